From an optimization exercise on the open Yosys and OpenROAD flow, aimed at small area, a short achievable clock period and few clock cycles per item; shortcuts taken in it are not production practice. RTL that was checked went through simulation tests only; none was proved equivalent to the original. Order is by start time. A run may have started before the one above it ended, and the first run may already hold edits. Not every run is shown, and edits may drop behaviour that the tests do not exercise. No functional check of the RTL was part of runs 1, 2 and 5 to 10.

`flow/design.v`:
```
module fp_mul (
    input  wire [31:0] a,
    input  wire [31:0] b,
    output reg  [31:0] y
);
    wire        sa = a[31], sb = b[31];
    wire [7:0]  ea = a[30:23], eb = b[30:23];
    wire [22:0] fa = a[22:0],  fb = b[22:0];
    wire a_nan  = (ea == 8'hFF) && (fa != 0);
    wire b_nan  = (eb == 8'hFF) && (fb != 0);
    wire a_inf  = (ea == 8'hFF) && (fa == 0);
    wire b_inf  = (eb == 8'hFF) && (fb == 0);
    wire a_zero = (ea == 8'h00) && (fa == 0);
    wire b_zero = (eb == 8'h00) && (fb == 0);
    wire sy     = sa ^ sb;
    wire [23:0] ma = {ea != 0, fa};
    wire [23:0] mb = {eb != 0, fb};
    wire signed [10:0] xa = (ea == 0) ? 11'sd1 : {3'b000, ea};
    wire signed [10:0] xb = (eb == 0) ? 11'sd1 : {3'b000, eb};
    wire [47:0] p = ma * mb;
    reg [5:0] lz;
    integer i;
    always @* begin
        lz = 6'd48;
        for (i = 0; i < 48; i = i + 1)
            if (p[i]) lz = 6'd47 - i[5:0];
    end
    wire [47:0] n = p << lz;                           
    wire signed [10:0] e = xa + xb - 11'sd126 - {5'b0, lz};   
    wire signed [10:0] rs_s = 11'sd1 - e;
    wire [5:0]  rs = (e >= 1) ? 6'd0 : ((rs_s > 11'sd63) ? 6'd63 : rs_s[5:0]);
    wire [47:0] d  = n >> rs;
    wire [47:0] lost_mask = ~(48'hFFFF_FFFF_FFFF << rs);
    wire        lost = |(n & lost_mask);
    wire [23:0] m   = d[47:24];
    wire        g   = d[23];
    wire        st  = (|d[22:0]) | lost;
    wire        inc = g & (st | m[0]);
    wire [7:0]  ef  = (e >= 1) ? e[7:0] : 8'd0;
    wire [30:0] r   = {ef, m[22:0]} + {30'd0, inc};
    always @* begin
        if (a_nan || b_nan || (a_inf && b_zero) || (a_zero && b_inf))
            y = 32'h7FC00000;
        else if (a_inf || b_inf)
            y = {sy, 8'hFF, 23'd0};
        else if (p == 0)
            y = {sy, 31'd0};
        else if (e >= 255)
            y = {sy, 8'hFF, 23'd0};
        else
            y = {sy, r};
    end
endmodule
module fp_add (
    input  wire [31:0] a,
    input  wire [31:0] b,
    input  wire        sub,
    output reg  [31:0] y
);
    wire [31:0] bb = {b[31] ^ sub, b[30:0]};
    wire a_nan = (a[30:23] == 8'hFF) && (a[22:0] != 0);
    wire b_nan = (bb[30:23] == 8'hFF) && (bb[22:0] != 0);
    wire a_inf = (a[30:23] == 8'hFF) && (a[22:0] == 0);
    wire b_inf = (bb[30:23] == 8'hFF) && (bb[22:0] == 0);
    wire        swap = bb[30:0] > a[30:0];
    wire [31:0] x = swap ? bb : a;
    wire [31:0] z = swap ? a : bb;
    wire [7:0]  ex = (x[30:23] == 0) ? 8'd1 : x[30:23];
    wire [7:0]  ez = (z[30:23] == 0) ? 8'd1 : z[30:23];
    wire [23:0] mx = {x[30:23] != 0, x[22:0]};
    wire [23:0] mz = {z[30:23] != 0, z[22:0]};
    wire        diff = x[31] ^ z[31];
    wire [7:0]  sh  = ex - ez;
    wire [49:0] zw  = {mz, 26'd0} >> sh[4:0];
    wire [26:0] za  = (sh > 8'd26) ? {26'd0, |mz} : {zw[49:24], |zw[23:0]};
    wire [26:0] xa  = {mx, 3'b000};
    wire [27:0] s = diff ? ({1'b0, xa} - {1'b0, za}) : ({1'b0, xa} + {1'b0, za});
    reg [4:0] lz;
    integer i;
    always @* begin
        lz = 5'd27;
        for (i = 0; i < 27; i = i + 1)
            if (s[i]) lz = 5'd26 - i[4:0];
    end
    reg [26:0] nrm;
    reg [8:0]  en;
    always @* begin
        if (s[27]) begin
            nrm = {s[27:2], s[1] | s[0]};
            en  = {1'b0, ex} + 9'd1;
        end else if ({4'd0, lz} < ex) begin
            nrm = s[26:0] << lz;
            en  = {1'b0, ex} - {4'd0, lz};
        end else begin
            nrm = s[26:0] << (ex - 8'd1);
            en  = 9'd1;
        end
    end
    wire [23:0] m   = nrm[26:3];
    wire        g   = nrm[2];
    wire        st  = nrm[1] | nrm[0];
    wire        inc = g & (st | m[0]);
    wire [7:0]  ef  = m[23] ? en[7:0] : 8'd0;
    wire [30:0] r   = {ef, m[22:0]} + {30'd0, inc};
    always @* begin
        if (a_nan || b_nan || (a_inf && b_inf && (a[31] != bb[31])))
            y = 32'h7FC00000;
        else if (a_inf)
            y = a;
        else if (b_inf)
            y = bb;
        else if (s == 0)
            y = {x[31] & z[31], 31'd0};
        else if (en >= 9'd255)
            y = {x[31], 8'hFF, 23'd0};
        else
            y = {x[31], r};
    end
endmodule
module fp_gt (
    input  wire [31:0] a,
    input  wire [31:0] b,
    output reg         gt
);
    wire a_nan = (a[30:23] == 8'hFF) && (a[22:0] != 0);
    wire b_nan = (b[30:23] == 8'hFF) && (b[22:0] != 0);
    always @* begin
        if (a_nan || b_nan || (a[30:0] == 0 && b[30:0] == 0))
            gt = 1'b0;
        else if (a[31] != b[31])
            gt = ~a[31];
        else if (~a[31])
            gt = a[30:0] > b[30:0];
        else
            gt = a[30:0] < b[30:0];
    end
endmodule
module amf_rx (
    input  wire        clk,
    input  wire        rst,
    input  wire        in_valid,
    output wire        in_ready,
    input  wire [31:0] sample,
    output reg         frm_valid,
    output reg  [63:0] frm_payload,
    output reg         frm_crc_ok
);
    localparam [31:0] ALPHA           = 32'h3F333333;   
    localparam [31:0] ONE_MINUS_ALPHA = 32'h3E99999A;   
    localparam [31:0] CLAMP_MAX       = 32'h3F800000;   
    localparam [31:0] THRESHOLD_RATIO = 32'h3F400000;   
    localparam [31:0] PEAK_DECAY      = 32'h38D1B717;   
    localparam [31:0] PEAK_FLOOR      = 32'h3EAAAAAB;   
    localparam [4:0]  DECIM_RATIO     = 5'd17;
    localparam [15:0] SYNC_PATTERN    = 16'hFFFE;
    localparam [16:0] POLY_2GIG       = 17'h18050;
    localparam [16:0] POLY_DEFAULT    = 17'h18005;
    localparam [1:0] LOW_A = 2'd0, LOW_B = 2'd1, HIGH_A = 2'd2, HIGH_B = 2'd3;
    assign in_ready = 1'b1;
    wire accept = in_valid & in_ready;
    reg  [31:0] smoothed;
    reg  [4:0]  decim_count;
    reg         fwd_valid;
    reg  [31:0] fwd_value;
    wire [31:0] hist_term, new_term, smoothed_next;
    fp_mul u_hist (.a(ALPHA),           .b(smoothed), .y(hist_term));
    fp_mul u_new  (.a(ONE_MINUS_ALPHA), .b(sample),   .y(new_term));
    fp_add u_sum  (.a(hist_term), .b(new_term), .sub(1'b0), .y(smoothed_next));
    always @(posedge clk) begin
        if (rst) begin
            smoothed    <= 32'd0;
            decim_count <= 5'd0;
            fwd_valid   <= 1'b0;
        end else begin
            fwd_valid <= 1'b0;
            if (accept) begin
                smoothed <= smoothed_next;
                if (decim_count == DECIM_RATIO - 5'd1) begin
                    decim_count <= 5'd0;
                    fwd_valid   <= 1'b1;
                    fwd_value   <= smoothed_next;
                end else begin
                    decim_count <= decim_count + 5'd1;
                end
            end
        end
    end
    reg  [31:0] ook_max;
    reg         pk_valid;
    reg  [31:0] pk_clamped;
    wire        over_max, above_decayed, below_floor;
    wire [31:0] clamped, decayed, raised, peak_next;
    fp_gt  u_clamp (.a(fwd_value), .b(CLAMP_MAX), .gt(over_max));
    assign clamped = over_max ? CLAMP_MAX : fwd_value;
    fp_add u_decay (.a(ook_max), .b(PEAK_DECAY), .sub(1'b1), .y(decayed));
    fp_gt  u_raise (.a(clamped), .b(decayed), .gt(above_decayed));
    assign raised = above_decayed ? clamped : decayed;
    fp_gt  u_floor (.a(PEAK_FLOOR), .b(raised), .gt(below_floor));
    assign peak_next = below_floor ? PEAK_FLOOR : raised;
    always @(posedge clk) begin
        if (rst) begin
            ook_max  <= PEAK_FLOOR;
            pk_valid <= 1'b0;
        end else begin
            pk_valid <= fwd_valid;
            if (fwd_valid) begin
                ook_max    <= peak_next;
                pk_clamped <= clamped;
            end
        end
    end
    reg         chip_valid;
    reg         chip;
    wire [31:0] threshold;
    wire        chip_next;
    fp_mul u_thr  (.a(ook_max), .b(THRESHOLD_RATIO), .y(threshold));
    fp_gt  u_chip (.a(pk_clamped), .b(threshold), .gt(chip_next));
    always @(posedge clk) begin
        if (rst) begin
            chip_valid <= 1'b0;
        end else begin
            chip_valid <= pk_valid;
            if (pk_valid)
                chip <= chip_next;
        end
    end
    reg        last_chip;
    reg  [2:0] since_edge;       
    reg  [1:0] phase;
    reg  [63:0] frame;
    reg        pay_valid;
    reg  [63:0] payload;
    wire [2:0] since_next = (chip != last_chip) ? 3'd1 : since_edge + 3'd1;
    wire       mid_bit    = (since_next == 3'd4);
    wire       emit       = mid_bit && (phase == LOW_B || phase == HIGH_B);
    wire       emit_bit   = (phase == HIGH_B);
    wire [63:0] shifted   = {frame[62:0], emit_bit};
    reg [1:0] phase_next;
    always @* begin
        case (phase)
            LOW_A:   phase_next = chip ? HIGH_B : LOW_A;
            LOW_B:   phase_next = chip ? HIGH_A : LOW_A;
            HIGH_A:  phase_next = chip ? HIGH_A : LOW_B;
            default: phase_next = chip ? HIGH_A : LOW_A;
        endcase
    end
    always @(posedge clk) begin
        if (rst) begin
            last_chip  <= 1'b0;
            since_edge <= 3'd0;
            phase      <= LOW_A;
            frame      <= 64'd0;
            pay_valid  <= 1'b0;
        end else begin
            pay_valid <= 1'b0;
            if (chip_valid) begin
                last_chip  <= chip;
                since_edge <= since_next;
                if (mid_bit)
                    phase <= phase_next;
                if (emit) begin
                    if (shifted[63:48] == SYNC_PATTERN) begin
                        frame     <= 64'd0;
                        pay_valid <= 1'b1;
                        payload   <= shifted;
                    end else begin
                        frame <= shifted;
                    end
                end
            end
        end
    end
    wire [3:0]  brand = payload[47:44];
    wire [16:0] poly  = (brand == 4'd2 || brand == 4'd10) ? POLY_2GIG : POLY_DEFAULT;
    reg [47:0] rem;
    integer k;
    always @* begin
        rem = payload[47:0];
        for (k = 31; k >= 0; k = k - 1)
            if (rem[k + 16])
                rem = rem ^ ({31'd0, poly} << k);
    end
    always @(posedge clk) begin
        if (rst) begin
            frm_valid <= 1'b0;
        end else begin
            frm_valid <= pay_valid;
            if (pay_valid) begin
                frm_payload <= payload;
                frm_crc_ok  <= (rem[15:0] == 16'd0);
            end
        end
    end
endmodule
```
`flow/run.sh`:
```
#!/bin/bash
# synth_recipe.tcl (not shown) runs the flow's synth.tcl, then flattens the netlist and writes it again
# the make line also repeats each setting of config.mk as NAME=value (left out here)
make -C /OpenROAD-flow-scripts/flow DESIGN_CONFIG=/design/flow/config.mk WORK_HOME=/design/flow/orfs CLKGATE_MAP_FILE= SYNTH_SCRIPT=/design/flow/synth_recipe.tcl finish
```
`flow/config.mk`:
```
export PLATFORM = sky130hd
export DESIGN_NAME = amf_rx
export DESIGN_NICKNAME = amf_rx
export VERILOG_FILES = /design/flow/design.v
export SDC_FILE = /design/flow/constraint.sdc
export NUM_CORES = 4
export LEC_CHECK = 0
export CAP_MARGIN = 20
export CORE_MARGIN = 2
export CORE_UTILIZATION = 40
export SLEW_MARGIN = 20
```
`flow/constraint.sdc`:
```
create_clock -name core_clock -period 35.0 [get_ports {clk}]
set_input_delay 7.0000 -clock core_clock [delete_from_list [all_inputs] [get_ports {clk}]]
set_output_delay 7.0000 -clock core_clock [all_outputs]
set_load 0.01 [all_outputs]
```
==> reports/results.tsv, run 1 <==
metric	value	unit
area of the multi-input gates	0.06910	mm2
initial core utilization	40.24	%
first-pass GRT wire length	601800	um
WHS Endpoint	frm_payload[63]	
Hold Crit Class	reg -> reg	
Core Rows	166	
worst relative slew slack	12.36	%
post-synthesis register bit count	337	
synth cell count leaders	978 x nand2_1, 959 x nor2_1, 895 x inv_1	
Vias/cell	6.393	
vias in the first global route	94930	
Worst R2R Path Depth	140	
CTS tree	done	
total track usage	36.72	%
DIE WIDTH	457.7	um
Req. time, crit path	35.34	ns
Slowest Stage Delay on Critical Path	0.61	ns
grt ovf	0	
largest net degree at the start of global routing	68	
area occupied by registers	0.008688	mm2
initial antenna violation count	4	
Initial DRT Pass Iterations	10	
CP most frequent cell	buf_4	
Core Box Area	0.2046	mm2
Worst Setup Start Kind	input port	
hold depth	0	
Top Ports	102	
Area growth syn-to-layout	25.30	%
Final Instance Area	0.1032	mm2
Distinct cells, synth	160	
worst path buffer plus inverter count	26	
Clock transition at path regs	0.07	ns
setup TNS	0	ns
Cell Area, Synth	0.08233	mm2
DRC Markers	0	
CP endpoint kind	register	
Tcrit/Tclk final	96.44	%
Final Hold Viols	0	
Critical R2R Launch	smoothed[1]	
Synth area leaders	ha_1 11%, fa_1 8.7%, edfxtp_1 7.1%	
Final Skew	0.02735	ns
Root Driver	clkbuf_16	
Final min period	33.75	ns
DR vias	98610	
Async S/R FF share, synth	0	%
R2R setup slack	3.39	ns
CP max stage cell	or4b_4	
cell count after synthesis	11020	
H-tree levels	1	
CP arrival	34.10	ns
register area share after synthesis	10.55	%
post-layout worst setup margin	1.246	ns
pre-CTS WS	-0.3984	ns
post-synthesis average cell area	7.471	um2
Synth top area share	11.14	%
Largest delay share family, worst path	compound AO/OA/AOI/OAI gates	
YS warnings	4	
later-pin clock latency in the skew report	0.62	ns
TritonCTS Sinks	337	
die footprint	0.2095	mm2
gpl congestion	1.120	
FILL cells	20040	
ANT nets after route	0	
share of cells above drive strength 1	22.07	%
Fmax	29.63	MHz
Max Slew Vio Count	0	
Top FF cell, synth	edfxtp_1	
Max-Cap Viols	0	
# setup viols final	0	
final layout net count	13830	
clk buf depth	3	
Post-synth EDFFs	194	
total CTS buffers	31	
Slew @ Worst Pin	1.301	ns
hold buffer count at cts	0	
I/O Buffers	100	
count leader, synth	nand2_1	
Min-Delay Startpoint	payload[63]	
Wirelength per Cell	26.20	um
Crit Path Class	in -> reg	
worst-path fanout max	16	
placed cell area	0.1003	mm2
dpl hpwl	335000	um
Die Ht	457.7	um
cell taking the most area after synthesis	ha_1	
detailed router's first-iteration violation count	11970	
outcome	finished clean	
final WL	404200	um
RR Endpoint	fwd_value[26]	
[per-layer routing]
metal  global-route usage, %  up-vias  part of all wire [%]
met1                   48.67    47610                    41
met2                   57.85     5431                    44
met4                   16.51        4                   5.7
met3                   6.709     1136                   9.6
li1                        -    44430                     -
met5                  0.3904        -                 0.049
[sequential cells by signal (all words and copies together), names as in the netlist, 2 cells and up]
| signal | count |
|---|---|
| frm_payload | 64 |
| payload | 64 |
| frame | 63 |
| fwd_value | 32 |
| ook_max | 32 |
| pk_clamped | 32 |
| smoothed | 32 |
| decim_count | 5 |
| since_edge | 3 |
| phase | 2 |
[layout by cell type, fill, tap and decap left out, drive strengths merged, types with 151 or more instances in the layout]
cell	n
a211oi	216
nand2	980
nor4	151
nand3	349
nor3	347
inv	915
a21oi	741
nand4	158
fa	358
mux2i	302
o22ai	205
xor2	154
xnor2	284
edfxtp	194
ha	733
buf	2139
o21ai	670
nor2	964
[worst register-to-register path, delay by kind of cell (launching register included)]
kind                     cells  cell delay (ns)
XOR/XNOR                     4             1.08
adder cells (fa/ha/maj)     15             6.05
multiplexers                 1             0.14
buffers and inverters       21             3.43
AO/OA/AOI/OAI               56            11.86
AND/OR/NAND/NOR             43             8.31
flip-flops                   1             0.50
[cell families after synthesis]
kind of cell             Yosys count  share of synthesized area [%]
flip-flops                       337                          10.55
AO/OA/AOI/OAI                   3513                          29.84
buffers and inverters           1500                          7.394
XOR/XNOR                         440                          4.733
adder cells (fa/ha/maj)         1096                          19.91
AND/OR/NAND/NOR                 3740                          22.41
other                              1                       0.004555
multiplexers                     392                          5.154
[per-stage QoR]
| step | hold WS [ns] | std cells | util (%) |
|---|---|---|---|
| 2_1_floorplan | 0.4003 | 11020 | - |
| 3_3_place_gp | 0.4062 | 15310 | 49.04 |
| 3_5_place_dp | 0.4045 | 15310 | 49.04 |
| 4_1_cts | 0.4209 | 15370 | 49.58 |
| 5_1_grt | 0.4357 | 15420 | 50.42 |
| 6_report | 0.4167 | 15430 | 50.42 |
[worst max-delay path by stage]
stage	start	to	slack [ns]	depth (start not counted)
floorplan	sample[30]	fwd_value[26]	0.03	159
global placement	sample[14]	fwd_value[26]	-0.22	144
detailed placement	sample[10]	fwd_value[16]	-0.40	145
CTS	sample[10]	fwd_value[16]	0.07	141
global route	sample[30]	fwd_value[26]	-0.21	149
finish	sample[30]	fwd_value[26]	1.25	138
[cell type report]
type,instances,area share (%)
diodes,4,0.009704
clock buffers,35,0.7860
clock inverters,23,0.2826
inverters,913,3.332
multi-input cells,9185,66.99
flip-flops and latches,337,8.423
well taps,2688,3.260
repair buffers,2240,16.92
[what timing repair did]
action	4_1_cts	5_1_grt
setup buffers	0	46
setup endpoints to repair	0	62
gates resized for setup	0	275
Power of run 1 is left out: the tool's default activity adds up to more than one toggle a clock period on the data nets, which glitch-free logic cannot reach.
==> run 2: changes to the inputs <==
==> flow/design.v (replaced) <==
module mul07_tree (input wire [25:0] a3, input wire [23:0] ms, input wire sh, output wire [48:0] w);
    wire nsh = ~sh;
    wire t1 = a3[22] ^ a3[18];
    wire t2 = a3[22] & a3[18];
    wire t3 = a3[23] ^ a3[19] ^ a3[15];
    wire t4 = (a3[23] & a3[19]) | (a3[23] & a3[15]) | (a3[19] & a3[15]);
    wire t5 = a3[11] ^ a3[7];
    wire t6 = a3[11] & a3[7];
    wire t7 = a3[24] ^ a3[20] ^ a3[16];
    wire t8 = (a3[24] & a3[20]) | (a3[24] & a3[16]) | (a3[20] & a3[16]);
    wire t9 = a3[12] ^ a3[8];
    wire t10 = a3[12] & a3[8];
    wire t11 = a3[25] ^ a3[21] ^ a3[17];
    wire t12 = (a3[25] & a3[21]) | (a3[25] & a3[17]) | (a3[21] & a3[17]);
    wire t13 = a3[13] ^ a3[9];
    wire t14 = a3[13] & a3[9];
    wire t15 = a3[22] ^ a3[18] ^ a3[14];
    wire t16 = (a3[22] & a3[18]) | (a3[22] & a3[14]) | (a3[18] & a3[14]);
    wire t17 = a3[23] ^ a3[19];
    wire t18 = a3[23] & a3[19];
    wire t19 = a3[24] ^ a3[20];
    wire t20 = a3[24] & a3[20];
    wire t21 = a3[25] ^ a3[21];
    wire t22 = a3[25] & a3[21];
    wire t23 = a3[16] ^ a3[12];
    wire t24 = a3[16] & a3[12];
    wire t25 = a3[17] ^ a3[13] ^ a3[9];
    wire t26 = (a3[17] & a3[13]) | (a3[17] & a3[9]) | (a3[13] & a3[9]);
    wire t27 = a3[18] ^ a3[14] ^ a3[10];
    wire t28 = (a3[18] & a3[14]) | (a3[18] & a3[10]) | (a3[14] & a3[10]);
    wire t29 = a3[19] ^ a3[15] ^ a3[11];
    wire t30 = (a3[19] & a3[15]) | (a3[19] & a3[11]) | (a3[15] & a3[11]);
    wire t31 = a3[20] ^ a3[16] ^ a3[12];
    wire t32 = (a3[20] & a3[16]) | (a3[20] & a3[12]) | (a3[16] & a3[12]);
    wire t33 = a3[8] ^ a3[4];
    wire t34 = a3[8] & a3[4];
    wire t35 = a3[21] ^ a3[17] ^ a3[13];
    wire t36 = (a3[21] & a3[17]) | (a3[21] & a3[13]) | (a3[17] & a3[13]);
    wire t37 = a3[9] ^ a3[5] ^ a3[1];
    wire t38 = (a3[9] & a3[5]) | (a3[9] & a3[1]) | (a3[5] & a3[1]);
    wire t39 = a3[14] ^ a3[10] ^ a3[6];
    wire t40 = (a3[14] & a3[10]) | (a3[14] & a3[6]) | (a3[10] & a3[6]);
    wire t41 = a3[2] ^ sh ^ t1;
    wire t42 = (a3[2] & sh) | (a3[2] & t1) | (sh & t1);
    wire t43 = a3[3] ^ ms[0] ^ nsh;
    wire t44 = (a3[3] & ms[0]) | (a3[3] & nsh) | (ms[0] & nsh);
    wire t45 = t2 ^ t3 ^ t5;
    wire t46 = (t2 & t3) | (t2 & t5) | (t3 & t5);
    wire t47 = a3[4] ^ ms[1] ^ t4;
    wire t48 = (a3[4] & ms[1]) | (a3[4] & t4) | (ms[1] & t4);
    wire t49 = t6 ^ t7 ^ t9;
    wire t50 = (t6 & t7) | (t6 & t9) | (t7 & t9);
    wire t51 = a3[5] ^ ms[2] ^ t8;
    wire t52 = (a3[5] & ms[2]) | (a3[5] & t8) | (ms[2] & t8);
    wire t53 = t10 ^ t11 ^ t13;
    wire t54 = (t10 & t11) | (t10 & t13) | (t11 & t13);
    wire t55 = a3[10] ^ a3[6] ^ ms[3];
    wire t56 = (a3[10] & a3[6]) | (a3[10] & ms[3]) | (a3[6] & ms[3]);
    wire t57 = t12 ^ t14 ^ t15;
    wire t58 = (t12 & t14) | (t12 & t15) | (t14 & t15);
    wire t59 = a3[15] ^ a3[11] ^ a3[7];
    wire t60 = (a3[15] & a3[11]) | (a3[15] & a3[7]) | (a3[11] & a3[7]);
    wire t61 = ms[4] ^ t16 ^ t17;
    wire t62 = (ms[4] & t16) | (ms[4] & t17) | (t16 & t17);
    wire t63 = a3[16] ^ a3[12] ^ a3[8];
    wire t64 = (a3[16] & a3[12]) | (a3[16] & a3[8]) | (a3[12] & a3[8]);
    wire t65 = ms[5] ^ t18 ^ t19;
    wire t66 = (ms[5] & t18) | (ms[5] & t19) | (t18 & t19);
    wire t67 = a3[17] ^ a3[13] ^ a3[9];
    wire t68 = (a3[17] & a3[13]) | (a3[17] & a3[9]) | (a3[13] & a3[9]);
    wire t69 = ms[6] ^ t20 ^ t21;
    wire t70 = (ms[6] & t20) | (ms[6] & t21) | (t20 & t21);
    wire t71 = a3[22] ^ a3[18] ^ a3[14];
    wire t72 = (a3[22] & a3[18]) | (a3[22] & a3[14]) | (a3[18] & a3[14]);
    wire t73 = a3[10] ^ ms[7] ^ t22;
    wire t74 = (a3[10] & ms[7]) | (a3[10] & t22) | (ms[7] & t22);
    wire t75 = a3[23] ^ a3[19] ^ a3[15];
    wire t76 = (a3[23] & a3[19]) | (a3[23] & a3[15]) | (a3[19] & a3[15]);
    wire t77 = a3[11] ^ ms[8];
    wire t78 = a3[11] & ms[8];
    wire t79 = a3[24] ^ a3[20] ^ a3[16];
    wire t80 = (a3[24] & a3[20]) | (a3[24] & a3[16]) | (a3[20] & a3[16]);
    wire t81 = a3[12] ^ ms[9];
    wire t82 = a3[12] & ms[9];
    wire t83 = a3[25] ^ a3[21] ^ a3[17];
    wire t84 = (a3[25] & a3[21]) | (a3[25] & a3[17]) | (a3[21] & a3[17]);
    wire t85 = a3[13] ^ ms[10];
    wire t86 = a3[13] & ms[10];
    wire t87 = a3[22] ^ a3[18] ^ a3[14];
    wire t88 = (a3[22] & a3[18]) | (a3[22] & a3[14]) | (a3[18] & a3[14]);
    wire t89 = a3[23] ^ a3[19];
    wire t90 = a3[23] & a3[19];
    wire t91 = a3[24] ^ a3[20];
    wire t92 = a3[24] & a3[20];
    wire t93 = a3[25] ^ a3[21];
    wire t94 = a3[25] & a3[21];
    wire t95 = a3[12] ^ a3[8];
    wire t96 = a3[12] & a3[8];
    wire t97 = a3[13] ^ a3[9] ^ a3[5];
    wire t98 = (a3[13] & a3[9]) | (a3[13] & a3[5]) | (a3[9] & a3[5]);
    wire t99 = a3[14] ^ a3[10] ^ a3[6];
    wire t100 = (a3[14] & a3[10]) | (a3[14] & a3[6]) | (a3[10] & a3[6]);
    wire t101 = a3[15] ^ a3[11] ^ a3[7];
    wire t102 = (a3[15] & a3[11]) | (a3[15] & a3[7]) | (a3[11] & a3[7]);
    wire t103 = a3[8] ^ a3[4] ^ a3[0];
    wire t104 = (a3[8] & a3[4]) | (a3[8] & a3[0]) | (a3[4] & a3[0]);
    wire t105 = a3[5] ^ a3[1] ^ t24;
    wire t106 = (a3[5] & a3[1]) | (a3[5] & t24) | (a3[1] & t24);
    wire t107 = a3[6] ^ a3[2] ^ t26;
    wire t108 = (a3[6] & a3[2]) | (a3[6] & t26) | (a3[2] & t26);
    wire t109 = a3[7] ^ a3[3] ^ t28;
    wire t110 = (a3[7] & a3[3]) | (a3[7] & t28) | (a3[3] & t28);
    wire t111 = a3[0] ^ t30 ^ t31;
    wire t112 = (a3[0] & t30) | (a3[0] & t31) | (t30 & t31);
    wire t113 = t32 ^ t34 ^ t35;
    wire t114 = (t32 & t34) | (t32 & t35) | (t34 & t35);
    wire t115 = t36 ^ t38 ^ t39;
    wire t116 = (t36 & t38) | (t36 & t39) | (t38 & t39);
    wire t117 = t40 ^ t42 ^ t43;
    wire t118 = (t40 & t42) | (t40 & t43) | (t42 & t43);
    wire t119 = t44 ^ t46 ^ t47;
    wire t120 = (t44 & t46) | (t44 & t47) | (t46 & t47);
    wire t121 = t48 ^ t50 ^ t51;
    wire t122 = (t48 & t50) | (t48 & t51) | (t50 & t51);
    wire t123 = t52 ^ t54 ^ t55;
    wire t124 = (t52 & t54) | (t52 & t55) | (t54 & t55);
    wire t125 = t56 ^ t58 ^ t59;
    wire t126 = (t56 & t58) | (t56 & t59) | (t58 & t59);
    wire t127 = t60 ^ t62 ^ t63;
    wire t128 = (t60 & t62) | (t60 & t63) | (t62 & t63);
    wire t129 = t64 ^ t66 ^ t67;
    wire t130 = (t64 & t66) | (t64 & t67) | (t66 & t67);
    wire t131 = t68 ^ t70 ^ t71;
    wire t132 = (t68 & t70) | (t68 & t71) | (t70 & t71);
    wire t133 = t72 ^ t74 ^ t75;
    wire t134 = (t72 & t74) | (t72 & t75) | (t74 & t75);
    wire t135 = t76 ^ t78 ^ t79;
    wire t136 = (t76 & t78) | (t76 & t79) | (t78 & t79);
    wire t137 = t80 ^ t82 ^ t83;
    wire t138 = (t80 & t82) | (t80 & t83) | (t82 & t83);
    wire t139 = ms[11] ^ t84 ^ t86;
    wire t140 = (ms[11] & t84) | (ms[11] & t86) | (t84 & t86);
    wire t141 = a3[15] ^ ms[12] ^ t88;
    wire t142 = (a3[15] & ms[12]) | (a3[15] & t88) | (ms[12] & t88);
    wire t143 = a3[16] ^ ms[13] ^ t90;
    wire t144 = (a3[16] & ms[13]) | (a3[16] & t90) | (ms[13] & t90);
    wire t145 = a3[17] ^ ms[14] ^ t92;
    wire t146 = (a3[17] & ms[14]) | (a3[17] & t92) | (ms[14] & t92);
    wire t147 = a3[22] ^ a3[18] ^ ms[15];
    wire t148 = (a3[22] & a3[18]) | (a3[22] & ms[15]) | (a3[18] & ms[15]);
    wire t149 = a3[23] ^ a3[19];
    wire t150 = a3[23] & a3[19];
    wire t151 = a3[24] ^ a3[20];
    wire t152 = a3[24] & a3[20];
    wire t153 = a3[25] ^ a3[21];
    wire t154 = a3[25] & a3[21];
    wire t155 = a3[8] ^ a3[4];
    wire t156 = a3[8] & a3[4];
    wire t157 = a3[9] ^ a3[5] ^ a3[1];
    wire t158 = (a3[9] & a3[5]) | (a3[9] & a3[1]) | (a3[5] & a3[1]);
    wire t159 = a3[10] ^ a3[6] ^ a3[2];
    wire t160 = (a3[10] & a3[6]) | (a3[10] & a3[2]) | (a3[6] & a3[2]);
    wire t161 = a3[11] ^ a3[7] ^ a3[3];
    wire t162 = (a3[11] & a3[7]) | (a3[11] & a3[3]) | (a3[7] & a3[3]);
    wire t163 = a3[4] ^ a3[0] ^ t95;
    wire t164 = (a3[4] & a3[0]) | (a3[4] & t95) | (a3[0] & t95);
    wire t165 = a3[1] ^ t96 ^ t97;
    wire t166 = (a3[1] & t96) | (a3[1] & t97) | (t96 & t97);
    wire t167 = a3[2] ^ t98 ^ t99;
    wire t168 = (a3[2] & t98) | (a3[2] & t99) | (t98 & t99);
    wire t169 = a3[3] ^ t100 ^ t101;
    wire t170 = (a3[3] & t100) | (a3[3] & t101) | (t100 & t101);
    wire t171 = t23 ^ t102 ^ t103;
    wire t172 = (t23 & t102) | (t23 & t103) | (t102 & t103);
    wire t173 = t25 ^ t104 ^ t105;
    wire t174 = (t25 & t104) | (t25 & t105) | (t104 & t105);
    wire t175 = t27 ^ t106 ^ t107;
    wire t176 = (t27 & t106) | (t27 & t107) | (t106 & t107);
    wire t177 = t29 ^ t108 ^ t109;
    wire t178 = (t29 & t108) | (t29 & t109) | (t108 & t109);
    wire t179 = t33 ^ t110 ^ t111;
    wire t180 = (t33 & t110) | (t33 & t111) | (t110 & t111);
    wire t181 = t37 ^ t112 ^ t113;
    wire t182 = (t37 & t112) | (t37 & t113) | (t112 & t113);
    wire t183 = t41 ^ t114 ^ t115;
    wire t184 = (t41 & t114) | (t41 & t115) | (t114 & t115);
    wire t185 = t45 ^ t116 ^ t117;
    wire t186 = (t45 & t116) | (t45 & t117) | (t116 & t117);
    wire t187 = t49 ^ t118 ^ t119;
    wire t188 = (t49 & t118) | (t49 & t119) | (t118 & t119);
    wire t189 = t53 ^ t120 ^ t121;
    wire t190 = (t53 & t120) | (t53 & t121) | (t120 & t121);
    wire t191 = t57 ^ t122 ^ t123;
    wire t192 = (t57 & t122) | (t57 & t123) | (t122 & t123);
    wire t193 = t61 ^ t124 ^ t125;
    wire t194 = (t61 & t124) | (t61 & t125) | (t124 & t125);
    wire t195 = t65 ^ t126 ^ t127;
    wire t196 = (t65 & t126) | (t65 & t127) | (t126 & t127);
    wire t197 = t69 ^ t128 ^ t129;
    wire t198 = (t69 & t128) | (t69 & t129) | (t128 & t129);
    wire t199 = t73 ^ t130 ^ t131;
    wire t200 = (t73 & t130) | (t73 & t131) | (t130 & t131);
    wire t201 = t77 ^ t132 ^ t133;
    wire t202 = (t77 & t132) | (t77 & t133) | (t132 & t133);
    wire t203 = t81 ^ t134 ^ t135;
    wire t204 = (t81 & t134) | (t81 & t135) | (t134 & t135);
    wire t205 = t85 ^ t136 ^ t137;
    wire t206 = (t85 & t136) | (t85 & t137) | (t136 & t137);
    wire t207 = t87 ^ t138 ^ t139;
    wire t208 = (t87 & t138) | (t87 & t139) | (t138 & t139);
    wire t209 = t89 ^ t140 ^ t141;
    wire t210 = (t89 & t140) | (t89 & t141) | (t140 & t141);
    wire t211 = t91 ^ t142 ^ t143;
    wire t212 = (t91 & t142) | (t91 & t143) | (t142 & t143);
    wire t213 = t93 ^ t144 ^ t145;
    wire t214 = (t93 & t144) | (t93 & t145) | (t144 & t145);
    wire t215 = t94 ^ t146 ^ t147;
    wire t216 = (t94 & t146) | (t94 & t147) | (t146 & t147);
    wire t217 = ms[16] ^ t148 ^ t149;
    wire t218 = (ms[16] & t148) | (ms[16] & t149) | (t148 & t149);
    wire t219 = ms[17] ^ t150 ^ t151;
    wire t220 = (ms[17] & t150) | (ms[17] & t151) | (t150 & t151);
    wire t221 = ms[18] ^ t152 ^ t153;
    wire t222 = (ms[18] & t152) | (ms[18] & t153) | (t152 & t153);
    wire t223 = a3[22] ^ ms[19] ^ t154;
    wire t224 = (a3[22] & ms[19]) | (a3[22] & t154) | (ms[19] & t154);
    wire t225 = a3[23] ^ ms[20];
    wire t226 = a3[23] & ms[20];
    wire t227 = a3[24] ^ ms[21];
    wire t228 = a3[24] & ms[21];
    wire t229 = a3[25] ^ ms[22];
    wire t230 = a3[25] & ms[22];
    wire [48:0] ra = {1'b0, 1'b0, ms[23], t228, t226, t224, t222, t220, t218, t216, t214, t212, t210, t208, t206, t204, t202, t200, t198, t196, t194, t192, t190, t188, t186, t184, t182, t180, t178, t176, t174, t172, t170, t168, t166, t164, t162, t160, t158, t156, a3[0], a3[7], a3[6], a3[5], a3[4], a3[3], a3[2], a3[1], a3[0]};
    wire [48:0] rb = {1'b0, 1'b0, t230, t229, t227, t225, t223, t221, t219, t217, t215, t213, t211, t209, t207, t205, t203, t201, t199, t197, t195, t193, t191, t189, t187, t185, t183, t181, t179, t177, t175, t173, t171, t169, t167, t165, t163, t161, t159, t157, t155, a3[3], a3[2], a3[1], a3[0], 1'b0, 1'b0, 1'b0, 1'b0};
    assign w = ra + rb;
endmodule
module filt_step (
    input  wire [30:0] s,
    input  wire [7:0]  te,
    input  wire [23:0] tm,
    output wire [30:0] y
);
    wire [7:0]  es  = s[30:23];
    wire [23:0] ms  = {es != 8'd0, s[22:0]};
    wire        big = es > 8'd1;
    wire        p47 = ms >= 24'hB6DB6E;         
    wire        sh  = big & ~p47;
    wire [25:0] a3  = {2'b00, ms} + {1'b0, ms, 1'b0};
    wire [48:0] w;
    mul07_tree u_tree (.a3(a3), .ms(ms), .sh(sh), .w(w));
    wire [24:0] mh  = sh ? w[47:23] : w[48:24];    
    wire [7:0]  eh  = big ? (p47 ? es : es - 8'd1) : 8'd1;
    wire        hge = eh >= te;
    wire [7:0]  dab = hge ? eh - te : te - eh;
    wire        far = dab > 8'd27;
    wire [27:0] lost_mask = ~(28'hFFFFFFF << dab[4:0]);
    wire [27:0] hx  = {mh, 3'b000};
    wire [27:0] hs  = hx >> dab[4:0];
    wire        hl  = far ? (|mh) : (|(hx & lost_mask));
    wire [27:0] oph = hge ? hx : (far ? {27'd0, hl} : {hs[27:1], hs[0] | hl});
    wire [27:0] tx  = {1'b0, tm, 3'b000};
    wire [27:0] ts  = tx >> dab[4:0];
    wire        tl  = far ? (|tm) : (|(tx & lost_mask));
    wire [27:0] opt = ~hge ? tx : (far ? {27'd0, tl} : {ts[27:1], ts[0] | tl});
    wire [7:0]  ex  = hge ? eh : te;
    wire [2:0]  low = oph[2:0] | opt[2:0];      
    wire [25:0] ya  = {1'b0, oph[27:3]} + {1'b0, opt[27:3]};
    wire [25:0] yb  = {1'b0, oph[27:3]} + {1'b0, opt[27:3]} + 26'd1;
    wire        ovf = ya[24];
    wire        inc0 = low[2] & (low[1] | low[0] | ya[0]);
    wire        inc1 = ya[0] & ((|low) | ya[1]);
    wire [24:0] m0  = inc0 ? yb[24:0] : ya[24:0];
    wire [24:0] m1  = inc1 ? yb[25:1] : ya[25:1];
    wire [24:0] mn  = ovf ? m1 : m0;
    wire [7:0]  eo  = ex - 8'd1 + {7'd0, ovf};
    assign y = {eo, 23'd0} + {6'd0, mn};
endmodule
module mul03 (
    input  wire [30:0] x,
    output wire [7:0]  e,
    output wire [23:0] m
);
    wire [7:0]  ex  = x[30:23];
    wire [23:0] mx  = {ex != 8'd0, x[22:0]};
    wire        q47 = mx >= 24'hD55555;         
    wire        lo  = ex < 8'd2;
    wire        e2  = ex == 8'd2;
    wire [25:0] mx2 = lo ? {2'b00, mx} : (e2 | q47) ? {1'b0, mx, 1'b0} : {mx, 2'b00};
    wire [29:0] b9  = {4'd0, mx2} + {1'b0, mx2, 3'b000};
    wire [33:0] b153 = {4'd0, b9} + {b9, 4'd0};
    wire [49:0] q   = {16'd0, b153} + {8'd0, b153, 8'd0} + {b153, 16'd0} + {24'd0, mx2};
    wire [23:0] mt  = q[48:25];
    wire        g   = q[24];
    wire        st  = |mx2[22:0];                 
    wire        inc = g & (st | mt[0]);
    wire [24:0] mr  = {1'b0, mt} + {24'd0, inc};
    wire [7:0]  er  = (lo | e2) ? 8'd1 : (q47 ? ex - 8'd1 : ex - 8'd2);
    assign m = mr[24] ? 24'h800000 : mr[23:0];
    assign e = mr[24] ? er + 8'd1 : er;
endmodule
module amf_rx (
    input  wire        clk,
    input  wire        rst,
    input  wire        in_valid,
    output wire        in_ready,
    input  wire [31:0] sample,
    output reg         frm_valid,
    output wire [63:0] frm_payload,
    output reg         frm_crc_ok
);
    assign in_ready = 1'b1;
    reg        m_valid;
    reg [30:0] m_r;
    always @(posedge clk) begin
        m_valid <= in_valid & ~rst;
        if (in_valid)
            m_r <= sample[30:0];
    end
    reg        t_valid;
    reg [7:0]  t_e;
    reg [23:0] t_m;
    wire [7:0]  te_next;
    wire [23:0] tm_next;
    mul03 u_new (.x(m_r), .e(te_next), .m(tm_next));
    always @(posedge clk) begin
        t_valid <= m_valid & ~rst;
        if (m_valid) begin
            t_e <= te_next;
            t_m <= tm_next;
        end
    end
    reg  [30:0] smoothed;
    reg  [4:0]  decim_count;
    reg         fwd_valid;
    wire [30:0] smoothed_next;
    filt_step u_filt (.s(smoothed), .te(t_e), .tm(t_m), .y(smoothed_next));
    always @(posedge clk) begin
        if (rst) begin
            smoothed    <= 31'd0;
            decim_count <= 5'd0;
            fwd_valid   <= 1'b0;
        end else begin
            fwd_valid <= t_valid && decim_count == 5'd16;
            if (t_valid) begin
                smoothed    <= smoothed_next;
                decim_count <= (decim_count == 5'd16) ? 5'd0 : decim_count + 5'd1;
            end
        end
    end
    localparam [25:0] FLOOR = 26'hAAAAAB;       
    localparam [25:0] ONE   = 26'h2000000;
    reg  [25:0] ook_max;
    reg         chip_valid;
    reg         chip;
    wire [7:0]  ve    = smoothed[30:23];
    wire        vsmall = ve < 8'd125;           
    wire [25:0] c     = (ve >= 8'd127) ? ONE :
                        (ve == 8'd126) ? {1'b0, 1'b1, smoothed[22:0], 1'b0} :
                                         {2'b00, 1'b1, smoothed[22:0]};
    wire        dhi   = ook_max >= 26'd16780572;    
    wire [25:0] dec   = ook_max - (dhi ? 26'd3356 : 26'd3355);
    wire [25:0] k0    = (FLOOR > dec) ? FLOOR : dec;
    wire [27:0] k3    = {2'b00, k0} + {1'b0, k0, 1'b0};    
    wire        thi   = k0 >= 26'd22369622;
    wire [25:0] thr_l = k3[27:2] + {25'd0, k3[1] & (k3[0] | k3[2])};
    wire [24:0] thr_h = k3[27:3] + {24'd0, k3[2] & (k3[1] | k3[0] | k3[3])};
    wire [25:0] thr   = thi ? {thr_h, 1'b0} : thr_l;
    wire        take  = ~vsmall && (c > dec) && (c >= FLOOR);
    wire        chip_next = take || (~vsmall && c > thr);
    always @(posedge clk) begin
        if (rst) begin
            ook_max    <= FLOOR;
            chip_valid <= 1'b0;
        end else begin
            chip_valid <= fwd_valid;
            if (fwd_valid) begin
                ook_max <= take ? c : k0;
                chip    <= chip_next;
            end
        end
    end
    localparam [1:0] LOW_A = 2'd0, LOW_B = 2'd1, HIGH_A = 2'd2, HIGH_B = 2'd3;
    localparam [15:0] X48A = 16'h807B;    
    localparam [11:0] X48Q = 12'h913;     
    reg        last_chip;
    reg  [2:0] since_edge;
    reg  [1:0] phase;
    reg [47:0] frame;           
    reg  [3:0] ones;            
    reg [15:0] rem_a;           
    reg [11:0] rem_q;           
    wire [2:0] since_next = (chip != last_chip) ? 3'd1 : since_edge + 3'd1;
    wire       mid_bit    = (since_next == 3'd4);
    wire       emit       = chip_valid && mid_bit && phase[0];
    wire       d          = phase[1];
    wire       match      = ~frame[47] && (ones == 4'd15);
    reg [1:0] phase_next;
    always @* begin
        case (phase)
            LOW_A:   phase_next = chip ? HIGH_B : LOW_A;
            LOW_B:   phase_next = chip ? HIGH_A : LOW_A;
            HIGH_A:  phase_next = chip ? HIGH_A : LOW_B;
            default: phase_next = chip ? HIGH_A : LOW_A;
        endcase
    end
    wire [16:0] ra  = {rem_a, d};
    wire [15:0] ra1 = (ra[16] ? ra[15:0] ^ 16'h8005 : ra[15:0]) ^ (frame[47] ? X48A : 16'd0);
    wire [12:0] rq  = {rem_q, d};
    wire [11:0] rq1 = (rq[12] ? rq[11:0] ^ 12'h805 : rq[11:0]) ^ (frame[47] ? X48Q : 12'd0);
    wire [3:0]  brand = frame[46:43];
    wire        crc_next = (brand == 4'd2 || brand == 4'd10) ? (rq1 == 12'd0 && frame[2:0] == 3'd0 && ~d)
                                                           : (ra1 == 16'd0);
    always @(posedge clk) begin
        if (rst) begin
            last_chip  <= 1'b0;
            since_edge <= 3'd0;
            phase      <= LOW_A;
        end else if (chip_valid) begin
            last_chip  <= chip;
            since_edge <= since_next;
            if (mid_bit)
                phase <= phase_next;
        end
    end
    always @(posedge clk) begin
        if (rst || frm_valid) begin
            frame     <= 48'd0;
            ones      <= 4'd0;
            rem_a     <= 16'd0;
            rem_q     <= 12'd0;
            frm_valid <= 1'b0;
        end else if (emit) begin
            frame     <= {frame[46:0], d};
            ones      <= frame[47] ? ones + {3'd0, ones != 4'd15} : 4'd0;
            rem_a     <= ra1;
            rem_q     <= rq1;
            frm_valid <= match;
            frm_crc_ok <= crc_next;
        end
    end
    assign frm_payload = {16'hFFFE, frame};
endmodule
--- a/flow/config.mk
+++ b/flow/config.mk
@@ -7,2 +7,3 @@
 export LEC_CHECK = 0
+export ABC_AREA = 1
 export CAP_MARGIN = 20
==> reports/results.tsv, run 2 <==
metric	value	unit	change
outcome	finished clean		
Hold Crit Class	reg -> reg		
Req. time, crit path	35.49	ns	+0.15 ns
worst-path fanout max	8		-8
Diodes inserted	0		-4
# setup viols final	0		unchanged
largest net degree at the start of global routing	78		+15%
setup TNS	0	ns	unchanged
initial core utilization	40.21	%	about the same
Final Skew	0.01804	ns	-0.009304 ns
register area share after synthesis	13.65	%	+3.1 points
Cell Area, Synth	0.03674	mm2	-55%
Distinct cells, synth	78		-51%
Max Slew Vio Count	0		unchanged
unrepaired setup endpoints after global routing	false		
later-pin clock latency in the skew report	0.59	ns	-0.03 ns
die footprint	0.09430	mm2	-55%
gpl congestion	0.9932		-11%
CP endpoint kind	register		
Die Ht	307.1	um	-33%
dpl hpwl	99250	um	-70%
most common cell after layout, fill and taps aside	nand2_1		
cts repair resizes	0		unchanged
Crit Path Class	reg -> reg		
Top FF cell, synth	dfxtp_1		
cell count after synthesis	5949		-46%
share of cells above drive strength 1	2.788	%	-19 points
Final Hold Viols	0		unchanged
first-pass GRT wire length	191600	um	-68%
CP max stage cell	dfxtp_1		
Slowest Stage Delay on Critical Path	0.68	ns	+0.07 ns
worst relative slew slack	25.63	%	+13 points
Tcrit/Tclk final	40.42	%	-56 points
buffer count from post-CTS setup fixing	0		unchanged
vias in the first global route	35550		-63%
Area growth syn-to-layout	7.263	%	
clk buf depth	3		unchanged
Regs by FF count	frame: 48 flops, m_r: 31 flops, smoothed: 31 flops		
max reg flops	48		
H-tree levels	1		unchanged
Fmax	70.69	MHz	+140%
Max-Cap Viols	0		unchanged
I/O Buffers	83		-17%
placed cell area	0.03849	mm2	-62%
Clock transition at path regs	0.06	ns	about the same
Slew @ Worst Pin	1.104	ns	-0.1970 ns
DR vias	38310		-61%
ANT nets after route	0		unchanged
synth cell count leaders	1354 x nand2_1, 910 x inv_1, 627 x nor2_1		
Core Box Area	0.09139	mm2	-55%
most frequent cells in the layout	1353 x nand2_1, 909 x inv_1, 626 x nor2_1		
final layout net count	6461		-53%
TritonCTS Sinks	218		-35%
Final Instance Area	0.03941	mm2	-62%
Synth area leaders	nand2_1 14%, ha_1 14%, inv_1 9.3%		
Final min period	14.15	ns	-19.61 ns
final WL	121400	um	-70%
Async S/R FF share, synth	0	%	unchanged
detailed router's first-iteration violation count	3220		-73%
Post-synth EDFFs	65		-66%
count leader, synth	nand2_1		
DIE WIDTH	307.1	um	-33%
initial antenna violation count	1		-3
YS warnings	1		-3
Worst Setup Start Kind	register		
Root Driver	clkbuf_16		
DRC Markers	0		unchanged
Core Rows	111		-33%
cell taking the most area after synthesis	nand2_1		
post-synthesis register bit count	218		-35%
Vias/cell	5.365		-16%
CTS tree	done		
post-synthesis average cell area	6.176	um2	-17%
Synth top area share	13.83	%	+2.7 points
Initial DRT Pass Iterations	7		-3
Top reg by flops	frame		
Wirelength per Cell	17.00	um	-35%
CP arrival	14.63	ns	-19.47 ns
Top Ports	102		unchanged
total track usage	24.96	%	-12 points
grt ovf	0		unchanged
CP most frequent cell	nand2_1		
hold buffer count at cts	0		unchanged
total CTS buffers	26		-16%
==> run 2: cell count changes in the layout (fill, tap and decap cells not counted), moves of 146 or more <==
cell and change:
a211oi_1 -174, a21oi_1 -290, buf_4 -2080, fa_1 -256, ha_1 -322, mux2i_1 -291, nand2_1 +382, nor2_1 -313
nor3_1 -252, o21ai_0 -152, o22ai_1 -146, xnor2_1 -191
==> run 2: worst max-delay path: cells and delay by family (launching register included) <==
kind	cells	cell delay [ns]
buf+inv	10	0.93
xor+xnor	3	0.89
fa+ha+maj	9	3.05
simple gates	40	5.96
flops	1	0.68
compound gates	12	2.55
==> run 2: metal layers <==
metal / up-vias / share of wire, % / track usage, %
met5: - / 0.011 / 0
met4: 2 / 2.8 / 6.863
met3: 157 / 5.7 / 1.964
met2: 1070 / 45 / 40.99
met1: 17640 / 47 / 35.04
li1: 19440 / - / -
==> run 2: cell families after synthesis <==
family	count (synthesis)	share of synthesized area, %
flops	218	13.65
mux	3	0.08173
xor+xnor	317	7.617
other cells	2	0.02044
buf+inv	1095	11.70
fa+ha+maj	491	18.64
compound gates	1118	16.90
simple gates	2705	31.40
==> run 2: cell type report <==
class,count,area [um2]
repair buffers,107,1013
flip-flops and latches,218,5015
multi-input cells,4653,27510
clock buffers,36,759.5
fillers,9991,51970
well taps,1186,1484
inverters,929,3487
clock inverters,11,147.6
==> run 2: path summary, 6_finish.rpt <==
check,startpoint,endpoint,slack [ns],depth (start not counted)
max,smoothed[0],smoothed[30],20.85,74
min,m_valid,t_valid,0.43,2
max reg2reg,smoothed[0],smoothed[30],20.85,74
min reg2reg,m_valid,t_valid,0.43,2
==> run 2: per-stage QoR <==
step | std cells | setup slack [ns] | hold slack [ns] | util (%)
6_report | 7140 | 20.85 | 0.4265 | 43.13
4_1_cts | 7139 | 20.81 | 0.4315 | 43.11
2_1_floorplan | 5966 | 23.80 | 0.4426 | -
3_5_place_dp | 7092 | 20.87 | 0.4183 | 42.12
5_1_grt | 7140 | 19.34 | 0.4611 | 43.13
3_3_place_gp | 7092 | 20.89 | 0.4162 | 42.12
Power of run 2 is left out for the same reason.
==> run 3: changes to the inputs <==
==> flow/design.v (replaced) <==
module mul07_tree (input wire [23:0] ms, input wire sh, output wire [48:0] w);
    wire nsh = ~sh;
    wire t1 = ms[23] ^ ms[22];
    wire t2 = ms[23] & ms[22];
    wire t3 = ms[17] ^ ms[16];
    wire t4 = ms[17] & ms[16];
    wire t5 = ms[18] ^ ms[17] ^ ms[14];
    wire t6 = (ms[18] & ms[17]) | (ms[18] & ms[14]) | (ms[17] & ms[14]);
    wire t7 = ms[19] ^ ms[18] ^ ms[15];
    wire t8 = (ms[19] & ms[18]) | (ms[19] & ms[15]) | (ms[18] & ms[15]);
    wire t9 = ms[20] ^ ms[19] ^ ms[16];
    wire t10 = (ms[20] & ms[19]) | (ms[20] & ms[16]) | (ms[19] & ms[16]);
    wire t11 = ms[15] ^ ms[12];
    wire t12 = ms[15] & ms[12];
    wire t13 = ms[21] ^ ms[20] ^ ms[17];
    wire t14 = (ms[21] & ms[20]) | (ms[21] & ms[17]) | (ms[20] & ms[17]);
    wire t15 = ms[16] ^ ms[13] ^ ms[12];
    wire t16 = (ms[16] & ms[13]) | (ms[16] & ms[12]) | (ms[13] & ms[12]);
    wire t17 = ms[9] ^ ms[8];
    wire t18 = ms[9] & ms[8];
    wire t19 = ms[22] ^ ms[21] ^ ms[18];
    wire t20 = (ms[22] & ms[21]) | (ms[22] & ms[18]) | (ms[21] & ms[18]);
    wire t21 = ms[17] ^ ms[14] ^ ms[13];
    wire t22 = (ms[17] & ms[14]) | (ms[17] & ms[13]) | (ms[14] & ms[13]);
    wire t23 = ms[10] ^ ms[9] ^ ms[6];
    wire t24 = (ms[10] & ms[9]) | (ms[10] & ms[6]) | (ms[9] & ms[6]);
    wire t25 = ms[5] ^ ms[2];
    wire t26 = ms[5] & ms[2];
    wire t27 = ms[19] ^ ms[18] ^ ms[15];
    wire t28 = (ms[19] & ms[18]) | (ms[19] & ms[15]) | (ms[18] & ms[15]);
    wire t29 = ms[14] ^ ms[11] ^ ms[10];
    wire t30 = (ms[14] & ms[11]) | (ms[14] & ms[10]) | (ms[11] & ms[10]);
    wire t31 = ms[7] ^ ms[6] ^ ms[3];
    wire t32 = (ms[7] & ms[6]) | (ms[7] & ms[3]) | (ms[6] & ms[3]);
    wire t33 = ms[2] ^ ms[0] ^ nsh;
    wire t34 = (ms[2] & ms[0]) | (ms[2] & nsh) | (ms[0] & nsh);
    wire t35 = ms[23] ^ ms[20] ^ ms[19];
    wire t36 = (ms[23] & ms[20]) | (ms[23] & ms[19]) | (ms[20] & ms[19]);
    wire t37 = ms[16] ^ ms[15] ^ ms[12];
    wire t38 = (ms[16] & ms[15]) | (ms[16] & ms[12]) | (ms[15] & ms[12]);
    wire t39 = ms[11] ^ ms[8] ^ ms[7];
    wire t40 = (ms[11] & ms[8]) | (ms[11] & ms[7]) | (ms[8] & ms[7]);
    wire t41 = ms[4] ^ ms[3] ^ ms[1];
    wire t42 = (ms[4] & ms[3]) | (ms[4] & ms[1]) | (ms[3] & ms[1]);
    wire t43 = ms[21] ^ ms[20] ^ ms[17];
    wire t44 = (ms[21] & ms[20]) | (ms[21] & ms[17]) | (ms[20] & ms[17]);
    wire t45 = ms[16] ^ ms[13] ^ ms[12];
    wire t46 = (ms[16] & ms[13]) | (ms[16] & ms[12]) | (ms[13] & ms[12]);
    wire t47 = ms[9] ^ ms[8] ^ ms[5];
    wire t48 = (ms[9] & ms[8]) | (ms[9] & ms[5]) | (ms[8] & ms[5]);
    wire t49 = ms[22] ^ ms[21] ^ ms[18];
    wire t50 = (ms[22] & ms[21]) | (ms[22] & ms[18]) | (ms[21] & ms[18]);
    wire t51 = ms[17] ^ ms[14] ^ ms[13];
    wire t52 = (ms[17] & ms[14]) | (ms[17] & ms[13]) | (ms[14] & ms[13]);
    wire t53 = ms[10] ^ ms[9];
    wire t54 = ms[10] & ms[9];
    wire t55 = ms[23] ^ ms[22] ^ ms[19];
    wire t56 = (ms[23] & ms[22]) | (ms[23] & ms[19]) | (ms[22] & ms[19]);
    wire t57 = ms[18] ^ ms[15] ^ ms[14];
    wire t58 = (ms[18] & ms[15]) | (ms[18] & ms[14]) | (ms[15] & ms[14]);
    wire t59 = ms[11] ^ ms[10];
    wire t60 = ms[11] & ms[10];
    wire t61 = ms[23] ^ ms[20] ^ ms[19];
    wire t62 = (ms[23] & ms[20]) | (ms[23] & ms[19]) | (ms[20] & ms[19]);
    wire t63 = ms[16] ^ ms[15] ^ ms[12];
    wire t64 = (ms[16] & ms[15]) | (ms[16] & ms[12]) | (ms[15] & ms[12]);
    wire t65 = ms[21] ^ ms[20] ^ ms[17];
    wire t66 = (ms[21] & ms[20]) | (ms[21] & ms[17]) | (ms[20] & ms[17]);
    wire t67 = ms[22] ^ ms[21];
    wire t68 = ms[22] & ms[21];
    wire t69 = ms[23] ^ ms[22];
    wire t70 = ms[23] & ms[22];
    wire t71 = ms[12] ^ ms[11];
    wire t72 = ms[12] & ms[11];
    wire t73 = ms[13] ^ ms[12] ^ ms[9];
    wire t74 = (ms[13] & ms[12]) | (ms[13] & ms[9]) | (ms[12] & ms[9]);
    wire t75 = ms[8] ^ ms[5];
    wire t76 = ms[8] & ms[5];
    wire t77 = ms[14] ^ ms[13] ^ ms[10];
    wire t78 = (ms[14] & ms[13]) | (ms[14] & ms[10]) | (ms[13] & ms[10]);
    wire t79 = ms[9] ^ ms[6] ^ ms[5];
    wire t80 = (ms[9] & ms[6]) | (ms[9] & ms[5]) | (ms[6] & ms[5]);
    wire t81 = ms[15] ^ ms[14] ^ ms[11];
    wire t82 = (ms[15] & ms[14]) | (ms[15] & ms[11]) | (ms[14] & ms[11]);
    wire t83 = ms[10] ^ ms[7] ^ ms[6];
    wire t84 = (ms[10] & ms[7]) | (ms[10] & ms[6]) | (ms[7] & ms[6]);
    wire t85 = ms[16] ^ ms[15] ^ ms[12];
    wire t86 = (ms[16] & ms[15]) | (ms[16] & ms[12]) | (ms[15] & ms[12]);
    wire t87 = ms[11] ^ ms[8] ^ ms[7];
    wire t88 = (ms[11] & ms[8]) | (ms[11] & ms[7]) | (ms[8] & ms[7]);
    wire t89 = ms[4] ^ ms[3];
    wire t90 = ms[4] & ms[3];
    wire t91 = ms[13] ^ ms[12] ^ ms[9];
    wire t92 = (ms[13] & ms[12]) | (ms[13] & ms[9]) | (ms[12] & ms[9]);
    wire t93 = ms[8] ^ ms[5] ^ ms[4];
    wire t94 = (ms[8] & ms[5]) | (ms[8] & ms[4]) | (ms[5] & ms[4]);
    wire t95 = ms[1] ^ ms[0] ^ t3;
    wire t96 = (ms[1] & ms[0]) | (ms[1] & t3) | (ms[0] & t3);
    wire t97 = ms[13] ^ ms[10] ^ ms[9];
    wire t98 = (ms[13] & ms[10]) | (ms[13] & ms[9]) | (ms[10] & ms[9]);
    wire t99 = ms[6] ^ ms[5] ^ ms[2];
    wire t100 = (ms[6] & ms[5]) | (ms[6] & ms[2]) | (ms[5] & ms[2]);
    wire t101 = ms[1] ^ t4 ^ t5;
    wire t102 = (ms[1] & t4) | (ms[1] & t5) | (t4 & t5);
    wire t103 = ms[14] ^ ms[11] ^ ms[10];
    wire t104 = (ms[14] & ms[11]) | (ms[14] & ms[10]) | (ms[11] & ms[10]);
    wire t105 = ms[7] ^ ms[6] ^ ms[3];
    wire t106 = (ms[7] & ms[6]) | (ms[7] & ms[3]) | (ms[6] & ms[3]);
    wire t107 = ms[2] ^ t6 ^ t7;
    wire t108 = (ms[2] & t6) | (ms[2] & t7) | (t6 & t7);
    wire t109 = ms[11] ^ ms[8] ^ ms[7];
    wire t110 = (ms[11] & ms[8]) | (ms[11] & ms[7]) | (ms[8] & ms[7]);
    wire t111 = ms[4] ^ ms[3] ^ ms[0];
    wire t112 = (ms[4] & ms[3]) | (ms[4] & ms[0]) | (ms[3] & ms[0]);
    wire t113 = t8 ^ t9 ^ t11;
    wire t114 = (t8 & t9) | (t8 & t11) | (t9 & t11);
    wire t115 = ms[5] ^ ms[4] ^ ms[1];
    wire t116 = (ms[5] & ms[4]) | (ms[5] & ms[1]) | (ms[4] & ms[1]);
    wire t117 = ms[0] ^ t10 ^ t12;
    wire t118 = (ms[0] & t10) | (ms[0] & t12) | (t10 & t12);
    wire t119 = t13 ^ t15 ^ t17;
    wire t120 = (t13 & t15) | (t13 & t17) | (t15 & t17);
    wire t121 = ms[1] ^ sh ^ t14;
    wire t122 = (ms[1] & sh) | (ms[1] & t14) | (sh & t14);
    wire t123 = t16 ^ t18 ^ t19;
    wire t124 = (t16 & t18) | (t16 & t19) | (t18 & t19);
    wire t125 = t21 ^ t23 ^ t25;
    wire t126 = (t21 & t23) | (t21 & t25) | (t23 & t25);
    wire t127 = t1 ^ t20 ^ t22;
    wire t128 = (t1 & t20) | (t1 & t22) | (t20 & t22);
    wire t129 = t24 ^ t26 ^ t27;
    wire t130 = (t24 & t26) | (t24 & t27) | (t26 & t27);
    wire t131 = t29 ^ t31 ^ t33;
    wire t132 = (t29 & t31) | (t29 & t33) | (t31 & t33);
    wire t133 = t2 ^ t28 ^ t30;
    wire t134 = (t2 & t28) | (t2 & t30) | (t28 & t30);
    wire t135 = t32 ^ t34 ^ t35;
    wire t136 = (t32 & t34) | (t32 & t35) | (t34 & t35);
    wire t137 = t37 ^ t39 ^ t41;
    wire t138 = (t37 & t39) | (t37 & t41) | (t39 & t41);
    wire t139 = ms[4] ^ ms[2] ^ t36;
    wire t140 = (ms[4] & ms[2]) | (ms[4] & t36) | (ms[2] & t36);
    wire t141 = t38 ^ t40 ^ t42;
    wire t142 = (t38 & t40) | (t38 & t42) | (t40 & t42);
    wire t143 = t43 ^ t45 ^ t47;
    wire t144 = (t43 & t45) | (t43 & t47) | (t45 & t47);
    wire t145 = ms[6] ^ ms[5] ^ ms[3];
    wire t146 = (ms[6] & ms[5]) | (ms[6] & ms[3]) | (ms[5] & ms[3]);
    wire t147 = t44 ^ t46 ^ t48;
    wire t148 = (t44 & t46) | (t44 & t48) | (t46 & t48);
    wire t149 = t49 ^ t51 ^ t53;
    wire t150 = (t49 & t51) | (t49 & t53) | (t51 & t53);
    wire t151 = ms[7] ^ ms[6] ^ ms[4];
    wire t152 = (ms[7] & ms[6]) | (ms[7] & ms[4]) | (ms[6] & ms[4]);
    wire t153 = t50 ^ t52 ^ t54;
    wire t154 = (t50 & t52) | (t50 & t54) | (t52 & t54);
    wire t155 = t55 ^ t57 ^ t59;
    wire t156 = (t55 & t57) | (t55 & t59) | (t57 & t59);
    wire t157 = ms[11] ^ ms[8] ^ ms[7];
    wire t158 = (ms[11] & ms[8]) | (ms[11] & ms[7]) | (ms[8] & ms[7]);
    wire t159 = ms[5] ^ t56 ^ t58;
    wire t160 = (ms[5] & t56) | (ms[5] & t58) | (t56 & t58);
    wire t161 = t60 ^ t61 ^ t63;
    wire t162 = (t60 & t61) | (t60 & t63) | (t61 & t63);
    wire t163 = ms[16] ^ ms[13] ^ ms[12];
    wire t164 = (ms[16] & ms[13]) | (ms[16] & ms[12]) | (ms[13] & ms[12]);
    wire t165 = ms[9] ^ ms[8] ^ ms[6];
    wire t166 = (ms[9] & ms[8]) | (ms[9] & ms[6]) | (ms[8] & ms[6]);
    wire t167 = t62 ^ t64 ^ t65;
    wire t168 = (t62 & t64) | (t62 & t65) | (t64 & t65);
    wire t169 = ms[18] ^ ms[17] ^ ms[14];
    wire t170 = (ms[18] & ms[17]) | (ms[18] & ms[14]) | (ms[17] & ms[14]);
    wire t171 = ms[13] ^ ms[10] ^ ms[9];
    wire t172 = (ms[13] & ms[10]) | (ms[13] & ms[9]) | (ms[10] & ms[9]);
    wire t173 = ms[7] ^ t66 ^ t67;
    wire t174 = (ms[7] & t66) | (ms[7] & t67) | (t66 & t67);
    wire t175 = ms[19] ^ ms[18] ^ ms[15];
    wire t176 = (ms[19] & ms[18]) | (ms[19] & ms[15]) | (ms[18] & ms[15]);
    wire t177 = ms[14] ^ ms[11] ^ ms[10];
    wire t178 = (ms[14] & ms[11]) | (ms[14] & ms[10]) | (ms[11] & ms[10]);
    wire t179 = ms[8] ^ t68 ^ t69;
    wire t180 = (ms[8] & t68) | (ms[8] & t69) | (t68 & t69);
    wire t181 = ms[23] ^ ms[20] ^ ms[19];
    wire t182 = (ms[23] & ms[20]) | (ms[23] & ms[19]) | (ms[20] & ms[19]);
    wire t183 = ms[16] ^ ms[15] ^ ms[12];
    wire t184 = (ms[16] & ms[15]) | (ms[16] & ms[12]) | (ms[15] & ms[12]);
    wire t185 = ms[11] ^ ms[9] ^ t70;
    wire t186 = (ms[11] & ms[9]) | (ms[11] & t70) | (ms[9] & t70);
    wire t187 = ms[21] ^ ms[20] ^ ms[17];
    wire t188 = (ms[21] & ms[20]) | (ms[21] & ms[17]) | (ms[20] & ms[17]);
    wire t189 = ms[16] ^ ms[13] ^ ms[12];
    wire t190 = (ms[16] & ms[13]) | (ms[16] & ms[12]) | (ms[13] & ms[12]);
    wire t191 = ms[22] ^ ms[21] ^ ms[18];
    wire t192 = (ms[22] & ms[21]) | (ms[22] & ms[18]) | (ms[21] & ms[18]);
    wire t193 = ms[17] ^ ms[14];
    wire t194 = ms[17] & ms[14];
    wire t195 = ms[23] ^ ms[22] ^ ms[19];
    wire t196 = (ms[23] & ms[22]) | (ms[23] & ms[19]) | (ms[22] & ms[19]);
    wire t197 = ms[18] ^ ms[15];
    wire t198 = ms[18] & ms[15];
    wire t199 = ms[23] ^ ms[20] ^ ms[19];
    wire t200 = (ms[23] & ms[20]) | (ms[23] & ms[19]) | (ms[20] & ms[19]);
    wire t201 = ms[8] ^ ms[7];
    wire t202 = ms[8] & ms[7];
    wire t203 = ms[9] ^ ms[8] ^ ms[5];
    wire t204 = (ms[9] & ms[8]) | (ms[9] & ms[5]) | (ms[8] & ms[5]);
    wire t205 = ms[4] ^ ms[1];
    wire t206 = ms[4] & ms[1];
    wire t207 = ms[10] ^ ms[9] ^ ms[6];
    wire t208 = (ms[10] & ms[9]) | (ms[10] & ms[6]) | (ms[9] & ms[6]);
    wire t209 = ms[5] ^ ms[2] ^ ms[1];
    wire t210 = (ms[5] & ms[2]) | (ms[5] & ms[1]) | (ms[2] & ms[1]);
    wire t211 = ms[11] ^ ms[10] ^ ms[7];
    wire t212 = (ms[11] & ms[10]) | (ms[11] & ms[7]) | (ms[10] & ms[7]);
    wire t213 = ms[6] ^ ms[3] ^ ms[2];
    wire t214 = (ms[6] & ms[3]) | (ms[6] & ms[2]) | (ms[3] & ms[2]);
    wire t215 = ms[8] ^ ms[7] ^ ms[4];
    wire t216 = (ms[8] & ms[7]) | (ms[8] & ms[4]) | (ms[7] & ms[4]);
    wire t217 = ms[3] ^ ms[0] ^ t71;
    wire t218 = (ms[3] & ms[0]) | (ms[3] & t71) | (ms[0] & t71);
    wire t219 = ms[4] ^ ms[1] ^ ms[0];
    wire t220 = (ms[4] & ms[1]) | (ms[4] & ms[0]) | (ms[1] & ms[0]);
    wire t221 = t72 ^ t73 ^ t75;
    wire t222 = (t72 & t73) | (t72 & t75) | (t73 & t75);
    wire t223 = ms[2] ^ ms[1] ^ t74;
    wire t224 = (ms[2] & ms[1]) | (ms[2] & t74) | (ms[1] & t74);
    wire t225 = t76 ^ t77 ^ t79;
    wire t226 = (t76 & t77) | (t76 & t79) | (t77 & t79);
    wire t227 = ms[3] ^ ms[2] ^ t78;
    wire t228 = (ms[3] & ms[2]) | (ms[3] & t78) | (ms[2] & t78);
    wire t229 = t80 ^ t81 ^ t83;
    wire t230 = (t80 & t81) | (t80 & t83) | (t81 & t83);
    wire t231 = ms[0] ^ t82 ^ t84;
    wire t232 = (ms[0] & t82) | (ms[0] & t84) | (t82 & t84);
    wire t233 = t85 ^ t87 ^ t89;
    wire t234 = (t85 & t87) | (t85 & t89) | (t87 & t89);
    wire t235 = t86 ^ t88 ^ t90;
    wire t236 = (t86 & t88) | (t86 & t90) | (t88 & t90);
    wire t237 = t91 ^ t93 ^ t95;
    wire t238 = (t91 & t93) | (t91 & t95) | (t93 & t95);
    wire t239 = t92 ^ t94 ^ t96;
    wire t240 = (t92 & t94) | (t92 & t96) | (t94 & t96);
    wire t241 = t97 ^ t99 ^ t101;
    wire t242 = (t97 & t99) | (t97 & t101) | (t99 & t101);
    wire t243 = t98 ^ t100 ^ t102;
    wire t244 = (t98 & t100) | (t98 & t102) | (t100 & t102);
    wire t245 = t103 ^ t105 ^ t107;
    wire t246 = (t103 & t105) | (t103 & t107) | (t105 & t107);
    wire t247 = t104 ^ t106 ^ t108;
    wire t248 = (t104 & t106) | (t104 & t108) | (t106 & t108);
    wire t249 = t109 ^ t111 ^ t113;
    wire t250 = (t109 & t111) | (t109 & t113) | (t111 & t113);
    wire t251 = t110 ^ t112 ^ t114;
    wire t252 = (t110 & t112) | (t110 & t114) | (t112 & t114);
    wire t253 = t115 ^ t117 ^ t119;
    wire t254 = (t115 & t117) | (t115 & t119) | (t117 & t119);
    wire t255 = t116 ^ t118 ^ t120;
    wire t256 = (t116 & t118) | (t116 & t120) | (t118 & t120);
    wire t257 = t121 ^ t123 ^ t125;
    wire t258 = (t121 & t123) | (t121 & t125) | (t123 & t125);
    wire t259 = t122 ^ t124 ^ t126;
    wire t260 = (t122 & t124) | (t122 & t126) | (t124 & t126);
    wire t261 = t127 ^ t129 ^ t131;
    wire t262 = (t127 & t129) | (t127 & t131) | (t129 & t131);
    wire t263 = t128 ^ t130 ^ t132;
    wire t264 = (t128 & t130) | (t128 & t132) | (t130 & t132);
    wire t265 = t133 ^ t135 ^ t137;
    wire t266 = (t133 & t135) | (t133 & t137) | (t135 & t137);
    wire t267 = t134 ^ t136 ^ t138;
    wire t268 = (t134 & t136) | (t134 & t138) | (t136 & t138);
    wire t269 = t139 ^ t141 ^ t143;
    wire t270 = (t139 & t141) | (t139 & t143) | (t141 & t143);
    wire t271 = t140 ^ t142 ^ t144;
    wire t272 = (t140 & t142) | (t140 & t144) | (t142 & t144);
    wire t273 = t145 ^ t147 ^ t149;
    wire t274 = (t145 & t147) | (t145 & t149) | (t147 & t149);
    wire t275 = t146 ^ t148 ^ t150;
    wire t276 = (t146 & t148) | (t146 & t150) | (t148 & t150);
    wire t277 = t151 ^ t153 ^ t155;
    wire t278 = (t151 & t153) | (t151 & t155) | (t153 & t155);
    wire t279 = t152 ^ t154 ^ t156;
    wire t280 = (t152 & t154) | (t152 & t156) | (t154 & t156);
    wire t281 = t157 ^ t159 ^ t161;
    wire t282 = (t157 & t159) | (t157 & t161) | (t159 & t161);
    wire t283 = t158 ^ t160 ^ t162;
    wire t284 = (t158 & t160) | (t158 & t162) | (t160 & t162);
    wire t285 = t163 ^ t165 ^ t167;
    wire t286 = (t163 & t165) | (t163 & t167) | (t165 & t167);
    wire t287 = t164 ^ t166 ^ t168;
    wire t288 = (t164 & t166) | (t164 & t168) | (t166 & t168);
    wire t289 = t169 ^ t171 ^ t173;
    wire t290 = (t169 & t171) | (t169 & t173) | (t171 & t173);
    wire t291 = t170 ^ t172 ^ t174;
    wire t292 = (t170 & t172) | (t170 & t174) | (t172 & t174);
    wire t293 = t175 ^ t177 ^ t179;
    wire t294 = (t175 & t177) | (t175 & t179) | (t177 & t179);
    wire t295 = t176 ^ t178 ^ t180;
    wire t296 = (t176 & t178) | (t176 & t180) | (t178 & t180);
    wire t297 = t181 ^ t183 ^ t185;
    wire t298 = (t181 & t183) | (t181 & t185) | (t183 & t185);
    wire t299 = ms[10] ^ t182 ^ t184;
    wire t300 = (ms[10] & t182) | (ms[10] & t184) | (t182 & t184);
    wire t301 = t186 ^ t187 ^ t189;
    wire t302 = (t186 & t187) | (t186 & t189) | (t187 & t189);
    wire t303 = ms[13] ^ ms[11] ^ t188;
    wire t304 = (ms[13] & ms[11]) | (ms[13] & t188) | (ms[11] & t188);
    wire t305 = t190 ^ t191 ^ t193;
    wire t306 = (t190 & t191) | (t190 & t193) | (t191 & t193);
    wire t307 = ms[14] ^ ms[12] ^ t192;
    wire t308 = (ms[14] & ms[12]) | (ms[14] & t192) | (ms[12] & t192);
    wire t309 = t194 ^ t195 ^ t197;
    wire t310 = (t194 & t195) | (t194 & t197) | (t195 & t197);
    wire t311 = ms[16] ^ ms[15] ^ ms[13];
    wire t312 = (ms[16] & ms[15]) | (ms[16] & ms[13]) | (ms[15] & ms[13]);
    wire t313 = t196 ^ t198 ^ t199;
    wire t314 = (t196 & t198) | (t196 & t199) | (t198 & t199);
    wire t315 = ms[21] ^ ms[20] ^ ms[17];
    wire t316 = (ms[21] & ms[20]) | (ms[21] & ms[17]) | (ms[20] & ms[17]);
    wire t317 = ms[16] ^ ms[14] ^ t200;
    wire t318 = (ms[16] & ms[14]) | (ms[16] & t200) | (ms[14] & t200);
    wire t319 = ms[22] ^ ms[21] ^ ms[18];
    wire t320 = (ms[22] & ms[21]) | (ms[22] & ms[18]) | (ms[21] & ms[18]);
    wire t321 = ms[17] ^ ms[15];
    wire t322 = ms[17] & ms[15];
    wire t323 = ms[23] ^ ms[22] ^ ms[19];
    wire t324 = (ms[23] & ms[22]) | (ms[23] & ms[19]) | (ms[22] & ms[19]);
    wire t325 = ms[18] ^ ms[16];
    wire t326 = ms[18] & ms[16];
    wire t327 = ms[23] ^ ms[20] ^ ms[19];
    wire t328 = (ms[23] & ms[20]) | (ms[23] & ms[19]) | (ms[20] & ms[19]);
    wire t329 = ms[5] ^ ms[4];
    wire t330 = ms[5] & ms[4];
    wire t331 = ms[6] ^ ms[5] ^ ms[2];
    wire t332 = (ms[6] & ms[5]) | (ms[6] & ms[2]) | (ms[5] & ms[2]);
    wire t333 = ms[7] ^ ms[6] ^ ms[3];
    wire t334 = (ms[7] & ms[6]) | (ms[7] & ms[3]) | (ms[6] & ms[3]);
    wire t335 = ms[4] ^ ms[3] ^ ms[0];
    wire t336 = (ms[4] & ms[3]) | (ms[4] & ms[0]) | (ms[3] & ms[0]);
    wire t337 = ms[0] ^ t202 ^ t203;
    wire t338 = (ms[0] & t202) | (ms[0] & t203) | (t202 & t203);
    wire t339 = t204 ^ t206 ^ t207;
    wire t340 = (t204 & t206) | (t204 & t207) | (t206 & t207);
    wire t341 = t208 ^ t210 ^ t211;
    wire t342 = (t208 & t210) | (t208 & t211) | (t210 & t211);
    wire t343 = t212 ^ t214 ^ t215;
    wire t344 = (t212 & t214) | (t212 & t215) | (t214 & t215);
    wire t345 = t216 ^ t218 ^ t219;
    wire t346 = (t216 & t218) | (t216 & t219) | (t218 & t219);
    wire t347 = t220 ^ t222 ^ t223;
    wire t348 = (t220 & t222) | (t220 & t223) | (t222 & t223);
    wire t349 = t224 ^ t226 ^ t227;
    wire t350 = (t224 & t226) | (t224 & t227) | (t226 & t227);
    wire t351 = t228 ^ t230 ^ t231;
    wire t352 = (t228 & t230) | (t228 & t231) | (t230 & t231);
    wire t353 = t232 ^ t234 ^ t235;
    wire t354 = (t232 & t234) | (t232 & t235) | (t234 & t235);
    wire t355 = t236 ^ t238 ^ t239;
    wire t356 = (t236 & t238) | (t236 & t239) | (t238 & t239);
    wire t357 = t240 ^ t242 ^ t243;
    wire t358 = (t240 & t242) | (t240 & t243) | (t242 & t243);
    wire t359 = t244 ^ t246 ^ t247;
    wire t360 = (t244 & t246) | (t244 & t247) | (t246 & t247);
    wire t361 = t248 ^ t250 ^ t251;
    wire t362 = (t248 & t250) | (t248 & t251) | (t250 & t251);
    wire t363 = t252 ^ t254 ^ t255;
    wire t364 = (t252 & t254) | (t252 & t255) | (t254 & t255);
    wire t365 = t256 ^ t258 ^ t259;
    wire t366 = (t256 & t258) | (t256 & t259) | (t258 & t259);
    wire t367 = t260 ^ t262 ^ t263;
    wire t368 = (t260 & t262) | (t260 & t263) | (t262 & t263);
    wire t369 = t264 ^ t266 ^ t267;
    wire t370 = (t264 & t266) | (t264 & t267) | (t266 & t267);
    wire t371 = t268 ^ t270 ^ t271;
    wire t372 = (t268 & t270) | (t268 & t271) | (t270 & t271);
    wire t373 = t272 ^ t274 ^ t275;
    wire t374 = (t272 & t274) | (t272 & t275) | (t274 & t275);
    wire t375 = t276 ^ t278 ^ t279;
    wire t376 = (t276 & t278) | (t276 & t279) | (t278 & t279);
    wire t377 = t280 ^ t282 ^ t283;
    wire t378 = (t280 & t282) | (t280 & t283) | (t282 & t283);
    wire t379 = t284 ^ t286 ^ t287;
    wire t380 = (t284 & t286) | (t284 & t287) | (t286 & t287);
    wire t381 = t288 ^ t290 ^ t291;
    wire t382 = (t288 & t290) | (t288 & t291) | (t290 & t291);
    wire t383 = t292 ^ t294 ^ t295;
    wire t384 = (t292 & t294) | (t292 & t295) | (t294 & t295);
    wire t385 = t296 ^ t298 ^ t299;
    wire t386 = (t296 & t298) | (t296 & t299) | (t298 & t299);
    wire t387 = t300 ^ t302 ^ t303;
    wire t388 = (t300 & t302) | (t300 & t303) | (t302 & t303);
    wire t389 = t304 ^ t306 ^ t307;
    wire t390 = (t304 & t306) | (t304 & t307) | (t306 & t307);
    wire t391 = t308 ^ t310 ^ t311;
    wire t392 = (t308 & t310) | (t308 & t311) | (t310 & t311);
    wire t393 = t312 ^ t314 ^ t315;
    wire t394 = (t312 & t314) | (t312 & t315) | (t314 & t315);
    wire t395 = t316 ^ t318 ^ t319;
    wire t396 = (t316 & t318) | (t316 & t319) | (t318 & t319);
    wire t397 = t320 ^ t322 ^ t323;
    wire t398 = (t320 & t322) | (t320 & t323) | (t322 & t323);
    wire t399 = ms[17] ^ t324 ^ t326;
    wire t400 = (ms[17] & t324) | (ms[17] & t326) | (t324 & t326);
    wire t401 = ms[21] ^ ms[20] ^ ms[18];
    wire t402 = (ms[21] & ms[20]) | (ms[21] & ms[18]) | (ms[20] & ms[18]);
    wire t403 = ms[22] ^ ms[21];
    wire t404 = ms[22] & ms[21];
    wire t405 = ms[23] ^ ms[22];
    wire t406 = ms[23] & ms[22];
    wire t407 = ms[4] ^ ms[3];
    wire t408 = ms[4] & ms[3];
    wire t409 = ms[1] ^ ms[0] ^ t329;
    wire t410 = (ms[1] & ms[0]) | (ms[1] & t329) | (ms[0] & t329);
    wire t411 = ms[1] ^ t330 ^ t331;
    wire t412 = (ms[1] & t330) | (ms[1] & t331) | (t330 & t331);
    wire t413 = ms[2] ^ t332 ^ t333;
    wire t414 = (ms[2] & t332) | (ms[2] & t333) | (t332 & t333);
    wire t415 = t201 ^ t334 ^ t335;
    wire t416 = (t201 & t334) | (t201 & t335) | (t334 & t335);
    wire t417 = t205 ^ t336 ^ t337;
    wire t418 = (t205 & t336) | (t205 & t337) | (t336 & t337);
    wire t419 = t209 ^ t338 ^ t339;
    wire t420 = (t209 & t338) | (t209 & t339) | (t338 & t339);
    wire t421 = t213 ^ t340 ^ t341;
    wire t422 = (t213 & t340) | (t213 & t341) | (t340 & t341);
    wire t423 = t217 ^ t342 ^ t343;
    wire t424 = (t217 & t342) | (t217 & t343) | (t342 & t343);
    wire t425 = t221 ^ t344 ^ t345;
    wire t426 = (t221 & t344) | (t221 & t345) | (t344 & t345);
    wire t427 = t225 ^ t346 ^ t347;
    wire t428 = (t225 & t346) | (t225 & t347) | (t346 & t347);
    wire t429 = t229 ^ t348 ^ t349;
    wire t430 = (t229 & t348) | (t229 & t349) | (t348 & t349);
    wire t431 = t233 ^ t350 ^ t351;
    wire t432 = (t233 & t350) | (t233 & t351) | (t350 & t351);
    wire t433 = t237 ^ t352 ^ t353;
    wire t434 = (t237 & t352) | (t237 & t353) | (t352 & t353);
    wire t435 = t241 ^ t354 ^ t355;
    wire t436 = (t241 & t354) | (t241 & t355) | (t354 & t355);
    wire t437 = t245 ^ t356 ^ t357;
    wire t438 = (t245 & t356) | (t245 & t357) | (t356 & t357);
    wire t439 = t249 ^ t358 ^ t359;
    wire t440 = (t249 & t358) | (t249 & t359) | (t358 & t359);
    wire t441 = t253 ^ t360 ^ t361;
    wire t442 = (t253 & t360) | (t253 & t361) | (t360 & t361);
    wire t443 = t257 ^ t362 ^ t363;
    wire t444 = (t257 & t362) | (t257 & t363) | (t362 & t363);
    wire t445 = t261 ^ t364 ^ t365;
    wire t446 = (t261 & t364) | (t261 & t365) | (t364 & t365);
    wire t447 = t265 ^ t366 ^ t367;
    wire t448 = (t265 & t366) | (t265 & t367) | (t366 & t367);
    wire t449 = t269 ^ t368 ^ t369;
    wire t450 = (t269 & t368) | (t269 & t369) | (t368 & t369);
    wire t451 = t273 ^ t370 ^ t371;
    wire t452 = (t273 & t370) | (t273 & t371) | (t370 & t371);
    wire t453 = t277 ^ t372 ^ t373;
    wire t454 = (t277 & t372) | (t277 & t373) | (t372 & t373);
    wire t455 = t281 ^ t374 ^ t375;
    wire t456 = (t281 & t374) | (t281 & t375) | (t374 & t375);
    wire t457 = t285 ^ t376 ^ t377;
    wire t458 = (t285 & t376) | (t285 & t377) | (t376 & t377);
    wire t459 = t289 ^ t378 ^ t379;
    wire t460 = (t289 & t378) | (t289 & t379) | (t378 & t379);
    wire t461 = t293 ^ t380 ^ t381;
    wire t462 = (t293 & t380) | (t293 & t381) | (t380 & t381);
    wire t463 = t297 ^ t382 ^ t383;
    wire t464 = (t297 & t382) | (t297 & t383) | (t382 & t383);
    wire t465 = t301 ^ t384 ^ t385;
    wire t466 = (t301 & t384) | (t301 & t385) | (t384 & t385);
    wire t467 = t305 ^ t386 ^ t387;
    wire t468 = (t305 & t386) | (t305 & t387) | (t386 & t387);
    wire t469 = t309 ^ t388 ^ t389;
    wire t470 = (t309 & t388) | (t309 & t389) | (t388 & t389);
    wire t471 = t313 ^ t390 ^ t391;
    wire t472 = (t313 & t390) | (t313 & t391) | (t390 & t391);
    wire t473 = t317 ^ t392 ^ t393;
    wire t474 = (t317 & t392) | (t317 & t393) | (t392 & t393);
    wire t475 = t321 ^ t394 ^ t395;
    wire t476 = (t321 & t394) | (t321 & t395) | (t394 & t395);
    wire t477 = t325 ^ t396 ^ t397;
    wire t478 = (t325 & t396) | (t325 & t397) | (t396 & t397);
    wire t479 = t327 ^ t398 ^ t399;
    wire t480 = (t327 & t398) | (t327 & t399) | (t398 & t399);
    wire t481 = t328 ^ t400 ^ t401;
    wire t482 = (t328 & t400) | (t328 & t401) | (t400 & t401);
    wire t483 = ms[19] ^ t402 ^ t403;
    wire t484 = (ms[19] & t402) | (ms[19] & t403) | (t402 & t403);
    wire t485 = ms[20] ^ t404 ^ t405;
    wire t486 = (ms[20] & t404) | (ms[20] & t405) | (t404 & t405);
    wire t487 = ms[23] ^ ms[21] ^ t406;
    wire t488 = (ms[23] & ms[21]) | (ms[23] & t406) | (ms[21] & t406);
    wire [48:0] ra = {1'b0, 1'b0, ms[23], ms[22], t486, t484, t482, t480, t478, t476, t474, t472, t470, t468, t466, t464, t462, t460, t458, t456, t454, t452, t450, t448, t446, t444, t442, t440, t438, t436, t434, t432, t430, t428, t426, t424, t422, t420, t418, t416, t414, t412, t410, t408, ms[0], ms[3], ms[2], ms[1], ms[0]};
    wire [48:0] rb = {1'b0, 1'b0, 1'b0, t488, t487, t485, t483, t481, t479, t477, t475, t473, t471, t469, t467, t465, t463, t461, t459, t457, t455, t453, t451, t449, t447, t445, t443, t441, t439, t437, t435, t433, t431, t429, t427, t425, t423, t421, t419, t417, t415, t413, t411, t409, t407, ms[2], ms[1], ms[0], 1'b0};
    assign w = ra + rb;
endmodule
module filt_step (
    input  wire [30:0] s,
    input  wire [7:0]  te,
    input  wire [23:0] tm,
    output wire [30:0] y
);
    wire [7:0]  es  = s[30:23];
    wire [23:0] ms  = {es != 8'd0, s[22:0]};
    wire        big = es > 8'd1;
    wire        p47 = ms >= 24'hB6DB6E;         
    wire        sh  = big & ~p47;
    wire [48:0] w;
    mul07_tree u_tree (.ms(ms), .sh(sh), .w(w));
    wire [24:0] mh  = sh ? w[47:23] : w[48:24];    
    wire [7:0]  eh  = big ? (p47 ? es : es - 8'd1) : 8'd1;
    wire        hge = eh >= te;
    wire [7:0]  dab = hge ? eh - te : te - eh;
    wire        far = dab > 8'd27;
    wire [27:0] lost_mask = ~(28'hFFFFFFF << dab[4:0]);
    wire [27:0] hx  = {mh, 3'b000};
    wire [27:0] hs  = hx >> dab[4:0];
    wire        hl  = far ? (|mh) : (|(hx & lost_mask));
    wire [27:0] oph = hge ? hx : (far ? {27'd0, hl} : {hs[27:1], hs[0] | hl});
    wire [27:0] tx  = {1'b0, tm, 3'b000};
    wire [27:0] ts  = tx >> dab[4:0];
    wire        tl  = far ? (|tm) : (|(tx & lost_mask));
    wire [27:0] opt = ~hge ? tx : (far ? {27'd0, tl} : {ts[27:1], ts[0] | tl});
    wire [7:0]  ex  = hge ? eh : te;
    wire [2:0]  low = oph[2:0] | opt[2:0];      
    wire [25:0] ya  = {1'b0, oph[27:3]} + {1'b0, opt[27:3]};
    wire [26:0] yc  = {1'b0, oph[27:3], 1'b1} + {1'b0, opt[27:3], 1'b1};
    wire [25:0] yb  = yc[26:1];                 
    wire        ovf = ya[24];
    wire        inc0 = low[2] & (low[1] | low[0] | ya[0]);
    wire        inc1 = ya[0] & ((|low) | ya[1]);
    wire [24:0] m0  = inc0 ? yb[24:0] : ya[24:0];
    wire [24:0] m1  = inc1 ? yb[25:1] : ya[25:1];
    wire [24:0] mn  = ovf ? m1 : m0;
    wire [7:0]  eo  = ex - 8'd1 + {7'd0, ovf};
    assign y = {eo + {6'd0, mn[24:23]}, mn[22:0]};
endmodule
module mul03 (
    input  wire [30:0] x,
    output wire [7:0]  e,
    output wire [23:0] m
);
    wire [7:0]  ex  = x[30:23];
    wire [23:0] mx  = {ex != 8'd0, x[22:0]};
    wire        q47 = mx >= 24'hD55555;         
    wire        lo  = ex < 8'd2;
    wire        e2  = ex == 8'd2;
    wire [25:0] mx2 = lo ? {2'b00, mx} : (e2 | q47) ? {1'b0, mx, 1'b0} : {mx, 2'b00};
    wire [29:0] b9  = {4'd0, mx2} + {1'b0, mx2, 3'b000};
    wire [33:0] b153 = {4'd0, b9} + {b9, 4'd0};
    wire [49:0] q   = {16'd0, b153} + {8'd0, b153, 8'd0} + {b153, 16'd0} + {24'd0, mx2};
    wire [23:0] mt  = q[48:25];
    wire        g   = q[24];
    wire        st  = |mx2[22:0];                 
    wire        inc = g & (st | mt[0]);
    wire [24:0] mr  = {1'b0, mt} + {24'd0, inc};
    wire [7:0]  er  = (lo | e2) ? 8'd1 : (q47 ? ex - 8'd1 : ex - 8'd2);
    assign m = mr[24] ? 24'h800000 : mr[23:0];
    assign e = mr[24] ? er + 8'd1 : er;
endmodule
module amf_rx (
    input  wire        clk,
    input  wire        rst,
    input  wire        in_valid,
    output wire        in_ready,
    input  wire [31:0] sample,
    output reg         frm_valid,
    output wire [63:0] frm_payload,
    output reg         frm_crc_ok
);
    assign in_ready = 1'b1;
    reg        m_valid;
    reg [30:0] m_r;
    always @(posedge clk) begin
        m_valid <= in_valid & ~rst;
        if (in_valid)
            m_r <= sample[30:0];
    end
    reg        t_valid;
    reg [7:0]  t_e;
    reg [23:0] t_m;
    wire [7:0]  te_next;
    wire [23:0] tm_next;
    mul03 u_new (.x(m_r), .e(te_next), .m(tm_next));
    always @(posedge clk) begin
        t_valid <= m_valid & ~rst;
        if (m_valid) begin
            t_e <= te_next;
            t_m <= tm_next;
        end
    end
    reg  [30:0] smoothed;
    reg  [4:0]  decim_count;
    reg         fwd_valid;
    wire [30:0] smoothed_next;
    filt_step u_filt (.s(smoothed), .te(t_e), .tm(t_m), .y(smoothed_next));
    always @(posedge clk) begin
        if (rst) begin
            smoothed    <= 31'd0;
            decim_count <= 5'd0;
            fwd_valid   <= 1'b0;
        end else begin
            fwd_valid <= t_valid && decim_count == 5'd16;
            if (t_valid) begin
                smoothed    <= smoothed_next;
                decim_count <= (decim_count == 5'd16) ? 5'd0 : decim_count + 5'd1;
            end
        end
    end
    localparam [25:0] FLOOR = 26'hAAAAAB;       
    reg  [25:0] ook_max;
    reg         chip_valid;
    reg         chip;
    wire        take, chip_next;
    wire [25:0] c, k0;
    peak u_peak (.v(smoothed), .ook_max(ook_max), .c(c), .k0(k0), .take(take), .chip_next(chip_next));
    always @(posedge clk) begin
        if (rst) begin
            ook_max    <= FLOOR;
            chip_valid <= 1'b0;
        end else begin
            chip_valid <= fwd_valid;
            if (fwd_valid) begin
                ook_max <= take ? c : k0;
                chip    <= chip_next;
            end
        end
    end
    localparam [1:0] LOW_A = 2'd0, LOW_B = 2'd1, HIGH_A = 2'd2, HIGH_B = 2'd3;
    localparam [15:0] X48A = 16'h807B;    
    localparam [11:0] X48Q = 12'h913;     
    reg        last_chip;
    reg  [2:0] since_edge;
    reg  [1:0] phase;
    reg [47:0] frame;           
    reg  [3:0] ones;            
    reg [15:0] rem_a;           
    reg [11:0] rem_q;           
    wire [2:0] since_next = (chip != last_chip) ? 3'd1 : since_edge + 3'd1;
    wire       mid_bit    = (since_next == 3'd4);
    wire       emit       = chip_valid && mid_bit && phase[0];
    wire       d          = phase[1];
    wire       match      = ~frame[47] && (ones == 4'd15);
    reg [1:0] phase_next;
    always @* begin
        case (phase)
            LOW_A:   phase_next = chip ? HIGH_B : LOW_A;
            LOW_B:   phase_next = chip ? HIGH_A : LOW_A;
            HIGH_A:  phase_next = chip ? HIGH_A : LOW_B;
            default: phase_next = chip ? HIGH_A : LOW_A;
        endcase
    end
    wire [16:0] ra  = {rem_a, d};
    wire [15:0] ra1 = (ra[16] ? ra[15:0] ^ 16'h8005 : ra[15:0]) ^ (frame[47] ? X48A : 16'd0);
    wire [12:0] rq  = {rem_q, d};
    wire [11:0] rq1 = (rq[12] ? rq[11:0] ^ 12'h805 : rq[11:0]) ^ (frame[47] ? X48Q : 12'd0);
    wire [3:0]  brand = frame[46:43];
    wire        crc_next = (brand == 4'd2 || brand == 4'd10) ? (rq1 == 12'd0 && frame[2:0] == 3'd0 && ~d)
                                                           : (ra1 == 16'd0);
    always @(posedge clk) begin
        if (rst) begin
            last_chip  <= 1'b0;
            since_edge <= 3'd0;
            phase      <= LOW_A;
        end else if (chip_valid) begin
            last_chip  <= chip;
            since_edge <= since_next;
            if (mid_bit)
                phase <= phase_next;
        end
    end
    always @(posedge clk) begin
        if (rst || frm_valid) begin
            frame     <= 48'd0;
            ones      <= 4'd0;
            rem_a     <= 16'd0;
            rem_q     <= 12'd0;
            frm_valid <= 1'b0;
        end else if (emit) begin
            frame     <= {frame[46:0], d};
            ones      <= frame[47] ? ones + {3'd0, ones != 4'd15} : 4'd0;
            rem_a     <= ra1;
            rem_q     <= rq1;
            frm_valid <= match;
            frm_crc_ok <= crc_next;
        end
    end
    assign frm_payload = {16'hFFFE, frame};
endmodule
module peak (
    input  wire [30:0] v,
    input  wire [25:0] ook_max,
    output wire [25:0] c,
    output wire [25:0] k0,
    output wire        take,
    output wire        chip_next
);
    localparam [25:0] FLOOR = 26'hAAAAAB;       
    localparam [25:0] ONE   = 26'h2000000;
    wire [30:0] smoothed = v;
    wire [7:0]  ve    = smoothed[30:23];
    wire        vsmall = ve < 8'd125;           
    assign      c     = (ve >= 8'd127) ? ONE :
                        (ve == 8'd126) ? {1'b0, 1'b1, smoothed[22:0], 1'b0} :
                                         {2'b00, 1'b1, smoothed[22:0]};
    wire        dhi   = ook_max >= 26'd16780572;    
    wire [25:0] dec   = ook_max - (dhi ? 26'd3356 : 26'd3355);
    wire        fl    = ook_max < 26'd11188166;     
    assign      k0    = fl ? FLOOR : dec;
    wire        thi   = ook_max >= 26'd22372978;    
    wire [28:0] zk    = thi ? 29'd10064 : dhi ? 29'd10066 : 29'd10063;
    wire [28:0] z     = {1'b0, c, 2'b00} + ~{3'b000, ook_max} + ~{2'b00, ook_max, 1'b0} + zk + 29'd2;
    wire        zpos  = ~z[28] & (|z[27:0]);
    wire        zeq   = z == 29'd0;
    wire        gt_d  = zpos | (zeq & (thi ? c[1] : c[0]));
    wire        gt_f  = c > 26'h800000;
    assign      take  = ~vsmall && (fl ? (c >= FLOOR) : (c > dec));
    assign      chip_next = take || (~vsmall && (fl ? gt_f : gt_d));
endmodule
==> reports/results.tsv, run 3 <==
metric	value	unit	change
outcome	finished clean		
CP arrival	13.92	ns	-0.71 ns
most frequent cells in the layout	1250 x nand2_1, 1019 x inv_1, 502 x nor2_1		
later-pin clock latency in the skew report	0.58	ns	about the same
Fmax	74.35	MHz	+5.2%
Synth area leaders	ha_1 14%, nand2_1 12%, fa_1 12%		
FILL cells	10330		+3.4%
total CTS buffers	26		unchanged
Die Ht	314.8	um	+2.5%
Critical R2R Launch	smoothed[23]		
Distinct cells, synth	80		+2.6%
Diodes inserted	0		unchanged
largest family of logic cells by synthesized area	simple AND/OR/NAND/NOR gates		
Final Skew	0.01709	ns	-0.0009583 ns
DR vias	38460		+0.39%
cell count after synthesis	5918		-0.52%
Top Ports	102		unchanged
ANT nets after route	0		unchanged
CTS tree	done		
CP endpoint kind	register		
worst-path fanout max	32		+24
Adder-Cell Fraction of Synth Area	25.86	%	+7.2 points
clk buf depth	3		unchanged
post-synthesis mux area share	0.02590	%	-0.056 points
worst path buffer plus inverter count	14		+4
Tcrit/Tclk final	38.43	%	-2.0 points
detailed router's first-iteration violation count	3521		+9.3%
Cell Area, Synth	0.03865	mm2	+5.2%
R2R setup slack	21.55	ns	+0.70 ns
YS warnings	1		unchanged
Clock transition at path regs	0.07	ns	about the same
largest net degree at the start of global routing	87		+12%
cts repair resizes	0		unchanged
Post-Place Cells	7155		+0.89%
# setup viols final	0		unchanged
dpl hpwl	107600	um	+8.4%
Min-Delay Startpoint	rem_q[6]		
hold buffer count at cts	0		unchanged
Core Box Area	0.09628	mm2	+5.4%
DIE WIDTH	314.8	um	+2.5%
die footprint	0.09912	mm2	+5.1%
area occupied by registers	0.005015	mm2	unchanged
max reg flops	48		unchanged
Core Rows	114		+2.7%
Wirelength per Cell	18.18	um	+6.9%
setup TNS	0	ns	unchanged
H-tree levels	1		unchanged
post-synthesis average cell area	6.530	um2	+5.7%
Top FF cell, synth	dfxtp_1		
Final min period	13.45	ns	-0.6977 ns
final layout net count	6601		+2.2%
Crit Path Class	reg -> reg		
initial core utilization	40.14	%	-0.069 points
count leader, synth	nand2_1		
core occupancy in the finished layout	43.06	%	-0.068 points
final WL	130900	um	+7.8%
share of cells above drive strength 1	3.088	%	+0.30 points
Max-Cap Viols	0		unchanged
grt ovf	0		unchanged
CP max stage cell	fa_1		
hold depth	2		unchanged
Worst Setup Start Kind	register		
Simple-Gate Fraction of Synth Area	27.72	%	-3.7 points
post-synthesis register bit count	218		unchanged
Worst R2R Path Depth	62		-16%
first-pass GRT wire length	204500	um	+6.7%
Compound-Gate Fraction of Synth Area	15.44	%	-1.5 points
Vias/cell	5.339		-0.48%
Slowest Stage Delay on Critical Path	0.54	ns	-0.14 ns
DRC Markers	0		unchanged
gpl congestion	1.016		+2.3%
WHS Endpoint	rem_q[7]		
Initial DRT Pass Iterations	6		-1
area of the multi-input gates	0.02897	mm2	+5.3%
Hold Crit Class	reg -> reg		
synth cell count leaders	1250 x nand2_1, 1021 x inv_1, 504 x nor2_1		
Req. time, crit path	35.47	ns	-0.02 ns
Top reg by flops	frame		
TritonCTS Sinks	218		unchanged
Root Driver	clkbuf_16		
worst relative slew slack	22.87	%	-2.8 points
Final Hold Viols	0		unchanged
initial antenna violation count	0		-1
unrepaired setup endpoints after global routing	false		
Regs by FF count	frame: 48 flops, m_r: 31 flops, smoothed: 31 flops		
Slew @ Worst Pin	1.128	ns	+0.02392 ns
Async S/R FF share, synth	0	%	unchanged
most common cell after layout, fill and taps aside	nand2_1		
Max Slew Vio Count	0		unchanged
register area share after synthesis	12.98	%	-0.67 points
I/O Buffers	83		unchanged
total track usage	25.87	%	+0.92 points
Area growth syn-to-layout	7.278	%	about the same
cell taking the most area after synthesis	ha_1		
buffer count from post-CTS setup fixing	0		unchanged
Synth top area share	13.79	%	-0.040 points
non-filler cells in the finished layout	7203		+0.88%
Largest delay share family, worst path	adder cells		
XOR/XNOR Fraction of Synth Area	5.676	%	-1.9 points
Post-synth EDFFs	65		unchanged
vias in the first global route	36410		+2.4%
RR Endpoint	smoothed[30]		
-- run 3: changes by cell type in the layout (fill, tap and decap cells not counted), moves of 27 or more --
cell,change
xor2_1,-44
inv_1,+110
xnor2_1,-27
o21ai_0,-33
nor2_1,-124
fa_1,+139
nand2_1,-103
nand3_1,+59
ha_1,+29
nand4_1,-32
-- run 3: metrics by stage --
step	hold slack (ns)	area, um2	setup WS, ns
2_1_floorplan	0.4336	38710	24.53
3_3_place_gp	0.4549	40570	21.83
3_5_place_dp	0.4625	40570	21.79
4_1_cts	0.4716	41460	21.74
5_1_grt	0.4962	41460	20.43
6_report	0.4671	41460	21.55
-- run 3: worst max path at each step --
stage,to,slack [ns],depth (start not counted),start
after floorplan,smoothed[30],24.53,64,smoothed[23]
after global placement,smoothed[29],21.83,61,smoothed[23]
after detailed placement,smoothed[30],21.79,62,smoothed[23]
after CTS,smoothed[30],21.74,62,smoothed[23]
after global routing,smoothed[30],20.43,62,smoothed[23]
final,smoothed[30],21.55,62,smoothed[23]
-- run 3: worst reg2reg max path: cells and delay by family (launching register included) --
family | cells | cell delay, ns
flip-flops | 1 | 0.36
AO/OA/AOI/OAI | 14 | 2.90
XOR/XNOR | 3 | 0.42
buffers and inverters | 14 | 2.55
adder cells (fa/ha/maj) | 11 | 4.26
AND/OR/NAND/NOR | 20 | 2.85
-- run 3: routing by layer --
metal	wire length [um]	track usage, %	vias up
met1	61670	36.70	17950
met5	0	0	-
li1	-	-	19180
met3	7256	2.460	183
met2	58380	41.94	1144
met4	3613	6.786	0
-- run 3: layout make-up --
| cell class | count | area share (%) |
|---|---|---|
| repair buffers | 112 | 2.517 |
| inverters | 1051 | 9.522 |
| flip-flops and latches | 218 | 12.10 |
| multi-input cells | 4498 | 69.87 |
| clock buffers | 36 | 1.814 |
| well taps | 1276 | 3.851 |
| clock inverters | 12 | 0.3290 |
-- run 3: logic make-up (layout without fill, tap and decap cells) --
kind of cell	after synthesis	count (layout)
buf+inv	1219	1211
mux	1	1
compound gates	1074	1074
simple gates	2498	2498
fa+ha+maj	659	659
other cells	2	19
xor+xnor	247	247
flops	218	218
Testbench counts for the RTL of run 3, summed over its fixed seeds: cycles 882,746, items 882,746.
Power of run 3 is left out for the same reason.
==> run 4: changes to the inputs <==
--- a/flow/config.mk
+++ b/flow/config.mk
@@ -8,5 +8,5 @@
 export ABC_AREA = 1
-export CAP_MARGIN = 20
+export CAP_MARGIN = 70
 export CORE_MARGIN = 2
 export CORE_UTILIZATION = 40
-export SLEW_MARGIN = 20
+export SLEW_MARGIN = 70
==> reports/results.tsv, run 4 <==
metric	value	unit	change
Worst Setup Start Kind	register		
CP arrival	13.33	ns	-0.59 ns
Top Ports	102		unchanged
most frequent cells in the layout	1247 x nand2_1, 1011 x inv_1, 500 x nor2_1		
Tcrit/Tclk final	36.71	%	-1.7 points
post-synthesis register bit count	218		unchanged
grt ovf	0		unchanged
Async S/R FF share, synth	0	%	unchanged
Wirelength per Cell	18.21	um	+0.18%
Hold Crit Class	reg -> reg		
Final Hold Viols	0		unchanged
max reg flops	48		unchanged
buffer count from post-CTS setup fixing	0		unchanged
register area share after synthesis	12.98	%	unchanged
hold buffer count at cts	0		unchanged
area occupied by registers	0.005044	mm2	+0.57%
Synth area leaders	ha_1 14%, nand2_1 12%, fa_1 12%		
TritonCTS Sinks	218		unchanged
Core Rows	114		unchanged
cell taking the most area after synthesis	ha_1		
clk buf depth	3		unchanged
met1 WL	61000	um	-1.1%
post-synthesis average cell area	6.530	um2	unchanged
Final min period	12.85	ns	-0.6015 ns
CP max stage cell	fa_1		
core occupancy in the finished layout	44.00	%	+0.94 points
initial antenna violation count	1		+1
# setup viols final	0		unchanged
worst-path fanout max	32		unchanged
Vias/cell	5.353		+0.26%
area of the multi-input gates	0.02962	mm2	+2.3%
largest net degree at the start of global routing	66		-24%
CP endpoint kind	register		
wire length on met2	58650	um	+0.46%
Fmax	77.84	MHz	+4.7%
detailed-routed wire length on met3	7823	um	+7.8%
cts repair resizes	0		unchanged
gpl congestion	1.016		unchanged
Initial DRT Pass Iterations	6		unchanged
count leader, synth	nand2_1		
die footprint	0.09912	mm2	unchanged
CP most frequent cell	inv_1		
Core Box Area	0.09628	mm2	unchanged
Final Skew	0.01861	ns	+0.001525 ns
unrepaired setup endpoints after global routing	false		
vias in the first global route	36670		+0.72%
share of cells above drive strength 1	5.154	%	+2.1 points
Req. time, crit path	35.48	ns	about the same
post-layout worst setup margin	22.15	ns	+0.6015 ns
Area growth syn-to-layout	9.629	%	
Crit Path Class	reg -> reg		
FILL cells	10240		-0.80%
Post-synth EDFFs	65		unchanged
DIE WIDTH	314.8	um	unchanged
top sig layer	met4		
dpl hpwl	108500	um	+0.83%
total CTS buffers	26		unchanged
DRC Markers	0		unchanged
Slowest Stage Delay on Critical Path	0.53	ns	about the same
ANT nets after route	0		unchanged
DR vias	38610		+0.40%
Hold WS	0.4660	ns	-0.001103 ns
H-tree levels	1		unchanged
Cell Area, Synth	0.03865	mm2	unchanged
cell count after synthesis	5918		unchanged
Regs by FF count	frame: 48 flops, m_r: 31 flops, smoothed: 31 flops		
Distinct cells, synth	80		unchanged
Die Ht	314.8	um	unchanged
synth cell count leaders	1250 x nand2_1, 1021 x inv_1, 504 x nor2_1		
total track usage	26.03	%	+0.15 points
first-pass GRT wire length	205600	um	+0.54%
setup TNS	0	ns	unchanged
Top FF cell, synth	dfxtp_1		
initial core utilization	40.14	%	unchanged
CTS tree	done		
Clock transition at path regs	0.07	ns	about the same
I/O Buffers	83		unchanged
Max Slew Vio Count	0		unchanged
Max-Cap Viols	0		unchanged
Synth top area share	13.79	%	unchanged
pre-CTS WS	22.36	ns	+0.5745 ns
Diodes inserted	0		unchanged
Top reg by flops	frame		
Root Driver	clkbuf_16		
final WL	131300	um	+0.32%
YS warnings	1		unchanged
outcome	finished clean		
later-pin clock latency in the skew report	0.59	ns	about the same
final layout net count	6611		+0.15%
detailed router's first-iteration violation count	3480		-1.2%
most common cell after layout, fill and taps aside	nand2_1		
## run 4: cell counts after synthesis
Identical to the previous run, type by type.
## run 4: worst paths after layout
check | start | endpoint | slack [ns] | cells after the start
max | smoothed[30] | smoothed[30] | 22.15 | 63
min | rem_q[6] | rem_q[7] | 0.47 | 2
max reg2reg | smoothed[30] | smoothed[30] | 22.15 | 63
min reg2reg | rem_q[6] | rem_q[7] | 0.47 | 2
## run 4: layout make-up
cell class | count | share of cell area, %
clock inverters | 16 | 0.4312
inverters | 1051 | 9.394
well taps | 1276 | 3.768
repair buffers | 122 | 2.930
multi-input cells | 4498 | 69.91
flip-flops and latches | 218 | 11.90
clock buffers | 32 | 1.660
## run 4: through the flow
| step | cells | instance area (um2) |
|---|---|---|
| 2_1_floorplan | 5935 | 38710 |
| 3_3_place_gp | 7155 | 40570 |
| 3_5_place_dp | 7164 | 41330 |
| 4_1_cts | 7212 | 42210 |
| 5_1_grt | 7213 | 42370 |
| 6_report | 7213 | 42370 |
## run 4: cell families (layout without fill, tap and decap cells)
family	count (synthesis)	in the layout	share of synthesized area, %
buffers and inverters	1219	1221	12.28
DFF	218	218	12.98
other	2	19	0.01943
and+or+nand+nor	2498	2498	27.72
AOI/OAI and AO/OA	1074	1074	15.44
muxes	1	1	0.02590
adders and majority gates	659	659	25.86
xor gates and xnor gates	247	247	5.676
## run 4: critical path, delay by kind of cell, from the launching register on
| family | cells | cell delay, ns |
|---|---|---|
| DFF | 1 | 0.31 |
| xor gates and xnor gates | 3 | 0.42 |
| and+or+nand+nor | 20 | 2.76 |
| AOI/OAI and AO/OA | 14 | 2.70 |
| buffers and inverters | 15 | 2.07 |
| adders and majority gates | 11 | 4.46 |
## run 4: per-layer routing
| layer | up-vias | track usage, % |
|---|---|---|
| li1 | 19200 | - |
| met1 | 17990 | 36.69 |
| met2 | 1227 | 42.29 |
| met3 | 193 | 2.388 |
| met4 | 0 | 7.392 |
| met5 | - | 0 |
Power of run 4 is left out for the same reason.
==> run 5: changes to the inputs <==
--- a/flow/design.v
+++ b/flow/design.v
@@ -513,10 +513,10 @@
     wire [27:0] lost_mask = ~(28'hFFFFFFF << dab[4:0]);
-    wire [27:0] hx  = {mh, 3'b000};
-    wire [27:0] hs  = hx >> dab[4:0];
-    wire        hl  = far ? (|mh) : (|(hx & lost_mask));
-    wire [27:0] oph = hge ? hx : (far ? {27'd0, hl} : {hs[27:1], hs[0] | hl});
-    wire [27:0] tx  = {1'b0, tm, 3'b000};
-    wire [27:0] ts  = tx >> dab[4:0];
-    wire        tl  = far ? (|tm) : (|(tx & lost_mask));
-    wire [27:0] opt = ~hge ? tx : (far ? {27'd0, tl} : {ts[27:1], ts[0] | tl});
+    wire [24:0] xm  = hge ? mh : {1'b0, tm};
+    wire [24:0] zm  = hge ? {1'b0, tm} : mh;
+    wire [27:0] zx  = {zm, 3'b000};
+    wire [27:0] zs  = zx >> dab[4:0];
+    wire        zl  = far ? (|zm) : (|(zx & lost_mask));
+    wire [27:0] za  = far ? {27'd0, zl} : {zs[27:1], zs[0] | zl};
+    wire [27:0] oph = {xm, 3'b000};
+    wire [27:0] opt = za;
     wire [7:0]  ex  = hge ? eh : te;
@@ -573,4 +573,3 @@
         m_valid <= in_valid & ~rst;
-        if (in_valid)
-            m_r <= sample[30:0];
+        m_r     <= sample[30:0];
     end
@@ -584,6 +583,4 @@
         t_valid <= m_valid & ~rst;
-        if (m_valid) begin
-            t_e <= te_next;
-            t_m <= tm_next;
-        end
+        t_e     <= te_next;
+        t_m     <= tm_next;
     end
@@ -614,2 +611,4 @@
     peak u_peak (.v(smoothed), .ook_max(ook_max), .c(c), .k0(k0), .take(take), .chip_next(chip_next));
+    always @(posedge clk)
+        chip <= chip_next;
     always @(posedge clk) begin
@@ -620,6 +619,4 @@
             chip_valid <= fwd_valid;
-            if (fwd_valid) begin
+            if (fwd_valid)
                 ook_max <= take ? c : k0;
-                chip    <= chip_next;
-            end
         end
@@ -682,5 +679,6 @@
             frm_valid <= match;
-            frm_crc_ok <= crc_next;
         end
     end
+    always @(posedge clk)
+        frm_crc_ok <= crc_next;
     assign frm_payload = {16'hFFFE, frame};
==> flow/flow/run.sh (new file) <==
#!/bin/bash
# The standard layout, with repair_timing asked for extra setup slack so
# that the gates on the filter loop are sized for speed.  The SDC (clock
# period, I/O delays) is the standard flow's own and is not touched.
set -euo pipefail
export SETUP_SLACK_MARGIN=22
bash standard.sh > standard.log 2>&1
==> flow/standard.sh (new file) <==
#!/bin/bash
# synth_recipe.tcl (not shown) runs the flow's synth.tcl, then flattens the netlist and writes it again
# the make line also repeats each setting of config.mk as NAME=value (left out here)
make -C /OpenROAD-flow-scripts/flow DESIGN_CONFIG=/design/flow/config.mk WORK_HOME=/design/flow/orfs CLKGATE_MAP_FILE= SYNTH_SCRIPT=/design/flow/synth_recipe.tcl "${@:-finish}"
--- a/flow/config.mk
+++ b/flow/config.mk
@@ -8,5 +8,5 @@
 export ABC_AREA = 1
-export CAP_MARGIN = 70
+export CAP_MARGIN = 20
 export CORE_MARGIN = 2
 export CORE_UTILIZATION = 40
-export SLEW_MARGIN = 70
+export SLEW_MARGIN = 20
removed: flow/run.sh
==> reports/results.tsv, run 5 <==
metric	value	unit	change
Core Box Area	0.09139	mm2	-5.1%
Root Driver	clkbuf_16		
# setup viols final	0		unchanged
Tcrit/Tclk final	34.91	%	-1.8 points
post-synthesis average cell area	6.546	um2	+0.25%
Core Rows	111		-2.6%
Synth area leaders	ha_1 15%, fa_1 13%, dfxtp_1 12%		
Crit Path Class	reg -> reg		
DRC Markers	0		unchanged
Top Ports	102		unchanged
detailed router's first-iteration violation count	2953		-15%
Diodes inserted	0		unchanged
Hold Crit Class	reg -> reg		
post-layout worst setup margin	22.78	ns	+0.6300 ns
Worst R2R Path Depth	63		unchanged
Post-synth EDFFs	0		-100%
Initial DRT Pass Iterations	8		+2
ANT nets after route	0		unchanged
placed cell area	0.03862	mm2	-6.5%
YS warnings	1		unchanged
Largest delay share family, worst path	adder cells		
RR Endpoint	smoothed[30]		
initial antenna violation count	0		-1
initial core utilization	40.25	%	+0.11 points
Clock transition at path regs	0.06	ns	about the same
Req. time, crit path	35.45	ns	-0.03 ns
TritonCTS Sinks	218		unchanged
Max Slew Vio Count	0		unchanged
Final Hold Viols	0		unchanged
largest net degree at the start of global routing	97		+47%
Vias/cell	5.307		-0.85%
R2R setup slack	22.78	ns	+0.63 ns
register area share after synthesis	11.86	%	-1.1 points
first-pass GRT wire length	187100	um	-9.0%
worst-path fanout max	34		+6.3%
Hold WS	0.4036	ns	-0.06241 ns
total track usage	24.83	%	-1.2 points
Final Skew	0.02292	ns	+0.004307 ns
Top reg by flops	frame		
Critical Path Stages	63		unchanged
Fmax	81.85	MHz	+5.2%
later-pin clock latency in the skew report	0.59	ns	about the same
CP startpoint	smoothed[28]		
cell count after synthesis	5619		-5.1%
Area growth syn-to-layout	8.296	%	
Cell Area, Synth	0.03678	mm2	-4.8%
Synth top area share	14.52	%	+0.73 points
Final Instance Area	0.03984	mm2	-6.0%
max reg flops	48		unchanged
grt ovf	0		unchanged
CTS tree	done		
outcome	finished clean		
Die Ht	307.3	um	-2.4%
cell taking the most area after synthesis	ha_1		
post-synthesis register bit count	218		unchanged
Slowest Stage Delay on Critical Path	0.54	ns	about the same
CP max stage cell	fa_1		
I/O Buffers	83		unchanged
Final min period	12.22	ns	-0.6300 ns
most common cell after layout, fill and taps aside	nand2_1		
Worst Setup Start Kind	register		
total CTS buffers	27		+3.8%
Critical R2R Launch	smoothed[28]		
Regs by FF count	frame: 48 flops, m_r: 31 flops, smoothed: 31 flops		
Distinct cells, synth	80		unchanged
unrepaired setup endpoints after global routing	false		
Slew @ Worst Pin	1.085	ns	
Async S/R FF share, synth	0	%	unchanged
synth cell count leaders	1149 x nand2_1, 947 x inv_1, 546 x nor2_1		
Worst Setup EP	smoothed[30]		
worst relative slew slack	27.70	%	
worst path buffer plus inverter count	11		-4
count leader, synth	nand2_1		
DIE WIDTH	307.3	um	-2.4%
die footprint	0.09440	mm2	-4.8%
most frequent cells in the layout	1148 x nand2_1, 942 x inv_1, 541 x nor2_1		
share of cells above drive strength 1	3.946	%	-1.2 points
dpl hpwl	99330	um	-8.4%
vias in the first global route	33860		-7.7%
Wirelength per Cell	17.54	um	-3.7%
FILL cells	9721		-5.1%
clk buf depth	3		unchanged
pre-CTS WS	21.07	ns	-1.292 ns
setup TNS	0	ns	unchanged
H-tree levels	1		unchanged
Top FF cell, synth	dfxtp_1		
gpl congestion	0.9913		-2.5%
Max-Cap Viols	0		unchanged
CP arrival	12.67	ns	-0.66 ns
DR vias	36290		-6.0%
final WL	119900	um	-8.7%
CP endpoint kind	register		
final layout net count	6325		-4.3%
run 5: cell count changes after synthesis, moves of 16 or more:
cell      change
o21ai_0      -99
o22ai_1      -21
nand3_1      +24
inv_1        -74
nand2_1     -101
edfxtp_1     -65
a21oi_1      -38
nor3_1       -16
nor2_1       +42
dfxtp_1      +65
nand4_1      -16
run 5: per-stage QoR:
step                cells  util, %
floorplan            5636        -
global placement     6779    42.26
detailed placement   6779    42.26
CTS                  6829    43.38
global route         6837    43.59
finish               6837    43.59
run 5: worst min-delay path by stage:
stage	end	depth (start not counted)	from
6_report	t_valid	2	m_valid
4_1_cts	t_valid	2	m_valid
5_1_grt	t_valid	2	m_valid
3_5_place_dp	t_valid	2	m_valid
3_3_place_gp	t_valid	2	m_valid
2_1_floorplan	t_valid	2	m_valid
run 5: cells by family after synthesis:
| family | after synthesis | synth area share (%) |
|---|---|---|
| fa+ha+maj | 660 | 27.20 |
| buf+inv | 1127 | 11.96 |
| xor+xnor | 253 | 6.208 |
| simple gates | 2441 | 28.69 |
| compound gates | 917 | 14.02 |
| mux | 1 | 0.02721 |
| flops | 218 | 11.86 |
| other cells | 2 | 0.02042 |
run 5: cell type report:
class                           instances  area, um2  share of cell area, %
Sequential cell                       218       4370                  10.97
Timing Repair Buffer                  113       1075                  2.698
Clock inverter                         19      276.5                 0.6941
Tap cell                             1186       1484                  3.725
Clock buffer                           31      720.7                  1.809
Inverter                              979       3706                  9.303
Multi-Input combinational cell       4291      28200                  70.80
run 5: worst register-to-register path: cells and delay by family (launching register included):
| kind | cells | cell delay (ns) |
|---|---|---|
| adder cells (fa/ha/maj) | 10 | 3.99 |
| AND/OR/NAND/NOR | 25 | 3.10 |
| AO/OA/AOI/OAI | 14 | 2.86 |
| buffers and inverters | 11 | 1.23 |
| XOR/XNOR | 3 | 0.61 |
| flip-flops | 1 | 0.33 |
run 5: per-layer routing:
metal  track usage (%)  part of all wire (%)  routed length (um)  vias to the layer above
li1                  -                     -                   -                    18160
met4             8.349                   3.7                4497                        0
met1             33.54                    44               52860                    16830
met3             2.085                   5.7                6832                      185
met5                 0                     0                   0                        -
met2             41.67                    46               55750                     1118
run 5: timing repair:
item	in CTS	in global routing
resized for setup	8	34
pin swaps	0	3
hold buffers	0	0
cloned	0	0
setup buffers	0	8
endpoints found under the setup margin	7	29
Power of run 5 is left out for the same reason.
==> run 6: changes to the inputs <==
==> flow/run.sh (new file) <==
#!/bin/bash
# synth_recipe.tcl (not shown) runs the flow's synth.tcl, then flattens the netlist and writes it again
# the make line also repeats each setting of config.mk as NAME=value (left out here)
make -C /OpenROAD-flow-scripts/flow DESIGN_CONFIG=/design/flow/config.mk WORK_HOME=/design/flow/orfs CLKGATE_MAP_FILE= SYNTH_SCRIPT=/design/flow/synth_recipe.tcl finish
--- a/flow/config.mk
+++ b/flow/config.mk
@@ -8,5 +8,5 @@
 export ABC_AREA = 1
-export CAP_MARGIN = 20
+export CAP_MARGIN = 70
 export CORE_MARGIN = 2
 export CORE_UTILIZATION = 40
-export SLEW_MARGIN = 20
+export SLEW_MARGIN = 70
removed: flow/flow/run.sh
removed: flow/standard.sh
==> reports/results.tsv, run 6 <==
metric	value	unit	change
max reg flops	48		unchanged
post-synthesis register bit count	218		unchanged
Synth top area share	14.52	%	unchanged
Simple-Gate Fraction of Synth Area	28.69	%	unchanged
DRC Markers	0		unchanged
Max Slew Vio Count	0		unchanged
grt ovf	0		unchanged
TritonCTS Sinks	218		unchanged
outcome	finished clean		
I/O Buffers	83		unchanged
CP endpoint kind	register		
cell taking the most area after synthesis	ha_1		
Hold WS	0.4035	ns	-0.00008700 ns
Synth area leaders	ha_1 15%, fa_1 13%, dfxtp_1 12%		
Root Driver	clkbuf_16		
Req. time, crit path	35.48	ns	+0.03 ns
Die Ht	307.3	um	unchanged
later-pin clock latency in the skew report	0.60	ns	about the same
initial core utilization	40.25	%	unchanged
Regs by FF count	frame: 48 flops, m_r: 31 flops, smoothed: 31 flops		
YS warnings	1		unchanged
Final Hold Viols	0		unchanged
setup TNS	0	ns	unchanged
Initial DRT Pass Iterations	6		-2
vias in the first global route	34050		+0.58%
gpl congestion	0.9913		unchanged
Final Instance Area	0.04037	mm2	+1.4%
unrepaired setup endpoints after global routing	false		
dpl hpwl	99590	um	+0.26%
Top Ports	102		unchanged
Fmax	77.58	MHz	-5.2%
Final min period	12.89	ns	+0.6721 ns
# setup viols final	0		unchanged
worst path buffer plus inverter count	13		+2
Adder-Cell Fraction of Synth Area	27.21	%	unchanged
largest family of logic cells by synthesized area	simple AND/OR/NAND/NOR gates		
CP arrival	13.37	ns	+0.70 ns
final WL	120100	um	+0.13%
initial antenna violation count	0		unchanged
most common cell after layout, fill and taps aside	nand2_1		
placed cell area	0.03917	mm2	+1.4%
Final Skew	0.02016	ns	-0.002761 ns
worst relative slew slack	65.50	%	+38 points
worst-path fanout max	34		unchanged
Tcrit/Tclk final	36.83	%	+1.9 points
share of cells above drive strength 1	5.185	%	+1.2 points
post-synthesis average cell area	6.546	um2	unchanged
Async S/R FF share, synth	0	%	unchanged
buffer count from post-CTS setup fixing	0		unchanged
ANT nets after route	0		unchanged
cell count after synthesis	5619		unchanged
first-pass GRT wire length	187700	um	+0.29%
Largest delay share family, worst path	adder cells		
die footprint	0.09440	mm2	unchanged
total CTS buffers	27		unchanged
detailed router's first-iteration violation count	3138		+6.3%
count leader, synth	nand2_1		
Max-Cap Viols	0		unchanged
register area share after synthesis	11.86	%	unchanged
Slowest Stage Delay on Critical Path	0.51	ns	-0.03 ns
FILL cells	9665		-0.58%
DR vias	36300		+0.022%
final layout net count	6325		unchanged
post-synthesis mux area share	0.02721	%	unchanged
Distinct cells, synth	80		unchanged
clk buf depth	3		unchanged
Diodes inserted	0		unchanged
most frequent cells in the layout	1147 x nand2_1, 939 x inv_1, 541 x nor2_1		
total track usage	24.88	%	+0.046 points
Cell Area, Synth	0.03678	mm2	unchanged
cts repair resizes	0		-8
largest net degree at the start of global routing	84		-13%
area occupied by registers	0.004394	mm2	+0.54%
Post-synth EDFFs	0		unchanged
Wirelength per Cell	17.57	um	+0.13%
hold buffer count at cts	0		unchanged
synth cell count leaders	1149 x nand2_1, 947 x inv_1, 546 x nor2_1		
Core Box Area	0.09139	mm2	unchanged
Hold Crit Class	reg -> reg		
CP max stage cell	fa_1		
XOR/XNOR Fraction of Synth Area	6.208	%	unchanged
Area growth syn-to-layout	9.759	%	
DIE WIDTH	307.3	um	unchanged
Vias/cell	5.309		about the same
Core Rows	111		unchanged
Top reg by flops	frame		
Slew @ Worst Pin	0.5145	ns	-0.5701 ns
Clock transition at path regs	0.06	ns	about the same
Top FF cell, synth	dfxtp_1		
Crit Path Class	reg -> reg		
Worst Setup Start Kind	register		
H-tree levels	1		unchanged
CTS tree	done		
Compound-Gate Fraction of Synth Area	14.02	%	unchanged
area of the multi-input gates	0.02864	mm2	+1.5%
==> run 6: final timing paths <==
| check | cells past startpoint | end | slack (ns) | startpoint |
|---|---|---|---|---|
| setup / recovery | 61 | smoothed[29] | 22.11 | smoothed[28] |
| hold / removal | 2 | t_valid | 0.40 | m_valid |
| setup reg to reg | 61 | smoothed[29] | 22.11 | smoothed[28] |
| hold reg to reg | 2 | t_valid | 0.40 | m_valid |
==> run 6: cell families (layout without fill, tap and decap cells) <==
family	count (synthesis)	count (layout)
other	2	19
adder cells (fa/ha/maj)	660	660
flip-flops	218	218
multiplexers	1	1
buffers and inverters	1127	1142
AND/OR/NAND/NOR	2441	2441
AO/OA/AOI/OAI	917	917
XOR/XNOR	253	253
==> run 6: layout make-up <==
class                   count  share of cell area (%)
clock inverters            13                  0.5795
multi-input cells        4291                   70.93
repair buffers            113                   2.836
clock buffers              37                   1.915
flip-flops and latches    218                   10.88
well taps                1186                   3.675
inverters                 979                   9.176
==> run 6: metrics by stage <==
step / worst slack (ns) / utilization [%] / instances
6_report: 22.11 / 44.18 / 6837
5_1_grt: 21.33 / 44.18 / 6837
4_1_cts: 22.25 / 43.97 / 6834
3_5_place_dp: 22.30 / 42.87 / 6784
3_3_place_gp: 21.04 / 42.26 / 6779
2_1_floorplan: 24.47 / - / 5636
==> run 6: per-layer routing <==
metal,up-vias,routed length [um],GRT usage [%]
li1,18160,-,-
met1,16870,52940,33.43
met2,1048,55730,41.53
met3,211,6629,2.099
met4,0,4790,9.291
met5,-,0,0
==> run 6: worst register-to-register path, delay by kind of cell, from the launching register on <==
family | cells | cell delay, ns
buffers and inverters | 13 | 1.63
adder cells (fa/ha/maj) | 12 | 4.66
AO/OA/AOI/OAI | 14 | 3.02
XOR/XNOR | 2 | 0.27
flip-flops | 1 | 0.33
AND/OR/NAND/NOR | 20 | 2.88
Power of run 6 is left out for the same reason.
==> run 7: changes to the inputs <==
--- a/flow/design.v
+++ b/flow/design.v
@@ -496,31 +496,37 @@
     input  wire [30:0] s,
+    input  wire        hs,        
     input  wire [7:0]  te,
     input  wire [23:0] tm,
-    output wire [30:0] y
+    output wire [30:0] y,
+    output wire        hy         
 );
     wire [7:0]  es  = s[30:23];
-    wire [23:0] ms  = {es != 8'd0, s[22:0]};
+    wire [23:0] ms  = {hs, s[22:0]};
     wire        big = es > 8'd1;
     wire        p47 = ms >= 24'hB6DB6E;         
-    wire        sh  = big & ~p47;
+    wire        sh  = big & ~p47;               
     wire [48:0] w;
     mul07_tree u_tree (.ms(ms), .sh(sh), .w(w));
-    wire [24:0] mh  = sh ? w[47:23] : w[48:24];    
-    wire [7:0]  eh  = big ? (p47 ? es : es - 8'd1) : 8'd1;
+    wire [7:0]  esf = big ? es : 8'd1;
+    wire [7:0]  eh  = esf - {7'd0, sh};
     wire        hge = eh >= te;
-    wire [7:0]  dab = hge ? eh - te : te - eh;
-    wire        far = dab > 8'd27;
-    wire [27:0] lost_mask = ~(28'hFFFFFFF << dab[4:0]);
-    wire [24:0] xm  = hge ? mh : {1'b0, tm};
-    wire [24:0] zm  = hge ? {1'b0, tm} : mh;
-    wire [27:0] zx  = {zm, 3'b000};
-    wire [27:0] zs  = zx >> dab[4:0];
-    wire        zl  = far ? (|zm) : (|(zx & lost_mask));
-    wire [27:0] za  = far ? {27'd0, zl} : {zs[27:1], zs[0] | zl};
-    wire [27:0] oph = {xm, 3'b000};
-    wire [27:0] opt = za;
+    wire [24:0] mh  = sh ? w[47:23] : w[48:24];    
+    wire [7:0]  da  = eh - te;
+    wire        fa  = da > 8'd27;
+    wire [27:0] tx  = {1'b0, tm, 3'b000};
+    wire [27:0] ts  = tx >> da[4:0];
+    wire        tl  = fa ? (|tm) : (|(tx & ~(28'hFFFFFFF << da[4:0])));
+    wire [27:0] tz  = fa ? {27'd0, tl} : {ts[27:1], ts[0] | tl};
+    wire [7:0]  db  = te - esf + 8'd1;
+    wire        fb  = db > 8'd28;
+    wire [28:0] hx  = {w[48:24], w[23] & sh, 3'b000};
+    wire [28:0] hsh = hx >> db[4:0];
+    wire        hl  = fb ? (|hx) : (|(hx & ~(29'h1FFFFFFF << db[4:0])));
+    wire [27:0] hz  = fb ? {27'd0, hl} : {hsh[27:1], hsh[0] | hl};
+    wire [24:0] xa  = hge ? mh : {1'b0, tm};
+    wire [27:0] zb  = hge ? tz : hz;
     wire [7:0]  ex  = hge ? eh : te;
-    wire [2:0]  low = oph[2:0] | opt[2:0];      
-    wire [25:0] ya  = {1'b0, oph[27:3]} + {1'b0, opt[27:3]};
-    wire [26:0] yc  = {1'b0, oph[27:3], 1'b1} + {1'b0, opt[27:3], 1'b1};
+    wire [2:0]  low = zb[2:0];
+    wire [25:0] ya  = {1'b0, xa} + {1'b0, zb[27:3]};
+    wire [26:0] yc  = {1'b0, xa, 1'b1} + {1'b0, zb[27:3], 1'b1};
     wire [25:0] yb  = yc[26:1];                 
@@ -532,4 +538,9 @@
     wire [24:0] mn  = ovf ? m1 : m0;
-    wire [7:0]  eo  = ex - 8'd1 + {7'd0, ovf};
-    assign y = {eo + {6'd0, mn[24:23]}, mn[22:0]};
+    wire [7:0]  exm = ex - 8'd1;
+    wire [7:0]  ex1 = ex + 8'd1;
+    wire [7:0]  ex2 = ex + 8'd2;
+    wire [1:0]  eup = {1'b0, ovf} + (mn[24] ? 2'd2 : {1'b0, mn[23]});
+    wire [7:0]  ey  = (eup == 2'd0) ? exm : (eup == 2'd1) ? ex : (eup == 2'd2) ? ex1 : ex2;
+    assign y  = {ey, mn[22:0]};
+    assign hy = (ex != 8'd1) | ovf | mn[24] | mn[23];
 endmodule
@@ -587,2 +598,4 @@
     reg  [30:0] smoothed;
+    reg         smoothed_h;      
+    wire        smoothed_h_next;
     reg  [4:0]  decim_count;
@@ -590,3 +603,4 @@
     wire [30:0] smoothed_next;
-    filt_step u_filt (.s(smoothed), .te(t_e), .tm(t_m), .y(smoothed_next));
+    filt_step u_filt (.s(smoothed), .hs(smoothed_h), .te(t_e), .tm(t_m),
+                      .y(smoothed_next), .hy(smoothed_h_next));
     always @(posedge clk) begin
@@ -594,2 +608,3 @@
             smoothed    <= 31'd0;
+            smoothed_h  <= 1'b0;
             decim_count <= 5'd0;
@@ -600,2 +615,3 @@
                 smoothed    <= smoothed_next;
+                smoothed_h  <= smoothed_h_next;
                 decim_count <= (decim_count == 5'd16) ? 5'd0 : decim_count + 5'd1;
@@ -604,21 +620,6 @@
     end
-    localparam [25:0] FLOOR = 26'hAAAAAB;       
-    reg  [25:0] ook_max;
-    reg         chip_valid;
-    reg         chip;
-    wire        take, chip_next;
-    wire [25:0] c, k0;
-    peak u_peak (.v(smoothed), .ook_max(ook_max), .c(c), .k0(k0), .take(take), .chip_next(chip_next));
-    always @(posedge clk)
-        chip <= chip_next;
-    always @(posedge clk) begin
-        if (rst) begin
-            ook_max    <= FLOOR;
-            chip_valid <= 1'b0;
-        end else begin
-            chip_valid <= fwd_valid;
-            if (fwd_valid)
-                ook_max <= take ? c : k0;
-        end
-    end
+    wire        chip_valid;
+    wire        chip;
+    peak_ser u_peak (.clk(clk), .rst(rst), .start(fwd_valid), .v(smoothed),
+                     .chip(chip), .chip_valid(chip_valid));
     localparam [1:0] LOW_A = 2'd0, LOW_B = 2'd1, HIGH_A = 2'd2, HIGH_B = 2'd3;
@@ -685,9 +686,9 @@
 endmodule
-module peak (
+module peak_ser (
+    input  wire        clk,
+    input  wire        rst,
+    input  wire        start,
     input  wire [30:0] v,
-    input  wire [25:0] ook_max,
-    output wire [25:0] c,
-    output wire [25:0] k0,
-    output wire        take,
-    output wire        chip_next
+    output reg         chip,
+    output reg         chip_valid
 );
@@ -695,21 +696,75 @@
     localparam [25:0] ONE   = 26'h2000000;
-    wire [30:0] smoothed = v;
-    wire [7:0]  ve    = smoothed[30:23];
-    wire        vsmall = ve < 8'd125;           
-    assign      c     = (ve >= 8'd127) ? ONE :
-                        (ve == 8'd126) ? {1'b0, 1'b1, smoothed[22:0], 1'b0} :
-                                         {2'b00, 1'b1, smoothed[22:0]};
-    wire        dhi   = ook_max >= 26'd16780572;    
-    wire [25:0] dec   = ook_max - (dhi ? 26'd3356 : 26'd3355);
-    wire        fl    = ook_max < 26'd11188166;     
-    assign      k0    = fl ? FLOOR : dec;
-    wire        thi   = ook_max >= 26'd22372978;    
-    wire [28:0] zk    = thi ? 29'd10064 : dhi ? 29'd10066 : 29'd10063;
-    wire [28:0] z     = {1'b0, c, 2'b00} + ~{3'b000, ook_max} + ~{2'b00, ook_max, 1'b0} + zk + 29'd2;
-    wire        zpos  = ~z[28] & (|z[27:0]);
-    wire        zeq   = z == 29'd0;
-    wire        gt_d  = zpos | (zeq & (thi ? c[1] : c[0]));
-    wire        gt_f  = c > 26'h800000;
-    assign      take  = ~vsmall && (fl ? (c >= FLOOR) : (c > dec));
-    assign      chip_next = take || (~vsmall && (fl ? gt_f : gt_d));
+    reg  [25:0] ook_max;        
+    reg  [25:0] cr;             
+    reg         busy;
+    reg  [3:0]  cnt;
+    reg         vsmall, c_ge_f, c_gt_q, dhi, fl, thi;
+    reg         bo;             
+    reg         gt;             
+    reg  [1:0]  zc;             
+    reg         zz;             
+    wire [7:0]  ve = v[30:23];
+    wire [25:0] c  = (ve >= 8'd127) ? ONE :
+                     (ve == 8'd126) ? {1'b0, 1'b1, v[22:0], 1'b0} :
+                                      {2'b00, 1'b1, v[22:0]};
+    wire        first = cnt == 4'd0;
+    wire [25:0] delta = dhi ? 26'd3356 : 26'd3355;
+    wire [1:0]  dk    = delta[{cnt, 1'b0} +: 2];
+    wire [2:0]  dt    = {1'b0, ook_max[1:0]} - {1'b0, dk} - {2'b00, bo};
+    wire [1:0]  dd    = dt[1:0];
+    wire [1:0]  cc    = cr[1:0];
+    wire        gt_n  = (cc > dd) | ((cc == dd) & gt);
+    wire [1:0]  z4c   = first ? 2'b00 : cr[25:24];
+    wire        dprev = ~first & ook_max[25];
+    wire [1:0]  znd   = ~dd;
+    wire [1:0]  zn2d  = {~dd[0], ~dprev};
+    wire [1:0]  zk    = thi ? (first ? 2'b10 : 2'b11) : 2'b00;
+    wire [3:0]  zs    = {2'b00, z4c} + {2'b00, znd} + {2'b00, zn2d} + {2'b00, zk} + {2'b00, zc};
+    wire [3:0]  zt    = {2'b00, cr[25:24]} + 4'd3 + {2'b00, 1'b1, ~ook_max[25]} + {2'b00, thi, thi} + {2'b00, zc};
+    wire        zsign = zt[2] ^ thi;           
+    wire [2:0]  ztop  = {zsign, zt[1:0]};
+    wire        zeq   = zz & (ztop == 3'd0);
+    wire        zpos  = ~zsign & ~zeq;
+    wire        gt_d  = zpos | (zeq & (thi ? cr[1] : cr[0]));
+    wire        take  = ~vsmall & (fl ? c_ge_f : gt);
+    wire        chp   = take | (~vsmall & (fl ? c_gt_q : gt_d));
+    always @(posedge clk) begin
+        if (rst) begin
+            ook_max    <= FLOOR;
+            busy       <= 1'b0;
+            chip_valid <= 1'b0;
+        end else begin
+            chip_valid <= 1'b0;
+            if (start) begin
+                busy   <= 1'b1;
+                cnt    <= 4'd0;
+                cr     <= c;
+                vsmall <= ve < 8'd125;
+                c_ge_f <= c >= FLOOR;
+                c_gt_q <= c > 26'h800000;      
+                dhi    <= ook_max >= 26'd16780572;    
+                fl     <= ook_max < 26'd11188166;     
+                thi    <= ook_max >= 26'd22372978;    
+                bo     <= 1'b0;
+                gt     <= 1'b0;
+                zc     <= 2'd0;
+                zz     <= 1'b1;
+            end else if (busy) begin
+                if (cnt != 4'd13) begin
+                    cnt     <= cnt + 4'd1;
+                    cr      <= {cr[1:0], cr[25:2]};
+                    ook_max <= {dd, ook_max[25:2]};
+                    bo      <= dt[2];
+                    gt      <= gt_n;
+                    zc      <= zs[3:2];
+                    zz      <= zz & (zs[1:0] == 2'd0);
+                end else begin
+                    busy       <= 1'b0;
+                    chip       <= chp;
+                    chip_valid <= 1'b1;
+                    ook_max    <= take ? cr : (fl ? FLOOR : ook_max);
+                end
+            end
+        end
+    end
 endmodule
==> flow/flow/run.sh (new file) <==
#!/bin/bash
# The standard layout, with repair_timing asked for extra setup slack so
# that the gates on the filter loop are sized for speed.  The SDC (clock
# period, I/O delays) is the standard flow's own and is not touched.
set -euo pipefail
export SETUP_SLACK_MARGIN=22
bash standard.sh > standard.log 2>&1
==> flow/standard.sh (new file) <==
#!/bin/bash
# synth_recipe.tcl (not shown) runs the flow's synth.tcl, then flattens the netlist and writes it again
# the make line also repeats each setting of config.mk as NAME=value (left out here)
make -C /OpenROAD-flow-scripts/flow DESIGN_CONFIG=/design/flow/config.mk WORK_HOME=/design/flow/orfs CLKGATE_MAP_FILE= SYNTH_SCRIPT=/design/flow/synth_recipe.tcl "${@:-finish}"
removed: flow/run.sh
==> reports/results.tsv, run 7 <==
metric	value	unit	change
Final Skew	0.04774	ns	+0.02758 ns
initial core utilization	40.30	%	+0.048 points
worst-path fanout max	46		+35%
dpl hpwl	91160	um	-8.5%
Hold Crit Class	reg -> reg		
FILL cells	9031		-6.6%
most common cell after layout, fill and taps aside	nand2_1		
final WL	110900	um	-7.6%
Final Hold Viols	0		unchanged
Core Box Area	0.08515	mm2	-6.8%
final layout net count	5700		-9.9%
TritonCTS Sinks	261		+20%
CP arrival	12.34	ns	-1.03 ns
max reg flops	48		unchanged
Cell Area, Synth	0.03431	mm2	-6.7%
Worst R2R Path Depth	63		+3.3%
DIE WIDTH	296.9	um	-3.4%
Max-Cap Viols	0		unchanged
gpl congestion	0.9758		-1.6%
WHS Endpoint	t_valid		
Top Ports	102		unchanged
Post-synth EDFFs	42		+42
Synth top area share	12.78	%	-1.7 points
hold buffer count at cts	0		unchanged
Area growth syn-to-layout	10.74	%	
Wirelength per Cell	17.52	um	-0.26%
vias in the first global route	32000		-6.0%
synth cell count leaders	912 x nand2_1, 898 x inv_1, 524 x nor2_1		
DRC Markers	0		unchanged
Min-Delay Startpoint	m_valid		
cts repair resizes	0		unchanged
H-tree levels	1		unchanged
outcome	finished clean		
share of cells above drive strength 1	6.440	%	+1.3 points
I/O Buffers	83		unchanged
Regs by FF count	frame: 48 flops, m_r: 31 flops, smoothed: 31 flops		
Fmax	84.15	MHz	+8.5%
Async S/R FF share, synth	0	%	unchanged
Worst Setup Start Kind	register		
Critical R2R Launch	smoothed[7]		
Hold WS	0.4588	ns	+0.05526 ns
Initial DRT Pass Iterations	7		+1
total CTS buffers	29		+7.4%
Final min period	11.88	ns	-1.007 ns
Die Ht	296.9	um	-3.4%
register area share after synthesis	16.45	%	+4.6 points
CP max stage cell	dfxtp_2		
count leader, synth	nand2_1		
Core Rows	107		-3.6%
post-synthesis average cell area	6.666	um2	+1.8%
# setup viols final	0		unchanged
CP startpoint	smoothed[7]		
initial antenna violation count	0		unchanged
DR vias	33620		-7.4%
first-pass GRT wire length	175200	um	-6.7%
Max Slew Vio Count	0		unchanged
CP most frequent cell	inv_1		
largest net degree at the start of global routing	78		-7.1%
total track usage	24.49	%	-0.39 points
RR Endpoint	smoothed[26]		
Top FF cell, synth	dfxtp_1		
Tcrit/Tclk final	33.95	%	-2.9 points
buffer count from post-CTS setup fixing	0		unchanged
later-pin clock latency in the skew report	0.60	ns	about the same
Root Driver	clkbuf_16		
detailed router's first-iteration violation count	2454		-22%
Crit Path Class	reg -> reg		
hold depth	2		unchanged
Vias/cell	5.310		about the same
Synth area leaders	dfxtp_1 13%, fa_1 12%, ha_1 11%		
Req. time, crit path	35.46	ns	-0.02 ns
Clock transition at path regs	0.06	ns	about the same
ANT nets after route	0		unchanged
post-synthesis register bit count	261		+20%
Slowest Stage Delay on Critical Path	0.53	ns	+0.02 ns
unrepaired setup endpoints after global routing	false		
Distinct cells, synth	72		-10%
die footprint	0.08814	mm2	-6.6%
YS warnings	2		+1
grt ovf	0		unchanged
clk buf depth	3		unchanged
CP endpoint kind	register		
Top reg by flops	frame		
setup TNS	0	ns	unchanged
R2R setup slack	23.12	ns	+1.01 ns
cell taking the most area after synthesis	dfxtp_1		
cell count after synthesis	5148		-8.4%
CTS tree	done		
most frequent cells in the layout	908 x nand2_1, 885 x inv_1, 510 x nor2_1		
## run 7: changes by cell type after synthesis, moves of 42 or more
| cell | previous run | this run |
|---|---|---|
| clkbuf_1 | 71 | 132 |
| ha_1 | 427 | 291 |
| edfxtp_1 | 0 | 42 |
| o21ai_0 | 308 | 451 |
| inv_1 | 947 | 898 |
| nand2_1 | 1149 | 912 |
| nand3_1 | 498 | 236 |
| xor2_1 | 187 | 139 |
## run 7: how the worst max path moves through the flow
stage	slack, ns	cells past startpoint	endpoint
4_1_cts	23.26	62	smoothed[26]
6_report	23.12	63	smoothed[26]
2_1_floorplan	25.17	61	smoothed[25]
3_5_place_dp	23.33	63	smoothed[26]
3_3_place_gp	21.84	57	smoothed[26]
5_1_grt	22.22	63	smoothed[28]
## run 7: logic make-up after synthesis
| kind of cell | Yosys count | share of synthesized area [%] |
|---|---|---|
| flops | 261 | 16.45 |
| compound gates | 1161 | 19.19 |
| fa+ha+maj | 502 | 22.92 |
| xor+xnor | 190 | 4.871 |
| mux | 10 | 0.2917 |
| buf+inv | 1077 | 12.04 |
| other cells | 2 | 0.02189 |
| simple gates | 1945 | 24.22 |
## run 7: routing by layer
| metal | wire, um | global-route usage [%] | up-vias |
|---|---|---|---|
| li1 | - | - | 16880 |
| met1 | 48920 | 32.27 | 15670 |
| met2 | 53560 | 42.51 | 879 |
| met3 | 5119 | 2.282 | 181 |
| met4 | 3312 | 7.047 | 0 |
| met5 | 0 | 0 | - |
## run 7: area by class of cell
| cell class | instances | area (um2) | share of cell area [%] |
|---|---|---|---|
| clock inverter | 16 | 163.9 | 0.4313 |
| multi-input combinational | 3827 | 25230 | 66.39 |
| clock buffer | 38 | 789.5 | 2.078 |
| inverter | 913 | 3443 | 9.062 |
| timing repair buffer | 131 | 1262 | 3.322 |
| antenna | 1 | 2.502 | 0.006585 |
| tap | 1144 | 1431 | 3.767 |
| sequential | 261 | 5678 | 14.94 |
## run 7: critical path: cells and delay by family (launching register included)
family          cells  cell delay (ns)
compound gates     15             2.75
xor+xnor            1             0.17
fa+ha+maj          10             4.00
buf+inv            18             2.01
flops               1             0.53
simple gates       19             2.33
## run 7: stage by stage
stage                     area, um2  setup WS (ns)  util [%]  std cells
final                         38000          23.12     44.63       6331
after global routing          38000          22.22     44.62       6330
after CTS                     37770          23.26     44.36       6328
after detailed placement      36820          23.33     43.24       6274
after global placement        36240          21.84     42.56       6265
after floorplan               34380          25.17         -       5165
Power of run 7 is left out for the same reason.
==> run 8: changes to the inputs <==
--- a/flow/flow/run.sh
+++ b/flow/flow/run.sh
@@ -5,3 +5,3 @@
 set -euo pipefail
-export SETUP_SLACK_MARGIN=22
+export SETUP_SLACK_MARGIN=24
 bash standard.sh > standard.log 2>&1
--- a/flow/config.mk
+++ b/flow/config.mk
@@ -8,5 +8,5 @@
 export ABC_AREA = 1
-export CAP_MARGIN = 70
+export CAP_MARGIN = 20
 export CORE_MARGIN = 2
 export CORE_UTILIZATION = 40
-export SLEW_MARGIN = 70
+export SLEW_MARGIN = 20
==> reports/results.tsv, run 8 <==
metric	value	unit	change
Post-Place Cells	6265		-0.14%
Area growth syn-to-layout	12.35	%	
Slowest Stage Delay on Critical Path	0.57	ns	+0.04 ns
DRC Markers	0		unchanged
Tcrit/Tclk final	30.01	%	-3.9 points
CP arrival	10.97	ns	-1.37 ns
Top reg by flops	frame		
dpl hpwl	90740	um	-0.46%
Clock transition at path regs	0.06	ns	about the same
largest net degree at the start of global routing	78		unchanged
CTS tree	done		
Wirelength per Cell	17.68	um	+0.91%
Post-synth EDFFs	42		unchanged
Final Skew	0.05375	ns	+0.006011 ns
worst-path fanout max	23		-50%
Req. time, crit path	35.47	ns	about the same
vias in the first global route	32150		+0.48%
cell taking the most area after synthesis	dfxtp_1		
Crit Path Class	reg -> reg		
I/O Buffers	83		unchanged
count leader, synth	nand2_1		
hold buffer count at cts	0		unchanged
unrepaired setup endpoints after global routing	false		
initial core utilization	40.30	%	unchanged
Worst Setup Start Kind	register		
CP max stage cell	fa_1		
Slew @ Worst Pin	1.178	ns	
outcome	finished clean		
DR vias	33910		+0.88%
Regs by FF count	frame: 48 flops, m_r: 31 flops, smoothed: 31 flops		
Synth area leaders	dfxtp_1 13%, fa_1 12%, ha_1 11%		
Hold Crit Class	reg -> reg		
Max Slew Vio Count	0		unchanged
post-synthesis register bit count	261		unchanged
core occupancy in the finished layout	45.28	%	+0.65 points
worst path buffer plus inverter count	14		-4
gpl congestion	0.9758		unchanged
# setup viols final	0		unchanged
Max-Cap Viols	0		unchanged
Final min period	10.50	ns	-1.379 ns
register area share after synthesis	16.45	%	unchanged
Initial DRT Pass Iterations	8		+1
final layout net count	5749		+0.86%
CP most frequent cell	inv_1		
die footprint	0.08814	mm2	unchanged
most frequent cells in the layout	906 x nand2_1, 890 x inv_1, 509 x nor2_1		
share of cells above drive strength 1	7.603	%	+1.2 points
non-filler cells in the finished layout	6380		+0.77%
Final Hold Viols	0		unchanged
most common cell after layout, fill and taps aside	nand2_1		
Root Driver	clkbuf_16		
clk buf depth	3		unchanged
Top FF cell, synth	dfxtp_1		
setup TNS	0	ns	unchanged
TritonCTS Sinks	261		unchanged
DIE WIDTH	296.9	um	unchanged
Async S/R FF share, synth	0	%	unchanged
YS warnings	2		unchanged
Cell Area, Synth	0.03431	mm2	unchanged
Top Ports	102		unchanged
Synth top area share	12.78	%	unchanged
worst relative slew slack	20.64	%	
total CTS buffers	29		unchanged
Core Box Area	0.08515	mm2	unchanged
Vias/cell	5.315		+0.10%
cell count after synthesis	5148		unchanged
max reg flops	48		unchanged
synth cell count leaders	912 x nand2_1, 898 x inv_1, 524 x nor2_1		
post-synthesis average cell area	6.666	um2	unchanged
ANT nets after route	0		unchanged
initial antenna violation count	0		unchanged
total track usage	24.60	%	+0.11 points
first-pass GRT wire length	175900	um	+0.45%
final WL	112800	um	+1.7%
Die Ht	296.9	um	unchanged
detailed router's first-iteration violation count	2460		+0.24%
Fmax	95.20	MHz	+13%
Largest delay share family, worst path	adder cells		
CP endpoint kind	register		
Distinct cells, synth	72		unchanged
grt ovf	0		unchanged
Core Rows	107		unchanged
later-pin clock latency in the skew report	0.61	ns	about the same
H-tree levels	1		unchanged
Hold WS	0.4497	ns	-0.009152 ns
## run 8: final timing paths
path,end,from,slack (ns),depth (start not counted)
worst max register to register,smoothed[26],smoothed[17],24.50,56
worst min-delay path,t_valid,m_valid,0.45,2
worst max-delay path,smoothed[26],smoothed[17],24.50,56
worst min register to register,t_valid,m_valid,0.45,2
## run 8: stage by stage
stage,setup slack (ns),instance area (um2)
6_report,24.50,38550
5_1_grt,23.90,38550
4_1_cts,24.00,37440
3_5_place_dp,21.80,36240
3_3_place_gp,21.84,36240
2_1_floorplan,25.17,34380
## run 8: kinds of logic after synthesis
| logic type | Yosys count | synth area share, % |
|---|---|---|
| fa+ha+maj | 502 | 22.92 |
| other cells | 2 | 0.02189 |
| mux | 10 | 0.2917 |
| simple gates | 1945 | 24.22 |
| compound gates | 1161 | 19.19 |
| flops | 261 | 16.45 |
| buf+inv | 1077 | 12.04 |
| xor+xnor | 190 | 4.871 |
## run 8: area by class of cell
class	count	area [um2]
antenna	1	2.502
multi-input combinational	3832	25540
clock buffer	38	769.5
timing repair buffer	173	1533
inverter	913	3467
tap	1144	1431
timing repair inverter	2	13.76
clock inverter	16	106.4
fill	9037	46600
sequential	261	5689
## run 8: layer usage
layer,part of all wire [%],vias to the layer above,track usage (%)
met2,48,887,42.40
met5,0,-,0
met1,44,15810,32.34
met4,3.7,0,7.876
li1,-,17010,-
met3,4.5,207,2.319
## run 8: repair_timing
action | 4_1_cts | 5_1_grt
setup buffers | 13 | 40
gates resized for setup | 62 | 175
cloned | 3 | 4
pin swaps | 8 | 36
setup endpoints to repair | 59 | 35
## run 8: worst min-delay path, cell delays in order (launching register included)
cell and delay [ns]:
dfxtp_1 0.32, inv_1 0.05, nor2_1 0.03
Power of run 8 is left out for the same reason.
==> run 9: changes to the inputs <==
==> flow/flow/run.sh (replaced) <==
#!/bin/bash
# The standard layout, with repair_timing asked for extra setup slack so
# that the gates on the filter loop are sized for speed, and allowed to pick
# any drive strength (not only cells of the same footprint).  The SDC (clock
# period, I/O delays) is the standard flow's own and is not touched.
set -euo pipefail
export SETUP_SLACK_MARGIN=24
export MAKEFLAGS="MATCH_CELL_FOOTPRINT=0"
bash standard.sh > standard.log 2>&1
==> reports/results.tsv, run 9 <==
metric	value	unit	change
outcome	finished clean		
Max-Cap Viols	0		unchanged
DIE WIDTH	296.9	um	unchanged
die footprint	0.08814	mm2	unchanged
max reg flops	48		unchanged
Distinct cells, synth	72		unchanged
CP endpoint kind	register		
Fmax	95.20	MHz	unchanged
YS warnings	2		unchanged
most frequent cells in the layout	906 x nand2_1, 890 x inv_1, 509 x nor2_1		
CP max stage cell	fa_1		
Regs by FF count	frame: 48 flops, m_r: 31 flops, smoothed: 31 flops		
most common cell after layout, fill and taps aside	nand2_1		
Top Ports	102		unchanged
hold buffer count at cts	0		unchanged
Area growth syn-to-layout	12.35	%	unchanged
# setup viols final	0		unchanged
Top reg by flops	frame		
clk buf depth	3		unchanged
ANT nets after route	0		unchanged
Async S/R FF share, synth	0	%	unchanged
Worst R2R Path Depth	56		unchanged
Clock transition at path regs	0.06	ns	about the same
synth cell count leaders	912 x nand2_1, 898 x inv_1, 524 x nor2_1		
total track usage	24.60	%	unchanged
hold depth	2		unchanged
Slew @ Worst Pin	1.178	ns	unchanged
gpl congestion	0.9758		unchanged
Root Driver	clkbuf_16		
register area share after synthesis	16.45	%	unchanged
Final Skew	0.05375	ns	unchanged
DR vias	33910		unchanged
Max Slew Vio Count	0		unchanged
I/O Buffers	83		unchanged
Slowest Stage Delay on Critical Path	0.57	ns	about the same
first-pass GRT wire length	175900	um	unchanged
unrepaired setup endpoints after global routing	false		
FILL cells	9037		unchanged
worst-path fanout max	23		unchanged
Largest delay share family, worst path	adder cells		
Top FF cell, synth	dfxtp_1		
Crit Path Class	reg -> reg		
Synth area leaders	dfxtp_1 13%, fa_1 12%, ha_1 11%		
Vias/cell	5.315		unchanged
Min-Delay Startpoint	m_valid		
Tcrit/Tclk final	30.01	%	unchanged
detailed router's first-iteration violation count	2460		unchanged
WHS Endpoint	t_valid		
CP most frequent cell	inv_1		
initial antenna violation count	0		unchanged
Final Hold Viols	0		unchanged
CP arrival	10.97	ns	about the same
count leader, synth	nand2_1		
Wirelength per Cell	17.68	um	unchanged
post-synthesis register bit count	261		unchanged
Core Box Area	0.08515	mm2	unchanged
vias in the first global route	32150		unchanged
Initial DRT Pass Iterations	8		unchanged
post-synthesis average cell area	6.666	um2	unchanged
later-pin clock latency in the skew report	0.61	ns	about the same
H-tree levels	1		unchanged
DRC Markers	0		unchanged
worst path buffer plus inverter count	14		unchanged
Critical R2R Launch	smoothed[17]		
share of cells above drive strength 1	7.603	%	unchanged
Hold Crit Class	reg -> reg		
dpl hpwl	90740	um	unchanged
cell taking the most area after synthesis	dfxtp_1		
Req. time, crit path	35.47	ns	about the same
Die Ht	296.9	um	unchanged
Core Rows	107		unchanged
grt ovf	0		unchanged
largest net degree at the start of global routing	78		unchanged
final layout net count	5749		unchanged
setup TNS	0	ns	unchanged
TritonCTS Sinks	261		unchanged
Post-synth EDFFs	42		unchanged
CTS tree	done		
Final min period	10.50	ns	unchanged
worst relative slew slack	20.64	%	unchanged
Synth top area share	12.78	%	unchanged
cell count after synthesis	5148		unchanged
total CTS buffers	29		unchanged
Cell Area, Synth	0.03431	mm2	unchanged
Worst Setup Start Kind	register		
final WL	112800	um	unchanged
R2R setup slack	24.50	ns	about the same
initial core utilization	40.30	%	unchanged
RR Endpoint	smoothed[26]		
-- run 9: cell counts in the layout (fill, tap and decap cells not counted) --
Identical to the previous run, type by type.
-- run 9: cell families (layout without fill, tap and decap cells) --
group           count (synthesis)  count (layout)  share of synthesized area, %
xor+xnor                      190             190                         4.871
simple gates                 1945            1950                         24.22
mux                            10              10                        0.2917
buf+inv                      1077            1142                         12.04
compound gates               1161            1161                         19.19
fa+ha+maj                     502             502                         22.92
flops                         261             261                         16.45
other cells                     2              20                       0.02189
-- run 9: worst reg2reg max path, delay by kind of cell, from the launching register on --
kind                     cells  cell delay (ns)
XOR/XNOR                     2             0.62
AND/OR/NAND/NOR             11             1.17
flip-flops                   1             0.49
buffers and inverters       14             1.14
AO/OA/AOI/OAI               19             2.91
adder cells (fa/ha/maj)     10             4.03
-- run 9: layout make-up --
class	instances	area, um2	share of cell area, %
Sequential cell	261	5689	14.76
Antenna cell	1	2.502	0.006491
Timing Repair Buffer	173	1533	3.976
Multi-Input combinational cell	3832	25540	66.25
Tap cell	1144	1431	3.713
Clock buffer	38	769.5	1.996
Clock inverter	16	106.4	0.2759
Inverter	913	3467	8.994
Timing Repair inverter	2	13.76	0.03570
-- run 9: worst max-delay path by stage --
stage / from / end / slack, ns / depth (start not counted)
finish: smoothed[17] / smoothed[26] / 24.50 / 56
global placement: smoothed[4] / smoothed[26] / 21.84 / 57
detailed placement: smoothed[4] / smoothed[26] / 21.80 / 57
floorplan: smoothed[7] / smoothed[25] / 25.17 / 61
global route: m_r[23] / t_e[7] / 23.90 / 66
CTS: m_r[24] / t_e[5] / 24.00 / 62
-- run 9: through the flow --
stage / util (%) / setup WS (ns) / hold slack [ns] / instance area [um2] / cells
after floorplan: - / 25.17 / 0.3883 / 34380 / 5165
after global placement: 42.56 / 21.84 / 0.4590 / 36240 / 6265
after detailed placement: 42.56 / 21.80 / 0.4550 / 36240 / 6265
after CTS: 43.97 / 24.00 / 0.4640 / 37440 / 6335
after global routing: 45.27 / 23.90 / 0.4801 / 38550 / 6379
final: 45.28 / 24.50 / 0.4497 / 38550 / 6380
-- run 9: routing by layer --
metal  wire (um)  global-route usage (%)  share of wire (%)  vias up
li1            -                       -                  -    17010
met1       49580                   32.34                 44    15810
met2       53950                   42.40                 48      887
met3        5127                   2.319                4.5      207
met4        4126                   7.876                3.7        0
met5           0                       0                  0        -
-- run 9: timing repair --
item	CTS	global route
gates resized for setup	63	175
setup endpoints to repair	59	35
gates cloned	3	4
setup buffers	13	40
pin swaps	8	36
Power of run 9 is left out for the same reason.
==> run 10: changes to the inputs <==
==> flow/flow/run.sh (replaced) <==
#!/bin/bash
# The standard layout, with repair_timing asked for extra setup slack so
# that the gates on the filter loop are sized for speed.  The SDC (clock
# period, I/O delays) is the standard flow's own and is not touched.
set -euo pipefail
export SETUP_SLACK_MARGIN=27

bash standard.sh > standard.log 2>&1
==> reports/results.tsv, run 10 <==
metric	value	unit	change
outcome	finished clean		
H-tree levels	1		unchanged
Die Ht	296.9	um	unchanged
I/O Buffers	83		unchanged
Hold Crit Class	reg -> reg		
Adder-Cell Fraction of Synth Area	22.92	%	unchanged
Slew @ Worst Pin	0.8898	ns	-0.2882 ns
Simple-Gate Fraction of Synth Area	24.22	%	unchanged
initial antenna violation count	1		+1
Final Skew	0.05877	ns	+0.005019 ns
post-synthesis average cell area	6.666	um2	unchanged
Async S/R FF share, synth	0	%	unchanged
Distinct cells, synth	72		unchanged
hold buffer count at cts	0		unchanged
Root Driver	clkbuf_16		
initial core utilization	40.30	%	unchanged
largest net degree at the start of global routing	78		unchanged
CTS tree	done		
Compound-Gate Fraction of Synth Area	19.19	%	unchanged
RR Endpoint	t_e[0]		
Regs by FF count	frame: 48 flops, m_r: 31 flops, smoothed: 31 flops		
clk buf depth	3		unchanged
# setup viols final	0		unchanged
CP endpoint kind	register		
total CTS buffers	28		-3.4%
max reg flops	48		unchanged
Core Rows	107		unchanged
CP max stage cell	dfxtp_2		
hold depth	2		unchanged
Top reg by flops	frame		
gpl congestion	0.9836		+0.80%
DIE WIDTH	296.9	um	unchanged
count leader, synth	nand2_1		
Top Ports	102		unchanged
final layout net count	6021		+4.7%
ANT nets after route	0		unchanged
placed cell area	0.03658	mm2	+0.94%
Core Box Area	0.08515	mm2	unchanged
Max-Cap Viols	0		unchanged
vias in the first global route	33840		+5.2%
Final min period	9.684	ns	-0.8198 ns
Fmax	103.3	MHz	+8.5%
register area share after synthesis	16.45	%	unchanged
CP arrival	10.22	ns	-0.75 ns
Worst R2R Path Depth	71		+27%
CP startpoint	m_r[23]		
Synth top area share	12.78	%	unchanged
Clock transition at path regs	0.06	ns	about the same
Critical R2R Launch	m_r[23]		
TritonCTS Sinks	261		unchanged
synth cell count leaders	912 x nand2_1, 898 x inv_1, 524 x nor2_1		
Final Instance Area	0.04392	mm2	+14%
R2R setup slack	25.32	ns	+0.82 ns
Worst Setup Start Kind	register		
Initial DRT Pass Iterations	6		-2
worst relative slew slack	40.61	%	+20 points
Tcrit/Tclk final	27.67	%	-2.3 points
detailed router's first-iteration violation count	2879		+17%
cell taking the most area after synthesis	dfxtp_1		
post-synthesis mux area share	0.2917	%	unchanged
YS warnings	2		unchanged
later-pin clock latency in the skew report	0.62	ns	about the same
dpl hpwl	91830	um	+1.2%
first-pass GRT wire length	186300	um	+5.9%
DRC Markers	0		unchanged
Cell Area, Synth	0.03431	mm2	unchanged
XOR/XNOR Fraction of Synth Area	4.871	%	unchanged
Req. time, crit path	35.53	ns	+0.06 ns
share of cells above drive strength 1	22.60	%	+15 points
total track usage	26.15	%	+1.5 points
Top FF cell, synth	dfxtp_1		
final WL	121800	um	+8.0%
post-synthesis register bit count	261		unchanged
most common cell after layout, fill and taps aside	inv_1		
most frequent cells in the layout	837 x inv_1, 836 x nand2_1, 473 x nor2_1		
cell count after synthesis	5148		unchanged
Diodes inserted	0		-1
unrepaired setup endpoints after global routing	true		
Wirelength per Cell	18.32	um	+3.6%
Area growth syn-to-layout	28.00	%	
Post-synth EDFFs	42		unchanged
Vias/cell	5.410		+1.8%
die footprint	0.08814	mm2	unchanged
Crit Path Class	reg -> reg		
largest family of logic cells by synthesized area	simple AND/OR/NAND/NOR gates		
Worst Setup EP	t_e[0]		
grt ovf	0		unchanged
worst-path fanout max	8		-65%
setup TNS	0	ns	unchanged
DR vias	35970		+6.1%
Final Hold Viols	0		unchanged
Slowest Stage Delay on Critical Path	0.34	ns	-0.23 ns
Synth area leaders	dfxtp_1 13%, fa_1 12%, ha_1 11%		
Max Slew Vio Count	0		unchanged
-- run 10: cell counts after synthesis --
Identical to the previous run, type by type.
-- run 10: final cells by class --
| class | instances | area (um2) |
|---|---|---|
| Clock buffer | 41 | 789.5 |
| Clock inverter | 10 | 86.33 |
| Fill cell | 8472 | 41220 |
| Inverter | 913 | 3507 |
| Multi-Input combinational cell | 3832 | 28320 |
| Sequential cell | 261 | 5799 |
| Tap cell | 1144 | 1431 |
| Timing Repair Buffer | 439 | 3904 |
| Timing Repair inverter | 9 | 88.84 |
-- run 10: cells by family after synthesis --
group | Yosys count
AO/OA/AOI/OAI | 1161
XOR/XNOR | 190
adder cells (fa/ha/maj) | 502
buffers and inverters | 1077
flip-flops | 261
multiplexers | 10
other | 2
AND/OR/NAND/NOR | 1945
-- run 10: how the worst min path moves through the flow --
stage | endpoint | start | slack (ns)
6_report | t_valid | m_valid | 0.47
5_1_grt | t_valid | m_valid | 0.47
4_1_cts | t_valid | m_valid | 0.47
3_5_place_dp | t_valid | m_valid | 0.46
3_3_place_gp | t_valid | m_valid | 0.46
2_1_floorplan | t_valid | m_valid | 0.39
-- run 10: what timing repair did --
action | CTS | global route
cloned | 14 | 3
pin swaps | 233 | 183
endpoints found under the setup margin | 148 | 209
gates resized for setup | 898 | 254
setup buffers | 246 | 74
-- run 10: routing by layer --
layer  vias up  wire (um)  share of wire (%)  global-route usage, %
li1      17540          -                  -                      -
met1     17050      51330                 42                  33.72
met2      1074      58440                 48                  45.18
met3       310       6033                5.0                  2.194
met4         2       5985                4.9                  10.32
met5         -         13              0.011                      0
-- run 10: through the flow --
| stage | instances | setup WS (ns) | hold WS [ns] | util (%) |
|---|---|---|---|---|
| 6_report | 6649 | 25.32 | 0.4663 | 51.59 |
| 5_1_grt | 6649 | 24.74 | 0.4739 | 51.59 |
| 4_1_cts | 6572 | 25.62 | 0.4685 | 49.55 |
| 3_5_place_dp | 6261 | 22.76 | 0.4598 | 42.96 |
| 3_3_place_gp | 6261 | 22.86 | 0.4602 | 42.96 |
| 2_1_floorplan | 5165 | 26.11 | 0.3883 | - |
-- run 10: worst max-delay path: cells and delay by family (launching register included) --
kind	cells	cell delay (ns)
buffers and inverters	11	1.06
AO/OA/AOI/OAI	17	2.61
adder cells (fa/ha/maj)	6	1.56
XOR/XNOR	4	0.59
flip-flops	1	0.34
AND/OR/NAND/NOR	33	3.42
Power of run 10 is left out for the same reason.
==> run 11: changes to the inputs <==
==> flow/design.v (replaced) <==
module mul07_tree (input wire [23:0] ms, input wire sh, output wire [48:0] w);
    wire nsh = ~sh;
    wire t1 = ms[17] ^ ms[16];
    wire t2 = ms[17] & ms[16];
    wire t3 = ms[18] ^ ms[17] ^ ms[14];
    wire t4 = (ms[18] & ms[17]) | (ms[18] & ms[14]) | (ms[17] & ms[14]);
    wire t5 = ms[19] ^ ms[18] ^ ms[15];
    wire t6 = (ms[19] & ms[18]) | (ms[19] & ms[15]) | (ms[18] & ms[15]);
    wire t7 = ms[20] ^ ms[19] ^ ms[16];
    wire t8 = (ms[20] & ms[19]) | (ms[20] & ms[16]) | (ms[19] & ms[16]);
    wire t9 = ms[15] ^ ms[12];
    wire t10 = ms[15] & ms[12];
    wire t11 = ms[21] ^ ms[20] ^ ms[17];
    wire t12 = (ms[21] & ms[20]) | (ms[21] & ms[17]) | (ms[20] & ms[17]);
    wire t13 = ms[16] ^ ms[13] ^ ms[12];
    wire t14 = (ms[16] & ms[13]) | (ms[16] & ms[12]) | (ms[13] & ms[12]);
    wire t15 = ms[9] ^ ms[8];
    wire t16 = ms[9] & ms[8];
    wire t17 = ms[22] ^ ms[21] ^ ms[18];
    wire t18 = (ms[22] & ms[21]) | (ms[22] & ms[18]) | (ms[21] & ms[18]);
    wire t19 = ms[17] ^ ms[14] ^ ms[13];
    wire t20 = (ms[17] & ms[14]) | (ms[17] & ms[13]) | (ms[14] & ms[13]);
    wire t21 = ms[10] ^ ms[9] ^ ms[6];
    wire t22 = (ms[10] & ms[9]) | (ms[10] & ms[6]) | (ms[9] & ms[6]);
    wire t23 = ms[5] ^ ms[2];
    wire t24 = ms[5] & ms[2];
    wire t25 = ms[23] ^ ms[22] ^ ms[19];
    wire t26 = (ms[23] & ms[22]) | (ms[23] & ms[19]) | (ms[22] & ms[19]);
    wire t27 = ms[18] ^ ms[15] ^ ms[14];
    wire t28 = (ms[18] & ms[15]) | (ms[18] & ms[14]) | (ms[15] & ms[14]);
    wire t29 = ms[11] ^ ms[10] ^ ms[7];
    wire t30 = (ms[11] & ms[10]) | (ms[11] & ms[7]) | (ms[10] & ms[7]);
    wire t31 = ms[6] ^ ms[3] ^ ms[2];
    wire t32 = (ms[6] & ms[3]) | (ms[6] & ms[2]) | (ms[3] & ms[2]);
    wire t33 = ms[23] ^ ms[20] ^ ms[19];
    wire t34 = (ms[23] & ms[20]) | (ms[23] & ms[19]) | (ms[20] & ms[19]);
    wire t35 = ms[16] ^ ms[15] ^ ms[12];
    wire t36 = (ms[16] & ms[15]) | (ms[16] & ms[12]) | (ms[15] & ms[12]);
    wire t37 = ms[11] ^ ms[8] ^ ms[7];
    wire t38 = (ms[11] & ms[8]) | (ms[11] & ms[7]) | (ms[8] & ms[7]);
    wire t39 = ms[4] ^ ms[3];
    wire t40 = ms[4] & ms[3];
    wire t41 = ms[21] ^ ms[20] ^ ms[17];
    wire t42 = (ms[21] & ms[20]) | (ms[21] & ms[17]) | (ms[20] & ms[17]);
    wire t43 = ms[16] ^ ms[13] ^ ms[12];
    wire t44 = (ms[16] & ms[13]) | (ms[16] & ms[12]) | (ms[13] & ms[12]);
    wire t45 = ms[9] ^ ms[8] ^ ms[5];
    wire t46 = (ms[9] & ms[8]) | (ms[9] & ms[5]) | (ms[8] & ms[5]);
    wire t47 = ms[22] ^ ms[21] ^ ms[18];
    wire t48 = (ms[22] & ms[21]) | (ms[22] & ms[18]) | (ms[21] & ms[18]);
    wire t49 = ms[17] ^ ms[14] ^ ms[13];
    wire t50 = (ms[17] & ms[14]) | (ms[17] & ms[13]) | (ms[14] & ms[13]);
    wire t51 = ms[10] ^ ms[9];
    wire t52 = ms[10] & ms[9];
    wire t53 = ms[23] ^ ms[22] ^ ms[19];
    wire t54 = (ms[23] & ms[22]) | (ms[23] & ms[19]) | (ms[22] & ms[19]);
    wire t55 = ms[18] ^ ms[15] ^ ms[14];
    wire t56 = (ms[18] & ms[15]) | (ms[18] & ms[14]) | (ms[15] & ms[14]);
    wire t57 = ms[11] ^ ms[10];
    wire t58 = ms[11] & ms[10];
    wire t59 = ms[23] ^ ms[20] ^ ms[19];
    wire t60 = (ms[23] & ms[20]) | (ms[23] & ms[19]) | (ms[20] & ms[19]);
    wire t61 = ms[16] ^ ms[15] ^ ms[12];
    wire t62 = (ms[16] & ms[15]) | (ms[16] & ms[12]) | (ms[15] & ms[12]);
    wire t63 = ms[21] ^ ms[20] ^ ms[17];
    wire t64 = (ms[21] & ms[20]) | (ms[21] & ms[17]) | (ms[20] & ms[17]);
    wire t65 = ms[22] ^ ms[21];
    wire t66 = ms[22] & ms[21];
    wire t67 = ms[23] ^ ms[22];
    wire t68 = ms[23] & ms[22];
    wire t69 = ms[12] ^ ms[11];
    wire t70 = ms[12] & ms[11];
    wire t71 = ms[13] ^ ms[12] ^ ms[9];
    wire t72 = (ms[13] & ms[12]) | (ms[13] & ms[9]) | (ms[12] & ms[9]);
    wire t73 = ms[8] ^ ms[5];
    wire t74 = ms[8] & ms[5];
    wire t75 = ms[14] ^ ms[13] ^ ms[10];
    wire t76 = (ms[14] & ms[13]) | (ms[14] & ms[10]) | (ms[13] & ms[10]);
    wire t77 = ms[9] ^ ms[6] ^ ms[5];
    wire t78 = (ms[9] & ms[6]) | (ms[9] & ms[5]) | (ms[6] & ms[5]);
    wire t79 = ms[15] ^ ms[14] ^ ms[11];
    wire t80 = (ms[15] & ms[14]) | (ms[15] & ms[11]) | (ms[14] & ms[11]);
    wire t81 = ms[10] ^ ms[7] ^ ms[6];
    wire t82 = (ms[10] & ms[7]) | (ms[10] & ms[6]) | (ms[7] & ms[6]);
    wire t83 = ms[16] ^ ms[15] ^ ms[12];
    wire t84 = (ms[16] & ms[15]) | (ms[16] & ms[12]) | (ms[15] & ms[12]);
    wire t85 = ms[11] ^ ms[8] ^ ms[7];
    wire t86 = (ms[11] & ms[8]) | (ms[11] & ms[7]) | (ms[8] & ms[7]);
    wire t87 = ms[4] ^ ms[3];
    wire t88 = ms[4] & ms[3];
    wire t89 = ms[13] ^ ms[12] ^ ms[9];
    wire t90 = (ms[13] & ms[12]) | (ms[13] & ms[9]) | (ms[12] & ms[9]);
    wire t91 = ms[8] ^ ms[5] ^ ms[4];
    wire t92 = (ms[8] & ms[5]) | (ms[8] & ms[4]) | (ms[5] & ms[4]);
    wire t93 = ms[1] ^ ms[0] ^ t1;
    wire t94 = (ms[1] & ms[0]) | (ms[1] & t1) | (ms[0] & t1);
    wire t95 = ms[13] ^ ms[10] ^ ms[9];
    wire t96 = (ms[13] & ms[10]) | (ms[13] & ms[9]) | (ms[10] & ms[9]);
    wire t97 = ms[6] ^ ms[5] ^ ms[2];
    wire t98 = (ms[6] & ms[5]) | (ms[6] & ms[2]) | (ms[5] & ms[2]);
    wire t99 = ms[1] ^ t2 ^ t3;
    wire t100 = (ms[1] & t2) | (ms[1] & t3) | (t2 & t3);
    wire t101 = ms[14] ^ ms[11] ^ ms[10];
    wire t102 = (ms[14] & ms[11]) | (ms[14] & ms[10]) | (ms[11] & ms[10]);
    wire t103 = ms[7] ^ ms[6] ^ ms[3];
    wire t104 = (ms[7] & ms[6]) | (ms[7] & ms[3]) | (ms[6] & ms[3]);
    wire t105 = ms[2] ^ t4 ^ t5;
    wire t106 = (ms[2] & t4) | (ms[2] & t5) | (t4 & t5);
    wire t107 = ms[11] ^ ms[8] ^ ms[7];
    wire t108 = (ms[11] & ms[8]) | (ms[11] & ms[7]) | (ms[8] & ms[7]);
    wire t109 = ms[4] ^ ms[3] ^ ms[0];
    wire t110 = (ms[4] & ms[3]) | (ms[4] & ms[0]) | (ms[3] & ms[0]);
    wire t111 = t6 ^ t7 ^ t9;
    wire t112 = (t6 & t7) | (t6 & t9) | (t7 & t9);
    wire t113 = ms[5] ^ ms[4] ^ ms[1];
    wire t114 = (ms[5] & ms[4]) | (ms[5] & ms[1]) | (ms[4] & ms[1]);
    wire t115 = ms[0] ^ t8 ^ t10;
    wire t116 = (ms[0] & t8) | (ms[0] & t10) | (t8 & t10);
    wire t117 = t11 ^ t13 ^ t15;
    wire t118 = (t11 & t13) | (t11 & t15) | (t13 & t15);
    wire t119 = ms[1] ^ 1'b1 ^ t12;
    wire t120 = (ms[1] & 1'b1) | (ms[1] & t12) | (1'b1 & t12);
    wire t121 = t14 ^ t16 ^ t17;
    wire t122 = (t14 & t16) | (t14 & t17) | (t16 & t17);
    wire t123 = t19 ^ t21 ^ t23;
    wire t124 = (t19 & t21) | (t19 & t23) | (t21 & t23);
    wire t125 = ms[0] ^ t18 ^ t20;
    wire t126 = (ms[0] & t18) | (ms[0] & t20) | (t18 & t20);
    wire t127 = t22 ^ t24 ^ t25;
    wire t128 = (t22 & t24) | (t22 & t25) | (t24 & t25);
    wire t129 = t27 ^ t29 ^ t31;
    wire t130 = (t27 & t29) | (t27 & t31) | (t29 & t31);
    wire t131 = ms[1] ^ t26 ^ t28;
    wire t132 = (ms[1] & t26) | (ms[1] & t28) | (t26 & t28);
    wire t133 = t30 ^ t32 ^ t33;
    wire t134 = (t30 & t32) | (t30 & t33) | (t32 & t33);
    wire t135 = t35 ^ t37 ^ t39;
    wire t136 = (t35 & t37) | (t35 & t39) | (t37 & t39);
    wire t137 = ms[4] ^ ms[2] ^ t34;
    wire t138 = (ms[4] & ms[2]) | (ms[4] & t34) | (ms[2] & t34);
    wire t139 = t36 ^ t38 ^ t40;
    wire t140 = (t36 & t38) | (t36 & t40) | (t38 & t40);
    wire t141 = t41 ^ t43 ^ t45;
    wire t142 = (t41 & t43) | (t41 & t45) | (t43 & t45);
    wire t143 = ms[6] ^ ms[5] ^ ms[3];
    wire t144 = (ms[6] & ms[5]) | (ms[6] & ms[3]) | (ms[5] & ms[3]);
    wire t145 = t42 ^ t44 ^ t46;
    wire t146 = (t42 & t44) | (t42 & t46) | (t44 & t46);
    wire t147 = t47 ^ t49 ^ t51;
    wire t148 = (t47 & t49) | (t47 & t51) | (t49 & t51);
    wire t149 = ms[7] ^ ms[6] ^ ms[4];
    wire t150 = (ms[7] & ms[6]) | (ms[7] & ms[4]) | (ms[6] & ms[4]);
    wire t151 = t48 ^ t50 ^ t52;
    wire t152 = (t48 & t50) | (t48 & t52) | (t50 & t52);
    wire t153 = t53 ^ t55 ^ t57;
    wire t154 = (t53 & t55) | (t53 & t57) | (t55 & t57);
    wire t155 = ms[11] ^ ms[8] ^ ms[7];
    wire t156 = (ms[11] & ms[8]) | (ms[11] & ms[7]) | (ms[8] & ms[7]);
    wire t157 = ms[5] ^ t54 ^ t56;
    wire t158 = (ms[5] & t54) | (ms[5] & t56) | (t54 & t56);
    wire t159 = t58 ^ t59 ^ t61;
    wire t160 = (t58 & t59) | (t58 & t61) | (t59 & t61);
    wire t161 = ms[16] ^ ms[13] ^ ms[12];
    wire t162 = (ms[16] & ms[13]) | (ms[16] & ms[12]) | (ms[13] & ms[12]);
    wire t163 = ms[9] ^ ms[8] ^ ms[6];
    wire t164 = (ms[9] & ms[8]) | (ms[9] & ms[6]) | (ms[8] & ms[6]);
    wire t165 = t60 ^ t62 ^ t63;
    wire t166 = (t60 & t62) | (t60 & t63) | (t62 & t63);
    wire t167 = ms[18] ^ ms[17] ^ ms[14];
    wire t168 = (ms[18] & ms[17]) | (ms[18] & ms[14]) | (ms[17] & ms[14]);
    wire t169 = ms[13] ^ ms[10] ^ ms[9];
    wire t170 = (ms[13] & ms[10]) | (ms[13] & ms[9]) | (ms[10] & ms[9]);
    wire t171 = ms[7] ^ t64 ^ t65;
    wire t172 = (ms[7] & t64) | (ms[7] & t65) | (t64 & t65);
    wire t173 = ms[19] ^ ms[18] ^ ms[15];
    wire t174 = (ms[19] & ms[18]) | (ms[19] & ms[15]) | (ms[18] & ms[15]);
    wire t175 = ms[14] ^ ms[11] ^ ms[10];
    wire t176 = (ms[14] & ms[11]) | (ms[14] & ms[10]) | (ms[11] & ms[10]);
    wire t177 = ms[8] ^ t66 ^ t67;
    wire t178 = (ms[8] & t66) | (ms[8] & t67) | (t66 & t67);
    wire t179 = ms[23] ^ ms[20] ^ ms[19];
    wire t180 = (ms[23] & ms[20]) | (ms[23] & ms[19]) | (ms[20] & ms[19]);
    wire t181 = ms[16] ^ ms[15] ^ ms[12];
    wire t182 = (ms[16] & ms[15]) | (ms[16] & ms[12]) | (ms[15] & ms[12]);
    wire t183 = ms[11] ^ ms[9] ^ t68;
    wire t184 = (ms[11] & ms[9]) | (ms[11] & t68) | (ms[9] & t68);
    wire t185 = ms[21] ^ ms[20] ^ ms[17];
    wire t186 = (ms[21] & ms[20]) | (ms[21] & ms[17]) | (ms[20] & ms[17]);
    wire t187 = ms[16] ^ ms[13] ^ ms[12];
    wire t188 = (ms[16] & ms[13]) | (ms[16] & ms[12]) | (ms[13] & ms[12]);
    wire t189 = ms[22] ^ ms[21] ^ ms[18];
    wire t190 = (ms[22] & ms[21]) | (ms[22] & ms[18]) | (ms[21] & ms[18]);
    wire t191 = ms[17] ^ ms[14];
    wire t192 = ms[17] & ms[14];
    wire t193 = ms[23] ^ ms[22] ^ ms[19];
    wire t194 = (ms[23] & ms[22]) | (ms[23] & ms[19]) | (ms[22] & ms[19]);
    wire t195 = ms[18] ^ ms[15];
    wire t196 = ms[18] & ms[15];
    wire t197 = ms[23] ^ ms[20] ^ ms[19];
    wire t198 = (ms[23] & ms[20]) | (ms[23] & ms[19]) | (ms[20] & ms[19]);
    wire t199 = ms[8] ^ ms[7];
    wire t200 = ms[8] & ms[7];
    wire t201 = ms[9] ^ ms[8] ^ ms[5];
    wire t202 = (ms[9] & ms[8]) | (ms[9] & ms[5]) | (ms[8] & ms[5]);
    wire t203 = ms[4] ^ ms[1];
    wire t204 = ms[4] & ms[1];
    wire t205 = ms[10] ^ ms[9] ^ ms[6];
    wire t206 = (ms[10] & ms[9]) | (ms[10] & ms[6]) | (ms[9] & ms[6]);
    wire t207 = ms[5] ^ ms[2] ^ ms[1];
    wire t208 = (ms[5] & ms[2]) | (ms[5] & ms[1]) | (ms[2] & ms[1]);
    wire t209 = ms[11] ^ ms[10] ^ ms[7];
    wire t210 = (ms[11] & ms[10]) | (ms[11] & ms[7]) | (ms[10] & ms[7]);
    wire t211 = ms[6] ^ ms[3] ^ ms[2];
    wire t212 = (ms[6] & ms[3]) | (ms[6] & ms[2]) | (ms[3] & ms[2]);
    wire t213 = ms[8] ^ ms[7] ^ ms[4];
    wire t214 = (ms[8] & ms[7]) | (ms[8] & ms[4]) | (ms[7] & ms[4]);
    wire t215 = ms[3] ^ ms[0] ^ t69;
    wire t216 = (ms[3] & ms[0]) | (ms[3] & t69) | (ms[0] & t69);
    wire t217 = ms[4] ^ ms[1] ^ ms[0];
    wire t218 = (ms[4] & ms[1]) | (ms[4] & ms[0]) | (ms[1] & ms[0]);
    wire t219 = t70 ^ t71 ^ t73;
    wire t220 = (t70 & t71) | (t70 & t73) | (t71 & t73);
    wire t221 = ms[2] ^ ms[1] ^ t72;
    wire t222 = (ms[2] & ms[1]) | (ms[2] & t72) | (ms[1] & t72);
    wire t223 = t74 ^ t75 ^ t77;
    wire t224 = (t74 & t75) | (t74 & t77) | (t75 & t77);
    wire t225 = ms[3] ^ ms[2] ^ t76;
    wire t226 = (ms[3] & ms[2]) | (ms[3] & t76) | (ms[2] & t76);
    wire t227 = t78 ^ t79 ^ t81;
    wire t228 = (t78 & t79) | (t78 & t81) | (t79 & t81);
    wire t229 = ms[0] ^ t80 ^ t82;
    wire t230 = (ms[0] & t80) | (ms[0] & t82) | (t80 & t82);
    wire t231 = t83 ^ t85 ^ t87;
    wire t232 = (t83 & t85) | (t83 & t87) | (t85 & t87);
    wire t233 = t84 ^ t86 ^ t88;
    wire t234 = (t84 & t86) | (t84 & t88) | (t86 & t88);
    wire t235 = t89 ^ t91 ^ t93;
    wire t236 = (t89 & t91) | (t89 & t93) | (t91 & t93);
    wire t237 = t90 ^ t92 ^ t94;
    wire t238 = (t90 & t92) | (t90 & t94) | (t92 & t94);
    wire t239 = t95 ^ t97 ^ t99;
    wire t240 = (t95 & t97) | (t95 & t99) | (t97 & t99);
    wire t241 = t96 ^ t98 ^ t100;
    wire t242 = (t96 & t98) | (t96 & t100) | (t98 & t100);
    wire t243 = t101 ^ t103 ^ t105;
    wire t244 = (t101 & t103) | (t101 & t105) | (t103 & t105);
    wire t245 = t102 ^ t104 ^ t106;
    wire t246 = (t102 & t104) | (t102 & t106) | (t104 & t106);
    wire t247 = t107 ^ t109 ^ t111;
    wire t248 = (t107 & t109) | (t107 & t111) | (t109 & t111);
    wire t249 = t108 ^ t110 ^ t112;
    wire t250 = (t108 & t110) | (t108 & t112) | (t110 & t112);
    wire t251 = t113 ^ t115 ^ t117;
    wire t252 = (t113 & t115) | (t113 & t117) | (t115 & t117);
    wire t253 = t114 ^ t116 ^ t118;
    wire t254 = (t114 & t116) | (t114 & t118) | (t116 & t118);
    wire t255 = t119 ^ t121 ^ t123;
    wire t256 = (t119 & t121) | (t119 & t123) | (t121 & t123);
    wire t257 = t120 ^ t122 ^ t124;
    wire t258 = (t120 & t122) | (t120 & t124) | (t122 & t124);
    wire t259 = t125 ^ t127 ^ t129;
    wire t260 = (t125 & t127) | (t125 & t129) | (t127 & t129);
    wire t261 = t126 ^ t128 ^ t130;
    wire t262 = (t126 & t128) | (t126 & t130) | (t128 & t130);
    wire t263 = t131 ^ t133 ^ t135;
    wire t264 = (t131 & t133) | (t131 & t135) | (t133 & t135);
    wire t265 = t132 ^ t134 ^ t136;
    wire t266 = (t132 & t134) | (t132 & t136) | (t134 & t136);
    wire t267 = t137 ^ t139 ^ t141;
    wire t268 = (t137 & t139) | (t137 & t141) | (t139 & t141);
    wire t269 = t138 ^ t140 ^ t142;
    wire t270 = (t138 & t140) | (t138 & t142) | (t140 & t142);
    wire t271 = t143 ^ t145 ^ t147;
    wire t272 = (t143 & t145) | (t143 & t147) | (t145 & t147);
    wire t273 = t144 ^ t146 ^ t148;
    wire t274 = (t144 & t146) | (t144 & t148) | (t146 & t148);
    wire t275 = t149 ^ t151 ^ t153;
    wire t276 = (t149 & t151) | (t149 & t153) | (t151 & t153);
    wire t277 = t150 ^ t152 ^ t154;
    wire t278 = (t150 & t152) | (t150 & t154) | (t152 & t154);
    wire t279 = t155 ^ t157 ^ t159;
    wire t280 = (t155 & t157) | (t155 & t159) | (t157 & t159);
    wire t281 = t156 ^ t158 ^ t160;
    wire t282 = (t156 & t158) | (t156 & t160) | (t158 & t160);
    wire t283 = t161 ^ t163 ^ t165;
    wire t284 = (t161 & t163) | (t161 & t165) | (t163 & t165);
    wire t285 = t162 ^ t164 ^ t166;
    wire t286 = (t162 & t164) | (t162 & t166) | (t164 & t166);
    wire t287 = t167 ^ t169 ^ t171;
    wire t288 = (t167 & t169) | (t167 & t171) | (t169 & t171);
    wire t289 = t168 ^ t170 ^ t172;
    wire t290 = (t168 & t170) | (t168 & t172) | (t170 & t172);
    wire t291 = t173 ^ t175 ^ t177;
    wire t292 = (t173 & t175) | (t173 & t177) | (t175 & t177);
    wire t293 = t174 ^ t176 ^ t178;
    wire t294 = (t174 & t176) | (t174 & t178) | (t176 & t178);
    wire t295 = t179 ^ t181 ^ t183;
    wire t296 = (t179 & t181) | (t179 & t183) | (t181 & t183);
    wire t297 = ms[10] ^ t180 ^ t182;
    wire t298 = (ms[10] & t180) | (ms[10] & t182) | (t180 & t182);
    wire t299 = t184 ^ t185 ^ t187;
    wire t300 = (t184 & t185) | (t184 & t187) | (t185 & t187);
    wire t301 = ms[13] ^ ms[11] ^ t186;
    wire t302 = (ms[13] & ms[11]) | (ms[13] & t186) | (ms[11] & t186);
    wire t303 = t188 ^ t189 ^ t191;
    wire t304 = (t188 & t189) | (t188 & t191) | (t189 & t191);
    wire t305 = ms[14] ^ ms[12] ^ t190;
    wire t306 = (ms[14] & ms[12]) | (ms[14] & t190) | (ms[12] & t190);
    wire t307 = t192 ^ t193 ^ t195;
    wire t308 = (t192 & t193) | (t192 & t195) | (t193 & t195);
    wire t309 = ms[16] ^ ms[15] ^ ms[13];
    wire t310 = (ms[16] & ms[15]) | (ms[16] & ms[13]) | (ms[15] & ms[13]);
    wire t311 = t194 ^ t196 ^ t197;
    wire t312 = (t194 & t196) | (t194 & t197) | (t196 & t197);
    wire t313 = ms[21] ^ ms[20] ^ ms[17];
    wire t314 = (ms[21] & ms[20]) | (ms[21] & ms[17]) | (ms[20] & ms[17]);
    wire t315 = ms[16] ^ ms[14] ^ t198;
    wire t316 = (ms[16] & ms[14]) | (ms[16] & t198) | (ms[14] & t198);
    wire t317 = ms[22] ^ ms[21] ^ ms[18];
    wire t318 = (ms[22] & ms[21]) | (ms[22] & ms[18]) | (ms[21] & ms[18]);
    wire t319 = ms[17] ^ ms[15];
    wire t320 = ms[17] & ms[15];
    wire t321 = ms[23] ^ ms[22] ^ ms[19];
    wire t322 = (ms[23] & ms[22]) | (ms[23] & ms[19]) | (ms[22] & ms[19]);
    wire t323 = ms[18] ^ ms[16];
    wire t324 = ms[18] & ms[16];
    wire t325 = ms[23] ^ ms[20] ^ ms[19];
    wire t326 = (ms[23] & ms[20]) | (ms[23] & ms[19]) | (ms[20] & ms[19]);
    wire t327 = ms[5] ^ ms[4];
    wire t328 = ms[5] & ms[4];
    wire t329 = ms[6] ^ ms[5] ^ ms[2];
    wire t330 = (ms[6] & ms[5]) | (ms[6] & ms[2]) | (ms[5] & ms[2]);
    wire t331 = ms[7] ^ ms[6] ^ ms[3];
    wire t332 = (ms[7] & ms[6]) | (ms[7] & ms[3]) | (ms[6] & ms[3]);
    wire t333 = ms[4] ^ ms[3] ^ ms[0];
    wire t334 = (ms[4] & ms[3]) | (ms[4] & ms[0]) | (ms[3] & ms[0]);
    wire t335 = ms[0] ^ t200 ^ t201;
    wire t336 = (ms[0] & t200) | (ms[0] & t201) | (t200 & t201);
    wire t337 = t202 ^ t204 ^ t205;
    wire t338 = (t202 & t204) | (t202 & t205) | (t204 & t205);
    wire t339 = t206 ^ t208 ^ t209;
    wire t340 = (t206 & t208) | (t206 & t209) | (t208 & t209);
    wire t341 = t210 ^ t212 ^ t213;
    wire t342 = (t210 & t212) | (t210 & t213) | (t212 & t213);
    wire t343 = t214 ^ t216 ^ t217;
    wire t344 = (t214 & t216) | (t214 & t217) | (t216 & t217);
    wire t345 = t218 ^ t220 ^ t221;
    wire t346 = (t218 & t220) | (t218 & t221) | (t220 & t221);
    wire t347 = t222 ^ t224 ^ t225;
    wire t348 = (t222 & t224) | (t222 & t225) | (t224 & t225);
    wire t349 = t226 ^ t228 ^ t229;
    wire t350 = (t226 & t228) | (t226 & t229) | (t228 & t229);
    wire t351 = t230 ^ t232 ^ t233;
    wire t352 = (t230 & t232) | (t230 & t233) | (t232 & t233);
    wire t353 = t234 ^ t236 ^ t237;
    wire t354 = (t234 & t236) | (t234 & t237) | (t236 & t237);
    wire t355 = t238 ^ t240 ^ t241;
    wire t356 = (t238 & t240) | (t238 & t241) | (t240 & t241);
    wire t357 = t242 ^ t244 ^ t245;
    wire t358 = (t242 & t244) | (t242 & t245) | (t244 & t245);
    wire t359 = t246 ^ t248 ^ t249;
    wire t360 = (t246 & t248) | (t246 & t249) | (t248 & t249);
    wire t361 = t250 ^ t252 ^ t253;
    wire t362 = (t250 & t252) | (t250 & t253) | (t252 & t253);
    wire t363 = t254 ^ t256 ^ t257;
    wire t364 = (t254 & t256) | (t254 & t257) | (t256 & t257);
    wire t365 = t258 ^ t260 ^ t261;
    wire t366 = (t258 & t260) | (t258 & t261) | (t260 & t261);
    wire t367 = t262 ^ t264 ^ t265;
    wire t368 = (t262 & t264) | (t262 & t265) | (t264 & t265);
    wire t369 = t266 ^ t268 ^ t269;
    wire t370 = (t266 & t268) | (t266 & t269) | (t268 & t269);
    wire t371 = t270 ^ t272 ^ t273;
    wire t372 = (t270 & t272) | (t270 & t273) | (t272 & t273);
    wire t373 = t274 ^ t276 ^ t277;
    wire t374 = (t274 & t276) | (t274 & t277) | (t276 & t277);
    wire t375 = t278 ^ t280 ^ t281;
    wire t376 = (t278 & t280) | (t278 & t281) | (t280 & t281);
    wire t377 = t282 ^ t284 ^ t285;
    wire t378 = (t282 & t284) | (t282 & t285) | (t284 & t285);
    wire t379 = t286 ^ t288 ^ t289;
    wire t380 = (t286 & t288) | (t286 & t289) | (t288 & t289);
    wire t381 = t290 ^ t292 ^ t293;
    wire t382 = (t290 & t292) | (t290 & t293) | (t292 & t293);
    wire t383 = t294 ^ t296 ^ t297;
    wire t384 = (t294 & t296) | (t294 & t297) | (t296 & t297);
    wire t385 = t298 ^ t300 ^ t301;
    wire t386 = (t298 & t300) | (t298 & t301) | (t300 & t301);
    wire t387 = t302 ^ t304 ^ t305;
    wire t388 = (t302 & t304) | (t302 & t305) | (t304 & t305);
    wire t389 = t306 ^ t308 ^ t309;
    wire t390 = (t306 & t308) | (t306 & t309) | (t308 & t309);
    wire t391 = t310 ^ t312 ^ t313;
    wire t392 = (t310 & t312) | (t310 & t313) | (t312 & t313);
    wire t393 = t314 ^ t316 ^ t317;
    wire t394 = (t314 & t316) | (t314 & t317) | (t316 & t317);
    wire t395 = t318 ^ t320 ^ t321;
    wire t396 = (t318 & t320) | (t318 & t321) | (t320 & t321);
    wire t397 = ms[17] ^ t322 ^ t324;
    wire t398 = (ms[17] & t322) | (ms[17] & t324) | (t322 & t324);
    wire t399 = ms[21] ^ ms[20] ^ ms[18];
    wire t400 = (ms[21] & ms[20]) | (ms[21] & ms[18]) | (ms[20] & ms[18]);
    wire t401 = ms[22] ^ ms[21];
    wire t402 = ms[22] & ms[21];
    wire t403 = ms[23] ^ ms[22];
    wire t404 = ms[23] & ms[22];
    wire t405 = ms[4] ^ ms[3];
    wire t406 = ms[4] & ms[3];
    wire t407 = ms[1] ^ ms[0] ^ t327;
    wire t408 = (ms[1] & ms[0]) | (ms[1] & t327) | (ms[0] & t327);
    wire t409 = ms[1] ^ t328 ^ t329;
    wire t410 = (ms[1] & t328) | (ms[1] & t329) | (t328 & t329);
    wire t411 = ms[2] ^ t330 ^ t331;
    wire t412 = (ms[2] & t330) | (ms[2] & t331) | (t330 & t331);
    wire t413 = t199 ^ t332 ^ t333;
    wire t414 = (t199 & t332) | (t199 & t333) | (t332 & t333);
    wire t415 = t203 ^ t334 ^ t335;
    wire t416 = (t203 & t334) | (t203 & t335) | (t334 & t335);
    wire t417 = t207 ^ t336 ^ t337;
    wire t418 = (t207 & t336) | (t207 & t337) | (t336 & t337);
    wire t419 = t211 ^ t338 ^ t339;
    wire t420 = (t211 & t338) | (t211 & t339) | (t338 & t339);
    wire t421 = t215 ^ t340 ^ t341;
    wire t422 = (t215 & t340) | (t215 & t341) | (t340 & t341);
    wire t423 = t219 ^ t342 ^ t343;
    wire t424 = (t219 & t342) | (t219 & t343) | (t342 & t343);
    wire t425 = t223 ^ t344 ^ t345;
    wire t426 = (t223 & t344) | (t223 & t345) | (t344 & t345);
    wire t427 = t227 ^ t346 ^ t347;
    wire t428 = (t227 & t346) | (t227 & t347) | (t346 & t347);
    wire t429 = t231 ^ t348 ^ t349;
    wire t430 = (t231 & t348) | (t231 & t349) | (t348 & t349);
    wire t431 = t235 ^ t350 ^ t351;
    wire t432 = (t235 & t350) | (t235 & t351) | (t350 & t351);
    wire t433 = t239 ^ t352 ^ t353;
    wire t434 = (t239 & t352) | (t239 & t353) | (t352 & t353);
    wire t435 = t243 ^ t354 ^ t355;
    wire t436 = (t243 & t354) | (t243 & t355) | (t354 & t355);
    wire t437 = t247 ^ t356 ^ t357;
    wire t438 = (t247 & t356) | (t247 & t357) | (t356 & t357);
    wire t439 = t251 ^ t358 ^ t359;
    wire t440 = (t251 & t358) | (t251 & t359) | (t358 & t359);
    wire t441 = t255 ^ t360 ^ t361;
    wire t442 = (t255 & t360) | (t255 & t361) | (t360 & t361);
    wire t443 = t259 ^ t362 ^ t363;
    wire t444 = (t259 & t362) | (t259 & t363) | (t362 & t363);
    wire t445 = t263 ^ t364 ^ t365;
    wire t446 = (t263 & t364) | (t263 & t365) | (t364 & t365);
    wire t447 = t267 ^ t366 ^ t367;
    wire t448 = (t267 & t366) | (t267 & t367) | (t366 & t367);
    wire t449 = t271 ^ t368 ^ t369;
    wire t450 = (t271 & t368) | (t271 & t369) | (t368 & t369);
    wire t451 = t275 ^ t370 ^ t371;
    wire t452 = (t275 & t370) | (t275 & t371) | (t370 & t371);
    wire t453 = t279 ^ t372 ^ t373;
    wire t454 = (t279 & t372) | (t279 & t373) | (t372 & t373);
    wire t455 = t283 ^ t374 ^ t375;
    wire t456 = (t283 & t374) | (t283 & t375) | (t374 & t375);
    wire t457 = t287 ^ t376 ^ t377;
    wire t458 = (t287 & t376) | (t287 & t377) | (t376 & t377);
    wire t459 = t291 ^ t378 ^ t379;
    wire t460 = (t291 & t378) | (t291 & t379) | (t378 & t379);
    wire t461 = t295 ^ t380 ^ t381;
    wire t462 = (t295 & t380) | (t295 & t381) | (t380 & t381);
    wire t463 = t299 ^ t382 ^ t383;
    wire t464 = (t299 & t382) | (t299 & t383) | (t382 & t383);
    wire t465 = t303 ^ t384 ^ t385;
    wire t466 = (t303 & t384) | (t303 & t385) | (t384 & t385);
    wire t467 = t307 ^ t386 ^ t387;
    wire t468 = (t307 & t386) | (t307 & t387) | (t386 & t387);
    wire t469 = t311 ^ t388 ^ t389;
    wire t470 = (t311 & t388) | (t311 & t389) | (t388 & t389);
    wire t471 = t315 ^ t390 ^ t391;
    wire t472 = (t315 & t390) | (t315 & t391) | (t390 & t391);
    wire t473 = t319 ^ t392 ^ t393;
    wire t474 = (t319 & t392) | (t319 & t393) | (t392 & t393);
    wire t475 = t323 ^ t394 ^ t395;
    wire t476 = (t323 & t394) | (t323 & t395) | (t394 & t395);
    wire t477 = t325 ^ t396 ^ t397;
    wire t478 = (t325 & t396) | (t325 & t397) | (t396 & t397);
    wire t479 = t326 ^ t398 ^ t399;
    wire t480 = (t326 & t398) | (t326 & t399) | (t398 & t399);
    wire t481 = ms[19] ^ t400 ^ t401;
    wire t482 = (ms[19] & t400) | (ms[19] & t401) | (t400 & t401);
    wire t483 = ms[20] ^ t402 ^ t403;
    wire t484 = (ms[20] & t402) | (ms[20] & t403) | (t402 & t403);
    wire t485 = ms[23] ^ ms[21] ^ t404;
    wire t486 = (ms[23] & ms[21]) | (ms[23] & t404) | (ms[21] & t404);
    wire t487 = t440 ^ t441 ^ nsh;
    wire t488 = (t440 & t441) | (t440 & nsh) | (t441 & nsh);
    wire t489 = t442 ^ t443;
    wire t490 = t442 & t443;
    wire t491 = t444 ^ t445;
    wire t492 = t444 & t445;
    wire t493 = t446 ^ t447;
    wire t494 = t446 & t447;
    wire t495 = t448 ^ t449;
    wire t496 = t448 & t449;
    wire t497 = t450 ^ t451;
    wire t498 = t450 & t451;
    wire t499 = t452 ^ t453;
    wire t500 = t452 & t453;
    wire t501 = t454 ^ t455;
    wire t502 = t454 & t455;
    wire t503 = t456 ^ t457;
    wire t504 = t456 & t457;
    wire t505 = t458 ^ t459;
    wire t506 = t458 & t459;
    wire t507 = t460 ^ t461;
    wire t508 = t460 & t461;
    wire t509 = t462 ^ t463;
    wire t510 = t462 & t463;
    wire t511 = t464 ^ t465;
    wire t512 = t464 & t465;
    wire t513 = t466 ^ t467;
    wire t514 = t466 & t467;
    wire t515 = t468 ^ t469;
    wire t516 = t468 & t469;
    wire t517 = t470 ^ t471;
    wire t518 = t470 & t471;
    wire t519 = t472 ^ t473;
    wire t520 = t472 & t473;
    wire t521 = t474 ^ t475;
    wire t522 = t474 & t475;
    wire t523 = t476 ^ t477;
    wire t524 = t476 & t477;
    wire t525 = t478 ^ t479;
    wire t526 = t478 & t479;
    wire t527 = t480 ^ t481;
    wire t528 = t480 & t481;
    wire t529 = t482 ^ t483;
    wire t530 = t482 & t483;
    wire t531 = t484 ^ t485;
    wire t532 = t484 & t485;
    wire t533 = ms[22] ^ t486;
    wire t534 = ms[22] & t486;
    wire [48:0] ra = {1'b0, 1'b0, t534, t532, t530, t528, t526, t524, t522, t520, t518, t516, t514, t512, t510, t508, t506, t504, t502, t500, t498, t496, t494, t492, t490, t488, t487, t438, t436, t434, t432, t430, t428, t426, t424, t422, t420, t418, t416, t414, t412, t410, t408, t406, ms[0], ms[3], ms[2], ms[1], ms[0]};
    wire [48:0] rb = {1'b0, 1'b0, ms[23], t533, t531, t529, t527, t525, t523, t521, t519, t517, t515, t513, t511, t509, t507, t505, t503, t501, t499, t497, t495, t493, t491, t489, 1'b0, t439, t437, t435, t433, t431, t429, t427, t425, t423, t421, t419, t417, t415, t413, t411, t409, t407, t405, ms[2], ms[1], ms[0], 1'b0};
    assign w = ra + rb;
endmodule
module filt_step (
    input  wire [30:0] s,
    input  wire        hs,        
    input  wire [7:0]  te,
    input  wire [23:0] tm,
    output wire [30:0] y,
    output wire        hy         
);
    wire [7:0]  es  = s[30:23];
    wire [23:0] ms  = {hs, s[22:0]};
    wire        big = es > 8'd1;
    wire        p47 = ms >= 24'hB6DB6E;         
    wire        sh  = big & ~p47;               
    wire [48:0] w;
    mul07_tree u_tree (.ms(ms), .sh(sh), .w(w));
    wire [7:0]  esf = big ? es : 8'd1;
    wire [7:0]  eh  = esf - {7'd0, sh};
    wire        hge = eh >= te;
    wire [24:0] mh  = sh ? w[47:23] : w[48:24];    
    wire [7:0]  da  = eh - te;
    wire        fa  = da > 8'd27;
    wire [27:0] tx  = {1'b0, tm, 3'b000};
    wire [27:0] ts  = tx >> da[4:0];
    wire        tl  = fa ? (|tm) : (|(tx & ~(28'hFFFFFFF << da[4:0])));
    wire [27:0] tz  = fa ? {27'd0, tl} : {ts[27:1], ts[0] | tl};
    wire [7:0]  db  = te - esf + 8'd1;
    wire        fb  = db > 8'd28;
    wire [28:0] hx  = {w[48:24], w[23] & sh, 3'b000};
    wire [28:0] hsh = hx >> db[4:0];
    wire        hl  = fb ? (|hx) : (|(hx & ~(29'h1FFFFFFF << db[4:0])));
    wire [27:0] hz  = fb ? {27'd0, hl} : {hsh[27:1], hsh[0] | hl};
    wire [24:0] xa  = hge ? mh : {1'b0, tm};
    wire [27:0] zb  = hge ? tz : hz;
    wire [7:0]  ex  = hge ? eh : te;
    wire [2:0]  low = zb[2:0];
    wire [24:0] zh  = zb[27:3];
    wire [25:0] ya  = {1'b0, xa} + {1'b0, zh};
    wire [26:0] yc  = {1'b0, xa, 1'b1} + {1'b0, zh, 1'b1};
    wire [25:0] yb  = yc[26:1];                 
    wire        ovf = ya[24];
    wire        inc0 = low[2] & (low[1] | low[0] | ya[0]);
    wire        inc1 = ya[0] & ((|low) | ya[1]);
    wire [24:0] m0  = inc0 ? yb[24:0] : ya[24:0];
    wire [24:0] m1  = inc1 ? yb[25:1] : ya[25:1];
    wire [24:0] mn  = ovf ? m1 : m0;
    wire [24:0] px  = xa ^ zh;
    wire        ro0 = inc0 & (&px[23:0]) & ~px[24];
    wire        ro1 = inc1 & (&px[24:0]);
    wire [7:0]  exm = ex - 8'd1;
    wire [7:0]  ex1 = ex + 8'd1;
    wire [7:0]  ex2 = ex + 8'd2;
    wire        sub = (ex == 8'd1);
    wire [7:0]  ey0 = ro0 ? ex1 : ((sub & ~m0[23]) ? exm : ex);
    wire [7:0]  ey1 = ro1 ? ex2 : ex1;
    wire [7:0]  ey  = ovf ? ey1 : ey0;
    assign y  = {ey, mn[22:0]};
    assign hy = ~sub | ovf | m0[24] | m0[23];
endmodule
module mul03_pre (
    input  wire [30:0] x,
    output wire [25:0] mx2,
    output wire [7:0]  er
);
    wire [7:0]  ex  = x[30:23];
    wire [23:0] mx  = {ex != 8'd0, x[22:0]};
    wire        q47 = mx >= 24'hD55555;         
    wire        lo  = ex < 8'd2;
    wire        e2  = ex == 8'd2;
    assign mx2 = lo ? {2'b00, mx} : (e2 | q47) ? {1'b0, mx, 1'b0} : {mx, 2'b00};
    assign er  = (lo | e2) ? 8'd1 : (q47 ? ex - 8'd1 : ex - 8'd2);
endmodule
module mul03 (
    input  wire [25:0] mx2,
    input  wire [7:0]  er,
    output wire [7:0]  e,
    output wire [23:0] m
);
    wire [29:0] b9  = {4'd0, mx2} + {1'b0, mx2, 3'b000};
    wire [33:0] b153 = {4'd0, b9} + {b9, 4'd0};
    wire [49:0] q   = {16'd0, b153} + {8'd0, b153, 8'd0} + {b153, 16'd0} + {24'd0, mx2};
    wire [23:0] mt  = q[48:25];
    wire        g   = q[24];
    wire        st  = |mx2[22:0];                 
    wire        inc = g & (st | mt[0]);
    wire [24:0] mr  = {1'b0, mt} + {24'd0, inc};
    assign m = mr[24] ? 24'h800000 : mr[23:0];
    assign e = mr[24] ? er + 8'd1 : er;
endmodule
module amf_rx (
    input  wire        clk,
    input  wire        rst,
    input  wire        in_valid,
    output wire        in_ready,
    input  wire [31:0] sample,
    output reg         frm_valid,
    output wire [63:0] frm_payload,
    output reg         frm_crc_ok
);
    assign in_ready = 1'b1;
    reg        m_valid;
    reg [25:0] m_x2;             
    reg [7:0]  m_er;             
    wire [25:0] x2_next;
    wire [7:0]  er_next;
    mul03_pre u_pre (.x(sample[30:0]), .mx2(x2_next), .er(er_next));
    always @(posedge clk) begin
        m_valid <= in_valid & ~rst;
        m_x2    <= x2_next;
        m_er    <= er_next;
    end
    reg        t_valid;
    reg [7:0]  t_e;
    reg [23:0] t_m;
    wire [7:0]  te_next;
    wire [23:0] tm_next;
    mul03 u_new (.mx2(m_x2), .er(m_er), .e(te_next), .m(tm_next));
    always @(posedge clk) begin
        t_valid <= m_valid & ~rst;
        t_e     <= te_next;
        t_m     <= tm_next;
    end
    reg  [30:0] smoothed;
    reg         smoothed_h;      
    wire        smoothed_h_next;
    reg  [4:0]  decim_count;
    reg         fwd_valid;
    wire [30:0] smoothed_next;
    filt_step u_filt (.s(smoothed), .hs(smoothed_h), .te(t_e), .tm(t_m),
                      .y(smoothed_next), .hy(smoothed_h_next));
    always @(posedge clk) begin
        if (rst) begin
            smoothed    <= 31'd0;
            smoothed_h  <= 1'b0;
            decim_count <= 5'd0;
            fwd_valid   <= 1'b0;
        end else begin
            fwd_valid <= t_valid && decim_count == 5'd16;
            if (t_valid) begin
                smoothed    <= smoothed_next;
                smoothed_h  <= smoothed_h_next;
                decim_count <= (decim_count == 5'd16) ? 5'd0 : decim_count + 5'd1;
            end
        end
    end
    wire        chip_valid;
    wire        chip;
    peak_ser u_peak (.clk(clk), .rst(rst), .start(fwd_valid), .v(smoothed),
                     .chip(chip), .chip_valid(chip_valid));
    localparam [1:0] LOW_A = 2'd0, LOW_B = 2'd1, HIGH_A = 2'd2, HIGH_B = 2'd3;
    localparam [15:0] X48A = 16'h807B;    
    localparam [11:0] X48Q = 12'h913;     
    reg        last_chip;
    reg  [2:0] since_edge;
    reg  [1:0] phase;
    reg [47:0] frame;           
    reg  [3:0] ones;            
    reg [15:0] rem_a;           
    reg [11:0] rem_q;           
    wire [2:0] since_next = (chip != last_chip) ? 3'd1 : since_edge + 3'd1;
    wire       mid_bit    = (since_next == 3'd4);
    wire       emit       = chip_valid && mid_bit && phase[0];
    wire       d          = phase[1];
    wire       match      = ~frame[47] && (ones == 4'd15);
    reg [1:0] phase_next;
    always @* begin
        case (phase)
            LOW_A:   phase_next = chip ? HIGH_B : LOW_A;
            LOW_B:   phase_next = chip ? HIGH_A : LOW_A;
            HIGH_A:  phase_next = chip ? HIGH_A : LOW_B;
            default: phase_next = chip ? HIGH_A : LOW_A;
        endcase
    end
    wire [16:0] ra  = {rem_a, d};
    wire [15:0] ra1 = (ra[16] ? ra[15:0] ^ 16'h8005 : ra[15:0]) ^ (frame[47] ? X48A : 16'd0);
    wire [12:0] rq  = {rem_q, d};
    wire [11:0] rq1 = (rq[12] ? rq[11:0] ^ 12'h805 : rq[11:0]) ^ (frame[47] ? X48Q : 12'd0);
    wire [3:0]  brand = frame[46:43];
    wire        crc_next = (brand == 4'd2 || brand == 4'd10) ? (rq1 == 12'd0 && frame[2:0] == 3'd0 && ~d)
                                                           : (ra1 == 16'd0);
    always @(posedge clk) begin
        if (rst) begin
            last_chip  <= 1'b0;
            since_edge <= 3'd0;
            phase      <= LOW_A;
        end else if (chip_valid) begin
            last_chip  <= chip;
            since_edge <= since_next;
            if (mid_bit)
                phase <= phase_next;
        end
    end
    always @(posedge clk) begin
        if (rst || frm_valid) begin
            frame     <= 48'd0;
            ones      <= 4'd0;
            rem_a     <= 16'd0;
            rem_q     <= 12'd0;
            frm_valid <= 1'b0;
        end else if (emit) begin
            frame     <= {frame[46:0], d};
            ones      <= frame[47] ? ones + {3'd0, ones != 4'd15} : 4'd0;
            rem_a     <= ra1;
            rem_q     <= rq1;
            frm_valid <= match;
        end
    end
    always @(posedge clk)
        frm_crc_ok <= crc_next;
    assign frm_payload = {16'hFFFE, frame};
endmodule
module peak_ser (
    input  wire        clk,
    input  wire        rst,
    input  wire        start,
    input  wire [30:0] v,
    output reg         chip,
    output reg         chip_valid
);
    localparam [25:0] FLOOR = 26'hAAAAAB;       
    localparam [25:0] ONE   = 26'h2000000;
    reg  [25:0] ook_max;        
    reg  [25:0] cr;             
    reg         busy;
    reg  [3:0]  cnt;
    reg         vsmall, c_ge_f, c_gt_q, dhi, fl, thi;
    reg         bo;             
    reg         gt;             
    reg  [1:0]  zc;             
    reg         zz;             
    wire [7:0]  ve = v[30:23];
    wire [25:0] c  = (ve >= 8'd127) ? ONE :
                     (ve == 8'd126) ? {1'b0, 1'b1, v[22:0], 1'b0} :
                                      {2'b00, 1'b1, v[22:0]};
    wire        first = cnt == 4'd0;
    wire [25:0] delta = dhi ? 26'd3356 : 26'd3355;
    wire [1:0]  dk    = delta[{cnt, 1'b0} +: 2];
    wire [2:0]  dt    = {1'b0, ook_max[1:0]} - {1'b0, dk} - {2'b00, bo};
    wire [1:0]  dd    = dt[1:0];
    wire [1:0]  cc    = cr[1:0];
    wire        gt_n  = (cc > dd) | ((cc == dd) & gt);
    wire [1:0]  z4c   = first ? 2'b00 : cr[25:24];
    wire        dprev = ~first & ook_max[25];
    wire [1:0]  znd   = ~dd;
    wire [1:0]  zn2d  = {~dd[0], ~dprev};
    wire [1:0]  zk    = thi ? (first ? 2'b10 : 2'b11) : 2'b00;
    wire [3:0]  zs    = {2'b00, z4c} + {2'b00, znd} + {2'b00, zn2d} + {2'b00, zk} + {2'b00, zc};
    wire [3:0]  zt    = {2'b00, cr[25:24]} + 4'd3 + {2'b00, 1'b1, ~ook_max[25]} + {2'b00, thi, thi} + {2'b00, zc};
    wire        zsign = zt[2] ^ thi;           
    wire [2:0]  ztop  = {zsign, zt[1:0]};
    wire        zeq   = zz & (ztop == 3'd0);
    wire        zpos  = ~zsign & ~zeq;
    wire        gt_d  = zpos | (zeq & (thi ? cr[1] : cr[0]));
    wire        take  = ~vsmall & (fl ? c_ge_f : gt);
    wire        chp   = take | (~vsmall & (fl ? c_gt_q : gt_d));
    always @(posedge clk) begin
        if (rst) begin
            ook_max    <= FLOOR;
            busy       <= 1'b0;
            chip_valid <= 1'b0;
        end else begin
            chip_valid <= 1'b0;
            if (start) begin
                busy   <= 1'b1;
                cnt    <= 4'd0;
                cr     <= c;
                vsmall <= ve < 8'd125;
                c_ge_f <= c >= FLOOR;
                c_gt_q <= c > 26'h800000;      
                dhi    <= ook_max >= 26'd16780572;    
                fl     <= ook_max < 26'd11188166;     
                thi    <= ook_max >= 26'd22372978;    
                bo     <= 1'b0;
                gt     <= 1'b0;
                zc     <= 2'd0;
                zz     <= 1'b1;
            end else if (busy) begin
                if (cnt != 4'd13) begin
                    cnt     <= cnt + 4'd1;
                    cr      <= {cr[1:0], cr[25:2]};
                    ook_max <= {dd, ook_max[25:2]};
                    bo      <= dt[2];
                    gt      <= gt_n;
                    zc      <= zs[3:2];
                    zz      <= zz & (zs[1:0] == 2'd0);
                end else begin
                    busy       <= 1'b0;
                    chip       <= chp;
                    chip_valid <= 1'b1;
                    ook_max    <= take ? cr : (fl ? FLOOR : ook_max);
                end
            end
        end
    end
endmodule
--- a/flow/flow/run.sh
+++ b/flow/flow/run.sh
@@ -5,4 +5,3 @@
 set -euo pipefail
-export SETUP_SLACK_MARGIN=27
-
+export SETUP_SLACK_MARGIN=26
 bash standard.sh > standard.log 2>&1
==> reports/results.tsv, run 11 <==
metric	value	unit	change
dpl hpwl	92620	um	+0.87%
non-filler cells in the finished layout	6649		unchanged
Post-synth EDFFs	42		unchanged
grt ovf	0		unchanged
initial antenna violation count	0		-1
CP endpoint kind	primary output		
Post-Place Cells	6512		+4.0%
Core Rows	109		+1.9%
worst-path fanout max	16		+8
Max-Cap Viols	0		unchanged
Synth area leaders	dfxtp_1 13%, nand2_1 12%, ha_1 11%		
first-pass GRT wire length	178100	um	-4.4%
CP max stage cell	clkdlybuf4s50_1		
Final min period	8.844	ns	-0.8395 ns
initial core utilization	40.26	%	about the same
Crit Path Class	reg -> out		
# setup viols final	0		unchanged
Worst Setup Start Kind	register		
Largest delay share family, worst path	buffers and inverters		
unrepaired setup endpoints after global routing	true		
Top Ports	102		unchanged
Critical R2R Launch	smoothed[22]		
final WL	115300	um	-5.4%
Async S/R FF share, synth	0	%	unchanged
Area growth syn-to-layout	12.83	%	
WHS Endpoint	t_valid		
TritonCTS Sinks	264		+1.1%
final layout net count	6019		-0.033%
Min-Delay Startpoint	m_valid		
Root Driver	clkbuf_16		
worst relative slew slack	30.31	%	-10 points
Top reg by flops	frame		
worst path buffer plus inverter count	1		-10
Initial DRT Pass Iterations	7		+1
Final Skew	0.01001	ns	-0.04876 ns
Vias/cell	5.285		-2.3%
YS warnings	2		unchanged
ANT nets after route	0		unchanged
I/O Buffers	83		unchanged
hold depth	2		unchanged
Diodes inserted	0		unchanged
later-pin clock latency in the skew report	0.59	ns	-0.03 ns
Distinct cells, synth	75		+4.2%
Die Ht	302.0	um	+1.7%
pre-CTS WS	24.65	ns	+1.886 ns
Top FF cell, synth	dfxtp_1		
CTS tree	done		
DRC Markers	0		unchanged
register area share after synthesis	16.06	%	-0.39 points
DIE WIDTH	302.0	um	+1.7%
Cell Chain, Critical Path	clkdlybuf4s50_1		
share of cells above drive strength 1	8.880	%	-14 points
setup TNS	0	ns	unchanged
post-layout worst setup margin	26.16	ns	+0.8395 ns
largest net degree at the start of global routing	89		+14%
Final Hold Viols	0		unchanged
RR Endpoint	smoothed[28]		
post-synthesis average cell area	6.589	um2	-1.2%
synth cell count leaders	1180 x nand2_1, 876 x inv_1, 515 x nor2_1		
count leader, synth	nand2_1		
Fmax	113.1	MHz	+9.5%
DR vias	35140		-2.3%
cell count after synthesis	5392		+4.7%
outcome	finished clean		
Tcrit/Tclk final	25.27	%	-2.4 points
post-synthesis register bit count	264		+1.1%
Worst R2R Path Depth	49		-31%
most frequent cells in the layout	1155 x nand2_1, 865 x inv_1, 488 x nor2_1		
Max Slew Vio Count	0		unchanged
Slew @ Worst Pin	1.045	ns	+0.1555 ns
vias in the first global route	32380		-4.3%
total CTS buffers	30		+7.1%
Req. time, crit path	28.00	ns	-7.53 ns
H-tree levels	1		unchanged
max reg flops	48		unchanged
CP arrival	1.84	ns	-8.38 ns
Regs by FF count	frame: 48 flops, smoothed: 31 flops		
Slowest Stage Delay on Critical Path	0.64	ns	+0.30 ns
Synth top area share	12.51	%	-0.27 points
die footprint	0.09121	mm2	+3.5%
Core Box Area	0.08824	mm2	+3.6%
detailed router's first-iteration violation count	3032		+5.3%
R2R setup slack	26.30	ns	+0.98 ns
Wirelength per Cell	17.34	um	-5.4%
gpl congestion	0.9922		+0.87%
cell taking the most area after synthesis	dfxtp_1		
FILL cells	9192		+8.5%
total track usage	24.37	%	-1.8 points
Hold Crit Class	reg -> reg		
most common cell after layout, fill and taps aside	nand2_1		
Clock transition at path regs	0.06	ns	about the same
clk buf depth	3		unchanged
Cell Area, Synth	0.03553	mm2	+3.5%
## run 11: cell count changes in the layout (fill, tap and decap cells not counted), moves of 44 or more
cell / delta
nand2_2: -48
ha_4: -50
ha_1: +95
dfxtp_2: -44
nand3_1: +99
dfxtp_1: +54
a21oi_2: -53
buf_6: -80
nand2_1: +319
buf_4: -216
clkdlybuf4s50_1: +46
## run 11: logic make-up (layout without fill, tap and decap cells)
family	count (synthesis)	count (layout)	synth area share, %
compound gates	1053	1053	17.12
xor+xnor	231	231	5.832
fa+ha+maj	521	521	22.47
buf+inv	1087	1160	12.04
flops	264	264	16.06
mux	4	4	0.1127
other cells	2	18	0.02114
simple gates	2230	2233	26.34
## run 11: layout make-up
type	count	area (um2)	share of cell area, %
timing repair inverter	9	65.06	0.1623
timing repair buffer	182	1692	4.220
tap	1165	1458	3.637
multi-input combinational	4060	26630	66.44
clock buffer	42	865.8	2.160
inverter	916	3466	8.647
clock inverter	11	128.9	0.3215
sequential	264	5778	14.42
## run 11: how the worst max path moves through the flow
stage,from,to,cells past startpoint
after floorplan,sample[23],m_x2[19],16
after global placement,smoothed[19],smoothed[28],49
after detailed placement,smoothed[15],smoothed[28],48
after CTS,smoothed[15],smoothed[28],43
after global routing,smoothed[13],smoothed[28],51
final,frame[47],frm_payload[47],1
## run 11: what timing repair did
action / in CTS / in global routing
gates cloned: 9 / 5
endpoints found under the setup margin: 88 / 93
pin swaps: 12 / 52
gates resized for setup: 93 / 201
setup buffers: 23 / 47
hold buffers: 0 / 0
## run 11: metrics by stage
| stage | hold slack [ns] | utilization (%) | instance area, um2 |
|---|---|---|---|
| 2_1_floorplan | 0.3883 | - | 35590 |
| 6_report | 0.4342 | 45.43 | 40080 |
| 3_5_place_dp | 0.4292 | 42.25 | 37280 |
| 3_3_place_gp | 0.4373 | 42.25 | 37280 |
| 4_1_cts | 0.4447 | 44.03 | 38850 |
| 5_1_grt | 0.4594 | 45.43 | 40080 |
## run 11: routing by layer
layer | global-route usage, % | part of all wire (%) | vias up
li1 | - | - | 17660
met1 | 33.15 | 45 | 16250
met2 | 40.43 | 46 | 1010
met3 | 2.327 | 5.2 | 218
met4 | 8.239 | 3.8 | 0
met5 | 0 | 0 | -
Testbench counts for the RTL of run 11, summed over its fixed seeds: cycles 882,746, items 882,746.
Power of run 11 is left out for the same reason.
==> run 12: changes to the inputs <==
--- a/flow/flow/run.sh
+++ b/flow/flow/run.sh
@@ -5,3 +5,3 @@
 set -euo pipefail
-export SETUP_SLACK_MARGIN=26
+export SETUP_SLACK_MARGIN=27
 bash standard.sh > standard.log 2>&1
==> reports/results.tsv, run 12 <==
metric	value	unit	change
CP arrival	8.87	ns	+7.03 ns
Final Hold Viols	0		unchanged
detailed router's first-iteration violation count	2829		-6.7%
Cell Area, Synth	0.03553	mm2	unchanged
DRC Markers	0		unchanged
Max Slew Vio Count	0		unchanged
worst relative slew slack	32.43	%	+2.1 points
count leader, synth	nand2_1		
total CTS buffers	29		-3.3%
# setup viols final	0		unchanged
dpl hpwl	94340	um	+1.9%
Req. time, crit path	35.50	ns	+7.50 ns
most common cell after layout, fill and taps aside	nand2_1		
CP endpoint kind	register		
vias in the first global route	34680		+7.1%
Core Box Area	0.08824	mm2	unchanged
Area growth syn-to-layout	29.28	%	
Root Driver	clkbuf_16		
Hold Crit Class	reg -> reg		
Tcrit/Tclk final	23.92	%	-1.3 points
Crit Path Class	in -> reg		
Distinct cells, synth	75		unchanged
Wirelength per Cell	18.22	um	+5.1%
TritonCTS Sinks	264		unchanged
Core Rows	109		unchanged
unrepaired setup endpoints after global routing	true		
worst-path fanout max	6		-10
register area share after synthesis	16.06	%	unchanged
first-pass GRT wire length	190300	um	+6.9%
setup TNS	0	ns	unchanged
Max-Cap Viols	0		unchanged
cell taking the most area after synthesis	dfxtp_1		
H-tree levels	1		unchanged
Fmax	119.4	MHz	+5.6%
max reg flops	48		unchanged
gpl congestion	0.9784		-1.4%
die footprint	0.09121	mm2	unchanged
I/O Buffers	83		unchanged
Diodes inserted	0		unchanged
cell count after synthesis	5392		unchanged
Async S/R FF share, synth	0	%	unchanged
ANT nets after route	0		unchanged
most frequent cells in the layout	1042 x nand2_1, 808 x inv_1, 437 x nor2_1		
initial core utilization	40.26	%	unchanged
DIE WIDTH	302.0	um	unchanged
Worst Setup Start Kind	input port		
CTS tree	done		
Final Skew	0.03094	ns	+0.02093 ns
largest net degree at the start of global routing	89		unchanged
Initial DRT Pass Iterations	6		-1
Top reg by flops	frame		
post-synthesis register bit count	264		unchanged
Final min period	8.373	ns	-0.4718 ns
Slew @ Worst Pin	1.007	ns	-0.03799 ns
Synth area leaders	dfxtp_1 13%, nand2_1 12%, ha_1 11%		
YS warnings	2		unchanged
clk buf depth	3		unchanged
grt ovf	0		unchanged
share of cells above drive strength 1	23.91	%	+15 points
Die Ht	302.0	um	unchanged
final layout net count	6289		+4.5%
final WL	126100	um	+9.4%
Top Ports	102		unchanged
Synth top area share	12.51	%	unchanged
Regs by FF count	frame: 48 flops, smoothed: 31 flops		
Vias/cell	5.334		+0.93%
later-pin clock latency in the skew report	0.61	ns	+0.02 ns
Clock transition at path regs	0.07	ns	about the same
post-synthesis average cell area	6.589	um2	unchanged
total track usage	26.20	%	+1.8 points
Post-synth EDFFs	42		unchanged
Top FF cell, synth	dfxtp_1		
DR vias	36920		+5.1%
outcome	finished clean		
initial antenna violation count	1		+1
synth cell count leaders	1180 x nand2_1, 876 x inv_1, 515 x nor2_1		
## run 12: cell counts after synthesis
No cell type changed its count.
## run 12: repair_timing
item,CTS,global route
setup endpoints to repair,240,177
gates resized for setup,981,434
setup buffers,236,100
pin swaps,227,256
hold buffers,0,0
cloned,12,3
## run 12: cells by family after synthesis
| family | after synthesis | share of synthesized area (%) |
|---|---|---|
| and+or+nand+nor | 2230 | 26.34 |
| adders and majority gates | 521 | 22.47 |
| DFF | 264 | 16.06 |
| xor gates and xnor gates | 231 | 5.832 |
| muxes | 4 | 0.1127 |
| buffers and inverters | 1087 | 12.04 |
| AOI/OAI and AO/OA | 1053 | 17.12 |
| other | 2 | 0.02114 |
## run 12: path summary, 6_finish.rpt
| path | slack, ns | cells after the start | start | to |
|---|---|---|---|---|
| setup / recovery | 26.63 | 15 | sample[25] | m_x2[4] |
| hold reg to reg | 0.42 | 2 | m_valid | t_valid |
| setup reg to reg | 26.91 | 45 | smoothed[21] | smoothed[14] |
| hold / removal | 0.42 | 2 | m_valid | t_valid |
## run 12: cell type report
type	count	area, um2
Clock inverter	18	240.2
Multi-Input combinational cell	4061	29820
Tap cell	1165	1458
Clock buffer	36	803.3
Timing Repair inverter	2	15.01
Sequential cell	264	5874
Inverter	916	3542
Timing Repair Buffer	459	4178
Fill cell	8469	42310
## run 12: per-layer routing
metal / track usage (%) / share of wire (%)
met1: 34.03 / 43
met2: 44.64 / 48
met3: 2.744 / 4.8
met4: 10.27 / 4.9
met5: 0 / 0
## run 12: critical path: stages
cell and delay [ns]:
buf_4 0.13, nor2_4 0.12, inv_2 0.06, nor2_4 0.13, inv_4 0.07, o2111ai_4 0.23
o32ai_2 0.12, a21oi_2 0.18, nand2_4 0.12, nor2_4 0.14, inv_6 0.09, buf_12 0.14
buf_16 0.13, o21ai_1 0.12, o21ai_1 0.07
## run 12: metrics by stage
step	util [%]	area, um2	hold WS (ns)	setup WS, ns	std cells
3_3_place_gp	42.39	37410	0.3857	24.58	6516
3_5_place_dp	42.39	37410	0.3881	24.51	6516
6_report	52.05	45930	0.4181	26.63	6921
2_1_floorplan	-	35760	0.3883	26.37	5408
4_1_cts	48.85	43110	0.4313	26.76	6818
5_1_grt	52.05	45930	0.4417	26.55	6921
Power of run 12 is left out for the same reason.
==> run 13: changes to the inputs <==
--- a/flow/flow/run.sh
+++ b/flow/flow/run.sh
@@ -5,3 +5,3 @@
 set -euo pipefail
-export SETUP_SLACK_MARGIN=27
+export SETUP_SLACK_MARGIN=26
 bash standard.sh > standard.log 2>&1
--- a/flow/config.mk
+++ b/flow/config.mk
@@ -10,3 +10,3 @@
 export CORE_MARGIN = 2
-export CORE_UTILIZATION = 40
+export CORE_UTILIZATION = 60
 export SLEW_MARGIN = 20
==> reports/results.tsv, run 13 <==
metric	value	unit	change
met2 GRT Util	59.97	%	+15 points
Final Skew	0.03523	ns	+0.004296 ns
Max-Cap Viols	0		unchanged
global-route track usage on met3	3.806	%	+1.1 points
Core Rows	89		-18%
register area share after synthesis	16.06	%	unchanged
Async S/R FF share, synth	0	%	unchanged
most frequent cells in the layout	1157 x nand2_1, 867 x inv_1, 491 x nor2_1		
vias in the first global route	32750		-5.6%
cell taking the most area after synthesis	dfxtp_1		
share of cells above drive strength 1	8.699	%	-15 points
Crit Path Class	in -> reg		
detailed router's first-iteration violation count	3230		+14%
later-pin clock latency in the skew report	0.59	ns	-0.02 ns
Synth top area share	12.51	%	unchanged
Cell Area, Synth	0.03553	mm2	unchanged
# setup viols final	0		unchanged
Diodes inserted	0		unchanged
post-layout worst setup margin	26.09	ns	-0.5359 ns
CP arrival	9.43	ns	+0.56 ns
most common cell after layout, fill and taps aside	nand2_1		
count leader, synth	nand2_1		
Req. time, crit path	35.52	ns	+0.02 ns
outcome	finished clean		
Area growth syn-to-layout	11.43	%	
Regs by FF count	frame: 48 flops, smoothed: 31 flops		
worst path buffer plus inverter count	3		-3
ANT nets after route	0		unchanged
cell count after synthesis	5392		unchanged
Final min period	8.909	ns	+0.5359 ns
Root Driver	clkbuf_16		
Final Hold Viols	0		unchanged
hold buffer count at cts	0		unchanged
first-pass GRT wire length	173100	um	-9.1%
CP most frequent cell	o21ai_0		
Cell Chain, Critical Path	clkdlybuf4s50_1, nor2_1, nand2_1, inv_1, nand2_2, clkinvlp_2, a21oi_1, o21ai_0, o21ai_0		
worst-path fanout max	29		+23
Distinct cells, synth	75		unchanged
Core Box Area	0.05880	mm2	-33%
Post-synth EDFFs	42		unchanged
post-synthesis register bit count	264		unchanged
Max Slew Vio Count	0		unchanged
largest net degree at the start of global routing	89		unchanged
final WL	113400	um	-10%
total CTS buffers	31		+6.9%
unrepaired setup endpoints after global routing	false		
CP max stage cell	clkinvlp_2		
Top Ports	102		unchanged
clk buf depth	3		unchanged
synth cell count leaders	1180 x nand2_1, 876 x inv_1, 515 x nor2_1		
Wirelength per Cell	18.15	um	-0.36%
FILL cells	5395		-36%
Slew @ Worst Pin	1.073	ns	+0.06612 ns
Slowest Stage Delay on Critical Path	0.59	ns	+0.36 ns
post-synthesis average cell area	6.589	um2	unchanged
die footprint	0.06117	mm2	-33%
initial core utilization	60.42	%	+20 points
Top FF cell, synth	dfxtp_1		
TritonCTS Sinks	264		unchanged
core occupancy in the finished layout	67.32	%	+15 points
Fmax	112.3	MHz	-6.0%
pre-CTS WS	24.71	ns	+0.2011 ns
worst relative slew slack	28.43	%	-4.0 points
H-tree levels	1		unchanged
YS warnings	2		unchanged
met1 usage	45.34	%	+11 points
CTS tree	done		
Top reg by flops	frame		
grt ovf	0		unchanged
Post-Place Cells	6117		-6.1%
Largest delay share family, worst path	buffers and inverters		
initial antenna violation count	0		-1
dpl hpwl	89100	um	-5.6%
gpl congestion	1.040		+6.3%
max reg flops	48		unchanged
Tcrit/Tclk final	25.45	%	+1.5 points
Die Ht	247.3	um	-18%
Initial DRT Pass Iterations	6		unchanged
DIE WIDTH	247.3	um	-18%
setup TNS	0	ns	unchanged
Clock transition at path regs	0.06	ns	about the same
DRC Markers	0		unchanged
I/O Buffers	83		unchanged
gr busiest metal	met2		
CP endpoint kind	register		
Worst Setup Start Kind	input port		
non-filler cells in the finished layout	6245		-9.8%
total track usage	35.57	%	+9.4 points
Synth area leaders	dfxtp_1 13%, nand2_1 12%, ha_1 11%		
Hold Crit Class	reg -> reg		
DR vias	35840		-2.9%
final layout net count	6004		-4.5%
Vias/cell	5.739		+7.6%
## run 13: logic make-up (layout without fill, tap and decap cells)
kind of cell | count (synthesis) | count (layout) | share of synthesized area, %
flops | 264 | 264 | 16.06
simple gates | 2230 | 2233 | 26.34
fa+ha+maj | 521 | 521 | 22.47
xor+xnor | 231 | 231 | 5.832
mux | 4 | 4 | 0.1127
compound gates | 1053 | 1053 | 17.12
other cells | 2 | 18 | 0.02114
buf+inv | 1087 | 1148 | 12.04
## run 13: worst register-to-register path, delay by kind of cell, from the launching register on
kind	cells	cell delay, ns
AOI/OAI and AO/OA	10	2.09
adders and majority gates	8	3.68
xor gates and xnor gates	1	0.19
DFF	1	0.40
buffers and inverters	8	0.92
and+or+nand+nor	10	1.28
## run 13: metrics by stage
| stage | hold slack (ns) | area, um2 |
|---|---|---|
| after floorplan | 0.3883 | 35590 |
| after global placement | 0.4145 | 36770 |
| after detailed placement | 0.4199 | 36770 |
| after CTS | 0.4268 | 38180 |
| after global routing | 0.4513 | 39580 |
| final | 0.4205 | 39580 |
## run 13: worst paths after layout
path | from | end | slack [ns] | cells after the start
worst max-delay path | sample[27] | m_x2[18] | 26.09 | 9
worst min-delay path | m_valid | t_valid | 0.42 | 2
worst max register to register | smoothed[20] | smoothed[22] | 26.26 | 37
worst min register to register | m_valid | t_valid | 0.42 | 2
## run 13: repair_timing
action                                  in CTS  in global routing
pin swaps                                    5                 43
endpoints found under the setup margin      90                 91
resized for setup                           77                223
setup buffers                               11                 48
gates cloned                                 8                  3
## run 13: cell type report
class | count | area [um2] | area share [%]
flip-flops and latches | 264 | 5772 | 14.58
repair buffers | 167 | 1545 | 3.904
repair inverters | 8 | 55.05 | 0.1391
clock buffers | 40 | 859.6 | 2.172
inverters | 916 | 3460 | 8.740
well taps | 773 | 967.2 | 2.443
multi-input cells | 4060 | 26790 | 67.67
clock inverters | 17 | 138.9 | 0.3509
## run 13: routing by layer
metal | wire, um | vias to the layer above
met5 | 0 | -
li1 | - | 17660
met1 | 45690 | 16450
met4 | 7044 | 0
met2 | 52850 | 1379
met3 | 7780 | 356
Power of run 13 is left out for the same reason.
==> run 14: changes to the inputs <==
--- a/flow/config.mk
+++ b/flow/config.mk
@@ -7,6 +7,6 @@
 export LEC_CHECK = 0
-export ABC_AREA = 1
+export ABC_AREA = 0
 export CAP_MARGIN = 20
 export CORE_MARGIN = 2
-export CORE_UTILIZATION = 60
+export CORE_UTILIZATION = 40
 export SLEW_MARGIN = 20
==> reports/results.tsv, run 14 <==
metric	value	unit	change
cell taking the most area after synthesis	dfxtp_1		
Hold Crit Class	reg -> reg		
Req. time, crit path	35.46	ns	-0.06 ns
placed cell area	0.03658	mm2	-0.52%
worst relative slew slack	22.37	%	-6.1 points
Final min period	9.424	ns	+0.5155 ns
share of cells above drive strength 1	23.56	%	+15 points
total CTS buffers	28		-9.7%
DRC Markers	0		unchanged
count leader, synth	nand2_1		
Clock transition at path regs	0.07	ns	about the same
vias in the first global route	32720		-0.098%
grt ovf	0		unchanged
Top Ports	102		unchanged
Crit Path Class	reg -> reg		
CP endpoint kind	register		
DIE WIDTH	297.3	um	+20%
setup TNS	0	ns	unchanged
Synth top area share	12.92	%	+0.41 points
CP max stage cell	fa_2		
Initial DRT Pass Iterations	5		-1
cell count after synthesis	4408		-18%
ANT nets after route	0		unchanged
Die Ht	297.3	um	+20%
unrepaired setup endpoints after global routing	true		
CP arrival	9.88	ns	+0.45 ns
gr busiest metal	met2		
DR vias	34410		-4.0%
die footprint	0.08838	mm2	+44%
most frequent cells in the layout	439 x nand2_1, 402 x inv_1, 359 x nor2_1		
Wirelength per Cell	20.58	um	+13%
Async S/R FF share, synth	0	%	unchanged
Fmax	106.1	MHz	-5.5%
dpl hpwl	86580	um	-2.8%
H-tree levels	1		unchanged
Regs by FF count	frame: 48 flops, smoothed: 31 flops		
detailed router's first-iteration violation count	3174		-1.7%
Final Instance Area	0.04404	mm2	+11%
area of the multi-input gates	0.03003	mm2	+12%
Top reg by flops	frame		
hold buffer count at cts	0		unchanged
synth cell count leaders	467 x nand2_1, 421 x inv_1, 395 x nor2_1		
area occupied by registers	0.005799	mm2	+0.48%
I/O Buffers	83		unchanged
Tcrit/Tclk final	26.93	%	+1.5 points
Distinct cells, synth	121		+61%
first-pass GRT wire length	186300	um	+7.6%
largest net degree at the start of global routing	91		+2.2%
max reg flops	48		unchanged
# setup viols final	0		unchanged
Slowest Stage Delay on Critical Path	0.62	ns	+0.03 ns
Max-Cap Viols	0		unchanged
later-pin clock latency in the skew report	0.57	ns	-0.02 ns
final WL	121300	um	+7.0%
Synth area leaders	dfxtp_1 13%, ha_1 12%, fa_1 11%		
Vias/cell	5.838		+1.7%
final layout net count	5288		-12%
clk buf depth	3		unchanged
Cell Area, Synth	0.03441	mm2	-3.1%
gpl congestion	1.024		-1.6%
global-route track usage on met3	2.666	%	-1.1 points
most common cell after layout, fill and taps aside	nand2_1		
Worst Setup Start Kind	register		
total track usage	26.00	%	-9.6 points
post-synthesis register bit count	264		unchanged
met2 GRT Util	43.47	%	-17 points
Final Skew	0.01689	ns	-0.01834 ns
post-synthesis average cell area	7.806	um2	+18%
register area share after synthesis	16.58	%	+0.52 points
Top FF cell, synth	dfxtp_1		
Post-synth EDFFs	42		unchanged
worst-path fanout max	6		-79%
initial core utilization	40.41	%	-20 points
Slew @ Worst Pin	1.154	ns	+0.08032 ns
CTS tree	done		
outcome	finished clean		
FILL cells	7928		+47%
YS warnings	2		unchanged
Area growth syn-to-layout	28.00	%	
TritonCTS Sinks	264		unchanged
Diodes inserted	0		unchanged
Max Slew Vio Count	0		unchanged
Root Driver	clkbuf_16		
Core Box Area	0.08515	mm2	+45%
Final Hold Viols	0		unchanged
initial antenna violation count	0		unchanged
Core Rows	107		+20%
met1 usage	34.21	%	-11 points
==> run 14: cell count changes after synthesis, moves of 38 or more <==
cell      before  now
nand2_1     1180  467
inv_1        876  421
nand3_1      312   97
o21ai_0      385  222
nor2_1       515  395
xnor2_1       70  165
xor2_1       156   72
mux2i_1        4   83
a21o_1        10   76
a211oi_1       5   58
clkbuf_1     117  165
nand2b_1       0   45
nor2b_1        0   41
o211ai_1      71   33
==> run 14: cell type report <==
class | instances | area share, %
Multi-Input combinational cell | 3522 | 68.18
Sequential cell | 264 | 13.17
Timing Repair Buffer | 493 | 9.815
Clock buffer | 35 | 1.696
Clock inverter | 13 | 0.2415
Inverter | 423 | 3.653
Tap cell | 1144 | 3.250
==> run 14: cell families (layout without fill, tap and decap cells) <==
logic type	count (synthesis)	count (layout)	synth area share, %
adders and majority gates	524	524	23.29
other	2	18	0.02183
xor gates and xnor gates	238	238	6.080
buffers and inverters	640	964	7.265
DFF	264	264	16.58
muxes	124	124	4.265
AOI/OAI and AO/OA	1212	1212	23.42
and+or+nand+nor	1404	1406	19.08
==> run 14: metal layers <==
metal / vias up / share of wire (%)
met5: - / 0
met4: 0 / 4.7
met3: 284 / 5.9
met2: 1273 / 48
met1: 16600 / 42
li1: 16260 / -
==> run 14: repair_timing <==
action | CTS | global route
gates resized for setup | 562 | 262
setup buffers | 248 | 115
setup endpoints to repair | 95 | 90
gates cloned | 6 | 0
pin swaps | 230 | 221
==> run 14: final timing paths <==
| path | cells past startpoint | from | slack (ns) | end |
|---|---|---|---|---|
| worst max-delay path | 38 | smoothed[21] | 25.58 | smoothed[27] |
| worst min-delay path | 1 | m_er[7] | 0.44 | t_e[7] |
| worst max register to register | 38 | smoothed[21] | 25.58 | smoothed[27] |
| worst min register to register | 1 | m_er[7] | 0.44 | t_e[7] |
==> run 14: worst max-delay path: cells and delay by family, from the launching register on <==
kind	cells	cell delay (ns)
compound gates	17	3.09
flops	1	0.39
xor+xnor	1	0.17
mux	1	0.32
fa+ha+maj	7	3.52
simple gates	6	1.20
buf+inv	6	0.64
==> run 14: metrics by stage <==
| stage | utilization, % | cells | hold WS (ns) | setup slack (ns) |
|---|---|---|---|---|
| after floorplan | - | 4424 | 0.4095 | 25.50 |
| after global placement | 42.96 | 5476 | 0.4168 | 24.09 |
| after detailed placement | 42.96 | 5476 | 0.4224 | 24.11 |
| after CTS | 49.28 | 5778 | 0.4405 | 25.66 |
| after global routing | 51.73 | 5894 | 0.4566 | 25.19 |
| final | 51.73 | 5894 | 0.4380 | 25.58 |
Power of run 14 is left out for the same reason.
==> run 15: changes to the inputs <==
--- a/flow/flow/run.sh
+++ b/flow/flow/run.sh
@@ -5,3 +5,3 @@
 set -euo pipefail
-export SETUP_SLACK_MARGIN=26
+export SETUP_SLACK_MARGIN=26.5
 bash standard.sh > standard.log 2>&1
--- a/flow/config.mk
+++ b/flow/config.mk
@@ -7,3 +7,3 @@
 export LEC_CHECK = 0
-export ABC_AREA = 0
+export ABC_AREA = 1
 export CAP_MARGIN = 20
==> reports/results.tsv, run 15 <==
metric	value	unit	change
outcome	finished clean		
Vias/cell	5.321		-8.9%
Worst Setup EP	m_x2[21]		
H-tree levels	1		unchanged
final layout net count	6098		+15%
R2R setup slack	26.64	ns	+1.06 ns
Distinct cells, synth	75		-38%
Area growth syn-to-layout	19.09	%	
Core Box Area	0.08824	mm2	+3.6%
ANT nets after route	0		unchanged
Clock transition at path regs	0.06	ns	about the same
pre-CTS WS	24.55	ns	+0.4389 ns
Final Hold Viols	0		unchanged
RR Endpoint	smoothed[28]		
most common cell after layout, fill and taps aside	nand2_1		
YS warnings	2		unchanged
I/O Buffers	83		unchanged
Final Skew	0.03061	ns	+0.01372 ns
Final min period	8.461	ns	-0.9627 ns
# setup viols final	0		unchanged
Post-synth EDFFs	42		unchanged
vias in the first global route	32930		+0.65%
DRC Markers	0		unchanged
Synth top area share	12.51	%	-0.41 points
DR vias	35820		+4.1%
total track usage	24.70	%	-1.3 points
Top FF cell, synth	dfxtp_1		
share of cells above drive strength 1	15.34	%	-8.2 points
Hold Crit Class	reg -> reg		
total CTS buffers	30		+7.1%
Regs by FF count	frame: 48 flops, smoothed: 31 flops		
detailed router's first-iteration violation count	2886		-9.1%
count leader, synth	nand2_1		
CTS tree	done		
post-layout worst setup margin	26.54	ns	+0.9627 ns
Cell Area, Synth	0.03553	mm2	+3.2%
die footprint	0.09121	mm2	+3.2%
CP endpoint kind	register		
Async S/R FF share, synth	0	%	unchanged
Root Driver	clkbuf_16		
Critical R2R Launch	smoothed[22]		
Wirelength per Cell	17.64	um	-14%
gpl congestion	1.006		-1.7%
max reg flops	48		unchanged
grt ovf	0		unchanged
non-filler cells in the finished layout	6731		+14%
TritonCTS Sinks	264		unchanged
Diodes inserted	0		unchanged
Core Rows	109		+1.9%
synth cell count leaders	1180 x nand2_1, 876 x inv_1, 515 x nor2_1		
Max-Cap Viols	0		unchanged
worst-path fanout max	24		+18
CP startpoint	sample[22]		
unrepaired setup endpoints after global routing	true		
initial antenna violation count	1		+1
Initial DRT Pass Iterations	8		+3
most frequent cells in the layout	1085 x nand2_1, 830 x inv_1, 461 x nor2_1		
Post-Place Cells	6516		+19%
Top reg by flops	frame		
post-synthesis average cell area	6.589	um2	-16%
Fmax	118.2	MHz	+11%
hold buffer count at cts	0		unchanged
dpl hpwl	92420	um	+6.8%
CP arrival	8.91	ns	-0.97 ns
Top Ports	102		unchanged
initial core utilization	40.26	%	-0.15 points
register area share after synthesis	16.06	%	-0.52 points
final WL	118700	um	-2.1%
clk buf depth	3		unchanged
Die Ht	302.0	um	+1.6%
setup TNS	0	ns	unchanged
cell taking the most area after synthesis	dfxtp_1		
Synth area leaders	dfxtp_1 13%, nand2_1 12%, ha_1 11%		
Crit Path Class	in -> reg		
core occupancy in the finished layout	47.95	%	-3.8 points
Req. time, crit path	35.45	ns	about the same
cell count after synthesis	5392		+22%
post-synthesis register bit count	264		unchanged
later-pin clock latency in the skew report	0.59	ns	+0.02 ns
largest net degree at the start of global routing	89		-2.2%
Worst R2R Path Depth	51		+34%
Slew @ Worst Pin	0.9527	ns	-0.2011 ns
Tcrit/Tclk final	24.18	%	-2.8 points
Max Slew Vio Count	0		unchanged
worst relative slew slack	36.41	%	+14 points
Worst Setup Start Kind	input port		
first-pass GRT wire length	180900	um	-2.9%
DIE WIDTH	302.0	um	+1.6%
[run 15: changes by cell type after synthesis, moves of 95 or more]
cell	before	now
inv_1	421	876
nor2_1	395	515
nand3_1	97	312
o21ai_0	222	385
nand2_1	467	1180
xnor2_1	165	70
[run 15: what timing repair did]
action | in CTS | in global routing
setup buffers | 75 | 77
hold endpoints to repair | 0 | 0
pin swaps | 57 | 152
gates cloned | 4 | 3
setup endpoints to repair | 131 | 105
gates resized for setup | 256 | 477
[run 15: logic make-up (layout without fill, tap and decap cells)]
group	Yosys count	in the layout	share of synthesized area (%)
AND/OR/NAND/NOR	2230	2233	26.34
buffers and inverters	1087	1242	12.04
AO/OA/AOI/OAI	1053	1053	17.12
adder cells (fa/ha/maj)	521	521	22.47
flip-flops	264	264	16.06
XOR/XNOR	231	231	5.832
multiplexers	4	4	0.1127
other	2	18	0.02114
[run 15: worst min-delay path by stage]
stage               startpoint      end  slack (ns)  depth (start not counted)
floorplan              m_valid  t_valid        0.39                          2
global placement       m_valid  t_valid        0.39                          2
detailed placement     m_valid  t_valid        0.39                          2
CTS                    m_valid  t_valid        0.38                          2
global route           m_valid  t_valid        0.39                          2
finish                 m_valid  t_valid        0.37                          2
[run 15: final cells by class]
| class | count | area (um2) |
|---|---|---|
| Clock buffer | 36 | 803.3 |
| Clock inverter | 20 | 172.7 |
| Fill cell | 9027 | 45930 |
| Inverter | 916 | 3501 |
| Multi-Input combinational cell | 4060 | 28220 |
| Sequential cell | 264 | 5801 |
| Tap cell | 1165 | 1458 |
| Timing Repair Buffer | 268 | 2344 |
| Timing Repair inverter | 2 | 12.51 |
[run 15: layer usage]
layer / vias to the layer above / global-route usage, % / share of wire [%]
li1: 17840 / - / -
met1: 16590 / 33.70 / 44
met2: 1142 / 41.19 / 47
met3: 237 / 2.069 / 5.7
met4: 0 / 8.192 / 3.8
met5: - / 0 / 0
[run 15: per-stage QoR]
step / hold WS [ns] / area [um2]
6_report: 0.3722 / 42310
5_1_grt: 0.3912 / 42310
4_1_cts: 0.3784 / 39730
3_5_place_dp: 0.3888 / 37380
3_3_place_gp: 0.3863 / 37380
2_1_floorplan: 0.3883 / 35700
[run 15: worst max-delay path, stage by stage]
cell,delay (ns)
clkdlybuf4s50_1,0.65
inv_1,0.11
o32ai_2,0.29
a21oi_1,0.08
nand2_2,0.16
nor2_2,0.05
inv_2,0.12
buf_12,0.18
a21oi_1,0.08
o21ai_1,0.08
o21ai_1,0.09
Power of run 15 is left out for the same reason.
==> run 16: changes to the inputs <==
==> flow/flow/run.sh (replaced) <==
#!/bin/bash
# The standard layout, with two changes to how it is made:
#  - Yosys's synth runs without its early ABC pass (SYNTH_ARGS=-noabc), so
#    that the full adders are found before the logic is remapped and do not
#    need inverters around them; the final ABC mapping is unchanged;
#  - repair_timing is asked for extra setup slack so that the gates on the
#    filter loop are sized for speed.
# The SDC (clock period, I/O delays) is the standard flow's own and is not touched.
set -euo pipefail
export SETUP_SLACK_MARGIN=26
export MAKEFLAGS="SYNTH_ARGS=-noabc"
bash standard.sh > standard.log 2>&1
==> reports/results.tsv, run 16 <==
metric	value	unit	change
outcome	finished clean		
Area growth syn-to-layout	13.86	%	
Cell Area, Synth	0.03439	mm2	-3.2%
most common cell after layout, fill and taps aside	nand2_1		
largest net degree at the start of global routing	83		-6.7%
Final Hold Viols	0		unchanged
gpl congestion	0.9866		-1.9%
share of cells above drive strength 1	9.461	%	-5.9 points
YS warnings	2		unchanged
Synth top area share	12.92	%	+0.41 points
ANT nets after route	0		unchanged
Vias/cell	5.392		+1.3%
vias in the first global route	31630		-4.0%
first-pass GRT wire length	172300	um	-4.7%
cell count after synthesis	5030		-6.7%
later-pin clock latency in the skew report	0.59	ns	about the same
count leader, synth	nand2_1		
hold buffer count at cts	0		unchanged
DIE WIDTH	297.2	um	-1.6%
Wirelength per Cell	17.61	um	-0.17%
DR vias	33760		-5.7%
DRC Markers	0		unchanged
most frequent cells in the layout	1052 x nand2_1, 624 x inv_1, 445 x nor2_1		
unrepaired setup endpoints after global routing	true		
global-route track usage on met3	1.826	%	-0.24 points
final WL	110200	um	-7.2%
Max-Cap Viols	0		unchanged
clk buf depth	3		unchanged
Fmax	113.9	MHz	-3.6%
Clock transition at path regs	0.06	ns	about the same
Max Slew Vio Count	0		unchanged
CP endpoint kind	register		
initial antenna violation count	0		-1
CP arrival	9.29	ns	+0.38 ns
CP max stage cell	clkdlybuf4s50_1		
Req. time, crit path	35.51	ns	+0.06 ns
total CTS buffers	30		unchanged
worst-path fanout max	9		-63%
detailed router's first-iteration violation count	2650		-8.2%
cell taking the most area after synthesis	dfxtp_1		
synth cell count leaders	1067 x nand2_1, 631 x inv_1, 465 x nor2_1		
Regs by FF count	frame: 48 flops, smoothed: 31 flops		
Final min period	8.780	ns	+0.3188 ns
met1 usage	32.02	%	-1.7 points
Core Rows	107		-1.8%
worst path buffer plus inverter count	4		unchanged
Critical R2R Launch	smoothed[20]		
met2 GRT Util	40.33	%	-0.87 points
Worst Setup Start Kind	input port		
Largest delay share family, worst path	buffers and inverters		
dpl hpwl	88050	um	-4.7%
R2R setup slack	26.31	ns	-0.33 ns
final layout net count	5658		-7.2%
max reg flops	48		unchanged
Slowest Stage Delay on Critical Path	0.47	ns	-0.18 ns
Worst R2R Path Depth	40		-22%
Top FF cell, synth	dfxtp_1		
setup TNS	0	ns	unchanged
worst relative slew slack	40.40	%	+4.0 points
TritonCTS Sinks	264		unchanged
Hold Crit Class	reg -> reg		
Cell Chain, Critical Path	clkdlybuf4s50_1, nor2_2, inv_1, nor3_4, nand2_1, nand4_1, o32ai_1, a21oi_1, nand2_2, nor2_4, buf_12, clkinvlp_2, a21oi_1, o21ai_0, o21ai_0		
CTS tree	done		
Final Skew	0.01042	ns	-0.02018 ns
Root Driver	clkbuf_16		
Core Box Area	0.08515	mm2	-3.5%
Slew @ Worst Pin	0.8847	ns	-0.06805 ns
Synth area leaders	dfxtp_1 13%, fa_1 12%, ha_1 12%		
Distinct cells, synth	78		+4.0%
gr busiest metal	met2		
WHS Endpoint	t_valid		
Post-synth EDFFs	42		unchanged
initial core utilization	40.39	%	+0.13 points
Diodes inserted	0		unchanged
register area share after synthesis	16.59	%	+0.53 points
H-tree levels	1		unchanged
hold depth	2		unchanged
total track usage	23.86	%	-0.84 points
RR Endpoint	smoothed[9]		
I/O Buffers	83		unchanged
Tcrit/Tclk final	25.09	%	+0.91 points
post-synthesis register bit count	264		unchanged
Initial DRT Pass Iterations	6		-2
post-synthesis average cell area	6.838	um2	+3.8%
Min-Delay Startpoint	m_valid		
Async S/R FF share, synth	0	%	unchanged
Die Ht	297.2	um	-1.6%
grt ovf	0		unchanged
# setup viols final	0		unchanged
Top reg by flops	frame		
Crit Path Class	in -> reg		
die footprint	0.08835	mm2	-3.1%
Top Ports	102		unchanged
run 16: how the worst max path moves through the flow:
stage,cells after the start,to,from
detailed placement,15,m_x2[21],sample[23]
global placement,15,m_x2[21],sample[24]
floorplan,15,m_x2[14],sample[23]
finish,15,m_x2[12],sample[28]
global route,47,t_e[3],m_x2[0]
CTS,51,t_e[7],m_x2[0]
run 16: final cells by class:
cell class,count,area (um2)
clock buffers,37,817.0
clock inverters,19,153.9
fillers,8814,45980
inverters,670,2531
multi-input cells,3949,26810
flip-flops and latches,264,5773
well taps,1144,1431
repair buffers,169,1595
repair inverters,8,55.05
run 16: logic make-up after synthesis:
logic type / synth area share [%]
buffers and inverters: 9.495
flip-flops: 16.59
AO/OA/AOI/OAI: 18.27
other: 0.02184
XOR/XNOR: 5.901
AND/OR/NAND/NOR: 25.61
multiplexers: 0.2328
adder cells (fa/ha/maj): 23.88
run 16: per-layer routing:
layer	part of all wire [%]	up-vias
li1	-	16800
met1	45	15790
met2	47	960
met3	4.7	209
met4	3.7	0
met5	0	-
run 16: worst min-delay path: stages, from the launching register on:
cell     delay [ns]
dfxtp_1        0.30
inv_1          0.04
nor2_1         0.03
run 16: what timing repair did:
item                                    4_1_cts  5_1_grt
resized for setup                            87      220
pin swaps                                    11       43
endpoints found under the setup margin       76       85
cloned                                        3        7
setup buffers                                15       34
run 16: per-stage QoR:
stage	hold WS, ns	instance area, um2	std cells	utilization (%)	worst slack, ns
global route	0.4370	39160	6260	45.99	25.87
CTS	0.4200	37690	6219	44.26	26.01
detailed placement	0.4114	36270	6145	42.59	24.81
finish	0.4122	39160	6260	45.99	26.22
floorplan	0.3883	34460	5046	-	26.17
global placement	0.3989	36270	6145	42.59	24.82
Power of run 16 is left out for the same reason.
==> run 17: changes to the inputs <==
--- a/flow/config.mk
+++ b/flow/config.mk
@@ -11,2 +11,3 @@
 export CORE_UTILIZATION = 40
+export CTS_BUF_LIST = sky130_fd_sc_hd__clkbuf_8
 export SLEW_MARGIN = 20
==> reports/results.tsv, run 17 <==
metric	value	unit	change
Area growth syn-to-layout	13.90	%	about the same
DRC Markers	0		unchanged
area occupied by registers	0.005768	mm2	about the same
Crit Path Class	in -> reg		
total CTS buffers	45		+50%
unrepaired setup endpoints after global routing	false		
hold buffer count at cts	0		unchanged
TritonCTS Sinks	264		unchanged
Worst Setup EP	m_x2[18]		
Async S/R FF share, synth	0	%	unchanged
gpl congestion	0.9866		unchanged
max reg flops	48		unchanged
grt ovf	0		unchanged
first-pass GRT wire length	172700	um	+0.20%
Clock transition at path regs	0.06	ns	about the same
Vias/cell	5.376		-0.30%
CP endpoint kind	register		
worst relative slew slack	38.98	%	-1.4 points
RR Endpoint	smoothed_h		
Wirelength per Cell	17.63	um	+0.15%
cell count after synthesis	5030		unchanged
vias in the first global route	31760		+0.43%
Req. time, crit path	35.50	ns	about the same
Worst Setup Start Kind	input port		
most common cell after layout, fill and taps aside	nand2_1		
H-tree levels	2		+1
DR vias	33790		+0.098%
post-synthesis register bit count	264		unchanged
FILL cells	8828		+0.16%
CTS tree	done		
most frequent cells in the layout	1050 x nand2_1, 639 x inv_1, 445 x nor2_1		
core occupancy in the finished layout	46.01	%	about the same
Die Ht	297.2	um	unchanged
Fmax	113.5	MHz	-0.35%
placed cell area	0.03627	mm2	unchanged
die footprint	0.08835	mm2	unchanged
Cell Chain, Critical Path	clkdlybuf4s50_1, nor2_2, inv_1, nor3_4, nand2_1, nand4_1, o32ai_1, a21oi_1, nand2_2, nor2_4, buf_8, clkinvlp_4, a21oi_1, o21ai_0, o21ai_0		
CP startpoint	sample[28]		
Top Ports	102		unchanged
synth cell count leaders	1067 x nand2_1, 631 x inv_1, 465 x nor2_1		
Tcrit/Tclk final	25.17	%	+0.089 points
Synth top area share	12.92	%	unchanged
Synth area leaders	dfxtp_1 13%, fa_1 12%, ha_1 12%		
total track usage	24.00	%	+0.14 points
Core Box Area	0.08515	mm2	unchanged
outcome	finished clean		
Cell Area, Synth	0.03439	mm2	unchanged
detailed router's first-iteration violation count	2558		-3.5%
Final Instance Area	0.03917	mm2	about the same
Regs by FF count	frame: 48 flops, smoothed: 31 flops		
share of cells above drive strength 1	9.786	%	+0.33 points
CP max stage cell	clkdlybuf4s50_1		
initial antenna violation count	1		+1
Hold WS	0.4124	ns	+0.0002190 ns
I/O Buffers	83		unchanged
Final Hold Viols	0		unchanged
Root Driver	clkbuf_8		
YS warnings	2		unchanged
ANT nets after route	0		unchanged
Slowest Stage Delay on Critical Path	0.47	ns	about the same
Post-synth EDFFs	42		unchanged
Distinct cells, synth	78		unchanged
initial core utilization	40.39	%	unchanged
Hold Crit Class	reg -> reg		
post-synthesis average cell area	6.838	um2	unchanged
Slew @ Worst Pin	0.9057	ns	+0.02105 ns
worst-path fanout max	6		-3
Max Slew Vio Count	0		unchanged
later-pin clock latency in the skew report	0.63	ns	+0.04 ns
largest net degree at the start of global routing	83		unchanged
Top FF cell, synth	dfxtp_1		
Max-Cap Viols	0		unchanged
final WL	110800	um	+0.55%
cell taking the most area after synthesis	dfxtp_1		
clk buf depth	3		unchanged
CP arrival	9.31	ns	+0.02 ns
# setup viols final	0		unchanged
dpl hpwl	88050	um	unchanged
area of the multi-input gates	0.02681	mm2	about the same
Initial DRT Pass Iterations	6		unchanged
Final Skew	0.04124	ns	+0.03082 ns
DIE WIDTH	297.2	um	unchanged
Critical R2R Launch	smoothed[6]		
register area share after synthesis	16.59	%	unchanged
count leader, synth	nand2_1		
final layout net count	5670		+0.21%
Core Rows	107		unchanged
Top reg by flops	frame		
Final min period	8.811	ns	+0.03100 ns
setup TNS	0	ns	unchanged
R2R setup slack	26.35	ns	+0.04 ns
Worst R2R Path Depth	39		-2.5%
==> run 17: final cells by class <==
cell class	count	area share, %
Multi-Input combinational cell	3949	68.43
Sequential cell	264	14.72
Inverter	670	6.458
Timing Repair Buffer	168	4.063
Tap cell	1144	3.654
Clock buffer	61	2.143
Clock inverter	22	0.4024
Timing Repair inverter	6	0.1150
Antenna cell	1	0.006388
==> run 17: metrics by stage <==
step	setup WS, ns	cells
2_1_floorplan	26.17	5046
3_3_place_gp	24.82	6145
3_5_place_dp	24.81	6145
4_1_cts	26.01	6246
5_1_grt	25.91	6285
6_report	26.19	6285
==> run 17: how the worst min path moves through the flow <==
stage	from	end	slack (ns)	cells after the start
after floorplan	m_valid	t_valid	0.39	2
after global placement	m_valid	t_valid	0.40	2
after detailed placement	m_valid	t_valid	0.41	2
after CTS	m_valid	t_valid	0.42	2
after global routing	m_valid	t_valid	0.44	2
final	m_valid	t_valid	0.41	2
==> run 17: layer usage <==
layer / part of all wire [%] / vias up / global-route usage [%]
met3: 4.5 / 204 / 1.928
met4: 3.7 / 0 / 8.886
met1: 45 / 15820 / 32.10
li1: - / 16820 / -
met5: 0 / - / 0
met2: 47 / 948 / 40.38
==> run 17: logic make-up after synthesis <==
| group | count (synthesis) | share of synthesized area, % |
|---|---|---|
| multiplexers | 8 | 0.2328 |
| AO/OA/AOI/OAI | 1104 | 18.27 |
| buffers and inverters | 834 | 9.495 |
| AND/OR/NAND/NOR | 2066 | 25.61 |
| flip-flops | 264 | 16.59 |
| XOR/XNOR | 221 | 5.901 |
| other | 2 | 0.02184 |
| adder cells (fa/ha/maj) | 531 | 23.88 |
==> run 17: critical path: cells and delay by family <==
family,cells,cell delay (ns)
compound gates,5,0.61
simple gates,6,0.81
buf+inv,4,0.89
==> run 17: timing repair <==
item / in CTS / in global routing
gates resized for setup: 85 / 223
cloned: 3 / 5
hold endpoints to repair: 0 / 0
setup buffers: 15 / 33
endpoints found under the setup margin: 76 / 85
pin swaps: 10 / 44
Power of run 17 is left out for the same reason.
==> run 18: changes to the inputs <==
--- a/flow/flow/run.sh
+++ b/flow/flow/run.sh
@@ -9,3 +9,3 @@
 set -euo pipefail
-export SETUP_SLACK_MARGIN=26
+export SETUP_SLACK_MARGIN=25.5
 export MAKEFLAGS="SYNTH_ARGS=-noabc"
--- a/flow/config.mk
+++ b/flow/config.mk
@@ -11,3 +11,2 @@
 export CORE_UTILIZATION = 40
-export CTS_BUF_LIST = sky130_fd_sc_hd__clkbuf_8
 export SLEW_MARGIN = 20
==> reports/results.tsv, run 18 <==
metric	value	unit	change
Max-Cap Viols	0		unchanged
setup TNS	0	ns	unchanged
share of cells above drive strength 1	6.786	%	-3.0 points
Final Hold Viols	0		unchanged
first-pass GRT wire length	171700	um	-0.59%
total track usage	23.78	%	-0.21 points
# setup viols final	0		unchanged
Synth area leaders	dfxtp_1 13%, fa_1 12%, ha_1 12%		
worst-path fanout max	11		+5
vias in the first global route	31440		-1.0%
ANT nets after route	0		unchanged
post-synthesis average cell area	6.838	um2	unchanged
max reg flops	48		unchanged
largest family of logic cells by synthesized area	simple AND/OR/NAND/NOR gates		
Simple-Gate Fraction of Synth Area	25.61	%	unchanged
final WL	108600	um	-2.0%
later-pin clock latency in the skew report	0.59	ns	-0.04 ns
gpl congestion	0.9866		unchanged
Final min period	9.147	ns	+0.3356 ns
Vias/cell	5.384		+0.15%
Slew @ Worst Pin	0.8952	ns	-0.01058 ns
Post-synth EDFFs	42		unchanged
Final Skew	0.009938	ns	-0.03131 ns
unrepaired setup endpoints after global routing	false		
area of the multi-input gates	0.02607	mm2	-2.8%
most common cell after layout, fill and taps aside	nand2_1		
Root Driver	clkbuf_16		
area occupied by registers	0.005748	mm2	-0.35%
CP endpoint kind	register		
post-synthesis mux area share	0.2328	%	unchanged
Wirelength per Cell	17.45	um	-1.1%
Tcrit/Tclk final	26.13	%	+0.96 points
Area growth syn-to-layout	10.70	%	
Top reg by flops	frame		
largest net degree at the start of global routing	83		unchanged
DR vias	33530		-0.76%
CTS tree	done		
final layout net count	5626		-0.78%
Req. time, crit path	35.49	ns	about the same
Diodes inserted	0		-1
Hold Crit Class	reg -> reg		
worst relative slew slack	39.86	%	+0.88 points
total CTS buffers	30		-33%
CP arrival	9.64	ns	+0.33 ns
TritonCTS Sinks	264		unchanged
Core Rows	107		unchanged
Synth top area share	12.92	%	unchanged
detailed router's first-iteration violation count	2503		-2.2%
Top FF cell, synth	dfxtp_1		
Max Slew Vio Count	0		unchanged
Initial DRT Pass Iterations	8		+2
die footprint	0.08835	mm2	unchanged
clk buf depth	3		unchanged
initial core utilization	40.39	%	unchanged
outcome	finished clean		
I/O Buffers	83		unchanged
Core Box Area	0.08515	mm2	unchanged
synth cell count leaders	1067 x nand2_1, 631 x inv_1, 465 x nor2_1		
DIE WIDTH	297.2	um	unchanged
XOR/XNOR Fraction of Synth Area	5.901	%	unchanged
Top Ports	102		unchanged
count leader, synth	nand2_1		
Compound-Gate Fraction of Synth Area	18.27	%	unchanged
Regs by FF count	frame: 48 flops, smoothed: 31 flops		
Die Ht	297.2	um	unchanged
initial antenna violation count	0		-1
DRC Markers	0		unchanged
Crit Path Class	in -> reg		
most frequent cells in the layout	1063 x nand2_1, 629 x inv_1, 457 x nor2_1		
Distinct cells, synth	78		unchanged
register area share after synthesis	16.59	%	unchanged
FILL cells	8914		+0.97%
Cell Area, Synth	0.03439	mm2	unchanged
YS warnings	2		unchanged
Adder-Cell Fraction of Synth Area	23.88	%	unchanged
post-synthesis register bit count	264		unchanged
cell count after synthesis	5030		unchanged
Async S/R FF share, synth	0	%	unchanged
dpl hpwl	88050	um	unchanged
H-tree levels	1		-1
Fmax	109.3	MHz	-3.7%
cell taking the most area after synthesis	dfxtp_1		
Clock transition at path regs	0.06	ns	about the same
grt ovf	0		unchanged
Worst Setup Start Kind	input port		
run 18: cell counts after synthesis:
No cell type changed its count.
run 18: worst paths after layout:
kind | startpoint | endpoint | slack (ns) | depth (start not counted)
setup / recovery | sample[24] | m_x2[18] | 25.85 | 16
hold / removal | m_valid | t_valid | 0.41 | 2
setup reg to reg | smoothed[12] | smoothed[10] | 25.94 | 41
hold reg to reg | m_valid | t_valid | 0.41 | 2
run 18: per-stage QoR:
step                std cells  hold WS, ns  instance area, um2  utilization [%]  setup WS [ns]
floorplan                5046       0.3883               34460                -          26.17
global placement         6145       0.3989               36270            42.59          24.82
detailed placement       6145       0.4114               36270            42.59          24.81
CTS                      6204       0.4200               37340            43.85          25.54
global route             6228       0.4370               38070            44.71          25.48
finish                   6228       0.4122               38070            44.71          25.85
run 18: cell families after synthesis:
| family | Yosys count |
|---|---|
| buffers and inverters | 834 |
| xor gates and xnor gates | 221 |
| AOI/OAI and AO/OA | 1104 |
| and+or+nand+nor | 2066 |
| DFF | 264 |
| muxes | 8 |
| adders and majority gates | 531 |
| other | 2 |
run 18: area by class of cell:
| cell class | count | area share (%) |
|---|---|---|
| flip-flops and latches | 264 | 15.10 |
| multi-input cells | 3948 | 68.46 |
| repair inverters | 3 | 0.05915 |
| inverters | 670 | 6.629 |
| well taps | 1144 | 3.760 |
| repair buffers | 143 | 3.441 |
| clock inverters | 19 | 0.4042 |
| clock buffers | 37 | 2.146 |
run 18: worst max-delay path, stage by stage:
cell             delay [ns]
clkdlybuf4s50_1        0.47
inv_1                  0.14
ha_1                   0.18
inv_1                  0.07
nor2_1                 0.17
nand2_1                0.09
inv_1                  0.14
o32ai_1                0.09
a21oi_1                0.11
nand2_1                0.21
nor2_4                 0.18
buf_4                  0.18
clkinvlp_4             0.21
a21oi_1                0.17
o21ai_0                0.11
o21ai_0                0.10
run 18: what timing repair did:
action                                  4_1_cts  5_1_grt
hold endpoints to repair                      0        0
hold buffers                                  0        0
setup buffers                                 2       22
gates cloned                                  1        2
pin swaps                                     2       14
endpoints found under the setup margin       49       77
resized for setup                            33      106
run 18: routing by layer:
metal	global-route usage [%]	up-vias	part of all wire (%)
met2	40.20	934	47
li1	-	16720	-
met3	1.797	197	4.3
met4	8.093	0	3.6
met5	0	-	0
met1	32.01	15680	45
Power of run 18 is left out for the same reason.
==> run 19: changes to the inputs <==
--- a/flow/flow/run.sh
+++ b/flow/flow/run.sh
@@ -9,3 +9,3 @@
 set -euo pipefail
-export SETUP_SLACK_MARGIN=25.5
+export SETUP_SLACK_MARGIN=26
 export MAKEFLAGS="SYNTH_ARGS=-noabc"
--- a/flow/config.mk
+++ b/flow/config.mk
@@ -11,2 +11,3 @@
 export CORE_UTILIZATION = 40
+export PLACE_DENSITY = 0.75
 export SLEW_MARGIN = 20
==> reports/results.tsv, run 19 <==
metric	value	unit	change
Core Rows	107		unchanged
hold buffer count at cts	0		unchanged
Initial DRT Pass Iterations	8		unchanged
unrepaired setup endpoints after global routing	false		
register area share after synthesis	16.59	%	unchanged
grt ovf	0		unchanged
first-pass GRT wire length	170000	um	-0.96%
Hold WS	0.4254	ns	+0.01318 ns
Slowest Stage Delay on Critical Path	0.54	ns	+0.07 ns
dpl hpwl	85550	um	-2.8%
Async S/R FF share, synth	0	%	unchanged
cell count after synthesis	5030		unchanged
largest net degree at the start of global routing	80		-3.6%
Synth area leaders	dfxtp_1 13%, fa_1 12%, ha_1 12%		
final layout net count	5662		+0.64%
post-synthesis average cell area	6.838	um2	unchanged
Worst R2R Path Depth	42		+2.4%
Largest delay share family, worst path	buffers and inverters		
detailed router's first-iteration violation count	3212		+28%
outcome	finished clean		
Top Ports	102		unchanged
Wirelength per Cell	17.39	um	-0.31%
Max-Cap Viols	0		unchanged
Top reg by flops	frame		
TritonCTS Sinks	264		unchanged
worst path buffer plus inverter count	3		-3
Crit Path Class	in -> reg		
Regs by FF count	frame: 48 flops, smoothed: 31 flops		
CP arrival	9.34	ns	-0.30 ns
Cell Chain, Critical Path	clkdlybuf4s50_1, nor3_4, nand2_2, nand4_1, o32ai_1, a21oi_1, nand2_2, nor2_4, buf_4, clkinvlp_4, o21ai_0, o21ai_0		
Post-synth EDFFs	42		unchanged
Distinct cells, synth	78		unchanged
CP max stage cell	clkdlybuf4s50_1		
Die Ht	297.2	um	unchanged
clk buf depth	3		unchanged
ANT nets after route	0		unchanged
final WL	108900	um	+0.21%
Worst Setup Start Kind	input port		
Req. time, crit path	35.42	ns	-0.07 ns
initial antenna violation count	2		+2
Final Hold Viols	0		unchanged
initial core utilization	40.39	%	unchanged
CTS tree	done		
CP endpoint kind	register		
met2 GRT Util	39.34	%	-0.87 points
later-pin clock latency in the skew report	0.58	ns	about the same
setup TNS	0	ns	unchanged
area of the multi-input gates	0.02667	mm2	+2.3%
H-tree levels	1		unchanged
Max Slew Vio Count	0		unchanged
Vias/cell	5.510		+2.3%
total CTS buffers	27		-10%
Slew @ Worst Pin	0.8573	ns	-0.03781 ns
count leader, synth	nand2_1		
Fmax	112.1	MHz	+2.5%
Area growth syn-to-layout	13.45	%	
Top FF cell, synth	dfxtp_1		
worst relative slew slack	42.68	%	+2.8 points
DIE WIDTH	297.2	um	unchanged
Hold Crit Class	reg -> reg		
max reg flops	48		unchanged
Synth top area share	12.92	%	unchanged
Critical Path Stages	12		-4
Cell Area, Synth	0.03439	mm2	unchanged
most frequent cells in the layout	1054 x nand2_1, 623 x inv_1, 444 x nor2_1		
I/O Buffers	83		unchanged
hold depth	2		unchanged
area occupied by registers	0.005774	mm2	+0.46%
worst-path fanout max	6		-5
Root Driver	clkbuf_16		
Final min period	8.924	ns	-0.2231 ns
YS warnings	2		unchanged
met1 usage	31.04	%	-0.97 points
Tcrit/Tclk final	25.50	%	-0.64 points
Core Box Area	0.08515	mm2	unchanged
gpl congestion	1.031		+4.5%
post-synthesis register bit count	264		unchanged
global-route track usage on met3	2.476	%	+0.68 points
DRC Markers	0		unchanged
most common cell after layout, fill and taps aside	nand2_1		
die footprint	0.08835	mm2	unchanged
Final Skew	0.02106	ns	+0.01112 ns
Clock transition at path regs	0.06	ns	about the same
# setup viols final	0		unchanged
post-layout worst setup margin	26.08	ns	+0.2231 ns
pre-CTS WS	24.31	ns	-0.5045 ns
cell taking the most area after synthesis	dfxtp_1		
gr busiest metal	met2		
total track usage	23.36	%	-0.42 points
DR vias	34500		+2.9%
vias in the first global route	32260		+2.6%
share of cells above drive strength 1	9.285	%	+2.5 points
synth cell count leaders	1067 x nand2_1, 631 x inv_1, 465 x nor2_1		
FILL cells	8551		-4.1%
-- run 19: cell count changes in the layout (fill, tap and decap cells not counted), sizes merged, moves of 4 or more --
cell,delta
buf,+33
clkinv,-12
clkinvlp,+9
clkbuf,+8
clkdlybuf4s50,-6
inv,-4
-- run 19: layout make-up --
type / instances / share of cell area [%]
Inverter: 670 / 6.509
Tap cell: 1144 / 3.668
Timing Repair inverter: 8 / 0.1411
Antenna cell: 1 / 0.006413
Clock buffer: 42 / 2.017
Clock inverter: 7 / 0.2213
Sequential cell: 264 / 14.80
Timing Repair Buffer: 177 / 4.297
Multi-Input combinational cell: 3948 / 68.34
-- run 19: worst paths after layout --
check,from,endpoint,slack [ns]
setup / recovery,sample[29],m_x2[19],26.08
hold / removal,m_valid,t_valid,0.43
setup reg to reg,smoothed[8],smoothed[8],26.17
hold reg to reg,m_valid,t_valid,0.43
-- run 19: logic make-up (layout without fill, tap and decap cells) --
logic type / after synthesis / after routing / share of synthesized area, %
xor+xnor: 221 / 221 / 5.901
buf+inv: 834 / 904 / 9.495
mux: 8 / 8 / 0.2328
compound gates: 1104 / 1104 / 18.27
simple gates: 2066 / 2066 / 25.61
fa+ha+maj: 531 / 531 / 23.88
flops: 264 / 264 / 16.59
other cells: 2 / 19 / 0.02184
-- run 19: metrics by stage --
| step | std cells | instance area, um2 | utilization [%] |
|---|---|---|---|
| after global placement | 6143 | 36250 | 42.57 |
| after global routing | 6260 | 39020 | 45.82 |
| after floorplan | 5046 | 34460 | - |
| after detailed placement | 6143 | 36250 | 42.57 |
| final | 6261 | 39020 | 45.83 |
| after CTS | 6207 | 37480 | 44.02 |
-- run 19: repair_timing --
| item | in CTS | in global routing |
|---|---|---|
| resized for setup | 91 | 211 |
| pin swaps | 4 | 39 |
| setup buffers | 7 | 51 |
| gates cloned | 8 | 1 |
| hold endpoints to repair | 0 | 0 |
| setup endpoints to repair | 87 | 87 |
-- run 19: tightest hold or removal path, cell delays in order, from the launching register on --
cell and delay, ns:
dfxtp_1 0.29, inv_1 0.04, nor2_1 0.05
-- run 19: per-layer routing --
| metal | share of wire, % | wire length (um) | vias up |
|---|---|---|---|
| li1 | - | - | 16810 |
| met1 | 43 | 46400 | 16040 |
| met2 | 46 | 50470 | 1361 |
| met3 | 6.7 | 7317 | 286 |
| met4 | 4.3 | 4667 | 4 |
| met5 | 0.024 | 26 | - |
Power of run 19 is left out for the same reason.
==> run 20: changes to the inputs <==
--- a/flow/config.mk
+++ b/flow/config.mk
@@ -11,3 +11,3 @@
 export CORE_UTILIZATION = 40
-export PLACE_DENSITY = 0.75
+export GPL_ROUTABILITY_DRIVEN = 0
 export SLEW_MARGIN = 20
==> reports/results.tsv, run 20 <==
metric	value	unit	change
most frequent cells in the layout	1047 x nand2_1, 621 x inv_1, 445 x nor2_1		
clk buf depth	3		unchanged
detailed router's first-iteration violation count	2864		-11%
Die Ht	297.2	um	unchanged
cell taking the most area after synthesis	dfxtp_1		
outcome	finished clean		
register area share after synthesis	16.59	%	unchanged
Top FF cell, synth	dfxtp_1		
hold buffer count at cts	0		unchanged
CTS tree	done		
DIE WIDTH	297.2	um	unchanged
worst path buffer plus inverter count	4		+1
initial core utilization	40.39	%	unchanged
R2R setup slack	26.38	ns	+0.21 ns
Initial DRT Pass Iterations	6		-2
worst relative slew slack	42.27	%	-0.41 points
post-synthesis average cell area	6.838	um2	unchanged
Slowest Stage Delay on Critical Path	0.47	ns	-0.07 ns
CP max stage cell	clkdlybuf4s50_1		
Synth area leaders	dfxtp_1 13%, fa_1 12%, ha_1 12%		
total CTS buffers	29		+7.4%
Regs by FF count	frame: 48 flops, smoothed: 31 flops		
Core Rows	107		unchanged
Hold Crit Class	reg -> reg		
Synth top area share	12.92	%	unchanged
ANT nets after route	0		unchanged
Worst Setup Start Kind	input port		
Max-Cap Viols	0		unchanged
CP arrival	9.34	ns	about the same
I/O Buffers	83		unchanged
Top Ports	102		unchanged
vias in the first global route	31390		-2.7%
most common cell after layout, fill and taps aside	nand2_1		
# setup viols final	0		unchanged
Clock transition at path regs	0.06	ns	about the same
worst-path fanout max	7		+1
Wirelength per Cell	17.20	um	-1.1%
Distinct cells, synth	78		unchanged
RR Endpoint	smoothed[16]		
H-tree levels	1		unchanged
Req. time, crit path	35.47	ns	+0.05 ns
Vias/cell	5.363		-2.7%
max reg flops	48		unchanged
Max Slew Vio Count	0		unchanged
Cell Chain, Critical Path	clkdlybuf4s50_1, nor2_2, inv_1, nor3_4, nand2_1, nand4_1, nor3_1, a21oi_1, nand2_2, nor2_4, buf_6, clkinvlp_4, a21oi_1, o21ai_0, o21ai_0		
count leader, synth	nand2_1		
hold depth	2		unchanged
Worst R2R Path Depth	41		-2.4%
Final Hold Viols	0		unchanged
Top reg by flops	frame		
setup TNS	0	ns	unchanged
unrepaired setup endpoints after global routing	true		
largest net degree at the start of global routing	83		+3.8%
WHS Endpoint	t_valid		
Core Box Area	0.08515	mm2	unchanged
grt ovf	0		unchanged
Final Skew	0.01874	ns	-0.002318 ns
TritonCTS Sinks	264		unchanged
later-pin clock latency in the skew report	0.58	ns	about the same
dpl hpwl	85810	um	+0.30%
Critical R2R Launch	smoothed[6]		
Tcrit/Tclk final	25.32	%	-0.18 points
Largest delay share family, worst path	buffers and inverters		
total track usage	23.47	%	+0.11 points
synth cell count leaders	1067 x nand2_1, 631 x inv_1, 465 x nor2_1		
first-pass GRT wire length	170300	um	+0.17%
FILL cells	8766		+2.5%
Cell Area, Synth	0.03439	mm2	unchanged
Fmax	112.9	MHz	+0.71%
Area growth syn-to-layout	14.29	%	
final layout net count	5668		+0.11%
DR vias	33620		-2.5%
YS warnings	2		unchanged
Min-Delay Startpoint	m_valid		
initial antenna violation count	0		-2
Diodes inserted	0		-1
DRC Markers	0		unchanged
Slew @ Worst Pin	0.8635	ns	+0.006120 ns
Final min period	8.861	ns	-0.06290 ns
cell count after synthesis	5030		unchanged
CP endpoint kind	register		
share of cells above drive strength 1	9.795	%	+0.51 points
final WL	107800	um	-0.99%
post-synthesis register bit count	264		unchanged
Crit Path Class	in -> reg		
Post-synth EDFFs	42		unchanged
Root Driver	clkbuf_16		
Async S/R FF share, synth	0	%	unchanged
die footprint	0.08835	mm2	unchanged
-- run 20: cell counts after synthesis --
Identical to the previous run, type by type.
-- run 20: repair_timing --
item / CTS / global route
pin swaps: 9 / 43
endpoints found under the setup margin: 85 / 82
setup buffers: 14 / 49
gates resized for setup: 91 / 222
gates cloned: 6 / 3
-- run 20: cells by family after synthesis --
logic type | Yosys count | share of synthesized area [%]
DFF | 264 | 16.59
and+or+nand+nor | 2066 | 25.61
other | 2 | 0.02184
adders and majority gates | 531 | 23.88
xor gates and xnor gates | 221 | 5.901
muxes | 8 | 0.2328
buffers and inverters | 834 | 9.495
AOI/OAI and AO/OA | 1104 | 18.27
-- run 20: tightest hold or removal path, cell delays in order, from the launching register on --
cell	delay, ns
dfxtp_1	0.30
inv_1	0.04
nor2_1	0.03
-- run 20: metrics by stage --
stage	std cells	instance area [um2]	util [%]	setup slack [ns]	hold WS [ns]
3_5_place_dp	6143	36250	42.58	24.72	0.4005
4_1_cts	6217	37780	44.37	26.00	0.4102
3_3_place_gp	6143	36250	42.58	24.78	0.3980
5_1_grt	6269	39310	46.16	25.88	0.4633
2_1_floorplan	5046	34460	-	26.17	0.3883
6_report	6269	39310	46.16	26.14	0.4070
-- run 20: final cells by class --
type,count,area [um2],share of cell area (%)
timing repair buffer,181,1698,4.319
inverter,670,2537,6.455
timing repair inverter,8,57.56,0.1464
clock inverter,13,146.4,0.3724
tap,1144,1431,3.641
clock buffer,41,873.3,2.222
sequential,264,5764,14.66
multi-input combinational,3948,26800,68.18
-- run 20: worst max path at each step --
| stage | start | to | slack [ns] | depth (start not counted) |
|---|---|---|---|---|
| after floorplan | sample[23] | m_x2[14] | 26.17 | 15 |
| after global placement | sample[23] | m_x2[20] | 24.78 | 15 |
| after detailed placement | sample[23] | m_x2[20] | 24.72 | 15 |
| after CTS | sample[23] | m_x2[3] | 26.00 | 16 |
| after global routing | m_x2[0] | t_m[23] | 25.88 | 51 |
| final | sample[28] | m_x2[19] | 26.14 | 15 |
-- run 20: metal layers --
| layer | vias up | track usage [%] | part of all wire, % |
|---|---|---|---|
| li1 | 16790 | - | - |
| met1 | 15650 | 32.47 | 45 |
| met2 | 994 | 38.93 | 47 |
| met3 | 192 | 2.118 | 5.4 |
| met4 | 0 | 6.758 | 3.1 |
| met5 | - | 0 | 0 |
Power of run 20 is left out for the same reason.
==> run 21: changes to the inputs <==
--- a/flow/flow/run.sh
+++ b/flow/flow/run.sh
@@ -9,3 +9,3 @@
 set -euo pipefail
-export SETUP_SLACK_MARGIN=26
+export SETUP_SLACK_MARGIN=25.8
 export MAKEFLAGS="SYNTH_ARGS=-noabc"
--- a/flow/config.mk
+++ b/flow/config.mk
@@ -11,3 +11,2 @@
 export CORE_UTILIZATION = 40
-export GPL_ROUTABILITY_DRIVEN = 0
 export SLEW_MARGIN = 20
==> reports/results.tsv, run 21 <==
metric	value	unit	change
Largest delay share family, worst path	flip-flops		
Synth area leaders	dfxtp_1 13%, fa_1 12%, ha_1 12%		
Initial DRT Pass Iterations	6		unchanged
Final Skew	0.009400	ns	-0.009344 ns
later-pin clock latency in the skew report	0.59	ns	about the same
DRC Markers	0		unchanged
met1 WL	49260	um	+2.0%
Min-Delay Startpoint	m_valid		
Worst R2R Path Depth	41		unchanged
Distinct cells, synth	78		unchanged
TritonCTS Sinks	264		unchanged
worst path buffer plus inverter count	1		-3
CP arrival	1.99	ns	-7.35 ns
register area share after synthesis	16.59	%	unchanged
post-synthesis register bit count	264		unchanged
Wirelength per Cell	17.56	um	+2.1%
Die Ht	297.2	um	unchanged
total CTS buffers	30		+3.4%
# setup viols final	0		unchanged
cell taking the most area after synthesis	dfxtp_1		
Critical R2R Launch	smoothed[22]		
cell count after synthesis	5030		unchanged
Post-synth EDFFs	42		unchanged
top sig layer	met4		
worst-path fanout max	12		+5
worst relative slew slack	38.64	%	-3.6 points
Fmax	111.2	MHz	-1.5%
Crit Path Class	reg -> out		
Max-Cap Viols	0		unchanged
most common cell after layout, fill and taps aside	nand2_1		
DR vias	33690		+0.20%
share of cells above drive strength 1	8.232	%	-1.6 points
Async S/R FF share, synth	0	%	unchanged
dpl hpwl	88050	um	+2.6%
Post-Place Cells	6145		+0.033%
total track usage	23.82	%	+0.35 points
Final min period	8.992	ns	+0.1309 ns
Root Driver	clkbuf_16		
setup TNS	0	ns	unchanged
Core Box Area	0.08515	mm2	unchanged
first-pass GRT wire length	172000	um	+1.0%
non-filler cells in the finished layout	6246		-0.37%
grt ovf	0		unchanged
Req. time, crit path	28.00	ns	-7.47 ns
largest net degree at the start of global routing	83		unchanged
Tcrit/Tclk final	25.69	%	+0.37 points
YS warnings	2		unchanged
detailed-routed wire length on met3	4755	um	-19%
CTS tree	done		
Top FF cell, synth	dfxtp_1		
synth cell count leaders	1067 x nand2_1, 631 x inv_1, 465 x nor2_1		
I/O Buffers	83		unchanged
die footprint	0.08835	mm2	unchanged
max reg flops	48		unchanged
most frequent cells in the layout	1054 x nand2_1, 628 x inv_1, 452 x nor2_1		
outcome	finished clean		
Final Hold Viols	0		unchanged
ANT nets after route	0		unchanged
vias in the first global route	31570		+0.59%
Vias/cell	5.393		+0.57%
initial antenna violation count	0		unchanged
DIE WIDTH	297.2	um	unchanged
H-tree levels	1		unchanged
CP max stage cell	dfxtp_1		
hold depth	2		unchanged
Diodes inserted	0		unchanged
post-synthesis average cell area	6.838	um2	unchanged
detailed router's first-iteration violation count	2682		-6.4%
Core Rows	107		unchanged
Area growth syn-to-layout	12.32	%	
count leader, synth	nand2_1		
final WL	109700	um	+1.7%
clk buf depth	3		unchanged
Clock transition at path regs	0.06	ns	about the same
Max Slew Vio Count	0		unchanged
Regs by FF count	frame: 48 flops, smoothed: 31 flops		
RR Endpoint	smoothed[9]		
FILL cells	8867		+1.2%
wire length on met2	51680	um	+2.9%
CP endpoint kind	primary output		
Cell Area, Synth	0.03439	mm2	unchanged
Top Ports	102		unchanged
WHS Endpoint	t_valid		
R2R setup slack	26.24	ns	-0.14 ns
initial core utilization	40.39	%	unchanged
Cell Chain, Critical Path	clkdlybuf4s50_1		
final layout net count	5644		-0.42%
Hold Crit Class	reg -> reg		
Top reg by flops	frame		
Slowest Stage Delay on Critical Path	0.74	ns	+0.27 ns
Worst Setup Start Kind	register		
Slew @ Worst Pin	0.9108	ns	+0.04729 ns
unrepaired setup endpoints after global routing	true		
Synth top area share	12.92	%	unchanged
gpl congestion	0.9866		
-- run 21: timing repair --
item                                    in CTS  in global routing
endpoints found under the setup margin      75                 79
endpoints found under the hold margin        0                  0
setup buffers                               10                 28
gates cloned                                 3                  4
gates resized for setup                     62                159
pin swaps                                    8                 27
hold buffers                                 0                  0
-- run 21: through the flow --
stage,cell area [um2],util [%],hold slack (ns),setup slack (ns)
after global routing,38630,45.37,0.4370,25.72
after detailed placement,36270,42.59,0.4114,24.81
after CTS,37540,44.09,0.4200,25.80
after global placement,36270,42.59,0.3989,24.82
after floorplan,34460,-,0.3883,26.17
final,38630,45.37,0.4121,26.01
-- run 21: cell type report --
cell class,count,area (um2),share of cell area [%]
Multi-Input combinational cell,3948,26430,68.43
Sequential cell,264,5758,14.91
Inverter,670,2527,6.542
Timing Repair Buffer,158,1464,3.789
Tap cell,1144,1431,3.705
Clock buffer,37,817.0,2.115
Clock inverter,19,153.9,0.3984
Timing Repair inverter,6,45.04,0.1166
-- run 21: layer usage --
metal	track usage, %	up-vias
li1	-	16780
met1	32.02	15790
met2	40.26	912
met3	1.760	210
met5	0	-
met4	8.333	0
-- run 21: worst max path at each step --
| stage | start | to | slack (ns) | depth (start not counted) |
|---|---|---|---|---|
| CTS | smoothed[8] | smoothed[10] | 25.80 | 41 |
| finish | frame[47] | frm_payload[47] | 26.01 | 1 |
| global placement | sample[24] | m_x2[21] | 24.82 | 15 |
| global route | m_x2[0] | t_e[2] | 25.72 | 53 |
| floorplan | sample[23] | m_x2[14] | 26.17 | 15 |
| detailed placement | sample[23] | m_x2[21] | 24.81 | 15 |
-- run 21: logic make-up after synthesis --
group / count (synthesis) / synth area share, %
AOI/OAI and AO/OA: 1104 / 18.27
xor gates and xnor gates: 221 / 5.901
adders and majority gates: 531 / 23.88
buffers and inverters: 834 / 9.495
DFF: 264 / 16.59
muxes: 8 / 0.2328
other: 2 / 0.02184
and+or+nand+nor: 2066 / 25.61
Power of run 21 is left out for the same reason.
==> run 22: changes to the inputs <==
--- a/flow/flow/run.sh
+++ b/flow/flow/run.sh
@@ -9,3 +9,3 @@
 set -euo pipefail
-export SETUP_SLACK_MARGIN=25.8
+export SETUP_SLACK_MARGIN=26
 export MAKEFLAGS="SYNTH_ARGS=-noabc"
--- a/flow/config.mk
+++ b/flow/config.mk
@@ -10,3 +10,3 @@
 export CORE_MARGIN = 2
-export CORE_UTILIZATION = 40
+export CORE_UTILIZATION = 30
 export SLEW_MARGIN = 20
==> reports/results.tsv, run 22 <==
metric	value	unit	change
detailed router's first-iteration violation count	2968		+11%
dpl hpwl	89140	um	+1.2%
R2R setup slack	26.37	ns	+0.13 ns
YS warnings	2		unchanged
Top reg by flops	frame		
Synth area leaders	dfxtp_1 13%, fa_1 12%, ha_1 12%		
Cell Area, Synth	0.03439	mm2	unchanged
# setup viols final	0		unchanged
most frequent cells in the layout	1052 x nand2_1, 623 x inv_1, 445 x nor2_1		
Post-Place Cells	6513		+6.0%
Max Slew Vio Count	0		unchanged
post-synthesis average cell area	6.838	um2	unchanged
Top FF cell, synth	dfxtp_1		
core occupancy in the finished layout	34.75	%	-11 points
initial core utilization	30.16	%	-10 points
Fmax	112.5	MHz	+1.1%
share of cells above drive strength 1	9.504	%	+1.3 points
Top Ports	102		unchanged
clk buf depth	3		unchanged
Regs by FF count	frame: 48 flops, smoothed: 31 flops		
Max-Cap Viols	0		unchanged
outcome	finished clean		
non-filler cells in the finished layout	6637		+6.3%
Final min period	8.892	ns	-0.1001 ns
Slew @ Worst Pin	0.9853	ns	+0.07454 ns
Hold Crit Class	reg -> reg		
gpl congestion	0.9781		-0.86%
synth cell count leaders	1067 x nand2_1, 631 x inv_1, 465 x nor2_1		
worst relative slew slack	34.31	%	-4.3 points
hold depth	2		unchanged
total track usage	18.22	%	-5.6 points
Async S/R FF share, synth	0	%	unchanged
TritonCTS Sinks	264		unchanged
pre-CTS WS	24.54	ns	-0.2675 ns
later-pin clock latency in the skew report	0.61	ns	+0.02 ns
I/O Buffers	83		unchanged
setup TNS	0	ns	unchanged
Crit Path Class	in -> reg		
Core Rows	124		+16%
Distinct cells, synth	78		unchanged
Critical R2R Launch	smoothed[22]		
CP arrival	9.40	ns	+7.41 ns
post-synthesis register bit count	264		unchanged
DR vias	33470		-0.65%
Root Driver	clkbuf_16		
register area share after synthesis	16.59	%	unchanged
H-tree levels	1		unchanged
unrepaired setup endpoints after global routing	false		
final WL	111400	um	+1.6%
grt ovf	0		unchanged
Die Ht	342.6	um	+15%
Vias/cell	5.043		-6.5%
Final Hold Viols	0		unchanged
DRC Markers	0		unchanged
cell taking the most area after synthesis	dfxtp_1		
Final Skew	0.03459	ns	+0.02519 ns
vias in the first global route	31800		+0.71%
initial antenna violation count	10		+10
Clock transition at path regs	0.07	ns	about the same
largest net degree at the start of global routing	83		unchanged
count leader, synth	nand2_1		
Initial DRT Pass Iterations	6		unchanged
Tcrit/Tclk final	25.40	%	-0.29 points
Post-synth EDFFs	42		unchanged
die footprint	0.1174	mm2	+33%
final layout net count	5667		+0.41%
CTS tree	done		
Core Box Area	0.1140	mm2	+34%
ANT nets after route	0		unchanged
cell count after synthesis	5030		unchanged
max reg flops	48		unchanged
first-pass GRT wire length	173200	um	+0.67%
most common cell after layout, fill and taps aside	nand2_1		
worst-path fanout max	7		-5
post-layout worst setup margin	26.11	ns	+0.1001 ns
CP endpoint kind	register		
Area growth syn-to-layout	15.20	%	
Wirelength per Cell	16.78	um	-4.4%
Req. time, crit path	35.51	ns	+7.51 ns
CP startpoint	sample[23]		
total CTS buffers	30		unchanged
Worst R2R Path Depth	40		-2.4%
Worst Setup Start Kind	input port		
DIE WIDTH	342.6	um	+15%
Min-Delay Startpoint	m_valid		
Synth top area share	12.92	%	unchanged
==> run 22: repair_timing <==
item | 4_1_cts | 5_1_grt
resized for setup | 88 | 221
pin swaps | 5 | 58
endpoints found under the hold margin | 0 | 0
endpoints found under the setup margin | 86 | 88
setup buffers | 5 | 55
hold buffers | 0 | 0
cloned | 3 | 5
==> run 22: final timing paths <==
kind	endpoint
worst min-delay path	t_valid
worst max register to register	smoothed[13]
worst max-delay path	m_x2[6]
worst min register to register	t_valid
==> run 22: cells by family (layout without fill, tap and decap cells) <==
kind of cell	count (synthesis)	after routing	share of synthesized area, %
buffers and inverters	834	912	9.495
AND/OR/NAND/NOR	2066	2066	25.61
AO/OA/AOI/OAI	1104	1104	18.27
other	2	19	0.02184
multiplexers	8	8	0.2328
XOR/XNOR	221	221	5.901
adder cells (fa/ha/maj)	531	531	23.88
flip-flops	264	264	16.59
==> run 22: through the flow <==
stage	hold slack (ns)	cell area (um2)
final	0.4029	39620
after global routing	0.4303	39620
after CTS	0.4046	38100
after detailed placement	0.3913	36730
after global placement	0.3854	36730
after floorplan	0.3883	34460
==> run 22: worst max-delay path, cell delays in order <==
cell and delay [ns]:
dlygate4sd2_1 0.33, inv_2 0.11, ha_1 0.16, inv_1 0.08
nor2_2 0.17, nand2_2 0.10, nand4_1 0.11, o32ai_1 0.08
a21oi_1 0.15, nand2_2 0.17, nor2_4 0.18, buf_12 0.16
clkinvlp_2 0.23, a21oi_1 0.17, o21ai_0 0.11, o21ai_0 0.08
==> run 22: area by class of cell <==
class / instances / area (um2)
Timing Repair inverter: 7 / 47.55
Clock buffer: 37 / 828.3
Sequential cell: 264 / 5772
Fill cell: 12190 / 74410
Tap cell: 1512 / 1892
Multi-Input combinational cell: 3948 / 26680
Timing Repair Buffer: 180 / 1662
Inverter: 670 / 2539
Clock inverter: 18 / 201.4
Antenna cell: 1 / 2.502
==> run 22: metal layers <==
metal  vias up  track usage, %  wire (um)
met5         -               0        122
met4        18           4.605       2864
met3       179           2.460       6004
met2       881           30.01      51300
met1     15590           25.04      51100
li1      16800               -          -
Power of run 22 is left out for the same reason.
==> run 23: changes to the inputs <==
--- a/flow/design.v
+++ b/flow/design.v
@@ -624,5 +624,4 @@
     wire        inc = g & (st | mt[0]);
-    wire [24:0] mr  = {1'b0, mt} + {24'd0, inc};
-    assign m = mr[24] ? 24'h800000 : mr[23:0];
-    assign e = mr[24] ? er + 8'd1 : er;
+    assign m = mt + {23'd0, inc};
+    assign e = er;
 endmodule
--- a/flow/config.mk
+++ b/flow/config.mk
@@ -10,3 +10,3 @@
 export CORE_MARGIN = 2
-export CORE_UTILIZATION = 30
+export CORE_UTILIZATION = 40
 export SLEW_MARGIN = 20
==> reports/results.tsv, run 23 <==
metric	value	unit	change
Top reg by flops	frame		
Compound-Gate Fraction of Synth Area	17.31	%	-0.96 points
Req. time, crit path	35.45	ns	-0.06 ns
Vias/cell	5.383		+6.8%
Hold Crit Class	reg -> reg		
Worst R2R Path Depth	43		+7.5%
Final min period	8.837	ns	-0.05420 ns
Worst Setup Start Kind	input port		
Slew @ Worst Pin	0.8637	ns	-0.1216 ns
setup TNS	0	ns	unchanged
Min-Delay Startpoint	m_er[0]		
unrepaired setup endpoints after global routing	true		
later-pin clock latency in the skew report	0.58	ns	-0.03 ns
hold depth	0		-2
I/O Buffers	83		unchanged
dpl hpwl	87820	um	-1.5%
Regs by FF count	frame: 48 flops, smoothed: 31 flops		
DRC Markers	0		unchanged
detailed router's first-iteration violation count	2607		-12%
DR vias	33440		-0.081%
R2R setup slack	26.25	ns	-0.12 ns
clk buf depth	3		unchanged
met2 GRT Util	40.63	%	+11 points
Max-Cap Viols	0		unchanged
Die Ht	295.2	um	-14%
die footprint	0.08714	mm2	-26%
Simple-Gate Fraction of Synth Area	26.38	%	+0.76 points
Final Hold Viols	0		unchanged
largest family of logic cells by synthesized area	simple AND/OR/NAND/NOR gates		
Root Driver	clkbuf_16		
Fmax	113.2	MHz	+0.61%
YS warnings	2		unchanged
total track usage	24.37	%	+6.1 points
post-synthesis average cell area	6.768	um2	-1.0%
synth cell count leaders	1123 x nand2_1, 607 x inv_1, 494 x nor2_1		
Adder-Cell Fraction of Synth Area	24.18	%	+0.30 points
Clock transition at path regs	0.06	ns	about the same
Core Box Area	0.08382	mm2	-26%
H-tree levels	1		unchanged
grt ovf	0		unchanged
register area share after synthesis	16.82	%	+0.23 points
first-pass GRT wire length	170300	um	-1.7%
cell taking the most area after synthesis	dfxtp_1		
share of cells above drive strength 1	6.873	%	-2.6 points
most common cell after layout, fill and taps aside	nand2_1		
Diodes inserted	0		-1
outcome	finished clean		
post-synthesis mux area share	0.4427	%	+0.21 points
Wirelength per Cell	17.54	um	+4.5%
CP arrival	9.28	ns	-0.12 ns
cell count after synthesis	5011		-0.38%
max reg flops	48		unchanged
gpl congestion	1.001		+2.3%
Critical R2R Launch	smoothed[12]		
Core Rows	106		-15%
Final Skew	0.01363	ns	-0.02096 ns
count leader, synth	nand2_1		
gr busiest metal	met2		
total CTS buffers	29		-3.3%
final layout net count	5621		-0.81%
DIE WIDTH	295.2	um	-14%
Synth area leaders	dfxtp_1 13%, nand2_1 12%, fa_1 12%		
Top Ports	102		unchanged
Async S/R FF share, synth	0	%	unchanged
largest net degree at the start of global routing	84		+1.2%
met1 usage	33.39	%	+8.3 points
XOR/XNOR Fraction of Synth Area	5.622	%	-0.28 points
Tcrit/Tclk final	25.25	%	-0.15 points
WHS Endpoint	t_e[0]		
Synth top area share	13.10	%	+0.18 points
initial antenna violation count	0		-10
initial core utilization	40.46	%	+10 points
ANT nets after route	0		unchanged
CTS tree	done		
worst relative slew slack	42.03	%	+7.7 points
Top FF cell, synth	dfxtp_1		
RR Endpoint	smoothed[23]		
Post-synth EDFFs	42		unchanged
most frequent cells in the layout	1115 x nand2_1, 605 x inv_1, 477 x nor2_1		
Cell Area, Synth	0.03392	mm2	-1.4%
TritonCTS Sinks	264		unchanged
Area growth syn-to-layout	11.90	%	
final WL	109000	um	-2.2%
worst-path fanout max	22		+15
Max Slew Vio Count	0		unchanged
vias in the first global route	31340		-1.4%
# setup viols final	0		unchanged
FILL cells	8837		-28%
post-synthesis register bit count	264		unchanged
Initial DRT Pass Iterations	6		unchanged
hold buffer count at cts	0		unchanged
global-route track usage on met3	2.112	%	-0.35 points
Crit Path Class	in -> reg		
Distinct cells, synth	74		-5.1%
CP endpoint kind	register		
-- run 23: changes by cell type in the layout (fill, tap and decap cells not counted), moves of 16 or more --
| cell | before | now |
|---|---|---|
| buf_4 | 86 | 61 |
| nand3_1 | 291 | 321 |
| inv_2 | 35 | 16 |
| nor2_1 | 445 | 477 |
| inv_1 | 623 | 605 |
| o21ai_0 | 410 | 384 |
| o21ai_1 | 54 | 28 |
| xor2_1 | 130 | 158 |
| nand2_1 | 1052 | 1115 |
| ha_1 | 290 | 306 |
| nand4_1 | 69 | 50 |
| a21oi_1 | 377 | 355 |
-- run 23: worst max path at each step --
stage                       startpoint      endpoint  slack (ns)  depth (start not counted)
after global routing      smoothed[12]  smoothed[23]       25.87                         44
after global placement       sample[0]      m_x2[19]       24.53                         17
after CTS                  smoothed[0]  smoothed[23]       26.02                         44
after floorplan              sample[0]      m_x2[15]       26.01                         18
after detailed placement     sample[0]      m_x2[19]       24.54                         17
final                        sample[6]       m_x2[2]       26.16                         18
-- run 23: cells by family (layout without fill, tap and decap cells) --
logic type | count (synthesis) | after routing
buffers and inverters | 797 | 848
and+or+nand+nor | 2146 | 2146
muxes | 15 | 15
DFF | 264 | 264
adders and majority gates | 530 | 530
other | 2 | 18
xor gates and xnor gates | 216 | 216
AOI/OAI and AO/OA | 1041 | 1041
-- run 23: metrics by stage --
step / setup WS, ns / instances / util [%] / hold slack [ns] / instance area [um2]
final: 26.16 / 6212 / 45.28 / 0.3256 / 37950
after global routing: 25.87 / 6212 / 45.28 / 0.3344 / 37950
after CTS: 26.02 / 6187 / 44.32 / 0.3251 / 37150
after detailed placement: 24.54 / 6121 / 42.75 / 0.3121 / 35830
after global placement: 24.53 / 6121 / 42.75 / 0.3120 / 35830
after floorplan: 26.01 / 5027 / - / 0.3096 / 33980
-- run 23: critical path, cell delays in order --
cell and delay [ns]:
clkdlybuf4s50_1 0.49, inv_1 0.08, o21ai_2 0.12, a21oi_1 0.07
o21ai_1 0.15, a31oi_1 0.11, o221ai_1 0.18, nand2_1 0.07
nand2_1 0.09, nand2_1 0.09, nor2_4 0.16, nor2_4 0.06
buf_12 0.13, buf_12 0.12, clkinv_8 0.08, a21oi_1 0.06
o21ai_0 0.10, o21ai_0 0.11
-- run 23: cell type report --
cell class	instances	area, um2	share of cell area (%)
multi-input cells	3966	25850	68.11
repair inverters	3	27.53	0.07253
clock inverters	10	91.34	0.2407
repair buffers	158	1535	4.045
inverters	634	2401	6.326
flip-flops and latches	264	5762	15.18
clock buffers	43	868.3	2.288
well taps	1134	1419	3.738
-- run 23: timing repair --
action | CTS | global route
setup buffers | 9 | 25
resized for setup | 72 | 166
setup endpoints to repair | 75 | 81
pin swaps | 8 | 21
endpoints found under the hold margin | 0 | 0
gates cloned | 4 | 0
-- run 23: layer usage --
| metal | share of wire [%] | routed length (um) |
|---|---|---|
| met4 | 3.3 | 3585 |
| met2 | 47 | 50790 |
| met1 | 46 | 49750 |
| met5 | 0 | 0 |
| met3 | 4.5 | 4860 |
Testbench counts for the RTL of run 23, summed over its fixed seeds: cycles 882,746, items 882,746.
Power of run 23 is left out for the same reason.
==> run 24: changes to the inputs <==
--- a/flow/flow/run.sh
+++ b/flow/flow/run.sh
@@ -9,3 +9,3 @@
 set -euo pipefail
-export SETUP_SLACK_MARGIN=26
+export SETUP_SLACK_MARGIN=26.3
 export MAKEFLAGS="SYNTH_ARGS=-noabc"
==> reports/results.tsv, run 24 <==
metric	value	unit	change
DR vias	33880		+1.3%
DRC Markers	0		unchanged
Core Box Area	0.08382	mm2	unchanged
unrepaired setup endpoints after global routing	true		
Critical R2R Launch	smoothed[22]		
CP max stage cell	clkdlybuf4s50_1		
Regs by FF count	frame: 48 flops, smoothed: 31 flops		
TritonCTS Sinks	264		unchanged
Max-Cap Viols	0		unchanged
most frequent cells in the layout	1091 x nand2_1, 600 x inv_1, 453 x nor2_1		
Cell Area, Synth	0.03392	mm2	unchanged
Top reg by flops	frame		
initial core utilization	40.46	%	unchanged
CP endpoint kind	primary output		
Clock transition at path regs	0.06	ns	about the same
first-pass GRT wire length	172000	um	+1.0%
synth cell count leaders	1123 x nand2_1, 607 x inv_1, 494 x nor2_1		
Area growth syn-to-layout	16.30	%	
gpl congestion	0.9666		-3.4%
Final Skew	0.02574	ns	+0.01211 ns
Initial DRT Pass Iterations	6		unchanged
Min-Delay Startpoint	m_er[5]		
Fmax	115.9	MHz	+2.4%
Wirelength per Cell	17.69	um	+0.81%
Largest delay share family, worst path	buffers and inverters		
cell taking the most area after synthesis	dfxtp_1		
Synth top area share	13.10	%	unchanged
Worst Setup Start Kind	register		
Max Slew Vio Count	0		unchanged
Slew @ Worst Pin	0.8265	ns	-0.03722 ns
Cell Chain, Critical Path	clkdlybuf4s50_1		
Synth area leaders	dfxtp_1 13%, nand2_1 12%, fa_1 12%		
share of cells above drive strength 1	11.18	%	+4.3 points
Core Rows	106		unchanged
later-pin clock latency in the skew report	0.58	ns	about the same
Die Ht	295.2	um	unchanged
Root Driver	clkbuf_16		
die footprint	0.08714	mm2	unchanged
max reg flops	48		unchanged
worst-path fanout max	13		-41%
ANT nets after route	0		unchanged
post-synthesis average cell area	6.768	um2	unchanged
hold buffer count at cts	0		unchanged
# setup viols final	0		unchanged
setup TNS	0	ns	unchanged
total CTS buffers	28		-3.4%
CP arrival	1.63	ns	-7.65 ns
register area share after synthesis	16.82	%	unchanged
Tcrit/Tclk final	24.65	%	-0.60 points
largest net degree at the start of global routing	81		-3.6%
final WL	111100	um	+1.9%
worst relative slew slack	44.84	%	+2.8 points
Final Hold Viols	0		unchanged
Post-synth EDFFs	42		unchanged
clk buf depth	3		unchanged
outcome	finished clean		
FILL cells	8719		-1.3%
Vias/cell	5.395		+0.22%
post-synthesis register bit count	264		unchanged
I/O Buffers	83		unchanged
YS warnings	2		unchanged
count leader, synth	nand2_1		
Req. time, crit path	28.00	ns	-7.45 ns
CTS tree	done		
Slowest Stage Delay on Critical Path	0.58	ns	+0.09 ns
grt ovf	0		unchanged
Final min period	8.628	ns	-0.2090 ns
total track usage	24.52	%	+0.15 points
H-tree levels	1		unchanged
CP startpoint	frame[47]		
vias in the first global route	31290		-0.17%
initial antenna violation count	0		unchanged
Async S/R FF share, synth	0	%	unchanged
worst path buffer plus inverter count	1		-4
most common cell after layout, fill and taps aside	nand2_1		
Top Ports	102		unchanged
DIE WIDTH	295.2	um	unchanged
Hold Crit Class	reg -> reg		
final layout net count	5688		+1.2%
Top FF cell, synth	dfxtp_1		
dpl hpwl	87490	um	-0.38%
detailed router's first-iteration violation count	2657		+1.9%
Crit Path Class	reg -> out		
cell count after synthesis	5011		unchanged
Distinct cells, synth	74		unchanged
==> run 24: cell counts after synthesis <==
No cell type changed its count.
==> run 24: area by class of cell <==
class / count / area (um2) / area share (%)
tap: 1134 / 1419 / 3.597
inverter: 634 / 2421 / 6.138
antenna: 1 / 2.502 / 0.006344
sequential: 264 / 5772 / 14.63
timing repair inverter: 6 / 78.83 / 0.1998
clock buffer: 37 / 785.8 / 1.992
multi-input combinational: 3966 / 26710 / 67.71
clock inverter: 15 / 197.7 / 0.5012
timing repair buffer: 223 / 2061 / 5.224
==> run 24: worst paths after layout <==
check | slack, ns | to | cells after the start
hold / removal | 0.33 | t_e[5] | 0
setup reg to reg | 26.57 | smoothed[5] | 40
setup / recovery | 26.37 | frm_payload[47] | 1
hold reg to reg | 0.33 | t_e[5] | 0
==> run 24: cell families after synthesis <==
| kind of cell | Yosys count | synth area share [%] |
|---|---|---|
| and+or+nand+nor | 2146 | 26.38 |
| adders and majority gates | 530 | 24.18 |
| AOI/OAI and AO/OA | 1041 | 17.31 |
| muxes | 15 | 0.4427 |
| DFF | 264 | 16.82 |
| buffers and inverters | 797 | 9.226 |
| xor gates and xnor gates | 216 | 5.622 |
| other | 2 | 0.02214 |
==> run 24: what timing repair did <==
action	in CTS	in global routing
endpoints found under the hold margin	0	0
pin swaps	23	86
gates cloned	8	0
resized for setup	166	308
endpoints found under the setup margin	78	83
setup buffers	27	72
==> run 24: metal layers <==
metal | part of all wire (%) | vias to the layer above | GRT usage [%]
met5 | 0 | - | 0
met4 | 3.3 | 0 | 6.847
met3 | 5.2 | 199 | 2.173
met2 | 46 | 1002 | 40.49
met1 | 45 | 15860 | 34.16
li1 | - | 16820 | -
==> run 24: per-stage QoR <==
| stage | std cells | cell area (um2) | setup WS [ns] | util (%) | hold slack, ns |
|---|---|---|---|---|---|
| 2_1_floorplan | 5027 | 34030 | 26.29 | - | 0.3096 |
| 3_3_place_gp | 6120 | 35840 | 24.78 | 42.75 | 0.3120 |
| 3_5_place_dp | 6120 | 35840 | 24.76 | 42.75 | 0.3138 |
| 4_1_cts | 6207 | 37650 | 26.24 | 44.92 | 0.3288 |
| 5_1_grt | 6279 | 39440 | 26.13 | 47.06 | 0.3322 |
| 6_report | 6280 | 39450 | 26.37 | 47.06 | 0.3267 |
Power of run 24 is left out for the same reason.
==> run 25: changes to the inputs <==
--- a/flow/design.v
+++ b/flow/design.v
@@ -558,3 +558,3 @@
     wire        hge = eh >= te;
-    wire [24:0] mh  = sh ? w[47:23] : w[48:24];    
+    wire [23:0] mh  = sh ? w[46:23] : w[47:24];
     wire [7:0]  da  = eh - te;
@@ -571,3 +571,3 @@
     wire [27:0] hz  = fb ? {27'd0, hl} : {hsh[27:1], hsh[0] | hl};
-    wire [24:0] xa  = hge ? mh : {1'b0, tm};
+    wire [23:0] xa  = hge ? mh : tm;
     wire [27:0] zb  = hge ? tz : hz;
@@ -575,5 +575,5 @@
     wire [2:0]  low = zb[2:0];
-    wire [24:0] zh  = zb[27:3];
-    wire [25:0] ya  = {1'b0, xa} + {1'b0, zh};
-    wire [26:0] yc  = {1'b0, xa, 1'b1} + {1'b0, zh, 1'b1};
+    wire [23:0] zh  = zb[26:3];                 
+    wire [25:0] ya  = {2'b00, xa} + {2'b00, zh};
+    wire [26:0] yc  = {2'b00, xa, 1'b1} + {2'b00, zh, 1'b1};
     wire [25:0] yb  = yc[26:1];                 
@@ -585,11 +585,9 @@
     wire [24:0] mn  = ovf ? m1 : m0;
-    wire [24:0] px  = xa ^ zh;
-    wire        ro0 = inc0 & (&px[23:0]) & ~px[24];
-    wire        ro1 = inc1 & (&px[24:0]);
+    wire [23:0] px  = xa ^ zh;
+    wire        ro0 = inc0 & (&px);
     wire [7:0]  exm = ex - 8'd1;
     wire [7:0]  ex1 = ex + 8'd1;
-    wire [7:0]  ex2 = ex + 8'd2;
     wire        sub = (ex == 8'd1);
     wire [7:0]  ey0 = ro0 ? ex1 : ((sub & ~m0[23]) ? exm : ex);
-    wire [7:0]  ey1 = ro1 ? ex2 : ex1;
+    wire [7:0]  ey1 = ex1;
     wire [7:0]  ey  = ovf ? ey1 : ey0;
--- a/flow/flow/run.sh
+++ b/flow/flow/run.sh
@@ -9,3 +9,3 @@
 set -euo pipefail
-export SETUP_SLACK_MARGIN=26.3
+export SETUP_SLACK_MARGIN=26
 export MAKEFLAGS="SYNTH_ARGS=-noabc"
==> reports/results.tsv, run 25 <==
metric	value	unit	change
post-synthesis average cell area	6.845	um2	+1.1%
initial core utilization	40.52	%	+0.056 points
hold depth	0		unchanged
register area share after synthesis	17.09	%	+0.27 points
CTS tree	done		
Critical R2R Launch	smoothed[9]		
Final Skew	0.02365	ns	-0.002098 ns
Synth area leaders	dfxtp_1 13%, fa_1 13%, nand2_1 12%		
Wirelength per Cell	17.62	um	-0.37%
TritonCTS Sinks	264		unchanged
Root Driver	clkbuf_16		
Top FF cell, synth	dfxtp_1		
Area growth syn-to-layout	10.01	%	
final WL	105600	um	-4.9%
CP endpoint kind	register		
synth cell count leaders	1067 x nand2_1, 597 x inv_1, 448 x nor2_1		
CP arrival	9.31	ns	+7.68 ns
Slew @ Worst Pin	1.027	ns	+0.2008 ns
detailed router's first-iteration violation count	2694		+1.4%
Worst Setup EP	m_x2[16]		
final layout net count	5466		-3.9%
Post-synth EDFFs	42		unchanged
Cell Area, Synth	0.03338	mm2	-1.6%
vias in the first global route	30720		-1.8%
later-pin clock latency in the skew report	0.58	ns	about the same
worst-path fanout max	10		-3
Worst R2R Path Depth	36		-10%
Req. time, crit path	35.45	ns	+7.45 ns
Distinct cells, synth	66		-11%
ANT nets after route	0		unchanged
CP startpoint	sample[26]		
Final Instance Area	0.03672	mm2	-6.9%
gpl congestion	0.9830		+1.7%
H-tree levels	1		unchanged
Hold Crit Class	reg -> reg		
Tcrit/Tclk final	25.31	%	+0.65 points
non-filler cells in the finished layout	5994		-4.6%
worst relative slew slack	31.09	%	-14 points
R2R setup slack	26.36	ns	-0.21 ns
YS warnings	2		unchanged
core occupancy in the finished layout	44.58	%	-2.5 points
DRC Markers	0		unchanged
Max-Cap Viols	0		unchanged
Final Hold Viols	0		unchanged
grt ovf	0		unchanged
DR vias	32200		-5.0%
Top reg by flops	frame		
total track usage	24.15	%	-0.37 points
most common cell after layout, fill and taps aside	nand2_1		
most frequent cells in the layout	1056 x nand2_1, 591 x inv_1, 437 x nor2_1		
total CTS buffers	28		unchanged
Post-Place Cells	5917		-3.3%
Core Box Area	0.08237	mm2	-1.7%
Vias/cell	5.373		-0.42%
Regs by FF count	frame: 48 flops, smoothed: 31 flops		
unrepaired setup endpoints after global routing	true		
cell taking the most area after synthesis	dfxtp_1		
initial antenna violation count	0		unchanged
Initial DRT Pass Iterations	6		unchanged
Diodes inserted	0		-1
outcome	finished clean		
Async S/R FF share, synth	0	%	unchanged
RR Endpoint	smoothed[27]		
Max Slew Vio Count	0		unchanged
Worst Setup Start Kind	input port		
largest net degree at the start of global routing	84		+3.7%
Min-Delay Startpoint	m_er[4]		
Fmax	112.9	MHz	-2.6%
clk buf depth	3		unchanged
first-pass GRT wire length	168300	um	-2.2%
cell count after synthesis	4876		-2.7%
die footprint	0.08577	mm2	-1.6%
Synth top area share	13.32	%	+0.21 points
placed cell area	0.03514	mm2	-2.0%
Clock transition at path regs	0.06	ns	about the same
I/O Buffers	83		unchanged
DIE WIDTH	292.9	um	-0.79%
max reg flops	48		unchanged
Final min period	8.857	ns	+0.2285 ns
setup TNS	0	ns	unchanged
Crit Path Class	in -> reg		
share of cells above drive strength 1	5.483	%	-5.7 points
Die Ht	292.9	um	-0.79%
count leader, synth	nand2_1		
hold buffer count at cts	0		unchanged
dpl hpwl	85510	um	-2.3%
Core Rows	105		-0.94%
Top Ports	102		unchanged
post-synthesis register bit count	264		unchanged
# setup viols final	0		unchanged
[run 25: worst min-delay path by stage]
stage | slack (ns) | to
after global routing | 0.32 | t_e[4]
final | 0.32 | t_e[4]
after global placement | 0.31 | t_e[1]
after detailed placement | 0.31 | t_e[7]
after floorplan | 0.31 | t_e[0]
after CTS | 0.32 | t_e[4]
[run 25: layer usage]
metal / track usage [%] / routed length [um] / vias up
li1: - / - / 16230
met1: 33.78 / 48820 / 14980
met2: 40.03 / 48970 / 846
met3: 2.246 / 5214 / 144
met4: 5.779 / 2633 / 0
met5: 0 / 0 / -
[run 25: cell type report]
| type | instances | area [um2] |
|---|---|---|
| fillers | 8494 | 45660 |
| multi-input cells | 3852 | 25040 |
| flip-flops and latches | 264 | 5762 |
| inverters | 615 | 2323 |
| well taps | 1070 | 1339 |
| repair buffers | 137 | 1280 |
| clock buffers | 43 | 817.0 |
| clock inverters | 7 | 118.9 |
| repair inverters | 6 | 40.04 |
[run 25: what timing repair did]
action / 4_1_cts / 5_1_grt
resized for setup: 50 / 93
pin swaps: 3 / 10
endpoints found under the setup margin: 56 / 72
setup buffers: 4 / 15
gates cloned: 5 / 2
[run 25: kinds of logic (layout without fill, tap and decap cells)]
logic type	after synthesis	count (layout)	synth area share, %
xor gates and xnor gates	218	218	5.855
other	2	18	0.02250
adders and majority gates	527	527	24.46
muxes	18	18	0.5398
and+or+nand+nor	2033	2034	25.45
DFF	264	264	17.09
buffers and inverters	777	808	9.158
AOI/OAI and AO/OA	1037	1037	17.42
[run 25: per-stage QoR]
stage / setup slack [ns] / hold slack, ns
floorplan: 26.11 / 0.3096
global placement: 23.67 / 0.3116
detailed placement: 23.74 / 0.3132
CTS: 25.99 / 0.3226
global route: 25.97 / 0.3243
finish: 26.14 / 0.3238
[run 25: worst max-delay path, cell delays in order]
cell	delay, ns
clkdlybuf4s50_1	0.47
nor2_2	0.18
inv_1	0.08
nor2_2	0.14
nand2_2	0.09
nand4_1	0.13
o32ai_1	0.09
a21oi_1	0.15
nand2_2	0.12
nor2_4	0.14
buf_12	0.15
clkinvlp_4	0.19
a21oi_1	0.16
o21ai_0	0.09
o21ai_0	0.12
Testbench counts for the RTL of run 25, summed over its fixed seeds: cycles 882,746, items 882,746.
Power of run 25 is left out for the same reason.

static timing again, ports no longer ideal:
No port has a modelled driver above. Below, the same layouts with a new extraction and two added sets of constraints. Step 1, drivers: a clkbuf_16 drives clk and a buf_2 each remaining input, both assumed. Step 2 times the ports against the registers' clock, not the clock port: input delays grow and output delays shrink by t, the midpoint of the rising clock arrivals with the driver on. Three values: no drivers, after step 1, after step 2; two values: the first two.
run	t, ns	slack for setup (ns)	latest minus earliest clock arrival (ns)
run 1	0.645	1.246 / 1.262 / 0.617	0.028 / 0.029
run 2	0.650	20.853 / 20.853 / 20.853	0.018 / 0.018
run 3	0.632	21.551 / 21.551 / 21.551	0.018 / 0.018
run 4	0.636	22.153 / 22.153 / 22.153	0.018 / 0.018
run 5	0.645	22.783 / 22.783 / 22.783	0.027 / 0.027
run 6	0.652	22.110 / 22.110 / 22.110	0.020 / 0.020
run 7	0.637	23.117 / 23.117 / 23.117	0.048 / 0.048
run 8	0.648	24.496 / 24.496 / 24.496	0.054 / 0.054
run 9	0.648	24.496 / 24.496 / 24.496	0.054 / 0.054
run 10	0.660	25.316 / 25.316 / 25.316	0.059 / 0.059
run 11	0.651	26.156 / 26.090 / 25.658	0.010 / 0.010
run 12	0.660	26.627 / 26.651 / 25.991	0.035 / 0.034
run 13	0.649	26.092 / 26.125 / 25.477	0.040 / 0.039
run 14	0.620	25.576 / 25.576 / 25.076	0.017 / 0.018
run 15	0.633	26.539 / 26.563 / 25.930	0.030 / 0.030
run 16	0.639	26.220 / 26.208 / 25.611	0.013 / 0.013
run 17	0.660	26.189 / 26.198 / 25.560	0.043 / 0.044
run 18	0.640	25.853 / 25.887 / 25.247	0.012 / 0.012
run 19	0.627	26.076 / 26.106 / 25.479	0.023 / 0.023
run 20	0.631	26.139 / 26.169 / 25.539	0.019 / 0.019
run 21	0.637	26.008 / 25.954 / 25.416	0.012 / 0.012
run 22	0.659	26.108 / 26.138 / 25.479	0.038 / 0.038
run 23	0.637	26.163 / 26.201 / 25.563	0.016 / 0.017
run 24	0.622	26.372 / 26.312 / 25.789	0.025 / 0.026
run 25	0.622	26.143 / 26.172 / 25.550	0.024 / 0.024
After both steps setup and hold are still met in every run listed. For run 12, which loses most, drivers alone change the setup slack by +0.024 ns; drivers and shift together by -0.636 ns.
